Background: an optimization exercise with open tools, aiming at small area, a short achievable clock period and few clock cycles per item. Do not read the settings as production practice.
Where RTL was checked, it was by simulation tests only, not by an equivalence proof against the original.
Order is by start time. A run may have started before the one above it ended, and the first run may already hold edits.
The series may have gaps, and a smaller design here may also do less where the tests do not look.
Only the layout flow was run in runs 2, 3, 7, 30, 31 and 34; the RTL was not checked for function there.
Power and IR drop assume default switching activity.

File: flow/design.v
module curve_tangler (
    input  wire        clk,
    input  wire        rst,         
    input  wire        cmd_valid,
    output wire        cmd_ready,
    input  wire [1:0]  cmd_op,
    input  wire [63:0] cmd_arg,
    output wire        rsp_valid,
    input  wire        rsp_ready,
    output wire [63:0] rsp_data
);
    localparam OP_ZENT = 2'd0;
    localparam OP_ZDET = 2'd1;
    localparam OP_HENT = 2'd2;
    localparam OP_HDET = 2'd3;
    localparam S_IDLE = 2'd0;
    localparam S_HENT = 2'd1;    
    localparam S_HDET = 2'd2;    
    localparam S_RESP = 2'd3;    
    reg  [1:0]  state;
    reg  [4:0]  step;            
    reg  [31:0] hx, hy;          
    reg  [63:0] ht;              
    reg  [63:0] result;
    assign cmd_ready = (state == S_IDLE);
    assign rsp_valid = (state == S_RESP);
    assign rsp_data  = result;
    wire [31:0] arg_x = cmd_arg[63:32];
    wire [31:0] arg_y = cmd_arg[31:0];
    reg [63:0] z_ent;
    reg [31:0] z_det_x, z_det_y;
    integer i;
    always @(*) begin
        for (i = 0; i < 32; i = i + 1) begin
            z_ent[2*i]     = arg_x[i];
            z_ent[2*i + 1] = arg_y[i];
            z_det_x[i]     = cmd_arg[2*i];
            z_det_y[i]     = cmd_arg[2*i + 1];
        end
    end
    wire        ent_rx = hx[31];
    wire        ent_ry = hy[31];
    wire        det_rx = ht[1];
    wire        det_ry = ht[0] ^ ht[1];
    wire        rx = (state == S_HENT) ? ent_rx : det_rx;
    wire        ry = (state == S_HENT) ? ent_ry : det_ry;
    reg  [31:0] rot_x, rot_y;
    always @(*) begin
        if (ry) begin
            rot_x = hx;
            rot_y = hy;
        end else if (!rx) begin
            rot_x = hy;
            rot_y = hx;
        end else begin
            rot_x = ~hy;
            rot_y = ~hx;
        end
    end
    always @(posedge clk) begin
        if (rst) begin
            state  <= S_IDLE;
            step   <= 5'd0;
            hx     <= 32'd0;
            hy     <= 32'd0;
            ht     <= 64'd0;
            result <= 64'd0;
        end else begin
            case (state)
            S_IDLE: begin
                if (cmd_valid) begin
                    step <= 5'd0;
                    case (cmd_op)
                    OP_ZENT: begin
                        result <= z_ent;
                        state  <= S_RESP;
                    end
                    OP_ZDET: begin
                        result <= {z_det_x, z_det_y};
                        state  <= S_RESP;
                    end
                    OP_HENT: begin
                        hx    <= arg_x;
                        hy    <= arg_y;
                        ht    <= 64'd0;
                        state <= S_HENT;
                    end
                    default: begin  
                        hx    <= 32'd0;
                        hy    <= 32'd0;
                        ht    <= cmd_arg;
                        state <= S_HDET;
                    end
                    endcase
                end
            end
            S_HENT: begin
                ht   <= {ht[61:0], ent_rx, ent_rx ^ ent_ry};
                hx   <= {rot_x[30:0], 1'b0};
                hy   <= {rot_y[30:0], 1'b0};
                step <= step + 5'd1;
                if (step == 5'd31) begin
                    result <= {ht[61:0], ent_rx, ent_rx ^ ent_ry};
                    state  <= S_RESP;
                end
            end
            S_HDET: begin
                ht   <= {2'b00, ht[63:2]};
                hx   <= {det_rx, rot_x[31:1]};
                hy   <= {det_ry, rot_y[31:1]};
                step <= step + 5'd1;
                if (step == 5'd31) begin
                    result <= {det_rx, rot_x[31:1], det_ry, rot_y[31:1]};
                    state  <= S_RESP;
                end
            end
            default: begin  
                if (rsp_ready)
                    state <= S_IDLE;
            end
            endcase
        end
    end
endmodule
File: flow/run.sh
#!/bin/bash
# synth_recipe.tcl (not shown) runs the flow's synth.tcl, then flattens the netlist and writes it again
# the make line also repeats each setting of config.mk as NAME=value (left out here)
make -C /OpenROAD-flow-scripts/flow DESIGN_CONFIG=/design/flow/config.mk WORK_HOME=/design/flow/orfs CLKGATE_MAP_FILE= SYNTH_SCRIPT=/design/flow/synth_recipe.tcl finish
File: flow/config.mk
export PLATFORM = sky130hd
export DESIGN_NAME = curve_tangler
export DESIGN_NICKNAME = curve_tangler
export VERILOG_FILES = /design/flow/design.v
export SDC_FILE = /design/flow/constraint.sdc
export NUM_CORES = 4
export LEC_CHECK = 0
export CAP_MARGIN = 20
export CORE_MARGIN = 2
export CORE_UTILIZATION = 30
export GPL_ROUTABILITY_DRIVEN = 1
export PLACE_DENSITY = 0.45
export SLEW_MARGIN = 20
File: flow/constraint.sdc
create_clock -name core_clock -period 10.0 [get_ports {clk}]
set_input_delay 2.0000 -clock core_clock [delete_from_list [all_inputs] [get_ports {clk}]]
set_output_delay 2.0000 -clock core_clock [all_outputs]
set_load 0.01 [all_outputs]
==> results of run 1 <==
final timing paths:
kind                                       startpoint                 endpoint  slack (ns)  cells past startpoint
worst min register to register   step[4]$_SDFFE_PP0P_     step[4]$_SDFFE_PP0P_        0.46                      2
worst max register to register  state[0]$_SDFFE_PP0P_  result[27]$_SDFFE_PP0P_        6.35                      7
worst max-delay path                        cmd_op[1]      hy[27]$_SDFFE_PP0P_        5.59                      8
worst min-delay path             step[4]$_SDFFE_PP0P_     step[4]$_SDFFE_PP0P_        0.46                      2
critical path: cells and delay by family:
kind / cells / cell delay, ns
buf+inv: 3 / 1.89
simple gates: 2 / 0.25
compound gates: 3 / 0.55
power by group through the flow:
stage	Clock [W]	Combinational (W)	Sequential, W
6_report	0.000728	0.00340	0.00155
5_1_grt	0.000761	0.00369	0.00160
4_1_cts	0.000737	0.00339	0.00154
3_5_place_dp	0	0.00338	0.00155
3_3_place_gp	0	0.00336	0.00155
2_1_floorplan	0	0.00228	0.00146
stage by stage:
stage / hold slack, ns / utilization [%] / setup WS [ns]
after floorplan: 0.436 / - / 6.75
after detailed placement: 0.454 / 34.5 / 5.16
after CTS: 0.464 / 36.0 / 5.64
after global placement: 0.449 / 34.5 / 5.21
after global routing: 0.488 / 36.0 / 5.40
final: 0.462 / 36.0 / 5.59
sequential cells by signal, indices dropped and copies added (netlist names):
name    count
ht         64
hx         32
hy         32
result     64
state       2
step        5
synthesized netlist by cell type, drive strengths merged (2+ instances only):
cell    instances  share of area, %
nor2          176               5.6
nor3b           2              0.13
o221ai          4              0.30
nand2         234               7.4
nor2b           2              0.11
clkbuf        130               4.1
a222oi         61               5.2
o221a           2              0.19
o21ai          10              0.52
and3           27               1.4
xnor2          58               4.3
buf            37               1.8
ha              8              0.85
nand3          30               1.3
dfxtp         199                34
a211oi        123               7.8
inv             7              0.22
o211ai          6              0.38
o21a            2              0.13
o41ai          25               2.0
and2            3              0.16
xor2            6              0.51
a311oi         46               3.4
a21oi          64               2.7
o211a           4              0.34
mux2i           6              0.51
mux2           54               5.2
nand2b          8              0.42
or2             2              0.11
a221o          17               1.4
nor3           23              0.97
a22oi           5              0.32
a221oi         79               5.9
cell families (layout without fill, tap and decap cells):
kind of cell | count (synthesis) | after routing | share of synthesized area [%]
xor gates and xnor gates | 64 | 64 | 4.81
adders and majority gates | 8 | 8 | 0.847
AOI/OAI and AO/OA | 454 | 454 | 31.0
DFF | 199 | 199 | 33.7
buffers and inverters | 174 | 196 | 6.13
muxes | 60 | 60 | 5.69
and+or+nand+nor | 510 | 510 | 17.8
area by class of cell:
type	instances	area share, %
clock buffer	20	3.27
clock inverter	10	0.887
inverter	7	0.188
multi-input combinational	1096	51.5
timing repair buffer	159	11.0
sequential	199	28.5
tap	518	4.64
layer usage:
layer / global-route usage (%) / vias to the layer above
met4: 10.0 / 0
met2: 40.3 / 596
met3: 3.21 / 89
met5: 0 / -
li1: - / 5589
met1: 36.7 / 6017
==> notes.md, run 1 <==
P_leak: 4.75 nW
Max-cap violations: 0
Post-Syn Instances: 1469
Worst Max-Slew Pin Slew: 1.13 ns
post-route ant nets: 0
Clock Latency Late Sink: 0.46 ns
GRT overflow: 0
Yosys reg bits: 199
Syn Area/Cell: 8.04 um^2
vias: 12300
clk_skew: 0.0145 ns
Cell Chain, Critical Path: clkdlybuf4s50_1 > nand2_1 > a21oi_4 > buf_4 > buf_4 > o211ai_1 > a21oi_1 > nor3_1
Total GRT Usage: 26.0%
initial antenna violation count: 0
final setup vio count: 0
ant diodes: 0
final hold vios: 0
Post-CTS Setup Bufs: 0
EDFF count, synth: 0
register area: 0.00398 mm^2
sw power: 0.00278 W
syn nets: 1547
CTS tree: built
CTS max path bufs: 2
DRC Markers: 0
status: complete, no violations
HP Class: flop to flop
Post-CTS Hold Fix Bufs: 0
Clock Tree Root: clkbuf_16
Via density: 6.12
Comb pwr share: 59.9%
top sig layer: met4
CP endpoint kind: flop
TritonCTS Buffers: 17
Worst path slowest cell: buf_4
final setup TNS: 0 ns
slowest stage delay, CP: 0.69 ns
layout net count: 1558
commonest non-fill, non-tap cell in the layout: nand2_1
Synth cell types: 51
die height: 202 um
area of placed instances: 0.0134 mm^2
vias in the first global route: 11600
Max VDD drop: 197 uV
CTS H-tree depth: 4
synthesized area: 0.0118 mm^2
Core Region: 0.0387 mm^2
fmax: 0.227 GHz
Detailed Routing Iterations Pass 1: 9
Final Cell Area: 0.0140 mm^2
Power, Total: 0.00567 W
post-synthesis sequential area ratio: 33.7%
WP data arrival: 4.72 ns
# rows: 72
Chip Width: 202 um
share of layout cells above drive strength 1: 8.58%
unrepaired setup endpoints after global routing: no
CP Class: input pin to flop
DP Wirelength: 34.8 mm
first-pass GRT wire length: 80.8 mm
met1 WL: 23.9 mm
Clock power frac: 12.8%
Switching Share: 49.1%
Placed Instances: 1979
Tcrit/Tclk final: 44.1%
Synth warnings: 1
Async SR Flop Fraction: 0%
Fill cells: 4091
crit-path most repeated cell: buf_4
pwr dens: 406 mW/mm^2
met3 WL: 3.60 mm
Initial Utilization: 30.5%
leading cell types in the layout, fill and taps excluded: 234 x nand2_1, 199 x dfxtp_1, 174 x nor2_1
Routed wire per std cell: 26.9 um
Rel. slew slack: 24.7%
CP startpoint kind: input pin
drt total wl: 54.1 mm
worst path required time: 10.31 ns
die area: 0.0410 mm^2
routed wl met2: 24.6 mm
largest net degree at the start of global routing: 90
predominant post-synthesis flop cell: dfxtp_1
area occupied by multi-input gates: 0.00719 mm^2
area grow syn2layout: 18.2%
non-filler instance count after layout: 2009
Seq pwr share: 27.3%
Placer Congestion: 0.817
Clock Pin Slew Worst Setup and Hold Paths: 0.08 ns
Tmin final: 4.41 ns
Clock Sinks: 199
Slew Limit Fails: 0
post-cts repair resize count: 0
PortBufs: 135
initial drt markers: 1776
num ports: 136
CP max FO: 64
Cell Int Power: 0.00289 W
Testbench counts, summed over its fixed seeds: cycles 175,712, items 8,000.
==> inputs of run 2 (changes only) <==
==> flow/design.v (replaced) <==
module curve_tangler (
    input  wire        clk,
    input  wire        rst,         
    input  wire        cmd_valid,
    output wire        cmd_ready,
    input  wire [1:0]  cmd_op,
    input  wire [63:0] cmd_arg,
    output wire        rsp_valid,
    input  wire        rsp_ready,
    output wire [63:0] rsp_data
);
    reg  valid;
    assign cmd_ready = ~valid | rsp_ready;
    assign rsp_valid = valid;
    wire hil = cmd_op[1];
    wire det = cmd_op[0];
    wire [31:0] ex = cmd_arg[63:32];
    wire [31:0] ey = cmd_arg[31:0];
    wire [31:0] lm01, lm10, lv0, lv1;
    genvar k;
    generate for (k = 0; k < 32; k = k + 1) begin : g_leaf
        wire d = ex[k] ^ ey[k];
        wire a = cmd_arg[2*k+1];
        wire b = cmd_arg[2*k];
        assign lm01[k] = ~det & d;
        assign lm10[k] = ~det & ~d;
        assign lv0[k]  = det ? (a & b) : (d & ex[k]);
        assign lv1[k]  = det ? ~(a | b) : ~(d | ex[k]);
    end endgenerate
    wire [31:0] a_m01 = lm01, a_m10 = lm10, a_v0 = lv0, a_v1 = lv1;
    wire s0_c_1;
    assign s0_c_1 = a_v0[31];
    wire s0_p_2;
    assign s0_p_2 = a_v1[31];
    wire s0_c_3;
    assign s0_c_3 = (s0_c_1 ^ (a_m01[30] & s0_p_2) ^ a_v0[30]);
    wire s0_p_4;
    assign s0_p_4 = ((a_m10[30] & s0_c_1) ^ s0_p_2 ^ a_v1[30]);
    wire s0_c_5;
    assign s0_c_5 = (s0_c_3 ^ (a_m01[29] & s0_p_4) ^ a_v0[29]);
    wire s0_p_6;
    assign s0_p_6 = ((a_m10[29] & s0_c_3) ^ s0_p_4 ^ a_v1[29]);
    wire s0_c_7;
    assign s0_c_7 = (s0_c_5 ^ (a_m01[28] & s0_p_6) ^ a_v0[28]);
    wire s0_p_8;
    assign s0_p_8 = ((a_m10[28] & s0_c_5) ^ s0_p_6 ^ a_v1[28]);
    wire gm_9;
    assign gm_9 = ~((a_m01[26] & a_m10[27]));
    wire gm_10;
    assign gm_10 = (a_m01[27] ^ a_m01[26]);
    wire gm_11;
    assign gm_11 = (a_m10[26] ^ a_m10[27]);
    wire gm_12;
    assign gm_12 = ~((a_m10[26] & a_m01[27]));
    wire gm_13;
    assign gm_13 = (a_v0[27] ^ (a_m01[26] & a_v1[27]) ^ a_v0[26]);
    wire gm_14;
    assign gm_14 = ((a_m10[26] & a_v0[27]) ^ a_v1[27] ^ a_v1[26]);
    wire gm_15;
    assign gm_15 = ~((a_m01[24] & a_m10[25]));
    wire gm_16;
    assign gm_16 = (a_m01[25] ^ a_m01[24]);
    wire gm_17;
    assign gm_17 = (a_m10[24] ^ a_m10[25]);
    wire gm_18;
    assign gm_18 = ~((a_m10[24] & a_m01[25]));
    wire gm_19;
    assign gm_19 = (a_v0[25] ^ (a_m01[24] & a_v1[25]) ^ a_v0[24]);
    wire gm_20;
    assign gm_20 = ((a_m10[24] & a_v0[25]) ^ a_v1[25] ^ a_v1[24]);
    wire gm_21;
    assign gm_21 = ((gm_15 & gm_9) ^ (gm_16 & gm_11));
    wire gm_22;
    assign gm_22 = ((gm_15 & gm_10) ^ (gm_16 & gm_12));
    wire gm_23;
    assign gm_23 = ((gm_17 & gm_9) ^ (gm_18 & gm_11));
    wire gm_24;
    assign gm_24 = ((gm_17 & gm_10) ^ (gm_18 & gm_12));
    wire gm_25;
    assign gm_25 = ((gm_15 & gm_13) ^ (gm_16 & gm_14) ^ gm_19);
    wire gm_26;
    assign gm_26 = ((gm_17 & gm_13) ^ (gm_18 & gm_14) ^ gm_20);
    wire gm_27;
    assign gm_27 = ~((a_m01[22] & a_m10[23]));
    wire gm_28;
    assign gm_28 = (a_m01[23] ^ a_m01[22]);
    wire gm_29;
    assign gm_29 = (a_m10[22] ^ a_m10[23]);
    wire gm_30;
    assign gm_30 = ~((a_m10[22] & a_m01[23]));
    wire gm_31;
    assign gm_31 = (a_v0[23] ^ (a_m01[22] & a_v1[23]) ^ a_v0[22]);
    wire gm_32;
    assign gm_32 = ((a_m10[22] & a_v0[23]) ^ a_v1[23] ^ a_v1[22]);
    wire gm_33;
    assign gm_33 = ~((a_m01[20] & a_m10[21]));
    wire gm_34;
    assign gm_34 = (a_m01[21] ^ a_m01[20]);
    wire gm_35;
    assign gm_35 = (a_m10[20] ^ a_m10[21]);
    wire gm_36;
    assign gm_36 = ~((a_m10[20] & a_m01[21]));
    wire gm_37;
    assign gm_37 = (a_v0[21] ^ (a_m01[20] & a_v1[21]) ^ a_v0[20]);
    wire gm_38;
    assign gm_38 = ((a_m10[20] & a_v0[21]) ^ a_v1[21] ^ a_v1[20]);
    wire gm_39;
    assign gm_39 = ((gm_33 & gm_27) ^ (gm_34 & gm_29));
    wire gm_40;
    assign gm_40 = ((gm_33 & gm_28) ^ (gm_34 & gm_30));
    wire gm_41;
    assign gm_41 = ((gm_35 & gm_27) ^ (gm_36 & gm_29));
    wire gm_42;
    assign gm_42 = ((gm_35 & gm_28) ^ (gm_36 & gm_30));
    wire gm_43;
    assign gm_43 = ((gm_33 & gm_31) ^ (gm_34 & gm_32) ^ gm_37);
    wire gm_44;
    assign gm_44 = ((gm_35 & gm_31) ^ (gm_36 & gm_32) ^ gm_38);
    wire gm_45;
    assign gm_45 = ~((a_m01[18] & a_m10[19]));
    wire gm_46;
    assign gm_46 = (a_m01[19] ^ a_m01[18]);
    wire gm_47;
    assign gm_47 = (a_m10[18] ^ a_m10[19]);
    wire gm_48;
    assign gm_48 = ~((a_m10[18] & a_m01[19]));
    wire gm_49;
    assign gm_49 = (a_v0[19] ^ (a_m01[18] & a_v1[19]) ^ a_v0[18]);
    wire gm_50;
    assign gm_50 = ((a_m10[18] & a_v0[19]) ^ a_v1[19] ^ a_v1[18]);
    wire gm_51;
    assign gm_51 = ~((a_m01[16] & a_m10[17]));
    wire gm_52;
    assign gm_52 = (a_m01[17] ^ a_m01[16]);
    wire gm_53;
    assign gm_53 = (a_m10[16] ^ a_m10[17]);
    wire gm_54;
    assign gm_54 = ~((a_m10[16] & a_m01[17]));
    wire gm_55;
    assign gm_55 = (a_v0[17] ^ (a_m01[16] & a_v1[17]) ^ a_v0[16]);
    wire gm_56;
    assign gm_56 = ((a_m10[16] & a_v0[17]) ^ a_v1[17] ^ a_v1[16]);
    wire gm_57;
    assign gm_57 = ((gm_51 & gm_45) ^ (gm_52 & gm_47));
    wire gm_58;
    assign gm_58 = ((gm_51 & gm_46) ^ (gm_52 & gm_48));
    wire gm_59;
    assign gm_59 = ((gm_53 & gm_45) ^ (gm_54 & gm_47));
    wire gm_60;
    assign gm_60 = ((gm_53 & gm_46) ^ (gm_54 & gm_48));
    wire gm_61;
    assign gm_61 = ((gm_51 & gm_49) ^ (gm_52 & gm_50) ^ gm_55);
    wire gm_62;
    assign gm_62 = ((gm_53 & gm_49) ^ (gm_54 & gm_50) ^ gm_56);
    wire gm_63;
    assign gm_63 = ~((a_m01[14] & a_m10[15]));
    wire gm_64;
    assign gm_64 = (a_m01[15] ^ a_m01[14]);
    wire gm_65;
    assign gm_65 = (a_m10[14] ^ a_m10[15]);
    wire gm_66;
    assign gm_66 = ~((a_m10[14] & a_m01[15]));
    wire gm_67;
    assign gm_67 = (a_v0[15] ^ (a_m01[14] & a_v1[15]) ^ a_v0[14]);
    wire gm_68;
    assign gm_68 = ((a_m10[14] & a_v0[15]) ^ a_v1[15] ^ a_v1[14]);
    wire gm_69;
    assign gm_69 = ~((a_m01[12] & a_m10[13]));
    wire gm_70;
    assign gm_70 = (a_m01[13] ^ a_m01[12]);
    wire gm_71;
    assign gm_71 = (a_m10[12] ^ a_m10[13]);
    wire gm_72;
    assign gm_72 = ~((a_m10[12] & a_m01[13]));
    wire gm_73;
    assign gm_73 = (a_v0[13] ^ (a_m01[12] & a_v1[13]) ^ a_v0[12]);
    wire gm_74;
    assign gm_74 = ((a_m10[12] & a_v0[13]) ^ a_v1[13] ^ a_v1[12]);
    wire gm_75;
    assign gm_75 = ((gm_69 & gm_63) ^ (gm_70 & gm_65));
    wire gm_76;
    assign gm_76 = ((gm_69 & gm_64) ^ (gm_70 & gm_66));
    wire gm_77;
    assign gm_77 = ((gm_71 & gm_63) ^ (gm_72 & gm_65));
    wire gm_78;
    assign gm_78 = ((gm_71 & gm_64) ^ (gm_72 & gm_66));
    wire gm_79;
    assign gm_79 = ((gm_69 & gm_67) ^ (gm_70 & gm_68) ^ gm_73);
    wire gm_80;
    assign gm_80 = ((gm_71 & gm_67) ^ (gm_72 & gm_68) ^ gm_74);
    wire gm_81;
    assign gm_81 = ~((a_m01[10] & a_m10[11]));
    wire gm_82;
    assign gm_82 = (a_m01[11] ^ a_m01[10]);
    wire gm_83;
    assign gm_83 = (a_m10[10] ^ a_m10[11]);
    wire gm_84;
    assign gm_84 = ~((a_m10[10] & a_m01[11]));
    wire gm_85;
    assign gm_85 = (a_v0[11] ^ (a_m01[10] & a_v1[11]) ^ a_v0[10]);
    wire gm_86;
    assign gm_86 = ((a_m10[10] & a_v0[11]) ^ a_v1[11] ^ a_v1[10]);
    wire gm_87;
    assign gm_87 = ~((a_m01[8] & a_m10[9]));
    wire gm_88;
    assign gm_88 = (a_m01[9] ^ a_m01[8]);
    wire gm_89;
    assign gm_89 = (a_m10[8] ^ a_m10[9]);
    wire gm_90;
    assign gm_90 = ~((a_m10[8] & a_m01[9]));
    wire gm_91;
    assign gm_91 = (a_v0[9] ^ (a_m01[8] & a_v1[9]) ^ a_v0[8]);
    wire gm_92;
    assign gm_92 = ((a_m10[8] & a_v0[9]) ^ a_v1[9] ^ a_v1[8]);
    wire gm_93;
    assign gm_93 = ((gm_87 & gm_81) ^ (gm_88 & gm_83));
    wire gm_94;
    assign gm_94 = ((gm_87 & gm_82) ^ (gm_88 & gm_84));
    wire gm_95;
    assign gm_95 = ((gm_89 & gm_81) ^ (gm_90 & gm_83));
    wire gm_96;
    assign gm_96 = ((gm_89 & gm_82) ^ (gm_90 & gm_84));
    wire gm_97;
    assign gm_97 = ((gm_87 & gm_85) ^ (gm_88 & gm_86) ^ gm_91);
    wire gm_98;
    assign gm_98 = ((gm_89 & gm_85) ^ (gm_90 & gm_86) ^ gm_92);
    wire gm_99;
    assign gm_99 = ~((a_m01[6] & a_m10[7]));
    wire gm_100;
    assign gm_100 = (a_m01[7] ^ a_m01[6]);
    wire gm_101;
    assign gm_101 = (a_m10[6] ^ a_m10[7]);
    wire gm_102;
    assign gm_102 = ~((a_m10[6] & a_m01[7]));
    wire gm_103;
    assign gm_103 = (a_v0[7] ^ (a_m01[6] & a_v1[7]) ^ a_v0[6]);
    wire gm_104;
    assign gm_104 = ((a_m10[6] & a_v0[7]) ^ a_v1[7] ^ a_v1[6]);
    wire gm_105;
    assign gm_105 = ~((a_m01[4] & a_m10[5]));
    wire gm_106;
    assign gm_106 = (a_m01[5] ^ a_m01[4]);
    wire gm_107;
    assign gm_107 = (a_m10[4] ^ a_m10[5]);
    wire gm_108;
    assign gm_108 = ~((a_m10[4] & a_m01[5]));
    wire gm_109;
    assign gm_109 = (a_v0[5] ^ (a_m01[4] & a_v1[5]) ^ a_v0[4]);
    wire gm_110;
    assign gm_110 = ((a_m10[4] & a_v0[5]) ^ a_v1[5] ^ a_v1[4]);
    wire gm_111;
    assign gm_111 = ((gm_105 & gm_99) ^ (gm_106 & gm_101));
    wire gm_112;
    assign gm_112 = ((gm_105 & gm_100) ^ (gm_106 & gm_102));
    wire gm_113;
    assign gm_113 = ((gm_107 & gm_99) ^ (gm_108 & gm_101));
    wire gm_114;
    assign gm_114 = ((gm_107 & gm_100) ^ (gm_108 & gm_102));
    wire gm_115;
    assign gm_115 = ((gm_105 & gm_103) ^ (gm_106 & gm_104) ^ gm_109);
    wire gm_116;
    assign gm_116 = ((gm_107 & gm_103) ^ (gm_108 & gm_104) ^ gm_110);
    wire gm_117;
    assign gm_117 = ~((a_m01[2] & a_m10[3]));
    wire gm_118;
    assign gm_118 = (a_m01[3] ^ a_m01[2]);
    wire gm_119;
    assign gm_119 = (a_m10[2] ^ a_m10[3]);
    wire gm_120;
    assign gm_120 = ~((a_m10[2] & a_m01[3]));
    wire gm_121;
    assign gm_121 = (a_v0[3] ^ (a_m01[2] & a_v1[3]) ^ a_v0[2]);
    wire gm_122;
    assign gm_122 = ((a_m10[2] & a_v0[3]) ^ a_v1[3] ^ a_v1[2]);
    wire gm_123;
    assign gm_123 = ~((a_m01[0] & a_m10[1]));
    wire gm_124;
    assign gm_124 = (a_m01[1] ^ a_m01[0]);
    wire gm_125;
    assign gm_125 = (a_m10[0] ^ a_m10[1]);
    wire gm_126;
    assign gm_126 = ~((a_m10[0] & a_m01[1]));
    wire gm_127;
    assign gm_127 = (a_v0[1] ^ (a_m01[0] & a_v1[1]) ^ a_v0[0]);
    wire gm_128;
    assign gm_128 = ((a_m10[0] & a_v0[1]) ^ a_v1[1] ^ a_v1[0]);
    wire gm_129;
    assign gm_129 = ((gm_123 & gm_117) ^ (gm_124 & gm_119));
    wire gm_130;
    assign gm_130 = ((gm_123 & gm_118) ^ (gm_124 & gm_120));
    wire gm_131;
    assign gm_131 = ((gm_125 & gm_117) ^ (gm_126 & gm_119));
    wire gm_132;
    assign gm_132 = ((gm_125 & gm_118) ^ (gm_126 & gm_120));
    wire gm_133;
    assign gm_133 = ((gm_123 & gm_121) ^ (gm_124 & gm_122) ^ gm_127);
    wire gm_134;
    assign gm_134 = ((gm_125 & gm_121) ^ (gm_126 & gm_122) ^ gm_128);
    wire skc_135;
    assign skc_135 = ((gm_21 & s0_c_7) ^ (gm_22 & s0_p_8) ^ gm_25);
    wire skp_136;
    assign skp_136 = ((gm_23 & s0_c_7) ^ (gm_24 & s0_p_8) ^ gm_26);
    wire sk_137;
    assign sk_137 = ((gm_57 & gm_39) ^ (gm_58 & gm_41));
    wire sk_138;
    assign sk_138 = ((gm_57 & gm_40) ^ (gm_58 & gm_42));
    wire sk_139;
    assign sk_139 = ((gm_59 & gm_39) ^ (gm_60 & gm_41));
    wire sk_140;
    assign sk_140 = ((gm_59 & gm_40) ^ (gm_60 & gm_42));
    wire sk_141;
    assign sk_141 = ((gm_57 & gm_43) ^ (gm_58 & gm_44) ^ gm_61);
    wire sk_142;
    assign sk_142 = ((gm_59 & gm_43) ^ (gm_60 & gm_44) ^ gm_62);
    wire sk_143;
    assign sk_143 = ((gm_93 & gm_75) ^ (gm_94 & gm_77));
    wire sk_144;
    assign sk_144 = ((gm_93 & gm_76) ^ (gm_94 & gm_78));
    wire sk_145;
    assign sk_145 = ((gm_95 & gm_75) ^ (gm_96 & gm_77));
    wire sk_146;
    assign sk_146 = ((gm_95 & gm_76) ^ (gm_96 & gm_78));
    wire sk_147;
    assign sk_147 = ((gm_93 & gm_79) ^ (gm_94 & gm_80) ^ gm_97);
    wire sk_148;
    assign sk_148 = ((gm_95 & gm_79) ^ (gm_96 & gm_80) ^ gm_98);
    wire sk_149;
    assign sk_149 = ((gm_129 & gm_111) ^ (gm_130 & gm_113));
    wire sk_150;
    assign sk_150 = ((gm_129 & gm_112) ^ (gm_130 & gm_114));
    wire sk_151;
    assign sk_151 = ((gm_131 & gm_111) ^ (gm_132 & gm_113));
    wire sk_152;
    assign sk_152 = ((gm_131 & gm_112) ^ (gm_132 & gm_114));
    wire sk_153;
    assign sk_153 = ((gm_129 & gm_115) ^ (gm_130 & gm_116) ^ gm_133);
    wire sk_154;
    assign sk_154 = ((gm_131 & gm_115) ^ (gm_132 & gm_116) ^ gm_134);
    wire skc_155;
    assign skc_155 = ((gm_39 & skc_135) ^ (gm_40 & skp_136) ^ gm_43);
    wire skp_156;
    assign skp_156 = ((gm_41 & skc_135) ^ (gm_42 & skp_136) ^ gm_44);
    wire skc_157;
    assign skc_157 = ((sk_137 & skc_135) ^ (sk_138 & skp_136) ^ sk_141);
    wire skp_158;
    assign skp_158 = ((sk_139 & skc_135) ^ (sk_140 & skp_136) ^ sk_142);
    wire sk_159;
    assign sk_159 = ((gm_111 & sk_143) ^ (gm_112 & sk_145));
    wire sk_160;
    assign sk_160 = ((gm_111 & sk_144) ^ (gm_112 & sk_146));
    wire sk_161;
    assign sk_161 = ((gm_113 & sk_143) ^ (gm_114 & sk_145));
    wire sk_162;
    assign sk_162 = ((gm_113 & sk_144) ^ (gm_114 & sk_146));
    wire sk_163;
    assign sk_163 = ((gm_111 & sk_147) ^ (gm_112 & sk_148) ^ gm_115);
    wire sk_164;
    assign sk_164 = ((gm_113 & sk_147) ^ (gm_114 & sk_148) ^ gm_116);
    wire sk_165;
    assign sk_165 = ((sk_149 & sk_143) ^ (sk_150 & sk_145));
    wire sk_166;
    assign sk_166 = ((sk_149 & sk_144) ^ (sk_150 & sk_146));
    wire sk_167;
    assign sk_167 = ((sk_151 & sk_143) ^ (sk_152 & sk_145));
    wire sk_168;
    assign sk_168 = ((sk_151 & sk_144) ^ (sk_152 & sk_146));
    wire sk_169;
    assign sk_169 = ((sk_149 & sk_147) ^ (sk_150 & sk_148) ^ sk_153);
    wire sk_170;
    assign sk_170 = ((sk_151 & sk_147) ^ (sk_152 & sk_148) ^ sk_154);
    wire skc_171;
    assign skc_171 = ((gm_75 & skc_157) ^ (gm_76 & skp_158) ^ gm_79);
    wire skp_172;
    assign skp_172 = ((gm_77 & skc_157) ^ (gm_78 & skp_158) ^ gm_80);
    wire skc_173;
    assign skc_173 = ((sk_143 & skc_157) ^ (sk_144 & skp_158) ^ sk_147);
    wire skp_174;
    assign skp_174 = ((sk_145 & skc_157) ^ (sk_146 & skp_158) ^ sk_148);
    wire skc_175;
    assign skc_175 = ((sk_159 & skc_157) ^ (sk_160 & skp_158) ^ sk_163);
    wire skp_176;
    assign skp_176 = ((sk_161 & skc_157) ^ (sk_162 & skp_158) ^ sk_164);
    wire skc_177;
    assign skc_177 = ((sk_165 & skc_157) ^ (sk_166 & skp_158) ^ sk_169);
    wire skp_178;
    assign skp_178 = ((sk_167 & skc_157) ^ (sk_168 & skp_158) ^ sk_170);
    wire [31:0] sc, sp;    
    assign sc[31] = 1'b0;
    assign sp[31] = 1'b0;
    wire wkc_179;
    assign wkc_179 = a_v0[31];
    wire wkp_180;
    assign wkp_180 = a_v1[31];
    assign sc[30] = wkc_179;
    assign sp[30] = wkp_180;
    wire wkc_181;
    assign wkc_181 = (wkc_179 ^ (a_m01[30] & wkp_180) ^ a_v0[30]);
    wire wkp_182;
    assign wkp_182 = ((a_m10[30] & wkc_179) ^ wkp_180 ^ a_v1[30]);
    assign sc[29] = wkc_181;
    assign sp[29] = wkp_182;
    wire wkc_183;
    assign wkc_183 = (wkc_181 ^ (a_m01[29] & wkp_182) ^ a_v0[29]);
    wire wkp_184;
    assign wkp_184 = ((a_m10[29] & wkc_181) ^ wkp_182 ^ a_v1[29]);
    assign sc[28] = wkc_183;
    assign sp[28] = wkp_184;
    assign sc[27] = s0_c_7;
    assign sp[27] = s0_p_8;
    wire wkc_185;
    assign wkc_185 = (s0_c_7 ^ (a_m01[27] & s0_p_8) ^ a_v0[27]);
    wire wkp_186;
    assign wkp_186 = ((a_m10[27] & s0_c_7) ^ s0_p_8 ^ a_v1[27]);
    assign sc[26] = wkc_185;
    assign sp[26] = wkp_186;
    wire wkc_187;
    assign wkc_187 = (wkc_185 ^ (a_m01[26] & wkp_186) ^ a_v0[26]);
    wire wkp_188;
    assign wkp_188 = ((a_m10[26] & wkc_185) ^ wkp_186 ^ a_v1[26]);
    assign sc[25] = wkc_187;
    assign sp[25] = wkp_188;
    wire wkc_189;
    assign wkc_189 = (wkc_187 ^ (a_m01[25] & wkp_188) ^ a_v0[25]);
    wire wkp_190;
    assign wkp_190 = ((a_m10[25] & wkc_187) ^ wkp_188 ^ a_v1[25]);
    assign sc[24] = wkc_189;
    assign sp[24] = wkp_190;
    assign sc[23] = skc_135;
    assign sp[23] = skp_136;
    wire wkc_191;
    assign wkc_191 = (skc_135 ^ (a_m01[23] & skp_136) ^ a_v0[23]);
    wire wkp_192;
    assign wkp_192 = ((a_m10[23] & skc_135) ^ skp_136 ^ a_v1[23]);
    assign sc[22] = wkc_191;
    assign sp[22] = wkp_192;
    wire wkc_193;
    assign wkc_193 = (wkc_191 ^ (a_m01[22] & wkp_192) ^ a_v0[22]);
    wire wkp_194;
    assign wkp_194 = ((a_m10[22] & wkc_191) ^ wkp_192 ^ a_v1[22]);
    assign sc[21] = wkc_193;
    assign sp[21] = wkp_194;
    wire wkc_195;
    assign wkc_195 = (wkc_193 ^ (a_m01[21] & wkp_194) ^ a_v0[21]);
    wire wkp_196;
    assign wkp_196 = ((a_m10[21] & wkc_193) ^ wkp_194 ^ a_v1[21]);
    assign sc[20] = wkc_195;
    assign sp[20] = wkp_196;
    assign sc[19] = skc_155;
    assign sp[19] = skp_156;
    wire wkc_197;
    assign wkc_197 = (skc_155 ^ (a_m01[19] & skp_156) ^ a_v0[19]);
    wire wkp_198;
    assign wkp_198 = ((a_m10[19] & skc_155) ^ skp_156 ^ a_v1[19]);
    assign sc[18] = wkc_197;
    assign sp[18] = wkp_198;
    wire wkc_199;
    assign wkc_199 = (wkc_197 ^ (a_m01[18] & wkp_198) ^ a_v0[18]);
    wire wkp_200;
    assign wkp_200 = ((a_m10[18] & wkc_197) ^ wkp_198 ^ a_v1[18]);
    assign sc[17] = wkc_199;
    assign sp[17] = wkp_200;
    wire wkc_201;
    assign wkc_201 = (wkc_199 ^ (a_m01[17] & wkp_200) ^ a_v0[17]);
    wire wkp_202;
    assign wkp_202 = ((a_m10[17] & wkc_199) ^ wkp_200 ^ a_v1[17]);
    assign sc[16] = wkc_201;
    assign sp[16] = wkp_202;
    assign sc[15] = skc_157;
    assign sp[15] = skp_158;
    wire wkc_203;
    assign wkc_203 = (skc_157 ^ (a_m01[15] & skp_158) ^ a_v0[15]);
    wire wkp_204;
    assign wkp_204 = ((a_m10[15] & skc_157) ^ skp_158 ^ a_v1[15]);
    assign sc[14] = wkc_203;
    assign sp[14] = wkp_204;
    wire wkc_205;
    assign wkc_205 = (wkc_203 ^ (a_m01[14] & wkp_204) ^ a_v0[14]);
    wire wkp_206;
    assign wkp_206 = ((a_m10[14] & wkc_203) ^ wkp_204 ^ a_v1[14]);
    assign sc[13] = wkc_205;
    assign sp[13] = wkp_206;
    wire wkc_207;
    assign wkc_207 = (wkc_205 ^ (a_m01[13] & wkp_206) ^ a_v0[13]);
    wire wkp_208;
    assign wkp_208 = ((a_m10[13] & wkc_205) ^ wkp_206 ^ a_v1[13]);
    assign sc[12] = wkc_207;
    assign sp[12] = wkp_208;
    assign sc[11] = skc_171;
    assign sp[11] = skp_172;
    wire wkc_209;
    assign wkc_209 = (skc_171 ^ (a_m01[11] & skp_172) ^ a_v0[11]);
    wire wkp_210;
    assign wkp_210 = ((a_m10[11] & skc_171) ^ skp_172 ^ a_v1[11]);
    assign sc[10] = wkc_209;
    assign sp[10] = wkp_210;
    wire wkc_211;
    assign wkc_211 = (wkc_209 ^ (a_m01[10] & wkp_210) ^ a_v0[10]);
    wire wkp_212;
    assign wkp_212 = ((a_m10[10] & wkc_209) ^ wkp_210 ^ a_v1[10]);
    assign sc[9] = wkc_211;
    assign sp[9] = wkp_212;
    wire wkc_213;
    assign wkc_213 = (wkc_211 ^ (a_m01[9] & wkp_212) ^ a_v0[9]);
    wire wkp_214;
    assign wkp_214 = ((a_m10[9] & wkc_211) ^ wkp_212 ^ a_v1[9]);
    assign sc[8] = wkc_213;
    assign sp[8] = wkp_214;
    assign sc[7] = skc_173;
    assign sp[7] = skp_174;
    wire wkc_215;
    assign wkc_215 = (skc_173 ^ (a_m01[7] & skp_174) ^ a_v0[7]);
    wire wkp_216;
    assign wkp_216 = ((a_m10[7] & skc_173) ^ skp_174 ^ a_v1[7]);
    assign sc[6] = wkc_215;
    assign sp[6] = wkp_216;
    wire wkc_217;
    assign wkc_217 = (wkc_215 ^ (a_m01[6] & wkp_216) ^ a_v0[6]);
    wire wkp_218;
    assign wkp_218 = ((a_m10[6] & wkc_215) ^ wkp_216 ^ a_v1[6]);
    assign sc[5] = wkc_217;
    assign sp[5] = wkp_218;
    wire wkc_219;
    assign wkc_219 = (wkc_217 ^ (a_m01[5] & wkp_218) ^ a_v0[5]);
    wire wkp_220;
    assign wkp_220 = ((a_m10[5] & wkc_217) ^ wkp_218 ^ a_v1[5]);
    assign sc[4] = wkc_219;
    assign sp[4] = wkp_220;
    assign sc[3] = skc_175;
    assign sp[3] = skp_176;
    wire wkc_221;
    assign wkc_221 = (skc_175 ^ (a_m01[3] & skp_176) ^ a_v0[3]);
    wire wkp_222;
    assign wkp_222 = ((a_m10[3] & skc_175) ^ skp_176 ^ a_v1[3]);
    assign sc[2] = wkc_221;
    assign sp[2] = wkp_222;
    wire wkc_223;
    assign wkc_223 = (wkc_221 ^ (a_m01[2] & wkp_222) ^ a_v0[2]);
    wire wkp_224;
    assign wkp_224 = ((a_m10[2] & wkc_221) ^ wkp_222 ^ a_v1[2]);
    assign sc[1] = wkc_223;
    assign sp[1] = wkp_224;
    wire wkc_225;
    assign wkc_225 = (wkc_223 ^ (a_m01[1] & wkp_224) ^ a_v0[1]);
    wire wkp_226;
    assign wkp_226 = ((a_m10[1] & wkc_223) ^ wkp_224 ^ a_v1[1]);
    assign sc[0] = wkc_225;
    assign sp[0] = wkp_226;
    wire [63:0] nxt;
    wire [31:0] ent_hi, ent_lo, det_hi, det_lo;
    generate for (k = 0; k < 32; k = k + 1) begin : g_out
        wire x = ex[k];
        wire y = ey[k];
        wire d = x ^ y;
        wire a = cmd_arg[2*k+1];
        wire b = cmd_arg[2*k];
        wire hx = a ^ sc[k] ^ (b & (sc[k] ^ sp[k]));
        assign ent_hi[k] = cmd_op[1] ? (x ^ (d ? sp[k] : sc[k])) : y;
        assign ent_lo[k] = cmd_op[1] ? d : x;
        assign det_hi[k] = cmd_op[1] ? hx : b;
        assign det_lo[k] = cmd_op[1] ? (hx ^ b) : a;
    end endgenerate
    assign nxt[0] = cmd_op[0] ? det_lo[0] : ent_lo[0];
    assign nxt[1] = cmd_op[0] ? det_lo[1] : ent_hi[0];
    assign nxt[2] = cmd_op[0] ? det_lo[2] : ent_lo[1];
    assign nxt[3] = cmd_op[0] ? det_lo[3] : ent_hi[1];
    assign nxt[4] = cmd_op[0] ? det_lo[4] : ent_lo[2];
    assign nxt[5] = cmd_op[0] ? det_lo[5] : ent_hi[2];
    assign nxt[6] = cmd_op[0] ? det_lo[6] : ent_lo[3];
    assign nxt[7] = cmd_op[0] ? det_lo[7] : ent_hi[3];
    assign nxt[8] = cmd_op[0] ? det_lo[8] : ent_lo[4];
    assign nxt[9] = cmd_op[0] ? det_lo[9] : ent_hi[4];
    assign nxt[10] = cmd_op[0] ? det_lo[10] : ent_lo[5];
    assign nxt[11] = cmd_op[0] ? det_lo[11] : ent_hi[5];
    assign nxt[12] = cmd_op[0] ? det_lo[12] : ent_lo[6];
    assign nxt[13] = cmd_op[0] ? det_lo[13] : ent_hi[6];
    assign nxt[14] = cmd_op[0] ? det_lo[14] : ent_lo[7];
    assign nxt[15] = cmd_op[0] ? det_lo[15] : ent_hi[7];
    assign nxt[16] = cmd_op[0] ? det_lo[16] : ent_lo[8];
    assign nxt[17] = cmd_op[0] ? det_lo[17] : ent_hi[8];
    assign nxt[18] = cmd_op[0] ? det_lo[18] : ent_lo[9];
    assign nxt[19] = cmd_op[0] ? det_lo[19] : ent_hi[9];
    assign nxt[20] = cmd_op[0] ? det_lo[20] : ent_lo[10];
    assign nxt[21] = cmd_op[0] ? det_lo[21] : ent_hi[10];
    assign nxt[22] = cmd_op[0] ? det_lo[22] : ent_lo[11];
    assign nxt[23] = cmd_op[0] ? det_lo[23] : ent_hi[11];
    assign nxt[24] = cmd_op[0] ? det_lo[24] : ent_lo[12];
    assign nxt[25] = cmd_op[0] ? det_lo[25] : ent_hi[12];
    assign nxt[26] = cmd_op[0] ? det_lo[26] : ent_lo[13];
    assign nxt[27] = cmd_op[0] ? det_lo[27] : ent_hi[13];
    assign nxt[28] = cmd_op[0] ? det_lo[28] : ent_lo[14];
    assign nxt[29] = cmd_op[0] ? det_lo[29] : ent_hi[14];
    assign nxt[30] = cmd_op[0] ? det_lo[30] : ent_lo[15];
    assign nxt[31] = cmd_op[0] ? det_lo[31] : ent_hi[15];
    assign nxt[32] = cmd_op[0] ? det_hi[0] : ent_lo[16];
    assign nxt[33] = cmd_op[0] ? det_hi[1] : ent_hi[16];
    assign nxt[34] = cmd_op[0] ? det_hi[2] : ent_lo[17];
    assign nxt[35] = cmd_op[0] ? det_hi[3] : ent_hi[17];
    assign nxt[36] = cmd_op[0] ? det_hi[4] : ent_lo[18];
    assign nxt[37] = cmd_op[0] ? det_hi[5] : ent_hi[18];
    assign nxt[38] = cmd_op[0] ? det_hi[6] : ent_lo[19];
    assign nxt[39] = cmd_op[0] ? det_hi[7] : ent_hi[19];
    assign nxt[40] = cmd_op[0] ? det_hi[8] : ent_lo[20];
    assign nxt[41] = cmd_op[0] ? det_hi[9] : ent_hi[20];
    assign nxt[42] = cmd_op[0] ? det_hi[10] : ent_lo[21];
    assign nxt[43] = cmd_op[0] ? det_hi[11] : ent_hi[21];
    assign nxt[44] = cmd_op[0] ? det_hi[12] : ent_lo[22];
    assign nxt[45] = cmd_op[0] ? det_hi[13] : ent_hi[22];
    assign nxt[46] = cmd_op[0] ? det_hi[14] : ent_lo[23];
    assign nxt[47] = cmd_op[0] ? det_hi[15] : ent_hi[23];
    assign nxt[48] = cmd_op[0] ? det_hi[16] : ent_lo[24];
    assign nxt[49] = cmd_op[0] ? det_hi[17] : ent_hi[24];
    assign nxt[50] = cmd_op[0] ? det_hi[18] : ent_lo[25];
    assign nxt[51] = cmd_op[0] ? det_hi[19] : ent_hi[25];
    assign nxt[52] = cmd_op[0] ? det_hi[20] : ent_lo[26];
    assign nxt[53] = cmd_op[0] ? det_hi[21] : ent_hi[26];
    assign nxt[54] = cmd_op[0] ? det_hi[22] : ent_lo[27];
    assign nxt[55] = cmd_op[0] ? det_hi[23] : ent_hi[27];
    assign nxt[56] = cmd_op[0] ? det_hi[24] : ent_lo[28];
    assign nxt[57] = cmd_op[0] ? det_hi[25] : ent_hi[28];
    assign nxt[58] = cmd_op[0] ? det_hi[26] : ent_lo[29];
    assign nxt[59] = cmd_op[0] ? det_hi[27] : ent_hi[29];
    assign nxt[60] = cmd_op[0] ? det_hi[28] : ent_lo[30];
    assign nxt[61] = cmd_op[0] ? det_hi[29] : ent_hi[30];
    assign nxt[62] = cmd_op[0] ? det_hi[30] : ent_lo[31];
    assign nxt[63] = cmd_op[0] ? det_hi[31] : ent_hi[31];
    reg  [63:0] result;
    assign rsp_data = result;
    always @(posedge clk) begin
        if (rst)
            valid <= 1'b0;
        else if (cmd_ready)
            valid <= cmd_valid;
        if (cmd_ready)
            result <= nxt;
    end
endmodule
==> notes.md, run 2 <==
Routed wire per std cell: 22.0 um
Placed Instances: 2199
post-synthesis sequential area ratio: 15.5%
Initial Utilization: 30.5%
P_leak: 5.73 nW
worst path required time: 10.12 ns
fmax: 0.109 GHz
post-synthesis adder-cell area fraction: 6.20%
Regs by FF count: result x64, valid x1
GRT overflow: 0
Post-CTS Setup Bufs: 0
Async SR Flop Fraction: 0%
Synth top area share: 15.3%
simple-gate share of the synthesized area: 19.7%
Via density: 5.43
Slew Limit Fails: 0
CTS tree: built
CP max FO: 8
Tcrit/Tclk final: 91.8%
post-cts repair resize count: 0
WP data arrival: 9.30 ns
Max VDD drop: 158 uV
post-route ant nets: 0
final setup vio count: 0
Post-Syn Instances: 1579
die height: 208 um
Cell Chain, Critical Path: clkdlybuf4s50_1 > inv_1 > ha_1 > xnor2_2 > xor2_2 > mux2i_1 > xor2_1 > or3_2 > xnor2_4 > a211o_1 > a211o_1 > and4_4 > or3_1 > a21oi_2 > xor3_2 > or4_1 > a21boi_0 > nor3_1 > xnor2_1 > xor2_1 > xnor2_1 > mux2i_1 > and3_1 > o31ai_1
Post-CTS Hold Fix Bufs: 0
Clock Pin Slew Worst Setup and Hold Paths: 0.06 ns
largest cells by area after synthesis: edfxtp_1 15%, xnor2_1 13%, ha_1 6.2%
initial antenna violation count: 3
Synth cell types: 104
pwr dens: 331 mW/mm^2
Core Region: 0.0410 mm^2
status: complete, no violations
clk_skew: 0.00691 ns
layout net count: 1810
CP endpoint kind: flop
leading cell types in the layout, fill and taps excluded: 186 x xnor2_1, 143 x nand2_1, 134 x nor2_1
Worst Max-Slew Pin Slew: 0.863 ns
vias in the first global route: 11100
Worst path slowest cell: clkdlybuf4s50_1
ant diodes: 0
vias: 12000
PortBufs: 135
CP Class: input pin to flop
largest family of logic cells by synthesized area: compound AO/OA/AOI/OAI gates
area of placed instances: 0.0145 mm^2
unrepaired setup endpoints after global routing: no
compound-cell area share of the yosys netlist: 21.6%
Clock Latency Late Sink: 0.33 ns
max reg flops: 64
drt total wl: 48.8 mm
slowest stage delay, CP: 0.73 ns
Tmin final: 9.18 ns
Max-cap violations: 0
HP Class: flop to flop
predominant post-synthesis flop cell: edfxtp_1
area grow syn2layout: 18.3%
cell taking the most area after synthesis: edfxtp_1
Clock Sinks: 65
Clock Tree Root: clkbuf_16
CP startpoint kind: input pin
top-count cell post-synth: xnor2_1
Reg with most FFs: result
Chip Width: 208 um
non-filler instance count after layout: 2215
DRC Markers: 0
die area: 0.0434 mm^2
Placer Congestion: 0.909
largest net degree at the start of global routing: 66
syn nets: 1711
post-synthesis mux area share: 9.85%
final hold vios: 0
Yosys reg bits: 65
Detailed Routing Iterations Pass 1: 5
commonest non-fill, non-tap cell in the layout: xnor2_1
final setup TNS: 0 ns
EDFF count, synth: 64
Syn Area/Cell: 7.93 um^2
CTS H-tree depth: 3
synth cell count leaders: 186 x xnor2_1, 143 x nand2_1, 134 x nor2_1, 102 x o21ai_0, 99 x a21oi_1
share of layout cells above drive strength 1: 9.33%
DP Wirelength: 39.9 mm
CTS max path bufs: 2
Synth warnings: 1
XOR/XNOR Fraction of Synth Area: 21.1%
# rows: 74
initial drt markers: 1035
synthesized area: 0.0125 mm^2
Rel. slew slack: 42.4%
num ports: 136
first-pass GRT wire length: 72.8 mm
TritonCTS Buffers: 9
Final Cell Area: 0.0148 mm^2
Total GRT Usage: 22.1%
==> run 2: cell count changes after synthesis, sizes merged, moves of 45 or more <==
cell / delta
dfxtp: -198
xnor2: +134
mux2: -45
a222oi: -61
clkbuf: -59
a221oi: -75
ha: +54
xor2: +49
edfxtp: +64
inv: +81
nand2: -91
mux2i: +46
o21ai: +97
a211oi: -93
==> run 2: power by group <==
part / switching [W] / internal, W
combinational: 0.00229 / 0.00182
sequential: 0.0000351 / 0.000446
clock: 0.000116 / 0.000193
==> run 2: cells by family (layout without fill, tap and decap cells) <==
kind of cell               Yosys count  in the layout
and+or+nand+nor                    502            502
AOI/OAI and AO/OA                  409            409
xor gates and xnor gates           263            263
buffers and inverters              190            294
muxes                               88             88
DFF                                 65             65
adders and majority gates           62             62
==> run 2: critical path: cells and delay by family <==
family,cells,cell delay (ns)
AOI/OAI and AO/OA,5,1.36
xor gates and xnor gates,8,2.30
adders and majority gates,1,0.29
buffers and inverters,2,0.89
muxes,2,0.41
and+or+nand+nor,6,2.03
==> run 2: metrics by stage <==
stage | worst slack, ns | util [%] | total power, W | hold WS (ns)
finish | 0.820 | 36.1 | 0.00490 | 1.10
global route | 0.398 | 36.1 | 0.00526 | 1.19
CTS | 0.868 | 36.1 | 0.00488 | 1.14
detailed placement | 0.550 | 35.4 | 0.00455 | 1.13
global placement | 0.598 | 35.4 | 0.00454 | 1.13
floorplan | 1.69 | - | 0.00342 | 1.99
==> run 2: metal layers <==
layer	part of all wire (%)	vias to the layer above	GRT usage (%)
met5	0.027	-	0
met4	1.3	2	3.97
met3	4.8	30	1.45
met2	44	358	34.9
met1	49	5741	33.1
li1	-	5892	-
==> run 2: area by class of cell <==
type / count / area, um^2
Clock buffer: 11 / 233
Clock inverter: 5 / 56.3
Fill cell: 4350 / 26200
Inverter: 92 / 348
Multi-Input combinational cell: 1324 / 9840
Sequential cell: 65 / 1940
Tap cell: 532 / 666
Timing Repair Buffer: 186 / 1730
==> run 2: path summary, 6_finish.rpt <==
path / from / endpoint / slack [ns] / cells past startpoint
worst min-delay path: valid$_SDFFE_PP0P_ / result[11]$_DFFE_PP_ / 1.10 / 2
worst max register to register: valid$_SDFFE_PP0P_ / result[50]$_DFFE_PP_ / 8.49 / 2
worst max-delay path: cmd_arg[31] / result[8]$_DFFE_PP_ / 0.82 / 24
worst min register to register: valid$_SDFFE_PP0P_ / result[11]$_DFFE_PP_ / 1.10 / 2
==> inputs of run 3 (changes only) <==
--- a/flow/design.v
+++ b/flow/design.v
@@ -385,163 +385,206 @@
     wire skp_178;
     assign skp_178 = ((sk_167 & skc_157) ^ (sk_168 & skp_158) ^ sk_170);
+    reg  [1:0]  r_op;
+    reg  [63:0] r_arg;
+    reg  [13:0] r_gs;
+    wire [13:0] n_gs;
+    assign n_gs[0] = s0_c_7;
+    assign n_gs[1] = s0_p_8;
+    assign n_gs[2] = skc_135;
+    assign n_gs[3] = skp_136;
+    assign n_gs[4] = skc_155;
+    assign n_gs[5] = skp_156;
+    assign n_gs[6] = skc_157;
+    assign n_gs[7] = skp_158;
+    assign n_gs[8] = skc_171;
+    assign n_gs[9] = skp_172;
+    assign n_gs[10] = skc_173;
+    assign n_gs[11] = skp_174;
+    assign n_gs[12] = skc_175;
+    assign n_gs[13] = skp_176;
+    always @(posedge clk) begin
+        if (rst)
+            valid <= 1'b0;
+        else if (cmd_ready)
+            valid <= cmd_valid;
+        if (cmd_ready) begin
+            r_op  <= cmd_op;
+            r_arg <= cmd_arg;
+            r_gs  <= n_gs;
+        end
+    end
+    wire [31:0] b_m01, b_m10, b_v0, b_v1;
+    wire rdet = r_op[0];
+    wire rhil = r_op[1];
+    wire [31:0] rx = r_arg[63:32];
+    wire [31:0] ry = r_arg[31:0];
+    generate for (k = 0; k < 32; k = k + 1) begin : g_leafb
+        wire d = rx[k] ^ ry[k];
+        wire a = r_arg[2*k+1];
+        wire b = r_arg[2*k];
+        assign b_m01[k] = ~rdet & d;
+        assign b_m10[k] = ~rdet & ~d;
+        assign b_v0[k]  = rdet ? (a & b) : (d & rx[k]);
+        assign b_v1[k]  = rdet ? ~(a | b) : ~(d | rx[k]);
+    end endgenerate
     wire [31:0] sc, sp;    
     assign sc[31] = 1'b0;
     assign sp[31] = 1'b0;
     wire wkc_179;
-    assign wkc_179 = a_v0[31];
+    assign wkc_179 = b_v0[31];
     wire wkp_180;
-    assign wkp_180 = a_v1[31];
+    assign wkp_180 = b_v1[31];
     assign sc[30] = wkc_179;
     assign sp[30] = wkp_180;
     wire wkc_181;
-    assign wkc_181 = (wkc_179 ^ (a_m01[30] & wkp_180) ^ a_v0[30]);
+    assign wkc_181 = (wkc_179 ^ (b_m01[30] & wkp_180) ^ b_v0[30]);
     wire wkp_182;
-    assign wkp_182 = ((a_m10[30] & wkc_179) ^ wkp_180 ^ a_v1[30]);
+    assign wkp_182 = ((b_m10[30] & wkc_179) ^ wkp_180 ^ b_v1[30]);
     assign sc[29] = wkc_181;
     assign sp[29] = wkp_182;
     wire wkc_183;
-    assign wkc_183 = (wkc_181 ^ (a_m01[29] & wkp_182) ^ a_v0[29]);
+    assign wkc_183 = (wkc_181 ^ (b_m01[29] & wkp_182) ^ b_v0[29]);
     wire wkp_184;
-    assign wkp_184 = ((a_m10[29] & wkc_181) ^ wkp_182 ^ a_v1[29]);
+    assign wkp_184 = ((b_m10[29] & wkc_181) ^ wkp_182 ^ b_v1[29]);
     assign sc[28] = wkc_183;
     assign sp[28] = wkp_184;
-    assign sc[27] = s0_c_7;
-    assign sp[27] = s0_p_8;
+    assign sc[27] = r_gs[0];
+    assign sp[27] = r_gs[1];
     wire wkc_185;
-    assign wkc_185 = (s0_c_7 ^ (a_m01[27] & s0_p_8) ^ a_v0[27]);
+    assign wkc_185 = (r_gs[0] ^ (b_m01[27] & r_gs[1]) ^ b_v0[27]);
     wire wkp_186;
-    assign wkp_186 = ((a_m10[27] & s0_c_7) ^ s0_p_8 ^ a_v1[27]);
+    assign wkp_186 = ((b_m10[27] & r_gs[0]) ^ r_gs[1] ^ b_v1[27]);
     assign sc[26] = wkc_185;
     assign sp[26] = wkp_186;
     wire wkc_187;
-    assign wkc_187 = (wkc_185 ^ (a_m01[26] & wkp_186) ^ a_v0[26]);
+    assign wkc_187 = (wkc_185 ^ (b_m01[26] & wkp_186) ^ b_v0[26]);
     wire wkp_188;
-    assign wkp_188 = ((a_m10[26] & wkc_185) ^ wkp_186 ^ a_v1[26]);
+    assign wkp_188 = ((b_m10[26] & wkc_185) ^ wkp_186 ^ b_v1[26]);
     assign sc[25] = wkc_187;
     assign sp[25] = wkp_188;
     wire wkc_189;
-    assign wkc_189 = (wkc_187 ^ (a_m01[25] & wkp_188) ^ a_v0[25]);
+    assign wkc_189 = (wkc_187 ^ (b_m01[25] & wkp_188) ^ b_v0[25]);
     wire wkp_190;
-    assign wkp_190 = ((a_m10[25] & wkc_187) ^ wkp_188 ^ a_v1[25]);
+    assign wkp_190 = ((b_m10[25] & wkc_187) ^ wkp_188 ^ b_v1[25]);
     assign sc[24] = wkc_189;
     assign sp[24] = wkp_190;
-    assign sc[23] = skc_135;
-    assign sp[23] = skp_136;
+    assign sc[23] = r_gs[2];
+    assign sp[23] = r_gs[3];
     wire wkc_191;
-    assign wkc_191 = (skc_135 ^ (a_m01[23] & skp_136) ^ a_v0[23]);
+    assign wkc_191 = (r_gs[2] ^ (b_m01[23] & r_gs[3]) ^ b_v0[23]);
     wire wkp_192;
-    assign wkp_192 = ((a_m10[23] & skc_135) ^ skp_136 ^ a_v1[23]);
+    assign wkp_192 = ((b_m10[23] & r_gs[2]) ^ r_gs[3] ^ b_v1[23]);
     assign sc[22] = wkc_191;
     assign sp[22] = wkp_192;
     wire wkc_193;
-    assign wkc_193 = (wkc_191 ^ (a_m01[22] & wkp_192) ^ a_v0[22]);
+    assign wkc_193 = (wkc_191 ^ (b_m01[22] & wkp_192) ^ b_v0[22]);
     wire wkp_194;
-    assign wkp_194 = ((a_m10[22] & wkc_191) ^ wkp_192 ^ a_v1[22]);
+    assign wkp_194 = ((b_m10[22] & wkc_191) ^ wkp_192 ^ b_v1[22]);
     assign sc[21] = wkc_193;
     assign sp[21] = wkp_194;
     wire wkc_195;
-    assign wkc_195 = (wkc_193 ^ (a_m01[21] & wkp_194) ^ a_v0[21]);
+    assign wkc_195 = (wkc_193 ^ (b_m01[21] & wkp_194) ^ b_v0[21]);
     wire wkp_196;
-    assign wkp_196 = ((a_m10[21] & wkc_193) ^ wkp_194 ^ a_v1[21]);
+    assign wkp_196 = ((b_m10[21] & wkc_193) ^ wkp_194 ^ b_v1[21]);
     assign sc[20] = wkc_195;
     assign sp[20] = wkp_196;
-    assign sc[19] = skc_155;
-    assign sp[19] = skp_156;
+    assign sc[19] = r_gs[4];
+    assign sp[19] = r_gs[5];
     wire wkc_197;
-    assign wkc_197 = (skc_155 ^ (a_m01[19] & skp_156) ^ a_v0[19]);
+    assign wkc_197 = (r_gs[4] ^ (b_m01[19] & r_gs[5]) ^ b_v0[19]);
     wire wkp_198;
-    assign wkp_198 = ((a_m10[19] & skc_155) ^ skp_156 ^ a_v1[19]);
+    assign wkp_198 = ((b_m10[19] & r_gs[4]) ^ r_gs[5] ^ b_v1[19]);
     assign sc[18] = wkc_197;
     assign sp[18] = wkp_198;
     wire wkc_199;
-    assign wkc_199 = (wkc_197 ^ (a_m01[18] & wkp_198) ^ a_v0[18]);
+    assign wkc_199 = (wkc_197 ^ (b_m01[18] & wkp_198) ^ b_v0[18]);
     wire wkp_200;
-    assign wkp_200 = ((a_m10[18] & wkc_197) ^ wkp_198 ^ a_v1[18]);
+    assign wkp_200 = ((b_m10[18] & wkc_197) ^ wkp_198 ^ b_v1[18]);
     assign sc[17] = wkc_199;
     assign sp[17] = wkp_200;
     wire wkc_201;
-    assign wkc_201 = (wkc_199 ^ (a_m01[17] & wkp_200) ^ a_v0[17]);
+    assign wkc_201 = (wkc_199 ^ (b_m01[17] & wkp_200) ^ b_v0[17]);
     wire wkp_202;
-    assign wkp_202 = ((a_m10[17] & wkc_199) ^ wkp_200 ^ a_v1[17]);
+    assign wkp_202 = ((b_m10[17] & wkc_199) ^ wkp_200 ^ b_v1[17]);
     assign sc[16] = wkc_201;
     assign sp[16] = wkp_202;
-    assign sc[15] = skc_157;
-    assign sp[15] = skp_158;
+    assign sc[15] = r_gs[6];
+    assign sp[15] = r_gs[7];
     wire wkc_203;
-    assign wkc_203 = (skc_157 ^ (a_m01[15] & skp_158) ^ a_v0[15]);
+    assign wkc_203 = (r_gs[6] ^ (b_m01[15] & r_gs[7]) ^ b_v0[15]);
     wire wkp_204;
-    assign wkp_204 = ((a_m10[15] & skc_157) ^ skp_158 ^ a_v1[15]);
+    assign wkp_204 = ((b_m10[15] & r_gs[6]) ^ r_gs[7] ^ b_v1[15]);
     assign sc[14] = wkc_203;
     assign sp[14] = wkp_204;
     wire wkc_205;
-    assign wkc_205 = (wkc_203 ^ (a_m01[14] & wkp_204) ^ a_v0[14]);
+    assign wkc_205 = (wkc_203 ^ (b_m01[14] & wkp_204) ^ b_v0[14]);
     wire wkp_206;
-    assign wkp_206 = ((a_m10[14] & wkc_203) ^ wkp_204 ^ a_v1[14]);
+    assign wkp_206 = ((b_m10[14] & wkc_203) ^ wkp_204 ^ b_v1[14]);
     assign sc[13] = wkc_205;
     assign sp[13] = wkp_206;
     wire wkc_207;
-    assign wkc_207 = (wkc_205 ^ (a_m01[13] & wkp_206) ^ a_v0[13]);
+    assign wkc_207 = (wkc_205 ^ (b_m01[13] & wkp_206) ^ b_v0[13]);
     wire wkp_208;
-    assign wkp_208 = ((a_m10[13] & wkc_205) ^ wkp_206 ^ a_v1[13]);
+    assign wkp_208 = ((b_m10[13] & wkc_205) ^ wkp_206 ^ b_v1[13]);
     assign sc[12] = wkc_207;
     assign sp[12] = wkp_208;
-    assign sc[11] = skc_171;
-    assign sp[11] = skp_172;
+    assign sc[11] = r_gs[8];
+    assign sp[11] = r_gs[9];
     wire wkc_209;
-    assign wkc_209 = (skc_171 ^ (a_m01[11] & skp_172) ^ a_v0[11]);
+    assign wkc_209 = (r_gs[8] ^ (b_m01[11] & r_gs[9]) ^ b_v0[11]);
     wire wkp_210;
-    assign wkp_210 = ((a_m10[11] & skc_171) ^ skp_172 ^ a_v1[11]);
+    assign wkp_210 = ((b_m10[11] & r_gs[8]) ^ r_gs[9] ^ b_v1[11]);
     assign sc[10] = wkc_209;
     assign sp[10] = wkp_210;
     wire wkc_211;
-    assign wkc_211 = (wkc_209 ^ (a_m01[10] & wkp_210) ^ a_v0[10]);
+    assign wkc_211 = (wkc_209 ^ (b_m01[10] & wkp_210) ^ b_v0[10]);
     wire wkp_212;
-    assign wkp_212 = ((a_m10[10] & wkc_209) ^ wkp_210 ^ a_v1[10]);
+    assign wkp_212 = ((b_m10[10] & wkc_209) ^ wkp_210 ^ b_v1[10]);
     assign sc[9] = wkc_211;
     assign sp[9] = wkp_212;
     wire wkc_213;
-    assign wkc_213 = (wkc_211 ^ (a_m01[9] & wkp_212) ^ a_v0[9]);
+    assign wkc_213 = (wkc_211 ^ (b_m01[9] & wkp_212) ^ b_v0[9]);
     wire wkp_214;
-    assign wkp_214 = ((a_m10[9] & wkc_211) ^ wkp_212 ^ a_v1[9]);
+    assign wkp_214 = ((b_m10[9] & wkc_211) ^ wkp_212 ^ b_v1[9]);
     assign sc[8] = wkc_213;
     assign sp[8] = wkp_214;
-    assign sc[7] = skc_173;
-    assign sp[7] = skp_174;
+    assign sc[7] = r_gs[10];
+    assign sp[7] = r_gs[11];
     wire wkc_215;
-    assign wkc_215 = (skc_173 ^ (a_m01[7] & skp_174) ^ a_v0[7]);
+    assign wkc_215 = (r_gs[10] ^ (b_m01[7] & r_gs[11]) ^ b_v0[7]);
     wire wkp_216;
-    assign wkp_216 = ((a_m10[7] & skc_173) ^ skp_174 ^ a_v1[7]);
+    assign wkp_216 = ((b_m10[7] & r_gs[10]) ^ r_gs[11] ^ b_v1[7]);
     assign sc[6] = wkc_215;
     assign sp[6] = wkp_216;
     wire wkc_217;
-    assign wkc_217 = (wkc_215 ^ (a_m01[6] & wkp_216) ^ a_v0[6]);
+    assign wkc_217 = (wkc_215 ^ (b_m01[6] & wkp_216) ^ b_v0[6]);
     wire wkp_218;
-    assign wkp_218 = ((a_m10[6] & wkc_215) ^ wkp_216 ^ a_v1[6]);
+    assign wkp_218 = ((b_m10[6] & wkc_215) ^ wkp_216 ^ b_v1[6]);
     assign sc[5] = wkc_217;
     assign sp[5] = wkp_218;
     wire wkc_219;
-    assign wkc_219 = (wkc_217 ^ (a_m01[5] & wkp_218) ^ a_v0[5]);
+    assign wkc_219 = (wkc_217 ^ (b_m01[5] & wkp_218) ^ b_v0[5]);
     wire wkp_220;
-    assign wkp_220 = ((a_m10[5] & wkc_217) ^ wkp_218 ^ a_v1[5]);
+    assign wkp_220 = ((b_m10[5] & wkc_217) ^ wkp_218 ^ b_v1[5]);
     assign sc[4] = wkc_219;
     assign sp[4] = wkp_220;
-    assign sc[3] = skc_175;
-    assign sp[3] = skp_176;
+    assign sc[3] = r_gs[12];
+    assign sp[3] = r_gs[13];
     wire wkc_221;
-    assign wkc_221 = (skc_175 ^ (a_m01[3] & skp_176) ^ a_v0[3]);
+    assign wkc_221 = (r_gs[12] ^ (b_m01[3] & r_gs[13]) ^ b_v0[3]);
     wire wkp_222;
-    assign wkp_222 = ((a_m10[3] & skc_175) ^ skp_176 ^ a_v1[3]);
+    assign wkp_222 = ((b_m10[3] & r_gs[12]) ^ r_gs[13] ^ b_v1[3]);
     assign sc[2] = wkc_221;
     assign sp[2] = wkp_222;
     wire wkc_223;
-    assign wkc_223 = (wkc_221 ^ (a_m01[2] & wkp_222) ^ a_v0[2]);
+    assign wkc_223 = (wkc_221 ^ (b_m01[2] & wkp_222) ^ b_v0[2]);
     wire wkp_224;
-    assign wkp_224 = ((a_m10[2] & wkc_221) ^ wkp_222 ^ a_v1[2]);
+    assign wkp_224 = ((b_m10[2] & wkc_221) ^ wkp_222 ^ b_v1[2]);
     assign sc[1] = wkc_223;
     assign sp[1] = wkp_224;
     wire wkc_225;
-    assign wkc_225 = (wkc_223 ^ (a_m01[1] & wkp_224) ^ a_v0[1]);
+    assign wkc_225 = (wkc_223 ^ (b_m01[1] & wkp_224) ^ b_v0[1]);
     wire wkp_226;
-    assign wkp_226 = ((a_m10[1] & wkc_223) ^ wkp_224 ^ a_v1[1]);
+    assign wkp_226 = ((b_m10[1] & wkc_223) ^ wkp_224 ^ b_v1[1]);
     assign sc[0] = wkc_225;
     assign sp[0] = wkp_226;
@@ -549,88 +592,79 @@
     wire [31:0] ent_hi, ent_lo, det_hi, det_lo;
     generate for (k = 0; k < 32; k = k + 1) begin : g_out
-        wire x = ex[k];
-        wire y = ey[k];
+        wire x = rx[k];
+        wire y = ry[k];
         wire d = x ^ y;
-        wire a = cmd_arg[2*k+1];
-        wire b = cmd_arg[2*k];
+        wire a = r_arg[2*k+1];
+        wire b = r_arg[2*k];
         wire hx = a ^ sc[k] ^ (b & (sc[k] ^ sp[k]));
-        assign ent_hi[k] = cmd_op[1] ? (x ^ (d ? sp[k] : sc[k])) : y;
-        assign ent_lo[k] = cmd_op[1] ? d : x;
-        assign det_hi[k] = cmd_op[1] ? hx : b;
-        assign det_lo[k] = cmd_op[1] ? (hx ^ b) : a;
+        assign ent_hi[k] = r_op[1] ? (x ^ (d ? sp[k] : sc[k])) : y;
+        assign ent_lo[k] = r_op[1] ? d : x;
+        assign det_hi[k] = r_op[1] ? hx : b;
+        assign det_lo[k] = r_op[1] ? (hx ^ b) : a;
     end endgenerate
-    assign nxt[0] = cmd_op[0] ? det_lo[0] : ent_lo[0];
-    assign nxt[1] = cmd_op[0] ? det_lo[1] : ent_hi[0];
-    assign nxt[2] = cmd_op[0] ? det_lo[2] : ent_lo[1];
-    assign nxt[3] = cmd_op[0] ? det_lo[3] : ent_hi[1];
-    assign nxt[4] = cmd_op[0] ? det_lo[4] : ent_lo[2];
-    assign nxt[5] = cmd_op[0] ? det_lo[5] : ent_hi[2];
-    assign nxt[6] = cmd_op[0] ? det_lo[6] : ent_lo[3];
-    assign nxt[7] = cmd_op[0] ? det_lo[7] : ent_hi[3];
-    assign nxt[8] = cmd_op[0] ? det_lo[8] : ent_lo[4];
-    assign nxt[9] = cmd_op[0] ? det_lo[9] : ent_hi[4];
-    assign nxt[10] = cmd_op[0] ? det_lo[10] : ent_lo[5];
-    assign nxt[11] = cmd_op[0] ? det_lo[11] : ent_hi[5];
-    assign nxt[12] = cmd_op[0] ? det_lo[12] : ent_lo[6];
-    assign nxt[13] = cmd_op[0] ? det_lo[13] : ent_hi[6];
-    assign nxt[14] = cmd_op[0] ? det_lo[14] : ent_lo[7];
-    assign nxt[15] = cmd_op[0] ? det_lo[15] : ent_hi[7];
-    assign nxt[16] = cmd_op[0] ? det_lo[16] : ent_lo[8];
-    assign nxt[17] = cmd_op[0] ? det_lo[17] : ent_hi[8];
-    assign nxt[18] = cmd_op[0] ? det_lo[18] : ent_lo[9];
-    assign nxt[19] = cmd_op[0] ? det_lo[19] : ent_hi[9];
-    assign nxt[20] = cmd_op[0] ? det_lo[20] : ent_lo[10];
-    assign nxt[21] = cmd_op[0] ? det_lo[21] : ent_hi[10];
-    assign nxt[22] = cmd_op[0] ? det_lo[22] : ent_lo[11];
-    assign nxt[23] = cmd_op[0] ? det_lo[23] : ent_hi[11];
-    assign nxt[24] = cmd_op[0] ? det_lo[24] : ent_lo[12];
-    assign nxt[25] = cmd_op[0] ? det_lo[25] : ent_hi[12];
-    assign nxt[26] = cmd_op[0] ? det_lo[26] : ent_lo[13];
-    assign nxt[27] = cmd_op[0] ? det_lo[27] : ent_hi[13];
-    assign nxt[28] = cmd_op[0] ? det_lo[28] : ent_lo[14];
-    assign nxt[29] = cmd_op[0] ? det_lo[29] : ent_hi[14];
-    assign nxt[30] = cmd_op[0] ? det_lo[30] : ent_lo[15];
-    assign nxt[31] = cmd_op[0] ? det_lo[31] : ent_hi[15];
-    assign nxt[32] = cmd_op[0] ? det_hi[0] : ent_lo[16];
-    assign nxt[33] = cmd_op[0] ? det_hi[1] : ent_hi[16];
-    assign nxt[34] = cmd_op[0] ? det_hi[2] : ent_lo[17];
-    assign nxt[35] = cmd_op[0] ? det_hi[3] : ent_hi[17];
-    assign nxt[36] = cmd_op[0] ? det_hi[4] : ent_lo[18];
-    assign nxt[37] = cmd_op[0] ? det_hi[5] : ent_hi[18];
-    assign nxt[38] = cmd_op[0] ? det_hi[6] : ent_lo[19];
-    assign nxt[39] = cmd_op[0] ? det_hi[7] : ent_hi[19];
-    assign nxt[40] = cmd_op[0] ? det_hi[8] : ent_lo[20];
-    assign nxt[41] = cmd_op[0] ? det_hi[9] : ent_hi[20];
-    assign nxt[42] = cmd_op[0] ? det_hi[10] : ent_lo[21];
-    assign nxt[43] = cmd_op[0] ? det_hi[11] : ent_hi[21];
-    assign nxt[44] = cmd_op[0] ? det_hi[12] : ent_lo[22];
-    assign nxt[45] = cmd_op[0] ? det_hi[13] : ent_hi[22];
-    assign nxt[46] = cmd_op[0] ? det_hi[14] : ent_lo[23];
-    assign nxt[47] = cmd_op[0] ? det_hi[15] : ent_hi[23];
-    assign nxt[48] = cmd_op[0] ? det_hi[16] : ent_lo[24];
-    assign nxt[49] = cmd_op[0] ? det_hi[17] : ent_hi[24];
-    assign nxt[50] = cmd_op[0] ? det_hi[18] : ent_lo[25];
-    assign nxt[51] = cmd_op[0] ? det_hi[19] : ent_hi[25];
-    assign nxt[52] = cmd_op[0] ? det_hi[20] : ent_lo[26];
-    assign nxt[53] = cmd_op[0] ? det_hi[21] : ent_hi[26];
-    assign nxt[54] = cmd_op[0] ? det_hi[22] : ent_lo[27];
-    assign nxt[55] = cmd_op[0] ? det_hi[23] : ent_hi[27];
-    assign nxt[56] = cmd_op[0] ? det_hi[24] : ent_lo[28];
-    assign nxt[57] = cmd_op[0] ? det_hi[25] : ent_hi[28];
-    assign nxt[58] = cmd_op[0] ? det_hi[26] : ent_lo[29];
-    assign nxt[59] = cmd_op[0] ? det_hi[27] : ent_hi[29];
-    assign nxt[60] = cmd_op[0] ? det_hi[28] : ent_lo[30];
-    assign nxt[61] = cmd_op[0] ? det_hi[29] : ent_hi[30];
-    assign nxt[62] = cmd_op[0] ? det_hi[30] : ent_lo[31];
-    assign nxt[63] = cmd_op[0] ? det_hi[31] : ent_hi[31];
-    reg  [63:0] result;
-    assign rsp_data = result;
-    always @(posedge clk) begin
-        if (rst)
-            valid <= 1'b0;
-        else if (cmd_ready)
-            valid <= cmd_valid;
-        if (cmd_ready)
-            result <= nxt;
-    end
+    assign nxt[0] = r_op[0] ? det_lo[0] : ent_lo[0];
+    assign nxt[1] = r_op[0] ? det_lo[1] : ent_hi[0];
+    assign nxt[2] = r_op[0] ? det_lo[2] : ent_lo[1];
+    assign nxt[3] = r_op[0] ? det_lo[3] : ent_hi[1];
+    assign nxt[4] = r_op[0] ? det_lo[4] : ent_lo[2];
+    assign nxt[5] = r_op[0] ? det_lo[5] : ent_hi[2];
+    assign nxt[6] = r_op[0] ? det_lo[6] : ent_lo[3];
+    assign nxt[7] = r_op[0] ? det_lo[7] : ent_hi[3];
+    assign nxt[8] = r_op[0] ? det_lo[8] : ent_lo[4];
+    assign nxt[9] = r_op[0] ? det_lo[9] : ent_hi[4];
+    assign nxt[10] = r_op[0] ? det_lo[10] : ent_lo[5];
+    assign nxt[11] = r_op[0] ? det_lo[11] : ent_hi[5];
+    assign nxt[12] = r_op[0] ? det_lo[12] : ent_lo[6];
+    assign nxt[13] = r_op[0] ? det_lo[13] : ent_hi[6];
+    assign nxt[14] = r_op[0] ? det_lo[14] : ent_lo[7];
+    assign nxt[15] = r_op[0] ? det_lo[15] : ent_hi[7];
+    assign nxt[16] = r_op[0] ? det_lo[16] : ent_lo[8];
+    assign nxt[17] = r_op[0] ? det_lo[17] : ent_hi[8];
+    assign nxt[18] = r_op[0] ? det_lo[18] : ent_lo[9];
+    assign nxt[19] = r_op[0] ? det_lo[19] : ent_hi[9];
+    assign nxt[20] = r_op[0] ? det_lo[20] : ent_lo[10];
+    assign nxt[21] = r_op[0] ? det_lo[21] : ent_hi[10];
+    assign nxt[22] = r_op[0] ? det_lo[22] : ent_lo[11];
+    assign nxt[23] = r_op[0] ? det_lo[23] : ent_hi[11];
+    assign nxt[24] = r_op[0] ? det_lo[24] : ent_lo[12];
+    assign nxt[25] = r_op[0] ? det_lo[25] : ent_hi[12];
+    assign nxt[26] = r_op[0] ? det_lo[26] : ent_lo[13];
+    assign nxt[27] = r_op[0] ? det_lo[27] : ent_hi[13];
+    assign nxt[28] = r_op[0] ? det_lo[28] : ent_lo[14];
+    assign nxt[29] = r_op[0] ? det_lo[29] : ent_hi[14];
+    assign nxt[30] = r_op[0] ? det_lo[30] : ent_lo[15];
+    assign nxt[31] = r_op[0] ? det_lo[31] : ent_hi[15];
+    assign nxt[32] = r_op[0] ? det_hi[0] : ent_lo[16];
+    assign nxt[33] = r_op[0] ? det_hi[1] : ent_hi[16];
+    assign nxt[34] = r_op[0] ? det_hi[2] : ent_lo[17];
+    assign nxt[35] = r_op[0] ? det_hi[3] : ent_hi[17];
+    assign nxt[36] = r_op[0] ? det_hi[4] : ent_lo[18];
+    assign nxt[37] = r_op[0] ? det_hi[5] : ent_hi[18];
+    assign nxt[38] = r_op[0] ? det_hi[6] : ent_lo[19];
+    assign nxt[39] = r_op[0] ? det_hi[7] : ent_hi[19];
+    assign nxt[40] = r_op[0] ? det_hi[8] : ent_lo[20];
+    assign nxt[41] = r_op[0] ? det_hi[9] : ent_hi[20];
+    assign nxt[42] = r_op[0] ? det_hi[10] : ent_lo[21];
+    assign nxt[43] = r_op[0] ? det_hi[11] : ent_hi[21];
+    assign nxt[44] = r_op[0] ? det_hi[12] : ent_lo[22];
+    assign nxt[45] = r_op[0] ? det_hi[13] : ent_hi[22];
+    assign nxt[46] = r_op[0] ? det_hi[14] : ent_lo[23];
+    assign nxt[47] = r_op[0] ? det_hi[15] : ent_hi[23];
+    assign nxt[48] = r_op[0] ? det_hi[16] : ent_lo[24];
+    assign nxt[49] = r_op[0] ? det_hi[17] : ent_hi[24];
+    assign nxt[50] = r_op[0] ? det_hi[18] : ent_lo[25];
+    assign nxt[51] = r_op[0] ? det_hi[19] : ent_hi[25];
+    assign nxt[52] = r_op[0] ? det_hi[20] : ent_lo[26];
+    assign nxt[53] = r_op[0] ? det_hi[21] : ent_hi[26];
+    assign nxt[54] = r_op[0] ? det_hi[22] : ent_lo[27];
+    assign nxt[55] = r_op[0] ? det_hi[23] : ent_hi[27];
+    assign nxt[56] = r_op[0] ? det_hi[24] : ent_lo[28];
+    assign nxt[57] = r_op[0] ? det_hi[25] : ent_hi[28];
+    assign nxt[58] = r_op[0] ? det_hi[26] : ent_lo[29];
+    assign nxt[59] = r_op[0] ? det_hi[27] : ent_hi[29];
+    assign nxt[60] = r_op[0] ? det_hi[28] : ent_lo[30];
+    assign nxt[61] = r_op[0] ? det_hi[29] : ent_hi[30];
+    assign nxt[62] = r_op[0] ? det_hi[30] : ent_lo[31];
+    assign nxt[63] = r_op[0] ? det_hi[31] : ent_hi[31];
+    assign rsp_data = nxt;
 endmodule
==> notes.md, run 3 <==
EDFF count, synth: 80
largest cells by area after synthesis: edfxtp_1 18%, xnor2_1 15%, ha_1 9.7%
R2R depth: 2
r2r setup slk: 8.29 ns
Synth warnings: 1
slowest stage delay, CP: 0.94 ns
HP Class: flop to flop
first-pass GRT wire length: 65.4 mm
Async SR Flop Fraction: 0%
worst path required time: 8.00 ns
drt total wl: 42.7 mm
CTS tree: built
final setup TNS: 0 ns
P_leak: 6.24 nW
pwr dens: 208 mW/mm^2
Slew Limit Fails: 0
crit-path most repeated cell: xor2_1
CTS H-tree depth: 3
non-filler instance count after layout: 2351
Placed Instances: 2335
CP top delay family: XOR/XNOR gates
post-synthesis sequential area ratio: 18.3%
fmax: 0.146 GHz
commonest non-fill, non-tap cell in the layout: xnor2_1
Clock Pin Slew Worst Setup and Hold Paths: 0.06 ns
Regs by FF count: r_arg x64, r_gs x14, r_op x2
cell taking the most area after synthesis: edfxtp_1
Synth cell types: 66
leading cell types in the layout, fill and taps excluded: 223 x xnor2_1, 163 x nand2_1, 149 x o21ai_0
Post-Syn Instances: 1698
unrepaired setup endpoints after global routing: no
CP bufs+invs: 3
post-cts repair resize count: 0
CP max FO: 68
GRT overflow: 0
status: complete, no violations
post-route ant nets: 0
max reg flops: 64
Detailed Routing Iterations Pass 1: 5
min-delay src: valid$_SDFFE_PP0P_
launch point of the worst reg-to-reg path: valid$_SDFFE_PP0P_
die area: 0.0459 mm^2
final setup vio count: 0
Worst Max-Slew Pin Slew: 0.896 ns
Initial Utilization: 30.6%
Core Region: 0.0434 mm^2
layout net count: 1934
CP Class: flop to output port
Clock Tree Root: clkbuf_16
predominant post-synthesis flop cell: edfxtp_1
vias: 11700
die height: 214 um
initial drt markers: 669
Routed wire per std cell: 18.1 um
Max VDD drop: 116 uV
DRC Markers: 0
Total GRT Usage: 18.2%
Via density: 4.97
Hold WS: 0.735 ns
synthesized area: 0.0132 mm^2
Fill cells: 4605
CP Launch Point: r_op[0]$_DFFE_PP_
vias in the first global route: 11000
Reg with most FFs: r_arg
Yosys reg bits: 81
Clock Sinks: 81
WP data arrival: 4.87 ns
final hold vios: 0
top-count cell post-synth: xnor2_1
Cell Chain, Critical Path: buf_12 > buf_4 > o21ai_0 > o21ai_0 > xor2_1 > xor2_1 > nand2_1 > xor2_1 > a21oi_1 > xor2_1 > nor2b_1 > o21ai_1 > xnor2_1 > a21oi_1 > clkdlybuf4s50_1
DP Wirelength: 34.3 mm
CTS max path bufs: 2
Chip Width: 214 um
share of layout cells above drive strength 1: 3.06%
Placer Congestion: 0.833
Rel. slew slack: 40.3%
TritonCTS Buffers: 9
synth cell count leaders: 223 x xnor2_1, 163 x nand2_1, 149 x o21ai_0, 129 x nor2_1, 128 x inv_1
initial antenna violation count: 0
CP endpoint kind: output port
Synth top area share: 18.1%
Post-CTS Hold Fix Bufs: 0
num ports: 136
syn nets: 1871
Crit Reg-Reg Endpoint: r_arg[30]$_DFFE_PP_
Syn Area/Cell: 7.80 um^2
Post-CTS Setup Bufs: 0
Power, Total: 0.00319 W
Tmin final: 6.87 ns
hold path cells: 2
Clock Latency Late Sink: 0.35 ns
largest net degree at the start of global routing: 158
Worst path slowest cell: edfxtp_1
Hold EP: valid$_SDFFE_PP0P_
clk_skew: 0.00943 ns
area grow syn2layout: 16.1%
ant diodes: 0
CP startpoint kind: flop
Tcrit/Tclk final: 68.7%
# rows: 76
Max-cap violations: 0
PortBufs: 135
## run 3: worst max path at each step
stage | end | slack (ns) | cells past startpoint
detailed placement | rsp_data[16] | 3.51 | 15
global placement | rsp_data[36] | 3.57 | 14
floorplan | cmd_ready | 3.96 | 1
finish | rsp_data[16] | 3.13 | 15
global route | rsp_data[0] | 2.70 | 15
CTS | rsp_data[16] | 3.13 | 15
## run 3: metrics by stage
stage	cell area [um^2]	setup slack [ns]	util [%]
4_1_cts	15400	3.13	35.5
3_3_place_gp	15100	3.57	34.7
2_1_floorplan	13200	3.96	-
6_report	15400	3.13	35.5
3_5_place_dp	15100	3.51	34.7
5_1_grt	15400	2.70	35.5
## run 3: area by class of cell
type | instances | area (um^2) | area share, %
clock buffer | 9 | 225 | 1.46
clock inverter | 7 | 92.6 | 0.602
inverter | 132 | 495 | 3.22
multi-input combinational | 1394 | 9990 | 64.9
sequential | 81 | 2420 | 15.7
tap | 585 | 732 | 4.76
timing repair buffer | 143 | 1430 | 9.30
## run 3: power by group
group          total (W)  internal [W]  switching, W
Clock           0.000357      0.000219      0.000138
Sequential      0.000577      0.000465      0.000113
Combinational    0.00226       0.00107       0.00119
## run 3: cells by family after synthesis
kind of cell / count (synthesis) / synth area share [%]
fa+ha+maj: 103 / 9.73
xor+xnor: 340 / 24.6
simple gates: 480 / 16.7
compound gates: 399 / 17.7
buf+inv: 223 / 6.39
mux: 72 / 6.54
flops: 81 / 18.3
## run 3: tightest hold or removal path: cells and delay by family, from the launching register on
family / cells / cell delay [ns]
flops: 1 / 0.33
simple gates: 1 / 0.25
compound gates: 1 / 0.11
## run 3: routing by layer
metal	vias up	wire [um]	GRT usage, %
li1	5934	-	-
met1	5509	21400	26.6
met2	234	19400	29.3
met3	16	1550	1.83
met4	0	323	2.92
met5	-	0	0
==> inputs of run 4 (changes only) <==
--- a/flow/design.v
+++ b/flow/design.v
@@ -15,4 +15,5 @@
     wire hil = cmd_op[1];
     wire det = cmd_op[0];
+    wire nhil = ~hil;
     wire [31:0] ex = cmd_arg[63:32];
     wire [31:0] ey = cmd_arg[31:0];
@@ -23,14 +24,14 @@
         wire a = cmd_arg[2*k+1];
         wire b = cmd_arg[2*k];
-        assign lm01[k] = ~det & d;
-        assign lm10[k] = ~det & ~d;
-        assign lv0[k]  = det ? (a & b) : (d & ex[k]);
-        assign lv1[k]  = det ? ~(a | b) : ~(d | ex[k]);
+        assign lm01[k] = hil & ~det & d;
+        assign lm10[k] = hil & ~det & ~d;
+        assign lv0[k]  = hil & (det ? (a & b) : (d & ex[k]));
+        assign lv1[k]  = hil & (det ? ~(a | b) : ~(d | ex[k]));
     end endgenerate
     wire [31:0] a_m01 = lm01, a_m10 = lm10, a_v0 = lv0, a_v1 = lv1;
     wire s0_c_1;
-    assign s0_c_1 = a_v0[31];
+    assign s0_c_1 = ((a_m01[31] & nhil) ^ a_v0[31]);
     wire s0_p_2;
-    assign s0_p_2 = a_v1[31];
+    assign s0_p_2 = (nhil ^ a_v1[31]);
     wire s0_c_3;
     assign s0_c_3 = (s0_c_1 ^ (a_m01[30] & s0_p_2) ^ a_v0[30]);
@@ -423,16 +424,16 @@
         wire a = r_arg[2*k+1];
         wire b = r_arg[2*k];
-        assign b_m01[k] = ~rdet & d;
-        assign b_m10[k] = ~rdet & ~d;
-        assign b_v0[k]  = rdet ? (a & b) : (d & rx[k]);
-        assign b_v1[k]  = rdet ? ~(a | b) : ~(d | rx[k]);
+        assign b_m01[k] = rhil & ~rdet & d;
+        assign b_m10[k] = rhil & ~rdet & ~d;
+        assign b_v0[k]  = rhil & (rdet ? (a & b) : (d & rx[k]));
+        assign b_v1[k]  = rhil & (rdet ? ~(a | b) : ~(d | rx[k]));
     end endgenerate
     wire [31:0] sc, sp;    
     assign sc[31] = 1'b0;
-    assign sp[31] = 1'b0;
+    assign sp[31] = ~rhil;
     wire wkc_179;
-    assign wkc_179 = b_v0[31];
+    assign wkc_179 = ((b_m01[31] & ~rhil) ^ b_v0[31]);
     wire wkp_180;
-    assign wkp_180 = b_v1[31];
+    assign wkp_180 = (~rhil ^ b_v1[31]);
     assign sc[30] = wkc_179;
     assign sp[30] = wkp_180;
@@ -598,8 +599,8 @@
         wire b = r_arg[2*k];
         wire hx = a ^ sc[k] ^ (b & (sc[k] ^ sp[k]));
-        assign ent_hi[k] = r_op[1] ? (x ^ (d ? sp[k] : sc[k])) : y;
+        assign ent_hi[k] = x ^ (d ? sp[k] : sc[k]);
         assign ent_lo[k] = r_op[1] ? d : x;
         assign det_hi[k] = r_op[1] ? hx : b;
-        assign det_lo[k] = r_op[1] ? (hx ^ b) : a;
+        assign det_lo[k] = hx ^ b;
     end endgenerate
     assign nxt[0] = r_op[0] ? det_lo[0] : ent_lo[0];
--- a/flow/config.mk
+++ b/flow/config.mk
@@ -6,8 +6,11 @@
 export NUM_CORES = 4
 export LEC_CHECK = 0
+export ABC_CLOCK_PERIOD_IN_PS = 4500
 export CAP_MARGIN = 20
 export CORE_MARGIN = 2
-export CORE_UTILIZATION = 30
+export CORE_UTILIZATION = 40
 export GPL_ROUTABILITY_DRIVEN = 1
-export PLACE_DENSITY = 0.45
+export GPL_TIMING_DRIVEN = 1
+export PLACE_DENSITY = 0.6
+export SETUP_SLACK_MARGIN = 5
 export SLEW_MARGIN = 20
==> notes.md, run 4 <==
CP bufs+invs: 3
CTS H-tree depth: 3
Tcrit/Tclk final: 59.7%
pwr dens: 193 mW/mm^2
GRT overflow: 0
Chip Width: 183 um
first-pass GRT wire length: 71.4 mm
cell taking the most area after synthesis: edfxtp_1
initial drt markers: 1084
Async SR Flop Fraction: 0%
CP Class: flop to output port
Post-Syn Instances: 1631
vias in the first global route: 12600
critical path depth: 17
area grow syn2layout: 44.1%
die height: 183 um
CP startpoint kind: flop
Routed wire per std cell: 20.4 um
Placer Congestion: 0.906
synthesized area: 0.0128 mm^2
TritonCTS Buffers: 9
Post-CTS Hold Fix Bufs: 0
num ports: 136
clk_skew: 0.00663 ns
Crit Reg-Reg Endpoint: r_arg[59]$_DFFE_PP_
WP data arrival: 3.97 ns
launch point of the worst reg-to-reg path: valid$_SDFFE_PP0P_
Max VDD drop: 122 uV
final hold vios: 0
syn nets: 1803
P_leak: 7.98 nW
Regs by FF count: r_arg x64, r_gs x14, r_op x2
final setup TNS: 0 ns
PortBufs: 135
Hold WS: 0.622 ns
Detailed Routing Iterations Pass 1: 5
r2r setup slk: 8.34 ns
Power, Total: 0.00358 W
Yosys reg bits: 81
status: complete, no violations
CTS max path bufs: 2
Rel. slew slack: 36.5%
share of layout cells above drive strength 1: 31.9%
Synth top area share: 18.7%
CP top delay family: XOR/XNOR gates
unrepaired setup endpoints after global routing: yes
fmax: 0.167 GHz
Core Region: 0.0316 mm^2
CP Launch Point: r_arg[11]$_DFFE_PP_
Via density: 5.71
top-count cell post-synth: xnor2_1
largest cells by area after synthesis: edfxtp_1 19%, xnor2_1 14%, ha_1 9.9%
Reg with most FFs: r_arg
CTS tree: built
non-filler instance count after layout: 2331
crit path capture: rsp_data[40]
Clock Sinks: 81
drt total wl: 47.5 mm
initial antenna violation count: 1
final setup vio count: 0
EDFF count, synth: 80
DP Wirelength: 31.4 mm
Clock Pin Slew Worst Setup and Hold Paths: 0.06 ns
worst path required time: 8.00 ns
post-synthesis sequential area ratio: 18.9%
CP max FO: 4
Synth cell types: 70
Cell Chain, Critical Path: inv_4 > ha_4 > nor2b_4 > xor2_1 > o211ai_1 > xor2_2 > o21a_1 > o211ai_1 > xnor2_1 > or4_1 > o311ai_2 > xor2_1 > buf_4 > a21oi_1 > xnor2_1 > a21oi_2 > clkdlybuf4s15_2
HP Class: flop to flop
predominant post-synthesis flop cell: edfxtp_1
largest net degree at the start of global routing: 72
Clock Latency Late Sink: 0.35 ns
leading cell types in the layout, fill and taps excluded: 177 x nand2_1, 175 x buf_4, 157 x xnor2_1
synth cell count leaders: 212 x xnor2_1, 189 x nand2_1, 142 x inv_1, 123 x o21ai_0
Worst path slowest cell: edfxtp_1
CP endpoint kind: output port
Initial Utilization: 40.7%
vias: 13300
Tmin final: 5.97 ns
# rows: 65
Worst Max-Slew Pin Slew: 0.953 ns
commonest non-fill, non-tap cell in the layout: nand2_1
R2R depth: 2
DRC Markers: 0
ant diodes: 0
slowest stage delay, CP: 0.43 ns
Total GRT Usage: 27.3%
Slew Limit Fails: 0
Placed Instances: 2099
post-route ant nets: 0
post-layout util: 58.6%
max reg flops: 64
Max-cap violations: 0
Synth warnings: 1
layout net count: 2096
Syn Area/Cell: 7.87 um^2
Clock Tree Root: clkbuf_16
die area: 0.0335 mm^2
run 4: cell types whose count changed after synthesis, moves of 23 or more:
cell / before / now
a21oi_1: 120 / 97
nand2_1: 163 / 189
nor3_1: 38 / 13
o21ai_0: 149 / 123
o211ai_1: 11 / 36
nor2_1: 129 / 102
run 4: timing repair:
| action | 4_1_cts | 5_1_grt |
|---|---|---|
| gates cloned | 13 | 0 |
| resized for setup | 429 | 197 |
| pin swaps | 147 | 86 |
| endpoints found under the setup margin | 70 | 67 |
| setup buffers | 161 | 42 |
run 4: per-layer routing:
layer | GRT usage, % | up-vias | wire (um)
met5 | 0 | - | 0
met4 | 9.09 | 0 | 1620
met3 | 2.90 | 102 | 3010
met1 | 36.3 | 6449 | 20200
met2 | 46.4 | 522 | 22700
li1 | - | 6245 | -
run 4: logic make-up after synthesis:
kind of cell / Yosys count / share of synthesized area (%)
fa+ha+maj: 102 / 9.95
compound gates: 405 / 20.2
simple gates: 454 / 16.7
flops: 81 / 18.9
xor+xnor: 297 / 21.5
buf+inv: 222 / 6.57
mux: 70 / 6.29
run 4: per-stage QoR:
step	cell area [um^2]	setup WS, ns
after floorplan	13400	4.80
after global routing	18500	3.83
after CTS	17600	4.11
final	18500	4.03
after detailed placement	15000	3.19
after global placement	15000	3.37
run 4: worst min path at each step:
stage,startpoint,to,slack [ns],cells past startpoint
global route,valid$_SDFFE_PP0P_,r_arg[5]$_DFFE_PP_,0.67,1
detailed placement,valid$_SDFFE_PP0P_,valid$_SDFFE_PP0P_,0.63,2
global placement,valid$_SDFFE_PP0P_,valid$_SDFFE_PP0P_,0.62,2
floorplan,valid$_SDFFE_PP0P_,valid$_SDFFE_PP0P_,1.56,2
finish,valid$_SDFFE_PP0P_,valid$_SDFFE_PP0P_,0.62,2
CTS,valid$_SDFFE_PP0P_,valid$_SDFFE_PP0P_,0.63,2
run 4: final cells by class:
class	instances	area, um^2
fillers	2722	13100
multi-input cells	1328	11300
repair buffers	360	3360
flip-flops and latches	81	2420
inverters	144	567
well taps	402	503
clock buffers	9	225
clock inverters	7	92.6
run 4: worst min-delay path: stages (launching register included):
cell      delay (ns)
dfxtp_1         0.33
nand2b_4        0.16
a21oi_1         0.09
run 4: power by group:
| part | leakage, nW | switching (W) | internal, W | total [W] |
|---|---|---|---|---|
| combinational | 7.00 | 0.00129 | 0.00139 | 0.00268 |
| clock | 0.149 | 0.000138 | 0.000218 | 0.000356 |
| sequential | 0.838 | 0.0000962 | 0.000449 | 0.000546 |
| total | 7.98 | 0.00152 | 0.00206 | 0.00358 |
Testbench counts for the RTL of run 4, summed over its fixed seeds: cycles 8,008, items 8,000.
==> inputs of run 5 (changes only) <==
--- a/flow/config.mk
+++ b/flow/config.mk
@@ -6,5 +6,5 @@
 export NUM_CORES = 4
 export LEC_CHECK = 0
-export ABC_CLOCK_PERIOD_IN_PS = 4500
+export ABC_AREA = 1
 export CAP_MARGIN = 20
 export CORE_MARGIN = 2
==> notes.md, run 5 <==
CP top delay family: simple AND/OR/NAND/NOR gates
Rel. slew slack: 39.7%
DP Wirelength: 33.7 mm
met3 WL: 3.04 mm
largest cells by area after synthesis: edfxtp_1 19%, nand2_1 14%, xor2_1 10%
Tmin final: 5.59 ns
Regs by FF count: r_arg x64, r_gs x14, r_op x2
Via density: 5.47
# rows: 65
clk_skew: 0.00823 ns
final setup TNS: 0 ns
r2r setup slk: 8.18 ns
Core Region: 0.0314 mm^2
post-route ant nets: 0
Post-Syn Instances: 1870
area occupied by multi-input gates: 0.0103 mm^2
fin worst setup slack: 4.41 ns
P_leak: 8.47 nW
Clock Pin Slew Worst Setup and Hold Paths: 0.07 ns
max reg flops: 64
Slew Limit Fails: 0
sw power: 0.00139 W
Seq pwr share: 18.0%
Synth top area share: 19.0%
CTS tree: built
critical path depth: 13
CP startpoint kind: flop
CTS max path bufs: 2
Initial Utilization: 40.3%
share of layout cells above drive strength 1: 26.7%
GRT overflow: 0
cell taking the most area after synthesis: edfxtp_1
Comb pwr share: 70.1%
worst path required time: 8.00 ns
final setup vio count: 0
Total GRT Usage: 28.0%
CP Launch Point: r_op[0]$_DFFE_PP_
Fill cells: 2948
die height: 182 um
Reg with most FFs: r_arg
vias: 13600
register area: 0.00242 mm^2
routed wl met2: 22.9 mm
Detailed Routing Iterations Pass 1: 6
largest net degree at the start of global routing: 70
DRC Markers: 0
Cell Chain, Critical Path: buf_8 > buf_12 > buf_4 > nor2_2 > nand2_1 > xor2_2 > xor2_1 > xor2_1 > o21ai_2 > xor2_2 > buf_4 > o211ai_1 > buf_2
fmax: 0.179 GHz
CP bufs+invs: 5
launch point of the worst reg-to-reg path: valid$_SDFFE_PP0P_
unrepaired setup endpoints after global routing: yes
Synth warnings: 1
Clock Latency Late Sink: 0.35 ns
post-synthesis sequential area ratio: 19.1%
drt total wl: 48.7 mm
Max-cap violations: 0
slowest stage delay, CP: 0.68 ns
CP endpoint kind: output port
WP data arrival: 3.59 ns
pre-CTS setup slack: 3.42 ns
Async SR Flop Fraction: 0%
final hold vios: 0
initial drt markers: 1172
Clock Tree Root: clkbuf_16
Cell Int Power: 0.00145 W
non-filler instance count after layout: 2489
commonest non-fill, non-tap cell in the layout: nand2_1
Yosys reg bits: 81
Post-CTS Hold Fix Bufs: 0
CTS H-tree depth: 3
first-pass GRT wire length: 71.8 mm
Placed Instances: 2366
TritonCTS Buffers: 9
Tcrit/Tclk final: 55.9%
Chip Width: 182 um
vias in the first global route: 12800
status: complete, no violations
Crit Reg-Reg Endpoint: r_arg[6]$_DFFE_PP_
R2R depth: 3
area grow syn2layout: 35.3%
CP Class: flop to output port
PortBufs: 135
top-count cell post-synth: nand2_1
Routed wire per std cell: 19.6 um
pwr dens: 166 mW/mm^2
die area: 0.0331 mm^2
crit path capture: rsp_data[56]
synthesized area: 0.0127 mm^2
syn nets: 2042
Syn Area/Cell: 6.77 um^2
top sig layer: met4
layout net count: 2254
Worst Max-Slew Pin Slew: 0.904 ns
num ports: 136
Power, Total: 0.00284 W
Synth cell types: 50
Clock Sinks: 81
predominant post-synthesis flop cell: edfxtp_1
Switching Share: 48.9%
CP max FO: 16
HP Class: flop to flop
Clock power frac: 11.9%
Max VDD drop: 99.7 uV
EDFF count, synth: 80
synth cell count leaders: 475 x nand2_1, 313 x inv_1, 149 x xor2_1, 117 x nor2_1, 116 x nand3_1
Placer Congestion: 0.909
met1 WL: 20.9 mm
Hold WS: 0.832 ns
Worst path slowest cell: nor2_2
leading cell types in the layout, fill and taps excluded: 418 x nand2_1, 287 x inv_1, 103 x xor2_1
initial antenna violation count: 0
run 5: cell count changes after synthesis, moves of 33 or more:
cell      before  now
nand2_1      189  475
xor2_1        73  149
clkbuf_1      58   21
mux2i_1       57    6
a21oi_1       97   53
a32o_1         0   33
nand3_1       22  116
o21ai_0      123   89
inv_1        142  313
xnor2_1      212   67
run 5: repair_timing:
item | CTS | global route
cloned | 10 | 3
gates resized for setup | 353 | 356
setup buffers | 60 | 34
pin swaps | 74 | 108
setup endpoints to repair | 74 | 66
run 5: per-stage QoR:
stage	cell area, um^2	util, %
finish	17100	54.6
global route	17100	54.6
CTS	16000	50.9
detailed placement	14300	45.6
global placement	14300	45.6
floorplan	12700	-
run 5: power groups by stage:
stage               clock network (W)  logic, W  registers (W)
floorplan                           0   0.00106       0.000476
global placement                    0   0.00151       0.000504
finish                       0.000339   0.00199       0.000510
global route                 0.000356   0.00216       0.000516
detailed placement                  0   0.00152       0.000504
CTS                          0.000340   0.00170       0.000501
run 5: final cells by class:
cell class	instances	area share, %
diodes	1	0.0146
clock buffers	10	1.34
clock inverters	5	0.329
inverters	332	7.62
multi-input cells	1411	59.9
flip-flops and latches	81	14.1
well taps	402	2.94
repair buffers	246	13.7
repair inverters	1	0.0511
run 5: worst min-delay path by stage:
| stage | end | slack [ns] | cells after the start | from |
|---|---|---|---|---|
| finish | valid$_SDFFE_PP0P_ | 0.83 | 3 | valid$_SDFFE_PP0P_ |
| global placement | valid$_SDFFE_PP0P_ | 0.71 | 2 | valid$_SDFFE_PP0P_ |
| floorplan | valid$_SDFFE_PP0P_ | 1.12 | 2 | valid$_SDFFE_PP0P_ |
| global route | valid$_SDFFE_PP0P_ | 0.87 | 3 | valid$_SDFFE_PP0P_ |
| detailed placement | valid$_SDFFE_PP0P_ | 0.73 | 2 | valid$_SDFFE_PP0P_ |
| CTS | valid$_SDFFE_PP0P_ | 0.85 | 3 | valid$_SDFFE_PP0P_ |
run 5: worst reg2reg max path: stages, from the launching register on:
cell     delay, ns
dfxtp_1       0.36
nand2_8       0.07
buf_4         0.26
buf_4         0.70
run 5: cell families after synthesis:
kind of cell	synth area share, %
buf+inv	12.2
xor+xnor	15.3
simple gates	27.3
compound gates	15.5
fa+ha+maj	10.1
mux	0.474
flops	19.1
run 5: per-layer routing:
metal	vias up	track usage, %
li1	6476	-
met2	557	47.3
met5	-	0
met1	6461	36.7
met3	113	3.19
met4	0	10.6
==> inputs of run 6 (changes only) <==
==> flow/design.v (replaced) <==
module curve_tangler (
    input  wire        clk,
    input  wire        rst,         
    input  wire        cmd_valid,
    output wire        cmd_ready,
    input  wire [1:0]  cmd_op,
    input  wire [63:0] cmd_arg,
    output wire        rsp_valid,
    input  wire        rsp_ready,
    output wire [63:0] rsp_data
);
    reg  valid;
    assign cmd_ready = ~valid | rsp_ready;
    assign rsp_valid = valid;
    wire hil = cmd_op[1];
    wire det = cmd_op[0];
    wire ent = hil & ~det;           
    wire [31:0] ax = cmd_arg[63:32];
    wire [31:0] ay = cmd_arg[31:0];
    wire [31:0] u, s, lm01, lm10, lv0, lv1;
    genvar k;
    generate for (k = 0; k < 32; k = k + 1) begin : g_leaf
        assign u[k]    = det ? cmd_arg[2*k+1] : ax[k];
        assign s[k]    = det ? cmd_arg[2*k] : (ax[k] ^ ay[k]);
        assign lm01[k] = ent & s[k];
        assign lm10[k] = ent & ~s[k];
        assign lv0[k]  = hil & s[k] & u[k];
        assign lv1[k]  = hil & ~(s[k] | u[k]);
    end endgenerate
    wire t0c_1;
    assign t0c_1 = (lv0[31] ^ (lm01[30] & lv1[31]) ^ lv0[30]);
    wire t0p_2;
    assign t0p_2 = ((lm10[30] & lv0[31]) ^ lv1[31] ^ lv1[30]);
    wire pm_3;
    assign pm_3 = ~((lm01[28] & lm10[29]));
    wire pm_4;
    assign pm_4 = (lm01[29] ^ lm01[28]);
    wire pm_5;
    assign pm_5 = (lm10[28] ^ lm10[29]);
    wire pm_6;
    assign pm_6 = ~((lm10[28] & lm01[29]));
    wire pm_7;
    assign pm_7 = (lv0[29] ^ (lm01[28] & lv1[29]) ^ lv0[28]);
    wire pm_8;
    assign pm_8 = ((lm10[28] & lv0[29]) ^ lv1[29] ^ lv1[28]);
    wire pm_9;
    assign pm_9 = ~((lm01[26] & lm10[27]));
    wire pm_10;
    assign pm_10 = (lm01[27] ^ lm01[26]);
    wire pm_11;
    assign pm_11 = (lm10[26] ^ lm10[27]);
    wire pm_12;
    assign pm_12 = ~((lm10[26] & lm01[27]));
    wire pm_13;
    assign pm_13 = (lv0[27] ^ (lm01[26] & lv1[27]) ^ lv0[26]);
    wire pm_14;
    assign pm_14 = ((lm10[26] & lv0[27]) ^ lv1[27] ^ lv1[26]);
    wire pm_15;
    assign pm_15 = ~((lm01[24] & lm10[25]));
    wire pm_16;
    assign pm_16 = (lm01[25] ^ lm01[24]);
    wire pm_17;
    assign pm_17 = (lm10[24] ^ lm10[25]);
    wire pm_18;
    assign pm_18 = ~((lm10[24] & lm01[25]));
    wire pm_19;
    assign pm_19 = (lv0[25] ^ (lm01[24] & lv1[25]) ^ lv0[24]);
    wire pm_20;
    assign pm_20 = ((lm10[24] & lv0[25]) ^ lv1[25] ^ lv1[24]);
    wire pm_21;
    assign pm_21 = ~((lm01[22] & lm10[23]));
    wire pm_22;
    assign pm_22 = (lm01[23] ^ lm01[22]);
    wire pm_23;
    assign pm_23 = (lm10[22] ^ lm10[23]);
    wire pm_24;
    assign pm_24 = ~((lm10[22] & lm01[23]));
    wire pm_25;
    assign pm_25 = (lv0[23] ^ (lm01[22] & lv1[23]) ^ lv0[22]);
    wire pm_26;
    assign pm_26 = ((lm10[22] & lv0[23]) ^ lv1[23] ^ lv1[22]);
    wire pm_27;
    assign pm_27 = ~((lm01[20] & lm10[21]));
    wire pm_28;
    assign pm_28 = (lm01[21] ^ lm01[20]);
    wire pm_29;
    assign pm_29 = (lm10[20] ^ lm10[21]);
    wire pm_30;
    assign pm_30 = ~((lm10[20] & lm01[21]));
    wire pm_31;
    assign pm_31 = (lv0[21] ^ (lm01[20] & lv1[21]) ^ lv0[20]);
    wire pm_32;
    assign pm_32 = ((lm10[20] & lv0[21]) ^ lv1[21] ^ lv1[20]);
    wire pm_33;
    assign pm_33 = ~((lm01[18] & lm10[19]));
    wire pm_34;
    assign pm_34 = (lm01[19] ^ lm01[18]);
    wire pm_35;
    assign pm_35 = (lm10[18] ^ lm10[19]);
    wire pm_36;
    assign pm_36 = ~((lm10[18] & lm01[19]));
    wire pm_37;
    assign pm_37 = (lv0[19] ^ (lm01[18] & lv1[19]) ^ lv0[18]);
    wire pm_38;
    assign pm_38 = ((lm10[18] & lv0[19]) ^ lv1[19] ^ lv1[18]);
    wire pm_39;
    assign pm_39 = ~((lm01[16] & lm10[17]));
    wire pm_40;
    assign pm_40 = (lm01[17] ^ lm01[16]);
    wire pm_41;
    assign pm_41 = (lm10[16] ^ lm10[17]);
    wire pm_42;
    assign pm_42 = ~((lm10[16] & lm01[17]));
    wire pm_43;
    assign pm_43 = (lv0[17] ^ (lm01[16] & lv1[17]) ^ lv0[16]);
    wire pm_44;
    assign pm_44 = ((lm10[16] & lv0[17]) ^ lv1[17] ^ lv1[16]);
    wire pm_45;
    assign pm_45 = ~((lm01[14] & lm10[15]));
    wire pm_46;
    assign pm_46 = (lm01[15] ^ lm01[14]);
    wire pm_47;
    assign pm_47 = (lm10[14] ^ lm10[15]);
    wire pm_48;
    assign pm_48 = ~((lm10[14] & lm01[15]));
    wire pm_49;
    assign pm_49 = (lv0[15] ^ (lm01[14] & lv1[15]) ^ lv0[14]);
    wire pm_50;
    assign pm_50 = ((lm10[14] & lv0[15]) ^ lv1[15] ^ lv1[14]);
    wire pm_51;
    assign pm_51 = ~((lm01[12] & lm10[13]));
    wire pm_52;
    assign pm_52 = (lm01[13] ^ lm01[12]);
    wire pm_53;
    assign pm_53 = (lm10[12] ^ lm10[13]);
    wire pm_54;
    assign pm_54 = ~((lm10[12] & lm01[13]));
    wire pm_55;
    assign pm_55 = (lv0[13] ^ (lm01[12] & lv1[13]) ^ lv0[12]);
    wire pm_56;
    assign pm_56 = ((lm10[12] & lv0[13]) ^ lv1[13] ^ lv1[12]);
    wire pm_57;
    assign pm_57 = ~((lm01[10] & lm10[11]));
    wire pm_58;
    assign pm_58 = (lm01[11] ^ lm01[10]);
    wire pm_59;
    assign pm_59 = (lm10[10] ^ lm10[11]);
    wire pm_60;
    assign pm_60 = ~((lm10[10] & lm01[11]));
    wire pm_61;
    assign pm_61 = (lv0[11] ^ (lm01[10] & lv1[11]) ^ lv0[10]);
    wire pm_62;
    assign pm_62 = ((lm10[10] & lv0[11]) ^ lv1[11] ^ lv1[10]);
    wire pm_63;
    assign pm_63 = ~((lm01[8] & lm10[9]));
    wire pm_64;
    assign pm_64 = (lm01[9] ^ lm01[8]);
    wire pm_65;
    assign pm_65 = (lm10[8] ^ lm10[9]);
    wire pm_66;
    assign pm_66 = ~((lm10[8] & lm01[9]));
    wire pm_67;
    assign pm_67 = (lv0[9] ^ (lm01[8] & lv1[9]) ^ lv0[8]);
    wire pm_68;
    assign pm_68 = ((lm10[8] & lv0[9]) ^ lv1[9] ^ lv1[8]);
    wire pm_69;
    assign pm_69 = ~((lm01[6] & lm10[7]));
    wire pm_70;
    assign pm_70 = (lm01[7] ^ lm01[6]);
    wire pm_71;
    assign pm_71 = (lm10[6] ^ lm10[7]);
    wire pm_72;
    assign pm_72 = ~((lm10[6] & lm01[7]));
    wire pm_73;
    assign pm_73 = (lv0[7] ^ (lm01[6] & lv1[7]) ^ lv0[6]);
    wire pm_74;
    assign pm_74 = ((lm10[6] & lv0[7]) ^ lv1[7] ^ lv1[6]);
    wire pm_75;
    assign pm_75 = ~((lm01[4] & lm10[5]));
    wire pm_76;
    assign pm_76 = (lm01[5] ^ lm01[4]);
    wire pm_77;
    assign pm_77 = (lm10[4] ^ lm10[5]);
    wire pm_78;
    assign pm_78 = ~((lm10[4] & lm01[5]));
    wire pm_79;
    assign pm_79 = (lv0[5] ^ (lm01[4] & lv1[5]) ^ lv0[4]);
    wire pm_80;
    assign pm_80 = ((lm10[4] & lv0[5]) ^ lv1[5] ^ lv1[4]);
    wire pm_81;
    assign pm_81 = ~((lm01[2] & lm10[3]));
    wire pm_82;
    assign pm_82 = (lm01[3] ^ lm01[2]);
    wire pm_83;
    assign pm_83 = (lm10[2] ^ lm10[3]);
    wire pm_84;
    assign pm_84 = ~((lm10[2] & lm01[3]));
    wire pm_85;
    assign pm_85 = (lv0[3] ^ (lm01[2] & lv1[3]) ^ lv0[2]);
    wire pm_86;
    assign pm_86 = ((lm10[2] & lv0[3]) ^ lv1[3] ^ lv1[2]);
    wire pm_87;
    assign pm_87 = ~((lm01[0] & lm10[1]));
    wire pm_88;
    assign pm_88 = (lm01[1] ^ lm01[0]);
    wire pm_89;
    assign pm_89 = (lm10[0] ^ lm10[1]);
    wire pm_90;
    assign pm_90 = ~((lm10[0] & lm01[1]));
    wire pm_91;
    assign pm_91 = (lv0[1] ^ (lm01[0] & lv1[1]) ^ lv0[0]);
    wire pm_92;
    assign pm_92 = ((lm10[0] & lv0[1]) ^ lv1[1] ^ lv1[0]);
    wire skc_93;
    assign skc_93 = ((pm_3 & t0c_1) ^ (pm_4 & t0p_2) ^ pm_7);
    wire skp_94;
    assign skp_94 = ((pm_5 & t0c_1) ^ (pm_6 & t0p_2) ^ pm_8);
    wire sk_95;
    assign sk_95 = ((pm_15 & pm_9) ^ (pm_16 & pm_11));
    wire sk_96;
    assign sk_96 = ((pm_15 & pm_10) ^ (pm_16 & pm_12));
    wire sk_97;
    assign sk_97 = ((pm_17 & pm_9) ^ (pm_18 & pm_11));
    wire sk_98;
    assign sk_98 = ((pm_17 & pm_10) ^ (pm_18 & pm_12));
    wire sk_99;
    assign sk_99 = ((pm_15 & pm_13) ^ (pm_16 & pm_14) ^ pm_19);
    wire sk_100;
    assign sk_100 = ((pm_17 & pm_13) ^ (pm_18 & pm_14) ^ pm_20);
    wire sk_101;
    assign sk_101 = ((pm_27 & pm_21) ^ (pm_28 & pm_23));
    wire sk_102;
    assign sk_102 = ((pm_27 & pm_22) ^ (pm_28 & pm_24));
    wire sk_103;
    assign sk_103 = ((pm_29 & pm_21) ^ (pm_30 & pm_23));
    wire sk_104;
    assign sk_104 = ((pm_29 & pm_22) ^ (pm_30 & pm_24));
    wire sk_105;
    assign sk_105 = ((pm_27 & pm_25) ^ (pm_28 & pm_26) ^ pm_31);
    wire sk_106;
    assign sk_106 = ((pm_29 & pm_25) ^ (pm_30 & pm_26) ^ pm_32);
    wire sk_107;
    assign sk_107 = ((pm_39 & pm_33) ^ (pm_40 & pm_35));
    wire sk_108;
    assign sk_108 = ((pm_39 & pm_34) ^ (pm_40 & pm_36));
    wire sk_109;
    assign sk_109 = ((pm_41 & pm_33) ^ (pm_42 & pm_35));
    wire sk_110;
    assign sk_110 = ((pm_41 & pm_34) ^ (pm_42 & pm_36));
    wire sk_111;
    assign sk_111 = ((pm_39 & pm_37) ^ (pm_40 & pm_38) ^ pm_43);
    wire sk_112;
    assign sk_112 = ((pm_41 & pm_37) ^ (pm_42 & pm_38) ^ pm_44);
    wire sk_113;
    assign sk_113 = ((pm_51 & pm_45) ^ (pm_52 & pm_47));
    wire sk_114;
    assign sk_114 = ((pm_51 & pm_46) ^ (pm_52 & pm_48));
    wire sk_115;
    assign sk_115 = ((pm_53 & pm_45) ^ (pm_54 & pm_47));
    wire sk_116;
    assign sk_116 = ((pm_53 & pm_46) ^ (pm_54 & pm_48));
    wire sk_117;
    assign sk_117 = ((pm_51 & pm_49) ^ (pm_52 & pm_50) ^ pm_55);
    wire sk_118;
    assign sk_118 = ((pm_53 & pm_49) ^ (pm_54 & pm_50) ^ pm_56);
    wire sk_119;
    assign sk_119 = ((pm_63 & pm_57) ^ (pm_64 & pm_59));
    wire sk_120;
    assign sk_120 = ((pm_63 & pm_58) ^ (pm_64 & pm_60));
    wire sk_121;
    assign sk_121 = ((pm_65 & pm_57) ^ (pm_66 & pm_59));
    wire sk_122;
    assign sk_122 = ((pm_65 & pm_58) ^ (pm_66 & pm_60));
    wire sk_123;
    assign sk_123 = ((pm_63 & pm_61) ^ (pm_64 & pm_62) ^ pm_67);
    wire sk_124;
    assign sk_124 = ((pm_65 & pm_61) ^ (pm_66 & pm_62) ^ pm_68);
    wire sk_125;
    assign sk_125 = ((pm_75 & pm_69) ^ (pm_76 & pm_71));
    wire sk_126;
    assign sk_126 = ((pm_75 & pm_70) ^ (pm_76 & pm_72));
    wire sk_127;
    assign sk_127 = ((pm_77 & pm_69) ^ (pm_78 & pm_71));
    wire sk_128;
    assign sk_128 = ((pm_77 & pm_70) ^ (pm_78 & pm_72));
    wire sk_129;
    assign sk_129 = ((pm_75 & pm_73) ^ (pm_76 & pm_74) ^ pm_79);
    wire sk_130;
    assign sk_130 = ((pm_77 & pm_73) ^ (pm_78 & pm_74) ^ pm_80);
    wire sk_131;
    assign sk_131 = ((pm_87 & pm_81) ^ (pm_88 & pm_83));
    wire sk_132;
    assign sk_132 = ((pm_87 & pm_82) ^ (pm_88 & pm_84));
    wire sk_133;
    assign sk_133 = ((pm_89 & pm_81) ^ (pm_90 & pm_83));
    wire sk_134;
    assign sk_134 = ((pm_89 & pm_82) ^ (pm_90 & pm_84));
    wire sk_135;
    assign sk_135 = ((pm_87 & pm_85) ^ (pm_88 & pm_86) ^ pm_91);
    wire sk_136;
    assign sk_136 = ((pm_89 & pm_85) ^ (pm_90 & pm_86) ^ pm_92);
    wire skc_137;
    assign skc_137 = ((pm_9 & skc_93) ^ (pm_10 & skp_94) ^ pm_13);
    wire skp_138;
    assign skp_138 = ((pm_11 & skc_93) ^ (pm_12 & skp_94) ^ pm_14);
    wire skc_139;
    assign skc_139 = ((sk_95 & skc_93) ^ (sk_96 & skp_94) ^ sk_99);
    wire skp_140;
    assign skp_140 = ((sk_97 & skc_93) ^ (sk_98 & skp_94) ^ sk_100);
    wire sk_141;
    assign sk_141 = ((pm_33 & sk_101) ^ (pm_34 & sk_103));
    wire sk_142;
    assign sk_142 = ((pm_33 & sk_102) ^ (pm_34 & sk_104));
    wire sk_143;
    assign sk_143 = ((pm_35 & sk_101) ^ (pm_36 & sk_103));
    wire sk_144;
    assign sk_144 = ((pm_35 & sk_102) ^ (pm_36 & sk_104));
    wire sk_145;
    assign sk_145 = ((pm_33 & sk_105) ^ (pm_34 & sk_106) ^ pm_37);
    wire sk_146;
    assign sk_146 = ((pm_35 & sk_105) ^ (pm_36 & sk_106) ^ pm_38);
    wire sk_147;
    assign sk_147 = ((sk_107 & sk_101) ^ (sk_108 & sk_103));
    wire sk_148;
    assign sk_148 = ((sk_107 & sk_102) ^ (sk_108 & sk_104));
    wire sk_149;
    assign sk_149 = ((sk_109 & sk_101) ^ (sk_110 & sk_103));
    wire sk_150;
    assign sk_150 = ((sk_109 & sk_102) ^ (sk_110 & sk_104));
    wire sk_151;
    assign sk_151 = ((sk_107 & sk_105) ^ (sk_108 & sk_106) ^ sk_111);
    wire sk_152;
    assign sk_152 = ((sk_109 & sk_105) ^ (sk_110 & sk_106) ^ sk_112);
    wire sk_153;
    assign sk_153 = ((pm_57 & sk_113) ^ (pm_58 & sk_115));
    wire sk_154;
    assign sk_154 = ((pm_57 & sk_114) ^ (pm_58 & sk_116));
    wire sk_155;
    assign sk_155 = ((pm_59 & sk_113) ^ (pm_60 & sk_115));
    wire sk_156;
    assign sk_156 = ((pm_59 & sk_114) ^ (pm_60 & sk_116));
    wire sk_157;
    assign sk_157 = ((pm_57 & sk_117) ^ (pm_58 & sk_118) ^ pm_61);
    wire sk_158;
    assign sk_158 = ((pm_59 & sk_117) ^ (pm_60 & sk_118) ^ pm_62);
    wire sk_159;
    assign sk_159 = ((sk_119 & sk_113) ^ (sk_120 & sk_115));
    wire sk_160;
    assign sk_160 = ((sk_119 & sk_114) ^ (sk_120 & sk_116));
    wire sk_161;
    assign sk_161 = ((sk_121 & sk_113) ^ (sk_122 & sk_115));
    wire sk_162;
    assign sk_162 = ((sk_121 & sk_114) ^ (sk_122 & sk_116));
    wire sk_163;
    assign sk_163 = ((sk_119 & sk_117) ^ (sk_120 & sk_118) ^ sk_123);
    wire sk_164;
    assign sk_164 = ((sk_121 & sk_117) ^ (sk_122 & sk_118) ^ sk_124);
    wire sk_165;
    assign sk_165 = ((pm_81 & sk_125) ^ (pm_82 & sk_127));
    wire sk_166;
    assign sk_166 = ((pm_81 & sk_126) ^ (pm_82 & sk_128));
    wire sk_167;
    assign sk_167 = ((pm_83 & sk_125) ^ (pm_84 & sk_127));
    wire sk_168;
    assign sk_168 = ((pm_83 & sk_126) ^ (pm_84 & sk_128));
    wire sk_169;
    assign sk_169 = ((pm_81 & sk_129) ^ (pm_82 & sk_130) ^ pm_85);
    wire sk_170;
    assign sk_170 = ((pm_83 & sk_129) ^ (pm_84 & sk_130) ^ pm_86);
    wire sk_171;
    assign sk_171 = ((sk_131 & sk_125) ^ (sk_132 & sk_127));
    wire sk_172;
    assign sk_172 = ((sk_131 & sk_126) ^ (sk_132 & sk_128));
    wire sk_173;
    assign sk_173 = ((sk_133 & sk_125) ^ (sk_134 & sk_127));
    wire sk_174;
    assign sk_174 = ((sk_133 & sk_126) ^ (sk_134 & sk_128));
    wire sk_175;
    assign sk_175 = ((sk_131 & sk_129) ^ (sk_132 & sk_130) ^ sk_135);
    wire sk_176;
    assign sk_176 = ((sk_133 & sk_129) ^ (sk_134 & sk_130) ^ sk_136);
    wire skc_177;
    assign skc_177 = ((pm_21 & skc_139) ^ (pm_22 & skp_140) ^ pm_25);
    wire skp_178;
    assign skp_178 = ((pm_23 & skc_139) ^ (pm_24 & skp_140) ^ pm_26);
    wire skc_179;
    assign skc_179 = ((sk_101 & skc_139) ^ (sk_102 & skp_140) ^ sk_105);
    wire skp_180;
    assign skp_180 = ((sk_103 & skc_139) ^ (sk_104 & skp_140) ^ sk_106);
    wire skc_181;
    assign skc_181 = ((sk_141 & skc_139) ^ (sk_142 & skp_140) ^ sk_145);
    wire skp_182;
    assign skp_182 = ((sk_143 & skc_139) ^ (sk_144 & skp_140) ^ sk_146);
    wire skc_183;
    assign skc_183 = ((sk_147 & skc_139) ^ (sk_148 & skp_140) ^ sk_151);
    wire skp_184;
    assign skp_184 = ((sk_149 & skc_139) ^ (sk_150 & skp_140) ^ sk_152);
    wire sk_185;
    assign sk_185 = ((pm_69 & sk_159) ^ (pm_70 & sk_161));
    wire sk_186;
    assign sk_186 = ((pm_69 & sk_160) ^ (pm_70 & sk_162));
    wire sk_187;
    assign sk_187 = ((pm_71 & sk_159) ^ (pm_72 & sk_161));
    wire sk_188;
    assign sk_188 = ((pm_71 & sk_160) ^ (pm_72 & sk_162));
    wire sk_189;
    assign sk_189 = ((pm_69 & sk_163) ^ (pm_70 & sk_164) ^ pm_73);
    wire sk_190;
    assign sk_190 = ((pm_71 & sk_163) ^ (pm_72 & sk_164) ^ pm_74);
    wire sk_191;
    assign sk_191 = ((sk_125 & sk_159) ^ (sk_126 & sk_161));
    wire sk_192;
    assign sk_192 = ((sk_125 & sk_160) ^ (sk_126 & sk_162));
    wire sk_193;
    assign sk_193 = ((sk_127 & sk_159) ^ (sk_128 & sk_161));
    wire sk_194;
    assign sk_194 = ((sk_127 & sk_160) ^ (sk_128 & sk_162));
    wire sk_195;
    assign sk_195 = ((sk_125 & sk_163) ^ (sk_126 & sk_164) ^ sk_129);
    wire sk_196;
    assign sk_196 = ((sk_127 & sk_163) ^ (sk_128 & sk_164) ^ sk_130);
    wire sk_197;
    assign sk_197 = ((sk_165 & sk_159) ^ (sk_166 & sk_161));
    wire sk_198;
    assign sk_198 = ((sk_165 & sk_160) ^ (sk_166 & sk_162));
    wire sk_199;
    assign sk_199 = ((sk_167 & sk_159) ^ (sk_168 & sk_161));
    wire sk_200;
    assign sk_200 = ((sk_167 & sk_160) ^ (sk_168 & sk_162));
    wire sk_201;
    assign sk_201 = ((sk_165 & sk_163) ^ (sk_166 & sk_164) ^ sk_169);
    wire sk_202;
    assign sk_202 = ((sk_167 & sk_163) ^ (sk_168 & sk_164) ^ sk_170);
    wire sk_203;
    assign sk_203 = ((sk_171 & sk_159) ^ (sk_172 & sk_161));
    wire sk_204;
    assign sk_204 = ((sk_171 & sk_160) ^ (sk_172 & sk_162));
    wire sk_205;
    assign sk_205 = ((sk_173 & sk_159) ^ (sk_174 & sk_161));
    wire sk_206;
    assign sk_206 = ((sk_173 & sk_160) ^ (sk_174 & sk_162));
    wire sk_207;
    assign sk_207 = ((sk_171 & sk_163) ^ (sk_172 & sk_164) ^ sk_175);
    wire sk_208;
    assign sk_208 = ((sk_173 & sk_163) ^ (sk_174 & sk_164) ^ sk_176);
    wire skc_209;
    assign skc_209 = ((pm_45 & skc_183) ^ (pm_46 & skp_184) ^ pm_49);
    wire skp_210;
    assign skp_210 = ((pm_47 & skc_183) ^ (pm_48 & skp_184) ^ pm_50);
    wire skc_211;
    assign skc_211 = ((sk_113 & skc_183) ^ (sk_114 & skp_184) ^ sk_117);
    wire skp_212;
    assign skp_212 = ((sk_115 & skc_183) ^ (sk_116 & skp_184) ^ sk_118);
    wire skc_213;
    assign skc_213 = ((sk_153 & skc_183) ^ (sk_154 & skp_184) ^ sk_157);
    wire skp_214;
    assign skp_214 = ((sk_155 & skc_183) ^ (sk_156 & skp_184) ^ sk_158);
    wire skc_215;
    assign skc_215 = ((sk_159 & skc_183) ^ (sk_160 & skp_184) ^ sk_163);
    wire skp_216;
    assign skp_216 = ((sk_161 & skc_183) ^ (sk_162 & skp_184) ^ sk_164);
    wire skc_217;
    assign skc_217 = ((sk_185 & skc_183) ^ (sk_186 & skp_184) ^ sk_189);
    wire skp_218;
    assign skp_218 = ((sk_187 & skc_183) ^ (sk_188 & skp_184) ^ sk_190);
    wire skc_219;
    assign skc_219 = ((sk_191 & skc_183) ^ (sk_192 & skp_184) ^ sk_195);
    wire skp_220;
    assign skp_220 = ((sk_193 & skc_183) ^ (sk_194 & skp_184) ^ sk_196);
    wire skc_221;
    assign skc_221 = ((sk_197 & skc_183) ^ (sk_198 & skp_184) ^ sk_201);
    wire skp_222;
    assign skp_222 = ((sk_199 & skc_183) ^ (sk_200 & skp_184) ^ sk_202);
    wire skc_223;
    assign skc_223 = ((sk_203 & skc_183) ^ (sk_204 & skp_184) ^ sk_207);
    wire skp_224;
    assign skp_224 = ((sk_205 & skc_183) ^ (sk_206 & skp_184) ^ sk_208);
    wire [14:0] n_c, n_p;
    assign n_c[14] = t0c_1;
    assign n_p[14] = t0p_2;
    assign n_c[13] = skc_93;
    assign n_p[13] = skp_94;
    assign n_c[12] = skc_137;
    assign n_p[12] = skp_138;
    assign n_c[11] = skc_139;
    assign n_p[11] = skp_140;
    assign n_c[10] = skc_177;
    assign n_p[10] = skp_178;
    assign n_c[9] = skc_179;
    assign n_p[9] = skp_180;
    assign n_c[8] = skc_181;
    assign n_p[8] = skp_182;
    assign n_c[7] = skc_183;
    assign n_p[7] = skp_184;
    assign n_c[6] = skc_209;
    assign n_p[6] = skp_210;
    assign n_c[5] = skc_211;
    assign n_p[5] = skp_212;
    assign n_c[4] = skc_213;
    assign n_p[4] = skp_214;
    assign n_c[3] = skc_215;
    assign n_p[3] = skp_216;
    assign n_c[2] = skc_217;
    assign n_p[2] = skp_218;
    assign n_c[1] = skc_219;
    assign n_p[1] = skp_220;
    assign n_c[0] = skc_221;
    assign n_p[0] = skp_222;
    wire [31:0] n_o, n_m;
    generate for (k = 0; k < 16; k = k + 1) begin : g_pre
        wire uu = u[2*k+1], su = s[2*k+1];
        wire ul = u[2*k],   sl = s[2*k];
        wire tau = ent ? ((su ^ sl) & (uu ^ sl))
                       : (sl ? ~(su | uu) : (su & uu));
        assign n_o[2*k+1] = hil ? uu : (det ? cmd_arg[4*k+2] : ay[2*k+1]);
        assign n_o[2*k]   = hil ? (ul ^ tau) : (det ? cmd_arg[4*k] : ay[2*k]);
        assign n_m[2*k+1] = hil ? su : (det ? (cmd_arg[4*k+3] ^ cmd_arg[4*k+2]) : ax[2*k+1]);
        assign n_m[2*k]   = hil ? sl : (det ? (cmd_arg[4*k+1] ^ cmd_arg[4*k]) : ax[2*k]);
    end endgenerate
    reg         r_ent, r_det;
    reg  [31:0] r_o, r_m;
    reg  [14:0] r_c, r_p;
    always @(posedge clk) begin
        if (rst)
            valid <= 1'b0;
        else if (cmd_ready)
            valid <= cmd_valid;
        if (cmd_ready) begin
            r_ent <= ent;
            r_det <= det;
            r_o   <= n_o;
            r_m   <= n_m;
            r_c   <= n_c;
            r_p   <= n_p;
        end
    end
    wire [15:0] e_c = {1'b0, r_c};
    wire [15:0] e_p = {1'b0, r_p};
    wire [31:0] fo;
    generate for (k = 0; k < 16; k = k + 1) begin : g_post
        wire c = e_c[k], p = e_p[k];
        wire mu = r_m[2*k+1], ml = r_m[2*k];
        wire qu = mu ? p : c;
        wire x  = r_ent & (mu ^ ml);
        wire ql = x ? (c ^ p) : (ml ? p : c);
        assign fo[2*k+1] = r_o[2*k+1] ^ qu;
        assign fo[2*k]   = r_o[2*k] ^ ql;
    end endgenerate
    wire [63:0] ent_res, det_res;
    generate for (k = 0; k < 32; k = k + 1) begin : g_res
        assign ent_res[2*k+1] = fo[k];
        assign ent_res[2*k]   = r_m[k];
        assign det_res[32+k]  = fo[k];
        assign det_res[k]     = fo[k] ^ r_m[k];
    end endgenerate
    assign rsp_data = r_det ? det_res : ent_res;
endmodule
==> notes.md, run 6 <==
status: complete, no violations
CTS tree: built
Regs by FF count: r_m x32, r_o x32
CP max FO: 11
Initial Utilization: 40.3%
worst path required time: 10.13 ns
Post-CTS Hold Fix Bufs: 0
CP bufs+invs: 5
post-synthesis mux area share: 0.634%
CP Class: input pin to flop
leading cell types in the layout, fill and taps excluded: 661 x nand2_1, 235 x inv_1, 176 x o21ai_0
crit-path most repeated cell: nand2_1
P_leak: 8.02 nW
simple-gate share of the synthesized area: 38.4%
post-route ant nets: 0
largest family of logic cells by synthesized area: simple AND/OR/NAND/NOR gates
Routed wire per std cell: 17.4 um
Cell Chain, Critical Path: buf_16 > buf_4 > nand2_1 > nand2_1 > nand2_1 > o21ai_4 > inv_2 > nand2_1 > nand2_1 > nor2_4 > nand2_2 > xnor2_2 > buf_4 > nor2_1 > xor2_2 > nand3b_1 > nand2_2 > nand3_4 > buf_4 > nand3_1 > nand3_1 > nand2_1 > nand2_1 > nand2_1
Tcrit/Tclk final: 48.6%
synthesized area: 0.0126 mm^2
CP top delay family: simple AND/OR/NAND/NOR gates
pwr dens: 172 mW/mm^2
CTS max path bufs: 2
clk_skew: 0.00827 ns
R2R depth: 4
share of layout cells above drive strength 1: 15.4%
drt total wl: 46.3 mm
Fill cells: 3193
TritonCTS Buffers: 9
fmax: 0.206 GHz
Total GRT Usage: 26.9%
vias: 14100
Syn Area/Cell: 6.00 um^2
area grow syn2layout: 27.5%
Max-cap violations: 0
post-synthesis sequential area ratio: 23.0%
Core Region: 0.0313 mm^2
WP data arrival: 4.98 ns
Synth warnings: 1
unrepaired setup endpoints after global routing: yes
Placer Congestion: 0.933
XOR/XNOR Fraction of Synth Area: 11.8%
Clock Pin Slew Worst Setup and Hold Paths: 0.08 ns
Synth cell types: 49
Clock Sinks: 97
largest cells by area after synthesis: edfxtp_1 23%, nand2_1 21%, nand3_1 7.6%
CP startpoint kind: input pin
EDFF count, synth: 96
top-count cell post-synth: nand2_1
commonest non-fill, non-tap cell in the layout: nand2_1
largest net degree at the start of global routing: 76
slowest stage delay, CP: 0.24 ns
Post-Syn Instances: 2104
PortBufs: 135
DRC Markers: 0
final setup TNS: 0 ns
predominant post-synthesis flop cell: edfxtp_1
syn nets: 2174
Clock Tree Root: clkbuf_16
Worst Max-Slew Pin Slew: 0.572 ns
cell taking the most area after synthesis: edfxtp_1
final setup vio count: 0
Tmin final: 4.86 ns
Synth top area share: 22.8%
Detailed Routing Iterations Pass 1: 5
initial antenna violation count: 2
DP Wirelength: 34.6 mm
first-pass GRT wire length: 69.1 mm
CP endpoint kind: flop
Rel. slew slack: 61.9%
area of placed instances: 0.0142 mm^2
Slew Limit Fails: 0
num ports: 136
die area: 0.0330 mm^2
GRT overflow: 0
Worst path slowest cell: buf_4
Yosys reg bits: 97
die height: 182 um
vias in the first global route: 12400
initial drt markers: 1356
layout net count: 2317
post-synthesis adder-cell area fraction: 0%
# rows: 65
Final Cell Area: 0.0161 mm^2
final hold vios: 0
hold path cells: 1
synth cell count leaders: 714 x nand2_1, 246 x inv_1, 191 x nand3_1, 178 x o21ai_0, 142 x nor2_1
critical path depth: 24
Clock Latency Late Sink: 0.36 ns
CTS H-tree depth: 3
Chip Width: 182 um
HP Class: flop to flop
Max VDD drop: 105 uV
compound-cell area share of the yosys netlist: 14.9%
Async SR Flop Fraction: 0%
Via density: 5.32
run 6: cell count changes after synthesis, moves of 17 or more:
cell and delta:
a32o_1 -33, a32oi_1 -17, ha_1 -102, inv_1 -67, inv_2 +22, nand2_1 +239, nand3_1 +75, nor2_1 +25
o21ai_0 +89, o221ai_1 -24, xor2_1 -58
run 6: logic make-up (layout without fill, tap and decap cells):
| family | Yosys count | count (layout) |
|---|---|---|
| simple gates | 1146 | 1153 |
| buf+inv | 353 | 494 |
| compound gates | 337 | 337 |
| xor+xnor | 163 | 163 |
| flops | 97 | 97 |
| mux | 8 | 8 |
| other cells | 0 | 1 |
run 6: layout make-up:
cell class / count / area [um^2] / share of cell area, %
antenna: 1 / 2.50 / 0.0155
clock buffer: 10 / 229 / 1.42
tap: 402 / 503 / 3.12
timing repair buffer: 191 / 2050 / 12.7
timing repair inverter: 1 / 11.3 / 0.0699
clock inverter: 6 / 51.3 / 0.318
multi-input combinational: 1661 / 9250 / 57.4
sequential: 97 / 2900 / 18.0
inverter: 286 / 1110 / 6.92
run 6: power breakdown:
part	switching [W]	leakage [nW]	internal, W	total (W)
Combinational	0.00105	6.88	0.000705	0.00175
Sequential	0.0000960	1.02	0.000574	0.000670
Clock	0.000172	0.127	0.000172	0.000345
run 6: path summary, 6_finish.rpt:
kind                            slack [ns]          startpoint           endpoint
worst min register to register        0.99  valid$_SDFFE_PP0P_   r_p[7]$_DFFE_PP_
worst min-delay path                  0.99  valid$_SDFFE_PP0P_   r_p[7]$_DFFE_PP_
worst max-delay path                  5.14           cmd_op[0]   r_c[4]$_DFFE_PP_
worst max register to register        8.03  valid$_SDFFE_PP0P_  r_m[14]$_DFFE_PP_
run 6: worst reg2reg max path, cell delays in order (launching register included):
cell     delay, ns
dfxtp_1       0.49
nand2_8       0.16
buf_4         0.12
buf_4         0.27
buf_4         0.55
run 6: per-stage QoR:
stage               cells  power [W]  worst slack [ns]  hold WS [ns]  util, %
global route         2654    0.00296              4.95         0.986     51.4
detailed placement   2582    0.00222              3.33          1.16     45.3
CTS                  2620    0.00264              4.97         0.968     48.0
global placement     2582    0.00220              3.35          1.14     45.3
floorplan            2104    0.00164              5.26          1.23        -
finish               2655    0.00277              5.14         0.986     51.4
run 6: metal layers:
| metal | vias up | share of wire [%] | GRT usage (%) |
|---|---|---|---|
| li1 | 7069 | - | - |
| met1 | 6433 | 45 | 39.1 |
| met2 | 568 | 43 | 41.2 |
| met3 | 52 | 8.8 | 4.73 |
| met4 | 0 | 2.5 | 6.76 |
| met5 | - | 0 | 0 |
run 6: what timing repair did:
item,CTS,global route
endpoints found under the hold margin,0,0
setup endpoints to repair,71,24
setup buffers,14,29
gates cloned,8,4
pin swaps,11,51
gates resized for setup,81,209
Testbench counts for the RTL of run 6, summed over its fixed seeds: cycles 8,008, items 8,000.
==> inputs of run 7 (changes only) <==
==> flow/design.v (replaced) <==
module curve_tangler (
    input  wire        clk,
    input  wire        rst,         
    input  wire        cmd_valid,
    output wire        cmd_ready,
    input  wire [1:0]  cmd_op,
    input  wire [63:0] cmd_arg,
    output wire        rsp_valid,
    input  wire        rsp_ready,
    output wire [63:0] rsp_data
);
    reg  valid;
    assign cmd_ready = ~valid | rsp_ready;
    assign rsp_valid = valid;
    wire hil = cmd_op[1];
    wire det = cmd_op[0];
    wire ent = hil & ~det;           
    wire [31:0] ax = cmd_arg[63:32];
    wire [31:0] ay = cmd_arg[31:0];
    wire [31:0] u, s, lm01, lm10, lv0, lv1;
    genvar k;
    generate for (k = 0; k < 32; k = k + 1) begin : g_leaf
        assign u[k]    = det ? cmd_arg[2*k+1] : ax[k];
        assign s[k]    = det ? cmd_arg[2*k] : (ax[k] ^ ay[k]);
        assign lm01[k] = ent & s[k];
        assign lm10[k] = ent & ~s[k];
        assign lv0[k]  = hil & s[k] & u[k];
        assign lv1[k]  = hil & ~(s[k] | u[k]);
    end endgenerate
    wire t0c_1;
    assign t0c_1 = (lv0[31] ^ (lm01[30] & lv1[31]) ^ lv0[30]);
    wire t0p_2;
    assign t0p_2 = ((lm10[30] & lv0[31]) ^ lv1[31] ^ lv1[30]);
    wire pm_3;
    assign pm_3 = ~((lm01[28] & lm10[29]));
    wire pm_4;
    assign pm_4 = (lm01[29] ^ lm01[28]);
    wire pm_5;
    assign pm_5 = (lm10[28] ^ lm10[29]);
    wire pm_6;
    assign pm_6 = ~((lm10[28] & lm01[29]));
    wire pm_7;
    assign pm_7 = (lv0[29] ^ (lm01[28] & lv1[29]) ^ lv0[28]);
    wire pm_8;
    assign pm_8 = ((lm10[28] & lv0[29]) ^ lv1[29] ^ lv1[28]);
    wire pm_9;
    assign pm_9 = ~((lm01[26] & lm10[27]));
    wire pm_10;
    assign pm_10 = (lm01[27] ^ lm01[26]);
    wire pm_11;
    assign pm_11 = (lm10[26] ^ lm10[27]);
    wire pm_12;
    assign pm_12 = ~((lm10[26] & lm01[27]));
    wire pm_13;
    assign pm_13 = (lv0[27] ^ (lm01[26] & lv1[27]) ^ lv0[26]);
    wire pm_14;
    assign pm_14 = ((lm10[26] & lv0[27]) ^ lv1[27] ^ lv1[26]);
    wire pm_15;
    assign pm_15 = ~((lm01[24] & lm10[25]));
    wire pm_16;
    assign pm_16 = (lm01[25] ^ lm01[24]);
    wire pm_17;
    assign pm_17 = (lm10[24] ^ lm10[25]);
    wire pm_18;
    assign pm_18 = ~((lm10[24] & lm01[25]));
    wire pm_19;
    assign pm_19 = (lv0[25] ^ (lm01[24] & lv1[25]) ^ lv0[24]);
    wire pm_20;
    assign pm_20 = ((lm10[24] & lv0[25]) ^ lv1[25] ^ lv1[24]);
    wire pm_21;
    assign pm_21 = ~((lm01[22] & lm10[23]));
    wire pm_22;
    assign pm_22 = (lm01[23] ^ lm01[22]);
    wire pm_23;
    assign pm_23 = (lm10[22] ^ lm10[23]);
    wire pm_24;
    assign pm_24 = ~((lm10[22] & lm01[23]));
    wire pm_25;
    assign pm_25 = (lv0[23] ^ (lm01[22] & lv1[23]) ^ lv0[22]);
    wire pm_26;
    assign pm_26 = ((lm10[22] & lv0[23]) ^ lv1[23] ^ lv1[22]);
    wire pm_27;
    assign pm_27 = ~((lm01[20] & lm10[21]));
    wire pm_28;
    assign pm_28 = (lm01[21] ^ lm01[20]);
    wire pm_29;
    assign pm_29 = (lm10[20] ^ lm10[21]);
    wire pm_30;
    assign pm_30 = ~((lm10[20] & lm01[21]));
    wire pm_31;
    assign pm_31 = (lv0[21] ^ (lm01[20] & lv1[21]) ^ lv0[20]);
    wire pm_32;
    assign pm_32 = ((lm10[20] & lv0[21]) ^ lv1[21] ^ lv1[20]);
    wire pm_33;
    assign pm_33 = ~((lm01[18] & lm10[19]));
    wire pm_34;
    assign pm_34 = (lm01[19] ^ lm01[18]);
    wire pm_35;
    assign pm_35 = (lm10[18] ^ lm10[19]);
    wire pm_36;
    assign pm_36 = ~((lm10[18] & lm01[19]));
    wire pm_37;
    assign pm_37 = (lv0[19] ^ (lm01[18] & lv1[19]) ^ lv0[18]);
    wire pm_38;
    assign pm_38 = ((lm10[18] & lv0[19]) ^ lv1[19] ^ lv1[18]);
    wire pm_39;
    assign pm_39 = ~((lm01[16] & lm10[17]));
    wire pm_40;
    assign pm_40 = (lm01[17] ^ lm01[16]);
    wire pm_41;
    assign pm_41 = (lm10[16] ^ lm10[17]);
    wire pm_42;
    assign pm_42 = ~((lm10[16] & lm01[17]));
    wire pm_43;
    assign pm_43 = (lv0[17] ^ (lm01[16] & lv1[17]) ^ lv0[16]);
    wire pm_44;
    assign pm_44 = ((lm10[16] & lv0[17]) ^ lv1[17] ^ lv1[16]);
    wire pm_45;
    assign pm_45 = ~((lm01[14] & lm10[15]));
    wire pm_46;
    assign pm_46 = (lm01[15] ^ lm01[14]);
    wire pm_47;
    assign pm_47 = (lm10[14] ^ lm10[15]);
    wire pm_48;
    assign pm_48 = ~((lm10[14] & lm01[15]));
    wire pm_49;
    assign pm_49 = (lv0[15] ^ (lm01[14] & lv1[15]) ^ lv0[14]);
    wire pm_50;
    assign pm_50 = ((lm10[14] & lv0[15]) ^ lv1[15] ^ lv1[14]);
    wire pm_51;
    assign pm_51 = ~((lm01[12] & lm10[13]));
    wire pm_52;
    assign pm_52 = (lm01[13] ^ lm01[12]);
    wire pm_53;
    assign pm_53 = (lm10[12] ^ lm10[13]);
    wire pm_54;
    assign pm_54 = ~((lm10[12] & lm01[13]));
    wire pm_55;
    assign pm_55 = (lv0[13] ^ (lm01[12] & lv1[13]) ^ lv0[12]);
    wire pm_56;
    assign pm_56 = ((lm10[12] & lv0[13]) ^ lv1[13] ^ lv1[12]);
    wire pm_57;
    assign pm_57 = ~((lm01[10] & lm10[11]));
    wire pm_58;
    assign pm_58 = (lm01[11] ^ lm01[10]);
    wire pm_59;
    assign pm_59 = (lm10[10] ^ lm10[11]);
    wire pm_60;
    assign pm_60 = ~((lm10[10] & lm01[11]));
    wire pm_61;
    assign pm_61 = (lv0[11] ^ (lm01[10] & lv1[11]) ^ lv0[10]);
    wire pm_62;
    assign pm_62 = ((lm10[10] & lv0[11]) ^ lv1[11] ^ lv1[10]);
    wire pm_63;
    assign pm_63 = ~((lm01[8] & lm10[9]));
    wire pm_64;
    assign pm_64 = (lm01[9] ^ lm01[8]);
    wire pm_65;
    assign pm_65 = (lm10[8] ^ lm10[9]);
    wire pm_66;
    assign pm_66 = ~((lm10[8] & lm01[9]));
    wire pm_67;
    assign pm_67 = (lv0[9] ^ (lm01[8] & lv1[9]) ^ lv0[8]);
    wire pm_68;
    assign pm_68 = ((lm10[8] & lv0[9]) ^ lv1[9] ^ lv1[8]);
    wire pm_69;
    assign pm_69 = ~((lm01[6] & lm10[7]));
    wire pm_70;
    assign pm_70 = (lm01[7] ^ lm01[6]);
    wire pm_71;
    assign pm_71 = (lm10[6] ^ lm10[7]);
    wire pm_72;
    assign pm_72 = ~((lm10[6] & lm01[7]));
    wire pm_73;
    assign pm_73 = (lv0[7] ^ (lm01[6] & lv1[7]) ^ lv0[6]);
    wire pm_74;
    assign pm_74 = ((lm10[6] & lv0[7]) ^ lv1[7] ^ lv1[6]);
    wire pm_75;
    assign pm_75 = ~((lm01[4] & lm10[5]));
    wire pm_76;
    assign pm_76 = (lm01[5] ^ lm01[4]);
    wire pm_77;
    assign pm_77 = (lm10[4] ^ lm10[5]);
    wire pm_78;
    assign pm_78 = ~((lm10[4] & lm01[5]));
    wire pm_79;
    assign pm_79 = (lv0[5] ^ (lm01[4] & lv1[5]) ^ lv0[4]);
    wire pm_80;
    assign pm_80 = ((lm10[4] & lv0[5]) ^ lv1[5] ^ lv1[4]);
    wire pm_81;
    assign pm_81 = ~((lm01[2] & lm10[3]));
    wire pm_82;
    assign pm_82 = (lm01[3] ^ lm01[2]);
    wire pm_83;
    assign pm_83 = (lm10[2] ^ lm10[3]);
    wire pm_84;
    assign pm_84 = ~((lm10[2] & lm01[3]));
    wire pm_85;
    assign pm_85 = (lv0[3] ^ (lm01[2] & lv1[3]) ^ lv0[2]);
    wire pm_86;
    assign pm_86 = ((lm10[2] & lv0[3]) ^ lv1[3] ^ lv1[2]);
    wire pm_87;
    assign pm_87 = ~((lm01[0] & lm10[1]));
    wire pm_88;
    assign pm_88 = (lm01[1] ^ lm01[0]);
    wire pm_89;
    assign pm_89 = (lm10[0] ^ lm10[1]);
    wire pm_90;
    assign pm_90 = ~((lm10[0] & lm01[1]));
    wire pm_91;
    assign pm_91 = (lv0[1] ^ (lm01[0] & lv1[1]) ^ lv0[0]);
    wire pm_92;
    assign pm_92 = ((lm10[0] & lv0[1]) ^ lv1[1] ^ lv1[0]);
    wire bkc_93;
    assign bkc_93 = ((pm_3 & t0c_1) ^ (pm_4 & t0p_2) ^ pm_7);
    wire bkp_94;
    assign bkp_94 = ((pm_5 & t0c_1) ^ (pm_6 & t0p_2) ^ pm_8);
    wire bk_95;
    assign bk_95 = ((pm_15 & pm_9) ^ (pm_16 & pm_11));
    wire bk_96;
    assign bk_96 = ((pm_15 & pm_10) ^ (pm_16 & pm_12));
    wire bk_97;
    assign bk_97 = ((pm_17 & pm_9) ^ (pm_18 & pm_11));
    wire bk_98;
    assign bk_98 = ((pm_17 & pm_10) ^ (pm_18 & pm_12));
    wire bk_99;
    assign bk_99 = ((pm_15 & pm_13) ^ (pm_16 & pm_14) ^ pm_19);
    wire bk_100;
    assign bk_100 = ((pm_17 & pm_13) ^ (pm_18 & pm_14) ^ pm_20);
    wire bk_101;
    assign bk_101 = ((pm_27 & pm_21) ^ (pm_28 & pm_23));
    wire bk_102;
    assign bk_102 = ((pm_27 & pm_22) ^ (pm_28 & pm_24));
    wire bk_103;
    assign bk_103 = ((pm_29 & pm_21) ^ (pm_30 & pm_23));
    wire bk_104;
    assign bk_104 = ((pm_29 & pm_22) ^ (pm_30 & pm_24));
    wire bk_105;
    assign bk_105 = ((pm_27 & pm_25) ^ (pm_28 & pm_26) ^ pm_31);
    wire bk_106;
    assign bk_106 = ((pm_29 & pm_25) ^ (pm_30 & pm_26) ^ pm_32);
    wire bk_107;
    assign bk_107 = ((pm_39 & pm_33) ^ (pm_40 & pm_35));
    wire bk_108;
    assign bk_108 = ((pm_39 & pm_34) ^ (pm_40 & pm_36));
    wire bk_109;
    assign bk_109 = ((pm_41 & pm_33) ^ (pm_42 & pm_35));
    wire bk_110;
    assign bk_110 = ((pm_41 & pm_34) ^ (pm_42 & pm_36));
    wire bk_111;
    assign bk_111 = ((pm_39 & pm_37) ^ (pm_40 & pm_38) ^ pm_43);
    wire bk_112;
    assign bk_112 = ((pm_41 & pm_37) ^ (pm_42 & pm_38) ^ pm_44);
    wire bk_113;
    assign bk_113 = ((pm_51 & pm_45) ^ (pm_52 & pm_47));
    wire bk_114;
    assign bk_114 = ((pm_51 & pm_46) ^ (pm_52 & pm_48));
    wire bk_115;
    assign bk_115 = ((pm_53 & pm_45) ^ (pm_54 & pm_47));
    wire bk_116;
    assign bk_116 = ((pm_53 & pm_46) ^ (pm_54 & pm_48));
    wire bk_117;
    assign bk_117 = ((pm_51 & pm_49) ^ (pm_52 & pm_50) ^ pm_55);
    wire bk_118;
    assign bk_118 = ((pm_53 & pm_49) ^ (pm_54 & pm_50) ^ pm_56);
    wire bk_119;
    assign bk_119 = ((pm_63 & pm_57) ^ (pm_64 & pm_59));
    wire bk_120;
    assign bk_120 = ((pm_63 & pm_58) ^ (pm_64 & pm_60));
    wire bk_121;
    assign bk_121 = ((pm_65 & pm_57) ^ (pm_66 & pm_59));
    wire bk_122;
    assign bk_122 = ((pm_65 & pm_58) ^ (pm_66 & pm_60));
    wire bk_123;
    assign bk_123 = ((pm_63 & pm_61) ^ (pm_64 & pm_62) ^ pm_67);
    wire bk_124;
    assign bk_124 = ((pm_65 & pm_61) ^ (pm_66 & pm_62) ^ pm_68);
    wire bk_125;
    assign bk_125 = ((pm_75 & pm_69) ^ (pm_76 & pm_71));
    wire bk_126;
    assign bk_126 = ((pm_75 & pm_70) ^ (pm_76 & pm_72));
    wire bk_127;
    assign bk_127 = ((pm_77 & pm_69) ^ (pm_78 & pm_71));
    wire bk_128;
    assign bk_128 = ((pm_77 & pm_70) ^ (pm_78 & pm_72));
    wire bk_129;
    assign bk_129 = ((pm_75 & pm_73) ^ (pm_76 & pm_74) ^ pm_79);
    wire bk_130;
    assign bk_130 = ((pm_77 & pm_73) ^ (pm_78 & pm_74) ^ pm_80);
    wire bk_131;
    assign bk_131 = ((pm_87 & pm_81) ^ (pm_88 & pm_83));
    wire bk_132;
    assign bk_132 = ((pm_87 & pm_82) ^ (pm_88 & pm_84));
    wire bk_133;
    assign bk_133 = ((pm_89 & pm_81) ^ (pm_90 & pm_83));
    wire bk_134;
    assign bk_134 = ((pm_89 & pm_82) ^ (pm_90 & pm_84));
    wire bk_135;
    assign bk_135 = ((pm_87 & pm_85) ^ (pm_88 & pm_86) ^ pm_91);
    wire bk_136;
    assign bk_136 = ((pm_89 & pm_85) ^ (pm_90 & pm_86) ^ pm_92);
    wire bkc_137;
    assign bkc_137 = ((bk_95 & bkc_93) ^ (bk_96 & bkp_94) ^ bk_99);
    wire bkp_138;
    assign bkp_138 = ((bk_97 & bkc_93) ^ (bk_98 & bkp_94) ^ bk_100);
    wire bk_139;
    assign bk_139 = ((bk_107 & bk_101) ^ (bk_108 & bk_103));
    wire bk_140;
    assign bk_140 = ((bk_107 & bk_102) ^ (bk_108 & bk_104));
    wire bk_141;
    assign bk_141 = ((bk_109 & bk_101) ^ (bk_110 & bk_103));
    wire bk_142;
    assign bk_142 = ((bk_109 & bk_102) ^ (bk_110 & bk_104));
    wire bk_143;
    assign bk_143 = ((bk_107 & bk_105) ^ (bk_108 & bk_106) ^ bk_111);
    wire bk_144;
    assign bk_144 = ((bk_109 & bk_105) ^ (bk_110 & bk_106) ^ bk_112);
    wire bk_145;
    assign bk_145 = ((bk_119 & bk_113) ^ (bk_120 & bk_115));
    wire bk_146;
    assign bk_146 = ((bk_119 & bk_114) ^ (bk_120 & bk_116));
    wire bk_147;
    assign bk_147 = ((bk_121 & bk_113) ^ (bk_122 & bk_115));
    wire bk_148;
    assign bk_148 = ((bk_121 & bk_114) ^ (bk_122 & bk_116));
    wire bk_149;
    assign bk_149 = ((bk_119 & bk_117) ^ (bk_120 & bk_118) ^ bk_123);
    wire bk_150;
    assign bk_150 = ((bk_121 & bk_117) ^ (bk_122 & bk_118) ^ bk_124);
    wire bk_151;
    assign bk_151 = ((bk_131 & bk_125) ^ (bk_132 & bk_127));
    wire bk_152;
    assign bk_152 = ((bk_131 & bk_126) ^ (bk_132 & bk_128));
    wire bk_153;
    assign bk_153 = ((bk_133 & bk_125) ^ (bk_134 & bk_127));
    wire bk_154;
    assign bk_154 = ((bk_133 & bk_126) ^ (bk_134 & bk_128));
    wire bk_155;
    assign bk_155 = ((bk_131 & bk_129) ^ (bk_132 & bk_130) ^ bk_135);
    wire bk_156;
    assign bk_156 = ((bk_133 & bk_129) ^ (bk_134 & bk_130) ^ bk_136);
    wire bkc_157;
    assign bkc_157 = ((bk_139 & bkc_137) ^ (bk_140 & bkp_138) ^ bk_143);
    wire bkp_158;
    assign bkp_158 = ((bk_141 & bkc_137) ^ (bk_142 & bkp_138) ^ bk_144);
    wire bk_159;
    assign bk_159 = ((bk_151 & bk_145) ^ (bk_152 & bk_147));
    wire bk_160;
    assign bk_160 = ((bk_151 & bk_146) ^ (bk_152 & bk_148));
    wire bk_161;
    assign bk_161 = ((bk_153 & bk_145) ^ (bk_154 & bk_147));
    wire bk_162;
    assign bk_162 = ((bk_153 & bk_146) ^ (bk_154 & bk_148));
    wire bk_163;
    assign bk_163 = ((bk_151 & bk_149) ^ (bk_152 & bk_150) ^ bk_155);
    wire bk_164;
    assign bk_164 = ((bk_153 & bk_149) ^ (bk_154 & bk_150) ^ bk_156);
    wire bkc_165;
    assign bkc_165 = ((bk_159 & bkc_157) ^ (bk_160 & bkp_158) ^ bk_163);
    wire bkp_166;
    assign bkp_166 = ((bk_161 & bkc_157) ^ (bk_162 & bkp_158) ^ bk_164);
    wire bdc_167;
    assign bdc_167 = ((bk_145 & bkc_157) ^ (bk_146 & bkp_158) ^ bk_149);
    wire bdp_168;
    assign bdp_168 = ((bk_147 & bkc_157) ^ (bk_148 & bkp_158) ^ bk_150);
    wire bdc_169;
    assign bdc_169 = ((bk_101 & bkc_137) ^ (bk_102 & bkp_138) ^ bk_105);
    wire bdp_170;
    assign bdp_170 = ((bk_103 & bkc_137) ^ (bk_104 & bkp_138) ^ bk_106);
    wire bdc_171;
    assign bdc_171 = ((bk_113 & bkc_157) ^ (bk_114 & bkp_158) ^ bk_117);
    wire bdp_172;
    assign bdp_172 = ((bk_115 & bkc_157) ^ (bk_116 & bkp_158) ^ bk_118);
    wire bdc_173;
    assign bdc_173 = ((bk_125 & bdc_167) ^ (bk_126 & bdp_168) ^ bk_129);
    wire bdp_174;
    assign bdp_174 = ((bk_127 & bdc_167) ^ (bk_128 & bdp_168) ^ bk_130);
    wire bdc_175;
    assign bdc_175 = ((pm_9 & bkc_93) ^ (pm_10 & bkp_94) ^ pm_13);
    wire bdp_176;
    assign bdp_176 = ((pm_11 & bkc_93) ^ (pm_12 & bkp_94) ^ pm_14);
    wire bdc_177;
    assign bdc_177 = ((pm_21 & bkc_137) ^ (pm_22 & bkp_138) ^ pm_25);
    wire bdp_178;
    assign bdp_178 = ((pm_23 & bkc_137) ^ (pm_24 & bkp_138) ^ pm_26);
    wire bdc_179;
    assign bdc_179 = ((pm_33 & bdc_169) ^ (pm_34 & bdp_170) ^ pm_37);
    wire bdp_180;
    assign bdp_180 = ((pm_35 & bdc_169) ^ (pm_36 & bdp_170) ^ pm_38);
    wire bdc_181;
    assign bdc_181 = ((pm_45 & bkc_157) ^ (pm_46 & bkp_158) ^ pm_49);
    wire bdp_182;
    assign bdp_182 = ((pm_47 & bkc_157) ^ (pm_48 & bkp_158) ^ pm_50);
    wire bdc_183;
    assign bdc_183 = ((pm_57 & bdc_171) ^ (pm_58 & bdp_172) ^ pm_61);
    wire bdp_184;
    assign bdp_184 = ((pm_59 & bdc_171) ^ (pm_60 & bdp_172) ^ pm_62);
    wire bdc_185;
    assign bdc_185 = ((pm_69 & bdc_167) ^ (pm_70 & bdp_168) ^ pm_73);
    wire bdp_186;
    assign bdp_186 = ((pm_71 & bdc_167) ^ (pm_72 & bdp_168) ^ pm_74);
    wire bdc_187;
    assign bdc_187 = ((pm_81 & bdc_173) ^ (pm_82 & bdp_174) ^ pm_85);
    wire bdp_188;
    assign bdp_188 = ((pm_83 & bdc_173) ^ (pm_84 & bdp_174) ^ pm_86);
    wire [14:0] n_c, n_p;
    assign n_c[14] = t0c_1;
    assign n_p[14] = t0p_2;
    assign n_c[13] = bkc_93;
    assign n_p[13] = bkp_94;
    assign n_c[12] = bdc_175;
    assign n_p[12] = bdp_176;
    assign n_c[11] = bkc_137;
    assign n_p[11] = bkp_138;
    assign n_c[10] = bdc_177;
    assign n_p[10] = bdp_178;
    assign n_c[9] = bdc_169;
    assign n_p[9] = bdp_170;
    assign n_c[8] = bdc_179;
    assign n_p[8] = bdp_180;
    assign n_c[7] = bkc_157;
    assign n_p[7] = bkp_158;
    assign n_c[6] = bdc_181;
    assign n_p[6] = bdp_182;
    assign n_c[5] = bdc_171;
    assign n_p[5] = bdp_172;
    assign n_c[4] = bdc_183;
    assign n_p[4] = bdp_184;
    assign n_c[3] = bdc_167;
    assign n_p[3] = bdp_168;
    assign n_c[2] = bdc_185;
    assign n_p[2] = bdp_186;
    assign n_c[1] = bdc_173;
    assign n_p[1] = bdp_174;
    assign n_c[0] = bdc_187;
    assign n_p[0] = bdp_188;
    wire [31:0] n_o, n_m;
    generate for (k = 0; k < 16; k = k + 1) begin : g_pre
        wire uu = u[2*k+1], su = s[2*k+1];
        wire ul = u[2*k],   sl = s[2*k];
        wire tau = ent ? ((su ^ sl) & (uu ^ sl))
                       : (sl ? ~(su | uu) : (su & uu));
        assign n_o[2*k+1] = hil ? uu : (det ? cmd_arg[4*k+2] : ay[2*k+1]);
        assign n_o[2*k]   = hil ? (ul ^ tau) : (det ? cmd_arg[4*k] : ay[2*k]);
        assign n_m[2*k+1] = hil ? su : (det ? (cmd_arg[4*k+3] ^ cmd_arg[4*k+2]) : ax[2*k+1]);
        assign n_m[2*k]   = hil ? sl : (det ? (cmd_arg[4*k+1] ^ cmd_arg[4*k]) : ax[2*k]);
    end endgenerate
    reg         r_ent, r_det;
    reg  [31:0] r_o, r_m;
    reg  [14:0] r_c, r_p;
    always @(posedge clk) begin
        if (rst)
            valid <= 1'b0;
        else if (cmd_ready)
            valid <= cmd_valid;
        if (cmd_ready) begin
            r_ent <= ent;
            r_det <= det;
            r_o   <= n_o;
            r_m   <= n_m;
            r_c   <= n_c;
            r_p   <= n_p;
        end
    end
    wire [15:0] e_c = {1'b0, r_c};
    wire [15:0] e_p = {1'b0, r_p};
    wire [31:0] fo;
    generate for (k = 0; k < 16; k = k + 1) begin : g_post
        wire c = e_c[k], p = e_p[k];
        wire mu = r_m[2*k+1], ml = r_m[2*k];
        wire qu = mu ? p : c;
        wire x  = r_ent & (mu ^ ml);
        wire ql = x ? (c ^ p) : (ml ? p : c);
        assign fo[2*k+1] = r_o[2*k+1] ^ qu;
        assign fo[2*k]   = r_o[2*k] ^ ql;
    end endgenerate
    wire [63:0] ent_res, det_res;
    generate for (k = 0; k < 32; k = k + 1) begin : g_res
        assign ent_res[2*k+1] = fo[k];
        assign ent_res[2*k]   = r_m[k];
        assign det_res[32+k]  = fo[k];
        assign det_res[k]     = fo[k] ^ r_m[k];
    end endgenerate
    assign rsp_data = r_det ? det_res : ent_res;
endmodule
==> notes.md, run 7 <==
CTS H-tree depth: 3
final hold vios: 0
TritonCTS Buffers: 9
post-route ant nets: 0
Rel. slew slack: 44.8%
Post-Syn Instances: 1791
Clock Pin Slew Worst Setup and Hold Paths: 0.07 ns
CP startpoint kind: input pin
predominant post-synthesis flop cell: edfxtp_1
CP endpoint kind: flop
first-pass GRT wire length: 64.3 mm
HP Class: flop to flop
Synth top area share: 25.4%
vias in the first global route: 11400
unrepaired setup endpoints after global routing: yes
Async SR Flop Fraction: 0%
initial drt markers: 1194
EDFF count, synth: 96
CTS max path bufs: 2
Total GRT Usage: 28.8%
Clock Sinks: 97
GRT overflow: 0
simple-gate share of the synthesized area: 33.1%
pwr dens: 171 mW/mm^2
Worst path slowest cell: clkdlybuf4s15_2
Max VDD drop: 102 uV
Core Region: 0.0279 mm^2
CTS tree: built
final setup vio count: 0
CP max FO: 5
XOR/XNOR Fraction of Synth Area: 12.8%
Worst Max-Slew Pin Slew: 0.821 ns
Yosys reg bits: 97
top-count cell post-synth: nand2_1
largest net degree at the start of global routing: 76
Placer Congestion: 0.964
commonest non-fill, non-tap cell in the layout: nand2_1
die area: 0.0297 mm^2
status: complete, no violations
largest family of logic cells by synthesized area: simple AND/OR/NAND/NOR gates
# rows: 61
compound-cell area share of the yosys netlist: 15.8%
Detailed Routing Iterations Pass 1: 5
worst path required time: 10.10 ns
DP Wirelength: 30.8 mm
synthesized area: 0.0113 mm^2
DRC Markers: 0
Regs by FF count: r_m x32, r_o x32
Max-cap violations: 0
Tcrit/Tclk final: 52.9%
R2R depth: 3
share of layout cells above drive strength 1: 29.0%
synth cell count leaders: 500 x nand2_1, 240 x inv_1, 202 x o21ai_0, 146 x nand3_1, 134 x nor2_1
Initial Utilization: 40.7%
Routed wire per std cell: 18.3 um
die height: 172 um
syn nets: 1861
CP top delay family: simple AND/OR/NAND/NOR gates
Power, Total: 0.00277 W
CP bufs+invs: 5
area grow syn2layout: 42.9%
P_leak: 7.57 nW
hold path cells: 1
leading cell types in the layout, fill and taps excluded: 385 x nand2_1, 197 x o21ai_0, 197 x inv_1
Tmin final: 5.29 ns
Slew Limit Fails: 0
Via density: 5.33
Synth cell types: 54
Post-CTS Hold Fix Bufs: 0
drt total wl: 44.2 mm
cell taking the most area after synthesis: edfxtp_1
largest cells by area after synthesis: edfxtp_1 25%, nand2_1 17%, o21ai_0 8.9%
Clock Latency Late Sink: 0.35 ns
WP data arrival: 5.38 ns
critical path depth: 25
PortBufs: 135
Synth warnings: 1
Clock Tree Root: clkbuf_16
Syn Area/Cell: 6.33 um^2
clk_skew: 0.00763 ns
post-synthesis adder-cell area fraction: 0%
post-synthesis mux area share: 0.982%
fmax: 0.189 GHz
CP Class: input pin to flop
post-synthesis sequential area ratio: 25.6%
layout net count: 2105
Chip Width: 172 um
slowest stage delay, CP: 0.30 ns
vias: 12900
num ports: 136
initial antenna violation count: 6
final setup TNS: 0 ns
## run 7: final timing paths
| kind | start | to | slack (ns) |
|---|---|---|---|
| worst max-delay path | cmd_arg[26] | r_p[4]$_DFFE_PP_ | 4.71 |
| worst min register to register | valid$_SDFFE_PP0P_ | r_p[6]$_DFFE_PP_ | 0.88 |
| worst max register to register | valid$_SDFFE_PP0P_ | r_m[1]$_DFFE_PP_ | 8.15 |
| worst min-delay path | valid$_SDFFE_PP0P_ | r_p[6]$_DFFE_PP_ | 0.88 |
## run 7: timing repair
item	4_1_cts	5_1_grt
gates resized for setup	340	212
setup buffers	95	41
pin swaps	97	109
endpoints found under the setup margin	68	33
gates cloned	11	2
## run 7: through the flow
step | area [um^2] | instances | util (%) | setup WS [ns] | hold WS, ns
finish | 16200 | 2420 | 58.2 | 4.71 | 0.884
global route | 16200 | 2418 | 58.2 | 4.55 | 0.913
CTS | 15100 | 2374 | 54.2 | 4.95 | 0.890
detailed placement | 12900 | 2252 | 46.4 | 3.22 | 1.00
global placement | 12900 | 2252 | 46.4 | 3.31 | 0.992
floorplan | 11400 | 1791 | - | 4.98 | 1.23
## run 7: routing by layer
| layer | part of all wire, % | vias up | track usage (%) |
|---|---|---|---|
| met2 | 44 | 560 | 44.7 |
| met1 | 44 | 5957 | 40.2 |
| met3 | 8.1 | 95 | 5.56 |
| met5 | 0.10 | - | 0 |
| met4 | 3.9 | 6 | 9.50 |
| li1 | - | 6278 | - |
## run 7: area by class of cell
| cell class | count | area, um^2 |
|---|---|---|
| fill | 2604 | 11600 |
| multi-input combinational | 1378 | 8750 |
| sequential | 97 | 2900 |
| timing repair buffer | 286 | 2740 |
| inverter | 259 | 1020 |
| tap | 378 | 473 |
| clock buffer | 9 | 225 |
| clock inverter | 7 | 53.8 |
| timing repair inverter | 4 | 41.3 |
| antenna | 2 | 5.00 |
## run 7: logic make-up (layout without fill, tap and decap cells)
group / count (synthesis) / count (layout)
AND/OR/NAND/NOR: 868 / 870
AO/OA/AOI/OAI: 335 / 335
buffers and inverters: 318 / 565
XOR/XNOR: 162 / 162
flip-flops: 97 / 97
multiplexers: 11 / 11
other: 0 / 2
## run 7: where the power goes
part | total, W | switching, W | internal, W
registers | 0.000641 | 0.0000636 | 0.000578
clock network | 0.000339 | 0.000168 | 0.000171
logic | 0.00179 | 0.00101 | 0.000773
total | 0.00277 | 0.00124 | 0.00152
## run 7: worst reg2reg max path, stage by stage (launching register included)
cell,delay (ns)
dfxtp_1,0.47
nand2_8,0.16
buf_4,0.21
buf_4,0.61
==> inputs of run 8 (changes only) <==
==> flow/design.v: back to that of run 6 <==
==> flow/flow/run.sh (new file) <==
#!/bin/bash
set -euo pipefail
MARGIN=$(cat flow/margin.txt)
bash standard.sh "SETUP_SLACK_MARGIN=$MARGIN" "BUFFER_PORTS_ARGS=-buffer_cell sky130_fd_sc_hd__buf_2" finish > flow_make.log 2>&1
==> flow/flow/margin.txt (new file) <==
5.5
==> flow/standard.sh (new file) <==
#!/bin/bash
# synth_recipe.tcl (not shown) runs the flow's synth.tcl, then flattens the netlist and writes it again
# the make line also repeats each setting of config.mk as NAME=value (left out here)
make -C /OpenROAD-flow-scripts/flow DESIGN_CONFIG=/design/flow/config.mk WORK_HOME=/design/flow/orfs CLKGATE_MAP_FILE= SYNTH_SCRIPT=/design/flow/synth_recipe.tcl "${@:-finish}"
--- a/flow/config.mk
+++ b/flow/config.mk
@@ -13,4 +13,3 @@
 export GPL_TIMING_DRIVEN = 1
 export PLACE_DENSITY = 0.6
-export SETUP_SLACK_MARGIN = 5
 export SLEW_MARGIN = 20
removed: flow/run.sh
==> notes.md, run 8 <==
Core Region: 0.0313 mm^2
CP startpoint kind: input pin
Post-Syn Instances: 2104
syn nets: 2174
initial drt markers: 1317
drt total wl: 50.9 mm
# rows: 65
final setup vio count: 0
CTS max path bufs: 2
hold path cells: 1
die area: 0.0330 mm^2
P_leak: 8.32 nW
area of placed instances: 0.0136 mm^2
CP endpoint kind: flop
Chip Width: 182 um
PortBufs: 135
Synth top area share: 22.8%
HP Class: flop to flop
Initial Utilization: 40.3%
CTS tree: built
TritonCTS Buffers: 9
commonest non-fill, non-tap cell in the layout: nand2_1
pwr dens: 168 mW/mm^2
DRC Markers: 0
Placer Congestion: 0.920
Slew Limit Fails: 0
WP data arrival: 4.92 ns
Yosys reg bits: 97
Max VDD drop: 118 uV
worst path required time: 10.11 ns
Regs by FF count: r_m x32, r_o x32
vias in the first global route: 13300
clk_skew: 0.0111 ns
Synth warnings: 1
Tmin final: 4.82 ns
Total GRT Usage: 29.6%
CP Class: input pin to flop
Clock Sinks: 97
share of layout cells above drive strength 1: 28.8%
Synth cell types: 49
fmax: 0.208 GHz
final hold vios: 0
EDFF count, synth: 96
cell taking the most area after synthesis: edfxtp_1
CP max FO: 10
GRT overflow: 0
Clock Pin Slew Worst Setup and Hold Paths: 0.08 ns
Async SR Flop Fraction: 0%
Worst Max-Slew Pin Slew: 0.766 ns
R2R depth: 1
CTS H-tree depth: 3
top-count cell post-synth: nand2_1
post-layout util: 54.3%
vias: 14900
Final Cell Area: 0.0170 mm^2
Tcrit/Tclk final: 48.2%
Hold WS: 1.03 ns
layout net count: 2386
Rel. slew slack: 48.9%
unrepaired setup endpoints after global routing: yes
initial antenna violation count: 2
largest net degree at the start of global routing: 77
Detailed Routing Iterations Pass 1: 7
Syn Area/Cell: 6.00 um^2
area grow syn2layout: 34.6%
Max-cap violations: 0
Fill cells: 2964
final setup TNS: 0 ns
predominant post-synthesis flop cell: edfxtp_1
Post-CTS Hold Fix Bufs: 0
synthesized area: 0.0126 mm^2
leading cell types in the layout, fill and taps excluded: 600 x nand2_1, 227 x inv_1, 161 x o21ai_0
largest cells by area after synthesis: edfxtp_1 23%, nand2_1 21%, nand3_1 7.6%
status: complete, no violations
post-synthesis sequential area ratio: 23.0%
synth cell count leaders: 714 x nand2_1, 246 x inv_1, 191 x nand3_1, 178 x o21ai_0, 142 x nor2_1
die height: 182 um
post-route ant nets: 0
Routed wire per std cell: 18.7 um
num ports: 136
ant diodes: 0
Power, Total: 0.00286 W
DP Wirelength: 34.3 mm
Via density: 5.48
first-pass GRT wire length: 75.5 mm
Clock Latency Late Sink: 0.38 ns
Clock Tree Root: clkbuf_16
run 8: cell count changes after synthesis, moves of 7 or more:
cell	previous run	this run
nand3_1	146	191
nor2_1	134	142
o211ai_1	3	11
a31oi_1	3	11
o21ai_0	202	178
inv_2	17	37
o21ai_1	10	20
nand2_2	25	32
o22ai_1	22	15
nand2_1	500	714
nand4_1	8	15
nand3b_1	9	16
run 8: final cells by class:
class	instances	area (um^2)	area share, %
Multi-Input combinational cell	1662	10000	59.0
Sequential cell	97	2900	17.1
Timing Repair Buffer	253	2080	12.3
Inverter	286	1140	6.70
Tap cell	402	503	2.96
Clock buffer	10	239	1.41
Clock inverter	6	57.6	0.338
Timing Repair inverter	7	53.8	0.316
run 8: logic make-up (layout without fill, tap and decap cells):
group,after synthesis,count (layout),synth area share [%]
AO/OA/AOI/OAI,337,337,14.9
XOR/XNOR,163,163,11.8
buffers and inverters,353,562,11.3
flip-flops,97,97,23.0
multiplexers,8,8,0.634
AND/OR/NAND/NOR,1146,1154,38.4
run 8: critical path: stages:
cell        delay, ns
buf_16           0.16
clkinv_16        0.11
nand2_8          0.09
clkinvlp_4       0.14
buf_6            0.15
bufbuf_16        0.28
nand3_4          0.09
inv_1            0.05
nor2_2           0.14
nand2_2          0.08
nand3_2          0.10
nand3_2          0.13
inv_2            0.09
nand2_4          0.07
nand2_4          0.09
nand2_4          0.07
nand2_4          0.10
nand2_2          0.07
nand2_2          0.09
nand3_4          0.20
nand2_8          0.19
nand2_1          0.06
nand2_1          0.09
nand2_1          0.06
nand2_1          0.08
nand2_2          0.09
run 8: repair_timing:
action,in CTS,in global routing
setup buffers,65,35
pin swaps,61,114
resized for setup,231,209
setup endpoints to repair,78,45
cloned,23,3
run 8: report_power, final:
group | switching [W] | internal [W] | total, W
Clock | 0.000180 | 0.000182 | 0.000362
Sequential | 0.0000926 | 0.000574 | 0.000667
Combinational | 0.00115 | 0.000687 | 0.00183
Total | 0.00142 | 0.00144 | 0.00286
run 8: final timing paths:
path                            from                end  slack, ns
setup reg to reg  valid$_SDFFE_PP0P_  r_o[26]$_DFFE_PP_       8.12
hold reg to reg   valid$_SDFFE_PP0P_  r_m[17]$_DFFE_PP_       1.03
setup / recovery           cmd_op[0]   r_p[4]$_DFFE_PP_       5.18
hold / removal    valid$_SDFFE_PP0P_  r_m[17]$_DFFE_PP_       1.03
run 8: per-layer routing:
metal | GRT usage, % | part of all wire (%) | vias to the layer above
met5 | 0 | 0.026 | -
met4 | 11.5 | 4.5 | 2
met3 | 4.21 | 8.3 | 113
met2 | 45.9 | 43 | 657
met1 | 41.6 | 44 | 6941
li1 | - | - | 7200
run 8: metrics by stage:
step,instances,worst slack (ns)
after floorplan,2104,5.50
after CTS,2685,5.34
final,2723,5.18
after detailed placement,2581,2.46
after global placement,2581,2.65
after global routing,2723,5.06
Testbench counts for the RTL of run 8, summed over its fixed seeds: cycles 8,008, items 8,000.
==> inputs of run 9 (changes only) <==
==> flow/flow/margin.txt (replaced) <==
6
==> notes.md, run 9 <==
status: complete, no violations
Routed wire per std cell: 19.6 um
min-delay src: valid$_SDFFE_PP0P_
Post-Syn Instances: 2104
Synth cell types: 49
Core Region: 0.0313 mm^2
Slew Limit Fails: 0
commonest non-fill, non-tap cell in the layout: nand2_1
GRT overflow: 0
Async SR Flop Fraction: 0%
Max VDD drop: 78.1 uV
syn nets: 2174
fmax: 0.206 GHz
Clock Tree Root: clkbuf_16
largest net degree at the start of global routing: 79
Max-cap violations: 0
# rows: 65
num ports: 136
Tcrit/Tclk final: 48.4%
drt total wl: 54.7 mm
Initial Utilization: 40.3%
Tmin final: 4.84 ns
largest family of logic cells by synthesized area: simple AND/OR/NAND/NOR gates
vias in the first global route: 13700
leading cell types in the layout, fill and taps excluded: 535 x nand2_1, 220 x inv_1, 131 x buf_2
initial drt markers: 1402
EDFF count, synth: 96
Chip Width: 182 um
top-count cell post-synth: nand2_1
CP startpoint kind: input pin
Syn Area/Cell: 6.00 um^2
Synth top area share: 22.8%
Rel. slew slack: 42.6%
Synth warnings: 1
Post-CTS Hold Fix Bufs: 0
initial antenna violation count: 2
WP data arrival: 4.96 ns
CP Class: input pin to flop
die area: 0.0330 mm^2
DRC Markers: 0
CP endpoint kind: flop
Detailed Routing Iterations Pass 1: 7
pwr dens: 164 mW/mm^2
Worst Max-Slew Pin Slew: 0.851 ns
share of layout cells above drive strength 1: 36.5%
synth cell count leaders: 714 x nand2_1, 246 x inv_1, 191 x nand3_1, 178 x o21ai_0, 142 x nor2_1
final setup TNS: 0 ns
die height: 182 um
layout net count: 2447
post-synthesis adder-cell area fraction: 0%
area grow syn2layout: 47.4%
compound-cell area share of the yosys netlist: 14.9%
CP max FO: 8
P_leak: 8.98 nW
Via density: 5.53
Yosys reg bits: 97
worst path required time: 10.11 ns
CTS H-tree depth: 3
Clock Pin Slew Worst Setup and Hold Paths: 0.08 ns
Power, Total: 0.00304 W
hold path cells: 1
launch point of the worst reg-to-reg path: valid$_SDFFE_PP0P_
largest cells by area after synthesis: edfxtp_1 23%, nand2_1 21%, nand3_1 7.6%
CTS max path bufs: 2
cell taking the most area after synthesis: edfxtp_1
post-synthesis mux area share: 0.634%
clk_skew: 0.00945 ns
HP Class: flop to flop
TritonCTS Buffers: 9
PortBufs: 135
unrepaired setup endpoints after global routing: yes
final hold vios: 0
post-synthesis sequential area ratio: 23.0%
Clock Latency Late Sink: 0.36 ns
final setup vio count: 0
CTS tree: built
DP Wirelength: 35.7 mm
CP Launch Point: cmd_op[0]
Regs by FF count: r_m x32, r_o x32
Placer Congestion: 0.937
simple-gate share of the synthesized area: 38.4%
vias: 15400
Total GRT Usage: 31.3%
R2R depth: 1
XOR/XNOR Fraction of Synth Area: 11.8%
Clock Sinks: 97
predominant post-synthesis flop cell: edfxtp_1
post-route ant nets: 0
first-pass GRT wire length: 78.8 mm
synthesized area: 0.0126 mm^2
-- run 9: changes by cell type in the layout (fill, tap and decap cells not counted), sizes merged, moves of 2 or more --
cell	change
buf	+58
bufbuf	+2
inv	-3
clkbuf	+3
-- run 9: report_power, final --
part,internal [W],switching [W]
Clock,0.000195,0.000163
Sequential,0.000575,0.0000899
Combinational,0.000794,0.00123
Total,0.00156,0.00148
-- run 9: final cells by class --
class,count,area (um^2)
inverter,286,1140
timing repair inverter,6,58.8
sequential,97,2900
fill,2851,12700
antenna,1,2.50
multi-input combinational,1661,10900
clock buffer,10,229
clock inverter,6,67.6
tap,402,503
timing repair buffer,316,2820
-- run 9: path summary, 6_finish.rpt --
path	endpoint	slack [ns]
setup / recovery	r_c[1]$_DFFE_PP_	5.16
hold / removal	r_m[18]$_DFFE_PP_	0.97
setup reg to reg	r_o[31]$_DFFE_PP_	8.20
hold reg to reg	r_m[18]$_DFFE_PP_	0.97
-- run 9: stage by stage --
| stage | instance area, um^2 | hold WS, ns | worst slack, ns | instances | utilization, % |
|---|---|---|---|---|---|
| 2_1_floorplan | 13300 | 0.986 | 5.50 | 2104 | - |
| 3_3_place_gp | 14200 | 1.14 | 3.59 | 2583 | 45.3 |
| 3_5_place_dp | 14200 | 1.14 | 3.46 | 2583 | 45.3 |
| 4_1_cts | 17100 | 0.987 | 5.36 | 2735 | 54.5 |
| 5_1_grt | 18600 | 0.980 | 5.03 | 2784 | 59.5 |
| 6_report | 18600 | 0.971 | 5.16 | 2785 | 59.5 |
-- run 9: worst max-delay path: stages --
cell,delay (ns)
buf_16,0.13
clkinv_16,0.09
buf_16,0.17
buf_12,0.13
nand2_8,0.06
nand2_4,0.06
o22ai_4,0.17
nor2_2,0.08
nand2_1,0.14
nand2_2,0.08
nand2_1,0.08
nand3_1,0.10
nand2_2,0.16
nand2_4,0.06
nand2_4,0.09
nand2_4,0.07
nor2_4,0.13
nand2_2,0.10
nand3b_1,0.10
nand2_2,0.10
inv_2,0.08
nand3_4,0.20
buf_12,0.22
nand3b_1,0.09
nand2_1,0.09
nand3_1,0.09
nand2_1,0.06
-- run 9: routing by layer --
layer / GRT usage (%) / wire length [um]
met3: 5.21 / 5430
met1: 43.2 / 22700
met4: 13.0 / 2620
met5: 0 / 0
met2: 48.6 / 24000
-- run 9: what timing repair did --
action / 4_1_cts / 5_1_grt
setup buffers: 110 / 47
endpoints found under the setup margin: 100 / 79
pin swaps: 100 / 174
cloned: 26 / 2
resized for setup: 325 / 273
-- run 9: cells by family (layout without fill, tap and decap cells) --
kind of cell           count (synthesis)  after routing
buffers and inverters                353            624
multiplexers                           8              8
AND/OR/NAND/NOR                     1146           1153
flip-flops                            97             97
AO/OA/AOI/OAI                        337            337
XOR/XNOR                             163            163
other                                  0              1
==> inputs of run 10 (changes only) <==
==> flow/run.sh (new file) <==
#!/bin/bash
# synth_recipe.tcl (not shown) runs the flow's synth.tcl, then flattens the netlist and writes it again
# the make line also repeats each setting of config.mk as NAME=value (left out here)
make -C /OpenROAD-flow-scripts/flow DESIGN_CONFIG=/design/flow/config.mk WORK_HOME=/design/flow/orfs CLKGATE_MAP_FILE= SYNTH_SCRIPT=/design/flow/synth_recipe.tcl finish
--- a/flow/config.mk
+++ b/flow/config.mk
@@ -6,5 +6,5 @@
 export NUM_CORES = 4
 export LEC_CHECK = 0
-export ABC_AREA = 1
+export ABC_CLOCK_PERIOD_IN_PS = 3000
 export CAP_MARGIN = 20
 export CORE_MARGIN = 2
@@ -13,3 +13,4 @@
 export GPL_TIMING_DRIVEN = 1
 export PLACE_DENSITY = 0.6
+export SETUP_SLACK_MARGIN = 5
 export SLEW_MARGIN = 20
removed: flow/flow/run.sh
removed: flow/flow/margin.txt
removed: flow/standard.sh
==> notes.md, run 10 <==
status: complete, no violations
r2r setup slk: 8.17 ns
vias in the first global route: 12500
final hold vios: 0
Max VDD drop: 108 uV
Synth cell types: 97
R2R depth: 3
Hold WS: 0.812 ns
share of layout cells above drive strength 1: 22.1%
die height: 186 um
largest net degree at the start of global routing: 96
TritonCTS Buffers: 9
Detailed Routing Iterations Pass 1: 6
Worst Max-Slew Pin Slew: 0.914 ns
commonest non-fill, non-tap cell in the layout: nor2_1
largest family of logic cells by synthesized area: compound AO/OA/AOI/OAI gates
simple-gate share of the synthesized area: 20.7%
layout net count: 1916
Via density: 6.05
drt total wl: 48.2 mm
CP startpoint kind: input pin
post-route ant nets: 0
Max-cap violations: 0
final setup TNS: 0 ns
Synth warnings: 1
post-synthesis sequential area ratio: 21.8%
Clock Latency Late Sink: 0.34 ns
CTS H-tree depth: 3
area grow syn2layout: 28.4%
HP Class: flop to flop
Clock Pin Slew Worst Setup and Hold Paths: 0.06 ns
post-synthesis adder-cell area fraction: 0%
# rows: 66
final setup vio count: 0
CP Class: input pin to flop
DRC Markers: 0
GRT overflow: 0
worst path required time: 10.09 ns
largest cells by area after synthesis: edfxtp_1 22%, xnor2_1 10%, o21ai_0 6.1%
Synth top area share: 21.7%
Fill cells: 2965
DP Wirelength: 32.8 mm
CTS tree: built
synth cell count leaders: 188 x nand2_1, 187 x nor2_1, 162 x o21ai_0, 155 x xnor2_1, 141 x a21oi_1
Clock Tree Root: clkbuf_16
Syn Area/Cell: 7.63 um^2
cell taking the most area after synthesis: edfxtp_1
Async SR Flop Fraction: 0%
first-pass GRT wire length: 72.2 mm
Regs by FF count: r_m x32, r_o x32
synthesized area: 0.0133 mm^2
post-synthesis mux area share: 7.91%
EDFF count, synth: 96
fmax: 0.181 GHz
syn nets: 1814
Initial Utilization: 40.8%
Tcrit/Tclk final: 55.2%
Placer Congestion: 0.926
num ports: 136
Yosys reg bits: 97
vias: 13900
leading cell types in the layout, fill and taps excluded: 177 x nor2_1, 176 x nand2_1, 153 x o21ai_0
Total GRT Usage: 26.1%
PortBufs: 135
register area: 0.00290 mm^2
P_leak: 6.17 nW
Clock Sinks: 97
WP data arrival: 5.61 ns
die area: 0.0347 mm^2
Slew Limit Fails: 0
initial drt markers: 1679
Crit Reg-Reg Endpoint: r_o[4]$_DFFE_PP_
CP endpoint kind: flop
launch point of the worst reg-to-reg path: valid$_SDFFE_PP0P_
predominant post-synthesis flop cell: edfxtp_1
clk_skew: 0.00586 ns
initial antenna violation count: 5
CP max FO: 10
Rel. slew slack: 38.9%
XOR/XNOR Fraction of Synth Area: 16.6%
pwr dens: 178 mW/mm^2
unrepaired setup endpoints after global routing: yes
area occupied by multi-input gates: 0.0108 mm^2
Core Region: 0.0326 mm^2
top-count cell post-synth: nand2_1
Post-Syn Instances: 1744
CP Launch Point: cmd_arg[62]
Routed wire per std cell: 21.0 um
CTS max path bufs: 2
Tmin final: 5.52 ns
crit path capture: r_c[2]$_DFFE_PP_
compound-cell area share of the yosys netlist: 26.6%
Chip Width: 186 um
[run 10: cell types whose count changed after synthesis, moves of 30 or more]
cell,change
nand2b_1,+41
nand2_1,-526
inv_1,-215
clkbuf_1,+62
xnor2_1,+91
mux2_2,+36
nor3_1,+30
nand3_1,-150
inv_2,-35
nor2_1,+45
a21oi_1,+72
nand2_2,-32
[run 10: final cells by class]
cell class | instances | share of cell area [%]
diodes | 1 | 0.0146
clock buffers | 9 | 1.32
inverters | 33 | 0.850
well taps | 442 | 3.24
clock inverters | 7 | 0.271
repair buffers | 238 | 14.1
flip-flops and latches | 97 | 17.0
multi-input cells | 1467 | 63.2
[run 10: worst min path at each step]
| stage | startpoint | to | slack, ns | cells past startpoint |
|---|---|---|---|---|
| after floorplan | valid$_SDFFE_PP0P_ | valid$_SDFFE_PP0P_ | 1.73 | 2 |
| after global routing | valid$_SDFFE_PP0P_ | r_o[30]$_DFFE_PP_ | 0.85 | 2 |
| after CTS | valid$_SDFFE_PP0P_ | r_o[30]$_DFFE_PP_ | 0.83 | 2 |
| after detailed placement | valid$_SDFFE_PP0P_ | valid$_SDFFE_PP0P_ | 0.77 | 2 |
| final | valid$_SDFFE_PP0P_ | r_o[30]$_DFFE_PP_ | 0.81 | 2 |
| after global placement | valid$_SDFFE_PP0P_ | valid$_SDFFE_PP0P_ | 0.76 | 2 |
[run 10: report_power, final]
part           switching (W)  total [W]  internal (W)  leakage (nW)
Combinational        0.00107    0.00207      0.000998          5.02
Sequential         0.0000775   0.000658      0.000581          1.02
Clock               0.000146   0.000314      0.000168         0.131
Total                0.00130    0.00304       0.00175          6.17
[run 10: timing repair]
item | 4_1_cts | 5_1_grt
pin swaps | 62 | 38
setup buffers | 53 | 25
hold buffers | 0 | 0
gates cloned | 12 | 3
setup endpoints to repair | 69 | 22
resized for setup | 346 | 91
[run 10: cells by family after synthesis]
group                     count (synthesis)
and+or+nand+nor                         597
AOI/OAI and AO/OA                       545
xor gates and xnor gates                239
buffers and inverters                   182
DFF                                      97
muxes                                    84
[run 10: routing by layer]
layer / wire [um] / vias to the layer above / GRT usage [%]
li1: - / 6521 / -
met1: 21100 / 6605 / 37.8
met2: 20900 / 684 / 39.5
met3: 4350 / 80 / 3.54
met4: 1780 / 0 / 9.72
met5: 0 / - / 0
[run 10: critical path, cell delays in order]
cell and delay (ns):
buf_4 0.16, and2_1 0.21, o21a_1 0.20, or3_1 0.43, a21oi_1 0.29, or4_4 0.21
nand2_4 0.06, a211o_1 0.30, and3_4 0.20, o32a_1 0.39, a211oi_4 0.28, buf_6 0.15
nor2_4 0.06, inv_4 0.10, nand2_2 0.07, xnor3_1 0.35, xnor2_1 0.14
[run 10: through the flow]
step | power, W | util [%] | cells | setup WS, ns | area (um^2)
floorplan | 0.00180 | - | 1744 | 4.57 | 13500
global placement | 0.00234 | 45.2 | 2184 | 2.53 | 14800
detailed placement | 0.00236 | 45.2 | 2184 | 2.44 | 14800
CTS | 0.00291 | 50.4 | 2265 | 4.52 | 16400
global route | 0.00322 | 52.4 | 2293 | 4.41 | 17100
finish | 0.00304 | 52.4 | 2294 | 4.48 | 17100
==> inputs of run 11 (changes only) <==
==> flow/flow/run.sh (new file) <==
#!/bin/bash
set -euo pipefail
MARGIN=$(cat flow/margin.txt)
bash standard.sh "SETUP_SLACK_MARGIN=$MARGIN" "BUFFER_PORTS_ARGS=-buffer_cell sky130_fd_sc_hd__buf_2" finish > flow_make.log 2>&1
==> flow/flow/margin.txt (new file) <==
5
==> flow/standard.sh (new file) <==
#!/bin/bash
# synth_recipe.tcl (not shown) runs the flow's synth.tcl, then flattens the netlist and writes it again
# the make line also repeats each setting of config.mk as NAME=value (left out here)
make -C /OpenROAD-flow-scripts/flow DESIGN_CONFIG=/design/flow/config.mk WORK_HOME=/design/flow/orfs CLKGATE_MAP_FILE= SYNTH_SCRIPT=/design/flow/synth_recipe.tcl "${@:-finish}"
--- a/flow/config.mk
+++ b/flow/config.mk
@@ -6,5 +6,5 @@
 export NUM_CORES = 4
 export LEC_CHECK = 0
-export ABC_CLOCK_PERIOD_IN_PS = 3000
+export ABC_AREA = 1
 export CAP_MARGIN = 20
 export CORE_MARGIN = 2
@@ -13,4 +13,3 @@
 export GPL_TIMING_DRIVEN = 1
 export PLACE_DENSITY = 0.6
-export SETUP_SLACK_MARGIN = 5
 export SLEW_MARGIN = 20
removed: flow/run.sh
==> notes.md, run 11 <==
status: complete, no violations
final setup vio count: 0
Core Region: 0.0313 mm^2
Worst Max-Slew Pin Slew: 0.699 ns
cell taking the most area after synthesis: edfxtp_1
Fill cells: 3255
CTS tree: built
post-layout util: 48.0%
Max VDD drop: 84.9 uV
initial drt markers: 1272
largest family of logic cells by synthesized area: simple AND/OR/NAND/NOR gates
pwr dens: 172 mW/mm^2
Placer Congestion: 0.942
clk_skew: 0.00776 ns
worst path required time: 10.13 ns
Detailed Routing Iterations Pass 1: 5
Async SR Flop Fraction: 0%
final hold vios: 0
compound-cell area share of the yosys netlist: 14.9%
post-synthesis sequential area ratio: 23.0%
ant diodes: 0
synth cell count leaders: 714 x nand2_1, 246 x inv_1, 191 x nand3_1, 178 x o21ai_0, 142 x nor2_1
WP data arrival: 5.00 ns
post-synthesis adder-cell area fraction: 0%
Cell Chain, Critical Path: buf_16 > buf_12 > buf_16 > nand2_1 > inv_2 > nor2_2 > nand2_1 > nor2_2 > inv_2 > nand2_2 > nand2_2 > xnor2_2 > nor2_1 > xor2_1 > inv_1 > nand2_1 > nand2_2 > nand3_4 > nand2_4 > buf_4 > nand3_1 > nand2_1 > nand2_1 > nand2_1
CP startpoint kind: input pin
fmax: 0.205 GHz
Clock Sinks: 97
Synth cell types: 49
Yosys reg bits: 97
Initial Utilization: 40.3%
initial antenna violation count: 0
first-pass GRT wire length: 66.3 mm
Routed wire per std cell: 17.1 um
commonest non-fill, non-tap cell in the layout: nand2_1
vias in the first global route: 12100
drt total wl: 45.2 mm
# rows: 65
Max-cap violations: 0
largest net degree at the start of global routing: 76
Post-CTS Hold Fix Bufs: 0
Tmin final: 4.87 ns
share of layout cells above drive strength 1: 18.3%
Synth top area share: 22.8%
Synth warnings: 1
Tcrit/Tclk final: 48.7%
crit-path most repeated cell: nand2_1
Slew Limit Fails: 0
XOR/XNOR Fraction of Synth Area: 11.8%
layout net count: 2301
GRT overflow: 0
post-route ant nets: 0
vias: 14100
Rel. slew slack: 53.4%
Syn Area/Cell: 6.00 um^2
DRC Markers: 0
CP endpoint kind: flop
PortBufs: 135
Total GRT Usage: 25.7%
TritonCTS Buffers: 9
num ports: 136
die height: 182 um
DP Wirelength: 34.1 mm
CP Class: input pin to flop
top-count cell post-synth: nand2_1
Post-Syn Instances: 2104
area grow syn2layout: 19.1%
syn nets: 2174
P_leak: 7.55 nW
die area: 0.0330 mm^2
final setup TNS: 0 ns
CTS max path bufs: 2
predominant post-synthesis flop cell: edfxtp_1
Chip Width: 182 um
largest cells by area after synthesis: edfxtp_1 23%, nand2_1 21%, nand3_1 7.6%
synthesized area: 0.0126 mm^2
CTS H-tree depth: 3
leading cell types in the layout, fill and taps excluded: 676 x nand2_1, 241 x inv_1, 176 x nand3_1
Via density: 5.35
slowest stage delay, CP: 0.26 ns
simple-gate share of the synthesized area: 38.4%
Worst path slowest cell: xor2_1
unrepaired setup endpoints after global routing: yes
post-synthesis mux area share: 0.634%
Clock Pin Slew Worst Setup and Hold Paths: 0.08 ns
CP max FO: 21
Clock Tree Root: clkbuf_16
EDFF count, synth: 96
Regs by FF count: r_m x32, r_o x32
HP Class: flop to flop
Hold WS: 0.735 ns
Clock Latency Late Sink: 0.36 ns
run 11: cell count changes in the layout (fill, tap and decap cells not counted), moves of 53 or more:
cell / before / now
nand2_1: 176 / 676
inv_1: 29 / 241
nand3_1: 37 / 176
buf_2: 14 / 133
clkdlybuf4s50_1: 76 / 0
a21oi_1: 137 / 67
xnor2_1: 128 / 62
nor2_1: 177 / 124
run 11: where the power goes:
part	internal (W)	switching [W]
Combinational	0.000557	0.00101
Sequential	0.000574	0.0000898
Clock	0.000182	0.000174
run 11: area by class of cell:
type                    count  area (um^2)  share of cell area, %
repair buffers            177         1260                   8.39
flip-flops and latches     97         2900                   19.3
clock inverters             6         55.1                  0.366
multi-input cells        1658         8950                   59.5
inverters                 286         1110                   7.39
well taps                 402          503                   3.34
clock buffers              10          239                   1.59
repair inverters            2         20.0                  0.133
run 11: critical path: cells and delay by family:
| family | cells | cell delay (ns) |
|---|---|---|
| xor gates and xnor gates | 2 | 0.43 |
| and+or+nand+nor | 15 | 1.69 |
| buffers and inverters | 7 | 0.85 |
run 11: logic make-up (layout without fill, tap and decap cells):
logic type,count (synthesis),count (layout)
flip-flops,97,97
AO/OA/AOI/OAI,337,337
AND/OR/NAND/NOR,1146,1150
buffers and inverters,353,481
XOR/XNOR,163,163
multiplexers,8,8
run 11: through the flow:
stage | instances | power, W | instance area (um^2) | setup WS [ns]
global route | 2638 | 0.00279 | 15000 | 4.89
detailed placement | 2583 | 0.00207 | 13500 | 3.27
floorplan | 2104 | 0.00164 | 12600 | 5.26
finish | 2638 | 0.00259 | 15000 | 5.13
global placement | 2583 | 0.00205 | 13500 | 3.28
CTS | 2604 | 0.00248 | 14200 | 5.02
run 11: path summary, 6_finish.rpt:
path | cells past startpoint | slack (ns) | to | start
setup / recovery | 24 | 5.13 | r_p[2]$_DFFE_PP_ | cmd_op[0]
hold / removal | 2 | 0.73 | valid$_SDFFE_PP0P_ | valid$_SDFFE_PP0P_
setup reg to reg | 3 | 7.88 | r_o[20]$_DFFE_PP_ | valid$_SDFFE_PP0P_
hold reg to reg | 2 | 0.73 | valid$_SDFFE_PP0P_ | valid$_SDFFE_PP0P_
run 11: layer usage:
layer  track usage [%]  part of all wire, %  vias to the layer above
met3              3.59                  8.4                       70
met5                 0                    0                        -
met4              5.82                  2.5                        0
met1              37.6                   45                     6470
li1                  -                    -                     7014
met2              39.9                   44                      552
run 11: timing repair:
| action | 4_1_cts | 5_1_grt |
|---|---|---|
| cloned | 4 | 9 |
| setup buffers | 1 | 25 |
| pin swaps | 2 | 18 |
| gates resized for setup | 46 | 124 |
| endpoints found under the setup margin | 26 | 47 |
==> inputs of run 12 (changes only) <==
==> flow/flow/run.sh (replaced) <==
#!/bin/bash
# The standard layout, with three changes to how it is made:
#  - ABC maps the logic with the area script in flow/abc_area.script (amap)
#  - the setup repair aims at the slack margin in flow/margin.txt
#  - the port buffers are sky130_fd_sc_hd__buf_2
# Registers, constraints and clock period are those of the standard flow.
set -euo pipefail
MARGIN=$(cat flow/margin.txt)
rm -rf scripts_x
cp -r "$FLOW_HOME/scripts" scripts_x
cp flow/abc_area.script scripts_x/abc_area.script
bash standard.sh "SCRIPTS_DIR=$PWD/scripts_x" "SETUP_SLACK_MARGIN=$MARGIN" \
  "BUFFER_PORTS_ARGS=-buffer_cell sky130_fd_sc_hd__buf_2" finish > flow_make.log 2>&1
==> flow/flow/abc_area.script (new file) <==
strash
dch
amap
topo
stime -c
buffer -c
upsize -c
dnsize -c
==> notes.md, run 12 <==
Regs by FF count: r_m x32, r_o x32
Synth top area share: 27.2%
layout net count: 1867
CP Class: input pin to flop
vias in the first global route: 11200
Switching Share: 47.0%
Max-cap violations: 0
Yosys reg bits: 97
EDFF count, synth: 96
Via density: 5.92
HP Class: flop to flop
final setup vio count: 0
Post-CTS Hold Fix Bufs: 0
WP data arrival: 5.87 ns
Worst path slowest cell: nor2_1
PortBufs: 135
post-route ant nets: 0
CP startpoint kind: input pin
Synth warnings: 1
Comb pwr share: 58.4%
share of layout cells above drive strength 1: 26.1%
Tmin final: 5.76 ns
# rows: 59
Cell Int Power: 0.00126 W
top-count cell post-synth: nor2_1
Clock Latency Late Sink: 0.36 ns
Synth cell types: 57
Clock power frac: 14.2%
TritonCTS Buffers: 9
Post-Syn Instances: 1620
die area: 0.0279 mm^2
non-filler instance count after layout: 2141
area grow syn2layout: 29.6%
first-pass GRT wire length: 62.0 mm
status: complete, no violations
die height: 167 um
unrepaired setup endpoints after global routing: yes
largest net degree at the start of global routing: 63
CP endpoint kind: flop
sw power: 0.00111 W
CTS tree: built
final setup TNS: 0 ns
initial drt markers: 1252
crit-path most repeated cell: nor2_1
Max VDD drop: 106 uV
predominant post-synthesis flop cell: edfxtp_1
CTS max path bufs: 2
clk_skew: 0.0122 ns
CP max FO: 22
cell taking the most area after synthesis: edfxtp_1
num ports: 136
Async SR Flop Fraction: 0%
Worst Max-Slew Pin Slew: 0.878 ns
DP Wirelength: 28.3 mm
GRT overflow: 0
Seq pwr share: 27.3%
initial antenna violation count: 4
P_leak: 5.55 nW
Initial Utilization: 40.7%
Chip Width: 167 um
drt total wl: 40.8 mm
final hold vios: 0
Detailed Routing Iterations Pass 1: 6
CTS H-tree depth: 3
largest cells by area after synthesis: edfxtp_1 27%, nor2_1 14%, o22ai_1 9.7%
pwr dens: 172 mW/mm^2
Syn Area/Cell: 6.55 um^2
Rel. slew slack: 41.5%
area of placed instances: 0.0118 mm^2
Placed Instances: 2041
Final Cell Area: 0.0138 mm^2
Total GRT Usage: 28.0%
Placer Congestion: 0.944
synthesized area: 0.0106 mm^2
post-synthesis sequential area ratio: 27.3%
synth cell count leaders: 402 x nor2_1, 175 x a21oi_1, 164 x o22ai_1, 151 x inv_1, 148 x nand2_1
slowest stage delay, CP: 0.46 ns
Hold WS: 0.640 ns
Slew Limit Fails: 0
Clock Pin Slew Worst Setup and Hold Paths: 0.08 ns
DRC Markers: 0
commonest non-fill, non-tap cell in the layout: nor2_1
fmax: 0.174 GHz
leading cell types in the layout, fill and taps excluded: 366 x nor2_1, 157 x o22ai_1, 148 x inv_1
Tcrit/Tclk final: 57.6%
Clock Tree Root: clkbuf_16
vias: 12700
syn nets: 1690
Clock Sinks: 97
worst path required time: 10.11 ns
Core Region: 0.0261 mm^2
Routed wire per std cell: 19.1 um
run 12: cell count changes after synthesis, sizes merged, moves of 43 or more:
cell | before | now
xnor2 | 67 | 4
nand2 | 747 | 149
nand3 | 201 | 5
xor2 | 96 | 5
o21ai | 207 | 164
inv | 283 | 177
o22ai | 16 | 170
a21oi | 78 | 188
nor2 | 149 | 407
run 12: path summary, 6_finish.rpt:
kind	endpoint	cells past startpoint	start	slack, ns
hold reg to reg	valid$_SDFFE_PP0P_	3	valid$_SDFFE_PP0P_	0.64
hold / removal	valid$_SDFFE_PP0P_	3	valid$_SDFFE_PP0P_	0.64
setup / recovery	r_p[0]$_DFFE_PP_	25	cmd_op[0]	4.24
setup reg to reg	r_m[18]$_DFFE_PP_	4	valid$_SDFFE_PP0P_	7.80
run 12: stage by stage:
| stage | power (W) | setup WS (ns) | utilization (%) |
|---|---|---|---|
| after global placement | 0.00177 | 2.25 | 45.3 |
| after detailed placement | 0.00179 | 2.16 | 45.3 |
| final | 0.00237 | 4.24 | 52.8 |
| after floorplan | 0.00144 | 4.49 | - |
| after global routing | 0.00252 | 4.00 | 52.8 |
| after CTS | 0.00229 | 4.34 | 50.9 |
run 12: area by class of cell:
class                      instances  area, um^2
fill                            2527       12300
sequential                        97        2900
timing repair buffer             220        1690
clock buffer                       9         225
tap                              335         419
antenna                            4        10.0
multi-input combinational       1286        7700
clock inverter                     7        53.8
inverter                         179         714
timing repair inverter             4        37.5
run 12: power by group through the flow:
stage | Clock [W] | Sequential [W] | Combinational, W
after floorplan | 0 | 0.000607 | 0.000835
after global placement | 0 | 0.000651 | 0.00112
after detailed placement | 0 | 0.000652 | 0.00114
after CTS | 0.000345 | 0.000643 | 0.00130
after global routing | 0.000359 | 0.000654 | 0.00151
final | 0.000338 | 0.000648 | 0.00138
run 12: metal layers:
layer	part of all wire (%)	global-route usage, %
met1	43	38.7
met2	45	44.3
met3	8.3	3.45
met4	4.0	11.6
met5	0	0
run 12: repair_timing:
action                                  CTS  global route
pin swaps                                29            21
endpoints found under the setup margin   29            23
gates resized for setup                 107            73
setup buffers                            44            24
gates cloned                             12             0
run 12: worst max-delay path: cells and delay by family:
kind	cells	cell delay [ns]
AO/OA/AOI/OAI	8	1.23
buffers and inverters	4	0.56
AND/OR/NAND/NOR	13	2.06
run 12: cells by family after synthesis:
kind of cell | synth area share (%)
AO/OA/AOI/OAI | 39.3
XOR/XNOR | 0.742
buffers and inverters | 9.03
flip-flops | 27.3
AND/OR/NAND/NOR | 23.6
==> inputs of run 13 (changes only) <==
==> flow/flow/run.sh (replaced) <==
#!/bin/bash
# The standard layout, with these changes to how it is made:
#  - if flow/abc_area.script exists, ABC maps the logic with it
#  - the setup repair aims at the slack margin in flow/margin.txt
#  - the port buffers are sky130_fd_sc_hd__buf_2
# Registers, constraints and clock period are those of the standard flow.
set -euo pipefail
MARGIN=$(cat flow/margin.txt)
rm -rf scripts_x
cp -r "$FLOW_HOME/scripts" scripts_x
if [[ -f flow/abc_area.script ]]; then
  cp flow/abc_area.script scripts_x/abc_area.script
fi
bash standard.sh "SCRIPTS_DIR=$PWD/scripts_x" "SETUP_SLACK_MARGIN=$MARGIN" \
  "BUFFER_PORTS_ARGS=-buffer_cell sky130_fd_sc_hd__buf_2" finish > flow_make.log 2>&1
--- a/flow/config.mk
+++ b/flow/config.mk
@@ -7,4 +7,5 @@
 export LEC_CHECK = 0
 export ABC_AREA = 1
+export ABC_CLOCK_PERIOD_IN_PS = 2500
 export CAP_MARGIN = 20
 export CORE_MARGIN = 2
removed: flow/flow/abc_area.script
==> notes.md, run 13 <==
Slew Limit Fails: 0
Post-Syn Instances: 2104
Placed Instances: 2583
DP Wirelength: 34.1 mm
Tcrit/Tclk final: 48.7%
die area: 0.0330 mm^2
top-count cell post-synth: nand2_1
Yosys reg bits: 97
Fill cells: 3255
Placer Congestion: 0.942
synth cell count leaders: 714 x nand2_1, 246 x inv_1, 191 x nand3_1, 178 x o21ai_0, 142 x nor2_1
first-pass GRT wire length: 66.3 mm
pwr dens: 172 mW/mm^2
fmax: 0.205 GHz
PortBufs: 135
non-filler instance count after layout: 2638
Final Cell Area: 0.0150 mm^2
DRC Markers: 0
Tmin final: 4.87 ns
predominant post-synthesis flop cell: edfxtp_1
GRT overflow: 0
TritonCTS Buffers: 9
# rows: 65
largest cells by area after synthesis: edfxtp_1 23%, nand2_1 21%, nand3_1 7.6%
ant diodes: 0
Synth warnings: 1
drt total wl: 45.2 mm
Max-cap violations: 0
die height: 182 um
Routed wire per std cell: 17.1 um
vias: 14100
R2R depth: 3
unrepaired setup endpoints after global routing: yes
post-route ant nets: 0
CTS H-tree depth: 3
hold path cells: 2
worst path required time: 10.13 ns
Post-CTS Hold Fix Bufs: 0
Clock Pin Slew Worst Setup and Hold Paths: 0.08 ns
WP data arrival: 5.00 ns
Chip Width: 182 um
Worst path slowest cell: xor2_1
Clock Sinks: 97
HP Class: flop to flop
largest net degree at the start of global routing: 76
Core Region: 0.0313 mm^2
Cell Chain, Critical Path: buf_16 > buf_12 > buf_16 > nand2_1 > inv_2 > nor2_2 > nand2_1 > nor2_2 > inv_2 > nand2_2 > nand2_2 > xnor2_2 > nor2_1 > xor2_1 > inv_1 > nand2_1 > nand2_2 > nand3_4 > nand2_4 > buf_4 > nand3_1 > nand2_1 > nand2_1 > nand2_1
CP endpoint kind: flop
Clock Tree Root: clkbuf_16
initial antenna violation count: 0
CP Class: input pin to flop
share of layout cells above drive strength 1: 18.3%
Regs by FF count: r_m x32, r_o x32
cell taking the most area after synthesis: edfxtp_1
Synth top area share: 22.8%
layout net count: 2301
CP max FO: 21
EDFF count, synth: 96
initial drt markers: 1272
P_leak: 7.55 nW
vias in the first global route: 12100
area of placed instances: 0.0135 mm^2
Via density: 5.35
final hold vios: 0
Rel. slew slack: 53.4%
num ports: 136
area grow syn2layout: 19.1%
final setup vio count: 0
Async SR Flop Fraction: 0%
leading cell types in the layout, fill and taps excluded: 676 x nand2_1, 241 x inv_1, 176 x nand3_1
Syn Area/Cell: 6.00 um^2
Total GRT Usage: 25.7%
syn nets: 2174
slowest stage delay, CP: 0.26 ns
Initial Utilization: 40.3%
commonest non-fill, non-tap cell in the layout: nand2_1
Detailed Routing Iterations Pass 1: 5
CP startpoint kind: input pin
crit-path most repeated cell: nand2_1
CTS tree: built
Clock Latency Late Sink: 0.36 ns
clk_skew: 0.00776 ns
post-synthesis sequential area ratio: 23.0%
final setup TNS: 0 ns
status: complete, no violations
CTS max path bufs: 2
synthesized area: 0.0126 mm^2
Max VDD drop: 84.9 uV
Synth cell types: 49
Worst Max-Slew Pin Slew: 0.699 ns
-- run 13: cell types whose count changed after synthesis, sizes merged, moves of 106 or more --
cell	previous run	this run
nand3	5	201
nor2	407	149
a21oi	188	78
inv	177	283
o22ai	170	16
nand2	149	747
-- run 13: worst paths after layout --
check,from,to,slack [ns]
worst min register to register,valid$_SDFFE_PP0P_,valid$_SDFFE_PP0P_,0.73
worst max register to register,valid$_SDFFE_PP0P_,r_o[20]$_DFFE_PP_,7.88
worst max-delay path,cmd_op[0],r_p[2]$_DFFE_PP_,5.13
worst min-delay path,valid$_SDFFE_PP0P_,valid$_SDFFE_PP0P_,0.73
-- run 13: metrics by stage --
step / hold WS (ns) / util (%) / power [W] / setup slack [ns]
global placement: 0.741 / 43.2 / 0.00205 / 3.28
detailed placement: 0.743 / 43.2 / 0.00207 / 3.27
finish: 0.735 / 48.0 / 0.00259 / 5.13
CTS: 0.754 / 45.2 / 0.00248 / 5.02
global route: 0.804 / 48.0 / 0.00279 / 4.89
floorplan: 1.23 / - / 0.00164 / 5.26
-- run 13: logic make-up after synthesis --
family	share of synthesized area (%)
compound gates	14.9
xor+xnor	11.8
buf+inv	11.3
flops	23.0
mux	0.634
simple gates	38.4
-- run 13: critical path: cells and delay by family --
kind / cells / cell delay (ns)
and+or+nand+nor: 15 / 1.69
buffers and inverters: 7 / 0.85
xor gates and xnor gates: 2 / 0.43
-- run 13: report_power, final --
part           leakage, nW  switching [W]  internal, W
Clock                0.146       0.000174     0.000182
Sequential            1.02      0.0000898     0.000574
Combinational         6.39        0.00101     0.000557
Total                 7.55        0.00128      0.00131
-- run 13: timing repair --
action | in CTS | in global routing
gates cloned | 4 | 9
endpoints found under the setup margin | 26 | 47
gates resized for setup | 46 | 124
setup buffers | 1 | 25
pin swaps | 2 | 18
-- run 13: final cells by class --
class / count / area [um^2] / share of cell area [%]
clock buffer: 10 / 239 / 1.59
clock inverter: 6 / 55.1 / 0.366
inverter: 286 / 1110 / 7.39
multi-input combinational: 1658 / 8950 / 59.5
sequential: 97 / 2900 / 19.3
tap: 402 / 503 / 3.34
timing repair buffer: 177 / 1260 / 8.39
timing repair inverter: 2 / 20.0 / 0.133
-- run 13: per-layer routing --
metal | wire [um] | track usage, %
met1 | 20600 | 37.6
met5 | 0 | 0
met2 | 19700 | 39.9
met3 | 3820 | 3.59
met4 | 1140 | 5.82
==> inputs of run 14 (changes only) <==
--- a/flow/config.mk
+++ b/flow/config.mk
@@ -7,5 +7,5 @@
 export LEC_CHECK = 0
 export ABC_AREA = 1
-export ABC_CLOCK_PERIOD_IN_PS = 2500
+export ABC_CLOCK_PERIOD_IN_PS = 1500
 export CAP_MARGIN = 20
 export CORE_MARGIN = 2
==> notes.md, run 14 <==
post-synthesis sequential area ratio: 23.0%
CTS max path bufs: 2
EDFF count, synth: 96
Tmin final: 4.87 ns
CP bufs+invs: 7
compound-cell area share of the yosys netlist: 14.9%
Placer Congestion: 0.942
synth cell count leaders: 714 x nand2_1, 246 x inv_1, 191 x nand3_1, 178 x o21ai_0, 142 x nor2_1
Chip Width: 182 um
hold path cells: 2
Routed wire per std cell: 17.1 um
post-synthesis mux area share: 0.634%
status: complete, no violations
min-delay src: valid$_SDFFE_PP0P_
slowest stage delay, CP: 0.26 ns
Worst path slowest cell: xor2_1
Power, Total: 0.00259 W
CP top delay family: simple AND/OR/NAND/NOR gates
initial drt markers: 1272
Syn Area/Cell: 6.00 um^2
Clock Pin Slew Worst Setup and Hold Paths: 0.08 ns
Initial Utilization: 40.3%
final setup TNS: 0 ns
largest cells by area after synthesis: edfxtp_1 23%, nand2_1 21%, nand3_1 7.6%
clk_skew: 0.00776 ns
Core Region: 0.0313 mm^2
crit-path most repeated cell: nand2_1
# rows: 65
post-route ant nets: 0
largest net degree at the start of global routing: 76
initial antenna violation count: 0
Detailed Routing Iterations Pass 1: 5
TritonCTS Buffers: 9
r2r setup slk: 7.88 ns
worst path required time: 10.13 ns
Synth cell types: 49
PortBufs: 135
CTS H-tree depth: 3
pwr dens: 172 mW/mm^2
die height: 182 um
vias in the first global route: 12100
Regs by FF count: r_m x32, r_o x32
Async SR Flop Fraction: 0%
DRC Markers: 0
Max VDD drop: 84.9 uV
Total GRT Usage: 25.7%
Hold EP: valid$_SDFFE_PP0P_
Max-cap violations: 0
HP Class: flop to flop
leading cell types in the layout, fill and taps excluded: 676 x nand2_1, 241 x inv_1, 176 x nand3_1
share of layout cells above drive strength 1: 18.3%
WP data arrival: 5.00 ns
Clock Sinks: 97
predominant post-synthesis flop cell: edfxtp_1
cell taking the most area after synthesis: edfxtp_1
Via density: 5.35
Synth warnings: 1
Worst Max-Slew Pin Slew: 0.699 ns
XOR/XNOR Fraction of Synth Area: 11.8%
DP Wirelength: 34.1 mm
drt total wl: 45.2 mm
P_leak: 7.55 nW
vias: 14100
CP startpoint kind: input pin
Tcrit/Tclk final: 48.7%
syn nets: 2174
final hold vios: 0
commonest non-fill, non-tap cell in the layout: nand2_1
Clock Latency Late Sink: 0.36 ns
Yosys reg bits: 97
die area: 0.0330 mm^2
GRT overflow: 0
Crit Reg-Reg Endpoint: r_o[20]$_DFFE_PP_
top-count cell post-synth: nand2_1
CP max FO: 21
synthesized area: 0.0126 mm^2
post-synthesis adder-cell area fraction: 0%
fmax: 0.205 GHz
Post-CTS Hold Fix Bufs: 0
area grow syn2layout: 19.1%
unrepaired setup endpoints after global routing: yes
Post-Syn Instances: 2104
launch point of the worst reg-to-reg path: valid$_SDFFE_PP0P_
largest family of logic cells by synthesized area: simple AND/OR/NAND/NOR gates
Slew Limit Fails: 0
Cell Chain, Critical Path: buf_16 > buf_12 > buf_16 > nand2_1 > inv_2 > nor2_2 > nand2_1 > nor2_2 > inv_2 > nand2_2 > nand2_2 > xnor2_2 > nor2_1 > xor2_1 > inv_1 > nand2_1 > nand2_2 > nand3_4 > nand2_4 > buf_4 > nand3_1 > nand2_1 > nand2_1 > nand2_1
R2R depth: 3
layout net count: 2301
Synth top area share: 22.8%
CTS tree: built
num ports: 136
CP endpoint kind: flop
simple-gate share of the synthesized area: 38.4%
CP Class: input pin to flop
final setup vio count: 0
ant diodes: 0
Clock Tree Root: clkbuf_16
Rel. slew slack: 53.4%
first-pass GRT wire length: 66.3 mm
==> run 14: cell counts after synthesis <==
Identical to the previous run, type by type.
==> run 14: how the worst max path moves through the flow <==
stage / from / to / slack (ns) / depth (start not counted)
floorplan: rsp_ready / cmd_ready / 5.26 / 2
global placement: cmd_op[0] / r_c[2]$_DFFE_PP_ / 3.28 / 27
detailed placement: cmd_op[0] / r_c[2]$_DFFE_PP_ / 3.27 / 27
CTS: cmd_op[1] / r_c[0]$_DFFE_PP_ / 5.02 / 23
global route: cmd_op[0] / r_c[2]$_DFFE_PP_ / 4.89 / 29
finish: cmd_op[0] / r_p[2]$_DFFE_PP_ / 5.13 / 24
==> run 14: what timing repair did <==
action                                  4_1_cts  5_1_grt
gates resized for setup                      46      124
pin swaps                                     2       18
setup buffers                                 1       25
gates cloned                                  4        9
endpoints found under the setup margin       26       47
==> run 14: layout make-up <==
type                    count  area (um^2)
multi-input cells        1658         8950
clock buffers              10          239
inverters                 286         1110
repair buffers            177         1260
clock inverters             6         55.1
repair inverters            2         20.0
fillers                  3255        16300
well taps                 402          503
flip-flops and latches     97         2900
==> run 14: cells by family (layout without fill, tap and decap cells) <==
| group | after synthesis | count (layout) |
|---|---|---|
| mux | 8 | 8 |
| flops | 97 | 97 |
| xor+xnor | 163 | 163 |
| compound gates | 337 | 337 |
| buf+inv | 353 | 481 |
| simple gates | 1146 | 1150 |
==> run 14: metal layers <==
layer  vias to the layer above  track usage, %  part of all wire (%)
li1                       7014               -                     -
met1                      6470            37.6                    45
met2                       552            39.9                    44
met3                        70            3.59                   8.4
met4                         0            5.82                   2.5
met5                         -               0                     0
==> run 14: per-stage QoR <==
step | instances | hold slack, ns | utilization [%] | instance area, um^2 | setup WS (ns)
5_1_grt | 2638 | 0.804 | 48.0 | 15000 | 4.89
3_3_place_gp | 2583 | 0.741 | 43.2 | 13500 | 3.28
3_5_place_dp | 2583 | 0.743 | 43.2 | 13500 | 3.27
6_report | 2638 | 0.735 | 48.0 | 15000 | 5.13
4_1_cts | 2604 | 0.754 | 45.2 | 14200 | 5.02
2_1_floorplan | 2104 | 1.23 | - | 12600 | 5.26
==> run 14: where the power goes <==
part	leakage, nW	switching [W]	internal (W)	total, W
clock	0.146	0.000174	0.000182	0.000356
sequential	1.02	0.0000898	0.000574	0.000664
combinational	6.39	0.00101	0.000557	0.00157
total	7.55	0.00128	0.00131	0.00259
==> run 14: worst min-delay path: stages, from the launching register on <==
cell     delay [ns]
dfxtp_1        0.33
nand2_4        0.25
a21oi_1        0.11
==> inputs of run 15 (changes only) <==
--- a/flow/config.mk
+++ b/flow/config.mk
@@ -7,8 +7,9 @@
 export LEC_CHECK = 0
 export ABC_AREA = 1
-export ABC_CLOCK_PERIOD_IN_PS = 1500
 export CAP_MARGIN = 20
 export CORE_MARGIN = 2
 export CORE_UTILIZATION = 40
+export CTS_BUF_LIST = sky130_fd_sc_hd__clkbuf_4 sky130_fd_sc_hd__clkbuf_8
+export CTS_CLUSTER_SIZE = 30
 export GPL_ROUTABILITY_DRIVEN = 1
 export GPL_TIMING_DRIVEN = 1
==> notes.md, run 15 <==
predominant post-synthesis flop cell: edfxtp_1
cell taking the most area after synthesis: edfxtp_1
Tmin final: 4.96 ns
Clock Tree Root: clkbuf_8
vias in the first global route: 12000
Fill cells: 3254
CTS tree: built
area grow syn2layout: 18.2%
first-pass GRT wire length: 65.8 mm
syn nets: 2174
Routed wire per std cell: 17.2 um
synth cell count leaders: 714 x nand2_1, 246 x inv_1, 191 x nand3_1, 178 x o21ai_0, 142 x nor2_1
die height: 182 um
P_leak: 7.50 nW
Post-Syn Instances: 2104
largest net degree at the start of global routing: 76
Placed Instances: 2583
Tcrit/Tclk final: 49.6%
initial drt markers: 1305
Total GRT Usage: 25.4%
Regs by FF count: r_m x32, r_o x32
register area: 0.00290 mm^2
pwr dens: 169 mW/mm^2
largest cells by area after synthesis: edfxtp_1 23%, nand2_1 21%, nand3_1 7.6%
clk_skew: 0.00682 ns
drt total wl: 45.4 mm
fmax: 0.202 GHz
CP max FO: 15
Worst Max-Slew Pin Slew: 0.701 ns
CP Launch Point: cmd_op[1]
post-route ant nets: 0
launch point of the worst reg-to-reg path: valid$_SDFFE_PP0P_
Chip Width: 182 um
unrepaired setup endpoints after global routing: yes
DP Wirelength: 34.1 mm
Yosys reg bits: 97
Post-CTS Hold Fix Bufs: 0
Crit Reg-Reg Endpoint: r_o[20]$_DFFE_PP_
Rel. slew slack: 53.3%
final setup TNS: 0 ns
Synth cell types: 49
Max VDD drop: 93.4 uV
CTS H-tree depth: 3
r2r setup slk: 7.85 ns
layout net count: 2301
synthesized area: 0.0126 mm^2
non-filler instance count after layout: 2638
min-delay src: valid$_SDFFE_PP0P_
post-synthesis sequential area ratio: 23.0%
GRT overflow: 0
Via density: 5.32
Synth warnings: 1
ant diodes: 0
die area: 0.0330 mm^2
post-layout util: 47.7%
initial antenna violation count: 0
Clock Pin Slew Worst Setup and Hold Paths: 0.11 ns
Clock Latency Late Sink: 0.40 ns
area occupied by multi-input gates: 0.00898 mm^2
CP endpoint kind: flop
WP data arrival: 5.13 ns
HP Class: flop to flop
final setup vio count: 0
# rows: 65
CP Class: input pin to flop
top-count cell post-synth: nand2_1
status: complete, no violations
TritonCTS Buffers: 9
Synth top area share: 22.8%
Detailed Routing Iterations Pass 1: 6
final hold vios: 0
num ports: 136
Initial Utilization: 40.3%
Placer Congestion: 0.942
worst path required time: 10.17 ns
crit path capture: r_p[2]$_DFFE_PP_
leading cell types in the layout, fill and taps excluded: 677 x nand2_1, 241 x inv_1, 177 x o21ai_0
PortBufs: 135
Power, Total: 0.00253 W
pre-CTS setup slack: 3.27 ns
fin worst setup slack: 5.04 ns
Slew Limit Fails: 0
Max-cap violations: 0
EDFF count, synth: 96
Core Region: 0.0313 mm^2
Async SR Flop Fraction: 0%
R2R depth: 3
DRC Markers: 0
share of layout cells above drive strength 1: 18.3%
CTS max path bufs: 2
Clock Sinks: 97
CP startpoint kind: input pin
commonest non-fill, non-tap cell in the layout: nand2_1
vias: 14000
Syn Area/Cell: 6.00 um^2
-- run 15: worst min-delay path by stage --
stage	endpoint	slack (ns)	cells past startpoint
2_1_floorplan	valid$_SDFFE_PP0P_	1.23	2
3_3_place_gp	valid$_SDFFE_PP0P_	0.74	2
3_5_place_dp	valid$_SDFFE_PP0P_	0.74	2
4_1_cts	valid$_SDFFE_PP0P_	0.76	2
5_1_grt	valid$_SDFFE_PP0P_	0.81	2
6_report	valid$_SDFFE_PP0P_	0.74	2
-- run 15: area by class of cell --
type,count,share of cell area [%]
Multi-Input combinational cell,1660,60.2
Timing Repair inverter,2,0.134
Clock inverter,6,0.369
Tap cell,402,3.37
Inverter,286,7.45
Sequential cell,97,19.4
Timing Repair Buffer,175,8.15
Clock buffer,10,0.922
-- run 15: cell families (layout without fill, tap and decap cells) --
kind of cell	after synthesis	in the layout	share of synthesized area, %
compound gates	337	337	14.9
xor+xnor	163	163	11.8
simple gates	1146	1152	38.4
flops	97	97	23.0
buf+inv	353	479	11.3
mux	8	8	0.634
-- run 15: layer usage --
metal  GRT usage (%)  vias to the layer above  share of wire, %
met5               0                        -                 0
met4            5.63                        0               2.5
met3            4.05                       64               7.3
met2            39.4                      517                44
met1            37.1                     6446                47
li1                -                     7019                 -
-- run 15: worst max-delay path, stage by stage --
cell	delay, ns
clkbuf_4	0.29
nand2_1	0.13
inv_2	0.14
buf_12	0.20
nand2_1	0.07
nor2_1	0.16
inv_2	0.09
nand2_2	0.11
nand2_1	0.16
xnor2_2	0.20
nor2_1	0.26
xor2_1	0.28
inv_1	0.11
nand2_1	0.13
nand2_2	0.08
nand3_4	0.22
nand2_4	0.12
buf_4	0.16
nand3_1	0.06
nand2_1	0.05
nand2_1	0.06
nand2_1	0.04
-- run 15: where the power goes --
part / total, W / switching, W / internal (W)
registers: 0.000666 / 0.0000916 / 0.000574
logic: 0.00159 / 0.00103 / 0.000562
clock network: 0.000269 / 0.000165 / 0.000103
total: 0.00253 / 0.00129 / 0.00124
-- run 15: timing repair --
action,CTS,global route
pin swaps,2,18
setup buffers,1,23
endpoints found under the setup margin,26,55
gates resized for setup,39,130
endpoints found under the hold margin,0,0
cloned,3,12
-- run 15: metrics by stage --
| stage | cell area, um^2 | hold WS (ns) |
|---|---|---|
| 5_1_grt | 14900 | 0.810 |
| 2_1_floorplan | 12600 | 1.23 |
| 4_1_cts | 14000 | 0.759 |
| 6_report | 14900 | 0.743 |
| 3_3_place_gp | 13500 | 0.741 |
| 3_5_place_dp | 13500 | 0.743 |
--- run 16: outline of the changes from run 15 ---
flow/design.v: 557 -> 837 lines; modules unchanged: 0
  curve_tangler: edited, 557 -> 837 lines, shown in part
==> module curve_tangler as of run 16, first 22 of 837 lines <==
module curve_tangler (
    input  wire        clk,
    input  wire        rst,         
    input  wire        cmd_valid,
    output wire        cmd_ready,
    input  wire [1:0]  cmd_op,
    input  wire [63:0] cmd_arg,
    output wire        rsp_valid,
    input  wire        rsp_ready,
    output wire [63:0] rsp_data
);
    reg  valid;
    assign cmd_ready = ~valid | rsp_ready;
    assign rsp_valid = valid;
    wire hil = cmd_op[1];
    wire det = cmd_op[0];
    wire ent = hil & ~det;           
    wire [31:0] ax = cmd_arg[63:32];
    wire [31:0] ay = cmd_arg[31:0];
    wire [31:0] u, s, lm01, lm10, lv0, lv1;
    genvar k;
    generate for (k = 0; k < 32; k = k + 1) begin : g_leaf
--- a/flow/config.mk
+++ b/flow/config.mk
@@ -10,6 +10,4 @@
 export CORE_MARGIN = 2
 export CORE_UTILIZATION = 40
-export CTS_BUF_LIST = sky130_fd_sc_hd__clkbuf_4 sky130_fd_sc_hd__clkbuf_8
-export CTS_CLUSTER_SIZE = 30
 export GPL_ROUTABILITY_DRIVEN = 1
 export GPL_TIMING_DRIVEN = 1
==> notes.md, run 16 <==
PortBufs: 135
EDFF count, synth: 80
Clock Latency Late Sink: 0.34 ns
die area: 0.0306 mm^2
cell taking the most area after synthesis: edfxtp_1
commonest non-fill, non-tap cell in the layout: nand2_1
Crit Reg-Reg Endpoint: r_m[7]$_DFFE_PP_
launch point of the worst reg-to-reg path: valid$_SDFFE_PP0P_
Worst Max-Slew Pin Slew: 0.704 ns
final setup TNS: 0 ns
vias in the first global route: 12000
largest family of logic cells by synthesized area: simple AND/OR/NAND/NOR gates
R2R depth: 2
Via density: 5.21
Slew Limit Fails: 0
initial drt markers: 1061
CTS tree: built
Core Region: 0.0287 mm^2
Clock Tree Root: clkbuf_16
P_leak: 7.07 nW
CTS max path bufs: 2
CP Class: flop to output port
worst path required time: 8.00 ns
CP endpoint kind: output port
synthesized area: 0.0117 mm^2
crit path capture: rsp_data[12]
CP Launch Point: r_ent$_DFFE_PP_
largest net degree at the start of global routing: 80
non-filler instance count after layout: 2529
area occupied by multi-input gates: 0.00830 mm^2
Synth top area share: 20.6%
num ports: 136
Rel. slew slack: 52.6%
final setup vio count: 0
Power, Total: 0.00222 W
area grow syn2layout: 19.6%
Syn Area/Cell: 5.81 um^2
CTS H-tree depth: 3
Fill cells: 3016
post-synthesis mux area share: 0.525%
simple-gate share of the synthesized area: 36.9%
# rows: 62
WP data arrival: 2.98 ns
Hold WS: 0.913 ns
initial antenna violation count: 2
DRC Markers: 0
leading cell types in the layout, fill and taps excluded: 601 x nand2_1, 251 x inv_1, 170 x o21ai_0
fin worst setup slack: 5.02 ns
Synth warnings: 1
fmax: 0.201 GHz
Chip Width: 175 um
Total GRT Usage: 25.3%
Tmin final: 4.98 ns
DP Wirelength: 30.5 mm
GRT overflow: 0
Routed wire per std cell: 15.9 um
post-synthesis adder-cell area fraction: 0%
synth cell count leaders: 620 x nand2_1, 259 x inv_1, 193 x o21ai_0, 176 x nand3_1, 167 x nor2_1
Detailed Routing Iterations Pass 1: 6
TritonCTS Buffers: 9
vias: 13200
Regs by FF count: r_m x32, r_o x32
layout net count: 2210
status: complete, no violations
CP startpoint kind: flop
HP Class: flop to flop
Clock Pin Slew Worst Setup and Hold Paths: 0.06 ns
clk_skew: 0.00760 ns
Synth cell types: 51
XOR/XNOR Fraction of Synth Area: 12.8%
Placed Instances: 2471
pre-CTS setup slack: 3.99 ns
unrepaired setup endpoints after global routing: yes
post-synthesis sequential area ratio: 20.7%
Initial Utilization: 40.7%
ant diodes: 0
Max VDD drop: 99.1 uV
drt total wl: 40.3 mm
r2r setup slk: 8.30 ns
post-route ant nets: 0
final hold vios: 0
register area: 0.00242 mm^2
first-pass GRT wire length: 62.1 mm
Async SR Flop Fraction: 0%
Placer Congestion: 0.922
syn nets: 2080
Tcrit/Tclk final: 49.8%
CP max FO: 7
predominant post-synthesis flop cell: edfxtp_1
largest cells by area after synthesis: edfxtp_1 21%, nand2_1 20%, inv_1 8.3%
Clock Sinks: 81
compound-cell area share of the yosys netlist: 16.7%
Max-cap violations: 0
top-count cell post-synth: nand2_1
pwr dens: 159 mW/mm^2
share of layout cells above drive strength 1: 17.9%
Post-Syn Instances: 2010
die height: 175 um
Yosys reg bits: 81
[run 16: changes by cell type after synthesis, moves of 10 or more]
cell / before / now
nand2_2: 32 / 22
inv_1: 246 / 259
o21ai_0: 178 / 193
nand2_1: 714 / 620
xor2_1: 91 / 106
nand3_1: 191 / 176
edfxtp_1: 96 / 80
nor2_1: 142 / 167
[run 16: what timing repair did]
item                       in CTS  in global routing
gates cloned                    4                  7
setup buffers                   9                 22
hold buffers                    0                  0
pin swaps                       3                 34
gates resized for setup        31                152
setup endpoints to repair      42                 30
[run 16: logic make-up after synthesis]
family          count (synthesis)
simple gates                 1034
flops                          81
xor+xnor                      168
compound gates                357
buf+inv                       364
mux                             6
[run 16: layout make-up]
type                            count  area share [%]
Tap cell                          384            3.44
Inverter                          296            8.21
Multi-Input combinational cell   1565            59.4
Timing Repair Buffer              184            9.50
Clock inverter                      5           0.242
Sequential cell                    81            17.3
Timing Repair inverter              3           0.179
Clock buffer                       11            1.67
[run 16: worst min-delay path by stage]
stage / to / slack, ns / from / cells past startpoint
2_1_floorplan: valid$_SDFFE_PP0P_ / 1.12 / valid$_SDFFE_PP0P_ / 2
3_3_place_gp: valid$_SDFFE_PP0P_ / 0.92 / valid$_SDFFE_PP0P_ / 2
3_5_place_dp: valid$_SDFFE_PP0P_ / 0.93 / valid$_SDFFE_PP0P_ / 2
4_1_cts: valid$_SDFFE_PP0P_ / 0.93 / valid$_SDFFE_PP0P_ / 2
5_1_grt: valid$_SDFFE_PP0P_ / 0.98 / valid$_SDFFE_PP0P_ / 2
6_report: valid$_SDFFE_PP0P_ / 0.91 / valid$_SDFFE_PP0P_ / 2
[run 16: layer usage]
| layer | global-route usage [%] | vias up | routed length [um] |
|---|---|---|---|
| li1 | - | 6706 | - |
| met1 | 36.7 | 5948 | 19100 |
| met2 | 39.6 | 448 | 17600 |
| met3 | 1.76 | 70 | 2300 |
| met4 | 8.51 | 0 | 1300 |
| met5 | 0 | - | 0 |
[run 16: critical path, stage by stage (launching register included)]
cell and delay [ns]:
edfxtp_1 0.43, buf_12 0.17, clkinvlp_4 0.14, buf_12 0.16, o21ai_2 0.07, nand2_2 0.07
inv_2 0.04, o21ai_2 0.14, inv_2 0.05, nor3_2 0.21, o21ai_1 0.11, a21oi_1 0.18
xnor2_1 0.15, xor2_1 0.18, buf_4 0.15, xor2_1 0.15, o21ai_1 0.08, buf_2 0.16
[run 16: per-stage QoR]
step	util, %	instance area [um^2]
floorplan	-	11700
global placement	43.8	12600
global route	48.7	14000
detailed placement	43.8	12600
finish	48.7	14000
CTS	45.9	13200
[run 16: where the power goes]
group	internal, W	total, W	switching [W]
sequential	0.000459	0.000528	0.0000686
combinational	0.000531	0.00140	0.000866
clock	0.000168	0.000292	0.000124
total	0.00116	0.00222	0.00106
Testbench counts for the RTL of run 16, summed over its fixed seeds: cycles 8,008, items 8,000.
==> inputs of run 17 (changes only) <==
==> flow/flow/margin.txt (replaced) <==
5.3
==> notes.md, run 17 <==
Regs by FF count: r_m x32, r_o x32
worst path required time: 8.00 ns
Clock Sinks: 81
post-synthesis sequential area ratio: 20.7%
EDFF count, synth: 80
synthesized area: 0.0117 mm^2
status: complete, no violations
GRT overflow: 0
min-delay src: valid$_SDFFE_PP0P_
Post-CTS Hold Fix Bufs: 0
Detailed Routing Iterations Pass 1: 5
launch point of the worst reg-to-reg path: valid$_SDFFE_PP0P_
Initial Utilization: 40.7%
Synth cell types: 51
Core Region: 0.0287 mm^2
Clock Latency Late Sink: 0.34 ns
Seq pwr share: 22.0%
simple-gate share of the synthesized area: 36.9%
Synth top area share: 20.6%
Slew Limit Fails: 0
sw power: 0.00115 W
clk_skew: 0.00718 ns
layout net count: 2277
Clock power frac: 12.1%
CP Launch Point: r_ent$_DFFE_PP_
Comb pwr share: 65.9%
CP endpoint kind: output port
die height: 175 um
largest family of logic cells by synthesized area: simple AND/OR/NAND/NOR gates
Max VDD drop: 100 uV
area grow syn2layout: 35.6%
Max-cap violations: 0
cell taking the most area after synthesis: edfxtp_1
Total GRT Usage: 26.1%
die area: 0.0306 mm^2
PortBufs: 135
DRC Markers: 0
Rel. slew slack: 49.9%
Tcrit/Tclk final: 48.8%
HP Class: flop to flop
compound-cell area share of the yosys netlist: 16.7%
r2r setup slk: 8.50 ns
Placer Congestion: 0.922
Synth warnings: 1
CP max FO: 7
Via density: 5.31
Clock Tree Root: clkbuf_16
WP data arrival: 2.88 ns
top-count cell post-synth: nand2_1
fmax: 0.205 GHz
Clock Pin Slew Worst Setup and Hold Paths: 0.06 ns
Async SR Flop Fraction: 0%
CP Class: flop to output port
initial drt markers: 1061
P_leak: 7.76 nW
syn nets: 2080
Syn Area/Cell: 5.81 um^2
final setup TNS: 0 ns
DP Wirelength: 30.5 mm
# rows: 62
Routed wire per std cell: 16.8 um
largest cells by area after synthesis: edfxtp_1 21%, nand2_1 20%, inv_1 8.3%
final hold vios: 0
Tmin final: 4.88 ns
CTS tree: built
vias: 13800
Post-Syn Instances: 2010
initial antenna violation count: 4
pwr dens: 153 mW/mm^2
CTS max path bufs: 2
TritonCTS Buffers: 9
Top Usage Layer GRT: met2
Worst Max-Slew Pin Slew: 0.744 ns
Switching Share: 47.6%
CP startpoint kind: flop
num ports: 136
first-pass GRT wire length: 63.8 mm
Power, Total: 0.00242 W
leading cell types in the layout, fill and taps excluded: 519 x nand2_1, 243 x inv_1, 155 x o21ai_0
Chip Width: 175 um
largest net degree at the start of global routing: 80
unrepaired setup endpoints after global routing: yes
vias in the first global route: 12200
predominant post-synthesis flop cell: edfxtp_1
Yosys reg bits: 81
synth cell count leaders: 620 x nand2_1, 259 x inv_1, 193 x o21ai_0, 176 x nand3_1, 167 x nor2_1
met3 GRT Util: 2.00%
M1 GR Usage: 37.5%
drt total wl: 43.6 mm
XOR/XNOR Fraction of Synth Area: 12.8%
final setup vio count: 0
post-route ant nets: 0
GR Layer Usage met2: 41.0%
Cell Int Power: 0.00127 W
commonest non-fill, non-tap cell in the layout: nand2_1
CTS H-tree depth: 3
post-synthesis adder-cell area fraction: 0%
post-synthesis mux area share: 0.525%
share of layout cells above drive strength 1: 29.7%
## run 17: cell types whose count changed in the layout (fill, tap and decap cells not counted), sizes merged
cell,before,now
buf,178,238
bufbuf,1,4
clkbuf,16,18
nand2,642,644
clkinvlp,4,5
diode,0,1
inv,292,291
## run 17: worst paths after layout
check	to	cells after the start
setup / recovery	rsp_data[0]	16
hold / removal	r_m[26]$_DFFE_PP_	1
setup reg to reg	r_m[7]$_DFFE_PP_	2
hold reg to reg	r_m[26]$_DFFE_PP_	1
## run 17: critical path: stages (launching register included)
cell and delay, ns:
edfxtp_1 0.40, buf_12 0.13, clkinvlp_4 0.15, clkbuf_16 0.22, o21ai_4 0.15, nand2_1 0.08
inv_2 0.06, a31oi_1 0.07, inv_1 0.13, nor2_2 0.06, or2_4 0.23, nand3_4 0.06
xor2_2 0.14, xor2_1 0.21, or2_4 0.17, xor2_1 0.13, buf_2 0.14
## run 17: final cells by class
class | count | area (um^2)
clock buffers | 11 | 233
inverters | 296 | 1170
fillers | 2809 | 12900
multi-input cells | 1567 | 9450
flip-flops and latches | 81 | 2420
repair buffers | 249 | 2010
repair inverters | 3 | 25.0
well taps | 384 | 480
clock inverters | 5 | 33.8
diodes | 1 | 2.50
## run 17: power by group through the flow
stage               Combinational [W]  Sequential [W]  Clock, W
floorplan                    0.000893        0.000494         0
global placement              0.00124        0.000529         0
detailed placement            0.00125        0.000529         0
CTS                           0.00137        0.000525  0.000299
global route                  0.00176        0.000538  0.000313
finish                        0.00160        0.000532  0.000292
## run 17: layer usage
layer	share of wire (%)	wire length, um
met5	0	0
met4	4.6	2020
met3	6.1	2670
met2	44	19300
met1	45	19600
## run 17: timing repair
action                                  4_1_cts  5_1_grt
cloned                                        9       10
resized for setup                           123      359
setup buffers                                25       65
hold endpoints to repair                      0        0
endpoints found under the setup margin       62       44
pin swaps                                    37      119
## run 17: cells by family after synthesis
logic type / count (synthesis)
xor+xnor: 168
flops: 81
compound gates: 357
buf+inv: 364
simple gates: 1034
mux: 6
## run 17: per-stage QoR
step	cells	utilization, %	setup slack [ns]	hold slack [ns]	area, um^2
2_1_floorplan	2010	-	5.37	1.12	11700
3_3_place_gp	2471	43.8	4.08	0.915	12600
3_5_place_dp	2471	43.8	3.99	0.926	12600
4_1_cts	2521	47.8	5.11	0.792	13700
5_1_grt	2597	55.1	4.95	0.828	15800
6_report	2597	55.1	5.12	0.795	15800
==> inputs of run 18 (changes only) <==
==> flow/flow/margin.txt (replaced) <==
5
--- a/flow/config.mk
+++ b/flow/config.mk
@@ -9,7 +9,7 @@
 export CAP_MARGIN = 20
 export CORE_MARGIN = 2
-export CORE_UTILIZATION = 40
+export CORE_UTILIZATION = 55
 export GPL_ROUTABILITY_DRIVEN = 1
 export GPL_TIMING_DRIVEN = 1
-export PLACE_DENSITY = 0.6
+export PLACE_DENSITY = 0.75
 export SLEW_MARGIN = 20
==> notes.md, run 18 <==
GRT overflow: 0
Slew Limit Fails: 0
Clock Pin Slew Worst Setup and Hold Paths: 0.08 ns
Via density: 5.55
Final Cell Area: 0.0141 mm^2
sw power: 0.00107 W
Clock Tree Root: clkbuf_16
Worst Max-Slew Pin Slew: 0.690 ns
Worst path slowest cell: edfxtp_1
initial drt markers: 1174
first-pass GRT wire length: 57.5 mm
drt total wl: 39.0 mm
Tcrit/Tclk final: 49.2%
die area: 0.0224 mm^2
CP Class: flop to output port
P_leak: 7.17 nW
DP Wirelength: 28.9 mm
area of placed instances: 0.0124 mm^2
CTS tree: built
area grow syn2layout: 20.5%
Total GRT Usage: 32.8%
Tmin final: 4.92 ns
final setup TNS: 0 ns
vias: 13500
layout net count: 2224
vias in the first global route: 11300
Fill cells: 1980
final hold vios: 0
Initial Utilization: 55.7%
initial antenna violation count: 1
Switching Share: 47.7%
Core Region: 0.0210 mm^2
synth cell count leaders: 620 x nand2_1, 259 x inv_1, 193 x o21ai_0, 176 x nand3_1, 167 x nor2_1
Regs by FF count: r_m x32, r_o x32
pwr dens: 160 mW/mm^2
worst path required time: 8.00 ns
Synth cell types: 51
Max VDD drop: 77.9 uV
EDFF count, synth: 80
final setup vio count: 0
top-count cell post-synth: nand2_1
clk_skew: 0.0208 ns
leading cell types in the layout, fill and taps excluded: 590 x nand2_1, 254 x inv_1, 174 x o21ai_0
CTS H-tree depth: 3
CP max FO: 15
Post-Syn Instances: 2010
Clock Latency Late Sink: 0.34 ns
Detailed Routing Iterations Pass 1: 7
post-synthesis sequential area ratio: 20.7%
Max-cap violations: 0
status: complete, no violations
predominant post-synthesis flop cell: edfxtp_1
die height: 150 um
Placer Congestion: 0.965
Rel. slew slack: 53.5%
TritonCTS Buffers: 9
num ports: 136
CP endpoint kind: output port
Synth warnings: 1
PortBufs: 135
share of layout cells above drive strength 1: 18.8%
largest net degree at the start of global routing: 69
Cell Chain, Critical Path: buf_12 > clkinvlp_4 > buf_12 > o21ai_0 > nand2_1 > inv_1 > a21oi_1 > inv_1 > nor2_2 > xor2_1 > nand2_1 > xnor2_2 > xor2_2 > buf_4 > o21ai_0 > buf_2
fmax: 0.203 GHz
CTS max path bufs: 2
unrepaired setup endpoints after global routing: yes
Chip Width: 150 um
synthesized area: 0.0117 mm^2
syn nets: 2080
commonest non-fill, non-tap cell in the layout: nand2_1
Syn Area/Cell: 5.81 um^2
# rows: 53
Post-CTS Hold Fix Bufs: 0
pre-CTS setup slack: 3.81 ns
Async SR Flop Fraction: 0%
post-layout util: 67.2%
Synth top area share: 20.6%
largest cells by area after synthesis: edfxtp_1 21%, nand2_1 20%, inv_1 8.3%
cell taking the most area after synthesis: edfxtp_1
HP Class: flop to flop
Cell Int Power: 0.00118 W
Clock Sinks: 81
Comb pwr share: 62.4%
CP startpoint kind: flop
ant diodes: 0
DRC Markers: 0
Yosys reg bits: 81
slowest stage delay, CP: 0.46 ns
Hold WS: 1.02 ns
Routed wire per std cell: 16.0 um
post-route ant nets: 0
Clock power frac: 14.1%
WP data arrival: 2.92 ns
Seq pwr share: 23.5%
fin worst setup slack: 5.08 ns
## run 18: cell count changes in the layout (fill, tap and decap cells not counted), sizes merged
cell / previous run / this run
nand2: 644 / 642
buf: 238 / 192
inv: 291 / 293
diode: 1 / 0
bufbuf: 4 / 2
clkbuf: 18 / 15
clkinv: 8 / 6
## run 18: cells by family (layout without fill, tap and decap cells)
family / Yosys count / after routing / synth area share (%)
flip-flops: 81 / 81 / 20.7
buffers and inverters: 364 / 513 / 12.4
XOR/XNOR: 168 / 168 / 12.8
AO/OA/AOI/OAI: 357 / 357 / 16.7
multiplexers: 6 / 6 / 0.525
AND/OR/NAND/NOR: 1034 / 1034 / 36.9
## run 18: layout make-up
cell class / count / area, um^2 / share of cell area (%)
Multi-Input combinational cell: 1565 / 8420 / 59.8
Sequential cell: 81 / 2420 / 17.2
Timing Repair Buffer: 199 / 1450 / 10.3
Inverter: 296 / 1140 / 8.08
Tap cell: 275 / 344 / 2.45
Clock buffer: 10 / 239 / 1.70
Clock inverter: 6 / 50.0 / 0.356
Timing Repair inverter: 2 / 12.5 / 0.0889
## run 18: final timing paths
path	startpoint	endpoint	slack (ns)	cells after the start
min	valid$_SDFFE_PP0P_	r_o[10]$_DFFE_PP_	1.02	1
max	r_ent$_DFFE_PP_	rsp_data[41]	5.08	16
max reg2reg	valid$_SDFFE_PP0P_	r_m[13]$_DFFE_PP_	8.28	2
min reg2reg	valid$_SDFFE_PP0P_	r_o[10]$_DFFE_PP_	1.02	1
## run 18: layer usage
layer / part of all wire, % / vias to the layer above / GRT usage [%]
met5: 0 / - / 0
met1: 45 / 6066 / 48.2
met3: 8.9 / 74 / 3.41
met4: 3.0 / 0 / 9.10
met2: 43 / 616 / 51.0
li1: - / 6761 / -
## run 18: critical path, delay by kind of cell, from the launching register on
family	cells	cell delay, ns
buf+inv	7	0.87
xor+xnor	3	0.64
flops	1	0.46
compound gates	3	0.31
simple gates	3	0.28
## run 18: power groups by stage
stage / registers (W) / logic, W / clock network [W]
floorplan: 0.000494 / 0.000893 / 0
global placement: 0.000528 / 0.00121 / 0
detailed placement: 0.000530 / 0.00123 / 0
CTS: 0.000523 / 0.00127 / 0.000322
global route: 0.000535 / 0.00155 / 0.000335
finish: 0.000529 / 0.00140 / 0.000316
## run 18: what timing repair did
item | CTS | global route
cloned | 5 | 6
gates resized for setup | 38 | 159
setup endpoints to repair | 43 | 30
pin swaps | 4 | 40
hold endpoints to repair | 0 | 0
setup buffers | 10 | 35
## run 18: per-stage QoR
stage          total power, W  cells
6_report              0.00225   2434
5_1_grt               0.00242   2434
4_1_cts               0.00212   2393
3_5_place_dp          0.00176   2362
3_3_place_gp          0.00174   2362
2_1_floorplan         0.00139   2010
--- run 19: outline of the changes from run 18 ---
flow/design.v: 837 -> 921 lines; modules unchanged: 0
  curve_tangler: edited, 837 -> 921 lines, not shown
--- a/flow/config.mk
+++ b/flow/config.mk
@@ -9,7 +9,7 @@
 export CAP_MARGIN = 20
 export CORE_MARGIN = 2
-export CORE_UTILIZATION = 55
+export CORE_UTILIZATION = 40
 export GPL_ROUTABILITY_DRIVEN = 1
 export GPL_TIMING_DRIVEN = 1
-export PLACE_DENSITY = 0.75
+export PLACE_DENSITY = 0.6
 export SLEW_MARGIN = 20
==> notes.md, run 19 <==
status: complete, no violations
Placer Congestion: 0.901
# rows: 63
Clock Sinks: 81
CP top delay family: simple AND/OR/NAND/NOR gates
Yosys reg bits: 81
GRT overflow: 0
CP endpoint kind: flop
Rel. slew slack: 49.8%
area grow syn2layout: 17.0%
Initial Utilization: 40.7%
post-synthesis sequential area ratio: 20.0%
Worst Max-Slew Pin Slew: 0.752 ns
layout net count: 2232
ant diodes: 0
Comb pwr share: 60.5%
CP bufs+invs: 6
crit-path most repeated cell: nand2_1
Switching Share: 47.5%
Seq pwr share: 24.0%
Clock power frac: 15.5%
Crit Reg-Reg Endpoint: r_c[3]$_DFFE_PP_
top-count cell post-synth: nand2_1
PortBufs: 135
CP max FO: 39
r2r setup slk: 8.30 ns
Synth top area share: 19.9%
cell taking the most area after synthesis: edfxtp_1
num ports: 136
sw power: 0.00106 W
final hold vios: 0
Clock Latency Late Sink: 0.34 ns
drt total wl: 42.5 mm
Detailed Routing Iterations Pass 1: 6
predominant post-synthesis flop cell: edfxtp_1
HP Class: flop to flop
Synth warnings: 1
pwr dens: 158 mW/mm^2
CTS tree: built
Routed wire per std cell: 16.6 um
Via density: 5.28
largest net degree at the start of global routing: 64
CP Launch Point: cmd_op[1]
CTS H-tree depth: 3
DP Wirelength: 31.8 mm
Async SR Flop Fraction: 0%
WP data arrival: 4.88 ns
launch point of the worst reg-to-reg path: valid$_SDFFE_PP0P_
clk_skew: 0.00965 ns
vias: 13500
Post-Syn Instances: 2038
first-pass GRT wire length: 61.7 mm
Cell Int Power: 0.00117 W
vias in the first global route: 11500
Fill cells: 3082
worst path required time: 10.08 ns
synthesized area: 0.0121 mm^2
fmax: 0.208 GHz
CP Class: input pin to flop
Clock Pin Slew Worst Setup and Hold Paths: 0.06 ns
CTS max path bufs: 2
syn nets: 2108
Cell Chain, Critical Path: buf_6 > buf_12 > inv_16 > nor2_4 > buf_12 > clkbuf_16 > nand2_1 > nor2_1 > nor2_2 > inv_2 > nand2_2 > xor2_2 > nand2_2 > xor2_4 > nand2_1 > xor2_2 > nand3_1 > nand2_2 > nand2_1 > nand2_1 > nand2_1
slowest stage delay, CP: 0.28 ns
initial antenna violation count: 1
final setup TNS: 0 ns
Max-cap violations: 0
final setup vio count: 0
die height: 178 um
critical path depth: 21
P_leak: 7.13 nW
DRC Markers: 0
TritonCTS Buffers: 9
Worst path slowest cell: xor2_4
Chip Width: 178 um
die area: 0.0316 mm^2
commonest non-fill, non-tap cell in the layout: nand2_1
EDFF count, synth: 80
R2R depth: 2
Slew Limit Fails: 0
Syn Area/Cell: 5.93 um^2
Tmin final: 4.80 ns
crit path capture: r_p[0]$_DFFE_PP_
Clock Tree Root: clkbuf_16
post-route ant nets: 0
largest cells by area after synthesis: edfxtp_1 20%, nand2_1 20%, o21ai_0 8.2%
unrepaired setup endpoints after global routing: yes
Max VDD drop: 97.9 uV
Total GRT Usage: 25.0%
Regs by FF count: r_m x32, r_o x32
Core Region: 0.0297 mm^2
CP startpoint kind: input pin
Power, Total: 0.00223 W
share of layout cells above drive strength 1: 17.4%
leading cell types in the layout, fill and taps excluded: 621 x nand2_1, 252 x inv_1, 197 x o21ai_0
Tcrit/Tclk final: 48.0%
initial drt markers: 1266
synth cell count leaders: 637 x nand2_1, 252 x inv_1, 197 x o21ai_0, 178 x nand3_1, 133 x nor2_1
Synth cell types: 52
Post-CTS Hold Fix Bufs: 0
[run 19: cell types whose count changed after synthesis, sizes merged, moves of 6 or more]
cell	previous run	this run
o221ai	1	10
xnor2	60	73
inv	292	282
o211ai	15	8
nor2	171	154
a31oi	16	3
a21oi	75	89
xor2	108	94
nand2	642	683
nand3	179	193
mux2i	5	11
[run 19: timing repair]
action / in CTS / in global routing
gates cloned: 1 / 10
endpoints found under the hold margin: 0 / 0
setup endpoints to repair: 51 / 16
gates resized for setup: 23 / 72
setup buffers: 1 / 29
pin swaps: 0 / 12
[run 19: per-layer routing]
layer	part of all wire [%]	track usage (%)
met3	5.8	2.10
met5	0.024	0
met4	3.7	9.63
met2	44	38.0
met1	47	36.3
[run 19: power groups by stage]
stage	Sequential [W]	Combinational (W)	Clock, W
3_3_place_gp	0.000544	0.00124	0
4_1_cts	0.000535	0.00127	0.000352
6_report	0.000534	0.00135	0.000346
5_1_grt	0.000542	0.00151	0.000366
3_5_place_dp	0.000542	0.00126	0
2_1_floorplan	0.000496	0.000908	0
[run 19: area by class of cell]
| class | instances | area [um^2] | area share (%) |
|---|---|---|---|
| Sequential cell | 81 | 2420 | 17.1 |
| Inverter | 284 | 1130 | 7.96 |
| Tap cell | 390 | 488 | 3.45 |
| Multi-Input combinational cell | 1602 | 8440 | 59.6 |
| Timing Repair inverter | 1 | 8.76 | 0.0619 |
| Clock buffer | 10 | 229 | 1.62 |
| Timing Repair Buffer | 183 | 1350 | 9.56 |
| Clock inverter | 5 | 81.3 | 0.575 |
[run 19: worst min-delay path by stage]
stage / depth (start not counted) / startpoint / slack, ns / end
3_3_place_gp: 1 / valid$_SDFFE_PP0P_ / 0.96 / r_c[4]$_DFFE_PP_
3_5_place_dp: 1 / valid$_SDFFE_PP0P_ / 0.95 / r_m[11]$_DFFE_PP_
6_report: 1 / valid$_SDFFE_PP0P_ / 0.93 / r_c[4]$_DFFE_PP_
4_1_cts: 1 / valid$_SDFFE_PP0P_ / 0.96 / r_c[4]$_DFFE_PP_
2_1_floorplan: 2 / valid$_SDFFE_PP0P_ / 1.12 / valid$_SDFFE_PP0P_
5_1_grt: 1 / valid$_SDFFE_PP0P_ / 1.02 / r_m[11]$_DFFE_PP_
[run 19: metrics by stage]
step	setup WS [ns]	std cells	instance area (um^2)	util [%]	hold slack [ns]
finish	5.20	2556	14100	47.6	0.933
floorplan	5.37	2038	12100	-	1.12
CTS	5.01	2517	13400	45.0	0.964
detailed placement	3.91	2500	12900	43.5	0.949
global route	4.96	2556	14100	47.6	1.02
global placement	3.91	2500	12900	43.5	0.960
[run 19: worst register-to-register path: stages (launching register included)]
cell     delay (ns)
dfxtp_1        0.33
nand2_4        0.37
buf_4          0.60
[run 19: kinds of logic after synthesis]
kind of cell           after synthesis  share of synthesized area, %
AND/OR/NAND/NOR                   1070                          38.3
buffers and inverters              355                          12.1
AO/OA/AOI/OAI                      353                          16.1
XOR/XNOR                           167                          12.5
flip-flops                          81                          20.0
multiplexers                        12                          1.00
Testbench counts for the RTL of run 19, summed over its fixed seeds: cycles 8,008, items 8,000.
==> inputs of run 20 (changes only) <==
==> flow/flow/margin.txt (replaced) <==
4.8
==> notes.md, run 20 <==
status: complete, no violations
post-synthesis sequential area ratio: 20.0%
Synth warnings: 1
CP bufs+invs: 3
CP endpoint kind: output port
Tmin final: 4.92 ns
unrepaired setup endpoints after global routing: no
synth cell count leaders: 637 x nand2_1, 252 x inv_1, 197 x o21ai_0, 178 x nand3_1, 133 x nor2_1
cell taking the most area after synthesis: edfxtp_1
PortBufs: 135
Via density: 5.19
vias: 13100
slowest stage delay, CP: 0.75 ns
Initial Utilization: 40.7%
layout net count: 2194
synthesized area: 0.0121 mm^2
Chip Width: 178 um
area occupied by multi-input gates: 0.00824 mm^2
Switching Share: 48.6%
pwr dens: 158 mW/mm^2
post-route ant nets: 0
TritonCTS Buffers: 9
Rel. slew slack: 47.7%
Seq pwr share: 25.1%
worst path required time: 8.00 ns
area grow syn2layout: 10.4%
fmax: 0.203 GHz
final setup vio count: 0
leading cell types in the layout, fill and taps excluded: 636 x nand2_1, 252 x inv_1, 197 x o21ai_0
Fill cells: 3189
initial antenna violation count: 0
Post-CTS Hold Fix Bufs: 0
first-pass GRT wire length: 61.0 mm
DRC Markers: 0
top-count cell post-synth: nand2_1
Yosys reg bits: 81
predominant post-synthesis flop cell: edfxtp_1
Worst path slowest cell: edfxtp_1
Cell Chain, Critical Path: clkinv_4 > a21oi_1 > o221ai_1 > xnor2_1 > xnor2_1 > xnor2_1 > mux2i_1 > inv_1 > buf_2
crit-path most repeated cell: xnor2_1
P_leak: 6.78 nW
Syn Area/Cell: 5.93 um^2
Placer Congestion: 0.906
Power, Total: 0.00211 W
Clock power frac: 14.1%
Regs by FF count: r_m x32, r_o x32
Post-Syn Instances: 2038
share of layout cells above drive strength 1: 14.1%
num ports: 136
Total GRT Usage: 24.6%
CP top delay family: flip-flops
die area: 0.0316 mm^2
CTS max path bufs: 2
clk_skew: 0.00578 ns
DP Wirelength: 31.5 mm
Max-cap violations: 0
final setup TNS: 0 ns
CTS H-tree depth: 3
Routed wire per std cell: 15.7 um
Worst Max-Slew Pin Slew: 0.783 ns
CTS tree: built
commonest non-fill, non-tap cell in the layout: nand2_1
CP max FO: 35
CP startpoint kind: flop
Slew Limit Fails: 0
fin worst setup slack: 5.08 ns
register area: 0.00242 mm^2
sw power: 0.00103 W
Comb pwr share: 60.8%
vias in the first global route: 11400
Synth cell types: 52
Detailed Routing Iterations Pass 1: 5
r2r setup slk: 8.26 ns
# rows: 63
Clock Latency Late Sink: 0.33 ns
WP data arrival: 2.92 ns
Cell Int Power: 0.00108 W
pre-CTS setup slack: 3.76 ns
Max VDD drop: 75.2 uV
EDFF count, synth: 80
die height: 178 um
Synth top area share: 19.9%
Tcrit/Tclk final: 49.2%
GRT overflow: 0
Clock Tree Root: clkbuf_16
Async SR Flop Fraction: 0%
Clock Pin Slew Worst Setup and Hold Paths: 0.06 ns
largest cells by area after synthesis: edfxtp_1 20%, nand2_1 20%, o21ai_0 8.2%
syn nets: 2108
largest net degree at the start of global routing: 87
HP Class: flop to flop
drt total wl: 39.6 mm
CP Class: flop to output port
Clock Sinks: 81
final hold vios: 0
Core Region: 0.0297 mm^2
initial drt markers: 1004
post-layout util: 44.9%
ant diodes: 0
run 20: cell counts after synthesis:
No cell type changed its count.
run 20: kinds of logic (layout without fill, tap and decap cells):
group                  Yosys count  in the layout  share of synthesized area (%)
multiplexers                    12             12                           1.00
XOR/XNOR                       167            167                           12.5
AO/OA/AOI/OAI                  353            353                           16.1
flip-flops                      81             81                           20.0
AND/OR/NAND/NOR               1070           1071                           38.3
buffers and inverters          355            445                           12.1
run 20: metal layers:
metal	vias to the layer above	GRT usage, %	part of all wire [%]
li1	6731	-	-
met1	5949	34.9	49
met2	365	39.5	44
met3	39	2.89	5.2
met4	0	6.22	2.1
met5	-	0	0
run 20: power by group through the flow:
stage	clock network, W	logic [W]	registers, W
after floorplan	0	0.000908	0.000496
after global placement	0	0.00125	0.000537
after detailed placement	0	0.00126	0.000538
after CTS	0.000305	0.00127	0.000530
after global routing	0.000319	0.00143	0.000540
final	0.000297	0.00128	0.000530
run 20: what timing repair did:
action	4_1_cts	5_1_grt
pin swaps	1	0
gates cloned	1	1
resized for setup	9	17
setup buffers	2	1
setup endpoints to repair	48	11
run 20: layout make-up:
type | count | share of cell area, %
Clock inverter | 5 | 0.300
Clock buffer | 11 | 1.74
Tap cell | 390 | 3.66
Multi-Input combinational cell | 1603 | 61.7
Inverter | 284 | 8.17
Sequential cell | 81 | 18.2
Timing Repair Buffer | 145 | 6.24
run 20: final timing paths:
kind,from,end,cells after the start
max,r_ent$_DFFE_PP_,rsp_data[21],9
min,valid$_SDFFE_PP0P_,valid$_SDFFE_PP0P_,2
max reg2reg,valid$_SDFFE_PP0P_,r_m[8]$_DFFE_PP_,2
min reg2reg,valid$_SDFFE_PP0P_,valid$_SDFFE_PP0P_,2
run 20: worst reg2reg max path, stage by stage, from the launching register on:
cell and delay (ns):
dfxtp_1 0.33, nand2_4 0.44, buf_4 0.57
run 20: per-stage QoR:
| step | hold slack (ns) | instances | instance area [um^2] |
|---|---|---|---|
| global route | 1.08 | 2519 | 13300 |
| floorplan | 1.52 | 2038 | 12100 |
| CTS | 0.999 | 2517 | 13200 |
| finish | 0.957 | 2519 | 13300 |
| detailed placement | 0.989 | 2498 | 12900 |
| global placement | 0.948 | 2498 | 12900 |
==> inputs of run 21 (changes only) <==
==> flow/flow/margin.txt (replaced) <==
4.5
==> notes.md, run 21 <==
CP startpoint kind: input pin
P_leak: 6.73 nW
final setup TNS: 0 ns
predominant post-synthesis flop cell: edfxtp_1
Initial Utilization: 40.7%
vias: 13100
cell taking the most area after synthesis: edfxtp_1
Total GRT Usage: 24.5%
die height: 178 um
Max VDD drop: 74.4 uV
Fill cells: 3195
launch point of the worst reg-to-reg path: valid$_SDFFE_PP0P_
initial antenna violation count: 0
Hold WS: 0.957 ns
Synth warnings: 1
CP max FO: 35
synth cell count leaders: 637 x nand2_1, 252 x inv_1, 197 x o21ai_0, 178 x nand3_1, 133 x nor2_1
CP Launch Point: cmd_op[1]
CTS max path bufs: 2
area grow syn2layout: 9.41%
layout net count: 2190
worst path required time: 10.09 ns
Syn Area/Cell: 5.93 um^2
leading cell types in the layout, fill and taps excluded: 636 x nand2_1, 252 x inv_1, 197 x o21ai_0
drt total wl: 39.0 mm
CP Class: input pin to flop
final hold vios: 0
DP Wirelength: 31.5 mm
Crit Reg-Reg Endpoint: r_o[4]$_DFFE_PP_
ant diodes: 0
Async SR Flop Fraction: 0%
die area: 0.0316 mm^2
R2R depth: 2
Yosys reg bits: 81
Regs by FF count: r_m x32, r_o x32
clk_skew: 0.00599 ns
Tmin final: 5.14 ns
met3 GRT Util: 2.91%
slowest stage delay, CP: 0.42 ns
Detailed Routing Iterations Pass 1: 6
first-pass GRT wire length: 60.8 mm
Top Usage Layer GRT: met2
TritonCTS Buffers: 9
crit-path most repeated cell: nand2_1
Max-cap violations: 0
fmax: 0.194 GHz
largest net degree at the start of global routing: 87
GR Layer Usage met2: 39.2%
syn nets: 2108
Via density: 5.20
initial drt markers: 1087
CP endpoint kind: flop
Placer Congestion: 0.906
Synth cell types: 52
Synth top area share: 19.9%
Chip Width: 178 um
commonest non-fill, non-tap cell in the layout: nand2_1
crit path capture: r_p[1]$_DFFE_PP_
DRC Markers: 0
Tcrit/Tclk final: 51.4%
Post-CTS Setup Bufs: 0
Clock Latency Late Sink: 0.33 ns
num ports: 136
WP data arrival: 5.24 ns
PortBufs: 135
synthesized area: 0.0121 mm^2
# rows: 63
HP Class: flop to flop
r2r setup slk: 8.28 ns
Slew Limit Fails: 0
Worst Max-Slew Pin Slew: 0.928 ns
pwr dens: 159 mW/mm^2
share of layout cells above drive strength 1: 13.7%
post-synthesis sequential area ratio: 20.0%
largest cells by area after synthesis: edfxtp_1 20%, nand2_1 20%, o21ai_0 8.2%
Clock Tree Root: clkbuf_16
Clock Pin Slew Worst Setup and Hold Paths: 0.06 ns
Rel. slew slack: 38.2%
CTS H-tree depth: 3
EDFF count, synth: 80
final setup vio count: 0
CTS tree: built
Post-Syn Instances: 2038
Cell Chain, Critical Path: buf_6 > inv_2 > nor2_4 > inv_4 > a21oi_1 > nand3_1 > nand2_1 > nand2_1 > nand2_1 > nand3_1 > nand3_1 > nand2_1 > nand2_1 > nand3_1 > nand3_1 > nand2_1 > nand2_1 > inv_1 > nand2_2 > nand2_4 > nor2_1 > nand3b_1 > nand2_1
GRT overflow: 0
Clock Sinks: 81
status: complete, no violations
M1 GR Usage: 34.8%
top-count cell post-synth: nand2_1
Core Region: 0.0297 mm^2
Worst path slowest cell: nor2_4
unrepaired setup endpoints after global routing: yes
Routed wire per std cell: 15.5 um
post-route ant nets: 0
vias in the first global route: 11400
run 21: worst min-delay path by stage:
stage | start | to | slack [ns] | depth (start not counted)
floorplan | valid$_SDFFE_PP0P_ | valid$_SDFFE_PP0P_ | 1.52 | 2
global placement | valid$_SDFFE_PP0P_ | valid$_SDFFE_PP0P_ | 0.95 | 2
detailed placement | valid$_SDFFE_PP0P_ | valid$_SDFFE_PP0P_ | 0.99 | 2
CTS | valid$_SDFFE_PP0P_ | valid$_SDFFE_PP0P_ | 1.0 | 2
global route | valid$_SDFFE_PP0P_ | valid$_SDFFE_PP0P_ | 1.08 | 2
finish | valid$_SDFFE_PP0P_ | valid$_SDFFE_PP0P_ | 0.96 | 2
run 21: kinds of logic (layout without fill, tap and decap cells):
| family | Yosys count | after routing | synth area share (%) |
|---|---|---|---|
| AND/OR/NAND/NOR | 1070 | 1071 | 38.3 |
| buffers and inverters | 355 | 441 | 12.1 |
| AO/OA/AOI/OAI | 353 | 353 | 16.1 |
| XOR/XNOR | 167 | 167 | 12.5 |
| flip-flops | 81 | 81 | 20.0 |
| multiplexers | 12 | 12 | 1.00 |
run 21: stage by stage:
step	worst slack [ns]	power, W	std cells	utilization [%]	instance area, um^2
finish	4.86	0.00210	2515	44.5	13200
global route	4.50	0.00228	2515	44.5	13200
CTS	4.50	0.00210	2515	44.4	13200
detailed placement	3.76	0.00180	2498	43.4	12900
global placement	3.91	0.00178	2498	43.4	12900
floorplan	4.96	0.00140	2038	-	12100
run 21: metal layers:
| layer | vias to the layer above | share of wire [%] |
|---|---|---|
| li1 | 6728 | - |
| met1 | 5948 | 49 |
| met2 | 360 | 44 |
| met3 | 42 | 5.5 |
| met4 | 0 | 2.3 |
| met5 | - | 0 |
run 21: layout make-up:
cell class | instances | area, um^2 | share of cell area, %
Clock buffer | 11 | 233 | 1.76
Clock inverter | 5 | 40.0 | 0.303
Inverter | 284 | 1080 | 8.16
Multi-Input combinational cell | 1603 | 8210 | 62.1
Sequential cell | 81 | 2420 | 18.3
Tap cell | 390 | 488 | 3.69
Timing Repair Buffer | 141 | 749 | 5.67
run 21: timing repair:
action / in CTS / in global routing
gates resized for setup: 2 / 13
cloned: 1 / 0
pin swaps: 1 / 1
setup endpoints to repair: 46 / 24
hold buffers: 0 / 0
run 21: power by group:
group	switching, W	leakage [nW]	internal (W)	total, W
registers	0.0000720	0.855	0.000459	0.000531
logic	0.000819	5.75	0.000451	0.00127
clock network	0.000127	0.122	0.000169	0.000296
total	0.00102	6.73	0.00108	0.00210
run 21: critical path, delay by kind of cell:
| kind | cells | cell delay (ns) |
|---|---|---|
| buffers and inverters | 4 | 0.73 |
| AND/OR/NAND/NOR | 18 | 2.25 |
| AO/OA/AOI/OAI | 1 | 0.25 |
==> inputs of run 22 (changes only) <==
--- a/flow/flow/run.sh
+++ b/flow/flow/run.sh
@@ -3,5 +3,5 @@
 #  - if flow/abc_area.script exists, ABC maps the logic with it
 #  - the setup repair aims at the slack margin in flow/margin.txt
-#  - the port buffers are sky130_fd_sc_hd__buf_2
+#  - the port buffers are sky130_fd_sc_hd__buf_1
 # Registers, constraints and clock period are those of the standard flow.
 set -euo pipefail
@@ -13,3 +13,3 @@
 fi
 bash standard.sh "SCRIPTS_DIR=$PWD/scripts_x" "SETUP_SLACK_MARGIN=$MARGIN" \
-  "BUFFER_PORTS_ARGS=-buffer_cell sky130_fd_sc_hd__buf_2" finish > flow_make.log 2>&1
+  "BUFFER_PORTS_ARGS=-buffer_cell sky130_fd_sc_hd__buf_1" finish > flow_make.log 2>&1
==> flow/flow/margin.txt (replaced) <==
4.8
==> notes.md, run 22 <==
die height: 178 um
slowest stage delay, CP: 0.78 ns
CP Launch Point: r_ent$_DFFE_PP_
post-route ant nets: 0
Total GRT Usage: 24.8%
Synth top area share: 19.9%
Rel. slew slack: 47.8%
drt total wl: 39.7 mm
fmax: 0.199 GHz
Clock Sinks: 81
Fill cells: 3196
Clock Tree Root: clkbuf_16
CP top delay family: flip-flops
CP endpoint kind: output port
CP max FO: 35
layout net count: 2194
crit-path most repeated cell: xor2_1
Post-Syn Instances: 2038
synth cell count leaders: 637 x nand2_1, 252 x inv_1, 197 x o21ai_0, 178 x nand3_1, 133 x nor2_1
vias in the first global route: 11600
GRT overflow: 0
Via density: 5.20
Max-cap violations: 0
cell taking the most area after synthesis: edfxtp_1
commonest non-fill, non-tap cell in the layout: nand2_1
Regs by FF count: r_m x32, r_o x32
die area: 0.0316 mm^2
DRC Markers: 0
largest cells by area after synthesis: edfxtp_1 20%, nand2_1 20%, o21ai_0 8.2%
share of layout cells above drive strength 1: 7.80%
TritonCTS Buffers: 9
final setup vio count: 0
Worst path slowest cell: edfxtp_1
num ports: 136
Routed wire per std cell: 15.7 um
syn nets: 2108
leading cell types in the layout, fill and taps excluded: 635 x nand2_1, 252 x inv_1, 197 x o21ai_0
r2r setup slk: 8.32 ns
post-synthesis sequential area ratio: 20.0%
CTS H-tree depth: 3
Cell Chain, Critical Path: clkinv_4 > a21oi_1 > o221ai_1 > xnor2_1 > xor2_1 > xor2_1 > o21ai_0 > buf_1
WP data arrival: 3.03 ns
R2R depth: 2
pre-CTS setup slack: 3.56 ns
# rows: 63
DP Wirelength: 31.5 mm
Async SR Flop Fraction: 0%
synthesized area: 0.0121 mm^2
HP Class: flop to flop
crit path capture: rsp_data[25]
top-count cell post-synth: nand2_1
post-layout util: 44.5%
Clock Pin Slew Worst Setup and Hold Paths: 0.06 ns
ant diodes: 0
predominant post-synthesis flop cell: edfxtp_1
status: complete, no violations
Tmin final: 5.03 ns
CTS tree: built
P_leak: 6.42 nW
Synth warnings: 1
CP Class: flop to output port
area grow syn2layout: 9.39%
PortBufs: 135
initial antenna violation count: 0
Post-CTS Hold Fix Bufs: 0
Syn Area/Cell: 5.93 um^2
Initial Utilization: 40.7%
Detailed Routing Iterations Pass 1: 5
Worst Max-Slew Pin Slew: 0.782 ns
Chip Width: 178 um
first-pass GRT wire length: 61.4 mm
worst path required time: 8.00 ns
Crit Reg-Reg Endpoint: r_o[11]$_DFFE_PP_
Placer Congestion: 0.929
fin worst setup slack: 4.97 ns
Max VDD drop: 90.6 uV
Yosys reg bits: 81
vias: 13100
critical path depth: 8
Synth cell types: 52
CTS max path bufs: 2
largest net degree at the start of global routing: 84
Core Region: 0.0297 mm^2
EDFF count, synth: 80
pwr dens: 157 mW/mm^2
Clock Latency Late Sink: 0.33 ns
initial drt markers: 1170
final setup TNS: 0 ns
clk_skew: 0.00699 ns
launch point of the worst reg-to-reg path: valid$_SDFFE_PP0P_
CP bufs+invs: 2
final hold vios: 0
unrepaired setup endpoints after global routing: no
CP startpoint kind: flop
Tcrit/Tclk final: 50.3%
Slew Limit Fails: 0
run 22: final cells by class:
cell class	count	area, um^2	share of cell area (%)
Clock inverter	7	52.6	0.397
Timing Repair Buffer	145	698	5.28
Tap cell	390	488	3.69
Clock buffer	9	225	1.70
Sequential cell	81	2420	18.3
Multi-Input combinational cell	1603	8230	62.2
Inverter	284	1110	8.37
run 22: worst min path at each step:
stage | start | end | slack, ns | cells after the start
after floorplan | valid$_SDFFE_PP0P_ | valid$_SDFFE_PP0P_ | 1.52 | 2
after global placement | valid$_SDFFE_PP0P_ | valid$_SDFFE_PP0P_ | 0.91 | 2
after detailed placement | valid$_SDFFE_PP0P_ | valid$_SDFFE_PP0P_ | 0.93 | 2
after CTS | valid$_SDFFE_PP0P_ | valid$_SDFFE_PP0P_ | 0.94 | 2
after global routing | valid$_SDFFE_PP0P_ | valid$_SDFFE_PP0P_ | 1.01 | 2
final | valid$_SDFFE_PP0P_ | valid$_SDFFE_PP0P_ | 0.90 | 2
run 22: layer usage:
metal	global-route usage [%]	vias to the layer above	wire, um
met2	39.3	396	17200
met1	35.3	5917	18900
met4	8.64	0	1190
li1	-	6732	-
met5	0	-	0
met3	2.19	45	2310
run 22: cell families after synthesis:
group | synth area share (%)
mux | 1.00
buf+inv | 12.1
simple gates | 38.3
xor+xnor | 12.5
compound gates | 16.1
flops | 20.0
run 22: worst register-to-register path, stage by stage (launching register included):
cell and delay [ns]:
dfxtp_1 0.33, nand2_4 0.40, buf_4 0.57
run 22: what timing repair did:
action,4_1_cts,5_1_grt
cloned,1,1
setup buffers,2,1
pin swaps,1,1
setup endpoints to repair,56,11
gates resized for setup,12,27
run 22: stage by stage:
step | cells | total power [W] | area (um^2) | hold slack [ns]
floorplan | 2038 | 0.00140 | 12100 | 1.52
global placement | 2498 | 0.00175 | 12700 | 0.912
detailed placement | 2498 | 0.00176 | 12700 | 0.926
CTS | 2517 | 0.00207 | 13100 | 0.935
global route | 2519 | 0.00226 | 13200 | 1.01
finish | 2519 | 0.00208 | 13200 | 0.898
run 22: where the power goes:
group          switching (W)  internal [W]
registers          0.0000719      0.000459
logic               0.000825      0.000421
clock network       0.000131      0.000170
total                0.00103       0.00105
==> inputs of run 23 (changes only) <==
==> flow/flow/margin.txt (replaced) <==
4.9
==> notes.md, run 23 <==
predominant post-synthesis flop cell: edfxtp_1
post-route ant nets: 0
largest cells by area after synthesis: edfxtp_1 20%, nand2_1 20%, o21ai_0 8.2%
Syn Area/Cell: 5.93 um^2
Worst Max-Slew Pin Slew: 0.773 ns
syn nets: 2108
Clock Latency Late Sink: 0.33 ns
Clock Pin Slew Worst Setup and Hold Paths: 0.06 ns
Tmin final: 4.85 ns
HP Class: flop to flop
area of placed instances: 0.0127 mm^2
commonest non-fill, non-tap cell in the layout: nand2_1
cell taking the most area after synthesis: edfxtp_1
top-count cell post-synth: nand2_1
drt total wl: 41.6 mm
Synth top area share: 19.9%
worst path required time: 8.00 ns
Synth cell types: 52
Post-CTS Hold Fix Bufs: 0
first-pass GRT wire length: 61.5 mm
hold path cells: 2
clk_skew: 0.00624 ns
post-synthesis sequential area ratio: 20.0%
CP max FO: 8
EDFF count, synth: 80
Regs by FF count: r_m x32, r_o x32
R2R depth: 2
Clock Sinks: 81
Detailed Routing Iterations Pass 1: 5
Async SR Flop Fraction: 0%
Placer Congestion: 0.929
num ports: 136
vias in the first global route: 11600
DP Wirelength: 31.5 mm
CTS max path bufs: 2
Tcrit/Tclk final: 48.5%
Total GRT Usage: 24.9%
synth cell count leaders: 637 x nand2_1, 252 x inv_1, 197 x o21ai_0, 178 x nand3_1, 133 x nor2_1
pwr dens: 156 mW/mm^2
Slew Limit Fails: 0
vias: 13200
largest net degree at the start of global routing: 84
initial drt markers: 1201
Clock Tree Root: clkbuf_16
Routed wire per std cell: 16.4 um
CP endpoint kind: output port
WP data arrival: 2.85 ns
final hold vios: 0
die height: 178 um
Fill cells: 3179
final setup TNS: 0 ns
PortBufs: 135
area grow syn2layout: 11.3%
leading cell types in the layout, fill and taps excluded: 634 x nand2_1, 252 x inv_1, 196 x o21ai_0
status: complete, no violations
Core Region: 0.0297 mm^2
# rows: 63
layout net count: 2204
TritonCTS Buffers: 9
final setup vio count: 0
unrepaired setup endpoints after global routing: yes
Rel. slew slack: 48.4%
Max VDD drop: 90.6 uV
initial antenna violation count: 0
Max-cap violations: 0
P_leak: 6.52 nW
DRC Markers: 0
GRT overflow: 0
Yosys reg bits: 81
CTS tree: built
share of layout cells above drive strength 1: 8.60%
Final Cell Area: 0.0135 mm^2
synthesized area: 0.0121 mm^2
Post-Syn Instances: 2038
CP startpoint kind: flop
CTS H-tree depth: 3
CP Class: flop to output port
Chip Width: 178 um
Initial Utilization: 40.7%
ant diodes: 0
Via density: 5.23
Synth warnings: 1
fmax: 0.206 GHz
die area: 0.0316 mm^2
[run 23: critical path, cell delays in order (launching register included)]
cell	delay, ns
edfxtp_1	0.55
nor2_1	0.19
inv_1	0.06
o21ai_0	0.34
o21ai_0	0.13
nand3_1	0.10
nand3_1	0.08
xnor2_1	0.18
xor2_1	0.36
xor2_1	0.10
o21ai_0	0.23
buf_1	0.19
[run 23: cells by family after synthesis]
group | after synthesis | synth area share (%)
and+or+nand+nor | 1070 | 38.3
buffers and inverters | 355 | 12.1
AOI/OAI and AO/OA | 353 | 16.1
xor gates and xnor gates | 167 | 12.5
DFF | 81 | 20.0
muxes | 12 | 1.00
[run 23: layout make-up]
cell class                 instances  area, um^2  share of cell area [%]
timing repair inverter             2        22.5                   0.167
sequential                        81        2420                    18.0
inverter                         284        1120                    8.34
timing repair buffer             153         848                    6.30
clock buffer                       9         225                    1.67
clock inverter                     7        52.6                   0.391
tap                              390         488                    3.63
multi-input combinational       1603        8270                    61.5
[run 23: worst paths after layout]
check | from | endpoint | slack [ns]
setup / recovery | r_m[17]$_DFFE_PP_ | rsp_data[16] | 5.15
hold / removal | valid$_SDFFE_PP0P_ | valid$_SDFFE_PP0P_ | 0.90
setup reg to reg | valid$_SDFFE_PP0P_ | r_o[11]$_DFFE_PP_ | 8.31
hold reg to reg | valid$_SDFFE_PP0P_ | valid$_SDFFE_PP0P_ | 0.90
[run 23: per-stage QoR]
stage                     hold WS (ns)  power [W]  setup slack (ns)  utilization [%]  cells
final                            0.903    0.00210              5.15             45.3   2529
after global routing              1.01    0.00228              4.88             45.3   2529
after CTS                        0.935    0.00207              4.91             44.1   2517
after detailed placement         0.926    0.00176              3.56             42.9   2498
after global placement           0.912    0.00175              3.72             42.9   2498
after floorplan                   1.52    0.00140              4.96                -   2038
[run 23: repair_timing]
| action | CTS | global route |
|---|---|---|
| pin swaps | 1 | 2 |
| setup endpoints to repair | 58 | 13 |
| setup buffers | 2 | 5 |
| resized for setup | 16 | 36 |
| gates cloned | 1 | 7 |
[run 23: metal layers]
layer | track usage, % | vias up | routed length [um]
met2 | 39.4 | 438 | 18300
li1 | - | 6763 | -
met3 | 2.19 | 48 | 2460
met1 | 35.3 | 5986 | 19700
met4 | 8.64 | 0 | 1150
met5 | 0 | - | 0
[run 23: power breakdown]
part	leakage (nW)	switching (W)	internal (W)	total [W]
sequential	0.855	0.0000701	0.000459	0.000529
combinational	5.53	0.000839	0.000429	0.00127
clock	0.132	0.000131	0.000170	0.000301
total	6.52	0.00104	0.00106	0.00210
==> inputs of run 24 (changes only) <==
==> flow/flow/margin.txt (replaced) <==
5
==> notes.md, run 24 <==
largest cells by area after synthesis: edfxtp_1 20%, nand2_1 20%, o21ai_0 8.2%
fmax: 0.209 GHz
die area: 0.0316 mm^2
register area: 0.00242 mm^2
Tmin final: 4.78 ns
critical path depth: 11
CP Launch Point: r_m[14]$_DFFE_PP_
CP Class: flop to output port
Core Region: 0.0297 mm^2
launch point of the worst reg-to-reg path: valid$_SDFFE_PP0P_
share of layout cells above drive strength 1: 10.3%
TritonCTS Buffers: 9
drt total wl: 40.8 mm
sw power: 0.00104 W
DRC Markers: 0
Cell Int Power: 0.00109 W
CP endpoint kind: output port
Tcrit/Tclk final: 47.8%
ant diodes: 0
final setup vio count: 0
final setup TNS: 0 ns
post-layout util: 46.0%
Switching Share: 48.9%
Cell Chain, Critical Path: nor2_1 > inv_1 > o21ai_0 > o21ai_0 > nand3_1 > nand3_1 > xnor2_1 > xnor2_1 > nand2_1 > o21ai_0 > buf_1
HP Class: flop to flop
Synth cell types: 52
num ports: 136
initial drt markers: 1354
Post-Syn Instances: 2038
Clock power frac: 15.5%
Max VDD drop: 97.0 uV
pwr dens: 156 mW/mm^2
Power, Total: 0.00213 W
largest family of logic cells by synthesized area: simple AND/OR/NAND/NOR gates
Max-cap violations: 0
final hold vios: 0
Regs by FF count: r_m x32, r_o x32
Clock Latency Late Sink: 0.33 ns
vias: 13300
die height: 178 um
synth cell count leaders: 637 x nand2_1, 252 x inv_1, 197 x o21ai_0, 178 x nand3_1, 133 x nor2_1
Seq pwr share: 24.9%
Clock Tree Root: clkbuf_16
area of placed instances: 0.0127 mm^2
Total GRT Usage: 24.6%
first-pass GRT wire length: 61.6 mm
Yosys reg bits: 81
Async SR Flop Fraction: 0%
Worst Max-Slew Pin Slew: 0.952 ns
EDFF count, synth: 80
post-synthesis sequential area ratio: 20.0%
Worst path slowest cell: edfxtp_1
CP top delay family: compound AO/OA/AOI/OAI gates
Via density: 5.23
status: complete, no violations
CP startpoint kind: flop
commonest non-fill, non-tap cell in the layout: nand2_1
Slew Limit Fails: 0
area grow syn2layout: 13.2%
Final Cell Area: 0.0137 mm^2
Initial Utilization: 40.7%
crit path capture: rsp_data[12]
DP Wirelength: 31.1 mm
Detailed Routing Iterations Pass 1: 5
clk_skew: 0.0137 ns
CTS H-tree depth: 3
post-synthesis mux area share: 1.00%
top-count cell post-synth: nand2_1
Synth warnings: 1
Fill cells: 3234
layout net count: 2217
largest net degree at the start of global routing: 80
Syn Area/Cell: 5.93 um^2
CP bufs+invs: 2
PortBufs: 135
initial antenna violation count: 1
Crit Reg-Reg Endpoint: r_m[15]$_DFFE_PP_
Routed wire per std cell: 16.1 um
Placer Congestion: 0.898
R2R depth: 2
post-synthesis adder-cell area fraction: 0%
Comb pwr share: 59.6%
syn nets: 2108
cell taking the most area after synthesis: edfxtp_1
r2r setup slk: 8.39 ns
compound-cell area share of the yosys netlist: 16.1%
CP max FO: 8
worst path required time: 8.00 ns
area occupied by multi-input gates: 0.00844 mm^2
CTS tree: built
leading cell types in the layout, fill and taps excluded: 625 x nand2_1, 252 x inv_1, 194 x o21ai_0
# rows: 63
P_leak: 6.62 nW
simple-gate share of the synthesized area: 38.3%
Rel. slew slack: 36.5%
GRT overflow: 0
vias in the first global route: 11600
crit-path most repeated cell: o21ai_0
predominant post-synthesis flop cell: edfxtp_1
CTS max path bufs: 2
Chip Width: 178 um
Clock Pin Slew Worst Setup and Hold Paths: 0.07 ns
unrepaired setup endpoints after global routing: no
Post-CTS Hold Fix Bufs: 0
XOR/XNOR Fraction of Synth Area: 12.5%
Clock Sinks: 81
Synth top area share: 19.9%
WP data arrival: 2.78 ns
synthesized area: 0.0121 mm^2
post-route ant nets: 0
slowest stage delay, CP: 0.55 ns
## run 24: layer usage
metal	GRT usage, %	part of all wire [%]	vias to the layer above
met5	0	0	-
met4	7.58	2.7	0
met3	1.46	6.2	55
met2	38.6	44	426
met1	36.2	47	6021
li1	-	-	6785
## run 24: through the flow
step | cells | setup slack (ns) | hold WS [ns]
global route | 2542 | 4.96 | 0.594
finish | 2542 | 5.22 | 0.579
floorplan | 2038 | 5.37 | 1.12
global placement | 2498 | 3.51 | 0.555
CTS | 2518 | 4.97 | 0.585
detailed placement | 2498 | 3.40 | 0.565
## run 24: repair_timing
item | in CTS | in global routing
pin swaps | 1 | 14
setup endpoints to repair | 62 | 12
gates resized for setup | 19 | 59
gates cloned | 2 | 7
setup buffers | 2 | 17
## run 24: worst min path at each step
stage / to / cells past startpoint / from
2_1_floorplan: valid$_SDFFE_PP0P_ / 2 / valid$_SDFFE_PP0P_
3_5_place_dp: r_m[21]$_DFFE_PP_ / 1 / valid$_SDFFE_PP0P_
4_1_cts: r_m[21]$_DFFE_PP_ / 1 / valid$_SDFFE_PP0P_
6_report: r_m[21]$_DFFE_PP_ / 1 / valid$_SDFFE_PP0P_
5_1_grt: r_m[21]$_DFFE_PP_ / 1 / valid$_SDFFE_PP0P_
3_3_place_gp: r_m[21]$_DFFE_PP_ / 1 / valid$_SDFFE_PP0P_
## run 24: cell type report
| class | count | area share, % |
|---|---|---|
| clock inverters | 7 | 0.567 |
| flip-flops and latches | 81 | 17.7 |
| well taps | 390 | 3.57 |
| clock buffers | 9 | 1.65 |
| multi-input cells | 1603 | 61.7 |
| repair inverters | 3 | 0.284 |
| repair buffers | 165 | 6.45 |
| inverters | 284 | 8.11 |
## run 24: power by group through the flow
| stage | combinational [W] | clock, W | sequential, W |
|---|---|---|---|
| 4_1_cts | 0.00123 | 0.000338 | 0.000533 |
| 2_1_floorplan | 0.000908 | 0 | 0.000496 |
| 3_3_place_gp | 0.00120 | 0 | 0.000542 |
| 6_report | 0.00127 | 0.000331 | 0.000532 |
| 3_5_place_dp | 0.00122 | 0 | 0.000541 |
| 5_1_grt | 0.00143 | 0.000351 | 0.000541 |
## run 24: kinds of logic (layout without fill, tap and decap cells)
family | Yosys count | after routing
simple gates | 1070 | 1071
buf+inv | 355 | 468
compound gates | 353 | 353
xor+xnor | 167 | 167
flops | 81 | 81
mux | 12 | 12
==> inputs of run 25 (changes only) <==
==> flow/flow/margin.txt (replaced) <==
5.1
==> notes.md, run 25 <==
syn nets: 2108
Rel. slew slack: 35.7%
Core Region: 0.0297 mm^2
compound-cell area share of the yosys netlist: 16.1%
ant diodes: 0
vias: 13400
Async SR Flop Fraction: 0%
R2R depth: 2
Routed wire per std cell: 16.1 um
CP max FO: 9
Initial Utilization: 40.7%
pwr dens: 155 mW/mm^2
EDFF count, synth: 80
CP endpoint kind: flop
largest cells by area after synthesis: edfxtp_1 20%, nand2_1 20%, o21ai_0 8.2%
# rows: 63
first-pass GRT wire length: 62.2 mm
Clock Latency Late Sink: 0.34 ns
Slew Limit Fails: 0
DRC Markers: 0
layout net count: 2230
CTS max path bufs: 2
clk_skew: 0.0149 ns
TritonCTS Buffers: 9
CP Class: input pin to flop
Synth top area share: 19.9%
num ports: 136
largest net degree at the start of global routing: 80
initial drt markers: 1379
Max-cap violations: 0
Seq pwr share: 24.4%
cell taking the most area after synthesis: edfxtp_1
Clock Pin Slew Worst Setup and Hold Paths: 0.07 ns
HP Class: flop to flop
PortBufs: 135
worst path required time: 10.08 ns
Total GRT Usage: 24.9%
fin worst setup slack: 5.26 ns
area grow syn2layout: 16.1%
Clock power frac: 15.2%
min-delay src: valid$_SDFFE_PP0P_
Synth cell types: 52
simple-gate share of the synthesized area: 38.3%
die height: 178 um
Switching Share: 48.9%
top-count cell post-synth: nand2_1
post-synthesis mux area share: 1.00%
CTS H-tree depth: 3
GRT overflow: 0
CP Launch Point: cmd_op[0]
fmax: 0.211 GHz
Clock Sinks: 81
commonest non-fill, non-tap cell in the layout: nand2_1
DP Wirelength: 31.1 mm
Cell Int Power: 0.00111 W
Via density: 5.26
Fill cells: 3203
Comb pwr share: 60.4%
unrepaired setup endpoints after global routing: no
leading cell types in the layout, fill and taps excluded: 612 x nand2_1, 252 x inv_1, 189 x o21ai_0
sw power: 0.00106 W
initial antenna violation count: 1
Synth warnings: 1
final setup vio count: 0
P_leak: 6.74 nW
Syn Area/Cell: 5.93 um^2
post-synthesis sequential area ratio: 20.0%
status: complete, no violations
post-synthesis adder-cell area fraction: 0%
Worst Max-Slew Pin Slew: 0.964 ns
Tcrit/Tclk final: 47.4%
final hold vios: 0
Detailed Routing Iterations Pass 1: 5
Max VDD drop: 97.4 uV
final setup TNS: 0 ns
Placer Congestion: 0.898
pre-CTS setup slack: 3.40 ns
Yosys reg bits: 81
Chip Width: 178 um
CP startpoint kind: input pin
Tmin final: 4.74 ns
share of layout cells above drive strength 1: 12.4%
XOR/XNOR Fraction of Synth Area: 12.5%
Post-Syn Instances: 2038
CTS tree: built
Regs by FF count: r_m x32, r_o x32
vias in the first global route: 11700
launch point of the worst reg-to-reg path: valid$_SDFFE_PP0P_
die area: 0.0316 mm^2
predominant post-synthesis flop cell: edfxtp_1
drt total wl: 41.2 mm
Clock Tree Root: clkbuf_16
WP data arrival: 4.82 ns
synthesized area: 0.0121 mm^2
post-route ant nets: 0
largest family of logic cells by synthesized area: simple AND/OR/NAND/NOR gates
hold path cells: 1
synth cell count leaders: 637 x nand2_1, 252 x inv_1, 197 x o21ai_0, 178 x nand3_1, 133 x nor2_1
-- run 25: cell count changes in the layout (fill, tap and decap cells not counted), moves of 6 or more --
cell / delta
nor2_4: +6
nand2_1: -13
buf_4: +11
nand3_2: +8
nand2_2: +11
nand3_1: -9
-- run 25: final timing paths --
kind                            slack, ns                end
worst min register to register       0.58  r_m[21]$_DFFE_PP_
worst max register to register       8.38  r_o[18]$_DFFE_PP_
worst min-delay path                 0.58  r_m[21]$_DFFE_PP_
worst max-delay path                 5.26   r_c[0]$_DFFE_PP_
-- run 25: cell type report --
class                      count  area (um^2)  area share [%]
clock buffer                   9          225            1.60
clock inverter                 7         77.6           0.553
inverter                     284         1110            7.92
multi-input combinational   1603         8640            61.6
sequential                    81         2420            17.3
tap                          390          488            3.48
timing repair buffer         177         1000            7.12
timing repair inverter         4         68.8           0.490
-- run 25: routing by layer --
metal / vias up / share of wire (%) / track usage [%]
li1: 6812 / - / -
met1: 6129 / 48 / 36.3
met2: 431 / 44 / 38.9
met3: 57 / 5.5 / 1.48
met4: 0 / 3.0 / 8.47
met5: - / 0 / 0
-- run 25: repair_timing --
item                       CTS  global route
gates resized for setup     20           120
hold buffers                 0             0
setup endpoints to repair   63            22
pin swaps                    1            29
setup buffers                2            29
gates cloned                 4             6
-- run 25: power groups by stage --
stage          Sequential, W  Clock [W]  Combinational [W]
6_report            0.000531   0.000331            0.00131
5_1_grt             0.000540   0.000351            0.00147
4_1_cts             0.000533   0.000338            0.00123
3_5_place_dp        0.000541          0            0.00122
3_3_place_gp        0.000542          0            0.00120
2_1_floorplan       0.000496          0           0.000908
-- run 25: through the flow --
step           instance area [um^2]  util [%]  power [W]  std cells  hold WS, ns
2_1_floorplan                 12100         -    0.00140       2038         1.12
3_3_place_gp                  12700      42.9    0.00174       2498        0.555
3_5_place_dp                  12700      42.9    0.00176       2498        0.565
4_1_cts                       13200      44.5    0.00211       2520        0.585
5_1_grt                       14000      47.2    0.00236       2555        0.594
6_report                      14000      47.2    0.00217       2555        0.579
-- run 25: cells by family (layout without fill, tap and decap cells) --
family,count (synthesis),after routing
and+or+nand+nor,1070,1071
buffers and inverters,355,481
AOI/OAI and AO/OA,353,353
xor gates and xnor gates,167,167
DFF,81,81
muxes,12,12
-- run 25: worst max-delay path: stages --
cell	delay (ns)
clkbuf_16	0.15
buf_4	0.17
nor2_4	0.23
buf_12	0.17
buf_4	0.17
nand2_1	0.09
nor2_1	0.13
inv_2	0.07
nand2_2	0.11
nand2_1	0.12
xor2_2	0.25
buf_4	0.14
nand2_1	0.05
xor2_1	0.29
nand2_1	0.11
xnor2_1	0.22
inv_1	0.06
nand2_1	0.06
nand2_1	0.07
nand3_1	0.09
nand2_1	0.05
==> inputs of run 26 (changes only) <==
==> flow/flow/margin.txt (replaced) <==
4.95
==> notes.md, run 26 <==
share of layout cells above drive strength 1: 8.73%
Seq pwr share: 25.2%
Hold EP: valid$_SDFFE_PP0P_
Core Region: 0.0297 mm^2
synth cell count leaders: 637 x nand2_1, 252 x inv_1, 197 x o21ai_0, 178 x nand3_1, 133 x nor2_1
Via density: 5.24
HP Class: flop to flop
largest net degree at the start of global routing: 84
Detailed Routing Iterations Pass 1: 6
crit-path most repeated cell: nand2_1
Routed wire per std cell: 16.4 um
Post-Syn Instances: 2038
leading cell types in the layout, fill and taps excluded: 634 x nand2_1, 252 x inv_1, 195 x o21ai_0
vias in the first global route: 11600
Power, Total: 0.00210 W
Rel. slew slack: 47.3%
Async SR Flop Fraction: 0%
pwr dens: 156 mW/mm^2
Post-CTS Hold Fix Bufs: 0
commonest non-fill, non-tap cell in the layout: nand2_1
Yosys reg bits: 81
num ports: 136
slowest stage delay, CP: 0.31 ns
launch point of the worst reg-to-reg path: valid$_SDFFE_PP0P_
top-count cell post-synth: nand2_1
Cell Int Power: 0.00106 W
WP data arrival: 4.86 ns
drt total wl: 41.6 mm
final setup TNS: 0 ns
# rows: 63
die height: 178 um
post-synthesis sequential area ratio: 20.0%
final hold vios: 0
layout net count: 2207
Slew Limit Fails: 0
Total GRT Usage: 24.8%
predominant post-synthesis flop cell: edfxtp_1
die area: 0.0316 mm^2
CP endpoint kind: flop
Clock Pin Slew Worst Setup and Hold Paths: 0.06 ns
P_leak: 6.54 nW
synthesized area: 0.0121 mm^2
Worst Max-Slew Pin Slew: 0.789 ns
vias: 13300
Placer Congestion: 0.929
Comb pwr share: 60.4%
CP startpoint kind: input pin
hold path cells: 2
area grow syn2layout: 11.5%
fmax: 0.209 GHz
ant diodes: 0
PortBufs: 135
syn nets: 2108
min-delay src: valid$_SDFFE_PP0P_
sw power: 0.00104 W
CTS H-tree depth: 3
Clock Tree Root: clkbuf_16
Clock Sinks: 81
TritonCTS Buffers: 9
Worst path slowest cell: buf_1
status: complete, no violations
Synth warnings: 1
Tcrit/Tclk final: 47.8%
CTS max path bufs: 2
r2r setup slk: 8.32 ns
Clock power frac: 14.3%
largest cells by area after synthesis: edfxtp_1 20%, nand2_1 20%, o21ai_0 8.2%
DP Wirelength: 31.5 mm
worst path required time: 10.08 ns
Cell Chain, Critical Path: buf_1 > inv_1 > nor2_1 > a21oi_1 > or2_2 > nor2_2 > nand2_1 > nand2_1 > nand2_1 > nand2_1 > nor2_1 > xnor2_1 > xor2_1 > nand3_1 > nand2_1 > nand3_1 > nand2_4 > nand2_1 > nand2_1 > nand2_1 > nand2_1 > nand2_1
GRT overflow: 0
Synth top area share: 19.9%
Fill cells: 3177
first-pass GRT wire length: 61.5 mm
final setup vio count: 0
unrepaired setup endpoints after global routing: yes
EDFF count, synth: 80
clk_skew: 0.00703 ns
Regs by FF count: r_m x32, r_o x32
R2R depth: 2
Initial Utilization: 40.7%
Syn Area/Cell: 5.93 um^2
Max VDD drop: 90.9 uV
initial antenna violation count: 0
cell taking the most area after synthesis: edfxtp_1
CTS tree: built
post-route ant nets: 0
Tmin final: 4.78 ns
CP max FO: 8
Switching Share: 49.5%
initial drt markers: 1252
Crit Reg-Reg Endpoint: r_o[11]$_DFFE_PP_
DRC Markers: 0
Chip Width: 178 um
Max-cap violations: 0
Synth cell types: 52
CP Class: input pin to flop
Clock Latency Late Sink: 0.33 ns
## run 26: cell counts after synthesis
Identical to the previous run, type by type.
## run 26: repair_timing
item / CTS / global route
cloned: 1 / 7
pin swaps: 1 / 2
setup buffers: 2 / 8
setup endpoints to repair: 58 / 18
hold endpoints to repair: 0 / 0
resized for setup: 17 / 37
## run 26: cells by family after synthesis
group	count (synthesis)	share of synthesized area, %
XOR/XNOR	167	12.5
AND/OR/NAND/NOR	1070	38.3
flip-flops	81	20.0
multiplexers	12	1.00
AO/OA/AOI/OAI	353	16.1
buffers and inverters	355	12.1
## run 26: through the flow
| stage | cell area (um^2) | instances | worst slack, ns | hold WS, ns | util (%) |
|---|---|---|---|---|---|
| 4_1_cts | 13100 | 2517 | 4.95 | 0.935 | 44.1 |
| 6_report | 13500 | 2532 | 5.22 | 0.901 | 45.4 |
| 3_5_place_dp | 12700 | 2498 | 3.56 | 0.926 | 42.9 |
| 3_3_place_gp | 12700 | 2498 | 3.72 | 0.912 | 42.9 |
| 2_1_floorplan | 12100 | 2038 | 4.96 | 1.52 | - |
| 5_1_grt | 13500 | 2532 | 4.91 | 1.01 | 45.4 |
## run 26: final cells by class
class                           instances  area (um^2)  area share (%)
Inverter                              284         1130            8.35
Clock buffer                            9          225            1.67
Clock inverter                          7         52.6           0.390
Tap cell                              390          488            3.62
Multi-Input combinational cell       1603         8270            61.4
Timing Repair inverter                  2         22.5           0.167
Sequential cell                        81         2420            18.0
Timing Repair Buffer                  156          871            6.46
## run 26: layer usage
layer | vias up | share of wire (%) | global-route usage (%)
li1 | 6763 | - | -
met1 | 6015 | 47 | 35.3
met2 | 445 | 44 | 39.2
met3 | 52 | 6.2 | 2.19
met4 | 0 | 2.9 | 8.85
met5 | - | 0 | 0
## run 26: power groups by stage
stage	logic, W	clock network (W)	registers [W]
2_1_floorplan	0.000908	0	0.000496
3_3_place_gp	0.00121	0	0.000538
3_5_place_dp	0.00122	0	0.000538
4_1_cts	0.00123	0.000309	0.000530
5_1_grt	0.00142	0.000323	0.000536
6_report	0.00127	0.000301	0.000529
## run 26: critical path, delay by kind of cell
kind | cells | cell delay [ns]
buffers and inverters | 2 | 0.48
AO/OA/AOI/OAI | 1 | 0.08
AND/OR/NAND/NOR | 17 | 1.76
XOR/XNOR | 2 | 0.54
## run 26: worst max-delay path by stage
stage	startpoint	endpoint	depth (start not counted)
finish	cmd_arg[51]	r_p[2]$_DFFE_PP_	22
global route	cmd_op[1]	r_p[2]$_DFFE_PP_	29
CTS	cmd_op[1]	r_c[0]$_DFFE_PP_	19
detailed placement	cmd_op[1]	r_p[2]$_DFFE_PP_	27
global placement	cmd_op[1]	r_p[1]$_DFFE_PP_	24
floorplan	rsp_ready	cmd_ready	2
==> inputs of run 27 (changes only) <==
--- a/flow/flow/run.sh
+++ b/flow/flow/run.sh
@@ -1,5 +1,6 @@
 #!/bin/bash
 # The standard layout, with these changes to how it is made:
-#  - if flow/abc_area.script exists, ABC maps the logic with it
+#  - if flow/abc_area.script exists, ABC maps the logic with it (here: two rounds of
+#    the standard area mapping)
 #  - the setup repair aims at the slack margin in flow/margin.txt
 #  - the port buffers are sky130_fd_sc_hd__buf_1
==> flow/flow/abc_area.script (new file) <==
strash
dch
map -B 0.9
topo
strash
dch
map -B 0.9
topo
stime -c
buffer -c
upsize -c
dnsize -c
==> notes.md, run 27 <==
status: complete, no violations
Detailed Routing Iterations Pass 1: 5
hold path cells: 2
Power, Total: 0.00213 W
Syn Area/Cell: 5.83 um^2
HP Class: flop to flop
final setup TNS: 0 ns
post-synthesis adder-cell area fraction: 0%
initial drt markers: 1210
DRC Markers: 0
Crit Reg-Reg Endpoint: r_o[16]$_DFFE_PP_
post-synthesis sequential area ratio: 19.9%
Placer Congestion: 0.902
Chip Width: 179 um
GRT overflow: 0
commonest non-fill, non-tap cell in the layout: nand2_1
Max-cap violations: 0
Routed wire per std cell: 16.6 um
top-count cell post-synth: nand2_1
initial antenna violation count: 1
num ports: 136
final hold vios: 0
ant diodes: 0
Slew Limit Fails: 0
Post-Syn Instances: 2091
Async SR Flop Fraction: 0%
Via density: 5.33
met3 WL: 3.13 mm
launch point of the worst reg-to-reg path: valid$_SDFFE_PP0P_
Synth warnings: 1
clk_skew: 0.00574 ns
Clock Latency Late Sink: 0.33 ns
CP startpoint kind: input pin
layout net count: 2297
Core Region: 0.0298 mm^2
cell taking the most area after synthesis: nand2_1
area grow syn2layout: 15.2%
EDFF count, synth: 80
CP Class: input pin to flop
worst path required time: 10.08 ns
Fill cells: 3217
Synth cell types: 50
fmax: 0.205 GHz
min-delay src: valid$_SDFFE_PP0P_
Clock Tree Root: clkbuf_16
Seq pwr share: 24.6%
Initial Utilization: 40.9%
Cell Int Power: 0.00108 W
CP max FO: 33
CTS tree: built
Synth top area share: 20.4%
PortBufs: 135
Tcrit/Tclk final: 48.8%
share of layout cells above drive strength 1: 10.4%
Regs by FF count: r_m x32, r_o x32
Clock Sinks: 81
CTS H-tree depth: 3
Clock power frac: 14.4%
predominant post-synthesis flop cell: edfxtp_1
syn nets: 2161
largest net degree at the start of global routing: 83
post-route ant nets: 0
unrepaired setup endpoints after global routing: yes
R2R depth: 2
synth cell count leaders: 662 x nand2_1, 250 x inv_1, 228 x nand3_1, 184 x o21ai_0, 158 x nor2_1
CTS max path bufs: 2
Tmin final: 4.88 ns
simple-gate share of the synthesized area: 41.5%
vias: 14000
post-synthesis mux area share: 0.780%
Clock Pin Slew Worst Setup and Hold Paths: 0.06 ns
leading cell types in the layout, fill and taps excluded: 643 x nand2_1, 249 x inv_1, 219 x nand3_1
DP Wirelength: 32.4 mm
Switching Share: 49.3%
sw power: 0.00105 W
final setup vio count: 0
vias in the first global route: 11900
WP data arrival: 4.96 ns
first-pass GRT wire length: 63.9 mm
synthesized area: 0.0122 mm^2
Post-CTS Hold Fix Bufs: 0
die area: 0.0319 mm^2
Total GRT Usage: 25.4%
Worst Max-Slew Pin Slew: 0.962 ns
met1 WL: 19.9 mm
compound-cell area share of the yosys netlist: 15.9%
# rows: 63
TritonCTS Buffers: 9
pwr dens: 152 mW/mm^2
top sig layer: met4
Hold EP: valid$_SDFFE_PP0P_
largest family of logic cells by synthesized area: simple AND/OR/NAND/NOR gates
largest cells by area after synthesis: nand2_1 20%, edfxtp_1 20%, nand3_1 9.4%
Max VDD drop: 90.1 uV
CP endpoint kind: flop
XOR/XNOR Fraction of Synth Area: 10.6%
Rel. slew slack: 35.9%
routed wl met2: 19.7 mm
Yosys reg bits: 81
Comb pwr share: 61.0%
r2r setup slk: 8.41 ns
drt total wl: 43.5 mm
P_leak: 6.92 nW
die height: 179 um
==> run 27: cell count changes after synthesis, moves of 7 or more <==
cell,previous run,this run
a21oi_1,87,99
o2111ai_1,0,7
o221ai_1,10,0
o21ai_0,197,184
nand2_1,637,662
clkbuf_1,41,32
nor2_1,133,158
xor2_1,88,75
inv_2,29,12
nor3_1,17,9
o22ai_1,12,20
nand2_2,43,33
xnor2_1,73,63
nand3_1,178,228
==> run 27: what timing repair did <==
item	CTS	global route
setup buffers	3	32
endpoints found under the setup margin	47	22
hold endpoints to repair	0	0
pin swaps	0	16
cloned	3	9
resized for setup	28	65
==> run 27: per-layer routing <==
layer	vias up	global-route usage (%)
li1	7097	-
met1	6337	36.7
met2	501	41.8
met3	50	2.05
met4	0	4.27
met5	-	0
==> run 27: critical path, stage by stage <==
cell and delay, ns:
clkbuf_4 0.17, buf_12 0.13, inv_4 0.06, buf_12 0.16
nor2_4 0.14, buf_12 0.16, inv_16 0.08, nor2_1 0.15
nand2_1 0.13, nand2_2 0.13, nand2_1 0.10, xor2_2 0.37
nand3_1 0.17, nand2_1 0.11, nand3_1 0.07, nand2_1 0.14
nand2_1 0.09, nand3b_1 0.16, nand2_1 0.12, inv_1 0.05
nand2_1 0.07, nand2_1 0.05, nand2_1 0.05, nand2_1 0.05
==> run 27: final cells by class <==
| type | instances | area, um^2 | share of cell area (%) |
|---|---|---|---|
| Tap cell | 390 | 488 | 3.47 |
| Sequential cell | 81 | 2420 | 17.2 |
| Clock buffer | 9 | 225 | 1.60 |
| Timing Repair Buffer | 187 | 1160 | 8.26 |
| Multi-Input combinational cell | 1679 | 8620 | 61.4 |
| Inverter | 266 | 1050 | 7.45 |
| Clock inverter | 7 | 53.8 | 0.383 |
| Timing Repair inverter | 3 | 30.0 | 0.214 |
==> run 27: how the worst max path moves through the flow <==
| stage | from | to | slack (ns) | cells past startpoint |
|---|---|---|---|---|
| CTS | cmd_op[0] | r_p[0]$_DFFE_PP_ | 4.93 | 19 |
| global placement | cmd_op[1] | r_p[0]$_DFFE_PP_ | 3.83 | 21 |
| detailed placement | cmd_op[1] | r_p[0]$_DFFE_PP_ | 3.78 | 21 |
| global route | cmd_op[1] | r_p[0]$_DFFE_PP_ | 4.88 | 26 |
| floorplan | rsp_ready | cmd_ready | 4.96 | 2 |
| finish | cmd_op[1] | r_c[0]$_DFFE_PP_ | 5.12 | 24 |
==> run 27: through the flow <==
step	std cells	hold WS [ns]	utilization, %	worst slack, ns	cell area, um^2
floorplan	2091	1.52	-	4.96	12200
global placement	2559	0.513	43.3	3.83	12900
detailed placement	2559	0.526	43.3	3.78	12900
CTS	2581	0.536	44.9	4.93	13400
global route	2622	0.562	47.1	4.88	14000
finish	2622	0.527	47.1	5.12	14000
==> run 27: power by group through the flow <==
| stage | sequential, W | combinational (W) | clock (W) |
|---|---|---|---|
| after floorplan | 0.000497 | 0.000872 | 0 |
| after global placement | 0.000535 | 0.00117 | 0 |
| after detailed placement | 0.000534 | 0.00119 | 0 |
| after CTS | 0.000526 | 0.00121 | 0.000312 |
| after global routing | 0.000531 | 0.00145 | 0.000326 |
| final | 0.000524 | 0.00130 | 0.000306 |
==> run 27: logic make-up (layout without fill, tap and decap cells) <==
kind of cell,count (synthesis),in the layout
DFF,81,81
buffers and inverters,332,472
xor gates and xnor gates,143,143
AOI/OAI and AO/OA,359,359
muxes,9,9
and+or+nand+nor,1167,1168
==> inputs of run 28 (changes only) <==
--- a/flow/flow/run.sh
+++ b/flow/flow/run.sh
@@ -1,6 +1,5 @@
 #!/bin/bash
 # The standard layout, with these changes to how it is made:
-#  - if flow/abc_area.script exists, ABC maps the logic with it (here: two rounds of
-#    the standard area mapping)
+#  - if flow/abc_area.script exists, ABC maps the logic with it
 #  - the setup repair aims at the slack margin in flow/margin.txt
 #  - the port buffers are sky130_fd_sc_hd__buf_1
--- a/flow/config.mk
+++ b/flow/config.mk
@@ -14,2 +14,3 @@
 export PLACE_DENSITY = 0.6
 export SLEW_MARGIN = 20
+export TNS_END_PERCENT = 0
removed: flow/flow/abc_area.script
==> notes.md, run 28 <==
num ports: 136
fmax: 0.207 GHz
CTS tree: built
leading cell types in the layout, fill and taps excluded: 635 x nand2_1, 252 x inv_1, 197 x o21ai_0
worst path required time: 10.09 ns
commonest non-fill, non-tap cell in the layout: nand2_1
Clock Pin Slew Worst Setup and Hold Paths: 0.06 ns
Regs by FF count: r_m x32, r_o x32
Chip Width: 178 um
Clock power frac: 14.4%
Slew Limit Fails: 0
final setup TNS: 0 ns
Async SR Flop Fraction: 0%
share of layout cells above drive strength 1: 8.34%
Via density: 5.24
Routed wire per std cell: 16.2 um
sw power: 0.00104 W
die height: 178 um
Initial Utilization: 40.7%
EDFF count, synth: 80
GRT overflow: 0
initial drt markers: 1250
HP Class: flop to flop
# rows: 63
synthesized area: 0.0121 mm^2
Detailed Routing Iterations Pass 1: 6
Switching Share: 49.5%
TritonCTS Buffers: 9
CP startpoint kind: input pin
Synth top area share: 19.9%
Clock Latency Late Sink: 0.33 ns
area grow syn2layout: 10.7%
Seq pwr share: 25.3%
DP Wirelength: 31.5 mm
launch point of the worst reg-to-reg path: valid$_SDFFE_PP0P_
Placer Congestion: 0.929
Cell Int Power: 0.00106 W
vias: 13200
first-pass GRT wire length: 61.4 mm
unrepaired setup endpoints after global routing: yes
predominant post-synthesis flop cell: edfxtp_1
cell taking the most area after synthesis: edfxtp_1
Post-CTS Hold Fix Bufs: 0
syn nets: 2108
Max-cap violations: 0
min-delay src: valid$_SDFFE_PP0P_
Post-Syn Instances: 2038
Total GRT Usage: 24.8%
largest cells by area after synthesis: edfxtp_1 20%, nand2_1 20%, o21ai_0 8.2%
Clock Sinks: 81
die area: 0.0316 mm^2
pwr dens: 156 mW/mm^2
Worst Max-Slew Pin Slew: 0.784 ns
largest net degree at the start of global routing: 84
Yosys reg bits: 81
Tcrit/Tclk final: 48.2%
Max VDD drop: 90.6 uV
final hold vios: 0
post-route ant nets: 0
status: complete, no violations
WP data arrival: 4.91 ns
initial antenna violation count: 0
CP endpoint kind: flop
PortBufs: 135
CP Class: input pin to flop
Clock Tree Root: clkbuf_16
final setup vio count: 0
top-count cell post-synth: nand2_1
CTS max path bufs: 2
CP max FO: 36
synth cell count leaders: 637 x nand2_1, 252 x inv_1, 197 x o21ai_0, 178 x nand3_1, 133 x nor2_1
clk_skew: 0.00730 ns
Synth warnings: 1
Comb pwr share: 60.4%
Synth cell types: 52
Tmin final: 4.82 ns
DRC Markers: 0
ant diodes: 0
Power, Total: 0.00209 W
Rel. slew slack: 47.6%
vias in the first global route: 11600
P_leak: 6.49 nW
CP Launch Point: cmd_op[0]
drt total wl: 40.9 mm
post-synthesis sequential area ratio: 20.0%
layout net count: 2200
CTS H-tree depth: 3
Core Region: 0.0297 mm^2
Syn Area/Cell: 5.93 um^2
==> run 28: cell types whose count changed after synthesis, sizes merged, moves of 9 or more <==
cell / previous run / this run
nand3: 246 / 193
nor2: 178 / 154
inv: 263 / 282
nand2: 697 / 683
xor2: 80 / 94
o21ai: 201 / 214
a21oi: 101 / 89
o221ai: 0 / 10
xnor2: 63 / 73
clkbuf: 32 / 41
==> run 28: final timing paths <==
check	depth (start not counted)	slack (ns)	end
worst min-delay path	2	0.90	valid$_SDFFE_PP0P_
worst max-delay path	26	5.18	r_p[1]$_DFFE_PP_
worst max register to register	2	8.32	r_o[11]$_DFFE_PP_
worst min register to register	2	0.90	valid$_SDFFE_PP0P_
==> run 28: cell type report <==
class                      count  area (um^2)
fill                        3180        16300
multi-input combinational   1603         8270
sequential                    81         2420
inverter                     284         1120
timing repair buffer         149          783
tap                          390          488
clock buffer                   9          225
clock inverter                 7         52.6
timing repair inverter         2         22.5
==> run 28: cell families after synthesis <==
family                    after synthesis  share of synthesized area [%]
xor gates and xnor gates              167                           12.5
DFF                                    81                           20.0
buffers and inverters                 355                           12.1
and+or+nand+nor                      1070                           38.3
muxes                                  12                           1.00
AOI/OAI and AO/OA                     353                           16.1
==> run 28: critical path: stages <==
cell and delay [ns]:
buf_16 0.23, buf_16 0.24, nand2_1 0.14, nand3_2 0.13
nand4_1 0.24, inv_1 0.12, nand2_1 0.07, nand2_1 0.06
nand2_1 0.06, nand2_1 0.05, nand2_1 0.06, nand2_1 0.06
nand2_1 0.05, nand2_1 0.17, nand2_1 0.07, nand2_1 0.11
nand2_1 0.07, nand2_2 0.08, nand2_4 0.08, nand3_1 0.13
nand2_1 0.08, nand2_2 0.13, nand2_4 0.11, nor2_1 0.16
nand3b_1 0.12, nand2_1 0.05
==> run 28: repair_timing <==
action                                  in CTS  in global routing
pin swaps                                    1                  1
gates resized for setup                      9                 42
setup buffers                                2                  3
gates cloned                                 1                  5
endpoints found under the setup margin      58                 22
==> run 28: per-stage QoR <==
stage	utilization, %	hold slack, ns	instances	area [um^2]	worst slack (ns)
6_report	45.0	0.903	2525	13400	5.18
2_1_floorplan	-	1.52	2038	12100	4.96
3_5_place_dp	42.9	0.926	2498	12700	3.56
5_1_grt	45.0	1.01	2525	13400	4.84
3_3_place_gp	42.9	0.912	2498	12700	3.72
4_1_cts	44.0	0.935	2517	13100	4.70
==> run 28: power groups by stage <==
stage / sequential (W) / combinational (W) / clock (W)
5_1_grt: 0.000536 / 0.00142 / 0.000323
2_1_floorplan: 0.000496 / 0.000908 / 0
3_3_place_gp: 0.000538 / 0.00121 / 0
4_1_cts: 0.000530 / 0.00123 / 0.000309
6_report: 0.000529 / 0.00126 / 0.000300
3_5_place_dp: 0.000538 / 0.00122 / 0
==> run 28: per-layer routing <==
layer / GRT usage (%) / wire length, um / part of all wire (%)
met2: 39.3 / 17900 / 44
met4: 8.64 / 1150 / 2.8
met3: 2.19 / 2610 / 6.4
met5: 0 / 0 / 0
met1: 35.3 / 19200 / 47
==> inputs of run 29 (changes only) <==
--- a/flow/config.mk
+++ b/flow/config.mk
@@ -14,3 +14,3 @@
 export PLACE_DENSITY = 0.6
 export SLEW_MARGIN = 20
-export TNS_END_PERCENT = 0
+export TNS_END_PERCENT = 20
==> notes.md, run 29 <==
final hold vios: 0
CTS max path bufs: 2
launch point of the worst reg-to-reg path: valid$_SDFFE_PP0P_
vias in the first global route: 11600
P_leak: 6.54 nW
Rel. slew slack: 47.6%
area of placed instances: 0.0127 mm^2
pwr dens: 156 mW/mm^2
HP Class: flop to flop
Core Region: 0.0297 mm^2
Post-Syn Instances: 2038
unrepaired setup endpoints after global routing: yes
Fill cells: 3177
initial antenna violation count: 0
Switching Share: 49.6%
largest net degree at the start of global routing: 84
Tcrit/Tclk final: 48.6%
num ports: 136
CP max FO: 8
Max-cap violations: 0
Synth top area share: 19.9%
CP bufs+invs: 2
Tmin final: 4.86 ns
top-count cell post-synth: nand2_1
Async SR Flop Fraction: 0%
Clock Latency Late Sink: 0.33 ns
Synth warnings: 1
CP endpoint kind: output port
crit-path most repeated cell: o21ai_0
R2R depth: 2
post-route ant nets: 0
ant diodes: 0
Cell Chain, Critical Path: nor2_1 > inv_1 > o21ai_0 > o21ai_0 > nand3_1 > nand3_1 > xnor2_1 > xor2_1 > xor2_1 > o21ai_0 > buf_1
Comb pwr share: 60.5%
Slew Limit Fails: 0
Worst Max-Slew Pin Slew: 0.785 ns
syn nets: 2108
predominant post-synthesis flop cell: edfxtp_1
largest cells by area after synthesis: edfxtp_1 20%, nand2_1 20%, o21ai_0 8.2%
Initial Utilization: 40.7%
DP Wirelength: 31.5 mm
Final Cell Area: 0.0135 mm^2
CP Class: flop to output port
Power, Total: 0.00210 W
Syn Area/Cell: 5.93 um^2
CTS tree: built
PortBufs: 135
die area: 0.0316 mm^2
leading cell types in the layout, fill and taps excluded: 634 x nand2_1, 252 x inv_1, 197 x o21ai_0
vias: 13300
post-synthesis sequential area ratio: 20.0%
first-pass GRT wire length: 61.5 mm
CTS H-tree depth: 3
Yosys reg bits: 81
Regs by FF count: r_m x32, r_o x32
layout net count: 2207
Chip Width: 178 um
DRC Markers: 0
final setup vio count: 0
Placer Congestion: 0.929
Synth cell types: 52
hold path cells: 2
r2r setup slk: 8.32 ns
Placed Instances: 2498
Via density: 5.27
TritonCTS Buffers: 9
Clock power frac: 14.4%
sw power: 0.00104 W
EDFF count, synth: 80
Clock Pin Slew Worst Setup and Hold Paths: 0.06 ns
# rows: 63
Clock Sinks: 81
worst path required time: 8.00 ns
WP data arrival: 2.86 ns
GRT overflow: 0
min-delay src: valid$_SDFFE_PP0P_
drt total wl: 41.7 mm
share of layout cells above drive strength 1: 8.73%
Total GRT Usage: 24.8%
cell taking the most area after synthesis: edfxtp_1
Cell Int Power: 0.00106 W
CP startpoint kind: flop
Detailed Routing Iterations Pass 1: 6
Worst path slowest cell: edfxtp_1
synth cell count leaders: 637 x nand2_1, 252 x inv_1, 197 x o21ai_0, 178 x nand3_1, 133 x nor2_1
Clock Tree Root: clkbuf_16
area grow syn2layout: 11.5%
Routed wire per std cell: 16.5 um
Hold EP: valid$_SDFFE_PP0P_
final setup TNS: 0 ns
Max VDD drop: 90.9 uV
non-filler instance count after layout: 2532
die height: 178 um
synthesized area: 0.0121 mm^2
Crit Reg-Reg Endpoint: r_o[11]$_DFFE_PP_
clk_skew: 0.00631 ns
commonest non-fill, non-tap cell in the layout: nand2_1
Post-CTS Hold Fix Bufs: 0
Seq pwr share: 25.2%
initial drt markers: 1282
slowest stage delay, CP: 0.54 ns
pre-CTS setup slack: 3.56 ns
CP top delay family: compound AO/OA/AOI/OAI gates
fin worst setup slack: 5.14 ns
fmax: 0.206 GHz
status: complete, no violations
-- run 29: power by group through the flow --
| stage | sequential [W] | combinational (W) | clock, W |
|---|---|---|---|
| global placement | 0.000538 | 0.00121 | 0 |
| CTS | 0.000530 | 0.00123 | 0.000309 |
| floorplan | 0.000496 | 0.000908 | 0 |
| finish | 0.000529 | 0.00127 | 0.000301 |
| global route | 0.000536 | 0.00142 | 0.000323 |
| detailed placement | 0.000538 | 0.00122 | 0 |
-- run 29: worst max path at each step --
stage                            from                to  slack, ns  cells past startpoint
floorplan                   rsp_ready         cmd_ready       4.96                      2
global placement            cmd_op[1]  r_p[1]$_DFFE_PP_       3.72                     24
detailed placement          cmd_op[1]  r_p[2]$_DFFE_PP_       3.56                     27
CTS                         cmd_op[1]  r_c[0]$_DFFE_PP_       4.95                     19
global route        r_m[21]$_DFFE_PP_      rsp_data[20]       4.87                     11
finish              r_m[17]$_DFFE_PP_      rsp_data[16]       5.14                     11
-- run 29: kinds of logic after synthesis --
logic type                synth area share (%)
AOI/OAI and AO/OA                         16.1
xor gates and xnor gates                  12.5
buffers and inverters                     12.1
DFF                                       20.0
muxes                                     1.00
and+or+nand+nor                           38.3
-- run 29: layer usage --
layer  global-route usage, %  up-vias  wire (um)
met5                       0        -          0
met4                    8.85        0       1210
met3                    2.19       52       2570
met2                    39.2      472      18300
met1                    35.3     6048      19700
li1                        -     6761          -
-- run 29: layout make-up --
class | count | area, um^2 | area share [%]
clock buffer | 9 | 225 | 1.67
clock inverter | 7 | 52.6 | 0.390
inverter | 284 | 1130 | 8.35
multi-input combinational | 1603 | 8270 | 61.4
sequential | 81 | 2420 | 18.0
tap | 390 | 488 | 3.62
timing repair buffer | 156 | 871 | 6.46
timing repair inverter | 2 | 22.5 | 0.167
-- run 29: worst reg2reg max path, delay by kind of cell, from the launching register on --
kind / cells / cell delay (ns)
flops: 1 / 0.33
buf+inv: 1 / 0.57
simple gates: 1 / 0.41
-- run 29: stage by stage --
stage                     util, %  hold slack [ns]
after floorplan                 -             1.52
after global placement       42.9            0.912
after detailed placement     42.9            0.926
after CTS                    44.1            0.935
after global routing         45.4             1.01
final                        45.4            0.901
-- run 29: what timing repair did --
| action | in CTS | in global routing |
|---|---|---|
| resized for setup | 17 | 35 |
| pin swaps | 1 | 2 |
| hold endpoints to repair | 0 | 0 |
| gates cloned | 1 | 7 |
| setup endpoints to repair | 58 | 18 |
| setup buffers | 2 | 8 |
==> inputs of run 30 (changes only) <==
--- a/flow/design.v
+++ b/flow/design.v
@@ -388,11 +388,5 @@
     wire skp_180;
     assign skp_180 = ((sk_169 & skc_159) ^ (sk_170 & skp_160) ^ sk_172);
-    wire [6:0] n_c, n_p;
-    assign n_c[6] = gmc_9;
-    assign n_p[6] = gmp_10;
-    assign n_c[5] = skc_137;
-    assign n_p[5] = skp_138;
-    assign n_c[4] = skc_157;
-    assign n_p[4] = skp_158;
+    wire [3:0] n_c, n_p;
     assign n_c[3] = skc_159;
     assign n_p[3] = skp_160;
@@ -422,130 +416,262 @@
     assign tq_187 = (s[28] ? lwp_186 : lwc_185);
     assign tau[28] = tq_187;
-    assign tau[27] = 1'b0;
     wire tq_188;
-    assign tq_188 = (s[26] ? lv1[27] : lv0[27]);
-    assign tau[26] = tq_188;
-    wire lwc_189;
-    assign lwc_189 = (lv0[27] ^ (lm01[26] & lv1[27]) ^ lv0[26]);
-    wire lwp_190;
-    assign lwp_190 = ((lm10[26] & lv0[27]) ^ lv1[27] ^ lv1[26]);
-    wire tq_191;
-    assign tq_191 = (s[25] ? lwp_190 : lwc_189);
-    assign tau[25] = tq_191;
-    wire lwc_192;
-    assign lwc_192 = (lwc_189 ^ (lm01[25] & lwp_190) ^ lv0[25]);
-    wire lwp_193;
-    assign lwp_193 = ((lm10[25] & lwc_189) ^ lwp_190 ^ lv1[25]);
+    assign tq_188 = ((~s[27] & gmc_9) ^ (s[27] & gmp_10));
+    assign tau[27] = tq_188;
+    wire tq_189;
+    assign tq_189 = (s[26] ? lv1[27] : lv0[27]);
+    wire pl_190;
+    assign pl_190 = (s[26] ^ (s[27] & ~s[26]));
+    wire pl_191;
+    assign pl_191 = (~s[26] ^ (~s[27] & s[26]));
+    wire pl_192;
+    assign pl_192 = (ent ? pl_191 : ~s[26]);
+    wire pl_193;
+    assign pl_193 = (ent ? pl_190 : s[26]);
     wire tq_194;
-    assign tq_194 = (s[24] ? lwp_193 : lwc_192);
-    assign tau[24] = tq_194;
-    assign tau[23] = 1'b0;
-    wire tq_195;
-    assign tq_195 = (s[22] ? lv1[23] : lv0[23]);
-    assign tau[22] = tq_195;
-    wire lwc_196;
-    assign lwc_196 = (lv0[23] ^ (lm01[22] & lv1[23]) ^ lv0[22]);
-    wire lwp_197;
-    assign lwp_197 = ((lm10[22] & lv0[23]) ^ lv1[23] ^ lv1[22]);
-    wire tq_198;
-    assign tq_198 = (s[21] ? lwp_197 : lwc_196);
-    assign tau[21] = tq_198;
-    wire lwc_199;
-    assign lwc_199 = (lwc_196 ^ (lm01[21] & lwp_197) ^ lv0[21]);
-    wire lwp_200;
-    assign lwp_200 = ((lm10[21] & lwc_196) ^ lwp_197 ^ lv1[21]);
-    wire tq_201;
-    assign tq_201 = (s[20] ? lwp_200 : lwc_199);
-    assign tau[20] = tq_201;
-    assign tau[19] = 1'b0;
-    wire tq_202;
-    assign tq_202 = (s[18] ? lv1[19] : lv0[19]);
-    assign tau[18] = tq_202;
-    wire lwc_203;
-    assign lwc_203 = (lv0[19] ^ (lm01[18] & lv1[19]) ^ lv0[18]);
-    wire lwp_204;
-    assign lwp_204 = ((lm10[18] & lv0[19]) ^ lv1[19] ^ lv1[18]);
-    wire tq_205;
-    assign tq_205 = (s[17] ? lwp_204 : lwc_203);
-    assign tau[17] = tq_205;
-    wire lwc_206;
-    assign lwc_206 = (lwc_203 ^ (lm01[17] & lwp_204) ^ lv0[17]);
-    wire lwp_207;
-    assign lwp_207 = ((lm10[17] & lwc_203) ^ lwp_204 ^ lv1[17]);
-    wire tq_208;
-    assign tq_208 = (s[16] ? lwp_207 : lwc_206);
-    assign tau[16] = tq_208;
-    assign tau[15] = 1'b0;
-    wire tq_209;
-    assign tq_209 = (s[14] ? lv1[15] : lv0[15]);
-    assign tau[14] = tq_209;
-    wire lwc_210;
-    assign lwc_210 = (lv0[15] ^ (lm01[14] & lv1[15]) ^ lv0[14]);
-    wire lwp_211;
-    assign lwp_211 = ((lm10[14] & lv0[15]) ^ lv1[15] ^ lv1[14]);
-    wire tq_212;
-    assign tq_212 = (s[13] ? lwp_211 : lwc_210);
-    assign tau[13] = tq_212;
-    wire lwc_213;
-    assign lwc_213 = (lwc_210 ^ (lm01[13] & lwp_211) ^ lv0[13]);
-    wire lwp_214;
-    assign lwp_214 = ((lm10[13] & lwc_210) ^ lwp_211 ^ lv1[13]);
-    wire tq_215;
-    assign tq_215 = (s[12] ? lwp_214 : lwc_213);
-    assign tau[12] = tq_215;
-    assign tau[11] = 1'b0;
+    assign tq_194 = (tq_189 ^ (pl_192 & gmc_9) ^ (pl_193 & gmp_10));
+    assign tau[26] = tq_194;
+    wire lwc_195;
+    assign lwc_195 = (lv0[27] ^ (lm01[26] & lv1[27]) ^ lv0[26]);
+    wire lwp_196;
+    assign lwp_196 = ((lm10[26] & lv0[27]) ^ lv1[27] ^ lv1[26]);
+    wire tq_197;
+    assign tq_197 = (s[25] ? lwp_196 : lwc_195);
+    wire pl_198;
+    assign pl_198 = (s[25] ^ (s[26] & ~s[25]));
+    wire pl_199;
+    assign pl_199 = (~s[25] ^ (~s[26] & s[25]));
+    wire pl_200;
+    assign pl_200 = (pl_198 ^ (s[27] & pl_199));
+    wire pl_201;
+    assign pl_201 = (pl_199 ^ (~s[27] & pl_198));
+    wire pl_202;
+    assign pl_202 = (ent ? pl_201 : ~s[25]);
+    wire pl_203;
+    assign pl_203 = (ent ? pl_200 : s[25]);
+    wire tq_204;
+    assign tq_204 = (tq_197 ^ (pl_202 & gmc_9) ^ (pl_203 & gmp_10));
+    assign tau[25] = tq_204;
+    wire lwc_205;
+    assign lwc_205 = (lwc_195 ^ (lm01[25] & lwp_196) ^ lv0[25]);
+    wire lwp_206;
+    assign lwp_206 = ((lm10[25] & lwc_195) ^ lwp_196 ^ lv1[25]);
+    wire tq_207;
+    assign tq_207 = (s[24] ? lwp_206 : lwc_205);
+    wire pl_208;
+    assign pl_208 = (s[24] ^ (s[25] & ~s[24]));
+    wire pl_209;
+    assign pl_209 = (~s[24] ^ (~s[25] & s[24]));
+    wire pl_210;
+    assign pl_210 = (pl_208 ^ (s[26] & pl_209));
+    wire pl_211;
+    assign pl_211 = (pl_209 ^ (~s[26] & pl_208));
+    wire pl_212;
+    assign pl_212 = (pl_210 ^ (s[27] & pl_211));
+    wire pl_213;
+    assign pl_213 = (pl_211 ^ (~s[27] & pl_210));
+    wire pl_214;
+    assign pl_214 = (ent ? pl_213 : ~s[24]);
+    wire pl_215;
+    assign pl_215 = (ent ? pl_212 : s[24]);
     wire tq_216;
-    assign tq_216 = (s[10] ? lv1[11] : lv0[11]);
-    assign tau[10] = tq_216;
-    wire lwc_217;
-    assign lwc_217 = (lv0[11] ^ (lm01[10] & lv1[11]) ^ lv0[10]);
-    wire lwp_218;
-    assign lwp_218 = ((lm10[10] & lv0[11]) ^ lv1[11] ^ lv1[10]);
-    wire tq_219;
-    assign tq_219 = (s[9] ? lwp_218 : lwc_217);
-    assign tau[9] = tq_219;
-    wire lwc_220;
-    assign lwc_220 = (lwc_217 ^ (lm01[9] & lwp_218) ^ lv0[9]);
-    wire lwp_221;
-    assign lwp_221 = ((lm10[9] & lwc_217) ^ lwp_218 ^ lv1[9]);
-    wire tq_222;
-    assign tq_222 = (s[8] ? lwp_221 : lwc_220);
-    assign tau[8] = tq_222;
-    assign tau[7] = 1'b0;
+    assign tq_216 = (tq_207 ^ (pl_214 & gmc_9) ^ (pl_215 & gmp_10));
+    assign tau[24] = tq_216;
+    wire tq_217;
+    assign tq_217 = ((~s[23] & skc_137) ^ (s[23] & skp_138));
+    assign tau[23] = tq_217;
+    wire tq_218;
+    assign tq_218 = (s[22] ? lv1[23] : lv0[23]);
+    wire pl_219;
+    assign pl_219 = (s[22] ^ (s[23] & ~s[22]));
+    wire pl_220;
+    assign pl_220 = (~s[22] ^ (~s[23] & s[22]));
+    wire pl_221;
+    assign pl_221 = (ent ? pl_220 : ~s[22]);
+    wire pl_222;
+    assign pl_222 = (ent ? pl_219 : s[22]);
     wire tq_223;
-    assign tq_223 = (s[6] ? lv1[7] : lv0[7]);
-    assign tau[6] = tq_223;
+    assign tq_223 = (tq_218 ^ (pl_221 & skc_137) ^ (pl_222 & skp_138));
+    assign tau[22] = tq_223;
     wire lwc_224;
-    assign lwc_224 = (lv0[7] ^ (lm01[6] & lv1[7]) ^ lv0[6]);
+    assign lwc_224 = (lv0[23] ^ (lm01[22] & lv1[23]) ^ lv0[22]);
     wire lwp_225;
-    assign lwp_225 = ((lm10[6] & lv0[7]) ^ lv1[7] ^ lv1[6]);
+    assign lwp_225 = ((lm10[22] & lv0[23]) ^ lv1[23] ^ lv1[22]);
     wire tq_226;
-    assign tq_226 = (s[5] ? lwp_225 : lwc_224);
-    assign tau[5] = tq_226;
-    wire lwc_227;
-    assign lwc_227 = (lwc_224 ^ (lm01[5] & lwp_225) ^ lv0[5]);
-    wire lwp_228;
-    assign lwp_228 = ((lm10[5] & lwc_224) ^ lwp_225 ^ lv1[5]);
-    wire tq_229;
-    assign tq_229 = (s[4] ? lwp_228 : lwc_227);
-    assign tau[4] = tq_229;
-    assign tau[3] = 1'b0;
-    wire tq_230;
-    assign tq_230 = (s[2] ? lv1[3] : lv0[3]);
-    assign tau[2] = tq_230;
-    wire lwc_231;
-    assign lwc_231 = (lv0[3] ^ (lm01[2] & lv1[3]) ^ lv0[2]);
-    wire lwp_232;
-    assign lwp_232 = ((lm10[2] & lv0[3]) ^ lv1[3] ^ lv1[2]);
+    assign tq_226 = (s[21] ? lwp_225 : lwc_224);
+    wire pl_227;
+    assign pl_227 = (s[21] ^ (s[22] & ~s[21]));
+    wire pl_228;
+    assign pl_228 = (~s[21] ^ (~s[22] & s[21]));
+    wire pl_229;
+    assign pl_229 = (pl_227 ^ (s[23] & pl_228));
+    wire pl_230;
+    assign pl_230 = (pl_228 ^ (~s[23] & pl_227));
+    wire pl_231;
+    assign pl_231 = (ent ? pl_230 : ~s[21]);
+    wire pl_232;
+    assign pl_232 = (ent ? pl_229 : s[21]);
     wire tq_233;
-    assign tq_233 = (s[1] ? lwp_232 : lwc_231);
-    assign tau[1] = tq_233;
+    assign tq_233 = (tq_226 ^ (pl_231 & skc_137) ^ (pl_232 & skp_138));
+    assign tau[21] = tq_233;
     wire lwc_234;
-    assign lwc_234 = (lwc_231 ^ (lm01[1] & lwp_232) ^ lv0[1]);
+    assign lwc_234 = (lwc_224 ^ (lm01[21] & lwp_225) ^ lv0[21]);
     wire lwp_235;
-    assign lwp_235 = ((lm10[1] & lwc_231) ^ lwp_232 ^ lv1[1]);
+    assign lwp_235 = ((lm10[21] & lwc_224) ^ lwp_225 ^ lv1[21]);
     wire tq_236;
-    assign tq_236 = (s[0] ? lwp_235 : lwc_234);
-    assign tau[0] = tq_236;
+    assign tq_236 = (s[20] ? lwp_235 : lwc_234);
+    wire pl_237;
+    assign pl_237 = (s[20] ^ (s[21] & ~s[20]));
+    wire pl_238;
+    assign pl_238 = (~s[20] ^ (~s[21] & s[20]));
+    wire pl_239;
+    assign pl_239 = (pl_237 ^ (s[22] & pl_238));
+    wire pl_240;
+    assign pl_240 = (pl_238 ^ (~s[22] & pl_237));
+    wire pl_241;
+    assign pl_241 = (pl_239 ^ (s[23] & pl_240));
+    wire pl_242;
+    assign pl_242 = (pl_240 ^ (~s[23] & pl_239));
+    wire pl_243;
+    assign pl_243 = (ent ? pl_242 : ~s[20]);
+    wire pl_244;
+    assign pl_244 = (ent ? pl_241 : s[20]);
+    wire tq_245;
+    assign tq_245 = (tq_236 ^ (pl_243 & skc_137) ^ (pl_244 & skp_138));
+    assign tau[20] = tq_245;
+    wire tq_246;
+    assign tq_246 = ((~s[19] & skc_157) ^ (s[19] & skp_158));
+    assign tau[19] = tq_246;
+    wire tq_247;
+    assign tq_247 = (s[18] ? lv1[19] : lv0[19]);
+    wire pl_248;
+    assign pl_248 = (s[18] ^ (s[19] & ~s[18]));
+    wire pl_249;
+    assign pl_249 = (~s[18] ^ (~s[19] & s[18]));
+    wire pl_250;
+    assign pl_250 = (ent ? pl_249 : ~s[18]);
+    wire pl_251;
+    assign pl_251 = (ent ? pl_248 : s[18]);
+    wire tq_252;
+    assign tq_252 = (tq_247 ^ (pl_250 & skc_157) ^ (pl_251 & skp_158));
+    assign tau[18] = tq_252;
+    wire lwc_253;
+    assign lwc_253 = (lv0[19] ^ (lm01[18] & lv1[19]) ^ lv0[18]);
+    wire lwp_254;
+    assign lwp_254 = ((lm10[18] & lv0[19]) ^ lv1[19] ^ lv1[18]);
+    wire tq_255;
+    assign tq_255 = (s[17] ? lwp_254 : lwc_253);
+    wire pl_256;
+    assign pl_256 = (s[17] ^ (s[18] & ~s[17]));
+    wire pl_257;
+    assign pl_257 = (~s[17] ^ (~s[18] & s[17]));
+    wire pl_258;
+    assign pl_258 = (pl_256 ^ (s[19] & pl_257));
+    wire pl_259;
+    assign pl_259 = (pl_257 ^ (~s[19] & pl_256));
+    wire pl_260;
+    assign pl_260 = (ent ? pl_259 : ~s[17]);
+    wire pl_261;
+    assign pl_261 = (ent ? pl_258 : s[17]);
+    wire tq_262;
+    assign tq_262 = (tq_255 ^ (pl_260 & skc_157) ^ (pl_261 & skp_158));
+    assign tau[17] = tq_262;
+    wire lwc_263;
+    assign lwc_263 = (lwc_253 ^ (lm01[17] & lwp_254) ^ lv0[17]);
+    wire lwp_264;
+    assign lwp_264 = ((lm10[17] & lwc_253) ^ lwp_254 ^ lv1[17]);
+    wire tq_265;
+    assign tq_265 = (s[16] ? lwp_264 : lwc_263);
+    wire pl_266;
+    assign pl_266 = (s[16] ^ (s[17] & ~s[16]));
+    wire pl_267;
+    assign pl_267 = (~s[16] ^ (~s[17] & s[16]));
+    wire pl_268;
+    assign pl_268 = (pl_266 ^ (s[18] & pl_267));
+    wire pl_269;
+    assign pl_269 = (pl_267 ^ (~s[18] & pl_266));
+    wire pl_270;
+    assign pl_270 = (pl_268 ^ (s[19] & pl_269));
+    wire pl_271;
+    assign pl_271 = (pl_269 ^ (~s[19] & pl_268));
+    wire pl_272;
+    assign pl_272 = (ent ? pl_271 : ~s[16]);
+    wire pl_273;
+    assign pl_273 = (ent ? pl_270 : s[16]);
+    wire tq_274;
+    assign tq_274 = (tq_265 ^ (pl_272 & skc_157) ^ (pl_273 & skp_158));
+    assign tau[16] = tq_274;
+    assign tau[15] = 1'b0;
+    wire tq_275;
+    assign tq_275 = (s[14] ? lv1[15] : lv0[15]);
+    assign tau[14] = tq_275;
+    wire lwc_276;
+    assign lwc_276 = (lv0[15] ^ (lm01[14] & lv1[15]) ^ lv0[14]);
+    wire lwp_277;
+    assign lwp_277 = ((lm10[14] & lv0[15]) ^ lv1[15] ^ lv1[14]);
+    wire tq_278;
+    assign tq_278 = (s[13] ? lwp_277 : lwc_276);
+    assign tau[13] = tq_278;
+    wire lwc_279;
+    assign lwc_279 = (lwc_276 ^ (lm01[13] & lwp_277) ^ lv0[13]);
+    wire lwp_280;
+    assign lwp_280 = ((lm10[13] & lwc_276) ^ lwp_277 ^ lv1[13]);
+    wire tq_281;
+    assign tq_281 = (s[12] ? lwp_280 : lwc_279);
+    assign tau[12] = tq_281;
+    assign tau[11] = 1'b0;
+    wire tq_282;
+    assign tq_282 = (s[10] ? lv1[11] : lv0[11]);
+    assign tau[10] = tq_282;
+    wire lwc_283;
+    assign lwc_283 = (lv0[11] ^ (lm01[10] & lv1[11]) ^ lv0[10]);
+    wire lwp_284;
+    assign lwp_284 = ((lm10[10] & lv0[11]) ^ lv1[11] ^ lv1[10]);
+    wire tq_285;
+    assign tq_285 = (s[9] ? lwp_284 : lwc_283);
+    assign tau[9] = tq_285;
+    wire lwc_286;
+    assign lwc_286 = (lwc_283 ^ (lm01[9] & lwp_284) ^ lv0[9]);
+    wire lwp_287;
+    assign lwp_287 = ((lm10[9] & lwc_283) ^ lwp_284 ^ lv1[9]);
+    wire tq_288;
+    assign tq_288 = (s[8] ? lwp_287 : lwc_286);
+    assign tau[8] = tq_288;
+    assign tau[7] = 1'b0;
+    wire tq_289;
+    assign tq_289 = (s[6] ? lv1[7] : lv0[7]);
+    assign tau[6] = tq_289;
+    wire lwc_290;
+    assign lwc_290 = (lv0[7] ^ (lm01[6] & lv1[7]) ^ lv0[6]);
+    wire lwp_291;
+    assign lwp_291 = ((lm10[6] & lv0[7]) ^ lv1[7] ^ lv1[6]);
+    wire tq_292;
+    assign tq_292 = (s[5] ? lwp_291 : lwc_290);
+    assign tau[5] = tq_292;
+    wire lwc_293;
+    assign lwc_293 = (lwc_290 ^ (lm01[5] & lwp_291) ^ lv0[5]);
+    wire lwp_294;
+    assign lwp_294 = ((lm10[5] & lwc_290) ^ lwp_291 ^ lv1[5]);
+    wire tq_295;
+    assign tq_295 = (s[4] ? lwp_294 : lwc_293);
+    assign tau[4] = tq_295;
+    assign tau[3] = 1'b0;
+    wire tq_296;
+    assign tq_296 = (s[2] ? lv1[3] : lv0[3]);
+    assign tau[2] = tq_296;
+    wire lwc_297;
+    assign lwc_297 = (lv0[3] ^ (lm01[2] & lv1[3]) ^ lv0[2]);
+    wire lwp_298;
+    assign lwp_298 = ((lm10[2] & lv0[3]) ^ lv1[3] ^ lv1[2]);
+    wire tq_299;
+    assign tq_299 = (s[1] ? lwp_298 : lwc_297);
+    assign tau[1] = tq_299;
+    wire lwc_300;
+    assign lwc_300 = (lwc_297 ^ (lm01[1] & lwp_298) ^ lv0[1]);
+    wire lwp_301;
+    assign lwp_301 = ((lm10[1] & lwc_297) ^ lwp_298 ^ lv1[1]);
+    wire tq_302;
+    assign tq_302 = (s[0] ? lwp_301 : lwc_300);
+    assign tau[0] = tq_302;
     wire [31:0] n_o, n_m;
     generate for (k = 0; k < 32; k = k + 1) begin : g_pre
@@ -555,5 +681,5 @@
     reg         r_ent, r_det;
     reg  [31:0] r_o, r_m;
-    reg  [6:0] r_c, r_p;
+    reg  [3:0] r_c, r_p;
     always @(posedge clk) begin
         if (rst)
@@ -575,148 +701,16 @@
     assign fo[29] = r_o[29];
     assign fo[28] = r_o[28];
-    wire qq_237;
-    assign qq_237 = ((~r_m[27] & r_c[6]) ^ (r_m[27] & r_p[6]));
-    assign fo[27] = r_o[27] ^ qq_237;
-    wire lf_238;
-    assign lf_238 = (r_m[26] ^ (r_m[27] & ~r_m[26]));
-    wire lf_239;
-    assign lf_239 = (~r_m[26] ^ (~r_m[27] & r_m[26]));
-    wire lf_240;
-    assign lf_240 = (r_ent ? lf_239 : ~r_m[26]);
-    wire lf_241;
-    assign lf_241 = (r_ent ? lf_238 : r_m[26]);
-    wire qq_242;
-    assign qq_242 = ((lf_240 & r_c[6]) ^ (lf_241 & r_p[6]));
-    assign fo[26] = r_o[26] ^ qq_242;
-    wire lf_243;
-    assign lf_243 = (r_m[25] ^ (r_m[26] & ~r_m[25]));
-    wire lf_244;
-    assign lf_244 = (~r_m[25] ^ (~r_m[26] & r_m[25]));
-    wire lf_245;
-    assign lf_245 = (lf_243 ^ (r_m[27] & lf_244));
-    wire lf_246;
-    assign lf_246 = (lf_244 ^ (~r_m[27] & lf_243));
-    wire lf_247;
-    assign lf_247 = (r_ent ? lf_246 : ~r_m[25]);
-    wire lf_248;
-    assign lf_248 = (r_ent ? lf_245 : r_m[25]);
-    wire qq_249;
-    assign qq_249 = ((lf_247 & r_c[6]) ^ (lf_248 & r_p[6]));
-    assign fo[25] = r_o[25] ^ qq_249;
-    wire lf_250;
-    assign lf_250 = (r_m[24] ^ (r_m[25] & ~r_m[24]));
-    wire lf_251;
-    assign lf_251 = (~r_m[24] ^ (~r_m[25] & r_m[24]));
-    wire lf_252;
-    assign lf_252 = (lf_250 ^ (r_m[26] & lf_251));
-    wire lf_253;
-    assign lf_253 = (lf_251 ^ (~r_m[26] & lf_250));
-    wire lf_254;
-    assign lf_254 = (lf_252 ^ (r_m[27] & lf_253));
-    wire lf_255;
-    assign lf_255 = (lf_253 ^ (~r_m[27] & lf_252));
-    wire lf_256;
-    assign lf_256 = (r_ent ? lf_255 : ~r_m[24]);
-    wire lf_257;
-    assign lf_257 = (r_ent ? lf_254 : r_m[24]);
-    wire qq_258;
-    assign qq_258 = ((lf_256 & r_c[6]) ^ (lf_257 & r_p[6]));
-    assign fo[24] = r_o[24] ^ qq_258;
-    wire qq_259;
-    assign qq_259 = ((~r_m[23] & r_c[5]) ^ (r_m[23] & r_p[5]));
-    assign fo[23] = r_o[23] ^ qq_259;
-    wire lf_260;
-    assign lf_260 = (r_m[22] ^ (r_m[23] & ~r_m[22]));
-    wire lf_261;
-    assign lf_261 = (~r_m[22] ^ (~r_m[23] & r_m[22]));
-    wire lf_262;
-    assign lf_262 = (r_ent ? lf_261 : ~r_m[22]);
-    wire lf_263;
-    assign lf_263 = (r_ent ? lf_260 : r_m[22]);
-    wire qq_264;
-    assign qq_264 = ((lf_262 & r_c[5]) ^ (lf_263 & r_p[5]));
-    assign fo[22] = r_o[22] ^ qq_264;
-    wire lf_265;
-    assign lf_265 = (r_m[21] ^ (r_m[22] & ~r_m[21]));
-    wire lf_266;
-    assign lf_266 = (~r_m[21] ^ (~r_m[22] & r_m[21]));
-    wire lf_267;
-    assign lf_267 = (lf_265 ^ (r_m[23] & lf_266));
-    wire lf_268;
-    assign lf_268 = (lf_266 ^ (~r_m[23] & lf_265));
-    wire lf_269;
-    assign lf_269 = (r_ent ? lf_268 : ~r_m[21]);
-    wire lf_270;
-    assign lf_270 = (r_ent ? lf_267 : r_m[21]);
-    wire qq_271;
-    assign qq_271 = ((lf_269 & r_c[5]) ^ (lf_270 & r_p[5]));
-    assign fo[21] = r_o[21] ^ qq_271;
-    wire lf_272;
-    assign lf_272 = (r_m[20] ^ (r_m[21] & ~r_m[20]));
-    wire lf_273;
-    assign lf_273 = (~r_m[20] ^ (~r_m[21] & r_m[20]));
-    wire lf_274;
-    assign lf_274 = (lf_272 ^ (r_m[22] & lf_273));
-    wire lf_275;
-    assign lf_275 = (lf_273 ^ (~r_m[22] & lf_272));
-    wire lf_276;
-    assign lf_276 = (lf_274 ^ (r_m[23] & lf_275));
-    wire lf_277;
-    assign lf_277 = (lf_275 ^ (~r_m[23] & lf_274));
-    wire lf_278;
-    assign lf_278 = (r_ent ? lf_277 : ~r_m[20]);
-    wire lf_279;
-    assign lf_279 = (r_ent ? lf_276 : r_m[20]);
-    wire qq_280;
-    assign qq_280 = ((lf_278 & r_c[5]) ^ (lf_279 & r_p[5]));
-    assign fo[20] = r_o[20] ^ qq_280;
-    wire qq_281;
-    assign qq_281 = ((~r_m[19] & r_c[4]) ^ (r_m[19] & r_p[4]));
-    assign fo[19] = r_o[19] ^ qq_281;
-    wire lf_282;
-    assign lf_282 = (r_m[18] ^ (r_m[19] & ~r_m[18]));
-    wire lf_283;
-    assign lf_283 = (~r_m[18] ^ (~r_m[19] & r_m[18]));
-    wire lf_284;
-    assign lf_284 = (r_ent ? lf_283 : ~r_m[18]);
-    wire lf_285;
-    assign lf_285 = (r_ent ? lf_282 : r_m[18]);
-    wire qq_286;
-    assign qq_286 = ((lf_284 & r_c[4]) ^ (lf_285 & r_p[4]));
-    assign fo[18] = r_o[18] ^ qq_286;
-    wire lf_287;
-    assign lf_287 = (r_m[17] ^ (r_m[18] & ~r_m[17]));
-    wire lf_288;
-    assign lf_288 = (~r_m[17] ^ (~r_m[18] & r_m[17]));
-    wire lf_289;
-    assign lf_289 = (lf_287 ^ (r_m[19] & lf_288));
-    wire lf_290;
-    assign lf_290 = (lf_288 ^ (~r_m[19] & lf_287));
-    wire lf_291;
-    assign lf_291 = (r_ent ? lf_290 : ~r_m[17]);
-    wire lf_292;
-    assign lf_292 = (r_ent ? lf_289 : r_m[17]);
-    wire qq_293;
-    assign qq_293 = ((lf_291 & r_c[4]) ^ (lf_292 & r_p[4]));
-    assign fo[17] = r_o[17] ^ qq_293;
-    wire lf_294;
-    assign lf_294 = (r_m[16] ^ (r_m[17] & ~r_m[16]));
-    wire lf_295;
-    assign lf_295 = (~r_m[16] ^ (~r_m[17] & r_m[16]));
-    wire lf_296;
-    assign lf_296 = (lf_294 ^ (r_m[18] & lf_295));
-    wire lf_297;
-    assign lf_297 = (lf_295 ^ (~r_m[18] & lf_294));
-    wire lf_298;
-    assign lf_298 = (lf_296 ^ (r_m[19] & lf_297));
-    wire lf_299;
-    assign lf_299 = (lf_297 ^ (~r_m[19] & lf_296));
-    wire lf_300;
-    assign lf_300 = (r_ent ? lf_299 : ~r_m[16]);
-    wire lf_301;
-    assign lf_301 = (r_ent ? lf_298 : r_m[16]);
-    wire qq_302;
-    assign qq_302 = ((lf_300 & r_c[4]) ^ (lf_301 & r_p[4]));
-    assign fo[16] = r_o[16] ^ qq_302;
+    assign fo[27] = r_o[27];
+    assign fo[26] = r_o[26];
+    assign fo[25] = r_o[25];
+    assign fo[24] = r_o[24];
+    assign fo[23] = r_o[23];
+    assign fo[22] = r_o[22];
+    assign fo[21] = r_o[21];
+    assign fo[20] = r_o[20];
+    assign fo[19] = r_o[19];
+    assign fo[18] = r_o[18];
+    assign fo[17] = r_o[17];
+    assign fo[16] = r_o[16];
     wire qq_303;
     assign qq_303 = ((~r_m[15] & r_c[3]) ^ (r_m[15] & r_p[3]));
--- a/flow/config.mk
+++ b/flow/config.mk
@@ -14,3 +14,2 @@
 export PLACE_DENSITY = 0.6
 export SLEW_MARGIN = 20
-export TNS_END_PERCENT = 20
==> notes.md, run 30 <==
status: complete, no violations
Synth warnings: 1
Via density: 5.30
min-delay src: valid$_SDFFE_PP0P_
ant diodes: 0
Clock Latency Late Sink: 0.34 ns
Power, Total: 0.00211 W
vias in the first global route: 11300
Initial Utilization: 40.9%
Regs by FF count: r_m x32, r_o x32
Synth top area share: 19.1%
top sig layer: met5
clk_skew: 0.00680 ns
post-synthesis adder-cell area fraction: 0.0848%
Tmin final: 4.89 ns
Slew Limit Fails: 0
post-layout util: 47.7%
Post-CTS Hold Fix Bufs: 0
Post-Syn Instances: 1962
Clock Tree Root: clkbuf_16
leading cell types in the layout, fill and taps excluded: 571 x nand2_1, 204 x inv_1, 180 x o21ai_0
DP Wirelength: 29.4 mm
post-route ant nets: 0
area grow syn2layout: 16.8%
die height: 176 um
compound-cell area share of the yosys netlist: 16.9%
CTS tree: built
slowest stage delay, CP: 0.25 ns
top-count cell post-synth: nand2_1
syn nets: 2032
CP top delay family: simple AND/OR/NAND/NOR gates
Detailed Routing Iterations Pass 1: 5
GRT overflow: 0
simple-gate share of the synthesized area: 38.5%
commonest non-fill, non-tap cell in the layout: nand2_1
EDFF count, synth: 74
predominant post-synthesis flop cell: edfxtp_1
CP max FO: 13
met3 WL: 2.57 mm
Tcrit/Tclk final: 48.9%
hold path cells: 2
post-synthesis mux area share: 0.276%
final hold vios: 0
CTS max path bufs: 2
initial drt markers: 1115
area occupied by multi-input gates: 0.00855 mm^2
Crit Reg-Reg Endpoint: r_m[16]$_DFFE_PP_
num ports: 136
CP startpoint kind: input pin
synthesized area: 0.0118 mm^2
# rows: 62
drt total wl: 39.4 mm
initial antenna violation count: 1
met1 WL: 17.8 mm
Async SR Flop Fraction: 0%
Clock Pin Slew Worst Setup and Hold Paths: 0.06 ns
final setup vio count: 0
DRC Markers: 0
crit-path most repeated cell: nand2_1
Core Region: 0.0289 mm^2
Fill cells: 3068
CP Class: input pin to flop
WP data arrival: 4.98 ns
fmax: 0.205 GHz
Yosys reg bits: 75
share of layout cells above drive strength 1: 14.6%
Placer Congestion: 0.925
final setup TNS: 0 ns
post-synthesis sequential area ratio: 19.0%
vias: 13100
area of placed instances: 0.0125 mm^2
first-pass GRT wire length: 59.1 mm
XOR/XNOR Fraction of Synth Area: 13.7%
die area: 0.0309 mm^2
Clock Sinks: 75
worst path required time: 10.10 ns
Synth cell types: 62
layout net count: 2157
largest family of logic cells by synthesized area: simple AND/OR/NAND/NOR gates
Chip Width: 176 um
Final Cell Area: 0.0138 mm^2
pwr dens: 153 mW/mm^2
launch point of the worst reg-to-reg path: valid$_SDFFE_PP0P_
Syn Area/Cell: 6.01 um^2
Hold EP: valid$_SDFFE_PP0P_
unrepaired setup endpoints after global routing: yes
cell taking the most area after synthesis: nand2_1
r2r setup slk: 8.75 ns
register area: 0.00224 mm^2
TritonCTS Buffers: 9
Worst path slowest cell: xor2_2
Rel. slew slack: 36.8%
Routed wire per std cell: 15.9 um
HP Class: flop to flop
routed wl met2: 17.6 mm
CP bufs+invs: 10
PortBufs: 135
Worst Max-Slew Pin Slew: 0.946 ns
Total GRT Usage: 23.8%
synth cell count leaders: 599 x nand2_1, 205 x inv_1, 182 x o21ai_0, 165 x nand3_1, 125 x nor2_1
largest net degree at the start of global routing: 77
Max-cap violations: 0
CP endpoint kind: flop
R2R depth: 1
P_leak: 6.59 nW
largest cells by area after synthesis: nand2_1 19%, edfxtp_1 19%, o21ai_0 7.7%
Max VDD drop: 78.3 uV
CTS H-tree depth: 3
-- run 30: worst max-delay path by stage --
stage                     slack [ns]  cells after the start          endpoint  startpoint
after floorplan                 5.03                      2         cmd_ready   rsp_ready
after global placement          3.81                     29  r_p[1]$_DFFE_PP_   cmd_op[1]
after detailed placement        3.74                     29  r_p[1]$_DFFE_PP_   cmd_op[1]
after CTS                       4.96                     26  r_p[1]$_DFFE_PP_   cmd_op[0]
after global routing            4.92                     31  r_p[0]$_DFFE_PP_   cmd_op[1]
final                           5.11                     28  r_p[1]$_DFFE_PP_   cmd_op[1]
-- run 30: logic make-up (layout without fill, tap and decap cells) --
group,count (synthesis),after routing
AND/OR/NAND/NOR,1026,1026
XOR/XNOR,173,173
adder cells (fa/ha/maj),1,1
flip-flops,75,75
AO/OA/AOI/OAI,356,356
multiplexers,3,3
buffers and inverters,328,458
-- run 30: cell type report --
type	instances	area share, %
clock buffer	9	1.63
clock inverter	7	0.554
inverter	256	7.30
multi-input combinational	1559	62.0
sequential	75	16.3
tap	384	3.49
timing repair buffer	184	8.60
timing repair inverter	2	0.136
-- run 30: per-stage QoR --
| step | instances | setup slack (ns) | hold WS (ns) |
|---|---|---|---|
| global route | 2476 | 4.92 | 1.08 |
| global placement | 2416 | 3.81 | 1.29 |
| detailed placement | 2416 | 3.74 | 1.29 |
| finish | 2476 | 5.11 | 0.990 |
| CTS | 2434 | 4.96 | 1.03 |
| floorplan | 1962 | 5.03 | 1.45 |
-- run 30: routing by layer --
layer  vias to the layer above  track usage [%]
met5                         -                0
met4                         2             7.95
met3                        85             2.21
met2                       497             38.4
met1                      5945             33.3
li1                       6602                -
-- run 30: timing repair --
item / in CTS / in global routing
pin swaps: 0 / 26
endpoints found under the setup margin: 24 / 19
cloned: 2 / 10
setup buffers: 0 / 32
resized for setup: 28 / 89
-- run 30: where the power goes --
| part | leakage [nW] | internal, W | switching [W] |
|---|---|---|---|
| Sequential | 0.791 | 0.000429 | 0.0000653 |
| Clock | 0.142 | 0.000195 | 0.000136 |
| Combinational | 5.66 | 0.000455 | 0.000832 |
==> inputs of run 31 (changes only) <==
--- a/flow/design.v
+++ b/flow/design.v
@@ -388,7 +388,5 @@
     wire skp_180;
     assign skp_180 = ((sk_169 & skc_159) ^ (sk_170 & skp_160) ^ sk_172);
-    wire [3:0] n_c, n_p;
-    assign n_c[3] = skc_159;
-    assign n_p[3] = skp_160;
+    wire [2:0] n_c, n_p;
     assign n_c[2] = skc_173;
     assign n_p[2] = skp_174;
@@ -602,76 +600,120 @@
     assign tq_274 = (tq_265 ^ (pl_272 & skc_157) ^ (pl_273 & skp_158));
     assign tau[16] = tq_274;
-    assign tau[15] = 1'b0;
     wire tq_275;
-    assign tq_275 = (s[14] ? lv1[15] : lv0[15]);
-    assign tau[14] = tq_275;
-    wire lwc_276;
-    assign lwc_276 = (lv0[15] ^ (lm01[14] & lv1[15]) ^ lv0[14]);
-    wire lwp_277;
-    assign lwp_277 = ((lm10[14] & lv0[15]) ^ lv1[15] ^ lv1[14]);
-    wire tq_278;
-    assign tq_278 = (s[13] ? lwp_277 : lwc_276);
-    assign tau[13] = tq_278;
-    wire lwc_279;
-    assign lwc_279 = (lwc_276 ^ (lm01[13] & lwp_277) ^ lv0[13]);
-    wire lwp_280;
-    assign lwp_280 = ((lm10[13] & lwc_276) ^ lwp_277 ^ lv1[13]);
+    assign tq_275 = ((~s[15] & skc_159) ^ (s[15] & skp_160));
+    assign tau[15] = tq_275;
+    wire tq_276;
+    assign tq_276 = (s[14] ? lv1[15] : lv0[15]);
+    wire pl_277;
+    assign pl_277 = (s[14] ^ (s[15] & ~s[14]));
+    wire pl_278;
+    assign pl_278 = (~s[14] ^ (~s[15] & s[14]));
+    wire pl_279;
+    assign pl_279 = (ent ? pl_278 : ~s[14]);
+    wire pl_280;
+    assign pl_280 = (ent ? pl_277 : s[14]);
     wire tq_281;
-    assign tq_281 = (s[12] ? lwp_280 : lwc_279);
-    assign tau[12] = tq_281;
+    assign tq_281 = (tq_276 ^ (pl_279 & skc_159) ^ (pl_280 & skp_160));
+    assign tau[14] = tq_281;
+    wire lwc_282;
+    assign lwc_282 = (lv0[15] ^ (lm01[14] & lv1[15]) ^ lv0[14]);
+    wire lwp_283;
+    assign lwp_283 = ((lm10[14] & lv0[15]) ^ lv1[15] ^ lv1[14]);
+    wire tq_284;
+    assign tq_284 = (s[13] ? lwp_283 : lwc_282);
+    wire pl_285;
+    assign pl_285 = (s[13] ^ (s[14] & ~s[13]));
+    wire pl_286;
+    assign pl_286 = (~s[13] ^ (~s[14] & s[13]));
+    wire pl_287;
+    assign pl_287 = (pl_285 ^ (s[15] & pl_286));
+    wire pl_288;
+    assign pl_288 = (pl_286 ^ (~s[15] & pl_285));
+    wire pl_289;
+    assign pl_289 = (ent ? pl_288 : ~s[13]);
+    wire pl_290;
+    assign pl_290 = (ent ? pl_287 : s[13]);
+    wire tq_291;
+    assign tq_291 = (tq_284 ^ (pl_289 & skc_159) ^ (pl_290 & skp_160));
+    assign tau[13] = tq_291;
+    wire lwc_292;
+    assign lwc_292 = (lwc_282 ^ (lm01[13] & lwp_283) ^ lv0[13]);
+    wire lwp_293;
+    assign lwp_293 = ((lm10[13] & lwc_282) ^ lwp_283 ^ lv1[13]);
+    wire tq_294;
+    assign tq_294 = (s[12] ? lwp_293 : lwc_292);
+    wire pl_295;
+    assign pl_295 = (s[12] ^ (s[13] & ~s[12]));
+    wire pl_296;
+    assign pl_296 = (~s[12] ^ (~s[13] & s[12]));
+    wire pl_297;
+    assign pl_297 = (pl_295 ^ (s[14] & pl_296));
+    wire pl_298;
+    assign pl_298 = (pl_296 ^ (~s[14] & pl_295));
+    wire pl_299;
+    assign pl_299 = (pl_297 ^ (s[15] & pl_298));
+    wire pl_300;
+    assign pl_300 = (pl_298 ^ (~s[15] & pl_297));
+    wire pl_301;
+    assign pl_301 = (ent ? pl_300 : ~s[12]);
+    wire pl_302;
+    assign pl_302 = (ent ? pl_299 : s[12]);
+    wire tq_303;
+    assign tq_303 = (tq_294 ^ (pl_301 & skc_159) ^ (pl_302 & skp_160));
+    assign tau[12] = tq_303;
     assign tau[11] = 1'b0;
-    wire tq_282;
-    assign tq_282 = (s[10] ? lv1[11] : lv0[11]);
-    assign tau[10] = tq_282;
-    wire lwc_283;
-    assign lwc_283 = (lv0[11] ^ (lm01[10] & lv1[11]) ^ lv0[10]);
-    wire lwp_284;
-    assign lwp_284 = ((lm10[10] & lv0[11]) ^ lv1[11] ^ lv1[10]);
-    wire tq_285;
-    assign tq_285 = (s[9] ? lwp_284 : lwc_283);
-    assign tau[9] = tq_285;
-    wire lwc_286;
-    assign lwc_286 = (lwc_283 ^ (lm01[9] & lwp_284) ^ lv0[9]);
-    wire lwp_287;
-    assign lwp_287 = ((lm10[9] & lwc_283) ^ lwp_284 ^ lv1[9]);
-    wire tq_288;
-    assign tq_288 = (s[8] ? lwp_287 : lwc_286);
-    assign tau[8] = tq_288;
+    wire tq_304;
+    assign tq_304 = (s[10] ? lv1[11] : lv0[11]);
+    assign tau[10] = tq_304;
+    wire lwc_305;
+    assign lwc_305 = (lv0[11] ^ (lm01[10] & lv1[11]) ^ lv0[10]);
+    wire lwp_306;
+    assign lwp_306 = ((lm10[10] & lv0[11]) ^ lv1[11] ^ lv1[10]);
+    wire tq_307;
+    assign tq_307 = (s[9] ? lwp_306 : lwc_305);
+    assign tau[9] = tq_307;
+    wire lwc_308;
+    assign lwc_308 = (lwc_305 ^ (lm01[9] & lwp_306) ^ lv0[9]);
+    wire lwp_309;
+    assign lwp_309 = ((lm10[9] & lwc_305) ^ lwp_306 ^ lv1[9]);
+    wire tq_310;
+    assign tq_310 = (s[8] ? lwp_309 : lwc_308);
+    assign tau[8] = tq_310;
     assign tau[7] = 1'b0;
-    wire tq_289;
-    assign tq_289 = (s[6] ? lv1[7] : lv0[7]);
-    assign tau[6] = tq_289;
-    wire lwc_290;
-    assign lwc_290 = (lv0[7] ^ (lm01[6] & lv1[7]) ^ lv0[6]);
-    wire lwp_291;
-    assign lwp_291 = ((lm10[6] & lv0[7]) ^ lv1[7] ^ lv1[6]);
-    wire tq_292;
-    assign tq_292 = (s[5] ? lwp_291 : lwc_290);
-    assign tau[5] = tq_292;
-    wire lwc_293;
-    assign lwc_293 = (lwc_290 ^ (lm01[5] & lwp_291) ^ lv0[5]);
-    wire lwp_294;
-    assign lwp_294 = ((lm10[5] & lwc_290) ^ lwp_291 ^ lv1[5]);
-    wire tq_295;
-    assign tq_295 = (s[4] ? lwp_294 : lwc_293);
-    assign tau[4] = tq_295;
+    wire tq_311;
+    assign tq_311 = (s[6] ? lv1[7] : lv0[7]);
+    assign tau[6] = tq_311;
+    wire lwc_312;
+    assign lwc_312 = (lv0[7] ^ (lm01[6] & lv1[7]) ^ lv0[6]);
+    wire lwp_313;
+    assign lwp_313 = ((lm10[6] & lv0[7]) ^ lv1[7] ^ lv1[6]);
+    wire tq_314;
+    assign tq_314 = (s[5] ? lwp_313 : lwc_312);
+    assign tau[5] = tq_314;
+    wire lwc_315;
+    assign lwc_315 = (lwc_312 ^ (lm01[5] & lwp_313) ^ lv0[5]);
+    wire lwp_316;
+    assign lwp_316 = ((lm10[5] & lwc_312) ^ lwp_313 ^ lv1[5]);
+    wire tq_317;
+    assign tq_317 = (s[4] ? lwp_316 : lwc_315);
+    assign tau[4] = tq_317;
     assign tau[3] = 1'b0;
-    wire tq_296;
-    assign tq_296 = (s[2] ? lv1[3] : lv0[3]);
-    assign tau[2] = tq_296;
-    wire lwc_297;
-    assign lwc_297 = (lv0[3] ^ (lm01[2] & lv1[3]) ^ lv0[2]);
-    wire lwp_298;
-    assign lwp_298 = ((lm10[2] & lv0[3]) ^ lv1[3] ^ lv1[2]);
-    wire tq_299;
-    assign tq_299 = (s[1] ? lwp_298 : lwc_297);
-    assign tau[1] = tq_299;
-    wire lwc_300;
-    assign lwc_300 = (lwc_297 ^ (lm01[1] & lwp_298) ^ lv0[1]);
-    wire lwp_301;
-    assign lwp_301 = ((lm10[1] & lwc_297) ^ lwp_298 ^ lv1[1]);
-    wire tq_302;
-    assign tq_302 = (s[0] ? lwp_301 : lwc_300);
-    assign tau[0] = tq_302;
+    wire tq_318;
+    assign tq_318 = (s[2] ? lv1[3] : lv0[3]);
+    assign tau[2] = tq_318;
+    wire lwc_319;
+    assign lwc_319 = (lv0[3] ^ (lm01[2] & lv1[3]) ^ lv0[2]);
+    wire lwp_320;
+    assign lwp_320 = ((lm10[2] & lv0[3]) ^ lv1[3] ^ lv1[2]);
+    wire tq_321;
+    assign tq_321 = (s[1] ? lwp_320 : lwc_319);
+    assign tau[1] = tq_321;
+    wire lwc_322;
+    assign lwc_322 = (lwc_319 ^ (lm01[1] & lwp_320) ^ lv0[1]);
+    wire lwp_323;
+    assign lwp_323 = ((lm10[1] & lwc_319) ^ lwp_320 ^ lv1[1]);
+    wire tq_324;
+    assign tq_324 = (s[0] ? lwp_323 : lwc_322);
+    assign tau[0] = tq_324;
     wire [31:0] n_o, n_m;
     generate for (k = 0; k < 32; k = k + 1) begin : g_pre
@@ -681,5 +723,5 @@
     reg         r_ent, r_det;
     reg  [31:0] r_o, r_m;
-    reg  [3:0] r_c, r_p;
+    reg  [2:0] r_c, r_p;
     always @(posedge clk) begin
         if (rst)
@@ -713,52 +755,8 @@
     assign fo[17] = r_o[17];
     assign fo[16] = r_o[16];
-    wire qq_303;
-    assign qq_303 = ((~r_m[15] & r_c[3]) ^ (r_m[15] & r_p[3]));
-    assign fo[15] = r_o[15] ^ qq_303;
-    wire lf_304;
-    assign lf_304 = (r_m[14] ^ (r_m[15] & ~r_m[14]));
-    wire lf_305;
-    assign lf_305 = (~r_m[14] ^ (~r_m[15] & r_m[14]));
-    wire lf_306;
-    assign lf_306 = (r_ent ? lf_305 : ~r_m[14]);
-    wire lf_307;
-    assign lf_307 = (r_ent ? lf_304 : r_m[14]);
-    wire qq_308;
-    assign qq_308 = ((lf_306 & r_c[3]) ^ (lf_307 & r_p[3]));
-    assign fo[14] = r_o[14] ^ qq_308;
-    wire lf_309;
-    assign lf_309 = (r_m[13] ^ (r_m[14] & ~r_m[13]));
-    wire lf_310;
-    assign lf_310 = (~r_m[13] ^ (~r_m[14] & r_m[13]));
-    wire lf_311;
-    assign lf_311 = (lf_309 ^ (r_m[15] & lf_310));
-    wire lf_312;
-    assign lf_312 = (lf_310 ^ (~r_m[15] & lf_309));
-    wire lf_313;
-    assign lf_313 = (r_ent ? lf_312 : ~r_m[13]);
-    wire lf_314;
-    assign lf_314 = (r_ent ? lf_311 : r_m[13]);
-    wire qq_315;
-    assign qq_315 = ((lf_313 & r_c[3]) ^ (lf_314 & r_p[3]));
-    assign fo[13] = r_o[13] ^ qq_315;
-    wire lf_316;
-    assign lf_316 = (r_m[12] ^ (r_m[13] & ~r_m[12]));
-    wire lf_317;
-    assign lf_317 = (~r_m[12] ^ (~r_m[13] & r_m[12]));
-    wire lf_318;
-    assign lf_318 = (lf_316 ^ (r_m[14] & lf_317));
-    wire lf_319;
-    assign lf_319 = (lf_317 ^ (~r_m[14] & lf_316));
-    wire lf_320;
-    assign lf_320 = (lf_318 ^ (r_m[15] & lf_319));
-    wire lf_321;
-    assign lf_321 = (lf_319 ^ (~r_m[15] & lf_318));
-    wire lf_322;
-    assign lf_322 = (r_ent ? lf_321 : ~r_m[12]);
-    wire lf_323;
-    assign lf_323 = (r_ent ? lf_320 : r_m[12]);
-    wire qq_324;
-    assign qq_324 = ((lf_322 & r_c[3]) ^ (lf_323 & r_p[3]));
-    assign fo[12] = r_o[12] ^ qq_324;
+    assign fo[15] = r_o[15];
+    assign fo[14] = r_o[14];
+    assign fo[13] = r_o[13];
+    assign fo[12] = r_o[12];
     wire qq_325;
     assign qq_325 = ((~r_m[11] & r_c[2]) ^ (r_m[11] & r_p[2]));
==> notes.md, run 31 <==
Max-cap violations: 0
CTS H-tree depth: 3
DRC Markers: 0
CP Class: input pin to flop
cell taking the most area after synthesis: nand2_1
die height: 180 um
vias: 14200
Clock Sinks: 73
pwr dens: 150 mW/mm^2
sw power: 0.00111 W
PortBufs: 135
unrepaired setup endpoints after global routing: yes
top-count cell post-synth: nand2_1
final setup TNS: 0 ns
Yosys reg bits: 73
final hold vios: 0
Placed Instances: 2552
Slew Limit Fails: 0
DP Wirelength: 32.2 mm
largest cells by area after synthesis: nand2_1 21%, edfxtp_1 18%, nand3_1 8.0%
Clock Tree Root: clkbuf_16
CP endpoint kind: flop
CTS tree: built
Post-CTS Hold Fix Bufs: 0
Tcrit/Tclk final: 49.5%
Routed wire per std cell: 16.9 um
num ports: 136
WP data arrival: 5.02 ns
Total GRT Usage: 25.2%
syn nets: 2155
post-route ant nets: 0
Comb pwr share: 62.5%
worst path required time: 10.07 ns
Switching Share: 48.7%
largest net degree at the start of global routing: 85
die area: 0.0322 mm^2
drt total wl: 44.5 mm
fmax: 0.202 GHz
Chip Width: 180 um
P_leak: 7.25 nW
synthesized area: 0.0123 mm^2
Tmin final: 4.95 ns
Regs by FF count: r_m x32, r_o x32
CP startpoint kind: input pin
Worst Max-Slew Pin Slew: 0.896 ns
# rows: 64
leading cell types in the layout, fill and taps excluded: 584 x nand2_1, 229 x inv_1, 175 x o21ai_0
Fill cells: 3121
GRT overflow: 0
area grow syn2layout: 22.8%
Clock Latency Late Sink: 0.34 ns
first-pass GRT wire length: 65.3 mm
non-filler instance count after layout: 2631
commonest non-fill, non-tap cell in the layout: nand2_1
layout net count: 2300
HP Class: flop to flop
post-synthesis sequential area ratio: 17.7%
Synth warnings: 1
Worst path slowest cell: nor2_4
Syn Area/Cell: 5.91 um^2
Cell Int Power: 0.00117 W
Clock power frac: 16.4%
Seq pwr share: 21.1%
Detailed Routing Iterations Pass 1: 6
Clock Pin Slew Worst Setup and Hold Paths: 0.06 ns
CP bufs+invs: 7
Async SR Flop Fraction: 0%
Initial Utilization: 40.5%
Placer Congestion: 0.913
synth cell count leaders: 681 x nand2_1, 240 x inv_1, 197 x nand3_1, 178 x o21ai_0, 125 x nor2_1
CTS max path bufs: 2
final setup vio count: 0
Max VDD drop: 84.2 uV
Core Region: 0.0304 mm^2
Post-Syn Instances: 2085
ant diodes: 0
CP max FO: 11
status: complete, no violations
CP top delay family: simple AND/OR/NAND/NOR gates
Rel. slew slack: 40.3%
clk_skew: 0.00699 ns
EDFF count, synth: 72
crit-path most repeated cell: nand2_2
initial drt markers: 1312
initial antenna violation count: 1
Synth cell types: 59
Synth top area share: 20.7%
Via density: 5.39
predominant post-synthesis flop cell: edfxtp_1
slowest stage delay, CP: 0.22 ns
vias in the first global route: 12200
share of layout cells above drive strength 1: 20.0%
TritonCTS Buffers: 9
==> run 31: cells by family after synthesis <==
group,count (synthesis),synth area share (%)
muxes,4,0.325
AOI/OAI and AO/OA,343,16.0
and+or+nand+nor,1145,41.2
xor gates and xnor gates,167,12.7
DFF,73,17.7
buffers and inverters,353,12.1
==> run 31: power groups by stage <==
stage	Clock (W)	Sequential, W	Combinational [W]
6_report	0.000374	0.000481	0.00142
5_1_grt	0.000393	0.000489	0.00156
4_1_cts	0.000380	0.000482	0.00124
3_5_place_dp	0	0.000488	0.00119
3_3_place_gp	0	0.000486	0.00118
2_1_floorplan	0	0.000454	0.000903
==> run 31: final timing paths <==
kind / from / to / depth (start not counted) / slack (ns)
worst max-delay path: cmd_op[1] / r_o[18]$_DFFE_PP_ / 30 / 5.05
worst min-delay path: valid$_SDFFE_PP0P_ / r_m[18]$_DFFE_PP_ / 1 / 0.59
worst max register to register: valid$_SDFFE_PP0P_ / r_m[2]$_DFFE_PP_ / 2 / 8.41
worst min register to register: valid$_SDFFE_PP0P_ / r_m[18]$_DFFE_PP_ / 1 / 0.59
==> run 31: timing repair <==
item / 4_1_cts / 5_1_grt
pin swaps: 12 / 86
resized for setup: 53 / 232
setup buffers: 11 / 38
setup endpoints to repair: 25 / 17
gates cloned: 7 / 7
==> run 31: final cells by class <==
type | count | area (um^2) | share of cell area [%]
clock buffer | 10 | 239 | 1.58
clock inverter | 6 | 115 | 0.760
inverter | 279 | 1090 | 7.22
multi-input combinational | 1661 | 9640 | 63.7
sequential | 73 | 2180 | 14.4
tap | 396 | 495 | 3.27
timing repair buffer | 205 | 1360 | 8.97
timing repair inverter | 1 | 16.3 | 0.107
==> run 31: metal layers <==
layer	track usage [%]	part of all wire, %	vias up
met5	0	0.029	-
met4	9.37	3.8	2
met3	2.29	6.8	91
met2	41.1	46	591
met1	34.5	44	6476
li1	-	-	7013
==> run 31: metrics by stage <==
step                      utilization (%)  power (W)  instance area (um^2)  setup WS [ns]  hold WS [ns]
final                                49.7    0.00228                 15100           5.05         0.593
after global routing                 49.7    0.00245                 15100           4.84         0.614
after CTS                            45.4    0.00210                 13800           4.97         0.603
after detailed placement             42.6    0.00168                 13000           3.28         0.588
after global placement               42.6    0.00166                 13000           3.31         0.576
after floorplan                         -    0.00136                 12300           5.06          1.42
==> inputs of run 32 (changes only) <==
==> flow/design.v: back to that of run 19 <==
--- a/flow/config.mk
+++ b/flow/config.mk
@@ -10,4 +10,6 @@
 export CORE_MARGIN = 2
 export CORE_UTILIZATION = 40
+export CTS_CLUSTER_DIAMETER = 100
+export CTS_CLUSTER_SIZE = 50
 export GPL_ROUTABILITY_DRIVEN = 1
 export GPL_TIMING_DRIVEN = 1
==> notes.md, run 32 <==
status: complete, no violations
CP Class: input pin to flop
Cell Chain, Critical Path: buf_1 > inv_1 > nor2_1 > a21oi_1 > or2_2 > nor2_2 > nand2_1 > nand2_1 > nand2_1 > nand2_1 > nor2_1 > xnor2_1 > xor2_1 > nand3_1 > nand2_1 > nand3_1 > nand2_4 > nand2_1 > nand2_1 > nand2_1 > nand2_1 > nand2_1
area grow syn2layout: 11.5%
post-synthesis sequential area ratio: 20.0%
die height: 178 um
Total GRT Usage: 24.8%
Synth cell types: 52
Fill cells: 3177
drt total wl: 41.6 mm
Hold EP: valid$_SDFFE_PP0P_
Max-cap violations: 0
Clock Latency Late Sink: 0.33 ns
WP data arrival: 4.86 ns
worst path required time: 10.08 ns
CP top delay family: simple AND/OR/NAND/NOR gates
slowest stage delay, CP: 0.31 ns
final setup vio count: 0
die area: 0.0316 mm^2
launch point of the worst reg-to-reg path: valid$_SDFFE_PP0P_
Placed Instances: 2498
r2r setup slk: 8.32 ns
Synth warnings: 1
cell taking the most area after synthesis: edfxtp_1
Syn Area/Cell: 5.93 um^2
largest net degree at the start of global routing: 84
Placer Congestion: 0.929
Detailed Routing Iterations Pass 1: 6
Post-CTS Hold Fix Bufs: 0
EDFF count, synth: 80
crit-path most repeated cell: nand2_1
GRT overflow: 0
CP max FO: 8
fmax: 0.209 GHz
initial drt markers: 1252
Yosys reg bits: 81
Via density: 5.24
ant diodes: 0
Post-Syn Instances: 2038
TritonCTS Buffers: 9
synth cell count leaders: 637 x nand2_1, 252 x inv_1, 197 x o21ai_0, 178 x nand3_1, 133 x nor2_1
post-route ant nets: 0
Initial Utilization: 40.7%
Async SR Flop Fraction: 0%
vias: 13300
P_leak: 6.54 nW
first-pass GRT wire length: 61.5 mm
final setup TNS: 0 ns
Rel. slew slack: 47.3%
Clock Tree Root: clkbuf_16
vias in the first global route: 11600
num ports: 136
synthesized area: 0.0121 mm^2
CP startpoint kind: input pin
HP Class: flop to flop
leading cell types in the layout, fill and taps excluded: 634 x nand2_1, 252 x inv_1, 195 x o21ai_0
CP bufs+invs: 2
syn nets: 2108
non-filler instance count after layout: 2532
Hold WS: 0.901 ns
final hold vios: 0
Core Region: 0.0297 mm^2
Max VDD drop: 90.9 uV
pwr dens: 156 mW/mm^2
# rows: 63
Synth top area share: 19.9%
CTS H-tree depth: 3
Chip Width: 178 um
predominant post-synthesis flop cell: edfxtp_1
DP Wirelength: 31.5 mm
clk_skew: 0.00703 ns
Crit Reg-Reg Endpoint: r_o[11]$_DFFE_PP_
Regs by FF count: r_m x32, r_o x32
Worst path slowest cell: buf_1
commonest non-fill, non-tap cell in the layout: nand2_1
DRC Markers: 0
layout net count: 2207
Routed wire per std cell: 16.4 um
initial antenna violation count: 0
Slew Limit Fails: 0
Worst Max-Slew Pin Slew: 0.789 ns
PortBufs: 135
Clock Sinks: 81
unrepaired setup endpoints after global routing: yes
CTS max path bufs: 2
Tmin final: 4.78 ns
Clock Pin Slew Worst Setup and Hold Paths: 0.06 ns
CP endpoint kind: flop
CTS tree: built
largest cells by area after synthesis: edfxtp_1 20%, nand2_1 20%, o21ai_0 8.2%
share of layout cells above drive strength 1: 8.73%
min-delay src: valid$_SDFFE_PP0P_
Tcrit/Tclk final: 47.8%
R2R depth: 2
top-count cell post-synth: nand2_1
hold path cells: 2
## run 32: changes by cell type after synthesis, sizes merged, moves of 9 or more
cell,change
or2,-10
buf,-11
nand3,-19
a21oi,+16
a31oi,-9
nand2,-44
## run 32: metal layers
layer | routed length [um] | GRT usage [%] | up-vias
li1 | - | - | 6763
met1 | 19500 | 35.3 | 6015
met2 | 18300 | 39.2 | 445
met3 | 2590 | 2.19 | 52
met4 | 1200 | 8.85 | 0
met5 | 0 | 0 | -
## run 32: kinds of logic (layout without fill, tap and decap cells)
family                    after synthesis  count (layout)  synth area share, %
DFF                                    81              81                 20.0
buffers and inverters                 355             458                 12.1
muxes                                  12              12                 1.00
xor gates and xnor gates              167             167                 12.5
AOI/OAI and AO/OA                     353             353                 16.1
and+or+nand+nor                      1070            1071                 38.3
## run 32: tightest hold or removal path, stage by stage (launching register included)
cell	delay [ns]
dfxtp_1	0.33
nand2_4	0.41
a21oi_1	0.12
## run 32: layout make-up
| cell class | count | area [um^2] | share of cell area [%] |
|---|---|---|---|
| multi-input cells | 1603 | 8270 | 61.4 |
| inverters | 284 | 1130 | 8.35 |
| flip-flops and latches | 81 | 2420 | 18.0 |
| repair inverters | 2 | 22.5 | 0.167 |
| clock buffers | 9 | 225 | 1.67 |
| repair buffers | 156 | 871 | 6.46 |
| clock inverters | 7 | 52.6 | 0.390 |
| well taps | 390 | 488 | 3.62 |
## run 32: what timing repair did
action | 4_1_cts | 5_1_grt
gates cloned | 1 | 7
resized for setup | 17 | 37
setup buffers | 2 | 8
pin swaps | 1 | 2
endpoints found under the setup margin | 58 | 18
## run 32: worst max path at each step
stage	startpoint	endpoint	slack, ns	cells after the start
floorplan	rsp_ready	cmd_ready	4.96	2
global placement	cmd_op[1]	r_p[1]$_DFFE_PP_	3.72	24
detailed placement	cmd_op[1]	r_p[2]$_DFFE_PP_	3.56	27
CTS	cmd_op[1]	r_c[0]$_DFFE_PP_	4.95	19
global route	cmd_op[1]	r_p[2]$_DFFE_PP_	4.91	29
finish	cmd_arg[51]	r_p[2]$_DFFE_PP_	5.22	22
## run 32: power by group
part	internal [W]	switching, W	total [W]
Clock	0.000170	0.000131	0.000301
Sequential	0.000459	0.0000704	0.000529
Combinational	0.000430	0.000839	0.00127
Total	0.00106	0.00104	0.00210
## run 32: stage by stage
step	utilization [%]	instance area [um^2]	power [W]	worst slack, ns
floorplan	-	12100	0.00140	4.96
CTS	44.1	13100	0.00207	4.95
detailed placement	42.9	12700	0.00176	3.56
finish	45.4	13500	0.00210	5.22
global route	45.4	13500	0.00228	4.91
global placement	42.9	12700	0.00175	3.72
Testbench counts for the RTL of run 32, summed over its fixed seeds: cycles 8,008, items 8,000.
==> inputs of run 33 (changes only) <==
--- a/flow/config.mk
+++ b/flow/config.mk
@@ -9,9 +9,7 @@
 export CAP_MARGIN = 20
 export CORE_MARGIN = 2
-export CORE_UTILIZATION = 40
-export CTS_CLUSTER_DIAMETER = 100
-export CTS_CLUSTER_SIZE = 50
+export CORE_UTILIZATION = 50
 export GPL_ROUTABILITY_DRIVEN = 1
 export GPL_TIMING_DRIVEN = 1
-export PLACE_DENSITY = 0.6
+export PLACE_DENSITY = 0.7
 export SLEW_MARGIN = 20
==> notes.md, run 33 <==
GRT overflow: 0
syn nets: 2108
Comb pwr share: 59.5%
pre-CTS setup slack: 4.22 ns
fmax: 0.207 GHz
Switching Share: 48.7%
Clock power frac: 15.5%
Syn Area/Cell: 5.93 um^2
largest net degree at the start of global routing: 84
post-layout util: 56.2%
Slew Limit Fails: 0
Yosys reg bits: 81
Detailed Routing Iterations Pass 1: 5
Placer Congestion: 0.985
initial drt markers: 1455
drt total wl: 38.4 mm
Tcrit/Tclk final: 48.3%
top-count cell post-synth: nand2_1
ant diodes: 0
leading cell types in the layout, fill and taps excluded: 636 x nand2_1, 252 x inv_1, 196 x o21ai_0
Synth warnings: 1
Core Region: 0.0236 mm^2
clk_skew: 0.0120 ns
die area: 0.0254 mm^2
CTS H-tree depth: 3
Clock Pin Slew Worst Setup and Hold Paths: 0.07 ns
Max VDD drop: 89.9 uV
Cell Chain, Critical Path: nor2_1 > inv_1 > o21ai_0 > o21ai_0 > nand3_1 > nand3_1 > xnor2_1 > xor2_1 > xor2_1 > o21ai_0 > buf_1
top sig layer: met4
CP max FO: 8
sw power: 0.00102 W
CTS max path bufs: 2
DRC Markers: 0
area grow syn2layout: 9.78%
Worst path slowest cell: edfxtp_1
Cell Int Power: 0.00108 W
met3 WL: 2.79 mm
WP data arrival: 2.83 ns
routed wl met2: 16.7 mm
largest cells by area after synthesis: edfxtp_1 20%, nand2_1 20%, o21ai_0 8.2%
crit-path most repeated cell: o21ai_0
met1 WL: 17.9 mm
Initial Utilization: 51.2%
final hold vios: 0
CP startpoint kind: flop
area occupied by multi-input gates: 0.00825 mm^2
Post-CTS Hold Fix Bufs: 0
TritonCTS Buffers: 9
commonest non-fill, non-tap cell in the layout: nand2_1
Clock Sinks: 81
final setup TNS: 0 ns
CP endpoint kind: output port
first-pass GRT wire length: 58.1 mm
Rel. slew slack: 34.6%
status: complete, no violations
Tmin final: 4.83 ns
unrepaired setup endpoints after global routing: yes
pwr dens: 158 mW/mm^2
Async SR Flop Fraction: 0%
worst path required time: 8.00 ns
CP Class: flop to output port
DP Wirelength: 29.4 mm
Synth top area share: 19.9%
P_leak: 6.49 nW
EDFF count, synth: 80
Clock Latency Late Sink: 0.34 ns
post-route ant nets: 0
Regs by FF count: r_m x32, r_o x32
Max-cap violations: 0
Synth cell types: 52
layout net count: 2200
Total GRT Usage: 28.0%
PortBufs: 135
Worst Max-Slew Pin Slew: 0.981 ns
slowest stage delay, CP: 0.52 ns
Chip Width: 159 um
fin worst setup slack: 5.17 ns
synth cell count leaders: 637 x nand2_1, 252 x inv_1, 197 x o21ai_0, 178 x nand3_1, 133 x nor2_1
cell taking the most area after synthesis: edfxtp_1
vias in the first global route: 11200
Seq pwr share: 25.0%
Clock Tree Root: clkbuf_16
num ports: 136
synthesized area: 0.0121 mm^2
HP Class: flop to flop
share of layout cells above drive strength 1: 8.29%
Routed wire per std cell: 15.6 um
predominant post-synthesis flop cell: edfxtp_1
initial antenna violation count: 0
die height: 159 um
register area: 0.00242 mm^2
CTS tree: built
post-synthesis sequential area ratio: 20.0%
Fill cells: 2432
vias: 13400
# rows: 56
final setup vio count: 0
Post-Syn Instances: 2038
Via density: 5.46
==> run 33: changes by cell type in the layout (fill, tap and decap cells not counted), sizes merged <==
cell and change:
buf -6, bufinv +1, inv -2
==> run 33: what timing repair did <==
action                     4_1_cts  5_1_grt
pin swaps                        1        0
resized for setup               12       29
setup endpoints to repair       46       13
gates cloned                     1        5
setup buffers                    2        3
==> run 33: cells by family (layout without fill, tap and decap cells) <==
group           after synthesis  count (layout)  share of synthesized area [%]
xor+xnor                    167             167                           12.5
mux                          12              12                           1.00
simple gates               1070            1071                           38.3
flops                        81              81                           20.0
buf+inv                     355             451                           12.1
compound gates              353             353                           16.1
==> run 33: cell type report <==
cell class	instances	share of cell area (%)
Clock inverter	7	0.585
Multi-Input combinational cell	1603	62.2
Clock buffer	9	1.70
Tap cell	319	3.01
Timing Repair inverter	1	0.0849
Sequential cell	81	18.3
Timing Repair Buffer	150	5.86
Inverter	284	8.33
==> run 33: final timing paths <==
path | start | to | slack, ns | depth (start not counted)
worst max-delay path | r_m[21]$_DFFE_PP_ | rsp_data[20] | 5.17 | 11
worst min-delay path | valid$_SDFFE_PP0P_ | valid$_SDFFE_PP0P_ | 1.15 | 3
worst max register to register | valid$_SDFFE_PP0P_ | r_m[4]$_DFFE_PP_ | 8.38 | 2
worst min register to register | valid$_SDFFE_PP0P_ | valid$_SDFFE_PP0P_ | 1.15 | 3
==> run 33: routing by layer <==
layer / vias up / track usage (%)
met5: - / 0
met4: 0 / 7.48
met3: 47 / 2.40
met2: 543 / 43.8
met1: 6040 / 41.2
li1: 6758 / -
==> run 33: worst max-delay path, delay by kind of cell, from the launching register on <==
kind / cells / cell delay (ns)
compound gates: 3 / 0.70
xor+xnor: 3 / 0.66
flops: 1 / 0.52
simple gates: 3 / 0.36
buf+inv: 2 / 0.26
==> run 33: stage by stage <==
stage | cells | hold WS, ns | power, W | instance area [um^2]
4_1_cts | 2446 | 1.16 | 0.00207 | 13000
5_1_grt | 2454 | 1.23 | 0.00227 | 13300
2_1_floorplan | 2038 | 1.52 | 0.00140 | 12100
3_3_place_gp | 2427 | 1.12 | 0.00172 | 12700
3_5_place_dp | 2427 | 1.15 | 0.00174 | 12700
6_report | 2454 | 1.15 | 0.00210 | 13300
==> run 33: power by group through the flow <==
stage | sequential (W) | combinational (W) | clock, W
6_report | 0.000525 | 0.00125 | 0.000327
5_1_grt | 0.000533 | 0.00139 | 0.000349
4_1_cts | 0.000526 | 0.00122 | 0.000332
3_5_place_dp | 0.000534 | 0.00121 | 0
3_3_place_gp | 0.000535 | 0.00119 | 0
2_1_floorplan | 0.000496 | 0.000908 | 0
==> inputs of run 34 (changes only) <==
--- a/flow/design.v
+++ b/flow/design.v
@@ -576,339 +576,171 @@
     assign fo[28] = r_o[28];
     wire qq_237;
-    assign qq_237 = ((~r_m[27] & r_c[6]) ^ (r_m[27] & r_p[6]));
+    assign qq_237 = (r_m[27] ? r_p[6] : r_c[6]);
     assign fo[27] = r_o[27] ^ qq_237;
-    wire lf_238;
-    assign lf_238 = (r_m[26] ^ (r_m[27] & ~r_m[26]));
-    wire lf_239;
-    assign lf_239 = (~r_m[26] ^ (~r_m[27] & r_m[26]));
-    wire lf_240;
-    assign lf_240 = (r_ent ? lf_239 : ~r_m[26]);
-    wire lf_241;
-    assign lf_241 = (r_ent ? lf_238 : r_m[26]);
-    wire qq_242;
-    assign qq_242 = ((lf_240 & r_c[6]) ^ (lf_241 & r_p[6]));
-    assign fo[26] = r_o[26] ^ qq_242;
-    wire lf_243;
-    assign lf_243 = (r_m[25] ^ (r_m[26] & ~r_m[25]));
-    wire lf_244;
-    assign lf_244 = (~r_m[25] ^ (~r_m[26] & r_m[25]));
-    wire lf_245;
-    assign lf_245 = (lf_243 ^ (r_m[27] & lf_244));
-    wire lf_246;
-    assign lf_246 = (lf_244 ^ (~r_m[27] & lf_243));
-    wire lf_247;
-    assign lf_247 = (r_ent ? lf_246 : ~r_m[25]);
-    wire lf_248;
-    assign lf_248 = (r_ent ? lf_245 : r_m[25]);
-    wire qq_249;
-    assign qq_249 = ((lf_247 & r_c[6]) ^ (lf_248 & r_p[6]));
-    assign fo[25] = r_o[25] ^ qq_249;
-    wire lf_250;
-    assign lf_250 = (r_m[24] ^ (r_m[25] & ~r_m[24]));
-    wire lf_251;
-    assign lf_251 = (~r_m[24] ^ (~r_m[25] & r_m[24]));
-    wire lf_252;
-    assign lf_252 = (lf_250 ^ (r_m[26] & lf_251));
-    wire lf_253;
-    assign lf_253 = (lf_251 ^ (~r_m[26] & lf_250));
-    wire lf_254;
-    assign lf_254 = (lf_252 ^ (r_m[27] & lf_253));
-    wire lf_255;
-    assign lf_255 = (lf_253 ^ (~r_m[27] & lf_252));
-    wire lf_256;
-    assign lf_256 = (r_ent ? lf_255 : ~r_m[24]);
-    wire lf_257;
-    assign lf_257 = (r_ent ? lf_254 : r_m[24]);
-    wire qq_258;
-    assign qq_258 = ((lf_256 & r_c[6]) ^ (lf_257 & r_p[6]));
-    assign fo[24] = r_o[24] ^ qq_258;
-    wire qq_259;
-    assign qq_259 = ((~r_m[23] & r_c[5]) ^ (r_m[23] & r_p[5]));
-    assign fo[23] = r_o[23] ^ qq_259;
-    wire lf_260;
-    assign lf_260 = (r_m[22] ^ (r_m[23] & ~r_m[22]));
-    wire lf_261;
-    assign lf_261 = (~r_m[22] ^ (~r_m[23] & r_m[22]));
-    wire lf_262;
-    assign lf_262 = (r_ent ? lf_261 : ~r_m[22]);
-    wire lf_263;
-    assign lf_263 = (r_ent ? lf_260 : r_m[22]);
-    wire qq_264;
-    assign qq_264 = ((lf_262 & r_c[5]) ^ (lf_263 & r_p[5]));
-    assign fo[22] = r_o[22] ^ qq_264;
-    wire lf_265;
-    assign lf_265 = (r_m[21] ^ (r_m[22] & ~r_m[21]));
-    wire lf_266;
-    assign lf_266 = (~r_m[21] ^ (~r_m[22] & r_m[21]));
-    wire lf_267;
-    assign lf_267 = (lf_265 ^ (r_m[23] & lf_266));
-    wire lf_268;
-    assign lf_268 = (lf_266 ^ (~r_m[23] & lf_265));
-    wire lf_269;
-    assign lf_269 = (r_ent ? lf_268 : ~r_m[21]);
-    wire lf_270;
-    assign lf_270 = (r_ent ? lf_267 : r_m[21]);
-    wire qq_271;
-    assign qq_271 = ((lf_269 & r_c[5]) ^ (lf_270 & r_p[5]));
-    assign fo[21] = r_o[21] ^ qq_271;
-    wire lf_272;
-    assign lf_272 = (r_m[20] ^ (r_m[21] & ~r_m[20]));
-    wire lf_273;
-    assign lf_273 = (~r_m[20] ^ (~r_m[21] & r_m[20]));
-    wire lf_274;
-    assign lf_274 = (lf_272 ^ (r_m[22] & lf_273));
-    wire lf_275;
-    assign lf_275 = (lf_273 ^ (~r_m[22] & lf_272));
-    wire lf_276;
-    assign lf_276 = (lf_274 ^ (r_m[23] & lf_275));
-    wire lf_277;
-    assign lf_277 = (lf_275 ^ (~r_m[23] & lf_274));
-    wire lf_278;
-    assign lf_278 = (r_ent ? lf_277 : ~r_m[20]);
-    wire lf_279;
-    assign lf_279 = (r_ent ? lf_276 : r_m[20]);
+    wire lw_238;
+    assign lw_238 = (r_c[6] ^ (r_ent & r_m[27] & r_p[6]));
+    wire lw_239;
+    assign lw_239 = (r_p[6] ^ (r_ent & ~r_m[27] & r_c[6]));
+    wire qq_240;
+    assign qq_240 = (r_m[26] ? lw_239 : lw_238);
+    assign fo[26] = r_o[26] ^ qq_240;
+    wire lw_241;
+    assign lw_241 = (lw_238 ^ (r_ent & r_m[26] & lw_239));
+    wire lw_242;
+    assign lw_242 = (lw_239 ^ (r_ent & ~r_m[26] & lw_238));
+    wire qq_243;
+    assign qq_243 = (r_m[25] ? lw_242 : lw_241);
+    assign fo[25] = r_o[25] ^ qq_243;
+    wire lw_244;
+    assign lw_244 = (lw_241 ^ (r_ent & r_m[25] & lw_242));
+    wire lw_245;
+    assign lw_245 = (lw_242 ^ (r_ent & ~r_m[25] & lw_241));
+    wire qq_246;
+    assign qq_246 = (r_m[24] ? lw_245 : lw_244);
+    assign fo[24] = r_o[24] ^ qq_246;
+    wire qq_247;
+    assign qq_247 = (r_m[23] ? r_p[5] : r_c[5]);
+    assign fo[23] = r_o[23] ^ qq_247;
+    wire lw_248;
+    assign lw_248 = (r_c[5] ^ (r_ent & r_m[23] & r_p[5]));
+    wire lw_249;
+    assign lw_249 = (r_p[5] ^ (r_ent & ~r_m[23] & r_c[5]));
+    wire qq_250;
+    assign qq_250 = (r_m[22] ? lw_249 : lw_248);
+    assign fo[22] = r_o[22] ^ qq_250;
+    wire lw_251;
+    assign lw_251 = (lw_248 ^ (r_ent & r_m[22] & lw_249));
+    wire lw_252;
+    assign lw_252 = (lw_249 ^ (r_ent & ~r_m[22] & lw_248));
+    wire qq_253;
+    assign qq_253 = (r_m[21] ? lw_252 : lw_251);
+    assign fo[21] = r_o[21] ^ qq_253;
+    wire lw_254;
+    assign lw_254 = (lw_251 ^ (r_ent & r_m[21] & lw_252));
+    wire lw_255;
+    assign lw_255 = (lw_252 ^ (r_ent & ~r_m[21] & lw_251));
+    wire qq_256;
+    assign qq_256 = (r_m[20] ? lw_255 : lw_254);
+    assign fo[20] = r_o[20] ^ qq_256;
+    wire qq_257;
+    assign qq_257 = (r_m[19] ? r_p[4] : r_c[4]);
+    assign fo[19] = r_o[19] ^ qq_257;
+    wire lw_258;
+    assign lw_258 = (r_c[4] ^ (r_ent & r_m[19] & r_p[4]));
+    wire lw_259;
+    assign lw_259 = (r_p[4] ^ (r_ent & ~r_m[19] & r_c[4]));
+    wire qq_260;
+    assign qq_260 = (r_m[18] ? lw_259 : lw_258);
+    assign fo[18] = r_o[18] ^ qq_260;
+    wire lw_261;
+    assign lw_261 = (lw_258 ^ (r_ent & r_m[18] & lw_259));
+    wire lw_262;
+    assign lw_262 = (lw_259 ^ (r_ent & ~r_m[18] & lw_258));
+    wire qq_263;
+    assign qq_263 = (r_m[17] ? lw_262 : lw_261);
+    assign fo[17] = r_o[17] ^ qq_263;
+    wire lw_264;
+    assign lw_264 = (lw_261 ^ (r_ent & r_m[17] & lw_262));
+    wire lw_265;
+    assign lw_265 = (lw_262 ^ (r_ent & ~r_m[17] & lw_261));
+    wire qq_266;
+    assign qq_266 = (r_m[16] ? lw_265 : lw_264);
+    assign fo[16] = r_o[16] ^ qq_266;
+    wire qq_267;
+    assign qq_267 = (r_m[15] ? r_p[3] : r_c[3]);
+    assign fo[15] = r_o[15] ^ qq_267;
+    wire lw_268;
+    assign lw_268 = (r_c[3] ^ (r_ent & r_m[15] & r_p[3]));
+    wire lw_269;
+    assign lw_269 = (r_p[3] ^ (r_ent & ~r_m[15] & r_c[3]));
+    wire qq_270;
+    assign qq_270 = (r_m[14] ? lw_269 : lw_268);
+    assign fo[14] = r_o[14] ^ qq_270;
+    wire lw_271;
+    assign lw_271 = (lw_268 ^ (r_ent & r_m[14] & lw_269));
+    wire lw_272;
+    assign lw_272 = (lw_269 ^ (r_ent & ~r_m[14] & lw_268));
+    wire qq_273;
+    assign qq_273 = (r_m[13] ? lw_272 : lw_271);
+    assign fo[13] = r_o[13] ^ qq_273;
+    wire lw_274;
+    assign lw_274 = (lw_271 ^ (r_ent & r_m[13] & lw_272));
+    wire lw_275;
+    assign lw_275 = (lw_272 ^ (r_ent & ~r_m[13] & lw_271));
+    wire qq_276;
+    assign qq_276 = (r_m[12] ? lw_275 : lw_274);
+    assign fo[12] = r_o[12] ^ qq_276;
+    wire qq_277;
+    assign qq_277 = (r_m[11] ? r_p[2] : r_c[2]);
+    assign fo[11] = r_o[11] ^ qq_277;
+    wire lw_278;
+    assign lw_278 = (r_c[2] ^ (r_ent & r_m[11] & r_p[2]));
+    wire lw_279;
+    assign lw_279 = (r_p[2] ^ (r_ent & ~r_m[11] & r_c[2]));
     wire qq_280;
-    assign qq_280 = ((lf_278 & r_c[5]) ^ (lf_279 & r_p[5]));
-    assign fo[20] = r_o[20] ^ qq_280;
-    wire qq_281;
-    assign qq_281 = ((~r_m[19] & r_c[4]) ^ (r_m[19] & r_p[4]));
-    assign fo[19] = r_o[19] ^ qq_281;
-    wire lf_282;
-    assign lf_282 = (r_m[18] ^ (r_m[19] & ~r_m[18]));
-    wire lf_283;
-    assign lf_283 = (~r_m[18] ^ (~r_m[19] & r_m[18]));
-    wire lf_284;
-    assign lf_284 = (r_ent ? lf_283 : ~r_m[18]);
-    wire lf_285;
-    assign lf_285 = (r_ent ? lf_282 : r_m[18]);
+    assign qq_280 = (r_m[10] ? lw_279 : lw_278);
+    assign fo[10] = r_o[10] ^ qq_280;
+    wire lw_281;
+    assign lw_281 = (lw_278 ^ (r_ent & r_m[10] & lw_279));
+    wire lw_282;
+    assign lw_282 = (lw_279 ^ (r_ent & ~r_m[10] & lw_278));
+    wire qq_283;
+    assign qq_283 = (r_m[9] ? lw_282 : lw_281);
+    assign fo[9] = r_o[9] ^ qq_283;
+    wire lw_284;
+    assign lw_284 = (lw_281 ^ (r_ent & r_m[9] & lw_282));
+    wire lw_285;
+    assign lw_285 = (lw_282 ^ (r_ent & ~r_m[9] & lw_281));
     wire qq_286;
-    assign qq_286 = ((lf_284 & r_c[4]) ^ (lf_285 & r_p[4]));
-    assign fo[18] = r_o[18] ^ qq_286;
-    wire lf_287;
-    assign lf_287 = (r_m[17] ^ (r_m[18] & ~r_m[17]));
-    wire lf_288;
-    assign lf_288 = (~r_m[17] ^ (~r_m[18] & r_m[17]));
-    wire lf_289;
-    assign lf_289 = (lf_287 ^ (r_m[19] & lf_288));
-    wire lf_290;
-    assign lf_290 = (lf_288 ^ (~r_m[19] & lf_287));
-    wire lf_291;
-    assign lf_291 = (r_ent ? lf_290 : ~r_m[17]);
-    wire lf_292;
-    assign lf_292 = (r_ent ? lf_289 : r_m[17]);
+    assign qq_286 = (r_m[8] ? lw_285 : lw_284);
+    assign fo[8] = r_o[8] ^ qq_286;
+    wire qq_287;
+    assign qq_287 = (r_m[7] ? r_p[1] : r_c[1]);
+    assign fo[7] = r_o[7] ^ qq_287;
+    wire lw_288;
+    assign lw_288 = (r_c[1] ^ (r_ent & r_m[7] & r_p[1]));
+    wire lw_289;
+    assign lw_289 = (r_p[1] ^ (r_ent & ~r_m[7] & r_c[1]));
+    wire qq_290;
+    assign qq_290 = (r_m[6] ? lw_289 : lw_288);
+    assign fo[6] = r_o[6] ^ qq_290;
+    wire lw_291;
+    assign lw_291 = (lw_288 ^ (r_ent & r_m[6] & lw_289));
+    wire lw_292;
+    assign lw_292 = (lw_289 ^ (r_ent & ~r_m[6] & lw_288));
     wire qq_293;
-    assign qq_293 = ((lf_291 & r_c[4]) ^ (lf_292 & r_p[4]));
-    assign fo[17] = r_o[17] ^ qq_293;
-    wire lf_294;
-    assign lf_294 = (r_m[16] ^ (r_m[17] & ~r_m[16]));
-    wire lf_295;
-    assign lf_295 = (~r_m[16] ^ (~r_m[17] & r_m[16]));
-    wire lf_296;
-    assign lf_296 = (lf_294 ^ (r_m[18] & lf_295));
-    wire lf_297;
-    assign lf_297 = (lf_295 ^ (~r_m[18] & lf_294));
-    wire lf_298;
-    assign lf_298 = (lf_296 ^ (r_m[19] & lf_297));
-    wire lf_299;
-    assign lf_299 = (lf_297 ^ (~r_m[19] & lf_296));
-    wire lf_300;
-    assign lf_300 = (r_ent ? lf_299 : ~r_m[16]);
-    wire lf_301;
-    assign lf_301 = (r_ent ? lf_298 : r_m[16]);
-    wire qq_302;
-    assign qq_302 = ((lf_300 & r_c[4]) ^ (lf_301 & r_p[4]));
-    assign fo[16] = r_o[16] ^ qq_302;
+    assign qq_293 = (r_m[5] ? lw_292 : lw_291);
+    assign fo[5] = r_o[5] ^ qq_293;
+    wire lw_294;
+    assign lw_294 = (lw_291 ^ (r_ent & r_m[5] & lw_292));
+    wire lw_295;
+    assign lw_295 = (lw_292 ^ (r_ent & ~r_m[5] & lw_291));
+    wire qq_296;
+    assign qq_296 = (r_m[4] ? lw_295 : lw_294);
+    assign fo[4] = r_o[4] ^ qq_296;
+    wire qq_297;
+    assign qq_297 = (r_m[3] ? r_p[0] : r_c[0]);
+    assign fo[3] = r_o[3] ^ qq_297;
+    wire lw_298;
+    assign lw_298 = (r_c[0] ^ (r_ent & r_m[3] & r_p[0]));
+    wire lw_299;
+    assign lw_299 = (r_p[0] ^ (r_ent & ~r_m[3] & r_c[0]));
+    wire qq_300;
+    assign qq_300 = (r_m[2] ? lw_299 : lw_298);
+    assign fo[2] = r_o[2] ^ qq_300;
+    wire lw_301;
+    assign lw_301 = (lw_298 ^ (r_ent & r_m[2] & lw_299));
+    wire lw_302;
+    assign lw_302 = (lw_299 ^ (r_ent & ~r_m[2] & lw_298));
     wire qq_303;
-    assign qq_303 = ((~r_m[15] & r_c[3]) ^ (r_m[15] & r_p[3]));
-    assign fo[15] = r_o[15] ^ qq_303;
-    wire lf_304;
-    assign lf_304 = (r_m[14] ^ (r_m[15] & ~r_m[14]));
-    wire lf_305;
-    assign lf_305 = (~r_m[14] ^ (~r_m[15] & r_m[14]));
-    wire lf_306;
-    assign lf_306 = (r_ent ? lf_305 : ~r_m[14]);
-    wire lf_307;
-    assign lf_307 = (r_ent ? lf_304 : r_m[14]);
-    wire qq_308;
-    assign qq_308 = ((lf_306 & r_c[3]) ^ (lf_307 & r_p[3]));
-    assign fo[14] = r_o[14] ^ qq_308;
-    wire lf_309;
-    assign lf_309 = (r_m[13] ^ (r_m[14] & ~r_m[13]));
-    wire lf_310;
-    assign lf_310 = (~r_m[13] ^ (~r_m[14] & r_m[13]));
-    wire lf_311;
-    assign lf_311 = (lf_309 ^ (r_m[15] & lf_310));
-    wire lf_312;
-    assign lf_312 = (lf_310 ^ (~r_m[15] & lf_309));
-    wire lf_313;
-    assign lf_313 = (r_ent ? lf_312 : ~r_m[13]);
-    wire lf_314;
-    assign lf_314 = (r_ent ? lf_311 : r_m[13]);
-    wire qq_315;
-    assign qq_315 = ((lf_313 & r_c[3]) ^ (lf_314 & r_p[3]));
-    assign fo[13] = r_o[13] ^ qq_315;
-    wire lf_316;
-    assign lf_316 = (r_m[12] ^ (r_m[13] & ~r_m[12]));
-    wire lf_317;
-    assign lf_317 = (~r_m[12] ^ (~r_m[13] & r_m[12]));
-    wire lf_318;
-    assign lf_318 = (lf_316 ^ (r_m[14] & lf_317));
-    wire lf_319;
-    assign lf_319 = (lf_317 ^ (~r_m[14] & lf_316));
-    wire lf_320;
-    assign lf_320 = (lf_318 ^ (r_m[15] & lf_319));
-    wire lf_321;
-    assign lf_321 = (lf_319 ^ (~r_m[15] & lf_318));
-    wire lf_322;
-    assign lf_322 = (r_ent ? lf_321 : ~r_m[12]);
-    wire lf_323;
-    assign lf_323 = (r_ent ? lf_320 : r_m[12]);
-    wire qq_324;
-    assign qq_324 = ((lf_322 & r_c[3]) ^ (lf_323 & r_p[3]));
-    assign fo[12] = r_o[12] ^ qq_324;
-    wire qq_325;
-    assign qq_325 = ((~r_m[11] & r_c[2]) ^ (r_m[11] & r_p[2]));
-    assign fo[11] = r_o[11] ^ qq_325;
-    wire lf_326;
-    assign lf_326 = (r_m[10] ^ (r_m[11] & ~r_m[10]));
-    wire lf_327;
-    assign lf_327 = (~r_m[10] ^ (~r_m[11] & r_m[10]));
-    wire lf_328;
-    assign lf_328 = (r_ent ? lf_327 : ~r_m[10]);
-    wire lf_329;
-    assign lf_329 = (r_ent ? lf_326 : r_m[10]);
-    wire qq_330;
-    assign qq_330 = ((lf_328 & r_c[2]) ^ (lf_329 & r_p[2]));
-    assign fo[10] = r_o[10] ^ qq_330;
-    wire lf_331;
-    assign lf_331 = (r_m[9] ^ (r_m[10] & ~r_m[9]));
-    wire lf_332;
-    assign lf_332 = (~r_m[9] ^ (~r_m[10] & r_m[9]));
-    wire lf_333;
-    assign lf_333 = (lf_331 ^ (r_m[11] & lf_332));
-    wire lf_334;
-    assign lf_334 = (lf_332 ^ (~r_m[11] & lf_331));
-    wire lf_335;
-    assign lf_335 = (r_ent ? lf_334 : ~r_m[9]);
-    wire lf_336;
-    assign lf_336 = (r_ent ? lf_333 : r_m[9]);
-    wire qq_337;
-    assign qq_337 = ((lf_335 & r_c[2]) ^ (lf_336 & r_p[2]));
-    assign fo[9] = r_o[9] ^ qq_337;
-    wire lf_338;
-    assign lf_338 = (r_m[8] ^ (r_m[9] & ~r_m[8]));
-    wire lf_339;
-    assign lf_339 = (~r_m[8] ^ (~r_m[9] & r_m[8]));
-    wire lf_340;
-    assign lf_340 = (lf_338 ^ (r_m[10] & lf_339));
-    wire lf_341;
-    assign lf_341 = (lf_339 ^ (~r_m[10] & lf_338));
-    wire lf_342;
-    assign lf_342 = (lf_340 ^ (r_m[11] & lf_341));
-    wire lf_343;
-    assign lf_343 = (lf_341 ^ (~r_m[11] & lf_340));
-    wire lf_344;
-    assign lf_344 = (r_ent ? lf_343 : ~r_m[8]);
-    wire lf_345;
-    assign lf_345 = (r_ent ? lf_342 : r_m[8]);
-    wire qq_346;
-    assign qq_346 = ((lf_344 & r_c[2]) ^ (lf_345 & r_p[2]));
-    assign fo[8] = r_o[8] ^ qq_346;
-    wire qq_347;
-    assign qq_347 = ((~r_m[7] & r_c[1]) ^ (r_m[7] & r_p[1]));
-    assign fo[7] = r_o[7] ^ qq_347;
-    wire lf_348;
-    assign lf_348 = (r_m[6] ^ (r_m[7] & ~r_m[6]));
-    wire lf_349;
-    assign lf_349 = (~r_m[6] ^ (~r_m[7] & r_m[6]));
-    wire lf_350;
-    assign lf_350 = (r_ent ? lf_349 : ~r_m[6]);
-    wire lf_351;
-    assign lf_351 = (r_ent ? lf_348 : r_m[6]);
-    wire qq_352;
-    assign qq_352 = ((lf_350 & r_c[1]) ^ (lf_351 & r_p[1]));
-    assign fo[6] = r_o[6] ^ qq_352;
-    wire lf_353;
-    assign lf_353 = (r_m[5] ^ (r_m[6] & ~r_m[5]));
-    wire lf_354;
-    assign lf_354 = (~r_m[5] ^ (~r_m[6] & r_m[5]));
-    wire lf_355;
-    assign lf_355 = (lf_353 ^ (r_m[7] & lf_354));
-    wire lf_356;
-    assign lf_356 = (lf_354 ^ (~r_m[7] & lf_353));
-    wire lf_357;
-    assign lf_357 = (r_ent ? lf_356 : ~r_m[5]);
-    wire lf_358;
-    assign lf_358 = (r_ent ? lf_355 : r_m[5]);
-    wire qq_359;
-    assign qq_359 = ((lf_357 & r_c[1]) ^ (lf_358 & r_p[1]));
-    assign fo[5] = r_o[5] ^ qq_359;
-    wire lf_360;
-    assign lf_360 = (r_m[4] ^ (r_m[5] & ~r_m[4]));
-    wire lf_361;
-    assign lf_361 = (~r_m[4] ^ (~r_m[5] & r_m[4]));
-    wire lf_362;
-    assign lf_362 = (lf_360 ^ (r_m[6] & lf_361));
-    wire lf_363;
-    assign lf_363 = (lf_361 ^ (~r_m[6] & lf_360));
-    wire lf_364;
-    assign lf_364 = (lf_362 ^ (r_m[7] & lf_363));
-    wire lf_365;
-    assign lf_365 = (lf_363 ^ (~r_m[7] & lf_362));
-    wire lf_366;
-    assign lf_366 = (r_ent ? lf_365 : ~r_m[4]);
-    wire lf_367;
-    assign lf_367 = (r_ent ? lf_364 : r_m[4]);
-    wire qq_368;
-    assign qq_368 = ((lf_366 & r_c[1]) ^ (lf_367 & r_p[1]));
-    assign fo[4] = r_o[4] ^ qq_368;
-    wire qq_369;
-    assign qq_369 = ((~r_m[3] & r_c[0]) ^ (r_m[3] & r_p[0]));
-    assign fo[3] = r_o[3] ^ qq_369;
-    wire lf_370;
-    assign lf_370 = (r_m[2] ^ (r_m[3] & ~r_m[2]));
-    wire lf_371;
-    assign lf_371 = (~r_m[2] ^ (~r_m[3] & r_m[2]));
-    wire lf_372;
-    assign lf_372 = (r_ent ? lf_371 : ~r_m[2]);
-    wire lf_373;
-    assign lf_373 = (r_ent ? lf_370 : r_m[2]);
-    wire qq_374;
-    assign qq_374 = ((lf_372 & r_c[0]) ^ (lf_373 & r_p[0]));
-    assign fo[2] = r_o[2] ^ qq_374;
-    wire lf_375;
-    assign lf_375 = (r_m[1] ^ (r_m[2] & ~r_m[1]));
-    wire lf_376;
-    assign lf_376 = (~r_m[1] ^ (~r_m[2] & r_m[1]));
-    wire lf_377;
-    assign lf_377 = (lf_375 ^ (r_m[3] & lf_376));
-    wire lf_378;
-    assign lf_378 = (lf_376 ^ (~r_m[3] & lf_375));
-    wire lf_379;
-    assign lf_379 = (r_ent ? lf_378 : ~r_m[1]);
-    wire lf_380;
-    assign lf_380 = (r_ent ? lf_377 : r_m[1]);
-    wire qq_381;
-    assign qq_381 = ((lf_379 & r_c[0]) ^ (lf_380 & r_p[0]));
-    assign fo[1] = r_o[1] ^ qq_381;
-    wire lf_382;
-    assign lf_382 = (r_m[0] ^ (r_m[1] & ~r_m[0]));
-    wire lf_383;
-    assign lf_383 = (~r_m[0] ^ (~r_m[1] & r_m[0]));
-    wire lf_384;
-    assign lf_384 = (lf_382 ^ (r_m[2] & lf_383));
-    wire lf_385;
-    assign lf_385 = (lf_383 ^ (~r_m[2] & lf_382));
-    wire lf_386;
-    assign lf_386 = (lf_384 ^ (r_m[3] & lf_385));
-    wire lf_387;
-    assign lf_387 = (lf_385 ^ (~r_m[3] & lf_384));
-    wire lf_388;
-    assign lf_388 = (r_ent ? lf_387 : ~r_m[0]);
-    wire lf_389;
-    assign lf_389 = (r_ent ? lf_386 : r_m[0]);
-    wire qq_390;
-    assign qq_390 = ((lf_388 & r_c[0]) ^ (lf_389 & r_p[0]));
-    assign fo[0] = r_o[0] ^ qq_390;
+    assign qq_303 = (r_m[1] ? lw_302 : lw_301);
+    assign fo[1] = r_o[1] ^ qq_303;
+    wire lw_304;
+    assign lw_304 = (lw_301 ^ (r_ent & r_m[1] & lw_302));
+    wire lw_305;
+    assign lw_305 = (lw_302 ^ (r_ent & ~r_m[1] & lw_301));
+    wire qq_306;
+    assign qq_306 = (r_m[0] ? lw_305 : lw_304);
+    assign fo[0] = r_o[0] ^ qq_306;
     wire [63:0] ent_res, det_res;
     generate for (k = 0; k < 32; k = k + 1) begin : g_res
--- a/flow/config.mk
+++ b/flow/config.mk
@@ -9,7 +9,7 @@
 export CAP_MARGIN = 20
 export CORE_MARGIN = 2
-export CORE_UTILIZATION = 50
+export CORE_UTILIZATION = 40
 export GPL_ROUTABILITY_DRIVEN = 1
 export GPL_TIMING_DRIVEN = 1
-export PLACE_DENSITY = 0.7
+export PLACE_DENSITY = 0.6
 export SLEW_MARGIN = 20
==> notes.md, run 34 <==
Detailed Routing Iterations Pass 1: 5
CP max FO: 8
non-filler instance count after layout: 2477
CP endpoint kind: output port
# rows: 62
P_leak: 6.68 nW
Regs by FF count: r_m x32, r_o x32
Async SR Flop Fraction: 0%
final setup vio count: 0
Tmin final: 5.00 ns
Total GRT Usage: 25.4%
Synth cell types: 54
cell taking the most area after synthesis: nand2_1
Placer Congestion: 0.910
Tcrit/Tclk final: 50.0%
Initial Utilization: 40.8%
post-route ant nets: 0
PortBufs: 135
Post-Syn Instances: 1961
r2r setup slk: 8.33 ns
Power, Total: 0.00231 W
final setup TNS: 0 ns
fmax: 0.200 GHz
Syn Area/Cell: 5.98 um^2
R2R depth: 2
register area: 0.00242 mm^2
die area: 0.0307 mm^2
Routed wire per std cell: 16.4 um
share of layout cells above drive strength 1: 10.8%
DRC Markers: 0
clk_skew: 0.00981 ns
HP Class: flop to flop
Chip Width: 175 um
Slew Limit Fails: 0
WP data arrival: 3.00 ns
Yosys reg bits: 81
syn nets: 2031
Post-CTS Hold Fix Bufs: 0
ant diodes: 0
synthesized area: 0.0117 mm^2
commonest non-fill, non-tap cell in the layout: nand2_1
CTS tree: built
EDFF count, synth: 80
Max VDD drop: 68.2 uV
die height: 175 um
DP Wirelength: 31.6 mm
Max-cap violations: 0
Synth warnings: 1
largest net degree at the start of global routing: 82
predominant post-synthesis flop cell: edfxtp_1
hold path cells: 2
area grow syn2layout: 15.6%
Clock Pin Slew Worst Setup and Hold Paths: 0.07 ns
Clock Latency Late Sink: 0.34 ns
TritonCTS Buffers: 9
status: complete, no violations
GR Layer Usage met2: 40.4%
GRT overflow: 0
final hold vios: 0
initial antenna violation count: 2
pwr dens: 171 mW/mm^2
vias: 12900
CP Class: flop to output port
Top Usage Layer GRT: met2
top-count cell post-synth: nand2_1
CTS H-tree depth: 3
initial drt markers: 1167
worst path required time: 8.00 ns
post-layout util: 47.1%
Core Region: 0.0288 mm^2
Placed Instances: 2425
met3 GRT Util: 1.82%
drt total wl: 40.6 mm
largest cells by area after synthesis: nand2_1 21%, edfxtp_1 20%, inv_1 7.6%
Clock Sinks: 81
post-synthesis sequential area ratio: 20.6%
unrepaired setup endpoints after global routing: yes
area occupied by multi-input gates: 0.00816 mm^2
CTS max path bufs: 2
M1 GR Usage: 37.4%
Fill cells: 3067
launch point of the worst reg-to-reg path: valid$_SDFFE_PP0P_
crit path capture: rsp_data[12]
Synth top area share: 20.6%
leading cell types in the layout, fill and taps excluded: 638 x nand2_1, 237 x inv_1, 170 x nand3_1
fin worst setup slack: 5.00 ns
Clock Tree Root: clkbuf_16
Worst Max-Slew Pin Slew: 0.943 ns
first-pass GRT wire length: 61.4 mm
Via density: 5.21
num ports: 136
vias in the first global route: 11300
CP startpoint kind: flop
synth cell count leaders: 644 x nand2_1, 238 x inv_1, 170 x nand3_1, 154 x o21ai_0, 141 x nor2_1
Rel. slew slack: 37.1%
Crit Reg-Reg Endpoint: r_m[3]$_DFFE_PP_
layout net count: 2158
CP Launch Point: r_ent$_DFFE_PP_
pre-CTS setup slack: 3.87 ns
[run 34: cell count changes in the layout (fill, tap and decap cells not counted), sizes merged, moves of 8 or more]
cell	previous run	this run
inv	284	266
xnor2	73	63
a21oi	89	49
nor3	18	35
clkbuf	14	24
xor2	94	107
o21ai	214	175
buf	145	162
o221ai	10	2
[run 34: area by class of cell]
| class | count | area share (%) |
|---|---|---|
| Multi-Input combinational cell | 1549 | 60.2 |
| Clock buffer | 10 | 1.69 |
| Clock inverter | 6 | 0.858 |
| Tap cell | 384 | 3.54 |
| Timing Repair inverter | 2 | 0.166 |
| Timing Repair Buffer | 177 | 7.92 |
| Inverter | 268 | 7.76 |
| Sequential cell | 81 | 17.9 |
[run 34: timing repair]
action	4_1_cts	5_1_grt
setup buffers	7	22
setup endpoints to repair	45	30
gates resized for setup	24	74
endpoints found under the hold margin	0	0
pin swaps	6	18
cloned	1	6
[run 34: power breakdown]
part | internal (W) | switching (W) | leakage, nW
Combinational | 0.000506 | 0.000895 | 5.66
Clock | 0.000246 | 0.000141 | 0.167
Sequential | 0.000459 | 0.0000669 | 0.854
[run 34: worst min path at each step]
stage	from	slack, ns	end
floorplan	valid$_SDFFE_PP0P_	1.52	valid$_SDFFE_PP0P_
global placement	valid$_SDFFE_PP0P_	0.59	valid$_SDFFE_PP0P_
detailed placement	valid$_SDFFE_PP0P_	0.61	valid$_SDFFE_PP0P_
CTS	valid$_SDFFE_PP0P_	0.62	valid$_SDFFE_PP0P_
global route	valid$_SDFFE_PP0P_	0.67	valid$_SDFFE_PP0P_
finish	valid$_SDFFE_PP0P_	0.61	valid$_SDFFE_PP0P_
[run 34: through the flow]
step	instance area (um^2)	hold slack, ns
floorplan	11700	1.52
global placement	12400	0.593
detailed placement	12400	0.606
CTS	13000	0.616
global route	13600	0.667
finish	13600	0.608
[run 34: critical path, cell delays in order (launching register included)]
cell	delay, ns
edfxtp_1	0.45
inv_2	0.12
buf_12	0.13
nor2_2	0.06
xnor2_2	0.24
nand3b_1	0.20
xor2_2	0.19
inv_1	0.09
nor3_2	0.20
xnor2_1	0.14
nand2_1	0.09
o21ai_2	0.09
xor2_2	0.22
xor2_1	0.22
o21ai_1	0.08
clkbuf_2	0.13
[run 34: cells by family after synthesis]
group | count (synthesis) | share of synthesized area (%)
AOI/OAI and AO/OA | 286 | 13.7
xor gates and xnor gates | 170 | 13.3
buffers and inverters | 331 | 11.5
DFF | 81 | 20.6
muxes | 10 | 0.853
and+or+nand+nor | 1083 | 39.9
[run 34: metal layers]
metal	vias to the layer above	part of all wire, %
li1	6540	-
met1	5911	47
met2	420	45
met3	46	5.8
met4	0	2.3
met5	-	0
==> inputs of run 35 (changes only) <==
==> flow/design.v: back to that of run 19 <==
==> flow/flow/run.sh (replaced) <==
#!/bin/bash
# The standard layout, with these changes to how it is made:
#  - synthesis maps the logic between the registers and the rsp_data outputs
#    with flow/abc_post.script (ABC area mapping, amap), and the rest of the
#    logic with the standard ABC area script (flow/patch_synth.py)
#  - the setup repair aims at the slack margin in flow/margin.txt
#  - the port buffers are sky130_fd_sc_hd__buf_1
# Registers, constraints and clock period are those of the standard flow.
# make's output goes to flow_make.log; each step's log is under orfs/logs.
set -euo pipefail
MARGIN=$(cat flow/margin.txt)
rm -rf scripts_x
cp -r "$FLOW_HOME/scripts" scripts_x
cp flow/abc_post.script scripts_x/abc_post.script
python3 flow/patch_synth.py scripts_x > patch_synth.log 2>&1
bash standard.sh "SCRIPTS_DIR=$PWD/scripts_x" "SETUP_SLACK_MARGIN=$MARGIN" \
  "BUFFER_PORTS_ARGS=-buffer_cell sky130_fd_sc_hd__buf_1" finish > flow_make.log 2>&1
==> flow/flow/abc_post.script (new file) <==
strash
dch
amap -m
topo
stime -c
buffer -c
upsize -c
dnsize -c
==> flow/flow/patch_synth.py (new file) <==
#!/usr/bin/env python3
"""Patch a copy of ORFS's scripts/synth.tcl: map the logic between the
registers and the rsp_data outputs with flow/abc_post.script (area mapping)
before the usual ABC call maps the rest of the logic with the standard script.
usage: patch_synth.py SCRIPTS_DIR"""
import sys
p = sys.argv[1] + "/synth.tcl"
s = open(p).read()
a = """  log_cmd abc {*}$abc_args
} else {"""
b = """  # the logic from the registers to the response outputs is mapped for area
  # with abc_post.script; the rest of the logic with the standard script
  select -set post_cone o:rsp_data %ci*:-sky130_fd_sc_hd__edfxtp_1:-sky130_fd_sc_hd__dfxtp_1
  select -set post_gates @post_cone t:\\$_* %i
  puts "post-register gates mapped for area: [llength [split [string trim [tee -q -s result.string select -list @post_gates]] "\\n"]]"
  set abc_args_post [lreplace $abc_args 1 1 $::env(SCRIPTS_DIR)/abc_post.script]
  log_cmd abc {*}$abc_args_post @post_gates
  log_cmd abc {*}$abc_args
} else {"""
if s.count(a) != 1:
    sys.exit("patch_synth.py: anchor not found in " + p)
open(p, "w").write(s.replace(a, b))
==> notes.md, run 35 <==
drt total wl: 40.7 mm
Post-CTS Hold Fix Bufs: 0
P_leak: 6.19 nW
worst path required time: 8.00 ns
vias in the first global route: 11500
Total GRT Usage: 25.1%
predominant post-synthesis flop cell: edfxtp_1
initial drt markers: 1389
Initial Utilization: 40.4%
Via density: 5.53
Slew Limit Fails: 0
Chip Width: 174 um
vias: 13500
Clock power frac: 16.4%
synth cell count leaders: 535 x nand2_1, 222 x inv_1, 195 x nor2_1, 170 x nand3_1, 133 x o21ai_0
Hold WS: 0.982 ns
post-synthesis sequential area ratio: 21.0%
GRT overflow: 0
Synth cell types: 52
Worst Max-Slew Pin Slew: 0.664 ns
Seq pwr share: 26.3%
Regs by FF count: r_m x32, r_o x32
Cell Int Power: 0.00106 W
launch point of the worst reg-to-reg path: valid$_SDFFE_PP0P_
EDFF count, synth: 80
Detailed Routing Iterations Pass 1: 6
Max VDD drop: 93.6 uV
DP Wirelength: 30.7 mm
commonest non-fill, non-tap cell in the layout: nand2_1
non-filler instance count after layout: 2441
r2r setup slk: 8.29 ns
unrepaired setup endpoints after global routing: yes
CTS tree: built
pwr dens: 156 mW/mm^2
Clock Sinks: 81
Synth warnings: 1
hold path cells: 1
CP Launch Point: r_m[25]$_DFFE_PP_
clk_skew: 0.00808 ns
largest cells by area after synthesis: edfxtp_1 21%, nand2_1 17%, nand3_1 7.4%
leading cell types in the layout, fill and taps excluded: 532 x nand2_1, 221 x inv_1, 191 x nor2_1
Placed Instances: 2392
sw power: 0.000988 W
CP max FO: 5
R2R depth: 2
num ports: 136
Tcrit/Tclk final: 48.8%
initial antenna violation count: 3
Rel. slew slack: 55.3%
top-count cell post-synth: nand2_1
final setup TNS: 0 ns
Max-cap violations: 0
Clock Latency Late Sink: 0.34 ns
final hold vios: 0
pre-CTS setup slack: 3.92 ns
fmax: 0.205 GHz
first-pass GRT wire length: 60.9 mm
min-delay src: valid$_SDFFE_PP0P_
synthesized area: 0.0115 mm^2
Async SR Flop Fraction: 0%
syn nets: 2000
Switching Share: 48.2%
DRC Markers: 0
CTS H-tree depth: 3
largest net degree at the start of global routing: 86
HP Class: flop to flop
Placer Congestion: 0.921
cell taking the most area after synthesis: edfxtp_1
Clock Pin Slew Worst Setup and Hold Paths: 0.07 ns
die height: 174 um
status: complete, no violations
area grow syn2layout: 13.8%
fin worst setup slack: 5.12 ns
TritonCTS Buffers: 9
Post-Syn Instances: 1930
Core Region: 0.0285 mm^2
slowest stage delay, CP: 0.49 ns
CP startpoint kind: flop
Synth top area share: 20.8%
Worst path slowest cell: edfxtp_1
PortBufs: 135
Comb pwr share: 57.3%
CTS max path bufs: 2
Cell Chain, Critical Path: inv_2 > nor2_2 > a21oi_2 > o32ai_1 > nor2_1 > xnor2_1 > o221ai_2 > nor2_1 > a21oi_2 > nor2_1 > a21oi_2 > inv_1 > o22ai_1 > o22ai_1 > buf_1
ant diodes: 0
# rows: 62
CP endpoint kind: output port
Syn Area/Cell: 5.97 um^2
die area: 0.0302 mm^2
Clock Tree Root: clkbuf_16
final setup vio count: 0
layout net count: 2122
Yosys reg bits: 81
share of layout cells above drive strength 1: 9.53%
Routed wire per std cell: 16.7 um
post-route ant nets: 0
WP data arrival: 2.88 ns
CP Class: flop to output port
Tmin final: 4.88 ns
==> run 35: what timing repair did <==
action                     in CTS  in global routing
resized for setup              14                 44
setup endpoints to repair      49                 33
gates cloned                    3                  6
setup buffers                   2                 22
pin swaps                       1                  2
==> run 35: power by group through the flow <==
stage | clock, W | sequential (W) | combinational [W]
floorplan | 0 | 0.000505 | 0.000827
global placement | 0 | 0.000544 | 0.00109
detailed placement | 0 | 0.000543 | 0.00110
CTS | 0.000344 | 0.000536 | 0.00112
global route | 0.000357 | 0.000545 | 0.00131
finish | 0.000336 | 0.000538 | 0.00118
==> run 35: final timing paths <==
path | end
hold reg to reg | r_m[22]$_DFFE_PP_
setup / recovery | rsp_data[24]
setup reg to reg | r_o[11]$_DFFE_PP_
hold / removal | r_m[22]$_DFFE_PP_
==> run 35: cell families after synthesis <==
family,Yosys count,synth area share (%)
AND/OR/NAND/NOR,983,36.2
flip-flops,81,21.0
XOR/XNOR,104,8.42
AO/OA/AOI/OAI,434,22.8
buffers and inverters,327,11.6
multiplexers,1,0.0868
==> run 35: cell type report <==
class,count,area [um^2]
sequential,81,2420
multi-input combinational,1523,7890
timing repair buffer,171,958
clock buffer,10,239
inverter,263,1030
timing repair inverter,3,27.5
tap,384,480
fill,3076,15400
clock inverter,6,72.6
==> run 35: stage by stage <==
| stage | cell area [um^2] | util [%] | total power (W) |
|---|---|---|---|
| floorplan | 11500 | - | 0.00133 |
| global placement | 12200 | 42.9 | 0.00163 |
| detailed placement | 12200 | 42.9 | 0.00165 |
| CTS | 12700 | 44.4 | 0.00200 |
| global route | 13100 | 46.0 | 0.00221 |
| finish | 13100 | 46.0 | 0.00205 |
==> run 35: worst max-delay path, delay by kind of cell (launching register included) <==
family                 cells  cell delay (ns)
AND/OR/NAND/NOR            4             0.37
XOR/XNOR                   1             0.11
buffers and inverters      3             0.42
flip-flops                 1             0.49
AO/OA/AOI/OAI              7             1.14
==> run 35: routing by layer <==
layer / up-vias / GRT usage [%] / wire, um
li1: 6747 / - / -
met1: 6115 / 35.6 / 18800
met2: 554 / 39.3 / 17500
met3: 79 / 2.83 / 2790
met4: 6 / 9.52 / 1630
met5: - / 0 / 40
Testbench counts for the RTL of run 35, summed over its fixed seeds: cycles 8,008, items 8,000.
==> inputs of run 36 (changes only) <==
==> flow/flow/margin.txt (replaced) <==
5.05
==> notes.md, run 36 <==
sw power: 0.00101 W
predominant post-synthesis flop cell: edfxtp_1
Slew Limit Fails: 0
Clock Latency Late Sink: 0.33 ns
die area: 0.0302 mm^2
first-pass GRT wire length: 61.1 mm
Worst Max-Slew Pin Slew: 1.01 ns
Yosys reg bits: 81
Async SR Flop Fraction: 0%
post-route ant nets: 0
initial antenna violation count: 2
P_leak: 6.30 nW
Seq pwr share: 25.4%
Max-cap violations: 0
CTS H-tree depth: 3
Clock Tree Root: clkbuf_16
Max VDD drop: 94.7 uV
largest net degree at the start of global routing: 82
Synth cell types: 52
crit path capture: rsp_data[12]
CTS tree: built
status: complete, no violations
Rel. slew slack: 32.4%
area grow syn2layout: 16.0%
syn nets: 2000
CTS max path bufs: 2
Regs by FF count: r_m x32, r_o x32
CP Launch Point: r_m[14]$_DFFE_PP_
non-filler instance count after layout: 2459
CP max FO: 6
ant diodes: 0
Core Region: 0.0285 mm^2
CP endpoint kind: output port
Crit Reg-Reg Endpoint: r_p[4]$_DFFE_PP_
launch point of the worst reg-to-reg path: valid$_SDFFE_PP0P_
PortBufs: 135
Initial Utilization: 40.4%
Synth top area share: 20.8%
Via density: 5.53
Tmin final: 4.87 ns
Clock Sinks: 81
commonest non-fill, non-tap cell in the layout: nand2_1
Syn Area/Cell: 5.97 um^2
die height: 174 um
leading cell types in the layout, fill and taps excluded: 527 x nand2_1, 220 x inv_1, 190 x nor2_1
Hold WS: 1.12 ns
Tcrit/Tclk final: 48.7%
CP startpoint kind: flop
Post-Syn Instances: 1930
Total GRT Usage: 25.2%
pwr dens: 158 mW/mm^2
unrepaired setup endpoints after global routing: yes
largest cells by area after synthesis: edfxtp_1 21%, nand2_1 17%, nand3_1 7.4%
Clock power frac: 16.8%
top-count cell post-synth: nand2_1
R2R depth: 2
fmax: 0.205 GHz
final setup vio count: 0
num ports: 136
synthesized area: 0.0115 mm^2
Cell Int Power: 0.00110 W
drt total wl: 41.1 mm
r2r setup slk: 8.39 ns
Placer Congestion: 0.941
vias: 13600
share of layout cells above drive strength 1: 11.0%
final hold vios: 0
DP Wirelength: 30.7 mm
EDFF count, synth: 80
Placed Instances: 2393
layout net count: 2140
GRT overflow: 0
CP Class: flop to output port
TritonCTS Buffers: 9
initial drt markers: 1494
HP Class: flop to flop
worst path required time: 8.00 ns
Clock Pin Slew Worst Setup and Hold Paths: 0.06 ns
Synth warnings: 1
Comb pwr share: 57.7%
clk_skew: 0.0115 ns
post-synthesis sequential area ratio: 21.0%
Switching Share: 47.9%
cell taking the most area after synthesis: edfxtp_1
WP data arrival: 2.87 ns
Detailed Routing Iterations Pass 1: 6
vias in the first global route: 11200
synth cell count leaders: 535 x nand2_1, 222 x inv_1, 195 x nor2_1, 170 x nand3_1, 133 x o21ai_0
Chip Width: 174 um
DRC Markers: 0
Routed wire per std cell: 16.7 um
# rows: 62
final setup TNS: 0 ns
-- run 36: metal layers --
metal  up-vias  track usage, %  share of wire [%]
li1       6778               -                  -
met1      6133            36.8                 46
met2       612            39.6                 43
met3        82            2.19                7.6
met4         0            7.42                3.3
met5         -               0                  0
-- run 36: power groups by stage --
| stage | registers [W] | logic (W) | clock network (W) |
|---|---|---|---|
| finish | 0.000536 | 0.00122 | 0.000355 |
| global route | 0.000542 | 0.00135 | 0.000379 |
| CTS | 0.000534 | 0.00112 | 0.000363 |
| detailed placement | 0.000542 | 0.00111 | 0 |
| global placement | 0.000542 | 0.00109 | 0 |
| floorplan | 0.000505 | 0.000827 | 0 |
-- run 36: logic make-up after synthesis --
kind of cell | share of synthesized area, %
xor gates and xnor gates | 8.42
muxes | 0.0868
buffers and inverters | 11.6
and+or+nand+nor | 36.2
AOI/OAI and AO/OA | 22.8
DFF | 21.0
-- run 36: what timing repair did --
action,4_1_cts,5_1_grt
gates cloned,3,4
setup buffers,7,36
hold endpoints to repair,0,0
resized for setup,16,67
endpoints found under the setup margin,69,39
hold buffers,0,0
pin swaps,1,11
-- run 36: worst min path at each step --
| stage | startpoint | end | slack, ns | cells after the start |
|---|---|---|---|---|
| after detailed placement | valid$_SDFFE_PP0P_ | valid$_SDFFE_PP0P_ | 1.12 | 3 |
| after CTS | valid$_SDFFE_PP0P_ | valid$_SDFFE_PP0P_ | 1.14 | 3 |
| final | valid$_SDFFE_PP0P_ | valid$_SDFFE_PP0P_ | 1.12 | 3 |
| after floorplan | valid$_SDFFE_PP0P_ | valid$_SDFFE_PP0P_ | 1.12 | 2 |
| after global placement | valid$_SDFFE_PP0P_ | valid$_SDFFE_PP0P_ | 1.11 | 3 |
| after global routing | valid$_SDFFE_PP0P_ | valid$_SDFFE_PP0P_ | 1.22 | 3 |
-- run 36: per-stage QoR --
stage | setup WS (ns) | area, um^2 | total power (W) | utilization (%)
2_1_floorplan | 5.37 | 11500 | 0.00133 | -
3_3_place_gp | 3.81 | 12200 | 0.00163 | 42.9
3_5_place_dp | 3.73 | 12200 | 0.00165 | 42.9
4_1_cts | 5.06 | 12700 | 0.00202 | 44.6
5_1_grt | 4.98 | 13400 | 0.00227 | 46.8
6_report | 5.13 | 13400 | 0.00211 | 46.8
-- run 36: final cells by class --
cell class              instances  area (um^2)
well taps                     384          480
repair buffers                190         1100
inverters                     263         1040
multi-input cells            1523         7990
clock buffers                  10          229
flip-flops and latches         81         2420
fillers                      3027        15200
repair inverters                2         18.8
clock inverters                 6         91.3
-- run 36: critical path, stage by stage, from the launching register on --
cell and delay (ns):
edfxtp_1 0.45, inv_2 0.15, nor2_1 0.08, a21oi_2 0.19
o32ai_2 0.12, nor2_1 0.15, nand2_1 0.08, o211ai_1 0.10
o211ai_1 0.14, a21oi_1 0.20, nor2_1 0.06, a21oi_1 0.22
inv_1 0.13, o22ai_2 0.18, o22ai_1 0.11, buf_1 0.18
==> inputs of run 37 (changes only) <==
==> flow/flow/margin.txt (replaced) <==
4.85
==> notes.md, run 37 <==
DP Wirelength: 30.7 mm
Crit Reg-Reg Endpoint: r_c[4]$_DFFE_PP_
Chip Width: 174 um
Regs by FF count: r_m x32, r_o x32
Clock Pin Slew Worst Setup and Hold Paths: 0.07 ns
Syn Area/Cell: 5.97 um^2
# rows: 62
CTS H-tree depth: 3
CP top delay family: compound AO/OA/AOI/OAI gates
final setup TNS: 0 ns
TritonCTS Buffers: 9
Clock Sinks: 81
ant diodes: 0
CP startpoint kind: flop
initial antenna violation count: 3
largest net degree at the start of global routing: 86
CTS tree: built
initial drt markers: 1405
slowest stage delay, CP: 0.42 ns
Max VDD drop: 94.2 uV
Routed wire per std cell: 16.5 um
vias: 13400
DRC Markers: 0
Synth warnings: 1
P_leak: 6.04 nW
CP max FO: 34
Tmin final: 4.98 ns
area occupied by multi-input gates: 0.00783 mm^2
WP data arrival: 2.98 ns
PortBufs: 135
Rel. slew slack: 54.4%
Post-Syn Instances: 1930
Async SR Flop Fraction: 0%
worst path required time: 8.00 ns
area grow syn2layout: 11.4%
share of layout cells above drive strength 1: 7.95%
Cell Chain, Critical Path: buf_4 > clkinvlp_4 > buf_4 > nor2_1 > a221o_1 > o21ai_0 > nor2_1 > a21oi_1 > nor2_1 > a21oi_1 > o22ai_1 > buf_1
fmax: 0.201 GHz
Synth top area share: 20.8%
first-pass GRT wire length: 60.4 mm
CP bufs+invs: 4
cell taking the most area after synthesis: edfxtp_1
CTS max path bufs: 2
commonest non-fill, non-tap cell in the layout: nand2_1
Worst Max-Slew Pin Slew: 0.677 ns
post-synthesis sequential area ratio: 21.0%
predominant post-synthesis flop cell: edfxtp_1
syn nets: 2000
critical path depth: 12
die height: 174 um
Detailed Routing Iterations Pass 1: 6
Top Usage Layer GRT: met2
post-route ant nets: 0
pre-CTS setup slack: 3.92 ns
Post-CTS Hold Fix Bufs: 0
r2r setup slk: 8.30 ns
Tcrit/Tclk final: 49.8%
Core Region: 0.0285 mm^2
Via density: 5.52
layout net count: 2102
Total GRT Usage: 24.9%
Worst path slowest cell: a21oi_1
R2R depth: 2
drt total wl: 40.0 mm
M1 GR Usage: 35.4%
Slew Limit Fails: 0
leading cell types in the layout, fill and taps excluded: 532 x nand2_1, 221 x inv_1, 192 x nor2_1
Placer Congestion: 0.921
Initial Utilization: 40.4%
Fill cells: 3099
synthesized area: 0.0115 mm^2
met3 GRT Util: 2.74%
Clock Tree Root: clkbuf_16
synth cell count leaders: 535 x nand2_1, 222 x inv_1, 195 x nor2_1, 170 x nand3_1, 133 x o21ai_0
crit path capture: rsp_data[25]
top-count cell post-synth: nand2_1
GRT overflow: 0
HP Class: flop to flop
clk_skew: 0.00795 ns
Max-cap violations: 0
CP Class: flop to output port
final hold vios: 0
EDFF count, synth: 80
num ports: 136
status: complete, no violations
vias in the first global route: 11400
launch point of the worst reg-to-reg path: valid$_SDFFE_PP0P_
register area: 0.00242 mm^2
largest cells by area after synthesis: edfxtp_1 21%, nand2_1 17%, nand3_1 7.4%
unrepaired setup endpoints after global routing: yes
CP endpoint kind: output port
pwr dens: 157 mW/mm^2
GR Layer Usage met2: 38.8%
Yosys reg bits: 81
crit-path most repeated cell: nor2_1
CP Launch Point: r_ent$_DFFE_PP_
fin worst setup slack: 5.02 ns
Clock Latency Late Sink: 0.34 ns
post-layout util: 45.0%
Synth cell types: 52
die area: 0.0302 mm^2
final setup vio count: 0
run 37: cell counts after synthesis:
No cell type changed its count.
run 37: layer usage:
metal | routed length (um) | share of wire [%]
met1 | 18700 | 47
met2 | 17200 | 43
met3 | 2710 | 6.8
met4 | 1380 | 3.4
met5 | 27 | 0.067
run 37: per-stage QoR:
stage	std cells	cell area (um^2)	power, W	hold WS [ns]
after floorplan	1930	11500	0.00133	1.52
after global placement	2392	12200	0.00163	0.964
after detailed placement	2392	12200	0.00165	0.995
after CTS	2410	12600	0.00199	1.01
after global routing	2421	12800	0.00218	1.05
final	2421	12800	0.00202	0.978
run 37: kinds of logic (layout without fill, tap and decap cells):
family	Yosys count	after routing	share of synthesized area (%)
compound gates	434	434	22.8
xor+xnor	104	104	8.42
buf+inv	327	433	11.6
flops	81	81	21.0
mux	1	1	0.0868
simple gates	983	984	36.2
run 37: how the worst min path moves through the flow:
stage                     slack, ns            endpoint          startpoint  cells past startpoint
final                          0.98   r_m[22]$_DFFE_PP_  valid$_SDFFE_PP0P_                      1
after global routing           1.05   r_m[22]$_DFFE_PP_  valid$_SDFFE_PP0P_                      1
after CTS                      1.01   r_m[22]$_DFFE_PP_  valid$_SDFFE_PP0P_                      1
after detailed placement        1.0   r_m[22]$_DFFE_PP_  valid$_SDFFE_PP0P_                      1
after global placement         0.96   r_m[22]$_DFFE_PP_  valid$_SDFFE_PP0P_                      1
after floorplan                1.52  valid$_SDFFE_PP0P_  valid$_SDFFE_PP0P_                      2
run 37: what timing repair did:
item                                    4_1_cts  5_1_grt
gates resized for setup                      10       29
setup buffers                                 0        7
hold endpoints to repair                      0        0
gates cloned                                  2        4
pin swaps                                     1        1
endpoints found under the setup margin       31       18
run 37: area by class of cell:
type | instances | area share, %
flip-flops and latches | 81 | 18.9
clock buffers | 10 | 1.86
repair buffers | 152 | 5.87
clock inverters | 6 | 0.565
inverters | 263 | 8.02
repair inverters | 2 | 0.146
well taps | 384 | 3.74
multi-input cells | 1523 | 60.9
run 37: worst reg2reg max path, delay by kind of cell, from the launching register on:
family	cells	cell delay, ns
buffers and inverters	1	0.58
flip-flops	1	0.34
AND/OR/NAND/NOR	1	0.40
run 37: report_power, final:
group / total [W] / internal [W] / switching (W)
Sequential: 0.000538 / 0.000460 / 0.0000782
Combinational: 0.00115 / 0.000382 / 0.000765
Clock: 0.000338 / 0.000203 / 0.000134

## port drivers added, routing unchanged
In the flow no input, the clock included, has a driving cell. The finished layouts below were timed again as built, in two steps.
Step 1 (the two cells are an assumption about what drives the block):
set clk [get_ports {clk}]
set_driving_cell -lib_cell sky130_fd_sc_hd__clkbuf_16 $clk
set_driving_cell -lib_cell sky130_fd_sc_hd__buf_2 [delete_from_list [all_inputs] $clk]
Step 2 adds t to the input delays and takes it off the output delays; t is the mean of the earliest and latest rising clock arrival at the registers after step 1. Input paths then give back, and output paths get back, about the clock's delay inside the block.
Slacks: no drivers / after step 1 / after step 2; pairs: no drivers / after step 1.
run	t (ns)	setup slack, ns	clock arrival spread, ns
run 1	0.507	5.591 / 5.620 / 5.113	0.016 / 0.016
run 2	0.371	0.820 / 0.832 / 0.460	0.010 / 0.009
run 3	0.393	3.130 / 3.082 / 3.474	0.010 / 0.009
run 4	0.397	4.026 / 3.974 / 4.086	0.008 / 0.008
run 5	0.396	4.411 / 4.361 / 4.757	0.013 / 0.013
run 6	0.404	5.143 / 4.948 / 4.543	0.013 / 0.013
run 7	0.388	4.713 / 4.487 / 4.099	0.011 / 0.011
run 8	0.416	5.182 / 5.022 / 4.606	0.018 / 0.018
run 9	0.400	5.157 / 4.919 / 4.519	0.011 / 0.011
run 10	0.385	4.482 / 4.350 / 3.965	0.012 / 0.012
run 11	0.404	5.130 / 4.946 / 4.541	0.011 / 0.011
run 12	0.399	4.240 / 4.125 / 3.727	0.013 / 0.013
run 13	0.404	5.130 / 4.946 / 4.541	0.011 / 0.011
run 14	0.404	5.130 / 4.946 / 4.541	0.011 / 0.011
run 15	0.433	5.045 / 4.864 / 4.430	0.013 / 0.013
run 16	0.373	5.022 / 4.979 / 4.762	0.013 / 0.013
run 17	0.371	5.119 / 5.079 / 4.867	0.013 / 0.014
run 18	0.378	5.084 / 5.038 / 4.758	0.021 / 0.021
run 19	0.378	5.201 / 5.047 / 4.670	0.017 / 0.017
run 20	0.371	5.077 / 5.037 / 4.711	0.009 / 0.009
run 21	0.369	4.856 / 4.859 / 4.490	0.009 / 0.010
run 22	0.370	4.969 / 4.928 / 4.761	0.011 / 0.011
run 23	0.370	5.153 / 5.111 / 4.757	0.011 / 0.011
run 24	0.371	5.223 / 5.132 / 4.761	0.014 / 0.014
run 25	0.370	5.260 / 5.143 / 4.772	0.016 / 0.015
run 26	0.376	5.223 / 5.124 / 4.748	0.012 / 0.011
run 27	0.369	5.120 / 5.086 / 4.717	0.009 / 0.009
run 28	0.370	5.176 / 5.125 / 4.755	0.011 / 0.011
run 29	0.375	5.142 / 5.098 / 4.741	0.012 / 0.012
run 30	0.383	5.114 / 4.999 / 4.616	0.008 / 0.008
run 31	0.377	5.047 / 4.933 / 4.556	0.009 / 0.010
run 32	0.376	5.223 / 5.124 / 4.748	0.012 / 0.011
run 33	0.371	5.174 / 5.134 / 4.841	0.012 / 0.012
run 34	0.382	4.997 / 4.951 / 4.728	0.012 / 0.012
run 35	0.372	5.119 / 5.078 / 4.773	0.010 / 0.009
run 36	0.373	5.126 / 5.081 / 4.831	0.014 / 0.013
run 37	0.376	5.019 / 4.978 / 4.770	0.011 / 0.010
After both steps every run listed still meets setup and hold. The setup slack of run 9, which loses most, moves by -0.238 ns with the drivers and by -0.638 ns with both steps.
